This is an optimization exercise on Yosys and OpenROAD, whose aim is small area, a short achievable clock period and few clock cycles, not a production implementation.
Only simulation tests tie the RTL to the original design; equivalence was not proved.
Runs are listed by start time; runs that overlapped did not see each other's results, and the first one shown may already differ from the original design.
The series may have gaps, and a smaller design here may also do less where the tests do not look.
Power figures rest on the tool's default switching activity, not on a simulated workload.

`design/flow/design.v`:
```
module lcs_diff #(
    parameter N  = 16,   
    parameter TW = 8     
) (
    input  wire              clk,
    input  wire              rst,
    input  wire              cmd_valid,
    output wire              cmd_ready,
    input  wire [4:0]        a_len,
    input  wire [4:0]        b_len,
    input  wire [N*TW-1:0]   a_toks,
    input  wire [N*TW-1:0]   b_toks,
    output wire              out_valid,
    input  wire              out_ready,
    output reg  [1:0]        out_op,
    output reg  [3:0]        out_idx,
    output wire [4:0]        out_len
);
    localparam OP_REM  = 2'd0;
    localparam OP_ADD  = 2'd1;
    localparam OP_KEEP = 2'd2;
    localparam OP_END  = 2'd3;
    localparam S_IDLE = 2'd0;
    localparam S_FILL = 2'd1;
    localparam S_BACK = 2'd2;
    localparam S_WALK = 2'd3;
    reg [1:0]    state;
    reg [TW-1:0] a [0:N-1];
    reg [TW-1:0] b [0:N-1];
    reg [4:0]    m, n;
    reg [4:0]    lt [0:N*N-1];
    reg [4:0]    i, j;       
    reg [3:0]    stk [0:N-1];
    reg [4:0]    sp;         
    reg [4:0]    k;          
    integer      q;
    wire [4:0] im1 = i - 5'd1;
    wire [4:0] jm1 = j - 5'd1;
    wire [7:0] idx_diag = {im1[3:0], 4'd0} + {4'd0, jm1[3:0]} - 8'd17;   
    wire [7:0] idx_left = {im1[3:0], 4'd0} + {4'd0, jm1[3:0]} - 8'd1;    
    wire [7:0] idx_up   = {im1[3:0], 4'd0} + {4'd0, jm1[3:0]} - 8'd16;   
    wire [7:0] idx_here = {im1[3:0], 4'd0} + {4'd0, jm1[3:0]};           
    wire [4:0] l_diag = (im1 == 5'd0 || jm1 == 5'd0) ? 5'd0 : lt[idx_diag];
    wire [4:0] l_left = (i   == 5'd0 || jm1 == 5'd0) ? 5'd0 : lt[idx_left];
    wire [4:0] l_up   = (im1 == 5'd0 || j   == 5'd0) ? 5'd0 : lt[idx_up];
    wire [TW-1:0] ai = a[i[3:0] - 4'd1];    
    wire [TW-1:0] bj = b[j[3:0] - 4'd1];    
    wire          match = (ai == bj);
    wire [3:0]    lcs_k  = stk[sp[3:0] - 4'd1 - k[3:0]];    
    wire [TW-1:0] c_tok  = a[lcs_k];
    wire [TW-1:0] wa     = a[i[3:0]];
    wire [TW-1:0] wb     = b[j[3:0]];
    always @(*) begin
        if (k < sp) begin
            if (wa != c_tok) begin
                out_op = OP_REM;  out_idx = i[3:0];
            end else if (wb != c_tok) begin
                out_op = OP_ADD;  out_idx = j[3:0];
            end else begin
                out_op = OP_KEEP; out_idx = lcs_k;
            end
        end else if (i < m) begin
            out_op = OP_REM;  out_idx = i[3:0];
        end else if (j < n) begin
            out_op = OP_ADD;  out_idx = j[3:0];
        end else begin
            out_op = OP_END;  out_idx = 4'd0;
        end
    end
    assign cmd_ready = (state == S_IDLE);
    assign out_valid = (state == S_WALK);
    assign out_len   = sp;
    always @(posedge clk) begin
        if (rst) begin
            state <= S_IDLE;
            sp    <= 5'd0;
            k     <= 5'd0;
            i     <= 5'd0;
            j     <= 5'd0;
            m     <= 5'd0;
            n     <= 5'd0;
        end else begin
            case (state)
            S_IDLE: begin
                if (cmd_valid) begin
                    for (q = 0; q < N; q = q + 1) begin
                        a[q] <= a_toks[q*TW +: TW];
                        b[q] <= b_toks[q*TW +: TW];
                    end
                    m     <= a_len;
                    n     <= b_len;
                    i     <= 5'd1;
                    j     <= 5'd1;
                    sp    <= 5'd0;
                    k     <= 5'd0;
                    if (a_len == 5'd0 || b_len == 5'd0)
                        state <= S_BACK;
                    else
                        state <= S_FILL;
                end
            end
            S_FILL: begin
                if (match)
                    lt[idx_here] <= l_diag + 5'd1;
                else if (l_left >= l_up)
                    lt[idx_here] <= l_left;
                else
                    lt[idx_here] <= l_up;
                if (j == n) begin
                    j <= 5'd1;
                    if (i == m) begin
                        i     <= m;
                        j     <= n;
                        state <= S_BACK;
                    end else begin
                        i <= i + 5'd1;
                    end
                end else begin
                    j <= j + 5'd1;
                end
            end
            S_BACK: begin
                if (i == 5'd0 || j == 5'd0 || m == 5'd0 || n == 5'd0) begin
                    i     <= 5'd0;
                    j     <= 5'd0;
                    k     <= 5'd0;
                    state <= S_WALK;
                end else if (match) begin
                    stk[sp[3:0]] <= i[3:0] - 4'd1;
                    sp <= sp + 5'd1;
                    i  <= i - 5'd1;
                    j  <= j - 5'd1;
                end else if (l_left >= l_up) begin
                    j <= j - 5'd1;
                end else begin
                    i <= i - 5'd1;
                end
            end
            S_WALK: begin
                if (out_ready) begin
                    case (out_op)
                    OP_REM:  i <= i + 5'd1;
                    OP_ADD:  j <= j + 5'd1;
                    OP_KEEP: begin
                        i <= i + 5'd1;
                        j <= j + 5'd1;
                        k <= k + 5'd1;
                    end
                    default: state <= S_IDLE;
                    endcase
                end
            end
            endcase
        end
    end
endmodule
```
`design/flow/run.sh`:
```
#!/bin/bash
# synth_recipe.tcl (not shown) runs the flow's synth.tcl, then flattens the netlist and writes it again
# the make line also repeats each setting of config.mk as NAME=value (left out here)
make -C /OpenROAD-flow-scripts/flow DESIGN_CONFIG=/design/flow/config.mk WORK_HOME=/design/flow/orfs CLKGATE_MAP_FILE= SYNTH_SCRIPT=/design/flow/synth_recipe.tcl finish
```
`design/flow/constraint.sdc`:
```
create_clock -name core_clock -period 11.0 [get_ports {clk}]
set_input_delay 2.2000 -clock core_clock [delete_from_list [all_inputs] [get_ports {clk}]]
set_output_delay 2.2000 -clock core_clock [all_outputs]
set_load 0.01 [all_outputs]
```
`design/flow/config.mk`:
```
export PLATFORM = sky130hd
export DESIGN_NAME = lcs_diff
export DESIGN_NICKNAME = lcs_diff
export VERILOG_FILES = /design/flow/design.v
export SDC_FILE = /design/flow/constraint.sdc
export NUM_CORES = 4
export LEC_CHECK = 0
export CAP_MARGIN = 30
export CORE_MARGIN = 2
export CORE_UTILIZATION = 40
export SLEW_MARGIN = 40
```
==> results of run 1 <==
-- cells by family after synthesis --
logic type               synth area share
XOR/XNOR                         0.005204
buffers and inverters             0.02552
AO/OA/AOI/OAI                      0.1036
multiplexers                       0.1903
AND/OR/NAND/NOR                   0.07561
adder cells (fa/ha/maj)          0.007700
flip-flops                         0.5921
-- worst max-delay path: cells and delay by family, from the launching register on --
family	cells	cell delay, ns
adders and majority gates	2	1.22
muxes	3	1.12
buffers and inverters	3	1.03
AOI/OAI and AO/OA	3	1.01
DFF	1	0.46
and+or+nand+nor	7	2.06
-- worst max path at each step --
stage	from	endpoint	slack, ns
after floorplan	j[0]	lt[0][1]	0.10
after global placement	sp[0]	out_idx[0]	1.97
after detailed placement	sp[0]	out_idx[0]	1.92
after CTS	sp[0]	out_idx[0]	0.98
after global routing	sp[0]	out_idx[0]	0.63
final	sp[0]	out_idx[0]	1.02
-- stage by stage --
step	hold WS, ns	std cells	utilization	setup WS (ns)	cell area, sq um
finish	0.4891	8615	0.4611	1.025	94230
global route	0.5231	8611	0.4610	0.6317	94220
CTS	0.4918	8601	0.4607	0.9797	94160
detailed placement	0.4825	8283	0.4325	1.925	88390
global placement	0.4787	8278	0.4316	1.974	88210
floorplan	0.4496	5634	-	0.1011	82280
-- cell usage after synthesis, types with 13 or more instances --
master / instances
edfxtp_1: 1600
mux4_2: 585
nor2_1: 442
nand2_1: 429
clkbuf_1: 307
a21oi_1: 211
mux2i_1: 202
nand3_1: 200
o21ai_0: 146
a211oi_1: 121
buf_1: 102
o221ai_1: 102
nor2b_1: 91
a22oi_1: 81
a31oi_1: 74
a221oi_1: 66
o22ai_1: 66
buf_2: 53
inv_1: 50
ha_1: 49
and3_1: 42
nor3_1: 38
a222oi_1: 37
mux2_2: 35
xnor2_1: 34
a22o_1: 33
dfxtp_1: 32
o211ai_1: 32
nand4_1: 25
a311oi_1: 24
and2_1: 24
a32oi_1: 23
nand2b_1: 23
a21o_1: 15
nor4_1: 14
o311ai_0: 14
xor2_1: 13
-- flip-flops by register name, summed over array words and instances (netlist names) --
| register | count |
|---|---|
| i | 5 |
| j | 5 |
| n | 5 |
| stk | 64 |
| b | 128 |
| sp | 5 |
| k | 5 |
| state | 2 |
| lt | 1280 |
| m | 5 |
| a | 128 |
-- cell type report --
class                   count  area (sq um)  share of cell area
clock buffers             214          4547             0.04825
flip-flops and latches   1632         48700              0.5168
well taps                2688          3363             0.03569
clock inverters           104          1216             0.01291
inverters                  52         198.9            0.002111
diodes                     13         32.53           0.0003452
multi-input cells        3476         31860              0.3381
repair buffers            436          4320             0.04585
-- per-layer routing --
| layer | global-route usage | share of wire | up-vias |
|---|---|---|---|
| met2 | 0.4149 | 0.46 | 3727 |
| met3 | 0.06532 | 0.11 | 698 |
| met5 | 0 | 0 | - |
| met4 | 0.1256 | 0.049 | 0 |
| li1 | - | - | 23340 |
| met1 | 0.3605 | 0.38 | 29400 |
==> flow_metrics.env, run 1 <==
export IMPL_detailedRoute_firstPassIterationCount=9
export IMPL_detailed_place_hpwl_mm=187.8
export IMPL_slowest_stage="fa_1"
export IMPL_worstPathCellList="ha_2, inv_1, fa_1, mux4_2, mux2i_1, nand3_1, nand2_1, buf_4, mux2_2, a221oi_2, nand4_1, and3_1, o21ai_0, nand4_1, nor3_2, nor2_1, a221oi_1, clkdlybuf4s50_1"
export IMPL_design_core_area_sq_mm=0.2044
export IMPL_dieWidth_um=457.4
export IMPL_ys_seq_area_frac=0.5921
export IMPL_n_fill_cell=17810
export IMPL_worst_setup_hold_path_clk_slew_ns=0.06
export IMPL_post_cts_buffers=0
export IMPL_report_final_slew_viol_count=0
export IMPL_initial_core_util=0.4023
export IMPL_root_buffer="clkbuf_16"
export IMPL_crit_path_max_fo=16
export IMPL_slew_headroom=0.3222
export IMPL_cts_hold_buffers=0
export IMPL_route_antenna_remaining_nets=0
export IMPL_layout_commonest_cell="edfxtp_1"
export IMPL_clk_latency_ns=0.85
export IMPL_grt_use_total=0.2694
export IMPL_setup_viol_count_final=0
export IMPL_measured_slew_at_the_worst_slew_check_pin_ns=1.011
export IMPL_synth_largest_area_cell="edfxtp_1"
export IMPL_dr_first_iter_drc_count=8333
export IMPL_cts_resized=0
export IMPL_grt_antenna_before_repair=19
export IMPL_global_route_wire_length_before_repair_mm=410.1
export IMPL_setup_worst_path_start_class="register"
export IMPL_io_pins=283
export IMPL_most_common_layout_cells="1600 x edfxtp_1, 585 x mux4_2, 435 x nor2_1, 422 x nand2_1, 282 x clkdlybuf4s50_1"
export IMPL_synth_edf_count=1600
export IMPL_numPortBuffers=282
export IMPL_flip_flop_cell_with_the_highest_count_after_synthesis="edfxtp_1"
export IMPL_r2r_worst_path_cells=25
export IMPL_finalHoldViolations=0
export IMPL_timing_reg2reg_setup_slack_ns=2.19
export IMPL_cts_tree="built"
export IMPL_min_path_cells=2
export IMPL_die_h_um=457.4
export IMPL_status="complete, no violations"
export IMPL_syn_to_final_growth_pct=14.60
export IMPL_cts_made_buffers=175
export IMPL_yosysWarningCount=3
export IMPL_setup_tns_final_ns=0
export IMPL_place_gp_congestion=0.9479
export IMPL_grt_pass1_vias=55920
export IMPL_drv_cap=0
export IMPL_post_syn_area_sq_mm=0.08223
export IMPL_endpoint_kind="output pin"
export IMPL_holdCritPathClass="register to register"
export IMPL_syn_inst=5634
export IMPL_max_clock_skew_ns=0.07732
export IMPL_post_synth_top_area_fraction=0.5843
export IMPL_post_synthesis_average_cell_area_sq_um=14.59
export IMPL_timing_critical_path_arrival_ns=7.78
export IMPL_synthesis_nets=5954
export IMPL_r2r_end="lt[142][3]"
export IMPL_min_period_over_period=0.9069
export IMPL_routed_wire_length_per_instance_um=33.38
export IMPL_finalWorstPathRequiredPeriod_ns=9.976
export IMPL_timing_critical_path_mode_cell="nand4_1"
export IMPL_crit_reg2reg_launch="j[0]"
export IMPL_drc_errors=0
export IMPL_wl_mm=287.5
export IMPL_holdCritStartpoint="m[4]"
export IMPL_clock_path_buffers=3
export IMPL_cts_htree_levels=4
export IMPL_post_synthesis_sequential_element_count=1632
export IMPL_netlist_cell_type_count=105
export IMPL_synthTopCellsByArea="edfxtp_1 58%, mux4_2 16%, mux2i_1 2.5%"
export IMPL_std_cell_rows=166
export IMPL_rsz0062_at_grt="false"
export IMPL_globalRouteOverflowTotal=0
export IMPL_fraction_of_layout_cells_with_a_size_suffix_above_1=0.1912
export IMPL_number_of_clock_sinks=1632
export IMPL_hold_end="m[4]"
export IMPL_largest_net_degree_at_the_start_of_global_routing=145
export IMPL_achievable_frequency_mhz=100.2
export IMPL_vias=57170
export IMPL_critical_path_class="register to output pin"
export IMPL_die_area_sq_mm=0.2092
export IMPL_asyncSetResetFlopFracSynth=0
export IMPL_avg_vias_per_cell=6.636
export IMPL_worst_path_largest_cell_delay_ns=0.98
export IMPL_nets=6093
export IMPL_worst_ep_required_time_ns=8.80
Testbench counts, summed over its fixed seeds: cycles 79,484.
Power of run 1 is not shown: the default activity estimate is doubtful for this run.
==> inputs of run 2 (changes only) <==
==> design/flow/design.v (replaced) <==
module lcs_diff #(
    parameter N  = 16,
    parameter TW = 8
) (
    input  wire              clk,
    input  wire              rst,
    input  wire              cmd_valid,
    output wire              cmd_ready,
    input  wire [4:0]        a_len,
    input  wire [4:0]        b_len,
    input  wire [N*TW-1:0]   a_toks,
    input  wire [N*TW-1:0]   b_toks,
    output wire              out_valid,
    input  wire              out_ready,
    output wire [1:0]        out_op,
    output wire [3:0]        out_idx,
    output wire [4:0]        out_len
);
    localparam OP_REM  = 2'd0;
    localparam OP_ADD  = 2'd1;
    localparam OP_KEEP = 2'd2;
    localparam OP_END  = 2'd3;
    localparam E_IDLE = 3'd0;
    localparam E_W1   = 3'd1;
    localparam E_DP   = 3'd2;
    localparam E_TB   = 3'd3;
    localparam E_EMB  = 3'd4;
    localparam E_DONE = 3'd5;
    localparam P_UP1  = 2'd0;
    localparam P_DOWN = 2'd1;
    localparam P_UP2  = 2'd2;
    integer q;
    function [15:0] smear_dn(input [15:0] x);
        reg [15:0] y;
        begin
            y = x;
            y = y | (y >> 1);
            y = y | (y >> 2);
            y = y | (y >> 4);
            y = y | (y >> 8);
            smear_dn = y;
        end
    endfunction
    function [15:0] smear_up(input [15:0] x);
        reg [15:0] y;
        begin
            y = x;
            y = y | (y << 1);
            y = y | (y << 2);
            y = y | (y << 4);
            y = y | (y << 8);
            smear_up = y;
        end
    endfunction
    function [15:0] lowest(input [15:0] x);
        lowest = x & (~x + 16'd1);
    endfunction
    function [3:0] enc16(input [15:0] x);    
        begin
            enc16[0] = |(x & 16'haaaa);
            enc16[1] = |(x & 16'hcccc);
            enc16[2] = |(x & 16'hf0f0);
            enc16[3] = |(x & 16'hff00);
        end
    endfunction
    function [15:0] dp_row(input [15:0] v, input [15:0] mm);
        reg [15:0] u;
        begin
            u = v & mm;
            dp_row = (v + u) | (v & ~mm);
        end
    endfunction
    wire [TW-1:0] A [0:N-1];
    wire [TW-1:0] B [0:N-1];
    genvar g;
    generate
        for (g = 0; g < N; g = g + 1) begin : g_tok
            assign A[g] = a_toks[g*TW +: TW];
            assign B[g] = b_toks[g*TW +: TW];
        end
    endgenerate
    reg [2:0]    e_st;
    reg [2:0]    e_st_n;
    reg [4:0]    m_r, n_r;
    reg          o_r;            
    reg [2:0]    pm1;            
    reg [15:0]   nmask;
    reg [2:0]    ptr;            
    reg [1:0]    pst;
    reg [2:0]    ptr_d1, ptr_d2;
    reg [TW-1:0] asel0, asel1;
    reg          av0;
    reg [15:0]   M0, M1;         
    reg [15:0]   V;
    reg [15:0]   lifo [0:N-1];
    reg [15:0]   T, X, Y, ycol, GB;
    reg          fail;
    reg [4:0]    L;
    reg [15:0]   PA_e, QB_e, qthr;
    reg          w_free;
    reg [15:0]   w_PA, w_QB, w_X;
    reg [4:0]    w_i, w_j, w_m, w_n, w_L;
    reg          ov_r;
    reg [1:0]    op_r;
    reg [3:0]    idx_r;
    reg [4:0]    len_r;
    reg          crdy_r;
    assign cmd_ready = crdy_r;
    assign out_valid = ov_r;
    assign out_op    = op_r;
    assign out_idx   = idx_r;
    assign out_len   = len_r;
    wire handoff = cmd_valid & crdy_r;
    wire       o_cur = (e_st == E_IDLE) ? a_len[0] : o_r;
    wire [2:0] ptm1  = ptr - 3'd1;
    wire [TW-1:0] a_ev  = A[{ptr, 1'b0}];
    wire [TW-1:0] a_od  = A[{ptr, 1'b1}];
    wire [TW-1:0] a_odm = A[{ptm1, 1'b1}];
    wire [TW-1:0] sel1 = o_cur ? a_ev  : a_od;
    wire [TW-1:0] sel0 = o_cur ? a_odm : a_ev;
    wire          sv0  = !(o_cur && ptr == 3'd0);
    wire [4:0] m_cur   = (e_st == E_IDLE) ? a_len : m_r;
    wire [3:0] p_cur   = (m_cur + 5'd1) >> 1;
    wire [2:0] pm1_cur = p_cur[2:0] - 3'd1;
    reg  [2:0] ptr_n;
    reg  [1:0] pst_n;
    always @(*) begin
        ptr_n = ptr;
        pst_n = pst;
        if (e_st_n == E_IDLE) begin
            ptr_n = 3'd0;
            pst_n = P_UP1;
        end else begin
            case (pst)
            P_UP1:  if (ptr == pm1_cur) pst_n = P_DOWN; else ptr_n = ptr + 3'd1;
            P_DOWN: if (ptr == 3'd0)    pst_n = P_UP2;  else ptr_n = ptr - 3'd1;
            default: if (ptr != 3'd7) ptr_n = ptr + 3'd1;
            endcase
        end
    end
    reg [15:0] cmp0, cmp1;
    always @(*) begin
        for (q = 0; q < N; q = q + 1) begin
            cmp0[q] = (B[q] == asel0) & nmask[q] & av0;
            cmp1[q] = (B[q] == asel1) & nmask[q];
        end
    end
    wire [15:0] V1 = dp_row(V,  M0);
    wire [15:0] V2 = dp_row(V1, M1);
    wire [15:0] c1  = (M1 | lifo[0]) & T;
    wire [15:0] S1  = smear_dn(c1);
    wire [15:0] H1  = S1 & ~(S1 >> 1);
    wire        d1  = |(H1 & M1);
    wire [15:0] T1  = d1 ? (S1 >> 1) : S1;
    wire        f1  = d1 ? |(GB & ~S1) : |(M1 & ycol);
    wire [15:0] GB1 = d1 ? (M1 & (S1 >> 1)) : GB;
    wire [15:0] yc1 = d1 ? H1 : ycol;
    wire [15:0] c2  = (M0 | lifo[1]) & T1;
    wire [15:0] S2  = smear_dn(c2);
    wire [15:0] H2  = S2 & ~(S2 >> 1);
    wire        d2  = |(H2 & M0);
    wire [15:0] T2  = d2 ? (S2 >> 1) : S2;
    wire        f2  = d2 ? |(GB1 & ~S2) : |(M0 & yc1);
    wire [15:0] GB2 = d2 ? (M0 & (S2 >> 1)) : GB1;
    wire [15:0] yc2 = d2 ? H2 : yc1;
    wire [15:0] oh1 = 16'd1 << {ptr_d2, ~o_r};    
    wire [15:0] oh0 = oh1 >> 1;                   
    wire        tb_last   = (ptr_d2 == 3'd0);
    wire        tb_fail_n = fail | f1 | f2;
    wire        tb_pass   = !tb_fail_n && (GB2 == 16'd0);
    wire [15:0] ey1  = lowest(Y);
    wire [15:0] ey1b = lowest(Y & ~ey1);
    wire        h1   = |(M0 & ey1);
    wire [15:0] z1   = smear_up(M0 & qthr);
    wire [15:0] l1   = z1 & ~(z1 << 1);
    wire [15:0] qt1  = h1 ? (z1 << 1) : qthr;
    wire [15:0] ey2  = h1 ? ey1b : ey1;
    wire        h2   = |(M1 & ey2);
    wire [15:0] z2   = smear_up(M1 & qt1);
    wire [15:0] l2   = z2 & ~(z2 << 1);
    wire [15:0] qt2  = h2 ? (z2 << 1) : qt1;
    wire [15:0] Ye   = Y & ~(h1 ? ey1 : 16'd0) & ~(h2 ? ey2 : 16'd0);
    wire        emb_end = (ptr_d2 == pm1) || (Ye == 16'd0);
    always @(*) begin
        e_st_n = e_st;
        case (e_st)
        E_IDLE: if (cmd_valid)
                    e_st_n = (a_len == 5'd0 || b_len == 5'd0) ? E_DONE : E_W1;
        E_W1:   e_st_n = E_DP;
        E_DP:   if (ptr_d2 == pm1) e_st_n = E_TB;
        E_TB:   if (tb_last) e_st_n = tb_pass ? E_DONE : E_EMB;
        E_EMB:  if (emb_end) e_st_n = E_DONE;
        E_DONE: if (handoff) e_st_n = E_IDLE;
        default: e_st_n = E_IDLE;
        endcase
        if (!cmd_valid) e_st_n = E_IDLE;
    end
    always @(posedge clk) begin
        asel0  <= sel0;
        asel1  <= sel1;
        av0    <= sv0;
        M0     <= cmp0;
        M1     <= cmp1;
        ptr_d1 <= ptr;
        ptr_d2 <= ptr_d1;
        if (e_st == E_DP) begin
            lifo[0] <= ~V2;
            lifo[1] <= ~V1;
            for (q = 2; q < N; q = q + 1) lifo[q] <= lifo[q-2];
        end else begin
            for (q = 0; q < N - 2; q = q + 1) lifo[q] <= lifo[q+2];
        end
        case (e_st)
        E_IDLE: begin
            m_r   <= a_len;
            n_r   <= b_len;
            o_r   <= a_len[0];
            pm1   <= pm1_cur;
            nmask <= ~(16'hffff << b_len);
            V     <= 16'hffff;
            X     <= 16'd0;
            Y     <= 16'd0;
            L     <= 5'd0;
            fail  <= 1'b0;
            GB    <= 16'd0;
            ycol  <= 16'd0;
            PA_e  <= 16'd0;
            QB_e  <= 16'd0;
            qthr  <= 16'hffff;
        end
        E_W1: begin
            T <= nmask;
        end
        E_DP: begin
            V <= V2;
        end
        E_TB: begin
            T    <= T2;
            X    <= X | (d1 ? oh1 : 16'd0) | (d2 ? oh0 : 16'd0);
            Y    <= Y | (d1 ? H1 : 16'd0) | (d2 ? H2 : 16'd0);
            L    <= L + {4'd0, d1} + {4'd0, d2};
            fail <= tb_last ? !tb_pass : tb_fail_n;
            GB   <= GB2;
            ycol <= yc2;
        end
        E_EMB: begin
            PA_e <= PA_e | (h1 ? oh0 : 16'd0) | (h2 ? oh1 : 16'd0);
            QB_e <= QB_e | (h1 ? l1 : 16'd0) | (h2 ? l2 : 16'd0);
            qthr <= qt2;
            Y    <= Ye;
        end
        default: ;
        endcase
    end
    wire [15:0] f_PA = w_free ? (fail ? PA_e : X) : w_PA;
    wire [15:0] f_QB = w_free ? (fail ? QB_e : Y) : w_QB;
    wire [15:0] f_X  = w_free ? X   : w_X;
    wire [4:0]  f_i  = w_free ? 5'd0 : w_i;
    wire [4:0]  f_j  = w_free ? 5'd0 : w_j;
    wire [4:0]  f_m  = w_free ? m_r : w_m;
    wire [4:0]  f_n  = w_free ? n_r : w_n;
    wire [4:0]  f_L  = w_free ? L   : w_L;
    wire        pa_i = f_PA[f_i[3:0]];
    wire        qb_j = f_QB[f_j[3:0]];
    wire [15:0] xlo  = lowest(f_X);
    reg  [1:0]  r_op;
    reg  [3:0]  r_idx;
    always @(*) begin
        if (f_X != 16'd0) begin
            if (!pa_i)      begin r_op = OP_REM;  r_idx = f_i[3:0]; end
            else if (!qb_j) begin r_op = OP_ADD;  r_idx = f_j[3:0]; end
            else            begin r_op = OP_KEEP; r_idx = enc16(xlo); end
        end else if (f_i < f_m) begin r_op = OP_REM; r_idx = f_i[3:0]; end
        else if (f_j < f_n)     begin r_op = OP_ADD; r_idx = f_j[3:0]; end
        else                    begin r_op = OP_END; r_idx = 4'd0; end
    end
    wire        adv_i = (r_op == OP_REM) || (r_op == OP_KEEP);
    wire        adv_j = (r_op == OP_ADD) || (r_op == OP_KEEP);
    wire load_out = !ov_r || out_ready;
    wire gen      = w_free ? handoff : 1'b1;
    reg  w_free_n;
    always @(*) begin
        w_free_n = w_free;
        if (load_out && gen) w_free_n = (r_op == OP_END);
        else if (handoff)    w_free_n = 1'b0;
    end
    always @(posedge clk) begin
        if (w_free || (load_out && gen)) begin
            w_PA <= f_PA;
            w_QB <= f_QB;
            w_m  <= f_m;
            w_n  <= f_n;
            w_L  <= f_L;
        end
        if (load_out && gen) begin
            w_i <= f_i + {4'd0, adv_i};
            w_j <= f_j + {4'd0, adv_j};
            w_X <= (r_op == OP_KEEP) ? (f_X & ~xlo) : f_X;
        end else if (w_free) begin
            w_i <= 5'd0;
            w_j <= 5'd0;
            w_X <= X;
        end
        if (load_out) begin
            op_r  <= r_op;
            idx_r <= r_idx;
            len_r <= f_L;
        end
        if (rst) begin
            e_st   <= E_IDLE;
            ptr    <= 3'd0;
            pst    <= P_UP1;
            w_free <= 1'b1;
            ov_r   <= 1'b0;
            crdy_r <= 1'b0;
        end else begin
            e_st   <= e_st_n;
            ptr    <= ptr_n;
            pst    <= pst_n;
            w_free <= w_free_n;
            if (load_out) ov_r <= gen;
            crdy_r <= (e_st_n == E_DONE) && w_free_n;
        end
    end
endmodule
==> run 2 against run 1 <==
Design area down 59%. Synthesized cell count down 33%. Critical path depth down 1. Synthesized area down 61%. Largest cell class is now multi-input combinational cells.
==> flow_metrics.env, run 2 <==
export IMPL_status="complete, no violations"
export IMPL_wl_mm=116.2
export IMPL_root_buffer="clkbuf_16"
export IMPL_r2r_end="L[4]"
export IMPL_finalWorstPathRequiredPeriod_ns=7.006
export IMPL_slowest_stage="nor4_4"
export IMPL_power_static_leakage_nw=14.99
export IMPL_endpoint_kind="register"
export IMPL_flip_flop_cell_with_the_highest_count_after_synthesis="dfxtp_1"
export IMPL_initial_core_util=0.4033
export IMPL_worstPathCellList="o21ai_1, nand4_2, nor4_4, nor3_1, and3_2, nand2_4, o211a_1, nand2_1, a32oi_1, nand3_4, inv_2, fa_1, inv_1, ha_1, nand3_1, xor2_1, nor2_1"
export IMPL_numPortBuffers=282
export IMPL_holdCritStartpoint="ptr_d1[0]"
export IMPL_synthTopCellsByArea="edfxtp_1 24%, dfxtp_1 20%, nand2_1 10%"
export IMPL_post_synthesis_average_cell_area_sq_um=8.536
export IMPL_rsz0062_at_grt="false"
export IMPL_detailed_place_area_sq_mm=0.03613
export IMPL_worst_setup_hold_path_clk_slew_ns=0.07
export IMPL_yosysMostFrequentCell="nand2_1"
export IMPL_cts_made_buffers=68
export IMPL_top_layer_used="met5"
export IMPL_die_area_sq_mm=0.08324
export IMPL_path_depth=17
export IMPL_vias=29590
export IMPL_nets=4244
export IMPL_cts_resized=0
export IMPL_detail_route_wirelength_met1_mm=51.34
export IMPL_post_synthesis_sequential_element_count=585
export IMPL_design_core_area_sq_mm=0.08029
export IMPL_synth_largest_area_cell="edfxtp_1"
export IMPL_min_period_over_period=0.6369
export IMPL_timing_critical_path_from="M1[13]"
export IMPL_post_syn_area_sq_mm=0.03238
export IMPL_post_cts_buffers=0
export IMPL_cts_htree_levels=3
export IMPL_cts_tree="built"
export IMPL_drc_errors=0
export IMPL_synthesis_nets=4092
export IMPL_clock_path_buffers=3
export IMPL_grt_pass1_vias=28110
export IMPL_most_common_layout_cells="889 x nand2_1, 315 x dfxtp_1, 282 x clkdlybuf4s50_1, 268 x nor2_1, 264 x edfxtp_1"
export IMPL_max_clock_skew_ns=0.03212
export IMPL_grt_use_total=0.2743
export IMPL_std_cell_rows=104
export IMPL_global_route_wire_length_before_repair_mm=175.5
export IMPL_holdCritPathClass="register to register"
export IMPL_cts_hold_buffers=0
export IMPL_power_ir_vdd_worst_v=0.0001237
export IMPL_measured_slew_at_the_worst_slew_check_pin_ns=0.9019
export IMPL_die_h_um=288.5
export IMPL_report_final_slew_viol_count=0
export IMPL_syn_to_final_growth_pct=18.89
export IMPL_fin_worst_hold_slack_ns=0.3267
export IMPL_largest_net_degree_at_the_start_of_global_routing=141
export IMPL_cp_top_family="simple AND/OR/NAND/NOR gates"
export IMPL_setup_worst_path_start_class="register"
export IMPL_routed_wire_length_per_instance_um=22.94
export IMPL_yosysWarningCount=2
export IMPL_post_route_cell_area_sq_mm=0.03849
export IMPL_synth_edf_count=264
export IMPL_dr_first_iter_drc_count=3213
export IMPL_timing_reg2reg_setup_slack_ns=3.99
export IMPL_dr_wl_met2_mm=50.52
export IMPL_asyncSetResetFlopFracSynth=0
export IMPL_achievable_frequency_mhz=142.7
export IMPL_critical_path_class="register to register"
export IMPL_cp_num_buf_inv=2
export IMPL_dieWidth_um=288.5
export IMPL_setup_viol_count_final=0
export IMPL_crit_reg2reg_launch="M1[13]"
export IMPL_place_gp_congestion=1.008
export IMPL_slew_headroom=0.3947
export IMPL_avg_vias_per_cell=5.841
export IMPL_regMostFlops="lifo"
export IMPL_crit_path_end="L[4]"
export IMPL_syn_inst=3793
export IMPL_route_antenna_remaining_nets=0
export IMPL_setup_tns_final_ns=0
export IMPL_io_pins=283
export IMPL_timing_critical_path_arrival_ns=7.37
export IMPL_layout_commonest_cell="nand2_1"
export IMPL_netlist_cell_type_count=99
export IMPL_wl_met3_mm=9.471
export IMPL_fraction_of_layout_cells_with_a_size_suffix_above_1=0.06948
export IMPL_detailedRoute_firstPassIterationCount=7
export IMPL_power_density_mw_per_mm2=174.7
export IMPL_yosys_top_cells_count="893 x nand2_1, 321 x dfxtp_1, 270 x nor2_1, 264 x edfxtp_1, 220 x a21oi_1"
export IMPL_grt_antenna_before_repair=10
export IMPL_number_of_clock_sinks=585
export IMPL_post_synth_top_area_fraction=0.2449
export IMPL_clk_latency_ns=0.63
export IMPL_worst_ep_required_time_ns=11.37
export IMPL_ys_seq_area_frac=0.4433
export IMPL_largest_reg_flops=256
export IMPL_finalHoldViolations=0
export IMPL_globalRouteOverflowTotal=0
export IMPL_worst_path_largest_cell_delay_ns=0.86
export IMPL_crit_path_max_fo=34
export IMPL_drv_cap=0
export IMPL_utilization=0.4794
export IMPL_r2r_worst_path_cells=17
export IMPL_detailed_place_hpwl_mm=84.93
==> run 2: cells by family after synthesis <==
group,count (synthesis),share of synthesized area
XOR/XNOR,280,0.07574
buffers and inverters,346,0.04208
adder cells (fa/ha/maj),35,0.01329
AND/OR/NAND/NOR,1622,0.2227
flip-flops,585,0.4433
AO/OA/AOI/OAI,838,0.1751
multiplexers,87,0.02775
==> run 2: through the flow <==
stage | cells | setup slack (ns) | power (mW)
after CTS | 5060 | 3.441 | 6.751
final | 5066 | 3.994 | 6.723
after detailed placement | 4934 | 3.454 | 4.390
after global routing | 5065 | 3.643 | 7.022
after global placement | 4932 | 3.547 | 4.374
after floorplan | 3793 | 5.910 | 3.824
==> run 2: per-layer routing <==
layer  track usage  vias up
li1              -    13850
met1        0.3846    14170
met2        0.4167     1326
met3       0.04921      241
met4        0.1122        6
met5             0        -
==> run 2: report_power, final <==
part	internal, mW	switching (mW)
sequential	2.50	0.246
combinational	0.677	0.955
clock	1.38	0.965
total	4.56	2.17
==> run 2: how the worst min path moves through the flow <==
stage | end | cells after the start
detailed placement | ptr_d2[0] | 0
global placement | ptr_d2[1] | 0
floorplan | ptr_d2[0] | 0
CTS | ptr_d2[0] | 0
finish | ptr_d2[0] | 0
global route | ptr_d2[0] | 0
==> run 2: layout make-up <==
class / instances / area (sq um)
antenna: 5 / 12.51
sequential: 585 / 14360
multi-input combinational: 2862 / 16780
tap: 1060 / 1326
inverter: 81 / 311.5
fill: 7765 / 41790
clock inverter: 30 / 360.3
clock buffer: 96 / 1962
timing repair buffer: 347 / 3376
Testbench counts for the RTL of run 2, summed over its fixed seeds: cycles 7,513.
==> inputs of run 3 (changes only) <==
--- a/design/flow/config.mk
+++ b/design/flow/config.mk
@@ -7,2 +7,3 @@
 export LEC_CHECK = 0
+export ABC_CLOCK_PERIOD_IN_PS = 3000
 export CAP_MARGIN = 30
@@ -10,2 +11,3 @@
 export CORE_UTILIZATION = 40
+export SETUP_SLACK_MARGIN = 5
 export SLEW_MARGIN = 40
==> run 3 against run 2 <==
Still clean. Combinational power about the same. Maximum frequency up 21%. Design area rose by 0.31%. First-iteration DRC count increased by 0.37%. Clock skew increased by 0.0027 ns. Die area unchanged. Flip-flop and latch count stayed put. Worst hold slack is essentially flat. Utilization is 0.15 points higher. Register-to-register slack better by 1.2 ns. Critical path depth unchanged. Clock power hardly changed. Critical path type unchanged. Largest cell class unchanged. Largest power group unchanged.
==> flow_metrics.env, run 3 <==
export IMPL_cts_htree_levels=3
export IMPL_yosys_top_cells_count="893 x nand2_1, 321 x dfxtp_1, 270 x nor2_1, 264 x edfxtp_1, 220 x a21oi_1"
export IMPL_clk_latency_ns=0.63
export IMPL_yosysWarningCount=2
export IMPL_yosysMostFrequentCell="nand2_1"
export IMPL_route_antenna_remaining_nets=0
export IMPL_post_synthesis_average_cell_area_sq_um=8.536
export IMPL_cp_top_family="compound AO/OA/AOI/OAI gates"
export IMPL_wl_mm=117.1
export IMPL_synth_edf_count=264
export IMPL_nets=4249
export IMPL_largest_net_degree_at_the_start_of_global_routing=141
export IMPL_syn_to_final_growth_pct=19.26
export IMPL_synthTopCellsByArea="edfxtp_1 24%, dfxtp_1 20%, nand2_1 10%"
export IMPL_cts_made_buffers=68
export IMPL_synthesis_nets=4092
export IMPL_measured_slew_at_the_worst_slew_check_pin_ns=0.9656
export IMPL_timing_critical_path_from="M1[5]"
export IMPL_critical_path_class="register to register"
export IMPL_endpoint_kind="register"
export IMPL_regMostFlops="lifo"
export IMPL_std_cell_rows=104
export IMPL_setup_viol_count_final=0
export IMPL_holdCritStartpoint="ptr_d1[0]"
export IMPL_cp_num_buf_inv=2
export IMPL_initial_core_util=0.4033
export IMPL_io_pins=283
export IMPL_place_gp_congestion=1.008
export IMPL_netlist_cell_type_count=99
export IMPL_design_core_area_sq_mm=0.08029
export IMPL_detailed_place_hpwl_mm=84.93
export IMPL_crit_reg2reg_launch="M1[5]"
export IMPL_achievable_frequency_mhz=173.0
export IMPL_asyncSetResetFlopFracSynth=0
export IMPL_avg_vias_per_cell=5.840
export IMPL_cts_hold_buffers=0
export IMPL_min_period_over_period=0.5254
export IMPL_worst_setup_hold_path_clk_slew_ns=0.06
export IMPL_post_route_cell_area_sq_mm=0.03861
export IMPL_utilization=0.4809
export IMPL_cts_tree="built"
export IMPL_most_common_layout_cells="887 x nand2_1, 315 x dfxtp_1, 282 x clkdlybuf4s50_1, 268 x nor2_1, 264 x edfxtp_1"
export IMPL_drc_errors=0
export IMPL_crit_path_max_fo=28
export IMPL_largest_reg_flops=256
export IMPL_flip_flop_cell_with_the_highest_count_after_synthesis="dfxtp_1"
export IMPL_setup_tns_final_ns=0
export IMPL_dr_first_iter_drc_count=3225
export IMPL_post_synth_top_area_fraction=0.2449
export IMPL_worstPathCellList="o21ai_1, and2_1, and4_4, a311oi_4, nand4_1, or3_1, a211oi_2, nand2_1, o311a_1, nand3_4, inv_6, fa_1, inv_1, ha_1, nand3_1, xor2_1, nor2_1"
export IMPL_report_final_slew_viol_count=0
export IMPL_synth_largest_area_cell="edfxtp_1"
export IMPL_numPortBuffers=282
export IMPL_ys_seq_area_frac=0.4433
export IMPL_power_density_mw_per_mm2=174.3
export IMPL_root_buffer="clkbuf_16"
export IMPL_power_static_leakage_nw=15.05
export IMPL_clock_path_buffers=3
export IMPL_dieWidth_um=288.5
export IMPL_rsz0062_at_grt="false"
export IMPL_vias=29620
export IMPL_detailedRoute_firstPassIterationCount=6
export IMPL_setup_worst_path_start_class="register"
export IMPL_worst_path_largest_cell_delay_ns=0.90
export IMPL_finalWorstPathRequiredPeriod_ns=5.780
export IMPL_drv_cap=0
export IMPL_max_clock_skew_ns=0.03479
export IMPL_die_area_sq_mm=0.08324
export IMPL_die_h_um=288.5
export IMPL_holdCritPathClass="register to register"
export IMPL_detailed_place_area_sq_mm=0.03613
export IMPL_grt_antenna_before_repair=7
export IMPL_globalRouteOverflowTotal=0
export IMPL_slew_headroom=0.3519
export IMPL_syn_inst=3793
export IMPL_worst_ep_required_time_ns=11.37
export IMPL_finalHoldViolations=0
export IMPL_layout_commonest_cell="nand2_1"
export IMPL_post_syn_area_sq_mm=0.03238
export IMPL_grt_pass1_vias=28210
export IMPL_routed_wire_length_per_instance_um=23.09
export IMPL_fraction_of_layout_cells_with_a_size_suffix_above_1=0.07289
export IMPL_power_ir_vdd_worst_v=0.0001236
export IMPL_post_synthesis_sequential_element_count=585
export IMPL_grt_use_total=0.2763
export IMPL_status="complete, no violations"
export IMPL_timing_critical_path_arrival_ns=6.15
export IMPL_slowest_stage="dfxtp_1"
export IMPL_global_route_wire_length_before_repair_mm=176.9
export IMPL_number_of_clock_sinks=585
-- run 3: cell counts after synthesis --
Identical to the previous run, type by type.
-- run 3: cell type report --
| cell class | count | area [sq um] |
|---|---|---|
| timing repair buffer | 350 | 3386 |
| tap | 1060 | 1326 |
| sequential | 585 | 14360 |
| antenna | 6 | 15.01 |
| fill | 7765 | 41680 |
| clock buffer | 96 | 1962 |
| clock inverter | 30 | 360.3 |
| inverter | 81 | 316.6 |
| multi-input combinational | 2864 | 16880 |
-- run 3: power by group --
part	internal [mW]	switching [mW]
Combinational	0.679	0.958
Sequential	2.50	0.246
Clock	1.38	0.966
Total	4.56	2.17
-- run 3: cells by family after synthesis --
logic type	Yosys count	synth area share
multiplexers	87	0.02775
buffers and inverters	346	0.04208
XOR/XNOR	280	0.07574
AND/OR/NAND/NOR	1622	0.2227
flip-flops	585	0.4433
AO/OA/AOI/OAI	838	0.1751
adder cells (fa/ha/maj)	35	0.01329
-- run 3: per-stage QoR --
step	hold slack (ns)	instances	power [mW]	setup WS, ns
detailed placement	0.3128	4934	4.390	3.454
global placement	0.3121	4932	4.374	3.547
floorplan	0.3096	3793	3.824	5.910
CTS	0.3258	5064	6.755	5.039
finish	0.3268	5072	6.729	5.220
global route	0.3316	5070	7.028	5.008
-- run 3: routing by layer --
layer  part of all wire  global-route usage
met5                  0                   0
met4              0.041              0.1122
met3              0.080             0.04400
met2               0.43              0.4189
met1               0.45              0.3922
-- run 3: path summary, 6_finish.rpt --
check / end / slack (ns) / cells after the start
max reg2reg: L[4] / 5.22 / 17
min reg2reg: ptr_d2[0] / 0.33 / 0
min: ptr_d2[0] / 0.33 / 0
max: L[4] / 5.22 / 17
-- run 3: what timing repair did --
action | CTS | global route
setup endpoints to repair | 74 | 47
setup buffers | 2 | 2
gates cloned | 2 | 0
gates resized for setup | 10 | 7
pin swaps | 3 | 2
==> inputs of run 4 (changes only) <==
--- a/design/flow/design.v
+++ b/design/flow/design.v
@@ -86,3 +86,2 @@
     reg [2:0]    pm1;            
-    reg [15:0]   nmask;
     reg [2:0]    ptr;            
@@ -91,3 +90,3 @@
     reg [TW-1:0] asel0, asel1;
-    reg          av0;
+    reg          av1;
     reg [15:0]   M0, M1;         
@@ -97,7 +96,12 @@
     reg          fail;
-    reg [4:0]    L;
-    reg [15:0]   PA_e, QB_e, qthr;
-    reg          w_free;
-    reg [15:0]   w_PA, w_QB, w_X;
-    reg [4:0]    w_i, w_j, w_m, w_n, w_L;
+    reg          w_busy;         
+    reg          e_pend;         
+    reg [4:0]    e_len;
+    reg [15:0]   PAs, QBs;       
+    reg [15:0]   Xr, sX;         
+    reg [3:0]    xidx;           
+    reg          hx, hx2;        
+    reg [3:0]    w_i, w_j;
+    reg [4:0]    a_rem, b_rem;
+    reg [4:0]    w_L;
     reg          ov_r;
@@ -114,9 +118,4 @@
     wire       o_cur = (e_st == E_IDLE) ? a_len[0] : o_r;
-    wire [2:0] ptm1  = ptr - 3'd1;
-    wire [TW-1:0] a_ev  = A[{ptr, 1'b0}];
-    wire [TW-1:0] a_od  = A[{ptr, 1'b1}];
-    wire [TW-1:0] a_odm = A[{ptm1, 1'b1}];
-    wire [TW-1:0] sel1 = o_cur ? a_ev  : a_od;
-    wire [TW-1:0] sel0 = o_cur ? a_odm : a_ev;
-    wire          sv0  = !(o_cur && ptr == 3'd0);
+    wire [TW-1:0] sel0 = A[{ptr, 1'b0}];
+    wire [TW-1:0] sel1 = A[{ptr, 1'b1}];
     wire [4:0] m_cur   = (e_st == E_IDLE) ? a_len : m_r;
@@ -124,2 +123,5 @@
     wire [2:0] pm1_cur = p_cur[2:0] - 3'd1;
+    wire       one_pair = (e_st == E_IDLE) ? (a_len[4:2] == 3'd0 && a_len[1:0] != 2'd3)
+                                           : (ptr == pm1);
+    wire       sv1     = !(o_cur && one_pair);
     reg  [2:0] ptr_n;
@@ -129,3 +131,3 @@
         pst_n = pst;
-        if (e_st_n == E_IDLE) begin
+        if (!cmd_valid || crdy_r) begin
             ptr_n = 3'd0;
@@ -134,3 +136,3 @@
             case (pst)
-            P_UP1:  if (ptr == pm1_cur) pst_n = P_DOWN; else ptr_n = ptr + 3'd1;
+            P_UP1:  if (one_pair) pst_n = P_DOWN; else ptr_n = ptr + 3'd1;
             P_DOWN: if (ptr == 3'd0)    pst_n = P_UP2;  else ptr_n = ptr - 3'd1;
@@ -143,4 +145,4 @@
         for (q = 0; q < N; q = q + 1) begin
-            cmp0[q] = (B[q] == asel0) & nmask[q] & av0;
-            cmp1[q] = (B[q] == asel1) & nmask[q];
+            cmp0[q] = (B[q] == asel0);
+            cmp1[q] = (B[q] == asel1) & av1;
         end
@@ -165,4 +167,5 @@
     wire [15:0] yc2 = d2 ? H2 : yc1;
-    wire [15:0] oh1 = 16'd1 << {ptr_d2, ~o_r};    
-    wire [15:0] oh0 = oh1 >> 1;                   
+    wire [15:0] oh0 = 16'd1 << {ptr_d2, 1'b0};    
+    wire [15:0] oh1 = 16'd1 << {ptr_d2, 1'b1};    
+    wire        dum = o_r && (ptr_d2 == pm1);     
     wire        tb_last   = (ptr_d2 == 3'd0);
@@ -170,8 +173,10 @@
     wire        tb_pass   = !tb_fail_n && (GB2 == 16'd0);
-    wire [15:0] ey1  = lowest(Y);
-    wire [15:0] ey1b = lowest(Y & ~ey1);
+    wire [15:0] yr   = Y & T;
+    wire [15:0] ey1  = lowest(yr);
+    wire [15:0] ey1b = lowest(yr & ~ey1);
     wire        h1   = |(M0 & ey1);
-    wire [15:0] z1   = smear_up(M0 & qthr);
+    wire [15:0] z1   = smear_up(M0 & T);
     wire [15:0] l1   = z1 & ~(z1 << 1);
-    wire [15:0] qt1  = h1 ? (z1 << 1) : qthr;
+    wire [15:0] qt1  = h1 ? (z1 << 1) : T;
+    wire [15:0] Y1   = h1 ? ((Y & ~ey1) | l1) : Y;
     wire [15:0] ey2  = h1 ? ey1b : ey1;
@@ -181,4 +186,4 @@
     wire [15:0] qt2  = h2 ? (z2 << 1) : qt1;
-    wire [15:0] Ye   = Y & ~(h1 ? ey1 : 16'd0) & ~(h2 ? ey2 : 16'd0);
-    wire        emb_end = (ptr_d2 == pm1) || (Ye == 16'd0);
+    wire [15:0] Y2   = h2 ? ((Y1 & ~ey2) | l2) : Y1;
+    wire        emb_end = (ptr_d2 == pm1) || ((Y2 & qt2) == 16'd0);
     always @(*) begin
@@ -200,3 +205,3 @@
         asel1  <= sel1;
-        av0    <= sv0;
+        av1    <= sv1;
         M0     <= cmp0;
@@ -206,3 +211,3 @@
         if (e_st == E_DP) begin
-            lifo[0] <= ~V2;
+            lifo[0] <= dum ? 16'hffff : ~V2;
             lifo[1] <= ~V1;
@@ -218,3 +223,2 @@
             pm1   <= pm1_cur;
-            nmask <= ~(16'hffff << b_len);
             V     <= 16'hffff;
@@ -222,3 +226,2 @@
             Y     <= 16'd0;
-            L     <= 5'd0;
             fail  <= 1'b0;
@@ -226,8 +229,5 @@
             ycol  <= 16'd0;
-            PA_e  <= 16'd0;
-            QB_e  <= 16'd0;
-            qthr  <= 16'hffff;
         end
         E_W1: begin
-            T <= nmask;
+            T <= ~(16'hffff << n_r);
         end
@@ -237,15 +237,14 @@
         E_TB: begin
-            T    <= T2;
+            if (!tb_last) T <= T2;
             X    <= X | (d1 ? oh1 : 16'd0) | (d2 ? oh0 : 16'd0);
             Y    <= Y | (d1 ? H1 : 16'd0) | (d2 ? H2 : 16'd0);
-            L    <= L + {4'd0, d1} + {4'd0, d2};
             fail <= tb_last ? !tb_pass : tb_fail_n;
             GB   <= GB2;
-            ycol <= yc2;
+            ycol <= tb_last ? 16'd0 : yc2;
+            if (tb_last) T <= 16'hffff;
         end
         E_EMB: begin
-            PA_e <= PA_e | (h1 ? oh0 : 16'd0) | (h2 ? oh1 : 16'd0);
-            QB_e <= QB_e | (h1 ? l1 : 16'd0) | (h2 ? l2 : 16'd0);
-            qthr <= qt2;
-            Y    <= Ye;
+            ycol <= ycol | (h1 ? oh0 : 16'd0) | (h2 ? oh1 : 16'd0);
+            T    <= qt2;
+            Y    <= Y2;
         end
@@ -254,13 +253,4 @@
     end
-    wire [15:0] f_PA = w_free ? (fail ? PA_e : X) : w_PA;
-    wire [15:0] f_QB = w_free ? (fail ? QB_e : Y) : w_QB;
-    wire [15:0] f_X  = w_free ? X   : w_X;
-    wire [4:0]  f_i  = w_free ? 5'd0 : w_i;
-    wire [4:0]  f_j  = w_free ? 5'd0 : w_j;
-    wire [4:0]  f_m  = w_free ? m_r : w_m;
-    wire [4:0]  f_n  = w_free ? n_r : w_n;
-    wire [4:0]  f_L  = w_free ? L   : w_L;
-    wire        pa_i = f_PA[f_i[3:0]];
-    wire        qb_j = f_QB[f_j[3:0]];
-    wire [15:0] xlo  = lowest(f_X);
+    wire        a_nz = (a_rem != 5'd0);
+    wire        b_nz = (b_rem != 5'd0);
     reg  [1:0]  r_op;
@@ -268,42 +258,70 @@
     always @(*) begin
-        if (f_X != 16'd0) begin
-            if (!pa_i)      begin r_op = OP_REM;  r_idx = f_i[3:0]; end
-            else if (!qb_j) begin r_op = OP_ADD;  r_idx = f_j[3:0]; end
-            else            begin r_op = OP_KEEP; r_idx = enc16(xlo); end
-        end else if (f_i < f_m) begin r_op = OP_REM; r_idx = f_i[3:0]; end
-        else if (f_j < f_n)     begin r_op = OP_ADD; r_idx = f_j[3:0]; end
-        else                    begin r_op = OP_END; r_idx = 4'd0; end
+        if (hx) begin
+            if (!PAs[0])      begin r_op = OP_REM;  r_idx = w_i;  end
+            else if (!QBs[0]) begin r_op = OP_ADD;  r_idx = w_j;  end
+            else              begin r_op = OP_KEEP; r_idx = xidx; end
+        end else if (a_nz) begin r_op = OP_REM; r_idx = w_i; end
+        else if (b_nz)     begin r_op = OP_ADD; r_idx = w_j; end
+        else               begin r_op = OP_END; r_idx = 4'd0; end
     end
-    wire        adv_i = (r_op == OP_REM) || (r_op == OP_KEEP);
-    wire        adv_j = (r_op == OP_ADD) || (r_op == OP_KEEP);
+    wire        r_keep = hx & PAs[0] & QBs[0];
+    wire        adv_i  = hx ? (~PAs[0] | QBs[0]) : a_nz;    
+    wire        adv_jk = hx ? PAs[0] : (~a_nz & b_nz);      
+    wire        hx_n   = r_keep ? hx2 : hx;
+    wire        anz_n  = adv_i ? (a_rem != 5'd1) : a_nz;
+    wire        bnz_n  = adv_jk ? (b_rem != 5'd1) : b_nz;
+    wire        last   = !hx_n && !anz_n && !bnz_n;
+    wire [15:0] sxl    = lowest(sX);
+    wire [15:0] exl    = lowest(X);
+    wire [15:0] ex2    = X & ~exl;
     wire load_out = !ov_r || out_ready;
-    wire gen      = w_free ? handoff : 1'b1;
-    reg  w_free_n;
-    always @(*) begin
-        w_free_n = w_free;
-        if (load_out && gen) w_free_n = (r_op == OP_END);
-        else if (handoff)    w_free_n = 1'b0;
-    end
+    wire w_step   = load_out && !e_pend && w_busy;
+    wire w_free_n = w_busy ? (w_step && (last || r_op == OP_END)) : !handoff;
     always @(posedge clk) begin
-        if (w_free || (load_out && gen)) begin
-            w_PA <= f_PA;
-            w_QB <= f_QB;
-            w_m  <= f_m;
-            w_n  <= f_n;
-            w_L  <= f_L;
-        end
-        if (load_out && gen) begin
-            w_i <= f_i + {4'd0, adv_i};
-            w_j <= f_j + {4'd0, adv_j};
-            w_X <= (r_op == OP_KEEP) ? (f_X & ~xlo) : f_X;
-        end else if (w_free) begin
-            w_i <= 5'd0;
-            w_j <= 5'd0;
-            w_X <= X;
+        if (crdy_r) begin
+            PAs   <= fail ? ycol : X;
+            QBs   <= Y;
+            Xr    <= X;
+            sX    <= ex2;
+            xidx  <= enc16(exl);
+            hx    <= (X != 16'd0);
+            hx2   <= (ex2 != 16'd0);
+            w_i   <= 4'd0;
+            w_j   <= 4'd0;
+            a_rem <= m_r;
+            b_rem <= n_r;
+            w_L   <= 5'd0;
+        end else if (w_step) begin
+            if (adv_i) begin
+                PAs   <= PAs >> 1;
+                w_i   <= w_i + 4'd1;
+                a_rem <= a_rem - 5'd1;
+            end
+            if (adv_jk) begin
+                QBs   <= QBs >> 1;
+                w_j   <= w_j + 4'd1;
+                b_rem <= b_rem - 5'd1;
+            end
+            if (r_keep) begin
+                Xr   <= sX;
+                sX   <= sX & ~sxl;
+                xidx <= enc16(sxl);
+                hx   <= hx2;
+                hx2  <= ((sX & ~sxl) != 16'd0);
+                w_L  <= w_L + 5'd1;
+            end
         end
         if (load_out) begin
-            op_r  <= r_op;
-            idx_r <= r_idx;
-            len_r <= f_L;
+            if (e_pend) begin
+                op_r  <= OP_END;
+                idx_r <= 4'd0;
+                len_r <= e_len;
+            end else begin
+                op_r  <= r_op;
+                idx_r <= r_idx;
+                len_r <= w_L;
+            end
         end
+        if (w_step && last && r_op != OP_END)
+            e_len <= w_L + {4'd0, r_keep};
         if (rst) begin
@@ -312,3 +330,4 @@
             pst    <= P_UP1;
-            w_free <= 1'b1;
+            w_busy <= 1'b0;
+            e_pend <= 1'b0;
             ov_r   <= 1'b0;
@@ -319,4 +338,8 @@
             pst    <= pst_n;
-            w_free <= w_free_n;
-            if (load_out) ov_r <= gen;
+            w_busy <= !w_free_n;
+            if (load_out) ov_r <= e_pend || w_busy;
+            if (load_out && e_pend)
+                e_pend <= 1'b0;
+            else if (w_step && last && r_op != OP_END)
+                e_pend <= 1'b1;
             crdy_r <= (e_st_n == E_DONE) && w_free_n;
--- a/design/flow/config.mk
+++ b/design/flow/config.mk
@@ -7,3 +7,2 @@
 export LEC_CHECK = 0
-export ABC_CLOCK_PERIOD_IN_PS = 3000
 export CAP_MARGIN = 30
==> run 4 against run 3 <==
Critical endpoint is now fail. Flip-flop and latch count down 59. First-iteration DRC count is 5.1% higher. Utilization is essentially flat. Critical path depth shrank 3. Die area shrank 6.2%. Sequential power increased by 18%. Via count is 3.9% lower. Synthesized area decreased by 6.3%. Critical path type unchanged. Sequential share of layout area decreased by 1.9 points. Count of clock-buffer cells in the layout is 18 lower.
==> flow_metrics.env, run 4 <==
export IMPL_largest_reg_flops=256
export IMPL_route_antenna_remaining_nets=0
export IMPL_achievable_frequency_mhz=175.2
export IMPL_post_synthesis_average_cell_area_sq_um=8.385
export IMPL_cts_made_buffers=55
export IMPL_critical_path_class="register to register"
export IMPL_setup_tns_final_ns=0
export IMPL_synth_adder_area_share=0.01064
export IMPL_grt_antenna_before_repair=2
export IMPL_yosysWarningCount=2
export IMPL_asyncSetResetFlopFracSynth=0
export IMPL_status="complete, no violations"
export IMPL_design_core_area_sq_mm=0.07482
export IMPL_cts_hold_buffers=0
export IMPL_synth_xor_area_share=0.08422
export IMPL_initial_core_util=0.4055
export IMPL_die_h_um=279.4
export IMPL_vias=28460
export IMPL_power_ir_vdd_worst_v=0.0001353
export IMPL_netlist_cell_type_count=104
export IMPL_cp_top_family="simple AND/OR/NAND/NOR gates"
export IMPL_syn_to_final_growth_pct=18.55
export IMPL_nets=4065
export IMPL_report_final_slew_viol_count=0
export IMPL_yosys_top_cells_count="842 x nand2_1, 309 x dfxtp_1, 259 x nor2_1, 218 x a21oi_1, 217 x edfxtp_1"
export IMPL_total_power_mw=8.661
export IMPL_io_pins=283
export IMPL_power_static_leakage_nw=13.90
export IMPL_flip_flop_cell_with_the_highest_count_after_synthesis="dfxtp_1"
export IMPL_synthTopCellsByArea="edfxtp_1 21%, dfxtp_1 20%, nand2_1 10%"
export IMPL_synth_compound_gate_area_share=0.1762
export IMPL_crit_path_max_fo=26
export IMPL_cts_htree_levels=2
export IMPL_synthesis_nets=3909
export IMPL_number_of_diodes_added_for_antenna_fixing=0
export IMPL_fraction_of_layout_cells_with_a_size_suffix_above_1=0.07302
export IMPL_pwr_share_clk=0.232
export IMPL_dr_first_iter_drc_count=3390
export IMPL_largest_net_degree_at_the_start_of_global_routing=200
export IMPL_number_of_clock_sinks=526
export IMPL_muxShareOfSynthArea=0.03460
export IMPL_cts_tree="built"
export IMPL_place_gp_congestion=1.069
export IMPL_rsz0062_at_grt="false"
export IMPL_yosysMostFrequentCell="nand2_1"
export IMPL_endpoint_kind="register"
export IMPL_post_route_cell_area_sq_mm=0.03596
export IMPL_clk_latency_ns=0.65
export IMPL_finalHoldViolations=0
export IMPL_clock_path_buffers=3
export IMPL_post_synthesis_sequential_element_count=526
export IMPL_avg_vias_per_cell=5.942
export IMPL_die_area_sq_mm=0.07806
export IMPL_numPortBuffers=282
export IMPL_synth_edf_count=217
export IMPL_slowest_stage="edfxtp_1"
export IMPL_timing_critical_path_mode_cell="nand4_2"
export IMPL_syn_inst=3618
export IMPL_slew_headroom=0.4410
export IMPL_drv_cap=0
export IMPL_worst_ep_required_time_ns=11.38
export IMPL_root_buffer="clkbuf_16"
export IMPL_routed_wire_length_per_instance_um=22.59
export IMPL_detailed_place_area_sq_mm=0.03393
export IMPL_layoutNonFillerInstCount=4790
export IMPL_post_syn_area_sq_mm=0.03034
export IMPL_worstPathCellList="o21ai_1, nand4_2, nor4_4, nand4_1, nand4_2, buf_4, mux2i_1, nand4_2, nor4b_4, a2111oi_4, and2_2, nor4b_2, nand2_1, and3_1"
export IMPL_setup_worst_path_start_class="register"
export IMPL_detailedRoute_firstPassIterationCount=9
export IMPL_netSwitchingFraction=0.4113
export IMPL_setup_viol_count_final=0
export IMPL_utilization=0.4807
export IMPL_worst_path_largest_cell_delay_ns=0.61
export IMPL_wl_mm=108.2
export IMPL_power_switching_mw=3.562
export IMPL_power_density_mw_per_mm2=240.8
export IMPL_max_clock_skew_ns=0.04266
export IMPL_holdCritPathClass="register to register"
export IMPL_globalRouteOverflowTotal=0
export IMPL_finalWorstPathRequiredPeriod_ns=5.707
export IMPL_post_synth_top_area_fraction=0.2148
export IMPL_comb_power_share=0.395
export IMPL_fin_ws_ns=5.293
export IMPL_p_seq_frac=0.373
export IMPL_grt_pass1_vias=27080
export IMPL_most_common_layout_cells="840 x nand2_1, 308 x dfxtp_1, 282 x clkdlybuf4s50_1, 258 x nor2_1"
export IMPL_layout_commonest_cell="nand2_1"
export IMPL_worst_setup_hold_path_clk_slew_ns=0.07
export IMPL_ys_seq_area_frac=0.4187
export IMPL_timing_critical_path_arrival_ns=6.09
export IMPL_synth_comb_area_leader="simple AND/OR/NAND/NOR gates"
export IMPL_detailed_place_hpwl_mm=80.40
export IMPL_dieWidth_um=279.4
export IMPL_grt_use_total=0.2694
export IMPL_place_inst=4684
export IMPL_simple_gate_area_share_of_the_yosys_netlist=0.2330
export IMPL_fin_worst_hold_slack_ns=0.3271
export IMPL_measured_slew_at_the_worst_slew_check_pin_ns=0.8385
export IMPL_std_cell_rows=100
export IMPL_drc_errors=0
export IMPL_global_route_wire_length_before_repair_mm=164.1
export IMPL_cp_num_buf_inv=1
export IMPL_cell_internal_pwr_mw=5.099
export IMPL_min_period_over_period=0.5189
export IMPL_synth_largest_area_cell="edfxtp_1"
export IMPL_dpl_worst_slack_ns=5.214
export IMPL_regMostFlops="lifo"
run 4: cell count changes after synthesis, sizes merged, moves of 17 or more:
cell and delta:
and3 +17, nand3 -45, a221oi -35, nand4 +28, xor2 -47, nand2 -50
xnor2 +56, o22ai +23, o211ai -17, edfxtp -47, mux2 +22
run 4: kinds of logic after synthesis:
family	after synthesis
simple gates	1558
compound gates	797
flops	526
buf+inv	321
xor+xnor	290
mux	99
fa+ha+maj	27
run 4: layout make-up:
cell class / instances / area, sq um
fillers: 7276 / 38860
repair buffers: 350 / 3374
clock inverters: 26 / 326.6
inverters: 70 / 275.3
clock buffers: 78 / 1660
flip-flops and latches: 526 / 12710
multi-input cells: 2771 / 16410
well taps: 969 / 1212
run 4: path summary, 6_finish.rpt:
kind,slack (ns),startpoint,to,cells after the start
setup / recovery,5.29,T[13],fail,14
hold / removal,0.33,ptr_d1[0],ptr_d2[0],0
setup reg to reg,5.29,T[13],fail,14
hold reg to reg,0.33,ptr_d1[0],ptr_d2[0],0
run 4: repair_timing:
action                                  CTS  global route
gates resized for setup                   0             2
setup buffers                             0             0
endpoints found under the setup margin    0             4
run 4: per-layer routing:
layer  up-vias  global-route usage  part of all wire
li1      13210                   -                 -
met1     13450              0.3671              0.43
met2      1457              0.4183              0.44
met3       341             0.04587             0.087
met4         2              0.1216             0.049
met5         -                   0           0.00011
run 4: power groups by stage:
stage	sequential [mW]	clock, mW	combinational, mW
after floorplan	2.94	0	2.49
after global placement	3.25	0	3.30
after detailed placement	3.24	0	3.32
after CTS	3.21	2.05	3.33
after global routing	3.29	2.12	3.69
final	3.23	2.01	3.42
Testbench counts for the RTL of run 4, summed over its fixed seeds: cycles 7,513.
==> inputs of run 5 (changes only) <==
==> design/flow/flow/run.sh (new file) <==
#!/bin/bash
set -euo pipefail
bash standard.sh SETUP_SLACK_MARGIN=7 finish > make_finish.log 2>&1
==> design/flow/standard.sh (new file) <==
#!/bin/bash
# synth_recipe.tcl (not shown) runs the flow's synth.tcl, then flattens the netlist and writes it again
# the make line also repeats each setting of config.mk as NAME=value (left out here)
make -C /OpenROAD-flow-scripts/flow DESIGN_CONFIG=/design/flow/config.mk WORK_HOME=/design/flow/orfs CLKGATE_MAP_FILE= SYNTH_SCRIPT=/design/flow/synth_recipe.tcl "${@:-finish}"
removed: design/flow/run.sh
==> run 5 against run 4 <==
Still clean. Setup slack better by 1.4 ns. Non-clock buffer count increased by 207. Global-route usage increased by 1.7 points. Combinational power rose by 31%. Clock skew about the same. Critical path type unchanged.
==> flow_metrics.env, run 5 <==
export IMPL_layout_commonest_cell="nand2_1"
export IMPL_worst_path_largest_cell_delay_ns=0.50
export IMPL_crit_reg2reg_launch="T[15]"
export IMPL_min_period_over_period=0.3960
export IMPL_synthesis_nets=3909
export IMPL_timing_reg2reg_setup_slack_ns=6.64
export IMPL_asyncSetResetFlopFracSynth=0
export IMPL_drc_errors=0
export IMPL_status="complete, no violations"
export IMPL_number_of_clock_sinks=526
export IMPL_report_final_slew_viol_count=0
export IMPL_holdCritStartpoint="ptr_d1[0]"
export IMPL_setup_tns_final_ns=0
export IMPL_fin_worst_hold_slack_ns=0.3269
export IMPL_crit_path_max_fo=7
export IMPL_detailedRoute_firstPassIterationCount=11
export IMPL_std_cell_rows=100
export IMPL_min_path_cells=0
export IMPL_die_area_sq_mm=0.07806
export IMPL_measured_slew_at_the_worst_slew_check_pin_ns=1.007
export IMPL_globalRouteOverflowTotal=0
export IMPL_yosysMostFrequentCell="nand2_1"
export IMPL_cts_tree="built"
export IMPL_dr_first_iter_drc_count=4182
export IMPL_ys_seq_area_frac=0.4187
export IMPL_routed_wire_length_per_instance_um=23.33
export IMPL_setup_viol_count_final=0
export IMPL_netlist_cell_type_count=104
export IMPL_cts_htree_levels=2
export IMPL_post_synthesis_sequential_element_count=526
export IMPL_drv_cap=0
export IMPL_fraction_of_layout_cells_with_a_size_suffix_above_1=0.1551
export IMPL_synth_largest_area_cell="edfxtp_1"
export IMPL_vias=30080
export IMPL_detailed_place_hpwl_mm=80.40
export IMPL_yosys_top_cells_count="842 x nand2_1, 309 x dfxtp_1, 259 x nor2_1, 218 x a21oi_1, 217 x edfxtp_1"
export IMPL_post_syn_area_sq_mm=0.03034
export IMPL_avg_vias_per_cell=6.009
export IMPL_grt_use_total=0.2867
export IMPL_wl_mm=116.8
export IMPL_critical_path_class="register to register"
export IMPL_post_synthesis_average_cell_area_sq_um=8.385
export IMPL_synth_edf_count=217
export IMPL_most_common_layout_cells="834 x nand2_1, 296 x dfxtp_1, 282 x clkdlybuf4s50_1, 251 x nor2_1, 232 x buf_4"
export IMPL_syn_to_final_growth_pct=28.84
export IMPL_hold_end="ptr_d2[0]"
export IMPL_timing_critical_path_arrival_ns=4.72
export IMPL_r2r_end="GB[2]"
export IMPL_slowest_stage="edfxtp_1"
export IMPL_route_antenna_remaining_nets=0
export IMPL_finalHoldViolations=0
export IMPL_place_gp_congestion=1.069
export IMPL_cp_num_buf_inv=6
export IMPL_syn_inst=3618
export IMPL_worstPathCellList="buf_6, buf_4, nand2_1, a31oi_4, o21ai_2, or3_4, buf_12, o41ai_4, a21boi_4, and2_1, nor2b_2, a2111oi_4, buf_6, buf_12, nand2_8, buf_4, a211oi_2, a211oi_1"
export IMPL_flip_flop_cell_with_the_highest_count_after_synthesis="dfxtp_1"
export IMPL_nets=4280
export IMPL_power_density_mw_per_mm2=248.2
export IMPL_utilization=0.5224
export IMPL_cp_top_family="compound AO/OA/AOI/OAI gates"
export IMPL_holdCritPathClass="register to register"
export IMPL_yosysWarningCount=2
export IMPL_layoutNonFillerInstCount=5006
export IMPL_design_core_area_sq_mm=0.07482
export IMPL_achievable_frequency_mhz=229.5
export IMPL_endpoint_kind="register"
export IMPL_synthTopCellsByArea="edfxtp_1 21%, dfxtp_1 20%, nand2_1 10%"
export IMPL_r2r_worst_path_cells=18
export IMPL_io_pins=283
export IMPL_largest_net_degree_at_the_start_of_global_routing=200
export IMPL_largest_reg_flops=256
export IMPL_rsz0062_at_grt="true"
export IMPL_initial_core_util=0.4055
export IMPL_global_route_wire_length_before_repair_mm=173.7
export IMPL_regMostFlops="lifo"
export IMPL_power_ir_vdd_worst_v=0.0001349
export IMPL_max_clock_skew_ns=0.04310
export IMPL_clock_path_buffers=3
export IMPL_die_h_um=279.4
export IMPL_root_buffer="clkbuf_16"
export IMPL_power_static_leakage_nw=15.32
export IMPL_cts_hold_buffers=0
export IMPL_post_synth_top_area_fraction=0.2148
export IMPL_worst_ep_required_time_ns=11.37
export IMPL_worst_setup_hold_path_clk_slew_ns=0.06
export IMPL_grt_antenna_before_repair=4
export IMPL_numPortBuffers=282
export IMPL_slew_headroom=0.3269
export IMPL_finalWorstPathRequiredPeriod_ns=4.356
export IMPL_place_inst=4684
export IMPL_setup_worst_path_start_class="register"
export IMPL_grt_pass1_vias=28440
export IMPL_cts_made_buffers=55
export IMPL_clk_latency_ns=0.66
export IMPL_dieWidth_um=279.4
[run 5: cell counts after synthesis]
Identical to the previous run, type by type.
[run 5: worst reg2reg max path: cells and delay by family (launching register included)]
| family | cells | cell delay, ns |
|---|---|---|
| AOI/OAI and AO/OA | 7 | 1.51 |
| buffers and inverters | 6 | 1.00 |
| and+or+nand+nor | 5 | 1.06 |
| DFF | 1 | 0.50 |
[run 5: layout make-up]
class | count | area (sq um)
Fill cell | 6940 | 35740
Multi-Input combinational cell | 2779 | 17540
Sequential cell | 526 | 12730
Timing Repair Buffer | 557 | 5326
Clock buffer | 78 | 1660
Tap cell | 969 | 1212
Clock inverter | 26 | 326.6
Inverter | 70 | 286.5
Antenna cell | 1 | 2.502
[run 5: metrics by stage]
stage | setup slack (ns) | total power, mW | instance area [sq um]
floorplan | 7.161 | 5.435 | 30340
global placement | 5.081 | 6.547 | 33870
detailed placement | 5.214 | 6.560 | 33930
CTS | 6.865 | 9.267 | 38120
global route | 6.594 | 10.11 | 39080
finish | 6.644 | 9.700 | 39090
[run 5: metal layers]
layer,share of wire,vias up,GRT usage,wire length [um]
met1,0.40,14080,0.3788,47010
li1,-,13660,-,-
met2,0.43,1822,0.4384,49910
met3,0.11,524,0.06739,12550
met4,0.063,2,0.1447,7307
met5,0.00011,-,0,13
[run 5: worst max-delay path by stage]
stage / slack [ns] / from / end / cells after the start
after global placement: 5.08 / T[13] / GB[2] / 13
final: 6.64 / T[15] / GB[2] / 18
after detailed placement: 5.21 / T[3] / e_st[0] / 15
after floorplan: 7.16 / T[15] / T[7] / 14
after CTS: 6.87 / Y[2] / crdy_r / 17
after global routing: 6.59 / T[0] / e_st[0] / 20
[run 5: timing repair]
item	CTS	global route
resized for setup	174	97
pin swaps	59	49
cloned	13	2
setup buffers	149	52
setup endpoints to repair	76	82
[run 5: logic make-up after synthesis]
family / share of synthesized area
AOI/OAI and AO/OA: 0.1762
xor gates and xnor gates: 0.08422
adders and majority gates: 0.01064
buffers and inverters: 0.04260
DFF: 0.4187
muxes: 0.03460
and+or+nand+nor: 0.2330
[run 5: power by group]
part / internal [mW] / total, mW / switching, mW
Combinational: 1.87 / 4.48 / 2.61
Clock: 1.18 / 2.02 / 0.839
Sequential: 2.66 / 3.19 / 0.538
==> inputs of run 6 (changes only) <==
--- a/design/flow/design.v
+++ b/design/flow/design.v
@@ -28,2 +28,3 @@
     localparam E_DONE = 3'd5;
+    localparam E_POST = 3'd6;    
     localparam P_UP1  = 2'd0;
@@ -89,2 +90,3 @@
     reg [2:0]    ptr_d1, ptr_d2;
+    reg          u_first, u_last;    
     reg [TW-1:0] asel0, asel1;
@@ -96,2 +98,3 @@
     reg          fail;
+    reg [15:0]   PA_e, qthr;
     reg          w_busy;         
@@ -111,3 +114,4 @@
     reg          crdy_r;
-    assign cmd_ready = crdy_r;
+    reg          is_post;
+    assign cmd_ready = crdy_r & ~(is_post & fail);
     assign out_valid = ov_r;
@@ -116,3 +120,3 @@
     assign out_len   = len_r;
-    wire handoff = cmd_valid & crdy_r;
+    wire handoff = cmd_valid & cmd_ready;
     wire       o_cur = (e_st == E_IDLE) ? a_len[0] : o_r;
@@ -131,3 +135,3 @@
         pst_n = pst;
-        if (!cmd_valid || crdy_r) begin
+        if (!cmd_valid || cmd_ready) begin
             ptr_n = 3'd0;
@@ -151,2 +155,3 @@
     wire [15:0] V2 = dp_row(V1, M1);
+    wire        dum = o_r && u_last;              
     wire [15:0] c1  = (M1 | lifo[0]) & T;
@@ -155,3 +160,2 @@
     wire        d1  = |(H1 & M1);
-    wire [15:0] T1  = d1 ? (S1 >> 1) : S1;
     wire        f1  = d1 ? |(GB & ~S1) : |(M1 & ycol);
@@ -159,6 +163,10 @@
     wire [15:0] yc1 = d1 ? H1 : ycol;
-    wire [15:0] c2  = (M0 | lifo[1]) & T1;
-    wire [15:0] S2  = smear_dn(c2);
-    wire [15:0] H2  = S2 & ~(S2 >> 1);
-    wire        d2  = |(H2 & M0);
+    wire [15:0] ti2 = dum ? T : (S1 >> 1);
+    wire [15:0] c2  = (M0 | lifo[1]) & ti2;
+    wire [15:0] S2s = smear_dn(c2);
+    wire [15:0] H2s = S2s & ~(S2s >> 1);
+    wire        sc2 = d1 | dum;
+    wire [15:0] S2  = sc2 ? S2s : S1;
+    wire [15:0] H2  = sc2 ? H2s : H1;
+    wire        d2  = sc2 ? |(H2s & M0) : |(H1 & M0);
     wire [15:0] T2  = d2 ? (S2 >> 1) : S2;
@@ -169,7 +177,6 @@
     wire [15:0] oh1 = 16'd1 << {ptr_d2, 1'b1};    
-    wire        dum = o_r && (ptr_d2 == pm1);     
-    wire        tb_last   = (ptr_d2 == 3'd0);
+    wire        tb_last   = u_first;
     wire        tb_fail_n = fail | f1 | f2;
     wire        tb_pass   = !tb_fail_n && (GB2 == 16'd0);
-    wire [15:0] yr   = Y & T;
+    wire [15:0] yr   = Y & qthr;
     wire [15:0] ey1  = lowest(yr);
@@ -177,5 +184,5 @@
     wire        h1   = |(M0 & ey1);
-    wire [15:0] z1   = smear_up(M0 & T);
+    wire [15:0] z1   = smear_up(M0 & qthr);
     wire [15:0] l1   = z1 & ~(z1 << 1);
-    wire [15:0] qt1  = h1 ? (z1 << 1) : T;
+    wire [15:0] qt1  = h1 ? (z1 << 1) : qthr;
     wire [15:0] Y1   = h1 ? ((Y & ~ey1) | l1) : Y;
@@ -187,3 +194,3 @@
     wire [15:0] Y2   = h2 ? ((Y1 & ~ey2) | l2) : Y1;
-    wire        emb_end = (ptr_d2 == pm1) || ((Y2 & qt2) == 16'd0);
+    wire        emb_end = u_last || ((Y2 & qt2) == 16'd0);
     always @(*) begin
@@ -194,4 +201,6 @@
         E_W1:   e_st_n = E_DP;
-        E_DP:   if (ptr_d2 == pm1) e_st_n = E_TB;
-        E_TB:   if (tb_last) e_st_n = tb_pass ? E_DONE : E_EMB;
+        E_DP:   if (u_last) e_st_n = E_TB;
+        E_TB:   if (tb_last) e_st_n = E_POST;
+        E_POST: if (fail) e_st_n = emb_end ? E_DONE : E_EMB;
+                else      e_st_n = handoff ? E_IDLE : E_DONE;
         E_EMB:  if (emb_end) e_st_n = E_DONE;
@@ -210,2 +219,4 @@
         ptr_d2 <= ptr_d1;
+        u_first <= (ptr_d1 == 3'd0);
+        u_last  <= (ptr_d1 == pm1);
         if (e_st == E_DP) begin
@@ -229,2 +240,4 @@
             ycol  <= 16'd0;
+            PA_e  <= 16'd0;
+            qthr  <= 16'hffff;
         end
@@ -237,3 +250,3 @@
         E_TB: begin
-            if (!tb_last) T <= T2;
+            T    <= T2;
             X    <= X | (d1 ? oh1 : 16'd0) | (d2 ? oh0 : 16'd0);
@@ -242,8 +255,7 @@
             GB   <= GB2;
-            ycol <= tb_last ? 16'd0 : yc2;
-            if (tb_last) T <= 16'hffff;
+            ycol <= yc2;
         end
-        E_EMB: begin
-            ycol <= ycol | (h1 ? oh0 : 16'd0) | (h2 ? oh1 : 16'd0);
-            T    <= qt2;
+        E_EMB, E_POST: if (e_st == E_EMB || fail) begin
+            PA_e <= PA_e | (h1 ? oh0 : 16'd0) | (h2 ? oh1 : 16'd0);
+            qthr <= qt2;
             Y    <= Y2;
@@ -281,3 +293,3 @@
         if (crdy_r) begin
-            PAs   <= fail ? ycol : X;
+            PAs   <= fail ? PA_e : X;
             QBs   <= Y;
@@ -334,2 +346,3 @@
             crdy_r <= 1'b0;
+            is_post <= 1'b0;
         end else begin
@@ -344,3 +357,4 @@
                 e_pend <= 1'b1;
-            crdy_r <= (e_st_n == E_DONE) && w_free_n;
+            crdy_r <= (e_st_n == E_DONE || e_st_n == E_POST) && w_free_n;
+            is_post <= (e_st_n == E_POST);
         end
==> design/flow/flow/run.sh (replaced) <==
#!/bin/bash
set -euo pipefail
bash standard.sh SETUP_SLACK_MARGIN=7 'BUFFER_PORTS_ARGS=-buffer_cell sky130_fd_sc_hd__buf_1' finish > make_finish.log 2>&1
--- a/design/flow/config.mk
+++ b/design/flow/config.mk
@@ -10,3 +10,2 @@
 export CORE_UTILIZATION = 40
-export SETUP_SLACK_MARGIN = 5
 export SLEW_MARGIN = 40
==> run 6 against run 5 <==
Cell count grew 1.0%. Non-clock buffer count shrank 130. Total power shrank 23%. Setup slack gained 0.27 ns. Utilization shrank 5.3 points. Combinational power shrank 42%. Design area shrank 5.5%. Global-route usage shrank 1.9 points. Critical path type unchanged. Critical endpoint is now Y[3]. Largest power group is now registers.
==> flow_metrics.env, run 6 <==
export IMPL_status="complete, no violations"
export IMPL_timing_critical_path_arrival_ns=4.43
export IMPL_syn_inst=3723
export IMPL_global_route_wire_length_before_repair_mm=171.7
export IMPL_p_seq_frac=0.371
export IMPL_largest_reg_flops=256
export IMPL_achievable_frequency_mhz=244.5
export IMPL_asyncSetResetFlopFracSynth=0
export IMPL_power_switching_mw=2.766
export IMPL_detailed_place_hpwl_mm=80.87
export IMPL_regMostFlops="lifo"
export IMPL_measured_slew_at_the_worst_slew_check_pin_ns=0.9618
export IMPL_post_synthesis_average_cell_area_sq_um=8.507
export IMPL_routed_wire_length_per_instance_um=22.44
export IMPL_io_pins=283
export IMPL_clock_path_buffers=3
export IMPL_fraction_of_layout_cells_with_a_size_suffix_above_1=0.1025
export IMPL_worstPathCellList="o21ai_4, buf_4, nand2_1, o21ai_0, nor4_2, buf_4, nand3_1, buf_12, nand4_1, o32a_4, buf_16, o21a_1, a311oi_1, o22ai_1"
export IMPL_netSwitchingFraction=0.3693
export IMPL_detailedRoute_firstPassIterationCount=9
export IMPL_critical_path_class="register to register"
export IMPL_die_h_um=285.4
export IMPL_wl_mm=113.5
export IMPL_power_static_leakage_nw=13.88
export IMPL_cts_hold_buffers=0
export IMPL_avg_vias_per_cell=5.979
export IMPL_initial_core_util=0.4022
export IMPL_timing_reg2reg_setup_slack_ns=6.91
export IMPL_layout_commonest_cell="nand2_1"
export IMPL_synth_edf_count=249
export IMPL_setup_tns_final_ns=0
export IMPL_yosysWarningCount=2
export IMPL_grt_pass1_vias=28690
export IMPL_comb_power_share=0.349
export IMPL_die_area_sq_mm=0.08145
export IMPL_holdCritPathClass="register to register"
export IMPL_max_clock_skew_ns=0.03389
export IMPL_power_density_mw_per_mm2=202.8
export IMPL_synth_largest_area_cell="edfxtp_1"
export IMPL_post_synth_top_area_fraction=0.2361
export IMPL_power_ir_vdd_worst_v=0.0001374
export IMPL_nets=4248
export IMPL_dieWidth_um=285.4
export IMPL_drv_cap=0
export IMPL_setup_viol_count_final=0
export IMPL_design_core_area_sq_mm=0.07874
export IMPL_n_fill_cell=7794
export IMPL_route_antenna_remaining_nets=0
export IMPL_grt_use_met3=0.04672
export IMPL_seqCellArea_sq_mm=0.01374
export IMPL_number_of_diodes_added_for_antenna_fixing=0
export IMPL_place_gp_congestion=0.9925
export IMPL_slew_headroom=0.3535
export IMPL_largest_net_degree_at_the_start_of_global_routing=144
export IMPL_most_common_layout_cells="855 x nand2_1, 300 x dfxtp_1, 282 x buf_1, 250 x nor2_1, 249 x edfxtp_1"
export IMPL_yosys_top_cells_count="861 x nand2_1, 312 x dfxtp_1, 255 x nor2_1, 249 x edfxtp_1, 205 x clkbuf_1"
export IMPL_path_depth=14
export IMPL_finalWorstPathRequiredPeriod_ns=4.089
export IMPL_flip_flop_cell_with_the_highest_count_after_synthesis="dfxtp_1"
export IMPL_post_synthesis_sequential_element_count=561
export IMPL_clk_latency_ns=0.65
export IMPL_endpoint_kind="register"
export IMPL_met2_usage=0.4167
export IMPL_cts_made_buffers=61
export IMPL_yosysMostFrequentCell="nand2_1"
export IMPL_worst_path_largest_cell_delay_ns=0.58
export IMPL_cts_tree="built"
export IMPL_finalHoldViolations=0
export IMPL_report_final_slew_viol_count=0
export IMPL_rsz0062_at_grt="true"
export IMPL_timing_critical_path_mode_cell="buf_4"
export IMPL_grtUsageMet1=0.3636
export IMPL_min_path_cells=2
export IMPL_slowest_stage="o21ai_0"
export IMPL_grt_use_total=0.2681
export IMPL_drc_errors=0
export IMPL_ys_seq_area_frac=0.4333
export IMPL_std_cell_rows=103
export IMPL_numPortBuffers=282
export IMPL_synthesis_nets=4014
export IMPL_setup_worst_path_start_class="register"
export IMPL_vias=30240
export IMPL_cp_num_buf_inv=4
export IMPL_netlist_cell_type_count=101
export IMPL_global_route_hottest_layer="met2"
export IMPL_syn_to_final_growth_pct=16.62
export IMPL_dr_first_iter_drc_count=3642
export IMPL_post_syn_area_sq_mm=0.03167
export IMPL_worst_ep_required_time_ns=11.34
export IMPL_multi_input_comb_area_sq_mm=0.01722
export IMPL_r2r_worst_path_cells=14
export IMPL_cell_internal_pwr_mw=4.724
export IMPL_worst_setup_hold_path_clk_slew_ns=0.07
export IMPL_fin_worst_hold_slack_ns=0.4254
export IMPL_cts_htree_levels=2
export IMPL_root_buffer="clkbuf_16"
export IMPL_synthTopCellsByArea="edfxtp_1 24%, dfxtp_1 20%, nand2_1 10%"
export IMPL_grt_antenna_before_repair=2
export IMPL_globalRouteOverflowTotal=0
export IMPL_crit_path_max_fo=42
export IMPL_pwr_share_clk=0.281
export IMPL_min_period_over_period=0.3718
export IMPL_number_of_clock_sinks=561
export IMPL_cp_top_family="compound AO/OA/AOI/OAI gates"
## run 6: changes by cell type in the layout (fill, tap and decap cells not counted), moves of 18 or more
cell and change:
a21oi_1 -18, a211oi_1 +22, edfxtp_1 +32, nor3_1 +20
clkdlybuf4s50_1 -282, buf_4 -107, nand2_1 +21, buf_1 +282
## run 6: per-stage QoR
step                      worst slack (ns)  power, mW  instances  cell area, sq um    util
after floorplan                      7.098      4.341       3723             31670       -
after global placement               5.411      5.043       4870             33640  0.4272
after detailed placement             5.295      5.041       4872             33700  0.4280
after CTS                            7.002      7.298       5021             36310  0.4611
after global routing                 6.854      7.815       5058             36940  0.4691
final                                6.911      7.490       5058             36940  0.4691
## run 6: timing repair
action / 4_1_cts / 5_1_grt
pin swaps: 11 / 14
cloned: 2 / 3
resized for setup: 66 / 57
setup endpoints to repair: 100 / 86
setup buffers: 33 / 34
## run 6: worst paths after layout
path	from	to
worst max-delay path	M1[15]	Y[3]
worst min register to register	lifo[13][13]	lifo[11][13]
worst min-delay path	lifo[13][13]	lifo[11][13]
worst max register to register	M1[15]	Y[3]
## run 6: kinds of logic after synthesis
logic type,share of synthesized area
multiplexers,0.03401
AO/OA/AOI/OAI,0.1790
buffers and inverters,0.04014
XOR/XNOR,0.07984
AND/OR/NAND/NOR,0.2236
adder cells (fa/ha/maj),0.01019
flip-flops,0.4333
## run 6: area by class of cell
class	count	area share
clock inverter	35	0.009892
multi-input combinational	2843	0.4663
timing repair buffer	427	0.06430
sequential	561	0.3720
inverter	63	0.006606
clock buffer	79	0.04536
tap	1050	0.03557
## run 6: power groups by stage
stage / clock network [mW] / logic, mW / registers, mW
6_report: 2.10 / 2.61 / 2.78
5_1_grt: 2.22 / 2.79 / 2.81
4_1_cts: 2.14 / 2.39 / 2.77
3_5_place_dp: 0 / 2.22 / 2.82
3_3_place_gp: 0 / 2.23 / 2.81
2_1_floorplan: 0 / 1.68 / 2.66
## run 6: worst min-delay path, delay by kind of cell (launching register included)
kind             cells  cell delay [ns]
DFF                  1             0.31
and+or+nand+nor      2             0.09
## run 6: per-layer routing
metal | share of wire | up-vias
met1 | 0.41 | 14380
li1 | - | 13880
met2 | 0.44 | 1620
met4 | 0.055 | 0
met3 | 0.094 | 368
met5 | 0 | -
Testbench counts for the RTL of run 6, summed over its fixed seeds: cycles 7,513.
==> inputs of run 7 (changes only) <==
==> design/flow/flow/run.sh (replaced) <==
#!/bin/bash
set -euo pipefail
bash standard.sh SETUP_SLACK_MARGIN=7.5 'BUFFER_PORTS_ARGS=-buffer_cell sky130_fd_sc_hd__buf_1' finish > make_finish.log 2>&1
==> run 7 against run 6 <==
Still clean. Register-to-register slack gained 0.21 ns. Largest power group is now combinational cells. Global-route usage grew 1.9 points. Clock skew grew 0.0080 ns. Non-clock buffer count grew 129. Sequential share of layout area shrank 2.5 points. Critical path type unchanged. Total power grew 10%.
==> flow_metrics.env, run 7 <==
export IMPL_rsz0062_at_grt="true"
export IMPL_yosys_top_cells_count="861 x nand2_1, 312 x dfxtp_1, 255 x nor2_1, 249 x edfxtp_1, 205 x clkbuf_1"
export IMPL_die_area_sq_mm=0.08145
export IMPL_status="complete, no violations"
export IMPL_utilization=0.5042
export IMPL_holdCritPathClass="register to register"
export IMPL_number_of_clock_sinks=561
export IMPL_route_antenna_remaining_nets=0
export IMPL_root_buffer="clkbuf_16"
export IMPL_cts_tree="built"
export IMPL_most_common_layout_cells="847 x nand2_1, 292 x dfxtp_1, 281 x buf_1, 249 x edfxtp_1, 235 x nor2_1"
export IMPL_grt_antenna_before_repair=4
export IMPL_dr_first_iter_drc_count=3688
export IMPL_worst_setup_hold_path_clk_slew_ns=0.07
export IMPL_std_cell_rows=103
export IMPL_post_syn_area_sq_mm=0.03167
export IMPL_flip_flop_cell_with_the_highest_count_after_synthesis="dfxtp_1"
export IMPL_power_density_mw_per_mm2=208.1
export IMPL_netlist_cell_type_count=101
export IMPL_initial_core_util=0.4022
export IMPL_achievable_frequency_mhz=258.0
export IMPL_yosysWarningCount=2
export IMPL_finalWorstPathRequiredPeriod_ns=3.876
export IMPL_synth_edf_count=249
export IMPL_cts_made_buffers=61
export IMPL_report_final_slew_viol_count=0
export IMPL_dieWidth_um=285.4
export IMPL_endpoint_kind="register"
export IMPL_post_route_cell_area_sq_mm=0.03970
export IMPL_globalRouteOverflowTotal=0
export IMPL_slew_headroom=0.3710
export IMPL_synth_largest_area_cell="edfxtp_1"
export IMPL_numPortBuffers=282
export IMPL_synthTopCellsByArea="edfxtp_1 24%, dfxtp_1 20%, nand2_1 10%"
export IMPL_layout_commonest_cell="nand2_1"
export IMPL_finalHoldViolations=0
export IMPL_detailed_place_hpwl_mm=81.64
export IMPL_clock_path_buffers=3
export IMPL_io_pins=283
export IMPL_grt_pass1_vias=29500
export IMPL_place_gp_congestion=0.9912
export IMPL_design_core_area_sq_mm=0.07874
export IMPL_post_synth_top_area_fraction=0.2361
export IMPL_detailedRoute_firstPassIterationCount=10
export IMPL_post_synthesis_average_cell_area_sq_um=8.507
export IMPL_crit_path_max_fo=5
export IMPL_setup_worst_path_start_class="register"
export IMPL_max_clock_skew_ns=0.04192
export IMPL_detailed_place_area_sq_mm=0.03372
export IMPL_post_synthesis_sequential_element_count=561
export IMPL_largest_reg_flops=256
export IMPL_ys_seq_area_frac=0.4333
export IMPL_routed_wire_length_per_instance_um=23.74
export IMPL_measured_slew_at_the_worst_slew_check_pin_ns=0.9355
export IMPL_power_ir_vdd_worst_v=0.0001435
export IMPL_syn_inst=3723
export IMPL_critical_path_class="register to register"
export IMPL_grt_use_total=0.2870
export IMPL_asyncSetResetFlopFracSynth=0
export IMPL_power_static_leakage_nw=14.99
export IMPL_avg_vias_per_cell=6.063
export IMPL_worst_ep_required_time_ns=11.46
export IMPL_timing_critical_path_arrival_ns=4.33
export IMPL_global_route_wire_length_before_repair_mm=181.9
export IMPL_largest_net_degree_at_the_start_of_global_routing=106
export IMPL_syn_to_final_growth_pct=25.35
export IMPL_drc_errors=0
export IMPL_fraction_of_layout_cells_with_a_size_suffix_above_1=0.1750
export IMPL_cts_htree_levels=2
export IMPL_setup_tns_final_ns=0
export IMPL_wl_mm=123.3
export IMPL_cts_hold_buffers=0
export IMPL_vias=31500
export IMPL_yosysMostFrequentCell="nand2_1"
export IMPL_min_period_over_period=0.3524
export IMPL_die_h_um=285.4
export IMPL_setup_viol_count_final=0
export IMPL_regMostFlops="lifo"
export IMPL_synthesis_nets=4014
export IMPL_drv_cap=0
export IMPL_nets=4382
export IMPL_clk_latency_ns=0.66
[run 7: cell types whose count changed in the layout (fill, tap and decap cells not counted), moves of 9 or more]
cell / delta
nor2_4: +11
nor2_1: -15
o21ai_2: +9
a211oi_1: -12
a211oi_2: +12
buf_6: +28
clkbuf_16: +9
o21ai_0: -22
a21oi_2: +30
a21oi_1: -32
buf_4: +73
[run 7: cell type report]
| type | count | area [sq um] |
|---|---|---|
| repair buffers | 556 | 3871 |
| well taps | 1050 | 1314 |
| fillers | 7444 | 39040 |
| multi-input cells | 2846 | 18430 |
| clock inverters | 22 | 165.2 |
| clock buffers | 94 | 1859 |
| repair inverters | 2 | 17.52 |
| inverters | 63 | 275.3 |
| flip-flops and latches | 561 | 13770 |
| diodes | 1 | 2.502 |
[run 7: report_power, final]
group / internal [mW] / switching (mW)
clock: 1.17 / 0.893
sequential: 2.49 / 0.314
combinational: 1.47 / 1.92
total: 5.13 / 3.13
[run 7: path summary, 6_finish.rpt]
kind	start	slack, ns	to	depth (start not counted)
max	qthr[0]	7.12	Y[0]	16
min	ptr_d1[2]	0.39	ptr_d2[2]	0
max reg2reg	qthr[0]	7.12	Y[0]	16
min reg2reg	ptr_d1[2]	0.39	ptr_d2[2]	0
[run 7: routing by layer]
layer	vias to the layer above	GRT usage	wire length, um
met5	-	0	16
met4	2	0.1559	8239
met3	517	0.05904	12950
met2	1888	0.4417	53460
met1	14940	0.3778	48680
li1	14150	-	-
[run 7: cell families after synthesis]
logic type,after synthesis,synth area share
XOR/XNOR,287,0.07984
multiplexers,103,0.03401
buffers and inverters,320,0.04014
AND/OR/NAND/NOR,1593,0.2236
AO/OA/AOI/OAI,832,0.1790
adder cells (fa/ha/maj),27,0.01019
flip-flops,561,0.4333
[run 7: repair_timing]
item,4_1_cts,5_1_grt
pin swaps,78,85
resized for setup,270,202
setup buffers,128,57
endpoints found under the setup margin,123,113
cloned,16,12
[run 7: through the flow]
| step | setup slack, ns | hold slack, ns | power, mW | cells |
|---|---|---|---|---|
| CTS | 7.249 | 0.3908 | 7.752 | 5125 |
| finish | 7.124 | 0.3893 | 8.261 | 5195 |
| global placement | 5.461 | 0.3752 | 5.068 | 4863 |
| detailed placement | 5.606 | 0.3815 | 5.065 | 4865 |
| floorplan | 7.511 | 0.3540 | 4.346 | 3723 |
| global route | 7.042 | 0.4027 | 8.564 | 5195 |
[run 7: critical path: stages, from the launching register on]
cell and delay [ns]:
edfxtp_1 0.44, a222oi_1 0.37, buf_4 0.21, buf_6 0.13, and4_4 0.24, nor3_2 0.08, a211o_1 0.33, a221oi_4 0.34
mux2i_4 0.16, a311oi_4 0.31, buf_4 0.19, nand4_4 0.14, buf_6 0.18, buf_6 0.13, a22oi_2 0.16, o22ai_2 0.10
o22ai_1 0.15
==> inputs of run 8 (changes only) <==
--- a/design/flow/design.v
+++ b/design/flow/design.v
@@ -23,3 +23,2 @@
     localparam E_IDLE = 3'd0;
-    localparam E_W1   = 3'd1;
     localparam E_DP   = 3'd2;
@@ -95,3 +94,3 @@
     reg [15:0]   V;
-    reg [15:0]   lifo [0:N-1];
+    reg [15:0]   vst [0:8];
     reg [15:0]   T, X, Y, ycol, GB;
@@ -121,11 +120,11 @@
     wire handoff = cmd_valid & cmd_ready;
-    wire       o_cur = (e_st == E_IDLE) ? a_len[0] : o_r;
-    wire [TW-1:0] sel0 = A[{ptr, 1'b0}];
-    wire [TW-1:0] sel1 = A[{ptr, 1'b1}];
-    wire [4:0] m_cur   = (e_st == E_IDLE) ? a_len : m_r;
-    wire [3:0] p_cur   = (m_cur + 5'd1) >> 1;
+    wire       idle  = (e_st == E_IDLE);
+    wire       le2   = (a_len[4:2] == 3'd0) && (a_len[1:0] != 2'd3);    
+    wire       le4   = (a_len[4:3] == 2'd0) && (a_len[2:0] <= 3'd4);    
+    wire [2:0] pe    = idle ? {2'b00, ~le2} : ptr;
+    wire [TW-1:0] sel0 = idle ? (le2 ? A[0] : A[2]) : A[{ptr, 1'b0}];
+    wire [TW-1:0] sel1 = idle ? (le2 ? A[1] : A[3]) : A[{ptr, 1'b1}];
+    wire [3:0] p_cur   = (a_len + 5'd1) >> 1;
     wire [2:0] pm1_cur = p_cur[2:0] - 3'd1;
-    wire       one_pair = (e_st == E_IDLE) ? (a_len[4:2] == 3'd0 && a_len[1:0] != 2'd3)
-                                           : (ptr == pm1);
-    wire       sv1     = !(o_cur && one_pair);
+    wire       sv1     = idle ? !(a_len == 5'd1 || a_len == 5'd3) : !(o_r && ptr == pm1);
     reg  [2:0] ptr_n;
@@ -138,5 +137,8 @@
             pst_n = P_UP1;
+        end else if (idle) begin
+            ptr_n = le2 ? 3'd0 : le4 ? 3'd1 : 3'd2;
+            pst_n = le4 ? P_DOWN : P_UP1;
         end else begin
             case (pst)
-            P_UP1:  if (one_pair) pst_n = P_DOWN; else ptr_n = ptr + 3'd1;
+            P_UP1:  if (ptr == pm1) pst_n = P_DOWN; else ptr_n = ptr + 3'd1;
             P_DOWN: if (ptr == 3'd0)    pst_n = P_UP2;  else ptr_n = ptr - 3'd1;
@@ -149,4 +151,4 @@
         for (q = 0; q < N; q = q + 1) begin
-            cmp0[q] = (B[q] == asel0);
-            cmp1[q] = (B[q] == asel1) & av1;
+            cmp0[q] = idle ? (B[q] == A[0]) : (B[q] == asel0);
+            cmp1[q] = idle ? (B[q] == A[1]) & (a_len != 5'd1) : (B[q] == asel1) & av1;
         end
@@ -155,4 +157,6 @@
     wire [15:0] V2 = dp_row(V1, M1);
+    wire [15:0] Dr2 = ~vst[0] | {16{dum}};
+    wire [15:0] Dr1 = ~dp_row(vst[1], M0);
     wire        dum = o_r && u_last;              
-    wire [15:0] c1  = (M1 | lifo[0]) & T;
+    wire [15:0] c1  = (M1 | Dr2) & T;
     wire [15:0] S1  = smear_dn(c1);
@@ -164,3 +168,3 @@
     wire [15:0] ti2 = dum ? T : (S1 >> 1);
-    wire [15:0] c2  = (M0 | lifo[1]) & ti2;
+    wire [15:0] c2  = (M0 | Dr1) & ti2;
     wire [15:0] S2s = smear_dn(c2);
@@ -199,4 +203,3 @@
         E_IDLE: if (cmd_valid)
-                    e_st_n = (a_len == 5'd0 || b_len == 5'd0) ? E_DONE : E_W1;
-        E_W1:   e_st_n = E_DP;
+                    e_st_n = (a_len == 5'd0 || b_len == 5'd0) ? E_DONE : E_DP;
         E_DP:   if (u_last) e_st_n = E_TB;
@@ -217,12 +220,11 @@
         M1     <= cmp1;
-        ptr_d1 <= ptr;
-        ptr_d2 <= ptr_d1;
-        u_first <= (ptr_d1 == 3'd0);
-        u_last  <= (ptr_d1 == pm1);
-        if (e_st == E_DP) begin
-            lifo[0] <= dum ? 16'hffff : ~V2;
-            lifo[1] <= ~V1;
-            for (q = 2; q < N; q = q + 1) lifo[q] <= lifo[q-2];
+        ptr_d1 <= pe;
+        ptr_d2 <= idle ? 3'd0 : ptr_d1;
+        u_first <= idle ? 1'b1 : (ptr_d1 == 3'd0);
+        u_last  <= idle ? le2  : (ptr_d1 == pm1);
+        if (idle || e_st == E_DP) begin
+            vst[0] <= idle ? 16'hffff : V2;
+            for (q = 1; q < 9; q = q + 1) vst[q] <= vst[q-1];
         end else begin
-            for (q = 0; q < N - 2; q = q + 1) lifo[q] <= lifo[q+2];
+            for (q = 0; q < 8; q = q + 1) vst[q] <= vst[q+1];
         end
@@ -235,2 +237,3 @@
             V     <= 16'hffff;
+            T     <= ~(16'hffff << b_len);
             X     <= 16'd0;
@@ -243,5 +246,2 @@
         end
-        E_W1: begin
-            T <= ~(16'hffff << n_r);
-        end
         E_DP: begin
==> design/flow/flow/run.sh (replaced) <==
#!/bin/bash
set -euo pipefail
bash standard.sh SETUP_SLACK_MARGIN=7 'BUFFER_PORTS_ARGS=-buffer_cell sky130_fd_sc_hd__buf_1' finish > make_finish.log 2>&1
==> run 8 against run 7 <==
Still clean on timing, DRC and antenna. Critical path depth decreased by 2. Flip-flop and latch count is 113 lower. Die area shrank 4.4%. Sequential share of layout area decreased by 3.1 points. Clock power shrank 17%. Routed wire length shrank 8.1%. Global-route usage decreased by 0.56 points. Design area down 9.2%.
==> flow_metrics.env, run 8 <==
export IMPL_seqCellArea_sq_mm=0.01137
export IMPL_wl_mm=113.3
export IMPL_root_buffer="clkbuf_16"
export IMPL_syn_inst=3383
export IMPL_ys_seq_area_frac=0.3749
export IMPL_asyncSetResetFlopFracSynth=0
export IMPL_setup_worst_path_start_class="register"
export IMPL_nets=3972
export IMPL_worst_path_largest_cell_delay_ns=0.47
export IMPL_timing_critical_path_arrival_ns=4.99
export IMPL_number_of_clock_sinks=448
export IMPL_io_pins=283
export IMPL_std_cell_rows=100
export IMPL_clk_latency_ns=0.62
export IMPL_largest_reg_flops=144
export IMPL_slowest_stage="and4_2"
export IMPL_power_density_mw_per_mm2=130.8
export IMPL_number_of_diodes_added_for_antenna_fixing=0
export IMPL_regMostFlops="vst"
export IMPL_cts_htree_levels=2
export IMPL_cts_tree="built"
export IMPL_flip_flop_cell_with_the_highest_count_after_synthesis="edfxtp_1"
export IMPL_drc_errors=0
export IMPL_yosys_top_cells_count="369 x xor2_1, 284 x nor2_1, 270 x nand2_1, 237 x edfxtp_1, 211 x dfxtp_1"
export IMPL_min_period_over_period=0.4236
export IMPL_worstPathCellList="and2_1, buf_12, o21ai_2, and4_4, and4_2, and3_2, nor4_4, buf_6, a2111oi_4, a211oi_1, a2111oi_4, nand4_1, o31ai_2, o32ai_2"
export IMPL_vias=29170
export IMPL_crit_reg2reg_launch="m_r[0]"
export IMPL_avg_vias_per_cell=6.224
export IMPL_r2r_worst_path_cells=14
export IMPL_most_common_layout_cells="369 x xor2_1, 282 x buf_1, 266 x nand2_1, 266 x nor2_1, 237 x edfxtp_1"
export IMPL_p_seq_frac=0.398
export IMPL_post_synthesis_average_cell_area_sq_um=8.941
export IMPL_comb_power_share=0.241
export IMPL_endpoint_kind="register"
export IMPL_detailed_place_area_sq_mm=0.03250
export IMPL_worst_setup_hold_path_clk_slew_ns=0.07
export IMPL_globalRouteOverflowTotal=0
export IMPL_synth_largest_area_cell="edfxtp_1"
export IMPL_timing_critical_path_mode_cell="a2111oi_4"
export IMPL_total_power_mw=4.712
export IMPL_grt_use_total=0.2814
export IMPL_cts_made_buffers=50
export IMPL_finalWorstPathRequiredPeriod_ns=4.660
export IMPL_report_final_slew_viol_count=0
export IMPL_post_syn_area_sq_mm=0.03025
export IMPL_worst_ep_required_time_ns=11.33
export IMPL_yosysMostFrequentCell="xor2_1"
export IMPL_n_fill_cell=7107
export IMPL_place_inst=4473
export IMPL_layout_commonest_cell="xor2_1"
export IMPL_multi_input_comb_area_sq_mm=0.01872
export IMPL_detailed_place_hpwl_mm=79.30
export IMPL_achievable_frequency_mhz=214.6
export IMPL_route_antenna_remaining_nets=0
export IMPL_setup_viol_count_final=0
export IMPL_synthesis_nets=3679
export IMPL_timing_reg2reg_setup_slack_ns=6.34
export IMPL_grt_antenna_before_repair=0
export IMPL_fraction_of_layout_cells_with_a_size_suffix_above_1=0.1735
export IMPL_crit_path_end="fail"
export IMPL_place_gp_congestion=1.021
export IMPL_post_synth_top_area_fraction=0.2353
export IMPL_critical_path_class="register to register"
export IMPL_design_core_area_sq_mm=0.07470
export IMPL_routed_wire_length_per_instance_um=24.19
export IMPL_detailedRoute_firstPassIterationCount=10
export IMPL_post_synthesis_sequential_element_count=448
export IMPL_timing_critical_path_from="m_r[0]"
export IMPL_cts_hold_buffers=0
export IMPL_power_static_leakage_nw=13.10
export IMPL_status="complete, no violations"
export IMPL_synth_edf_count=237
export IMPL_slew_headroom=0.4315
export IMPL_r2r_end="fail"
export IMPL_cell_internal_pwr_mw=3.232
export IMPL_netlist_cell_type_count=102
export IMPL_max_clock_skew_ns=0.02507
export IMPL_measured_slew_at_the_worst_slew_check_pin_ns=0.8471
export IMPL_finalHoldViolations=0
export IMPL_setup_tns_final_ns=0
export IMPL_dieWidth_um=279.0
export IMPL_syn_to_final_growth_pct=19.14
export IMPL_global_route_wire_length_before_repair_mm=171.1
export IMPL_drv_cap=0
export IMPL_die_h_um=279.0
export IMPL_pwr_share_clk=0.362
export IMPL_dr_first_iter_drc_count=3330
export IMPL_die_area_sq_mm=0.07784
export IMPL_post_route_cell_area_sq_mm=0.03604
export IMPL_dpl_worst_slack_ns=4.904
export IMPL_rsz0062_at_grt="true"
export IMPL_synthTopCellsByArea="edfxtp_1 24%, dfxtp_1 14%, xor2_1 11%"
export IMPL_numPortBuffers=282
export IMPL_yosysWarningCount=2
export IMPL_holdCritPathClass="register to register"
export IMPL_layoutNonFillerInstCount=4686
export IMPL_fin_ws_ns=6.340
export IMPL_largest_net_degree_at_the_start_of_global_routing=77
export IMPL_power_ir_vdd_worst_v=0.0001127
export IMPL_netSwitchingFraction=0.3141
export IMPL_power_switching_mw=1.480
export IMPL_grt_pass1_vias=28100
export IMPL_initial_core_util=0.4050
export IMPL_crit_path_max_fo=45
export IMPL_clock_path_buffers=3
run 8: cells by family after synthesis:
group / synth area share
simple gates: 0.1767
compound gates: 0.1992
flops: 0.3749
xor+xnor: 0.1207
buf+inv: 0.04194
mux: 0.07371
fa+ha+maj: 0.01278
run 8: per-stage QoR:
| step | util | hold WS [ns] |
|---|---|---|
| after floorplan | - | 0.4044 |
| after global placement | 0.4341 | 0.4125 |
| after detailed placement | 0.4350 | 0.4142 |
| after CTS | 0.4723 | 0.4284 |
| after global routing | 0.4825 | 0.4439 |
| final | 0.4825 | 0.4264 |
run 8: critical path, delay by kind of cell, from the launching register on:
family | cells | cell delay (ns)
flip-flops | 1 | 0.44
AO/OA/AOI/OAI | 6 | 1.69
buffers and inverters | 2 | 0.41
AND/OR/NAND/NOR | 6 | 1.79
run 8: routing by layer:
metal,GRT usage,part of all wire,vias up
met5,0,0,-
met4,0.1157,0.045,0
met3,0.05205,0.098,337
met2,0.4454,0.45,1670
met1,0.3779,0.41,13980
li1,-,-,13190
run 8: cell type report:
class / count / share of cell area
Multi-Input combinational cell: 2628 / 0.5194
Clock buffer: 80 / 0.04281
Clock inverter: 13 / 0.003507
Timing Repair Buffer: 475 / 0.07742
Sequential cell: 448 / 0.3155
Tap cell: 969 / 0.03364
Inverter: 73 / 0.007742
run 8: worst min path at each step:
stage,end,from,depth (start not counted)
floorplan,vst[8][0],vst[7][0],0
global placement,vst[8][0],vst[7][0],0
detailed placement,vst[8][14],vst[7][14],0
CTS,vst[8][7],vst[7][7],0
global route,vst[8][6],vst[7][6],0
finish,vst[8][7],vst[7][7],0
run 8: timing repair:
| action | CTS | global route |
|---|---|---|
| pin swaps | 27 | 35 |
| setup endpoints to repair | 100 | 103 |
| cloned | 9 | 2 |
| resized for setup | 85 | 87 |
| setup buffers | 65 | 44 |
run 8: power by group through the flow:
stage               registers, mW  logic, mW  clock network (mW)
global route                 1.88       1.20                1.79
CTS                          1.87       1.05                1.73
detailed placement           1.91      0.948                   0
floorplan                    1.88      0.676                   0
finish                       1.87       1.13                1.70
global placement             1.91      0.947                   0
Testbench counts for the RTL of run 8, summed over its fixed seeds: cycles 7,319.
==> inputs of run 9 (changes only) <==
--- a/design/flow/design.v
+++ b/design/flow/design.v
@@ -54,4 +54,29 @@
     endfunction
+    function himatch(input [15:0] c, input [15:0] mm);
+        reg [7:0] a1, m1;
+        reg [3:0] a2, m2;
+        reg [1:0] a3, m3;
+        integer k;
+        begin
+            for (k = 0; k < 8; k = k + 1) begin
+                a1[k] = c[2*k+1] | c[2*k];
+                m1[k] = c[2*k+1] ? mm[2*k+1] : (c[2*k] & mm[2*k]);
+            end
+            for (k = 0; k < 4; k = k + 1) begin
+                a2[k] = a1[2*k+1] | a1[2*k];
+                m2[k] = a1[2*k+1] ? m1[2*k+1] : m1[2*k];
+            end
+            for (k = 0; k < 2; k = k + 1) begin
+                a3[k] = a2[2*k+1] | a2[2*k];
+                m3[k] = a2[2*k+1] ? m2[2*k+1] : m2[2*k];
+            end
+            himatch = a3[1] ? m3[1] : m3[0];
+        end
+    endfunction
     function [15:0] lowest(input [15:0] x);
-        lowest = x & (~x + 16'd1);
+        reg [15:0] z;
+        begin
+            z = smear_up(x);
+            lowest = z & ~(z << 1);
+        end
     endfunction
@@ -66,6 +91,13 @@
     function [15:0] dp_row(input [15:0] v, input [15:0] mm);
-        reg [15:0] u;
+        reg [15:0] u, gg, pp, cc;
         begin
-            u = v & mm;
-            dp_row = (v + u) | (v & ~mm);
+            u  = v & mm;
+            gg = u;                  
+            pp = v & ~u;             
+            gg = gg | (pp & (gg << 1));  pp = pp & (pp << 1);
+            gg = gg | (pp & (gg << 2));  pp = pp & (pp << 2);
+            gg = gg | (pp & (gg << 4));  pp = pp & (pp << 4);
+            gg = gg | (pp & (gg << 8));
+            cc = gg << 1;            
+            dp_row = ((v & ~u) ^ cc) | (v & ~mm);
         end
@@ -88,4 +120,6 @@
     reg [1:0]    pst;
-    reg [2:0]    ptr_d1, ptr_d2;
+    reg [2:0]    ptr_d1, ptr_d2, ptr_d3;
     reg          u_first, u_last;    
+    reg          t_first, t_last;    
+    reg          dum_r;              
     reg [TW-1:0] asel0, asel1;
@@ -93,2 +127,4 @@
     reg [15:0]   M0, M1;         
+    reg [15:0]   Md0, Md1;       
+    reg [15:0]   Dr1r;           
     reg [15:0]   V;
@@ -138,7 +174,8 @@
         end else if (idle) begin
-            ptr_n = le2 ? 3'd0 : le4 ? 3'd1 : 3'd2;
-            pst_n = le4 ? P_DOWN : P_UP1;
+            ptr_n = le2 ? 3'd1 : le4 ? 3'd0 : 3'd2;
+            pst_n = le2 ? P_UP2 : le4 ? P_DOWN : P_UP1;
         end else begin
             case (pst)
-            P_UP1:  if (ptr == pm1) pst_n = P_DOWN; else ptr_n = ptr + 3'd1;
+            P_UP1:  if (ptr == pm1) begin pst_n = P_DOWN; ptr_n = ptr - 3'd1; end
+                    else ptr_n = ptr + 3'd1;
             P_DOWN: if (ptr == 3'd0)    pst_n = P_UP2;  else ptr_n = ptr - 3'd1;
@@ -158,13 +195,13 @@
     wire [15:0] Dr2 = ~vst[0] | {16{dum}};
-    wire [15:0] Dr1 = ~dp_row(vst[1], M0);
-    wire        dum = o_r && u_last;              
-    wire [15:0] c1  = (M1 | Dr2) & T;
+    wire [15:0] Dr1 = Dr1r;
+    wire        dum = dum_r;                      
+    wire [15:0] c1  = (Md1 | Dr2) & T;
     wire [15:0] S1  = smear_dn(c1);
     wire [15:0] H1  = S1 & ~(S1 >> 1);
-    wire        d1  = |(H1 & M1);
-    wire        f1  = d1 ? |(GB & ~S1) : |(M1 & ycol);
-    wire [15:0] GB1 = d1 ? (M1 & (S1 >> 1)) : GB;
+    wire        d1  = himatch(c1, Md1);
+    wire        f1  = d1 ? |(GB & ~S1) : |(Md1 & ycol);
+    wire [15:0] GB1 = d1 ? (Md1 & (S1 >> 1)) : GB;
     wire [15:0] yc1 = d1 ? H1 : ycol;
     wire [15:0] ti2 = dum ? T : (S1 >> 1);
-    wire [15:0] c2  = (M0 | Dr1) & ti2;
+    wire [15:0] c2  = (Md0 | Dr1) & ti2;
     wire [15:0] S2s = smear_dn(c2);
@@ -174,10 +211,10 @@
     wire [15:0] H2  = sc2 ? H2s : H1;
-    wire        d2  = sc2 ? |(H2s & M0) : |(H1 & M0);
+    wire        d2  = sc2 ? himatch(c2, Md0) : |(H1 & Md0);
     wire [15:0] T2  = d2 ? (S2 >> 1) : S2;
-    wire        f2  = d2 ? |(GB1 & ~S2) : |(M0 & yc1);
-    wire [15:0] GB2 = d2 ? (M0 & (S2 >> 1)) : GB1;
+    wire        f2  = d2 ? |(GB1 & ~S2) : |(Md0 & yc1);
+    wire [15:0] GB2 = d2 ? (Md0 & (S2 >> 1)) : GB1;
     wire [15:0] yc2 = d2 ? H2 : yc1;
-    wire [15:0] oh0 = 16'd1 << {ptr_d2, 1'b0};    
-    wire [15:0] oh1 = 16'd1 << {ptr_d2, 1'b1};    
-    wire        tb_last   = u_first;
+    wire [15:0] oh0 = 16'd1 << {ptr_d3, 1'b0};    
+    wire [15:0] oh1 = 16'd1 << {ptr_d3, 1'b1};    
+    wire        tb_last   = t_first;
     wire        tb_fail_n = fail | f1 | f2;
@@ -187,4 +224,4 @@
     wire [15:0] ey1b = lowest(yr & ~ey1);
-    wire        h1   = |(M0 & ey1);
-    wire [15:0] z1   = smear_up(M0 & qthr);
+    wire        h1   = |(Md0 & ey1);
+    wire [15:0] z1   = smear_up(Md0 & qthr);
     wire [15:0] l1   = z1 & ~(z1 << 1);
@@ -193,4 +230,4 @@
     wire [15:0] ey2  = h1 ? ey1b : ey1;
-    wire        h2   = |(M1 & ey2);
-    wire [15:0] z2   = smear_up(M1 & qt1);
+    wire        h2   = |(Md1 & ey2);
+    wire [15:0] z2   = smear_up(Md1 & qt1);
     wire [15:0] l2   = z2 & ~(z2 << 1);
@@ -198,3 +235,3 @@
     wire [15:0] Y2   = h2 ? ((Y1 & ~ey2) | l2) : Y1;
-    wire        emb_end = u_last || ((Y2 & qt2) == 16'd0);
+    wire        emb_end = t_last || ((Y & qthr) == 16'd0);
     always @(*) begin
@@ -220,2 +257,9 @@
         M1     <= cmp1;
+        Md0    <= M0;
+        Md1    <= M1;
+        Dr1r   <= ~dp_row((e_st == E_DP) ? vst[0] : vst[2], M0);
+        ptr_d3 <= ptr_d2;
+        t_first <= u_first;
+        t_last  <= u_last;
+        dum_r   <= o_r && u_last;
         ptr_d1 <= pe;
==> run 9 against run 8 <==
Design area is 2.6% higher. Sequential share of layout area rose by 2.1 points. Synthesized cell count shrank 0.65%. Utilization decreased by 0.38 points. Global-route usage shrank 2.6 points. Clock power is 15% higher. Critical path type unchanged. Highest routed layer is now met5.
==> flow_metrics.env, run 9 <==
export IMPL_routed_wire_length_per_instance_um=22.63
export IMPL_finalHoldViolations=0
export IMPL_crit_path_max_fo=16
export IMPL_clk_latency_ns=0.63
export IMPL_ys_seq_area_frac=0.3989
export IMPL_cts_htree_levels=2
export IMPL_largest_reg_flops=144
export IMPL_grt_use_total=0.2557
export IMPL_fraction_of_layout_cells_with_a_size_suffix_above_1=0.1595
export IMPL_measured_slew_at_the_worst_slew_check_pin_ns=0.8706
export IMPL_largest_net_degree_at_the_start_of_global_routing=86
export IMPL_root_buffer="clkbuf_16"
export IMPL_utilization=0.4787
export IMPL_dieWidth_um=283.0
export IMPL_n_fill_cell=7356
export IMPL_drc_errors=0
export IMPL_rsz0062_at_grt="true"
export IMPL_die_h_um=283.0
export IMPL_cts_made_buffers=55
export IMPL_most_common_layout_cells="310 x xor2_1, 288 x nand2_1, 282 x buf_1, 271 x nor2_1, 255 x dfxtp_1"
export IMPL_yosysWarningCount=2
export IMPL_synthesis_nets=3690
export IMPL_grt_pass1_vias=26930
export IMPL_vias=28220
export IMPL_fin_ws_ns=6.963
export IMPL_setup_worst_path_start_class="register"
export IMPL_synth_largest_area_cell="edfxtp_1"
export IMPL_cts_tree="built"
export IMPL_post_synth_top_area_fraction=0.2285
export IMPL_dr_first_iter_drc_count=3342
export IMPL_timing_critical_path_arrival_ns=4.40
export IMPL_setup_viol_count_final=0
export IMPL_total_power_mw=5.342
export IMPL_numPortBuffers=282
export IMPL_grt_antenna_before_repair=11
export IMPL_route_antenna_remaining_nets=0
export IMPL_max_clock_skew_ns=0.03586
export IMPL_design_core_area_sq_mm=0.07721
export IMPL_synth_edf_count=237
export IMPL_place_gp_congestion=0.9717
export IMPL_power_ir_vdd_worst_v=0.0001325
export IMPL_status="complete, no violations"
export IMPL_detailedRoute_firstPassIterationCount=9
export IMPL_setup_tns_final_ns=0
export IMPL_detailed_place_hpwl_mm=75.40
export IMPL_post_syn_area_sq_mm=0.03114
export IMPL_globalRouteOverflowTotal=0
export IMPL_netlist_cell_type_count=91
export IMPL_power_static_leakage_nw=13.65
export IMPL_initial_core_util=0.4033
export IMPL_timing_reg2reg_setup_slack_ns=6.96
export IMPL_std_cell_rows=102
export IMPL_min_period_over_period=0.3670
export IMPL_flip_flop_cell_with_the_highest_count_after_synthesis="dfxtp_1"
export IMPL_nets=4000
export IMPL_post_synthesis_sequential_element_count=502
export IMPL_avg_vias_per_cell=5.923
export IMPL_number_of_clock_sinks=502
export IMPL_endpoint_kind="register"
export IMPL_clock_path_buffers=3
export IMPL_yosysMostFrequentCell="xor2_1"
export IMPL_power_density_mw_per_mm2=144.5
export IMPL_worst_setup_hold_path_clk_slew_ns=0.06
export IMPL_achievable_frequency_mhz=247.7
export IMPL_yosys_top_cells_count="310 x xor2_1, 296 x nand2_1, 276 x nor2_1, 265 x dfxtp_1, 237 x edfxtp_1"
export IMPL_critical_path_class="register to register"
export IMPL_asyncSetResetFlopFracSynth=0
export IMPL_drv_cap=0
export IMPL_finalWorstPathRequiredPeriod_ns=4.037
export IMPL_syn_inst=3361
export IMPL_layout_commonest_cell="xor2_1"
export IMPL_syn_to_final_growth_pct=18.68
export IMPL_io_pins=283
export IMPL_slew_headroom=0.4161
export IMPL_synthTopCellsByArea="edfxtp_1 23%, dfxtp_1 17%, xor2_1 8.7%"
export IMPL_place_inst=4537
export IMPL_die_area_sq_mm=0.08010
export IMPL_worst_ep_required_time_ns=11.36
export IMPL_regMostFlops="vst"
export IMPL_post_synthesis_average_cell_area_sq_um=9.265
export IMPL_layoutNonFillerInstCount=4764
export IMPL_global_route_wire_length_before_repair_mm=162.7
export IMPL_report_final_slew_viol_count=0
export IMPL_holdCritPathClass="register to register"
export IMPL_dpl_worst_slack_ns=5.666
export IMPL_wl_mm=107.8
==> run 9: cell count changes after synthesis, moves of 23 or more <==
cell / change
o21ai_0: -31
ha_1: +33
a211oi_1: -28
o22ai_1: -23
dfxtp_1: +54
xnor2_1: +58
nand2_1: +26
nor3_1: -23
or2_2: +26
xor2_1: -59
==> run 9: cells by family (layout without fill, tap and decap cells) <==
kind of cell	after synthesis	in the layout	synth area share
compound gates	784	785	0.1755
xor+xnor	416	416	0.1170
fa+ha+maj	67	67	0.02628
buf+inv	287	642	0.03612
flops	502	502	0.3989
mux	212	212	0.07413
other cells	0	6	0
simple gates	1093	1094	0.1721
==> run 9: worst paths after layout <==
path              startpoint      end  cells after the start
hold reg to reg      u_first  t_first                      0
setup reg to reg       dum_r    Y[12]                     15
hold / removal       u_first  t_first                      0
setup / recovery       dum_r    Y[12]                     15
==> run 9: worst max-delay path: stages, from the launching register on <==
cell and delay (ns):
dfxtp_4 0.35, buf_12 0.14, or3b_1 0.42, and2_1 0.22
a2111oi_1 0.47, o32a_4 0.35, o21ai_4 0.07, buf_12 0.14
buf_12 0.13, nor4_1 0.30, a21oi_1 0.09, and2_4 0.19
buf_12 0.17, a221oi_4 0.32, o32ai_2 0.14, a31o_2 0.25
==> run 9: cell type report <==
cell class / count / area [sq um] / area share
inverter: 77 / 290.3 / 0.007854
timing repair buffer: 461 / 2748 / 0.07434
multi-input combinational: 2574 / 18200 / 0.4924
tap: 1040 / 1301 / 0.03521
clock buffer: 76 / 1652 / 0.04469
clock inverter: 28 / 310.3 / 0.008396
antenna: 6 / 15.01 / 0.0004062
sequential: 502 / 12440 / 0.3367
==> run 9: per-layer routing <==
| layer | vias to the layer above | global-route usage | wire (um) |
|---|---|---|---|
| li1 | 13000 | - | - |
| met1 | 13580 | 0.3554 | 46490 |
| met2 | 1366 | 0.3940 | 47190 |
| met3 | 262 | 0.04654 | 9721 |
| met4 | 8 | 0.09787 | 4365 |
| met5 | - | 0 | 49 |
==> run 9: repair_timing <==
| item | 4_1_cts | 5_1_grt |
|---|---|---|
| hold buffers | 0 | 0 |
| endpoints found under the setup margin | 105 | 94 |
| cloned | 10 | 3 |
| pin swaps | 17 | 37 |
| setup buffers | 41 | 63 |
| gates resized for setup | 86 | 74 |
==> run 9: per-stage QoR <==
step | cell area [sq um] | hold slack (ns)
floorplan | 31140 | 0.3096
global placement | 33200 | 0.3112
finish | 36960 | 0.3259
detailed placement | 33260 | 0.3138
global route | 36950 | 0.3314
CTS | 36120 | 0.3276
==> run 9: report_power, final <==
group / total, mW / internal (mW) / leakage, nW / switching [mW]
clock: 1.96 / 1.15 / 0.966 / 0.802
sequential: 2.09 / 2.02 / 4.47 / 0.0734
combinational: 1.30 / 0.514 / 8.22 / 0.781
Testbench counts for the RTL of run 9, summed over its fixed seeds: cycles 7,338.
==> inputs of run 10 (changes only) <==
--- a/design/flow/config.mk
+++ b/design/flow/config.mk
@@ -10,2 +10,3 @@
 export CORE_UTILIZATION = 40
+export CTS_BUF_LIST = sky130_fd_sc_hd__clkbuf_4 sky130_fd_sc_hd__clkbuf_8
 export SLEW_MARGIN = 40
==> run 10 against run 9 <==
Still clean. Non-clock buffer count rose by 14. Flip-flop and latch count did not move. Design area rose by 0.59%. Register-to-register slack improved by 0.02 ns. Worst hold slack improved by 0.0018 ns. Count of clock-buffer cells in the layout rose by 61. Utilization rose by 0.28 points. First-iteration DRC count rose by 0.90%. Cell count rose by 1.4%. Routed wire length rose by 1.4%. Setup slack improved by 0.025 ns. Highest routed layer unchanged.
==> flow_metrics.env, run 10 <==
export IMPL_grt_use_total=0.2575
export IMPL_finalHoldViolations=0
export IMPL_crit_path_max_fo=14
export IMPL_holdCritPathClass="register to register"
export IMPL_syn_to_final_growth_pct=19.38
export IMPL_avg_vias_per_cell=5.901
export IMPL_netSwitchingFraction=0.3191
export IMPL_std_cell_rows=102
export IMPL_report_final_slew_viol_count=0
export IMPL_layout_commonest_cell="xor2_1"
export IMPL_setup_tns_final_ns=0
export IMPL_yosysWarningCount=2
export IMPL_grt_pass1_vias=27150
export IMPL_post_syn_area_sq_mm=0.03114
export IMPL_worst_ep_required_time_ns=11.45
export IMPL_min_period_over_period=0.3647
export IMPL_clk_latency_ns=0.72
export IMPL_ys_seq_area_frac=0.3989
export IMPL_routed_wire_length_per_instance_um=22.64
export IMPL_flip_flop_cell_with_the_highest_count_after_synthesis="dfxtp_1"
export IMPL_setup_viol_count_final=0
export IMPL_setup_worst_path_start_class="register"
export IMPL_post_synthesis_average_cell_area_sq_um=9.265
export IMPL_number_of_clock_sinks=502
export IMPL_layoutNonFillerInstCount=4831
export IMPL_power_static_leakage_nw=13.79
export IMPL_vias=28510
export IMPL_synthTopCellsByArea="edfxtp_1 23%, dfxtp_1 17%, xor2_1 8.7%"
export IMPL_dr_first_iter_drc_count=3372
export IMPL_p_seq_frac=0.395
export IMPL_dieWidth_um=283.0
export IMPL_cts_htree_levels=3
export IMPL_io_pins=283
export IMPL_critical_path_class="register to register"
export IMPL_fraction_of_layout_cells_with_a_size_suffix_above_1=0.1812
export IMPL_most_common_layout_cells="310 x xor2_1, 287 x nand2_1, 281 x buf_1, 270 x nor2_1, 257 x dfxtp_1"
export IMPL_power_switching_mw=1.688
export IMPL_measured_slew_at_the_worst_slew_check_pin_ns=0.8595
export IMPL_syn_inst=3361
export IMPL_rsz0062_at_grt="true"
export IMPL_post_synth_top_area_fraction=0.2285
export IMPL_largest_net_degree_at_the_start_of_global_routing=86
export IMPL_nets=4044
export IMPL_n_fill_cell=7362
export IMPL_comb_power_share=0.252
export IMPL_cts_hold_buffers=0
export IMPL_globalRouteOverflowTotal=0
export IMPL_detailed_place_area_sq_mm=0.03326
export IMPL_r2r_worst_path_cells=13
export IMPL_timing_critical_path_mode_cell="a2111oi_0"
export IMPL_post_route_cell_area_sq_mm=0.03718
export IMPL_die_area_sq_mm=0.08010
export IMPL_post_synthesis_sequential_element_count=502
export IMPL_netlist_cell_type_count=91
export IMPL_worst_path_largest_cell_delay_ns=0.52
export IMPL_worstPathCellList="buf_12, or3b_4, and2_1, a2111oi_0, o32a_4, o21ai_4, buf_12, buf_4, a2111oi_0, a41oi_1, a2111oi_0, nand4_1, a31o_1"
export IMPL_worst_setup_hold_path_clk_slew_ns=0.07
export IMPL_status="complete, no violations"
export IMPL_wl_mm=109.4
export IMPL_asyncSetResetFlopFracSynth=0
export IMPL_detailedRoute_firstPassIterationCount=7
export IMPL_design_core_area_sq_mm=0.07721
export IMPL_power_ir_vdd_worst_v=0.00009145
export IMPL_power_density_mw_per_mm2=142.3
export IMPL_place_inst=4537
export IMPL_yosys_top_cells_count="310 x xor2_1, 296 x nand2_1, 276 x nor2_1, 265 x dfxtp_1, 237 x edfxtp_1"
export IMPL_grt_antenna_before_repair=12
export IMPL_place_gp_congestion=0.9717
export IMPL_finalWorstPathRequiredPeriod_ns=4.012
export IMPL_synthesis_nets=3690
export IMPL_endpoint_kind="register"
export IMPL_yosysMostFrequentCell="xor2_1"
export IMPL_max_clock_skew_ns=0.06278
export IMPL_slew_headroom=0.4270
export IMPL_slowest_stage="a2111oi_0"
export IMPL_timing_critical_path_arrival_ns=4.46
export IMPL_cell_internal_pwr_mw=3.603
export IMPL_synth_edf_count=237
export IMPL_detailed_place_hpwl_mm=75.40
export IMPL_largest_reg_flops=144
export IMPL_regMostFlops="vst"
export IMPL_drv_cap=0
export IMPL_cts_made_buffers=85
export IMPL_total_power_mw=5.291
export IMPL_root_buffer="clkbuf_8"
export IMPL_route_antenna_remaining_nets=0
export IMPL_clock_path_buffers=3
export IMPL_numPortBuffers=282
export IMPL_min_path_cells=0
export IMPL_initial_core_util=0.4033
export IMPL_drc_errors=0
export IMPL_global_route_wire_length_before_repair_mm=163.5
export IMPL_achievable_frequency_mhz=249.2
export IMPL_die_h_um=283.0
export IMPL_pwr_share_clk=0.353
export IMPL_cts_tree="built"
export IMPL_synth_largest_area_cell="edfxtp_1"
## run 10: cell families (layout without fill, tap and decap cells)
group,Yosys count,count (layout),share of synthesized area
AND/OR/NAND/NOR,1093,1094,0.1721
flip-flops,502,502,0.3989
adder cells (fa/ha/maj),67,67,0.02628
buffers and inverters,287,709,0.03612
AO/OA/AOI/OAI,784,785,0.1755
multiplexers,212,212,0.07413
other,0,6,0
XOR/XNOR,416,416,0.1170
## run 10: layout make-up
| type | instances | area, sq um | share of cell area |
|---|---|---|---|
| Multi-Input combinational cell | 2574 | 18300 | 0.4923 |
| Timing Repair Buffer | 475 | 2897 | 0.07791 |
| Clock buffer | 137 | 1729 | 0.04651 |
| Clock inverter | 20 | 198.9 | 0.005351 |
| Inverter | 77 | 290.3 | 0.007808 |
| Sequential cell | 502 | 12440 | 0.3347 |
| Antenna cell | 6 | 15.01 | 0.0004039 |
| Tap cell | 1040 | 1301 | 0.03500 |
## run 10: repair_timing
action / CTS / global route
hold endpoints to repair: 0 / 0
setup buffers: 40 / 74
gates resized for setup: 85 / 104
gates cloned: 8 / 9
endpoints found under the setup margin: 105 / 103
pin swaps: 23 / 48
## run 10: final timing paths
| check | startpoint | to | slack [ns] |
|---|---|---|---|
| setup / recovery | dum_r | fail | 6.99 |
| hold / removal | u_first | t_first | 0.33 |
| setup reg to reg | dum_r | fail | 6.99 |
| hold reg to reg | u_first | t_first | 0.33 |
## run 10: routing by layer
layer	wire (um)	GRT usage	vias up
met1	46440	0.3546	13630
met2	47760	0.3939	1498
met3	10350	0.05016	280
met4	4763	0.1076	8
met5	49	0	-
li1	-	-	13090
## run 10: metrics by stage
stage | worst slack (ns) | util | hold WS [ns]
final | 6.988 | 0.4815 | 0.3277
after global routing | 6.870 | 0.4815 | 0.3329
after CTS | 6.958 | 0.4662 | 0.3297
after detailed placement | 5.666 | 0.4308 | 0.3138
after global placement | 5.699 | 0.4300 | 0.3112
after floorplan | 7.086 | - | 0.3096
## run 10: power by group through the flow
stage	clock [mW]	sequential [mW]	combinational, mW
6_report	1.87	2.09	1.33
5_1_grt	1.98	2.10	1.41
4_1_cts	1.90	2.09	1.14
3_5_place_dp	0	2.13	1.03
3_3_place_gp	0	2.13	1.03
2_1_floorplan	0	2.09	0.735
## run 10: critical path, delay by kind of cell (launching register included)
family          cells  cell delay (ns)
compound gates      7             2.19
flops               1             0.35
buf+inv             3             0.45
simple gates        3             0.77
==> inputs of run 11 (changes only) <==
--- a/design/flow/config.mk
+++ b/design/flow/config.mk
@@ -9,4 +9,3 @@
 export CORE_MARGIN = 2
-export CORE_UTILIZATION = 40
-export CTS_BUF_LIST = sky130_fd_sc_hd__clkbuf_4 sky130_fd_sc_hd__clkbuf_8
+export CORE_UTILIZATION = 55
 export SLEW_MARGIN = 40
==> run 11 against run 10 <==
Sequential share of layout area grew 0.31 points. Total power grew 0.36%. Routed wire length grew 2.1%. Clock skew shrank 0.032 ns. Utilization grew 17 points. Via count grew 2.6%. Sequential power is essentially flat. Global-route usage grew 10 points. Die area shrank 27%. Worst hold slack is essentially flat. Design area shrank 0.89%.
==> flow_metrics.env, run 11 <==
export IMPL_status="complete, no violations"
export IMPL_root_buffer="clkbuf_16"
export IMPL_post_route_cell_area_sq_mm=0.03685
export IMPL_cell_internal_pwr_mw=3.645
export IMPL_dr_first_iter_drc_count=3598
export IMPL_achievable_frequency_mhz=249.7
export IMPL_post_synthesis_sequential_element_count=502
export IMPL_clock_path_buffers=3
export IMPL_dpl_worst_slack_ns=5.684
export IMPL_total_power_mw=5.310
export IMPL_fraction_of_layout_cells_with_a_size_suffix_above_1=0.1682
export IMPL_yosys_top_cells_count="310 x xor2_1, 296 x nand2_1, 276 x nor2_1, 265 x dfxtp_1, 237 x edfxtp_1"
export IMPL_finalHoldViolations=0
export IMPL_regMostFlops="vst"
export IMPL_cts_htree_levels=2
export IMPL_measured_slew_at_the_worst_slew_check_pin_ns=0.8961
export IMPL_cts_tree="built"
export IMPL_globalRouteOverflowTotal=0
export IMPL_fin_ws_ns=6.996
export IMPL_power_density_mw_per_mm2=144.1
export IMPL_initial_core_util=0.5544
export IMPL_multi_input_comb_area_sq_mm=0.01832
export IMPL_power_static_leakage_nw=13.77
export IMPL_io_pins=283
export IMPL_synth_edf_count=237
export IMPL_layout_commonest_cell="xor2_1"
export IMPL_ys_seq_area_frac=0.3989
export IMPL_grt_pass1_vias=27840
export IMPL_yosysWarningCount=2
export IMPL_flip_flop_cell_with_the_highest_count_after_synthesis="dfxtp_1"
export IMPL_comb_power_share=0.247
export IMPL_power_ir_vdd_worst_v=0.0001381
export IMPL_slew_headroom=0.3975
export IMPL_holdCritPathClass="register to register"
export IMPL_grt_antenna_before_repair=13
export IMPL_post_syn_area_sq_mm=0.03114
export IMPL_route_antenna_remaining_nets=0
export IMPL_most_common_layout_cells="310 x xor2_1, 289 x nand2_1, 281 x buf_1, 273 x nor2_1, 253 x dfxtp_1"
export IMPL_drc_errors=0
export IMPL_post_synth_top_area_fraction=0.2285
export IMPL_setup_viol_count_final=0
export IMPL_power_switching_mw=1.665
export IMPL_detailed_place_area_sq_mm=0.03285
export IMPL_seqCellArea_sq_mm=0.01245
export IMPL_largest_net_degree_at_the_start_of_global_routing=89
export IMPL_grt_use_total=0.3578
export IMPL_routed_wire_length_per_instance_um=24.81
export IMPL_critical_path_class="register to register"
export IMPL_post_synthesis_average_cell_area_sq_um=9.265
export IMPL_syn_to_final_growth_pct=18.33
export IMPL_yosysMostFrequentCell="xor2_1"
export IMPL_rsz0062_at_grt="true"
export IMPL_std_cell_rows=87
export IMPL_endpoint_kind="register"
export IMPL_design_core_area_sq_mm=0.05617
export IMPL_die_h_um=242.0
export IMPL_finalWorstPathRequiredPeriod_ns=4.004
export IMPL_nets=4019
export IMPL_report_final_slew_viol_count=0
export IMPL_die_area_sq_mm=0.05854
export IMPL_max_clock_skew_ns=0.03123
export IMPL_synth_largest_area_cell="edfxtp_1"
export IMPL_p_seq_frac=0.393
export IMPL_numPortBuffers=282
export IMPL_wl_mm=111.6
export IMPL_clk_latency_ns=0.63
export IMPL_dieWidth_um=242.0
export IMPL_place_gp_congestion=0.9838
export IMPL_vias=29240
export IMPL_cts_made_buffers=53
export IMPL_drv_cap=0
export IMPL_min_period_over_period=0.3640
export IMPL_worst_ep_required_time_ns=11.37
export IMPL_asyncSetResetFlopFracSynth=0
export IMPL_crit_path_max_fo=10
export IMPL_netSwitchingFraction=0.3135
export IMPL_fin_worst_hold_slack_ns=0.3277
export IMPL_global_route_wire_length_before_repair_mm=164.8
export IMPL_largest_reg_flops=144
export IMPL_avg_vias_per_cell=6.499
export IMPL_timing_reg2reg_setup_slack_ns=7.00
export IMPL_synthTopCellsByArea="edfxtp_1 23%, dfxtp_1 17%, xor2_1 8.7%"
export IMPL_syn_inst=3361
export IMPL_synthesis_nets=3690
export IMPL_detailedRoute_firstPassIterationCount=10
export IMPL_n_fill_cell=4615
export IMPL_pwr_share_clk=0.359
export IMPL_detailed_place_hpwl_mm=77.13
export IMPL_number_of_clock_sinks=502
export IMPL_setup_worst_path_start_class="register"
export IMPL_timing_critical_path_arrival_ns=4.38
export IMPL_setup_tns_final_ns=0
export IMPL_netlist_cell_type_count=91
export IMPL_worst_setup_hold_path_clk_slew_ns=0.06
## run 11: cells by family after synthesis
family / after synthesis / share of synthesized area
flops: 502 / 0.3989
simple gates: 1093 / 0.1721
fa+ha+maj: 67 / 0.02628
buf+inv: 287 / 0.03612
compound gates: 784 / 0.1755
mux: 212 / 0.07413
xor+xnor: 416 / 0.1170
## run 11: metal layers
layer	global-route usage	routed length, um
met3	0.06824	11060
met2	0.5595	49900
met1	0.4832	45140
met5	0	60
met4	0.1596	5467
## run 11: through the flow
| stage | util | cells |
|---|---|---|
| after floorplan | - | 3361 |
| after global placement | 0.5842 | 4246 |
| after detailed placement | 0.5848 | 4246 |
| after CTS | 0.6326 | 4398 |
| after global routing | 0.6559 | 4496 |
| final | 0.6560 | 4499 |
## run 11: final cells by class
type	instances	area share
repair buffers	482	0.08071
diodes	9	0.0006112
inverters	77	0.007980
clock buffers	69	0.03871
well taps	756	0.02567
flip-flops and latches	502	0.3378
clock inverters	30	0.01138
multi-input cells	2574	0.4971
## run 11: path summary, 6_finish.rpt
| path | from | cells after the start | end |
|---|---|---|---|
| setup / recovery | Md0[14] | 14 | qthr[1] |
| hold / removal | ptr_d2[2] | 0 | ptr_d3[2] |
| setup reg to reg | Md0[14] | 14 | qthr[1] |
| hold reg to reg | ptr_d2[2] | 0 | ptr_d3[2] |
## run 11: critical path, stage by stage, from the launching register on
cell and delay, ns:
dfxtp_1 0.66, a32o_1 0.24, a41oi_1 0.05, o21ai_0 0.46, and2_4 0.30, nor3_4 0.05
buf_6 0.14, buf_12 0.13, mux2i_1 0.13, nor4_2 0.32, nand4_1 0.18, or4_4 0.54
buf_12 0.17, mux2i_1 0.11, a211o_1 0.27
## run 11: what timing repair did
item | 4_1_cts | 5_1_grt
resized for setup | 76 | 111
setup buffers | 47 | 84
cloned | 6 | 8
endpoints found under the hold margin | 0 | 0
setup endpoints to repair | 107 | 73
pin swaps | 12 | 48
hold buffers | 0 | 0
## run 11: power groups by stage
stage / clock network [mW] / registers, mW / logic (mW)
floorplan: 0 / 2.09 / 0.735
global placement: 0 / 2.12 / 1.02
detailed placement: 0 / 2.13 / 1.03
CTS: 1.92 / 2.08 / 1.13
global route: 1.99 / 2.09 / 1.38
finish: 1.91 / 2.09 / 1.31
==> inputs of run 12 (changes only) <==
--- a/design/flow/config.mk
+++ b/design/flow/config.mk
@@ -7,5 +7,6 @@
 export LEC_CHECK = 0
+export ABC_AREA = 1
 export CAP_MARGIN = 30
 export CORE_MARGIN = 2
-export CORE_UTILIZATION = 55
+export CORE_UTILIZATION = 40
 export SLEW_MARGIN = 40
==> run 12 against run 11 <==
Maximum frequency up 2.6%. Combinational power up 21%. Count of clock-buffer cells in the layout up 2. Sequential share of layout area up 0.77 points. Global-route usage down 11 points. Largest power group unchanged. Clock power up 6%. Sequential power up 9.6%. Register-to-register slack better by 0.17 ns. Utilization down 19 points. Critical path type is now input port to register. Critical endpoint is now M1[6]. Setup slack better by 0.10 ns. Cell count up 22%. Flip-flop and latch count unchanged.
==> flow_metrics.env, run 12 <==
export IMPL_avg_vias_per_cell=5.431
export IMPL_grt_use_total=0.2477
export IMPL_achievable_frequency_mhz=256.2
export IMPL_routed_wire_length_per_instance_um=18.97
export IMPL_dieWidth_um=284.9
export IMPL_flip_flop_cell_with_the_highest_count_after_synthesis="dfxtp_1"
export IMPL_timing_critical_path_arrival_ns=4.36
export IMPL_die_h_um=284.9
export IMPL_dr_first_iter_drc_count=2999
export IMPL_status="complete, no violations"
export IMPL_setup_tns_final_ns=0
export IMPL_detailed_place_hpwl_mm=77.34
export IMPL_globalRouteOverflowTotal=0
export IMPL_ys_seq_area_frac=0.3937
export IMPL_synth_xor_area_share=0.07966
export IMPL_setup_viol_count_final=0
export IMPL_post_syn_area_sq_mm=0.03155
export IMPL_worst_setup_hold_path_clk_slew_ns=0.06
export IMPL_dpl_worst_slack_ns=5.822
export IMPL_cts_hold_buffers=0
export IMPL_measured_slew_at_the_worst_slew_check_pin_ns=0.8156
export IMPL_min_period_over_period=0.3549
export IMPL_crit_path_max_fo=10
export IMPL_io_pins=283
export IMPL_muxShareOfSynthArea=0.02677
export IMPL_grt_antenna_before_repair=3
export IMPL_slew_headroom=0.4563
export IMPL_design_core_area_sq_mm=0.07772
export IMPL_die_area_sq_mm=0.08115
export IMPL_drv_cap=0
export IMPL_cts_htree_levels=2
export IMPL_power_ir_vdd_worst_v=0.0001316
export IMPL_wl_met3_mm=8.541
export IMPL_endpoint_kind="register"
export IMPL_post_synthesis_average_cell_area_sq_um=7.576
export IMPL_yosysMostFrequentCell="nand2_1"
export IMPL_simple_gate_area_share_of_the_yosys_netlist=0.2542
export IMPL_detail_route_wirelength_met1_mm=46.09
export IMPL_worst_ep_required_time_ns=11.46
export IMPL_std_cell_rows=102
export IMPL_synth_compound_gate_area_share=0.1394
export IMPL_critical_path_class="input port to register"
export IMPL_synthesis_nets=4494
export IMPL_clock_path_buffers=3
export IMPL_yosysWarningCount=2
export IMPL_power_static_leakage_nw=15.23
export IMPL_cts_tree="built"
export IMPL_global_route_wire_length_before_repair_mm=160.4
export IMPL_syn_inst=4165
export IMPL_post_synth_top_area_fraction=0.2255
export IMPL_finalHoldViolations=0
export IMPL_wl_mm=104.2
export IMPL_synth_largest_area_cell="edfxtp_1"
export IMPL_synth_edf_count=237
export IMPL_layout_commonest_cell="nand2_1"
export IMPL_holdCritPathClass="register to register"
export IMPL_synth_comb_area_leader="simple AND/OR/NAND/NOR gates"
export IMPL_place_gp_congestion=0.9509
export IMPL_number_of_clock_sinks=502
export IMPL_power_density_mw_per_mm2=163.7
export IMPL_detailedRoute_firstPassIterationCount=8
export IMPL_finalWorstPathRequiredPeriod_ns=3.904
export IMPL_nets=4734
export IMPL_max_clock_skew_ns=0.06061
export IMPL_syn_to_final_growth_pct=13.97
export IMPL_synthTopCellsByArea="edfxtp_1 23%, dfxtp_1 17%, nand2_1 11%"
export IMPL_route_antenna_remaining_nets=0
export IMPL_post_synthesis_sequential_element_count=502
export IMPL_clk_latency_ns=0.65
export IMPL_largest_net_degree_at_the_start_of_global_routing=86
export IMPL_asyncSetResetFlopFracSynth=0
export IMPL_yosys_top_cells_count="937 x nand2_1, 481 x inv_1, 406 x nor2_1, 265 x dfxtp_1, 244 x o21ai_0"
export IMPL_synth_adder_area_share=0.02340
export IMPL_vias=29850
export IMPL_numPortBuffers=282
export IMPL_report_final_slew_viol_count=0
export IMPL_largest_reg_flops=144
export IMPL_most_common_layout_cells="931 x nand2_1, 478 x inv_1, 401 x nor2_1, 282 x buf_1, 263 x dfxtp_1"
export IMPL_root_buffer="clkbuf_16"
export IMPL_cts_made_buffers=55
export IMPL_fin_ws_ns=7.096
export IMPL_dr_wl_met2_mm=45.99
export IMPL_setup_worst_path_start_class="input port"
export IMPL_fraction_of_layout_cells_with_a_size_suffix_above_1=0.08109
export IMPL_netlist_cell_type_count=69
export IMPL_initial_core_util=0.4060
export IMPL_rsz0062_at_grt="true"
export IMPL_drc_errors=0
export IMPL_grt_pass1_vias=28010
export IMPL_top_layer_used="met5"
export IMPL_regMostFlops="vst"
## run 12: changes by cell type in the layout (fill, tap and decap cells not counted), moves of 59 or more
| cell | delta |
|---|---|
| nor2_1 | +128 |
| buf_4 | -112 |
| nand2_1 | +642 |
| mux2_2 | -69 |
| nand3_1 | +159 |
| o21ai_0 | +136 |
| xor2_1 | -157 |
| o22ai_1 | +59 |
| inv_1 | +404 |
## run 12: power breakdown
part	total (mW)	internal (mW)	switching [mW]
registers	2.29	2.18	0.110
clock network	2.03	1.22	0.809
logic	1.58	0.509	1.07
total	5.89	3.90	1.99
## run 12: area by class of cell
type	count	area, sq um
multi-input combinational	3004	16750
sequential	502	12420
tap	1040	1301
clock buffer	71	1592
timing repair inverter	1	8.758
inverter	501	1908
timing repair buffer	340	1538
fill	7828	41760
clock inverter	33	434.2
antenna	3	7.507
## run 12: metal layers
layer | up-vias | track usage
met5 | - | 0
met1 | 13830 | 0.3515
met2 | 1345 | 0.3856
met4 | 2 | 0.08303
met3 | 214 | 0.03616
li1 | 14450 | -
## run 12: critical path, cell delays in order
cell and delay, ns:
buf_1 0.10, nor2_1 0.16, inv_1 0.06, nor2_1 0.15
nand2_1 0.13, nand2_1 0.45, clkinv_1 0.66, nand3_1 0.27
o41ai_1 0.16
## run 12: worst paths after layout
check / slack [ns] / to / start / depth (start not counted)
worst min-delay path: 0.33 / ptr_d3[1] / ptr_d2[1] / 0
worst max register to register: 7.17 / Y[14] / qthr[0] / 22
worst min register to register: 0.33 / ptr_d3[1] / ptr_d2[1] / 0
worst max-delay path: 7.10 / M1[6] / a_len[3] / 9
## run 12: timing repair
| item | 4_1_cts | 5_1_grt |
|---|---|---|
| setup buffers | 3 | 11 |
| cloned | 3 | 4 |
| setup endpoints to repair | 129 | 121 |
| resized for setup | 11 | 19 |
| pin swaps | 2 | 5 |
## run 12: logic make-up (layout without fill, tap and decap cells)
kind of cell	after synthesis	in the layout
multiplexers	75	75
buffers and inverters	665	946
adder cells (fa/ha/maj)	59	59
AND/OR/NAND/NOR	1843	1849
other	0	3
flip-flops	502	502
XOR/XNOR	287	287
AO/OA/AOI/OAI	734	734
## run 12: stage by stage
| stage | instance area (sq um) | power [mW] | hold slack [ns] | cells | utilization |
|---|---|---|---|---|---|
| after floorplan | 31560 | 3.372 | 0.3096 | 4165 | - |
| after global placement | 33560 | 3.807 | 0.3118 | 5366 | 0.4318 |
| after detailed placement | 33580 | 3.809 | 0.3121 | 5367 | 0.4321 |
| after global routing | 35960 | 6.169 | 0.3372 | 5492 | 0.4626 |
| after CTS | 35710 | 5.872 | 0.3273 | 5477 | 0.4594 |
| final | 35960 | 5.888 | 0.3281 | 5495 | 0.4627 |
==> inputs of run 13 (changes only) <==
==> design/flow/flow/run.sh (replaced) <==
#!/bin/bash
set -euo pipefail
bash standard.sh SETUP_SLACK_MARGIN=6.5 'BUFFER_PORTS_ARGS=-buffer_cell sky130_fd_sc_hd__buf_1' finish > make_finish.log 2>&1
--- a/design/flow/config.mk
+++ b/design/flow/config.mk
@@ -7,3 +7,2 @@
 export LEC_CHECK = 0
-export ABC_AREA = 1
 export CAP_MARGIN = 30
==> run 13 against run 12 <==
Sequential share of layout area rose by 0.28 points. Global-route usage rose by 0.20 points. Maximum frequency fell by 9.4%. Total power fell by 12%. Die area fell by 1.3%. Worst hold slack got worse by 0.0028 ns. Non-clock buffer count rose by 38. Clock skew fell by 0.025 ns. Clock power fell by 3%. Design area fell by 0.76%. Register-to-register slack got worse by 0.48 ns.
==> flow_metrics.env, run 13 <==
export IMPL_setup_tns_final_ns=0
export IMPL_post_synthesis_average_cell_area_sq_um=9.265
export IMPL_post_syn_area_sq_mm=0.03114
export IMPL_crit_reg2reg_launch="dum_r"
export IMPL_initial_core_util=0.4033
export IMPL_design_core_area_sq_mm=0.07721
export IMPL_dieWidth_um=283.0
export IMPL_place_gp_congestion=0.9717
export IMPL_die_area_sq_mm=0.08010
export IMPL_ys_seq_area_frac=0.3989
export IMPL_synth_largest_area_cell="edfxtp_1"
export IMPL_syn_inst=3361
export IMPL_asyncSetResetFlopFracSynth=0
export IMPL_avg_vias_per_cell=5.900
export IMPL_drv_cap=0
export IMPL_setup_worst_path_start_class="register"
export IMPL_number_of_clock_sinks=502
export IMPL_synthTopCellsByArea="edfxtp_1 23%, dfxtp_1 17%, xor2_1 8.7%"
export IMPL_root_buffer="clkbuf_16"
export IMPL_grt_pass1_vias=26450
export IMPL_largest_net_degree_at_the_start_of_global_routing=86
export IMPL_drc_errors=0
export IMPL_timing_critical_path_from="dum_r"
export IMPL_dr_first_iter_drc_count=3103
export IMPL_measured_slew_at_the_worst_slew_check_pin_ns=0.8739
export IMPL_synth_edf_count=237
export IMPL_cts_hold_buffers=0
export IMPL_wl_mm=104.3
export IMPL_power_ir_vdd_worst_v=0.0001324
export IMPL_vias=27620
export IMPL_rsz0062_at_grt="true"
export IMPL_min_period_over_period=0.3918
export IMPL_routed_wire_length_per_instance_um=22.29
export IMPL_fraction_of_layout_cells_with_a_size_suffix_above_1=0.1254
export IMPL_cts_made_buffers=55
export IMPL_detailedRoute_firstPassIterationCount=9
export IMPL_endpoint_kind="register"
export IMPL_place_inst=4537
export IMPL_power_static_leakage_nw=13.04
export IMPL_r2r_end="fail"
export IMPL_holdCritStartpoint="u_first"
export IMPL_netlist_cell_type_count=91
export IMPL_largest_reg_flops=144
export IMPL_worst_setup_hold_path_clk_slew_ns=0.06
export IMPL_clock_path_buffers=3
export IMPL_achievable_frequency_mhz=232.0
export IMPL_yosysWarningCount=2
export IMPL_layoutNonFillerInstCount=4681
export IMPL_nets=3917
export IMPL_r2r_worst_path_cells=13
export IMPL_synthesis_nets=3690
export IMPL_worst_ep_required_time_ns=11.37
export IMPL_syn_to_final_growth_pct=14.60
export IMPL_grt_use_total=0.2498
export IMPL_cts_tree="built"
export IMPL_layout_commonest_cell="xor2_1"
export IMPL_std_cell_rows=102
export IMPL_timing_critical_path_arrival_ns=4.68
export IMPL_flip_flop_cell_with_the_highest_count_after_synthesis="dfxtp_1"
export IMPL_globalRouteOverflowTotal=0
export IMPL_status="complete, no violations"
export IMPL_slew_headroom=0.4174
export IMPL_setup_viol_count_final=0
export IMPL_numPortBuffers=282
export IMPL_most_common_layout_cells="310 x xor2_1, 293 x nand2_1, 282 x buf_1, 275 x nor2_1, 260 x dfxtp_1"
export IMPL_clk_latency_ns=0.63
export IMPL_post_synth_top_area_fraction=0.2285
export IMPL_max_clock_skew_ns=0.03591
export IMPL_detailed_place_hpwl_mm=75.40
export IMPL_report_final_slew_viol_count=0
export IMPL_critical_path_class="register to register"
export IMPL_crit_path_end="fail"
export IMPL_yosys_top_cells_count="310 x xor2_1, 296 x nand2_1, 276 x nor2_1, 265 x dfxtp_1, 237 x edfxtp_1"
export IMPL_holdCritPathClass="register to register"
export IMPL_global_route_wire_length_before_repair_mm=159.4
export IMPL_die_h_um=283.0
export IMPL_cts_htree_levels=2
export IMPL_regMostFlops="vst"
export IMPL_io_pins=283
export IMPL_grt_antenna_before_repair=10
export IMPL_yosysMostFrequentCell="xor2_1"
export IMPL_power_density_mw_per_mm2=144.6
export IMPL_finalHoldViolations=0
export IMPL_finalWorstPathRequiredPeriod_ns=4.310
export IMPL_timing_reg2reg_setup_slack_ns=6.69
export IMPL_post_synthesis_sequential_element_count=502
export IMPL_route_antenna_remaining_nets=0
export IMPL_crit_path_max_fo=53
run 13: changes by cell type in the layout (fill, tap and decap cells not counted), sizes merged, moves of 38 or more:
cell and delta:
and2 +45, nand2 -661, o22ai -58, mux2i +66, nand3 -161, inv -415
nand2b +42, nor2 -153, mux2 +71, xor2 +157, o31ai +38, o21ai -133
run 13: report_power, final:
| group | internal [mW] | leakage (nW) | switching [mW] |
|---|---|---|---|
| Sequential | 2.02 | 4.46 | 0.0742 |
| Combinational | 0.397 | 7.62 | 0.718 |
| Clock | 1.15 | 0.966 | 0.801 |
| Total | 3.57 | 13.0 | 1.59 |
run 13: worst min path at each step:
stage               slack, ns  depth (start not counted)         to
global route             0.33                          0    t_first
global placement         0.31                          0    t_first
finish                   0.33                          0    t_first
CTS                      0.33                          0    t_first
detailed placement       0.31                          0    t_first
floorplan                0.31                          0  ptr_d3[0]
run 13: per-stage QoR:
stage                     power, mW  cell area [sq um]    util  setup WS, ns  hold slack (ns)
after global placement        3.157              33200  0.4300         5.699           0.3112
final                         5.162              35690  0.4622         6.690           0.3254
after CTS                     5.146              35440  0.4590         6.509           0.3276
after floorplan               2.824              31140       -         7.086           0.3096
after detailed placement      3.160              33260  0.4308         5.666           0.3138
after global routing          5.351              35680  0.4622         6.480           0.3314
run 13: per-layer routing:
metal  up-vias  share of wire  track usage
met4         6          0.037      0.09295
met2      1264           0.44       0.3833
met5         -        0.00034            0
met1     13280           0.44       0.3520
li1      12840              -            -
met3       232          0.083      0.04147
run 13: final cells by class:
class / count / area (sq um)
Antenna cell: 6 / 15.01
Multi-Input combinational cell: 2574 / 17840
Clock inverter: 28 / 310.3
Tap cell: 1040 / 1301
Fill cell: 7476 / 41520
Inverter: 77 / 290.3
Clock buffer: 76 / 1652
Timing Repair Buffer: 378 / 1847
Sequential cell: 502 / 12430
run 13: logic make-up (layout without fill, tap and decap cells):
| kind of cell | after synthesis | after routing | share of synthesized area |
|---|---|---|---|
| buffers and inverters | 287 | 559 | 0.03612 |
| adder cells (fa/ha/maj) | 67 | 67 | 0.02628 |
| flip-flops | 502 | 502 | 0.3989 |
| AO/OA/AOI/OAI | 784 | 785 | 0.1755 |
| AND/OR/NAND/NOR | 1093 | 1094 | 0.1721 |
| other | 0 | 6 | 0 |
| multiplexers | 212 | 212 | 0.07413 |
| XOR/XNOR | 416 | 416 | 0.1170 |
run 13: timing repair:
item                                    4_1_cts  5_1_grt
gates resized for setup                      25       24
cloned                                        2        1
endpoints found under the setup margin       98       61
pin swaps                                     8       10
setup buffers                                12       19
run 13: worst max-delay path: stages, from the launching register on:
cell and delay [ns]:
dfxtp_2 0.31, buf_6 0.20, or3b_1 0.47, a222oi_1 0.42, buf_2 0.21, nand2_2 0.10, o32a_4 0.46, o21ai_4 0.28
mux2i_1 0.42, nor2_1 0.11, or4_1 0.59, nor3_2 0.13, nand4_1 0.11, a31o_1 0.22
==> inputs of run 14 (changes only) <==
==> design/flow/flow/run.sh (replaced) <==
#!/bin/bash
set -euo pipefail
bash standard.sh SETUP_SLACK_MARGIN=7.4 'BUFFER_PORTS_ARGS=-buffer_cell sky130_fd_sc_hd__buf_1' finish > make_finish.log 2>&1
--- a/design/flow/config.mk
+++ b/design/flow/config.mk
@@ -7,2 +7,3 @@
 export LEC_CHECK = 0
+export ABC_AREA = 1
 export CAP_MARGIN = 30
==> run 14 against run 13 <==
Still clean. Clock skew increased by 0.017 ns. Cell count up 19%. Non-clock buffer count increased by 18. Register-to-register slack improved by 0.78 ns. Routed wire length up 3.1%. Maximum frequency rose by 13%. Combinational power up 54%. Critical path depth is 10 lower. Die area increased by 1.3%. Critical path type is now register to output pin.
==> flow_metrics.env, run 14 <==
export IMPL_clk_latency_ns=0.65
export IMPL_rsz0062_at_grt="true"
export IMPL_min_period_over_period=0.3456
export IMPL_measured_slew_at_the_worst_slew_check_pin_ns=0.9195
export IMPL_place_inst=5366
export IMPL_synth_largest_area_cell="edfxtp_1"
export IMPL_post_synthesis_average_cell_area_sq_um=7.576
export IMPL_report_final_slew_viol_count=0
export IMPL_number_of_clock_sinks=502
export IMPL_achievable_frequency_mhz=263.0
export IMPL_layoutNonFillerInstCount=5552
export IMPL_dieWidth_um=284.9
export IMPL_synthesis_nets=4494
export IMPL_route_antenna_remaining_nets=0
export IMPL_clock_path_buffers=3
export IMPL_grt_pass1_vias=28480
export IMPL_numPortBuffers=282
export IMPL_yosysMostFrequentCell="nand2_1"
export IMPL_finalWorstPathRequiredPeriod_ns=3.802
export IMPL_power_ir_vdd_worst_v=0.0001344
export IMPL_fin_ws_ns=7.198
export IMPL_die_h_um=284.9
export IMPL_worst_ep_required_time_ns=8.80
export IMPL_place_gp_congestion=0.9745
export IMPL_post_route_cell_area_sq_mm=0.03690
export IMPL_timing_reg2reg_setup_slack_ns=7.47
export IMPL_initial_core_util=0.4060
export IMPL_slowest_stage="edfxtp_1"
export IMPL_most_common_layout_cells="906 x nand2_1, 475 x inv_1, 388 x nor2_1, 281 x buf_1, 262 x dfxtp_1"
export IMPL_syn_to_final_growth_pct=16.95
export IMPL_post_syn_area_sq_mm=0.03155
export IMPL_critical_path_class="register to output pin"
export IMPL_utilization=0.4748
export IMPL_cts_made_buffers=54
export IMPL_wl_mm=107.6
export IMPL_die_area_sq_mm=0.08115
export IMPL_cp_top_family="flip-flops"
export IMPL_vias=30410
export IMPL_detailed_place_hpwl_mm=77.24
export IMPL_yosys_top_cells_count="937 x nand2_1, 481 x inv_1, 406 x nor2_1, 265 x dfxtp_1, 244 x o21ai_0"
export IMPL_status="complete, no violations"
export IMPL_syn_inst=4165
export IMPL_worst_path_largest_cell_delay_ns=0.44
export IMPL_detailed_place_area_sq_mm=0.03361
export IMPL_layout_commonest_cell="nand2_1"
export IMPL_r2r_end="Y[15]"
export IMPL_fraction_of_layout_cells_with_a_size_suffix_above_1=0.1091
export IMPL_globalRouteOverflowTotal=0
export IMPL_worst_setup_hold_path_clk_slew_ns=0.06
export IMPL_cts_htree_levels=2
export IMPL_dpl_worst_slack_ns=5.543
export IMPL_root_buffer="clkbuf_16"
export IMPL_hold_end="t_first"
export IMPL_drc_errors=0
export IMPL_holdCritStartpoint="u_first"
export IMPL_netlist_cell_type_count=69
export IMPL_post_synth_top_area_fraction=0.2255
export IMPL_crit_reg2reg_launch="Y[1]"
export IMPL_min_path_cells=0
export IMPL_power_static_leakage_nw=15.63
export IMPL_nets=4793
export IMPL_power_density_mw_per_mm2=160.3
export IMPL_slew_headroom=0.3823
export IMPL_holdCritPathClass="register to register"
export IMPL_crit_path_max_fo=2
export IMPL_regMostFlops="vst"
export IMPL_cts_tree="built"
export IMPL_cts_hold_buffers=0
export IMPL_post_synthesis_sequential_element_count=502
export IMPL_global_route_wire_length_before_repair_mm=163.5
export IMPL_detailedRoute_firstPassIterationCount=9
export IMPL_avg_vias_per_cell=5.476
export IMPL_cp_num_buf_inv=2
export IMPL_ys_seq_area_frac=0.3937
export IMPL_largest_reg_flops=144
export IMPL_routed_wire_length_per_instance_um=19.37
export IMPL_setup_worst_path_start_class="register"
export IMPL_synth_edf_count=237
export IMPL_design_core_area_sq_mm=0.07772
export IMPL_endpoint_kind="output pin"
export IMPL_grt_use_total=0.2538
export IMPL_synthTopCellsByArea="edfxtp_1 23%, dfxtp_1 17%, nand2_1 11%"
export IMPL_drv_cap=0
export IMPL_flip_flop_cell_with_the_highest_count_after_synthesis="dfxtp_1"
export IMPL_yosysWarningCount=2
export IMPL_largest_net_degree_at_the_start_of_global_routing=100
export IMPL_dr_first_iter_drc_count=3287
export IMPL_finalHoldViolations=0
export IMPL_std_cell_rows=102
export IMPL_setup_tns_final_ns=0
export IMPL_timing_critical_path_arrival_ns=1.60
export IMPL_grt_antenna_before_repair=9
export IMPL_worstPathCellList="buf_12, a21oi_4, buf_6"
export IMPL_r2r_worst_path_cells=23
export IMPL_max_clock_skew_ns=0.05274
export IMPL_setup_viol_count_final=0
export IMPL_io_pins=283
export IMPL_asyncSetResetFlopFracSynth=0
-- run 14: cell count changes after synthesis, sizes merged, moves of 37 or more --
cell and change:
nand2b -42, o22ai +58, nand2 +660, nand3 +159, inv +418, mux2i -66
mux2 -71, a222oi -37, xor2 -157, and2 -45, o21ai +134, nor2 +152
o31ai -38, clkbuf -55
-- run 14: cell type report --
cell class                 count  area [sq um]
fill                        7766         40820
multi-input combinational   3009         17160
sequential                   502         12430
timing repair buffer         396          2197
inverter                     501          1941
clock buffer                  75          1607
tap                         1040          1301
clock inverter                26         259.0
antenna                        3         7.507
-- run 14: worst max-delay path by stage --
stage                     startpoint   endpoint  slack [ns]  depth (start not counted)
final                           fail  cmd_ready        7.20                          3
after global routing            fail  cmd_ready        7.15                          3
after CTS                       fail  cmd_ready        7.20                          3
after detailed placement       dum_r      T[14]        5.54                         18
after global placement         dum_r      T[14]        5.74                         18
after floorplan           a_toks[12]      M1[0]        7.41                          5
-- run 14: cell families (layout without fill, tap and decap cells) --
family / after synthesis / count (layout) / synth area share
AOI/OAI and AO/OA: 734 / 734 / 0.1394
xor gates and xnor gates: 287 / 287 / 0.07966
adders and majority gates: 59 / 59 / 0.02340
buffers and inverters: 665 / 998 / 0.08287
DFF: 502 / 502 / 0.3937
muxes: 75 / 75 / 0.02677
other: 0 / 3 / 0
and+or+nand+nor: 1843 / 1854 / 0.2542
-- run 14: power breakdown --
group | switching, mW | internal [mW] | leakage, nW
Combinational | 1.16 | 0.576 | 10.2
Clock | 0.800 | 1.10 | 0.933
Sequential | 0.110 | 2.18 | 4.51
Total | 2.07 | 3.85 | 15.6
-- run 14: per-layer routing --
| layer | vias to the layer above | global-route usage | part of all wire |
|---|---|---|---|
| met2 | 1370 | 0.4055 | 0.45 |
| li1 | 14580 | - | - |
| met5 | - | 0 | 0.00060 |
| met4 | 10 | 0.08263 | 0.035 |
| met1 | 14210 | 0.3460 | 0.43 |
| met3 | 234 | 0.04696 | 0.090 |
-- run 14: per-stage QoR --
stage,power [mW],hold slack [ns]
CTS,5.848,0.3436
finish,5.914,0.3437
floorplan,3.372,0.3096
global placement,3.796,0.3242
global route,6.187,0.3494
detailed placement,3.811,0.3294
-- run 14: repair_timing --
| action | in CTS | in global routing |
|---|---|---|
| gates cloned | 12 | 2 |
| pin swaps | 17 | 54 |
| setup buffers | 32 | 36 |
| resized for setup | 51 | 105 |
| endpoints found under the setup margin | 109 | 126 |
==> inputs of run 15 (changes only) <==
==> design/flow/flow/run.sh (replaced) <==
#!/bin/bash
set -euo pipefail
bash standard.sh SETUP_SLACK_MARGIN=7.8 'BUFFER_PORTS_ARGS=-buffer_cell sky130_fd_sc_hd__buf_1' finish > make_finish.log 2>&1
==> run 15 against run 14 <==
Maximum frequency hardly changed. Utilization is 3.6 points higher. Clock power is 7% higher. Critical path type unchanged. Synthesized area stayed put. Combinational power is 18% higher. Via count is 4.2% higher. Flip-flop and latch count stayed put. Critical path depth stayed put. Worst hold slack worse by 0.016 ns.
==> flow_metrics.env, run 15 <==
export IMPL_achievable_frequency_mhz=262.9
export IMPL_finalWorstPathRequiredPeriod_ns=3.804
export IMPL_wl_mm=113.3
export IMPL_largest_reg_flops=144
export IMPL_netlist_cell_type_count=69
export IMPL_post_synthesis_average_cell_area_sq_um=7.576
export IMPL_syn_to_final_growth_pct=25.71
export IMPL_rsz0062_at_grt="true"
export IMPL_grt_pass1_vias=29930
export IMPL_power_static_leakage_nw=16.79
export IMPL_timing_critical_path_arrival_ns=1.60
export IMPL_report_final_slew_viol_count=0
export IMPL_setup_viol_count_final=0
export IMPL_drc_errors=0
export IMPL_setup_worst_path_start_class="register"
export IMPL_netSwitchingFraction=0.3523
export IMPL_pwr_share_clk=0.321
export IMPL_std_cell_rows=102
export IMPL_fraction_of_layout_cells_with_a_size_suffix_above_1=0.1872
export IMPL_post_syn_area_sq_mm=0.03155
export IMPL_yosys_top_cells_count="937 x nand2_1, 481 x inv_1, 406 x nor2_1, 265 x dfxtp_1, 244 x o21ai_0"
export IMPL_initial_core_util=0.4060
export IMPL_synth_comb_area_leader="simple AND/OR/NAND/NOR gates"
export IMPL_cell_internal_pwr_mw=4.130
export IMPL_timing_critical_path_from="fail"
export IMPL_simple_gate_area_share_of_the_yosys_netlist=0.2542
export IMPL_clock_path_buffers=3
export IMPL_holdCritPathClass="register to register"
export IMPL_number_of_clock_sinks=502
export IMPL_holdCritStartpoint="ptr_d2[1]"
export IMPL_vias=31670
export IMPL_measured_slew_at_the_worst_slew_check_pin_ns=0.8209
export IMPL_dieWidth_um=284.9
export IMPL_muxShareOfSynthArea=0.02677
export IMPL_slowest_stage="edfxtp_1"
export IMPL_worstPathCellList="buf_12, a21oi_4, buf_6"
export IMPL_yosysMostFrequentCell="nand2_1"
export IMPL_most_common_layout_cells="833 x nand2_1, 461 x inv_1, 351 x nor2_1, 264 x buf_1, 255 x dfxtp_1"
export IMPL_layout_commonest_cell="nand2_1"
export IMPL_min_period_over_period=0.3458
export IMPL_status="complete, no violations"
export IMPL_critical_path_class="register to output pin"
export IMPL_detailed_place_hpwl_mm=77.50
export IMPL_min_path_cells=0
export IMPL_die_h_um=284.9
export IMPL_largest_net_degree_at_the_start_of_global_routing=101
export IMPL_worst_setup_hold_path_clk_slew_ns=0.07
export IMPL_grt_antenna_before_repair=10
export IMPL_dr_first_iter_drc_count=3439
export IMPL_cts_hold_buffers=0
export IMPL_max_clock_skew_ns=0.02687
export IMPL_regMostFlops="vst"
export IMPL_finalHoldViolations=0
export IMPL_post_synth_top_area_fraction=0.2255
export IMPL_io_pins=283
export IMPL_routed_wire_length_per_instance_um=19.94
export IMPL_r2r_worst_path_cells=22
export IMPL_ys_seq_area_frac=0.3937
export IMPL_synth_adder_area_share=0.02340
export IMPL_endpoint_kind="output pin"
export IMPL_p_seq_frac=0.359
export IMPL_yosysWarningCount=2
export IMPL_fin_worst_hold_slack_ns=0.3274
export IMPL_grt_use_total=0.2645
export IMPL_global_route_wire_length_before_repair_mm=170.1
export IMPL_cts_made_buffers=58
export IMPL_power_density_mw_per_mm2=160.7
export IMPL_comb_power_share=0.320
export IMPL_design_core_area_sq_mm=0.07772
export IMPL_slew_headroom=0.4485
export IMPL_route_antenna_remaining_nets=0
export IMPL_syn_inst=4165
export IMPL_synth_compound_gate_area_share=0.1394
export IMPL_avg_vias_per_cell=5.576
export IMPL_flip_flop_cell_with_the_highest_count_after_synthesis="dfxtp_1"
export IMPL_numPortBuffers=282
export IMPL_crit_path_max_fo=2
export IMPL_detailedRoute_firstPassIterationCount=8
export IMPL_worst_ep_required_time_ns=8.80
export IMPL_post_synthesis_sequential_element_count=502
export IMPL_globalRouteOverflowTotal=0
export IMPL_power_switching_mw=2.247
export IMPL_synth_xor_area_share=0.07966
export IMPL_place_gp_congestion=0.9675
export IMPL_worst_path_largest_cell_delay_ns=0.43
export IMPL_root_buffer="clkbuf_16"
export IMPL_drv_cap=0
export IMPL_die_area_sq_mm=0.08115
export IMPL_synth_edf_count=237
export IMPL_nets=4911
export IMPL_synthesis_nets=4494
export IMPL_clk_latency_ns=0.64
export IMPL_synth_largest_area_cell="edfxtp_1"
export IMPL_asyncSetResetFlopFracSynth=0
export IMPL_power_ir_vdd_worst_v=0.0001328
export IMPL_synthTopCellsByArea="edfxtp_1 23%, dfxtp_1 17%, nand2_1 11%"
export IMPL_setup_tns_final_ns=0
export IMPL_crit_reg2reg_launch="Y[1]"
export IMPL_cts_htree_levels=2
export IMPL_cts_tree="built"
[run 15: cell count changes in the layout (fill, tap and decap cells not counted), sizes merged, moves of 2 or more]
cell      before  now
buf          393  487
clkbuf        77   94
clkinvlp       3    5
diode          3    8
inv          495  503
[run 15: area by class of cell]
class	count	area [sq um]
Tap cell	1040	1301
Antenna cell	8	20.02
Sequential cell	502	12440
Clock buffer	79	1779
Inverter	501	1992
Timing Repair Buffer	504	3374
Multi-Input combinational cell	3010	18440
Clock inverter	31	271.5
Timing Repair inverter	5	48.80
Fill cell	7429	38050
[run 15: per-layer routing]
layer / share of wire / GRT usage / wire length [um] / up-vias
met5: 0.00036 / 0 / 41 / -
li1: - / - / - / 14860
met4: 0.042 / 0.09566 / 4810 / 6
met2: 0.45 / 0.4262 / 51010 / 1670
met3: 0.087 / 0.03984 / 9873 / 317
met1: 0.42 / 0.3595 / 47540 / 14820
[run 15: power groups by stage]
stage	Sequential (mW)	Combinational, mW	Clock (mW)
3_3_place_gp	2.32	1.48	0
2_1_floorplan	2.28	1.11	0
5_1_grt	2.31	2.18	2.15
3_5_place_dp	2.32	1.49	0
4_1_cts	2.29	1.79	2.08
6_report	2.29	2.04	2.04
[run 15: timing repair]
item | in CTS | in global routing
pin swaps | 96 | 106
hold endpoints to repair | 0 | 0
setup buffers | 128 | 51
cloned | 20 | 4
endpoints found under the setup margin | 156 | 129
resized for setup | 267 | 234
[run 15: metrics by stage]
step / power [mW] / utilization / std cells / setup slack, ns / instance area [sq um]
6_report: 6.376 / 0.5104 / 5680 / 7.196 / 39670
3_3_place_gp: 3.799 / 0.4346 / 5358 / 5.729 / 33780
5_1_grt: 6.643 / 0.5103 / 5678 / 7.167 / 39660
4_1_cts: 6.156 / 0.4934 / 5617 / 7.160 / 38350
2_1_floorplan: 3.395 / - / 4165 / 7.625 / 32080
3_5_place_dp: 3.808 / 0.4351 / 5359 / 5.529 / 33820
[run 15: cell families after synthesis]
family                     count (synthesis)
xor gates and xnor gates                 287
muxes                                     75
AOI/OAI and AO/OA                        734
buffers and inverters                    665
and+or+nand+nor                         1843
DFF                                      502
adders and majority gates                 59
[run 15: final timing paths]
kind,endpoint,slack (ns)
max,cmd_ready,7.20
min,ptr_d3[1],0.33
max reg2reg,qthr[7],7.46
min reg2reg,ptr_d3[1],0.33
[run 15: critical path, delay by kind of cell (launching register included)]
family,cells,cell delay [ns]
AOI/OAI and AO/OA,1,0.22
buffers and inverters,2,0.31
DFF,1,0.43
==> inputs of run 16 (changes only) <==
--- a/design/flow/design.v
+++ b/design/flow/design.v
@@ -150,3 +150,4 @@
     reg          is_post;
-    assign cmd_ready = crdy_r & ~(is_post & fail);
+    reg          blk_r;          
+    assign cmd_ready = crdy_r & ~blk_r;
     assign out_valid = ov_r;
@@ -185,2 +186,5 @@
     end
+    wire [TW-1:0] opa0 = idle ? A[0] : asel0;
+    wire [TW-1:0] opa1 = idle ? A[1] : asel1;
+    wire          opv1 = idle ? (a_len != 5'd1) : av1;
     reg [15:0] cmp0, cmp1;
@@ -188,4 +192,4 @@
         for (q = 0; q < N; q = q + 1) begin
-            cmp0[q] = idle ? (B[q] == A[0]) : (B[q] == asel0);
-            cmp1[q] = idle ? (B[q] == A[1]) & (a_len != 5'd1) : (B[q] == asel1) & av1;
+            cmp0[q] = (B[q] == opa0);
+            cmp1[q] = (B[q] == opa1) & opv1;
         end
@@ -221,2 +225,4 @@
     wire        tb_pass   = !tb_fail_n && (GB2 == 16'd0);
+    wire        fail_n    = (e_st == E_TB) ? (tb_last ? !tb_pass : tb_fail_n)
+                          : (e_st == E_IDLE) ? 1'b0 : fail;
     wire [15:0] yr   = Y & qthr;
@@ -297,3 +303,3 @@
             Y    <= Y | (d1 ? H1 : 16'd0) | (d2 ? H2 : 16'd0);
-            fail <= tb_last ? !tb_pass : tb_fail_n;
+            fail <= fail_n;
             GB   <= GB2;
@@ -391,2 +397,3 @@
             is_post <= 1'b0;
+            blk_r   <= 1'b0;
         end else begin
@@ -403,2 +410,3 @@
             is_post <= (e_st_n == E_POST);
+            blk_r   <= (e_st_n == E_POST) && fail_n;
         end
==> design/flow/flow/run.sh (replaced) <==
#!/bin/bash
set -euo pipefail
bash standard.sh SETUP_SLACK_MARGIN=7.4 'BUFFER_PORTS_ARGS=-buffer_cell sky130_fd_sc_hd__buf_1' finish > make_finish.log 2>&1
==> run 16 against run 15 <==
Total power decreased by 5.8%. Synthesized area down 3.7%. Clock skew about the same. Clock power fell by 8%. Utilization shrank 3.6 points. Worst hold slack better by 0.0073 ns. Flip-flop and latch count unchanged. Global-route usage is 0.11 points higher. Sequential share of layout area rose by 3.3 points. Still clean on timing, DRC and antenna. Cell count shrank 3.5%. Combinational power is 12% lower.
==> flow_metrics.env, run 16 <==
export IMPL_place_inst=5287
export IMPL_globalRouteOverflowTotal=0
export IMPL_cts_made_buffers=55
export IMPL_root_buffer="clkbuf_16"
export IMPL_finalHoldViolations=0
export IMPL_power_ir_vdd_worst_v=0.0001236
export IMPL_drc_errors=0
export IMPL_place_gp_congestion=1.025
export IMPL_die_area_sq_mm=0.07817
export IMPL_layoutNonFillerInstCount=5483
export IMPL_post_synth_top_area_fraction=0.2343
export IMPL_synth_edf_count=237
export IMPL_n_fill_cell=7616
export IMPL_crit_path_max_fo=8
export IMPL_rsz0062_at_grt="true"
export IMPL_syn_inst=4145
export IMPL_netlist_cell_type_count=66
export IMPL_report_final_slew_viol_count=0
export IMPL_clk_latency_ns=0.63
export IMPL_most_common_layout_cells="1111 x nand2_1, 466 x inv_1, 366 x nor2_1, 277 x buf_1, 268 x o21ai_0"
export IMPL_synthTopCellsByArea="edfxtp_1 23%, dfxtp_1 17%, nand2_1 14%"
export IMPL_std_cell_rows=101
export IMPL_total_power_mw=6.004
export IMPL_flip_flop_cell_with_the_highest_count_after_synthesis="dfxtp_1"
export IMPL_fin_worst_hold_slack_ns=0.3347
export IMPL_synth_largest_area_cell="edfxtp_1"
export IMPL_slew_headroom=0.4846
export IMPL_achievable_frequency_mhz=278.7
export IMPL_timing_critical_path_arrival_ns=3.96
export IMPL_cts_tree="built"
export IMPL_min_path_cells=0
export IMPL_finalWorstPathRequiredPeriod_ns=3.588
export IMPL_nets=4788
export IMPL_fraction_of_layout_cells_with_a_size_suffix_above_1=0.1062
export IMPL_detailedRoute_firstPassIterationCount=7
export IMPL_cts_htree_levels=2
export IMPL_post_synthesis_sequential_element_count=502
export IMPL_detailed_place_hpwl_mm=78.67
export IMPL_global_route_wire_length_before_repair_mm=161.5
export IMPL_die_h_um=279.6
export IMPL_post_synthesis_average_cell_area_sq_um=7.329
export IMPL_worst_setup_hold_path_clk_slew_ns=0.06
export IMPL_setup_viol_count_final=0
export IMPL_worst_ep_required_time_ns=11.37
export IMPL_dieWidth_um=279.6
export IMPL_cts_hold_buffers=0
export IMPL_route_antenna_remaining_nets=0
export IMPL_avg_vias_per_cell=5.448
export IMPL_r2r_worst_path_cells=25
export IMPL_largest_net_degree_at_the_start_of_global_routing=88
export IMPL_max_clock_skew_ns=0.02642
export IMPL_numPortBuffers=282
export IMPL_power_static_leakage_nw=15.81
export IMPL_wl_mm=108.8
export IMPL_vias=29870
export IMPL_drv_cap=0
export IMPL_regMostFlops="vst"
export IMPL_setup_worst_path_start_class="register"
export IMPL_holdCritPathClass="register to register"
export IMPL_setup_tns_final_ns=0
export IMPL_measured_slew_at_the_worst_slew_check_pin_ns=0.7730
export IMPL_yosys_top_cells_count="1161 x nand2_1, 475 x inv_1, 391 x nor2_1, 270 x o21ai_0, 265 x dfxtp_1"
export IMPL_number_of_clock_sinks=502
export IMPL_dr_first_iter_drc_count=3112
export IMPL_syn_to_final_growth_pct=18.06
export IMPL_asyncSetResetFlopFracSynth=0
export IMPL_clock_path_buffers=3
export IMPL_critical_path_class="register to register"
export IMPL_ys_seq_area_frac=0.4089
export IMPL_layout_commonest_cell="nand2_1"
export IMPL_yosysWarningCount=2
export IMPL_grt_antenna_before_repair=10
export IMPL_utilization=0.4746
export IMPL_grt_use_total=0.2656
export IMPL_initial_core_util=0.4020
export IMPL_grt_pass1_vias=27550
export IMPL_routed_wire_length_per_instance_um=19.85
export IMPL_min_period_over_period=0.3262
export IMPL_synthesis_nets=4478
export IMPL_io_pins=283
export IMPL_post_syn_area_sq_mm=0.03038
export IMPL_power_density_mw_per_mm2=167.4
export IMPL_status="complete, no violations"
export IMPL_endpoint_kind="register"
export IMPL_largest_reg_flops=144
export IMPL_yosysMostFrequentCell="nand2_1"
export IMPL_design_core_area_sq_mm=0.07557
-- run 16: cell types whose count changed in the layout (fill, tap and decap cells not counted), moves of 31 or more --
cell / delta
nand2_1: +278
mux2_2: -75
xnor2_1: -74
buf_4: -70
o21ai_0: +49
nand3_1: +42
nand2_2: -37
a21oi_1: -31
-- run 16: per-layer routing --
layer  track usage  routed length [um]  part of all wire
met1        0.3478               45280              0.42
met5             0                  60           0.00055
met4        0.1133                5259             0.048
met3       0.04804                8787             0.081
met2        0.4300               49440              0.45
-- run 16: layout make-up --
class                      instances  area [sq um]  share of cell area
antenna                            5         12.51           0.0003489
clock buffer                      72          1533             0.04274
clock inverter                    30         297.8            0.008303
inverter                         494          1932             0.05387
multi-input combinational       3006         16310              0.4546
sequential                       502         12440              0.3468
tap                              978          1224             0.03412
timing repair buffer             389          2054             0.05728
timing repair inverter             7         67.56            0.001884
-- run 16: path summary, 6_finish.rpt --
check	to	start	slack, ns
hold reg to reg	t_first	u_first	0.33
setup reg to reg	Y[4]	qthr[1]	7.41
setup / recovery	Y[4]	qthr[1]	7.41
hold / removal	t_first	u_first	0.33
-- run 16: timing repair --
action | 4_1_cts | 5_1_grt
setup buffers | 20 | 50
cloned | 11 | 8
setup endpoints to repair | 196 | 205
resized for setup | 66 | 188
pin swaps | 10 | 61
-- run 16: report_power, final --
part / switching, mW / internal (mW)
clock network: 0.804 / 1.08
logic: 1.23 / 0.568
registers: 0.125 / 2.19
-- run 16: critical path, stage by stage, from the launching register on --
cell and delay (ns):
edfxtp_1 0.45, nand2_4 0.14, nand4_4 0.13, nor2_4 0.21, nand2_4 0.09, nor2_8 0.16, nand2_4 0.11, inv_4 0.08
nand2_4 0.05, nor2_4 0.14, nand2_2 0.08, nand2_2 0.10, nor2_4 0.05, buf_12 0.14, nand3_4 0.17, buf_6 0.17
o21ai_2 0.06, nand3_1 0.09, nand4_1 0.13, nor2_4 0.19, buf_12 0.14, nand2_8 0.14, clkinv_8 0.14, nand2_4 0.06
nand3_2 0.07, nand2_2 0.05
-- run 16: cell families after synthesis --
group                    synth area share
buffers and inverters             0.08509
flip-flops                         0.4089
XOR/XNOR                          0.05391
AND/OR/NAND/NOR                    0.2850
AO/OA/AOI/OAI                      0.1411
adder cells (fa/ha/maj)           0.02595
-- run 16: stage by stage --
step	cell area [sq um]	setup WS [ns]
global placement	32260	6.023
finish	35860	7.412
global route	35860	7.262
CTS	34630	7.246
floorplan	30400	7.356
detailed placement	32290	5.962
Testbench counts for the RTL of run 16, summed over its fixed seeds: cycles 7,338.
==> inputs of run 17 (changes only) <==
--- a/design/flow/design.v
+++ b/design/flow/design.v
@@ -265,3 +265,3 @@
         Md1    <= M1;
-        Dr1r   <= ~dp_row((e_st == E_DP) ? vst[0] : vst[2], M0);
+        Dr1r   <= ~V1;
         ptr_d3 <= ptr_d2;
@@ -297,5 +297,6 @@
         E_DP: begin
-            V <= V2;
+            V <= u_last ? vst[1] : V2;
         end
         E_TB: begin
+            V    <= vst[3];
             T    <= T2;
==> run 17 against run 16 <==
Total power down 2.6%. Sequential power down 5%. Largest power group unchanged. Largest cell class unchanged. Critical endpoint is now qthr[13]. Critical path depth down 1. Maximum frequency down 0.69%. First-iteration DRC count down 14%.
==> flow_metrics.env, run 17 <==
export IMPL_yosysMostFrequentCell="nand2_1"
export IMPL_yosys_top_cells_count="919 x nand2_1, 427 x inv_1, 372 x nor2_1, 265 x dfxtp_1, 261 x o21ai_0"
export IMPL_crit_reg2reg_launch="qthr[0]"
export IMPL_timing_reg2reg_setup_slack_ns=7.39
export IMPL_dr_first_iter_drc_count=2687
export IMPL_crit_path_end="qthr[13]"
export IMPL_ys_seq_area_frac=0.4208
export IMPL_timing_critical_path_from="qthr[0]"
export IMPL_worst_path_largest_cell_delay_ns=0.42
export IMPL_synth_comb_area_leader="simple AND/OR/NAND/NOR gates"
export IMPL_largest_net_degree_at_the_start_of_global_routing=86
export IMPL_status="complete, no violations"
export IMPL_synthTopCellsByArea="edfxtp_1 24%, dfxtp_1 18%, nand2_1 12%"
export IMPL_setup_worst_path_start_class="register"
export IMPL_timing_critical_path_arrival_ns=3.95
export IMPL_globalRouteOverflowTotal=0
export IMPL_measured_slew_at_the_worst_slew_check_pin_ns=0.8686
export IMPL_worst_ep_required_time_ns=11.33
export IMPL_drc_errors=0
export IMPL_regMostFlops="vst"
export IMPL_most_common_layout_cells="840 x nand2_1, 411 x inv_1, 331 x nor2_1, 279 x buf_1, 256 x dfxtp_1"
export IMPL_timing_critical_path_mode_cell="nand2_2"
export IMPL_wl_mm=107.0
export IMPL_die_area_sq_mm=0.07599
export IMPL_r2r_end="qthr[13]"
export IMPL_vias=28520
export IMPL_synth_adder_area_share=0.01272
export IMPL_synth_xor_area_share=0.05400
export IMPL_power_ir_vdd_worst_v=0.0001112
export IMPL_min_period_over_period=0.3285
export IMPL_grt_antenna_before_repair=1
export IMPL_fraction_of_layout_cells_with_a_size_suffix_above_1=0.1582
export IMPL_post_synth_top_area_fraction=0.2411
export IMPL_report_final_slew_viol_count=0
export IMPL_flip_flop_cell_with_the_highest_count_after_synthesis="dfxtp_1"
export IMPL_route_antenna_remaining_nets=0
export IMPL_finalWorstPathRequiredPeriod_ns=3.613
export IMPL_netlist_cell_type_count=69
export IMPL_synth_edf_count=237
export IMPL_synth_largest_area_cell="edfxtp_1"
export IMPL_die_h_um=275.7
export IMPL_initial_core_util=0.4046
export IMPL_worstPathCellList="nand2_2, nand2_2, a21oi_2, nand2_2, inv_4, nand4_4, nor3_4, nand2_2, o21ai_4, nor2_4, buf_12, nand3_4, buf_4, nand2_1, o21ai_1, nand2_1, nand2_1, inv_1, nand3_2, nor2_4, buf_6, buf_4, a21oi_1, o21ai_1"
export IMPL_r2r_worst_path_cells=24
export IMPL_largest_reg_flops=144
export IMPL_numPortBuffers=282
export IMPL_post_syn_area_sq_mm=0.02952
export IMPL_achievable_frequency_mhz=276.8
export IMPL_worst_setup_hold_path_clk_slew_ns=0.06
export IMPL_root_buffer="clkbuf_16"
export IMPL_power_static_leakage_nw=14.81
export IMPL_critical_path_class="register to register"
export IMPL_syn_inst=3835
export IMPL_slew_headroom=0.4156
export IMPL_setup_tns_final_ns=0
export IMPL_crit_path_max_fo=9
export IMPL_muxShareOfSynthArea=0.03738
export IMPL_slowest_stage="edfxtp_1"
export IMPL_detailedRoute_firstPassIterationCount=6
export IMPL_simple_gate_area_share_of_the_yosys_netlist=0.2512
export IMPL_synthesis_nets=4135
export IMPL_drv_cap=0
export IMPL_syn_to_final_growth_pct=20.31
export IMPL_grt_pass1_vias=26700
export IMPL_io_pins=283
export IMPL_nets=4476
export IMPL_post_synthesis_sequential_element_count=502
export IMPL_cts_made_buffers=56
export IMPL_global_route_wire_length_before_repair_mm=158.7
export IMPL_asyncSetResetFlopFracSynth=0
export IMPL_cts_htree_levels=2
export IMPL_holdCritPathClass="register to register"
export IMPL_dieWidth_um=275.7
export IMPL_max_clock_skew_ns=0.06492
export IMPL_endpoint_kind="register"
export IMPL_design_core_area_sq_mm=0.07296
export IMPL_grt_use_total=0.2710
export IMPL_post_synthesis_average_cell_area_sq_um=7.697
export IMPL_detailed_place_hpwl_mm=77.73
export IMPL_cts_tree="built"
export IMPL_setup_viol_count_final=0
export IMPL_finalHoldViolations=0
export IMPL_utilization=0.4868
export IMPL_place_gp_congestion=1.006
export IMPL_layout_commonest_cell="nand2_1"
export IMPL_rsz0062_at_grt="true"
export IMPL_std_cell_rows=99
export IMPL_avg_vias_per_cell=5.503
export IMPL_routed_wire_length_per_instance_um=20.64
export IMPL_synth_compound_gate_area_share=0.1448
export IMPL_total_power_mw=5.848
export IMPL_clock_path_buffers=3
export IMPL_yosysWarningCount=2
export IMPL_power_density_mw_per_mm2=164.7
export IMPL_number_of_clock_sinks=502
export IMPL_clk_latency_ns=0.65
## run 17: cell types whose count changed after synthesis, moves of 9 or more
| cell | change |
|---|---|
| nand3_1 | -38 |
| o21a_1 | -14 |
| nand2_1 | -242 |
| nor2_1 | -19 |
| o21ai_1 | -16 |
| clkbuf_1 | -9 |
| o21ai_0 | -9 |
| inv_1 | -48 |
| a221oi_1 | +9 |
| ha_1 | -33 |
| nor2_4 | +9 |
| a21oi_1 | +30 |
| mux2_2 | +98 |
## run 17: how the worst min path moves through the flow
| stage | depth (start not counted) | slack (ns) | startpoint | end |
|---|---|---|---|---|
| 6_report | 0 | 0.33 | u_first | t_first |
| 5_1_grt | 0 | 0.34 | u_first | t_first |
| 4_1_cts | 0 | 0.33 | u_first | t_first |
| 3_5_place_dp | 0 | 0.32 | u_first | t_first |
| 3_3_place_gp | 0 | 0.31 | u_first | t_first |
| 2_1_floorplan | 0 | 0.31 | ptr_d2[0] | ptr_d3[0] |
## run 17: power by group
group	total [mW]	switching (mW)	internal [mW]
Combinational	1.75	1.17	0.583
Sequential	2.21	0.0984	2.12
Clock	1.88	0.812	1.07
## run 17: cells by family after synthesis
group           Yosys count
compound gates          716
mux                      98
buf+inv                 587
fa+ha+maj                30
simple gates           1720
flops                   502
xor+xnor                182
## run 17: critical path, delay by kind of cell, from the launching register on
kind | cells | cell delay (ns)
buf+inv | 6 | 0.78
simple gates | 13 | 1.48
flops | 1 | 0.42
compound gates | 5 | 0.60
## run 17: layout make-up
| cell class | count | area, sq um |
|---|---|---|
| Antenna cell | 1 | 2.502 |
| Clock buffer | 76 | 1599 |
| Clock inverter | 29 | 259.0 |
| Fill cell | 7143 | 37440 |
| Inverter | 446 | 1728 |
| Multi-Input combinational cell | 2757 | 15950 |
| Sequential cell | 502 | 12440 |
| Tap cell | 959 | 1200 |
| Timing Repair Buffer | 410 | 2315 |
| Timing Repair inverter | 3 | 22.52 |
## run 17: repair_timing
action	in CTS	in global routing
hold buffers	0	0
setup endpoints to repair	141	119
cloned	11	8
setup buffers	40	52
resized for setup	89	251
pin swaps	29	90
## run 17: stage by stage
step,instance area [sq um],worst slack (ns),cells,hold slack [ns]
detailed placement,31450,5.584,4966,0.3198
global placement,31430,5.617,4966,0.3142
CTS,34140,7.395,5122,0.3337
global route,35520,7.255,5183,0.3375
finish,35520,7.387,5183,0.3320
floorplan,29550,7.400,3835,0.3096
## run 17: routing by layer
metal / part of all wire / global-route usage / vias to the layer above
met5: 0 / 0 / -
met4: 0.051 / 0.1220 / 0
met3: 0.064 / 0.03454 / 270
met2: 0.46 / 0.4445 / 1269
met1: 0.42 / 0.3569 / 13330
li1: - / - / 13650
Testbench counts for the RTL of run 17, summed over its fixed seeds: cycles 7,338.
==> inputs of run 18 (changes only) <==
--- a/design/flow/design.v
+++ b/design/flow/design.v
@@ -129,5 +129,4 @@
     reg [15:0]   Dr1r;           
-    reg [15:0]   V;
     reg [15:0]   vst [0:8];
-    reg [15:0]   T, X, Y, ycol, GB;
+    reg [15:0]   T, X, Y, GB;
     reg          fail;
@@ -196,3 +195,4 @@
     end
-    wire [15:0] V1 = dp_row(V,  M0);
+    wire [15:0] vin = (e_st == E_TB) ? vst[2] : vst[0];
+    wire [15:0] V1 = dp_row(vin, M0);
     wire [15:0] V2 = dp_row(V1, M1);
@@ -205,2 +205,3 @@
     wire        d1  = himatch(c1, Md1);
+    wire [15:0] ycol = lowest(Y);
     wire        f1  = d1 ? |(GB & ~S1) : |(Md1 & ycol);
@@ -219,3 +220,2 @@
     wire [15:0] GB2 = d2 ? (Md0 & (S2 >> 1)) : GB1;
-    wire [15:0] yc2 = d2 ? H2 : yc1;
     wire [15:0] oh0 = 16'd1 << {ptr_d3, 1'b0};    
@@ -286,3 +286,2 @@
             pm1   <= pm1_cur;
-            V     <= 16'hffff;
             T     <= ~(16'hffff << b_len);
@@ -292,3 +291,2 @@
             GB    <= 16'd0;
-            ycol  <= 16'd0;
             PA_e  <= 16'd0;
@@ -296,7 +294,3 @@
         end
-        E_DP: begin
-            V <= u_last ? vst[1] : V2;
-        end
         E_TB: begin
-            V    <= vst[3];
             T    <= T2;
@@ -306,3 +300,2 @@
             GB   <= GB2;
-            ycol <= yc2;
         end
==> run 18 against run 17 <==
Setup slack worse by 0.041 ns. Combinational power decreased by 5%. Synthesized area fell by 3.1%. First-iteration DRC count increased by 0.93%. Non-clock buffer count grew 25. Critical path type unchanged. Largest cell class unchanged. Largest power group unchanged. Highest routed layer is now met5.
==> flow_metrics.env, run 18 <==
export IMPL_cts_htree_levels=2
export IMPL_synth_largest_area_cell="edfxtp_1"
export IMPL_design_core_area_sq_mm=0.07112
export IMPL_largest_net_degree_at_the_start_of_global_routing=94
export IMPL_max_clock_skew_ns=0.03957
export IMPL_ys_seq_area_frac=0.4009
export IMPL_number_of_clock_sinks=470
export IMPL_netlist_cell_type_count=66
export IMPL_synth_edf_count=205
export IMPL_place_gp_congestion=0.9845
export IMPL_yosysWarningCount=2
export IMPL_global_route_wire_length_before_repair_mm=153.7
export IMPL_dr_first_iter_drc_count=2712
export IMPL_grt_use_total=0.2638
export IMPL_cts_tree="built"
export IMPL_grtUsageMet1=0.3576
export IMPL_yosys_top_cells_count="861 x nand2_1, 480 x inv_1, 391 x nor2_1, 265 x dfxtp_1, 254 x o21ai_0"
export IMPL_syn_to_final_growth_pct=21.38
export IMPL_achievable_frequency_mhz=273.6
export IMPL_post_synthesis_sequential_element_count=470
export IMPL_most_common_layout_cells="803 x nand2_1, 460 x inv_1, 365 x nor2_1, 276 x buf_1, 251 x dfxtp_1"
export IMPL_vias=28610
export IMPL_std_cell_rows=98
export IMPL_yosysMostFrequentCell="nand2_1"
export IMPL_drv_cap=0
export IMPL_cts_made_buffers=53
export IMPL_initial_core_util=0.4020
export IMPL_flip_flop_cell_with_the_highest_count_after_synthesis="dfxtp_1"
export IMPL_layout_commonest_cell="nand2_1"
export IMPL_timing_critical_path_arrival_ns=4.02
export IMPL_routed_wire_length_per_instance_um=19.96
export IMPL_die_h_um=271.4
export IMPL_route_antenna_remaining_nets=0
export IMPL_detailed_place_hpwl_mm=73.89
export IMPL_largest_reg_flops=144
export IMPL_min_period_over_period=0.3322
export IMPL_syn_inst=3829
export IMPL_clk_latency_ns=0.63
export IMPL_worst_setup_hold_path_clk_slew_ns=0.07
export IMPL_rsz0062_at_grt="true"
export IMPL_numPortBuffers=282
export IMPL_layoutNonFillerInstCount=5190
export IMPL_setup_tns_final_ns=0
export IMPL_power_ir_vdd_worst_v=0.0001571
export IMPL_status="complete, no violations"
export IMPL_nets=4497
export IMPL_power_density_mw_per_mm2=162.7
export IMPL_slowest_stage="edfxtp_1"
export IMPL_die_area_sq_mm=0.07363
export IMPL_worst_path_largest_cell_delay_ns=0.43
export IMPL_timing_critical_path_mode_cell="nand2_2"
export IMPL_place_inst=4946
export IMPL_fraction_of_layout_cells_with_a_size_suffix_above_1=0.1493
export IMPL_met2_usage=0.4272
export IMPL_detailedRoute_firstPassIterationCount=9
export IMPL_synthTopCellsByArea="edfxtp_1 22%, dfxtp_1 19%, nand2_1 11%"
export IMPL_root_buffer="clkbuf_16"
export IMPL_holdCritPathClass="register to register"
export IMPL_critical_path_class="register to register"
export IMPL_synthesis_nets=4137
export IMPL_grt_antenna_before_repair=9
export IMPL_worst_ep_required_time_ns=11.37
export IMPL_setup_worst_path_start_class="register"
export IMPL_dieWidth_um=271.4
export IMPL_io_pins=283
export IMPL_report_final_slew_viol_count=0
export IMPL_endpoint_kind="register"
export IMPL_regMostFlops="vst"
export IMPL_grt_use_met3=0.04361
export IMPL_power_static_leakage_nw=15.02
export IMPL_post_synth_top_area_fraction=0.2153
export IMPL_wl_mm=103.6
export IMPL_post_syn_area_sq_mm=0.02859
export IMPL_crit_path_max_fo=8
export IMPL_clock_path_buffers=3
export IMPL_avg_vias_per_cell=5.513
export IMPL_r2r_worst_path_cells=24
export IMPL_setup_viol_count_final=0
export IMPL_post_synthesis_average_cell_area_sq_um=7.467
export IMPL_global_route_hottest_layer="met2"
export IMPL_worstPathCellList="nand2_2, nand2_2, inv_2, nand3_4, nor2_8, nand4_4, nor2_4, nand2_2, nor2_4, nand2_2, nand2_2, nor2_4, buf_12, nand3_4, clkinvlp_4, nand3_2, nand4_1, nor2_4, buf_12, nand2_8, inv_16, nand2_4, nand3_2, nand2_1"
export IMPL_min_path_cells=0
export IMPL_drc_errors=0
export IMPL_timing_reg2reg_setup_slack_ns=7.35
export IMPL_finalWorstPathRequiredPeriod_ns=3.655
export IMPL_globalRouteOverflowTotal=0
export IMPL_cts_hold_buffers=0
export IMPL_grt_pass1_vias=26520
export IMPL_asyncSetResetFlopFracSynth=0
export IMPL_measured_slew_at_the_worst_slew_check_pin_ns=0.8881
export IMPL_slew_headroom=0.4043
export IMPL_finalHoldViolations=0
run 18: cell count changes in the layout (fill, tap and decap cells not counted), moves of 18 or more:
cell / delta
inv_1: +49
nor2_1: +34
mux2_2: -19
nand4_1: +18
buf_4: +24
edfxtp_1: -32
nand2_1: -37
nand2_2: -35
nand3_1: +21
run 18: metal layers:
| layer | routed length [um] | share of wire | vias up |
|---|---|---|---|
| met2 | 47280 | 0.46 | 1338 |
| met5 | 40 | 0.00039 | - |
| li1 | - | - | 13630 |
| met3 | 8442 | 0.081 | 209 |
| met1 | 44350 | 0.43 | 13430 |
| met4 | 3490 | 0.034 | 6 |
run 18: cells by family after synthesis:
logic type | after synthesis | synth area share
buffers and inverters | 644 | 0.09015
xor gates and xnor gates | 180 | 0.05514
adders and majority gates | 38 | 0.01663
muxes | 79 | 0.03111
AOI/OAI and AO/OA | 695 | 0.1456
DFF | 470 | 0.4009
and+or+nand+nor | 1723 | 0.2606
run 18: final timing paths:
kind | from | to
setup / recovery | Y[0] | Y[8]
hold / removal | u_first | t_first
setup reg to reg | Y[0] | Y[8]
hold reg to reg | u_first | t_first
run 18: final cells by class:
cell class                      count  area (sq um)
Fill cell                        7176         36410
Multi-Input combinational cell   2727         15640
Sequential cell                   470         11490
Timing Repair Buffer              435          2509
Inverter                          497          1946
Clock buffer                       68          1519
Tap cell                          950          1189
Clock inverter                     32         344.1
Timing Repair inverter              5         50.05
Antenna cell                        6         15.01
run 18: critical path, delay by kind of cell, from the launching register on:
family	cells	cell delay (ns)
buffers and inverters	5	0.74
and+or+nand+nor	19	2.17
DFF	1	0.43
run 18: report_power, final:
group          leakage [nW]  switching, mW  internal (mW)
registers              4.20          0.101           2.01
clock network         0.914          0.785           1.08
logic                  9.91           1.10          0.569
run 18: what timing repair did:
item,4_1_cts,5_1_grt
gates resized for setup,99,219
hold endpoints to repair,0,0
setup buffers,38,77
pin swaps,21,75
endpoints found under the setup margin,116,140
cloned,12,10
run 18: through the flow:
stage | util | total power, mW | hold slack (ns) | worst slack [ns] | instance area, sq um
after floorplan | - | 3.093 | 0.3096 | 7.412 | 28620
after global placement | 0.4281 | 3.495 | 0.3139 | 5.687 | 30450
after detailed placement | 0.4283 | 3.499 | 0.3121 | 5.650 | 30460
after CTS | 0.4651 | 5.468 | 0.3267 | 7.266 | 33080
after global routing | 0.4879 | 5.885 | 0.3311 | 7.194 | 34700
final | 0.4880 | 5.647 | 0.3262 | 7.345 | 34700
Testbench counts for the RTL of run 18, summed over its fixed seeds: cycles 7,338.
==> inputs of run 19 (changes only) <==
--- a/design/flow/config.mk
+++ b/design/flow/config.mk
@@ -12 +12,2 @@
 export SLEW_MARGIN = 40
+export TNS_END_PERCENT = 5
==> run 19 against run 18 <==
Setup slack got worse by 0.036 ns. Clock skew rose by 0.0022 ns. Sequential share of layout area rose by 0.22 points. Die area did not move. Routed wire length fell by 0.97%. Combinational power barely moved. Critical path depth fell by 13. Non-clock buffer count fell by 8. Flip-flop and latch count did not move. Via count barely moved. Critical endpoint is now M1[11]. Largest cell class unchanged.
==> flow_metrics.env, run 19 <==
export IMPL_achievable_frequency_mhz=271.0
export IMPL_cell_internal_pwr_mw=3.641
export IMPL_synthesis_nets=4137
export IMPL_netSwitchingFraction=0.3491
export IMPL_timing_critical_path_arrival_ns=4.20
export IMPL_largest_net_degree_at_the_start_of_global_routing=85
export IMPL_endpoint_kind="register"
export IMPL_crit_path_max_fo=11
export IMPL_avg_vias_per_cell=5.517
export IMPL_cts_tree="built"
export IMPL_global_route_wire_length_before_repair_mm=152.2
export IMPL_fin_worst_hold_slack_ns=0.3197
export IMPL_grt_use_total=0.2621
export IMPL_worst_path_largest_cell_delay_ns=0.45
export IMPL_detailed_place_hpwl_mm=73.18
export IMPL_status="complete, no violations"
export IMPL_dieWidth_um=271.4
export IMPL_post_synthesis_average_cell_area_sq_um=7.467
export IMPL_report_final_slew_viol_count=0
export IMPL_largest_reg_flops=144
export IMPL_worstPathCellList="buf_1, inv_1, ha_1, nand2_1, nand2_1, o21ai_0, buf_4, inv_1, a2111oi_0, nand3_1, nor3_2"
export IMPL_holdCritPathClass="register to register"
export IMPL_most_common_layout_cells="815 x nand2_1, 466 x inv_1, 358 x nor2_1, 279 x buf_1, 252 x dfxtp_1"
export IMPL_die_h_um=271.4
export IMPL_die_area_sq_mm=0.07363
export IMPL_number_of_clock_sinks=470
export IMPL_nets=4488
export IMPL_drv_cap=0
export IMPL_synth_largest_area_cell="edfxtp_1"
export IMPL_yosysWarningCount=2
export IMPL_power_density_mw_per_mm2=162.4
export IMPL_setup_tns_final_ns=0
export IMPL_place_gp_congestion=0.9597
export IMPL_setup_worst_path_start_class="input port"
export IMPL_power_switching_mw=1.953
export IMPL_globalRouteOverflowTotal=0
export IMPL_asyncSetResetFlopFracSynth=0
export IMPL_p_seq_frac=0.378
export IMPL_worst_setup_hold_path_clk_slew_ns=0.06
export IMPL_power_static_leakage_nw=14.92
export IMPL_rsz0062_at_grt="true"
export IMPL_measured_slew_at_the_worst_slew_check_pin_ns=0.8525
export IMPL_fraction_of_layout_cells_with_a_size_suffix_above_1=0.1395
export IMPL_post_synth_top_area_fraction=0.2153
export IMPL_slowest_stage="a2111oi_0"
export IMPL_std_cell_rows=98
export IMPL_worst_ep_required_time_ns=11.51
export IMPL_syn_to_final_growth_pct=20.51
export IMPL_finalHoldViolations=0
export IMPL_grt_pass1_vias=26360
export IMPL_netlist_cell_type_count=66
export IMPL_max_clock_skew_ns=0.04173
export IMPL_synthTopCellsByArea="edfxtp_1 22%, dfxtp_1 19%, nand2_1 11%"
export IMPL_yosysMostFrequentCell="nand2_1"
export IMPL_grt_antenna_before_repair=14
export IMPL_syn_inst=3829
export IMPL_dr_first_iter_drc_count=2756
export IMPL_clock_path_buffers=3
export IMPL_routed_wire_length_per_instance_um=19.80
export IMPL_pwr_share_clk=0.323
export IMPL_ys_seq_area_frac=0.4009
export IMPL_multi_input_comb_area_sq_mm=0.01557
export IMPL_comb_power_share=0.299
export IMPL_setup_viol_count_final=0
export IMPL_clk_latency_ns=0.63
export IMPL_total_power_mw=5.594
export IMPL_wl_mm=102.6
export IMPL_seqCellArea_sq_mm=0.01148
export IMPL_cts_htree_levels=2
export IMPL_numPortBuffers=282
export IMPL_fin_ws_ns=7.309
export IMPL_io_pins=283
export IMPL_detailedRoute_firstPassIterationCount=8
export IMPL_finalWorstPathRequiredPeriod_ns=3.691
export IMPL_n_fill_cell=7162
export IMPL_utilization=0.4845
export IMPL_layout_commonest_cell="nand2_1"
export IMPL_drc_errors=0
export IMPL_cts_hold_buffers=0
export IMPL_initial_core_util=0.4020
export IMPL_slew_headroom=0.4281
export IMPL_synth_edf_count=205
export IMPL_flip_flop_cell_with_the_highest_count_after_synthesis="dfxtp_1"
export IMPL_critical_path_class="input port to register"
export IMPL_yosys_top_cells_count="861 x nand2_1, 480 x inv_1, 391 x nor2_1, 265 x dfxtp_1, 254 x o21ai_0"
export IMPL_post_synthesis_sequential_element_count=470
export IMPL_regMostFlops="vst"
export IMPL_vias=28600
export IMPL_min_period_over_period=0.3355
export IMPL_design_core_area_sq_mm=0.07112
export IMPL_root_buffer="clkbuf_16"
export IMPL_route_antenna_remaining_nets=0
export IMPL_power_ir_vdd_worst_v=0.0001194
export IMPL_dpl_worst_slack_ns=5.077
export IMPL_post_syn_area_sq_mm=0.02859
export IMPL_cts_made_buffers=52
[run 19: cell types whose count changed in the layout (fill, tap and decap cells not counted), sizes merged, moves of 2 or more]
cell      change
clkbuf       +15
buf          -11
clkinv        -6
clkinvlp      -6
diode         +4
inv           -4
nor2          +2
[run 19: cell families after synthesis]
kind of cell               after synthesis  share of synthesized area
DFF                                    470                     0.4009
AOI/OAI and AO/OA                      695                     0.1456
buffers and inverters                  644                    0.09015
adders and majority gates               38                    0.01663
xor gates and xnor gates               180                    0.05514
muxes                                   79                    0.03111
and+or+nand+nor                       1723                     0.2606
[run 19: critical path: cells and delay by family]
kind                     cells  cell delay (ns)
buffers and inverters        4             0.71
adder cells (fa/ha/maj)      1             0.19
AO/OA/AOI/OAI                2             0.58
AND/OR/NAND/NOR              4             0.50
[run 19: layout make-up]
| type | count | share of cell area |
|---|---|---|
| Antenna cell | 10 | 0.0007263 |
| Clock buffer | 80 | 0.04550 |
| Clock inverter | 17 | 0.006101 |
| Inverter | 497 | 0.05603 |
| Multi-Input combinational cell | 2729 | 0.4520 |
| Sequential cell | 470 | 0.3333 |
| Tap cell | 950 | 0.03450 |
| Timing Repair Buffer | 427 | 0.07107 |
| Timing Repair inverter | 3 | 0.0007989 |
[run 19: power by group through the flow]
stage | logic (mW) | clock network, mW | registers [mW]
global placement | 1.33 | 0 | 2.14
finish | 1.67 | 1.81 | 2.11
global route | 1.80 | 1.90 | 2.13
floorplan | 0.981 | 0 | 2.11
CTS | 1.47 | 1.84 | 2.11
detailed placement | 1.34 | 0 | 2.15
[run 19: what timing repair did]
action,in CTS,in global routing
setup buffers,36,73
resized for setup,91,184
cloned,14,10
setup endpoints to repair,160,178
pin swaps,20,70
hold endpoints to repair,0,0
[run 19: worst paths after layout]
kind             start        end  slack, ns  depth (start not counted)
max           a_len[1]     M1[11]       7.31                         11
min          ptr_d2[0]  ptr_d3[0]       0.32                          0
max reg2reg       Y[0]      Y[14]       7.36                         24
min reg2reg  ptr_d2[0]  ptr_d3[0]       0.32                          0
[run 19: stage by stage]
| stage | std cells | cell area (sq um) |
|---|---|---|
| 3_5_place_dp | 4943 | 30440 |
| 3_3_place_gp | 4943 | 30420 |
| 6_report | 5183 | 34460 |
| 5_1_grt | 5181 | 34450 |
| 4_1_cts | 5090 | 33020 |
| 2_1_floorplan | 3829 | 28620 |
[run 19: metal layers]
layer,routed length [um],global-route usage
met3,7866,0.04379
met5,53,0
met2,46380,0.4199
met4,4488,0.1014
met1,43810,0.3532
==> inputs of run 20 (changes only) <==
--- a/design/flow/design.v
+++ b/design/flow/design.v
@@ -75,2 +75,19 @@
     endfunction
+    function [31:0] low2(input [15:0] x);
+        reg [15:0] n0, n1, p0, p1;       
+        integer k, d;
+        begin
+            n0 = ~x;
+            n1 = x;
+            for (d = 1; d < 16; d = d * 2) begin
+                p0 = n0;
+                p1 = n1;
+                for (k = d; k < 16; k = k + 1) begin
+                    n0[k] = p0[k] & p0[k-d];
+                    n1[k] = (p1[k] & p0[k-d]) | (p0[k] & p1[k-d]);
+                end
+            end
+            low2 = {x & {n1[14:0], 1'b0}, x & {n0[14:0], 1'b1}};
+        end
+    endfunction
     function [15:0] lowest(input [15:0] x);
@@ -228,14 +245,18 @@
     wire [15:0] yr   = Y & qthr;
-    wire [15:0] ey1  = lowest(yr);
-    wire [15:0] ey1b = lowest(yr & ~ey1);
-    wire        h1   = |(Md0 & ey1);
+    wire [15:0] ey1, ey1b;                   
+    assign {ey1b, ey1} = low2(yr);
     wire [15:0] z1   = smear_up(Md0 & qthr);
     wire [15:0] l1   = z1 & ~(z1 << 1);
-    wire [15:0] qt1  = h1 ? (z1 << 1) : qthr;
-    wire [15:0] Y1   = h1 ? ((Y & ~ey1) | l1) : Y;
-    wire [15:0] ey2  = h1 ? ey1b : ey1;
-    wire        h2   = |(Md1 & ey2);
-    wire [15:0] z2   = smear_up(Md1 & qt1);
+    wire [15:0] z2a  = smear_up(Md1 & qthr);           
+    wire [15:0] z2b  = smear_up(Md1 & (z1 << 1));      
+    wire        h1   = |(Md0 & ey1);
+    wire        h2a  = |(Md1 & ey1);
+    wire        h2b  = |(Md1 & ey1b);
+    wire        h2   = h1 ? h2b : h2a;
+    wire [15:0] z2   = h1 ? z2b : z2a;
     wire [15:0] l2   = z2 & ~(z2 << 1);
+    wire [15:0] qt1  = h1 ? (z1 << 1) : qthr;
     wire [15:0] qt2  = h2 ? (z2 << 1) : qt1;
+    wire [15:0] ey2  = h1 ? ey1b : ey1;
+    wire [15:0] Y1   = h1 ? ((Y & ~ey1) | l1) : Y;
     wire [15:0] Y2   = h2 ? ((Y1 & ~ey2) | l2) : Y1;
--- a/design/flow/config.mk
+++ b/design/flow/config.mk
@@ -12,2 +12 @@
 export SLEW_MARGIN = 40
-export TNS_END_PERCENT = 5
==> run 20 against run 19 <==
Critical path type is now register to output pin. Sequential share of layout area hardly changed. Cell count rose by 3.8%. Synthesized area grew 1.6%. Flip-flop and latch count unchanged. Non-clock buffer count fell by 31. Critical endpoint is now cmd_ready. Via count grew 3.9%. Clock power grew 3%. Still clean. Largest cell class unchanged.
==> flow_metrics.env, run 20 <==
export IMPL_routed_wire_length_per_instance_um=19.98
export IMPL_setup_tns_final_ns=0
export IMPL_yosysWarningCount=2
export IMPL_grt_use_total=0.2756
export IMPL_crit_reg2reg_launch="dum_r"
export IMPL_timing_critical_path_arrival_ns=1.36
export IMPL_worst_ep_required_time_ns=8.80
export IMPL_largest_reg_flops=144
export IMPL_route_antenna_remaining_nets=0
export IMPL_post_synthesis_sequential_element_count=470
export IMPL_globalRouteOverflowTotal=0
export IMPL_detailed_place_hpwl_mm=78.65
export IMPL_endpoint_kind="output pin"
export IMPL_crit_path_end="cmd_ready"
export IMPL_place_inst=5186
export IMPL_dr_first_iter_drc_count=3318
export IMPL_drc_errors=0
export IMPL_regMostFlops="vst"
export IMPL_synth_edf_count=205
export IMPL_cts_tree="built"
export IMPL_asyncSetResetFlopFracSynth=0
export IMPL_grt_pass1_vias=27670
export IMPL_post_synth_top_area_fraction=0.2120
export IMPL_setup_worst_path_start_class="register"
export IMPL_drv_cap=0
export IMPL_power_ir_vdd_worst_v=0.0001337
export IMPL_utilization=0.4812
export IMPL_achievable_frequency_mhz=280.8
export IMPL_r2r_worst_path_cells=23
export IMPL_status="complete, no violations"
export IMPL_numPortBuffers=282
export IMPL_holdCritStartpoint="ptr_d2[1]"
export IMPL_number_of_clock_sinks=470
export IMPL_cts_hold_buffers=0
export IMPL_grt_antenna_before_repair=4
export IMPL_worst_setup_hold_path_clk_slew_ns=0.06
export IMPL_finalWorstPathRequiredPeriod_ns=3.561
export IMPL_syn_inst=4067
export IMPL_post_synthesis_average_cell_area_sq_um=7.140
export IMPL_r2r_end="fail"
export IMPL_global_route_wire_length_before_repair_mm=160.9
export IMPL_setup_viol_count_final=0
export IMPL_power_static_leakage_nw=15.31
export IMPL_netlist_cell_type_count=63
export IMPL_synth_largest_area_cell="edfxtp_1"
export IMPL_die_h_um=273.4
export IMPL_design_core_area_sq_mm=0.07173
export IMPL_cts_htree_levels=2
export IMPL_largest_net_degree_at_the_start_of_global_routing=99
export IMPL_io_pins=283
export IMPL_clk_latency_ns=0.63
export IMPL_slowest_stage="dfxtp_4"
export IMPL_slew_headroom=0.3778
export IMPL_avg_vias_per_cell=5.520
export IMPL_place_gp_congestion=0.9904
export IMPL_syn_to_final_growth_pct=18.85
export IMPL_detailedRoute_firstPassIterationCount=9
export IMPL_fraction_of_layout_cells_with_a_size_suffix_above_1=0.1060
export IMPL_layout_commonest_cell="nand2_1"
export IMPL_die_area_sq_mm=0.07477
export IMPL_timing_reg2reg_setup_slack_ns=7.50
export IMPL_nets=4705
export IMPL_layoutNonFillerInstCount=5381
export IMPL_worst_path_largest_cell_delay_ns=0.36
export IMPL_std_cell_rows=98
export IMPL_crit_path_max_fo=2
export IMPL_max_clock_skew_ns=0.03742
export IMPL_root_buffer="clkbuf_16"
export IMPL_rsz0062_at_grt="true"
export IMPL_most_common_layout_cells="1081 x nand2_1, 463 x inv_1, 358 x nor2_1, 305 x o21ai_0, 281 x buf_1"
export IMPL_vias=29700
export IMPL_critical_path_class="register to output pin"
export IMPL_power_density_mw_per_mm2=154.1
export IMPL_holdCritPathClass="register to register"
export IMPL_fin_worst_hold_slack_ns=0.3280
export IMPL_worstPathCellList="buf_12, inv_16, nor2_4, buf_6"
export IMPL_wl_mm=107.5
export IMPL_synthesis_nets=4391
export IMPL_dieWidth_um=273.4
export IMPL_finalHoldViolations=0
export IMPL_flip_flop_cell_with_the_highest_count_after_synthesis="dfxtp_1"
export IMPL_initial_core_util=0.4048
export IMPL_measured_slew_at_the_worst_slew_check_pin_ns=0.9299
export IMPL_report_final_slew_viol_count=0
export IMPL_timing_critical_path_from="crdy_r"
export IMPL_min_period_over_period=0.3237
export IMPL_yosysMostFrequentCell="nand2_1"
export IMPL_ys_seq_area_frac=0.3947
export IMPL_clock_path_buffers=3
export IMPL_post_syn_area_sq_mm=0.02904
export IMPL_yosys_top_cells_count="1123 x nand2_1, 474 x inv_1, 384 x nor2_1, 323 x o21ai_0, 265 x dfxtp_1"
export IMPL_synthTopCellsByArea="edfxtp_1 21%, dfxtp_1 18%, nand2_1 15%"
export IMPL_cts_made_buffers=53
run 20: changes by cell type in the layout (fill, tap and decap cells not counted), moves of 23 or more:
| cell | change |
|---|---|
| xnor2_1 | -23 |
| nand2_1 | +266 |
| mux2_2 | -79 |
| buf_4 | -25 |
| nand4_1 | -34 |
| o21ai_0 | +70 |
run 20: logic make-up (layout without fill, tap and decap cells):
family / after synthesis / count (layout) / share of synthesized area
and+or+nand+nor: 1943 / 1948 / 0.2841
AOI/OAI and AO/OA: 798 / 798 / 0.1648
buffers and inverters: 651 / 1005 / 0.08764
DFF: 470 / 470 / 0.3947
xor gates and xnor gates: 151 / 151 / 0.04554
adders and majority gates: 54 / 54 / 0.02327
other: 0 / 5 / 0
run 20: area by class of cell:
class,instances,area [sq um]
repair inverters,4,32.53
diodes,5,12.51
fillers,7337,37220
repair buffers,396,2200
clock inverters,19,205.2
flip-flops and latches,470,11500
inverters,505,2017
well taps,950,1189
clock buffers,81,1672
multi-input cells,2951,15690
run 20: worst max-delay path: cells and delay by family, from the launching register on:
family	cells	cell delay [ns]
buffers and inverters	3	0.27
flip-flops	1	0.36
AND/OR/NAND/NOR	1	0.11
run 20: worst min-delay path by stage:
stage	end	cells past startpoint
2_1_floorplan	ptr_d3[0]	0
3_3_place_gp	ptr_d3[0]	0
3_5_place_dp	ptr_d3[1]	0
4_1_cts	ptr_d3[1]	0
5_1_grt	ptr_d3[0]	0
6_report	ptr_d3[1]	0
run 20: metrics by stage:
stage	instance area [sq um]	power, mW	setup slack (ns)
floorplan	29050	2.900	7.436
global placement	30940	3.280	6.391
detailed placement	30950	3.276	6.317
CTS	33600	5.236	7.403
global route	34510	5.548	7.291
finish	34520	5.319	7.439
run 20: report_power, final:
part / switching [mW] / leakage [nW] / internal (mW)
Combinational: 0.940 / 10.2 / 0.452
Clock: 0.750 / 0.923 / 1.12
Sequential: 0.0844 / 4.20 / 1.97
run 20: timing repair:
action                                  CTS  global route
resized for setup                       104           152
setup buffers                            25            50
cloned                                   11             4
pin swaps                                12            36
endpoints found under the setup margin  157           145
run 20: metal layers:
layer	share of wire	vias up	global-route usage	wire, um
li1	-	14230	-	-
met1	0.42	13790	0.3656	45090
met2	0.46	1433	0.4513	49260
met3	0.083	252	0.04500	8883
met4	0.040	0	0.1017	4279
met5	0	-	0	0
Testbench counts for the RTL of run 20, summed over its fixed seeds: cycles 7,338.
==> inputs of run 21 (changes only) <==
--- a/design/flow/config.mk
+++ b/design/flow/config.mk
@@ -8,5 +8,5 @@
 export ABC_AREA = 1
-export CAP_MARGIN = 30
+export CAP_MARGIN = 15
 export CORE_MARGIN = 2
 export CORE_UTILIZATION = 40
-export SLEW_MARGIN = 40
+export SLEW_MARGIN = 15
==> run 21 against run 20 <==
Register-to-register slack worse by 0.07 ns. Largest power group unchanged. Synthesized area unchanged. Die area unchanged. Flip-flop and latch count unchanged. Sequential share of layout area about the same. Still clean. Critical path type is now register to register. Worst hold slack worse by 0.0056 ns. Clock skew down 0.0029 ns. Critical path depth up 13. Routed wire length up 0.51%. First-iteration DRC count up 2.4%. Synthesized cell count unchanged.
==> flow_metrics.env, run 21 <==
export IMPL_crit_path_max_fo=5
export IMPL_min_period_over_period=0.3245
export IMPL_number_of_clock_sinks=470
export IMPL_measured_slew_at_the_worst_slew_check_pin_ns=1.180
export IMPL_largest_net_degree_at_the_start_of_global_routing=99
export IMPL_max_clock_skew_ns=0.03452
export IMPL_post_synth_top_area_fraction=0.2120
export IMPL_std_cell_rows=98
export IMPL_worst_ep_required_time_ns=11.32
export IMPL_status="complete, no violations"
export IMPL_synth_largest_area_cell="edfxtp_1"
export IMPL_n_fill_cell=7335
export IMPL_setup_worst_path_start_class="register"
export IMPL_power_density_mw_per_mm2=153.6
export IMPL_die_h_um=273.4
export IMPL_layout_commonest_cell="nand2_1"
export IMPL_power_ir_vdd_worst_v=0.0001214
export IMPL_wl_mm=108.1
export IMPL_io_pins=283
export IMPL_endpoint_kind="register"
export IMPL_ys_seq_area_frac=0.3947
export IMPL_detailed_place_hpwl_mm=78.69
export IMPL_avg_vias_per_cell=5.566
export IMPL_drc_errors=0
export IMPL_initial_core_util=0.4048
export IMPL_clk_latency_ns=0.63
export IMPL_finalWorstPathRequiredPeriod_ns=3.570
export IMPL_cts_tree="built"
export IMPL_seqCellArea_sq_mm=0.01149
export IMPL_utilization=0.4810
export IMPL_post_synthesis_average_cell_area_sq_um=7.140
export IMPL_slowest_stage="nor3_1"
export IMPL_nets=4710
export IMPL_post_synthesis_sequential_element_count=470
export IMPL_worst_setup_hold_path_clk_slew_ns=0.06
export IMPL_asyncSetResetFlopFracSynth=0
export IMPL_vias=29970
export IMPL_path_depth=17
export IMPL_setup_viol_count_final=0
export IMPL_timing_critical_path_mode_cell="nand3_1"
export IMPL_design_core_area_sq_mm=0.07173
export IMPL_die_area_sq_mm=0.07477
export IMPL_synth_edf_count=205
export IMPL_report_final_slew_viol_count=0
export IMPL_yosysWarningCount=2
export IMPL_yosysMostFrequentCell="nand2_1"
export IMPL_multi_input_comb_area_sq_mm=0.01574
export IMPL_min_path_cells=0
export IMPL_critical_path_class="register to register"
export IMPL_power_static_leakage_nw=15.32
export IMPL_largest_reg_flops=144
export IMPL_route_antenna_remaining_nets=0
export IMPL_worst_path_largest_cell_delay_ns=0.41
export IMPL_cp_num_buf_inv=3
export IMPL_setup_tns_final_ns=0
export IMPL_grt_use_total=0.2750
export IMPL_cts_made_buffers=53
export IMPL_r2r_worst_path_cells=17
export IMPL_cts_htree_levels=2
export IMPL_routed_wire_length_per_instance_um=20.07
export IMPL_grt_antenna_before_repair=3
export IMPL_finalHoldViolations=0
export IMPL_rsz0062_at_grt="true"
export IMPL_netlist_cell_type_count=63
export IMPL_yosys_top_cells_count="1123 x nand2_1, 474 x inv_1, 384 x nor2_1, 323 x o21ai_0, 265 x dfxtp_1"
export IMPL_global_route_wire_length_before_repair_mm=160.8
export IMPL_slew_headroom=0.2114
export IMPL_dieWidth_um=273.4
export IMPL_synthTopCellsByArea="edfxtp_1 21%, dfxtp_1 18%, nand2_1 15%"
export IMPL_fin_worst_hold_slack_ns=0.3224
export IMPL_place_gp_congestion=0.9904
export IMPL_most_common_layout_cells="1085 x nand2_1, 462 x inv_1, 362 x nor2_1, 306 x o21ai_0, 281 x buf_1"
export IMPL_worstPathCellList="buf_4, inv_1, nand3_1, nor3_1, nand2_1, inv_1, nand4_1, nand3_1, o31ai_1, nor2_1, nand3_1, nand2_1, nand3_1, a21oi_1, nand2_1, a21oi_1, a21oi_1"
export IMPL_root_buffer="clkbuf_16"
export IMPL_syn_inst=4067
export IMPL_clock_path_buffers=3
export IMPL_dr_first_iter_drc_count=3396
export IMPL_post_syn_area_sq_mm=0.02904
export IMPL_cp_top_family="simple AND/OR/NAND/NOR gates"
export IMPL_achievable_frequency_mhz=280.1
export IMPL_regMostFlops="vst"
export IMPL_globalRouteOverflowTotal=0
export IMPL_detailedRoute_firstPassIterationCount=9
export IMPL_cts_hold_buffers=0
export IMPL_holdCritPathClass="register to register"
export IMPL_fraction_of_layout_cells_with_a_size_suffix_above_1=0.1081
export IMPL_grt_pass1_vias=27610
export IMPL_syn_to_final_growth_pct=18.81
export IMPL_drv_cap=0
export IMPL_numPortBuffers=282
export IMPL_synthesis_nets=4391
export IMPL_flip_flop_cell_with_the_highest_count_after_synthesis="dfxtp_1"
export IMPL_timing_critical_path_arrival_ns=3.89
## run 21: area by class of cell
class	count	area share
Clock buffer	71	0.04577
Sequential cell	470	0.3331
Antenna cell	3	0.0002176
Tap cell	950	0.03445
Timing Repair inverter	4	0.0009429
Timing Repair Buffer	399	0.06350
Clock inverter	29	0.007507
Multi-Input combinational cell	2953	0.4561
Inverter	505	0.05839
## run 21: worst register-to-register path: cells and delay by family, from the launching register on
| family | cells | cell delay (ns) |
|---|---|---|
| flops | 1 | 0.40 |
| compound gates | 4 | 0.58 |
| simple gates | 10 | 1.77 |
| buf+inv | 3 | 0.54 |
## run 21: through the flow
stage               cell area [sq um]  instances  total power, mW  worst slack [ns]
finish                          34500       5384            5.299             7.430
detailed placement              30940       5186            3.275             6.320
global placement                30940       5186            3.280             6.391
global route                    34500       5384            5.522             7.311
floorplan                       29050       4067            2.900             7.436
CTS                             33550       5327            5.206             7.401
## run 21: timing repair
action / CTS / global route
gates cloned: 10 / 8
setup buffers: 31 / 46
pin swaps: 11 / 32
gates resized for setup: 102 / 148
setup endpoints to repair: 147 / 147
## run 21: worst paths after layout
path	from	to	slack [ns]
max	Y[2]	fail	7.43
max reg2reg	Y[2]	fail	7.43
min	ptr_d2[1]	ptr_d3[1]	0.32
min reg2reg	ptr_d2[1]	ptr_d3[1]	0.32
## run 21: layer usage
metal	vias up	share of wire	track usage
met5	-	0	0
met4	0	0.041	0.09908
met3	264	0.089	0.04430
met2	1573	0.46	0.4485
met1	13900	0.41	0.3675
li1	14240	-	-
## run 21: logic make-up after synthesis
kind of cell	synth area share
compound gates	0.1648
xor+xnor	0.04554
flops	0.3947
buf+inv	0.08764
simple gates	0.2841
fa+ha+maj	0.02327
## run 21: power breakdown
| part | total (mW) | leakage (nW) | switching, mW | internal [mW] |
|---|---|---|---|---|
| sequential | 2.05 | 4.20 | 0.0840 | 1.97 |
| combinational | 1.40 | 10.2 | 0.948 | 0.453 |
| clock | 1.85 | 0.920 | 0.778 | 1.07 |
==> inputs of run 22 (changes only) <==
--- a/design/flow/design.v
+++ b/design/flow/design.v
@@ -132,3 +132,2 @@
     reg [2:0]    e_st_n;
-    reg [4:0]    m_r, n_r;
     reg          o_r;            
@@ -163,3 +162,2 @@
     reg [3:0]    idx_r;
-    reg [4:0]    len_r;
     reg          crdy_r;
@@ -171,3 +169,3 @@
     assign out_idx   = idx_r;
-    assign out_len   = len_r;
+    assign out_len   = e_len;      
     wire handoff = cmd_valid & cmd_ready;
@@ -303,4 +301,2 @@
         E_IDLE: begin
-            m_r   <= a_len;
-            n_r   <= b_len;
             o_r   <= a_len[0];
@@ -367,4 +363,4 @@
             w_j   <= 4'd0;
-            a_rem <= m_r;
-            b_rem <= n_r;
+            a_rem <= a_len;          
+            b_rem <= b_len;
             w_L   <= 5'd0;
@@ -394,3 +390,2 @@
                 idx_r <= 4'd0;
-                len_r <= e_len;
             end else begin
@@ -398,3 +393,2 @@
                 idx_r <= r_idx;
-                len_r <= w_L;
             end
@@ -403,2 +397,4 @@
             e_len <= w_L + {4'd0, r_keep};
+        else if (w_step && r_op == OP_END)
+            e_len <= w_L;
         if (rst) begin
--- a/design/flow/config.mk
+++ b/design/flow/config.mk
@@ -8,5 +8,5 @@
 export ABC_AREA = 1
-export CAP_MARGIN = 15
+export CAP_MARGIN = 30
 export CORE_MARGIN = 2
 export CORE_UTILIZATION = 40
-export SLEW_MARGIN = 15
+export SLEW_MARGIN = 40
==> run 22 against run 21 <==
Via count decreased by 2.3%. Highest routed layer is now met5. Utilization increased by 0.49 points. Still clean. Largest cell class unchanged. Sequential power decreased by 3%. Routed wire length decreased by 2.9%. Critical path depth decreased by 7. Sequential share of layout area decreased by 0.89 points.
==> flow_metrics.env, run 22 <==
export IMPL_io_pins=283
export IMPL_report_final_slew_viol_count=0
export IMPL_grt_pass1_vias=26980
export IMPL_dr_first_iter_drc_count=3287
export IMPL_post_syn_area_sq_mm=0.02849
export IMPL_global_route_wire_length_before_repair_mm=156.1
export IMPL_root_buffer="clkbuf_16"
export IMPL_regMostFlops="vst"
export IMPL_detailed_place_area_sq_mm=0.03035
export IMPL_measured_slew_at_the_worst_slew_check_pin_ns=0.8353
export IMPL_total_power_mw=5.283
export IMPL_detailedRoute_firstPassIterationCount=8
export IMPL_worst_setup_hold_path_clk_slew_ns=0.06
export IMPL_crit_reg2reg_launch="dum_r"
export IMPL_critical_path_class="input port to register"
export IMPL_die_area_sq_mm=0.07337
export IMPL_drc_errors=0
export IMPL_avg_vias_per_cell=5.502
export IMPL_route_antenna_remaining_nets=0
export IMPL_largest_reg_flops=144
export IMPL_r2r_worst_path_cells=22
export IMPL_endpoint_kind="register"
export IMPL_drv_cap=0
export IMPL_design_core_area_sq_mm=0.07027
export IMPL_worst_ep_required_time_ns=11.51
export IMPL_routed_wire_length_per_instance_um=19.72
export IMPL_crit_path_max_fo=7
export IMPL_initial_core_util=0.4054
export IMPL_number_of_clock_sinks=456
export IMPL_holdCritPathClass="register to register"
export IMPL_power_density_mw_per_mm2=154.7
export IMPL_achievable_frequency_mhz=282.6
export IMPL_post_route_cell_area_sq_mm=0.03414
export IMPL_netlist_cell_type_count=66
export IMPL_slew_headroom=0.4425
export IMPL_flip_flop_cell_with_the_highest_count_after_synthesis="dfxtp_1"
export IMPL_clk_latency_ns=0.62
export IMPL_status="complete, no violations"
export IMPL_timing_reg2reg_setup_slack_ns=7.51
export IMPL_cts_made_buffers=53
export IMPL_power_static_leakage_nw=14.89
export IMPL_place_gp_congestion=0.9996
export IMPL_cts_hold_buffers=0
export IMPL_finalHoldViolations=0
export IMPL_fraction_of_layout_cells_with_a_size_suffix_above_1=0.1163
export IMPL_detailed_place_hpwl_mm=77.33
export IMPL_holdCritStartpoint="ptr_d2[2]"
export IMPL_fin_worst_hold_slack_ns=0.3279
export IMPL_cp_top_family="compound AO/OA/AOI/OAI gates"
export IMPL_yosys_top_cells_count="1082 x nand2_1, 453 x inv_1, 398 x nor2_1, 320 x o21ai_0, 265 x dfxtp_1"
export IMPL_min_path_cells=0
export IMPL_post_synth_top_area_fraction=0.2013
export IMPL_std_cell_rows=97
export IMPL_yosysMostFrequentCell="nand2_1"
export IMPL_timing_critical_path_arrival_ns=4.04
export IMPL_die_h_um=270.9
export IMPL_setup_tns_final_ns=0
export IMPL_nets=4658
export IMPL_post_synthesis_sequential_element_count=456
export IMPL_slowest_stage="a2111oi_0"
export IMPL_asyncSetResetFlopFracSynth=0
export IMPL_cts_tree="built"
export IMPL_setup_worst_path_start_class="input port"
export IMPL_ys_seq_area_frac=0.3875
export IMPL_numPortBuffers=282
export IMPL_syn_to_final_growth_pct=19.84
export IMPL_worst_path_largest_cell_delay_ns=0.37
export IMPL_setup_viol_count_final=0
export IMPL_place_inst=5112
export IMPL_synth_edf_count=191
export IMPL_wl_mm=104.9
export IMPL_globalRouteOverflowTotal=0
export IMPL_clock_path_buffers=3
export IMPL_hold_end="ptr_d3[2]"
export IMPL_layoutNonFillerInstCount=5320
export IMPL_r2r_end="fail"
export IMPL_synthTopCellsByArea="edfxtp_1 20%, dfxtp_1 19%, nand2_1 14%"
export IMPL_largest_net_degree_at_the_start_of_global_routing=103
export IMPL_finalWorstPathRequiredPeriod_ns=3.539
export IMPL_grt_use_total=0.2704
export IMPL_syn_inst=4010
export IMPL_power_ir_vdd_worst_v=0.0001124
export IMPL_rsz0062_at_grt="true"
export IMPL_yosysWarningCount=2
export IMPL_grt_antenna_before_repair=5
export IMPL_dieWidth_um=270.9
export IMPL_most_common_layout_cells="1038 x nand2_1, 439 x inv_1, 371 x nor2_1, 299 x o21ai_0, 279 x buf_1"
export IMPL_timing_critical_path_mode_cell="nand3_1"
export IMPL_post_synthesis_average_cell_area_sq_um=7.104
export IMPL_max_clock_skew_ns=0.03161
export IMPL_worstPathCellList="buf_1, inv_1, nand3_1, nand2_4, o21ai_4, buf_4, o21ai_0, a2111oi_0, nand3_1, nor3_1"
export IMPL_synth_largest_area_cell="edfxtp_1"
export IMPL_synthesis_nets=4334
export IMPL_cp_num_buf_inv=3
export IMPL_vias=29270
export IMPL_min_period_over_period=0.3217
export IMPL_layout_commonest_cell="nand2_1"
export IMPL_cts_htree_levels=2
-- run 22: logic make-up (layout without fill, tap and decap cells) --
logic type / Yosys count / in the layout / share of synthesized area
other cells: 0 / 2 / 0
compound gates: 776 / 777 / 0.1627
fa+ha+maj: 54 / 54 / 0.02372
simple gates: 1918 / 1922 / 0.2847
flops: 456 / 456 / 0.3875
buf+inv: 629 / 992 / 0.08696
xor+xnor: 177 / 177 / 0.05442
-- run 22: metrics by stage --
step | util | setup slack [ns]
2_1_floorplan | - | 7.421
3_3_place_gp | 0.4315 | 6.230
3_5_place_dp | 0.4319 | 6.171
4_1_cts | 0.4678 | 7.400
5_1_grt | 0.4859 | 7.338
6_report | 0.4859 | 7.461
-- run 22: worst max path at each step --
stage | end | from | slack (ns) | depth (start not counted)
final | M1[6] | a_len[2] | 7.46 | 10
after global routing | Y[14] | Y[0] | 7.34 | 23
after CTS | Y[11] | Y[0] | 7.40 | 20
after detailed placement | Y[13] | Y[6] | 6.17 | 20
after global placement | Y[13] | Y[6] | 6.23 | 20
after floorplan | M1[14] | a_len[1] | 7.42 | 10
-- run 22: repair_timing --
item                                    CTS  global route
setup buffers                            16            76
endpoints found under the setup margin  146           166
gates resized for setup                 111           165
pin swaps                                15            36
gates cloned                              9             6
-- run 22: area by class of cell --
| class | count | area [sq um] |
|---|---|---|
| fill | 6997 | 36130 |
| timing repair buffer | 407 | 2300 |
| inverter | 481 | 1889 |
| clock inverter | 29 | 336.6 |
| antenna | 2 | 5.005 |
| sequential | 456 | 11070 |
| timing repair inverter | 5 | 38.79 |
| tap | 940 | 1176 |
| multi-input combinational | 2930 | 15790 |
| clock buffer | 70 | 1536 |
-- run 22: layer usage --
metal / vias to the layer above / GRT usage / part of all wire
met5: - / 0 / 0.00010
met4: 2 / 0.1074 / 0.042
met3: 225 / 0.03985 / 0.087
met2: 1519 / 0.4287 / 0.45
met1: 13520 / 0.3695 / 0.42
li1: 14000 / - / -
-- run 22: power by group --
part	internal, mW	leakage [nW]	switching [mW]
sequential	1.90	4.05	0.0853
combinational	0.458	9.93	0.964
clock	1.13	0.918	0.747
total	3.49	14.9	1.80
Testbench counts for the RTL of run 22, summed over its fixed seeds: cycles 7,338.
==> inputs of run 23 (changes only) <==
--- a/design/flow/config.mk
+++ b/design/flow/config.mk
@@ -11,2 +11,3 @@
 export CORE_UTILIZATION = 40
+export CTS_BUF_LIST = sky130_fd_sc_hd__clkbuf_8
 export SLEW_MARGIN = 40
==> run 23 against run 22 <==
Global-route usage up 0.35 points. Combinational power about the same. Design area down 1.1%. Routed wire length up 1.5%. Setup slack worse by 0.0032 ns. First-iteration DRC count about the same. Clock power down 18%. Still clean on timing, DRC and antenna.
==> flow_metrics.env, run 23 <==
export IMPL_timing_critical_path_mode_cell="nand2_1"
export IMPL_grt_use_total=0.2739
export IMPL_measured_slew_at_the_worst_slew_check_pin_ns=0.8382
export IMPL_rsz0062_at_grt="true"
export IMPL_synth_adder_area_share=0.02372
export IMPL_synth_comb_area_leader="simple AND/OR/NAND/NOR gates"
export IMPL_min_period_over_period=0.3220
export IMPL_globalRouteOverflowTotal=0
export IMPL_slew_headroom=0.4406
export IMPL_synthTopCellsByArea="edfxtp_1 20%, dfxtp_1 19%, nand2_1 14%"
export IMPL_achievable_frequency_mhz=282.3
export IMPL_detailed_place_hpwl_mm=77.33
export IMPL_wl_met3_mm=9.578
export IMPL_layoutNonFillerInstCount=5365
export IMPL_cts_hold_buffers=0
export IMPL_synth_edf_count=191
export IMPL_wl_mm=106.5
export IMPL_syn_to_final_growth_pct=18.54
export IMPL_dr_first_iter_drc_count=3289
export IMPL_endpoint_kind="register"
export IMPL_avg_vias_per_cell=5.522
export IMPL_routed_wire_length_per_instance_um=19.85
export IMPL_regMostFlops="vst"
export IMPL_largest_net_degree_at_the_start_of_global_routing=103
export IMPL_status="complete, no violations"
export IMPL_route_antenna_remaining_nets=0
export IMPL_ys_seq_area_frac=0.3875
export IMPL_timing_critical_path_arrival_ns=3.97
export IMPL_crit_path_max_fo=14
export IMPL_vias=29630
export IMPL_setup_viol_count_final=0
export IMPL_number_of_clock_sinks=456
export IMPL_detailedRoute_firstPassIterationCount=9
export IMPL_synth_xor_area_share=0.05442
export IMPL_grt_pass1_vias=27330
export IMPL_place_inst=5112
export IMPL_worst_setup_hold_path_clk_slew_ns=0.06
export IMPL_detail_route_wirelength_met1_mm=44.76
export IMPL_clk_latency_ns=0.72
export IMPL_finalHoldViolations=0
export IMPL_initial_core_util=0.4054
export IMPL_clock_path_buffers=3
export IMPL_setup_tns_final_ns=0
export IMPL_slowest_stage="edfxtp_1"
export IMPL_root_buffer="clkbuf_8"
export IMPL_cts_htree_levels=3
export IMPL_worst_ep_required_time_ns=11.43
export IMPL_largest_reg_flops=144
export IMPL_global_route_wire_length_before_repair_mm=157.6
export IMPL_synthesis_nets=4334
export IMPL_yosysMostFrequentCell="nand2_1"
export IMPL_critical_path_class="register to register"
export IMPL_most_common_layout_cells="1046 x nand2_1, 464 x inv_1, 371 x nor2_1, 295 x o21ai_0, 281 x buf_1"
export IMPL_nets=4678
export IMPL_dieWidth_um=270.9
export IMPL_worst_path_largest_cell_delay_ns=0.47
export IMPL_synth_compound_gate_area_share=0.1627
export IMPL_max_clock_skew_ns=0.05248
export IMPL_worstPathCellList="nand2_2, ha_2, inv_1, nor2_4, nand4_1, o22ai_1, nor2_1, nand4_1, nor2_2, buf_12, inv_4, buf_12, nand2_4, nor2_4, nand2_1, a21oi_2, nand3_1, nand2_1, nand2_1, nand2_1, nand2_1, nand3_1, nand2_1"
export IMPL_layout_commonest_cell="nand2_1"
export IMPL_finalWorstPathRequiredPeriod_ns=3.542
export IMPL_flip_flop_cell_with_the_highest_count_after_synthesis="dfxtp_1"
export IMPL_cts_tree="built"
export IMPL_power_static_leakage_nw=14.81
export IMPL_die_area_sq_mm=0.07337
export IMPL_dr_wl_met2_mm=47.57
export IMPL_asyncSetResetFlopFracSynth=0
export IMPL_std_cell_rows=97
export IMPL_muxShareOfSynthArea=0
export IMPL_holdCritPathClass="register to register"
export IMPL_drv_cap=0
export IMPL_place_gp_congestion=0.9996
export IMPL_fraction_of_layout_cells_with_a_size_suffix_above_1=0.1156
export IMPL_syn_inst=4010
export IMPL_numPortBuffers=282
export IMPL_power_ir_vdd_worst_v=0.00008013
export IMPL_die_h_um=270.9
export IMPL_yosys_top_cells_count="1082 x nand2_1, 453 x inv_1, 398 x nor2_1, 320 x o21ai_0, 265 x dfxtp_1"
export IMPL_fin_ws_ns=7.458
export IMPL_post_synth_top_area_fraction=0.2013
export IMPL_report_final_slew_viol_count=0
export IMPL_post_syn_area_sq_mm=0.02849
export IMPL_design_core_area_sq_mm=0.07027
export IMPL_post_synthesis_sequential_element_count=456
export IMPL_setup_worst_path_start_class="register"
export IMPL_drc_errors=0
export IMPL_netlist_cell_type_count=66
export IMPL_synth_largest_area_cell="edfxtp_1"
export IMPL_cts_made_buffers=81
export IMPL_grt_antenna_before_repair=5
export IMPL_io_pins=283
export IMPL_yosysWarningCount=2
export IMPL_dpl_worst_slack_ns=6.171
export IMPL_power_density_mw_per_mm2=146.7
export IMPL_top_layer_used="met5"
export IMPL_post_synthesis_average_cell_area_sq_um=7.104
export IMPL_simple_gate_area_share_of_the_yosys_netlist=0.2847
-- run 23: cell count changes in the layout (fill, tap and decap cells not counted), sizes merged --
| cell | before | now |
|---|---|---|
| nand2 | 1125 | 1126 |
| diode | 2 | 4 |
| clkinv | 22 | 34 |
| bufinv | 6 | 1 |
| clkbuf | 75 | 96 |
| clkinvlp | 9 | 10 |
| buf | 399 | 390 |
| inv | 478 | 500 |
-- run 23: logic make-up (layout without fill, tap and decap cells) --
family | Yosys count | count (layout)
xor gates and xnor gates | 177 | 177
other | 0 | 4
and+or+nand+nor | 1918 | 1923
DFF | 456 | 456
AOI/OAI and AO/OA | 776 | 777
buffers and inverters | 629 | 1034
adders and majority gates | 54 | 54
-- run 23: path summary, 6_finish.rpt --
kind             start         to  slack, ns  cells past startpoint
max               Y[5]      Y[14]       7.46                     23
min          ptr_d2[2]  ptr_d3[2]       0.32                      0
max reg2reg       Y[5]      Y[14]       7.46                     23
min reg2reg  ptr_d2[2]  ptr_d3[2]       0.32                      0
-- run 23: power by group --
group | switching, mW | internal [mW]
logic | 0.969 | 0.448
clock network | 0.758 | 0.792
registers | 0.0856 | 1.90
total | 1.81 | 3.14
-- run 23: repair_timing --
item | CTS | global route
cloned | 10 | 8
endpoints found under the setup margin | 146 | 116
setup buffers | 17 | 64
pin swaps | 13 | 37
resized for setup | 116 | 152
-- run 23: routing by layer --
metal / vias up / GRT usage
met5: - / 0
met4: 2 / 0.1246
met3: 238 / 0.04207
met2: 1595 / 0.4306
met1: 13720 / 0.3702
li1: 14070 / -
-- run 23: critical path, delay by kind of cell (launching register included) --
| family | cells | cell delay [ns] |
|---|---|---|
| buffers and inverters | 4 | 0.54 |
| adders and majority gates | 1 | 0.24 |
| AOI/OAI and AO/OA | 2 | 0.42 |
| DFF | 1 | 0.47 |
| and+or+nand+nor | 16 | 1.61 |
-- run 23: final cells by class --
cell class / instances / area [sq um]
clock inverter: 59 / 317.8
sequential: 456 / 11070
timing repair buffer: 398 / 2268
clock buffer: 91 / 1252
timing repair inverter: 5 / 38.79
antenna: 4 / 10.01
tap: 940 / 1176
multi-input combinational: 2931 / 15740
inverter: 481 / 1903
fill: 7076 / 36500
-- run 23: metrics by stage --
| stage | power, mW | area (sq um) | utilization | hold WS (ns) |
|---|---|---|---|---|
| after CTS | 4.854 | 32600 | 0.4639 | 0.3282 |
| after global placement | 3.238 | 30320 | 0.4315 | 0.3100 |
| after floorplan | 2.851 | 28500 | - | 0.3096 |
| after detailed placement | 3.235 | 30350 | 0.4319 | 0.3150 |
| final | 4.954 | 33770 | 0.4806 | 0.3240 |
| after global routing | 5.192 | 33770 | 0.4805 | 0.3370 |
==> inputs of run 24 (changes only) <==
==> design/flow/flow/run.sh (replaced) <==
#!/bin/bash
set -euo pipefail
bash standard.sh SETUP_SLACK_MARGIN=7.6 'BUFFER_PORTS_ARGS=-buffer_cell sky130_fd_sc_hd__buf_1' finish > make_finish.log 2>&1
--- a/design/flow/config.mk
+++ b/design/flow/config.mk
@@ -11,3 +11,2 @@
 export CORE_UTILIZATION = 40
-export CTS_BUF_LIST = sky130_fd_sc_hd__clkbuf_8
 export SLEW_MARGIN = 40
==> run 24 against run 23 <==
Still clean. Count of clock-buffer cells in the layout down 17. Cell count up 0.24%. Worst hold slack improved by 0.0014 ns. Design area is 3.7% higher. Synthesized cell count unchanged. Die area is the same. Critical path depth fell by 20. Clock power increased by about 10%. Register-to-register slack improved by 0.23 ns. Sequential power barely moved. First-iteration DRC count is 3.4% higher. Largest cell class unchanged.
==> flow_metrics.env, run 24 <==
export IMPL_route_antenna_remaining_nets=0
export IMPL_worstPathCellList="inv_12, nor2_4, buf_6"
export IMPL_finalWorstPathRequiredPeriod_ns=3.465
export IMPL_cts_hold_buffers=0
export IMPL_detailed_place_hpwl_mm=79.92
export IMPL_pwr_share_clk=0.327
export IMPL_dpl_worst_slack_ns=6.005
export IMPL_synth_xor_area_share=0.05442
export IMPL_design_core_area_sq_mm=0.07027
export IMPL_clock_path_buffers=3
export IMPL_numPortBuffers=282
export IMPL_synth_compound_gate_area_share=0.1627
export IMPL_cts_tree="built"
export IMPL_cts_htree_levels=2
export IMPL_grt_antenna_before_repair=0
export IMPL_slowest_stage="dfxtp_4"
export IMPL_most_common_layout_cells="1023 x nand2_1, 423 x inv_1, 358 x nor2_1, 288 x o21ai_0, 276 x buf_1"
export IMPL_post_synthesis_average_cell_area_sq_um=7.104
export IMPL_regMostFlops="vst"
export IMPL_global_route_wire_length_before_repair_mm=163.7
export IMPL_dieWidth_um=270.9
export IMPL_worst_setup_hold_path_clk_slew_ns=0.06
export IMPL_synth_largest_area_cell="edfxtp_1"
export IMPL_worst_ep_required_time_ns=8.80
export IMPL_layout_commonest_cell="nand2_1"
export IMPL_synthesis_nets=4334
export IMPL_detailedRoute_firstPassIterationCount=6
export IMPL_ys_seq_area_frac=0.3875
export IMPL_number_of_diodes_added_for_antenna_fixing=0
export IMPL_holdCritPathClass="register to register"
export IMPL_post_syn_area_sq_mm=0.02849
export IMPL_crit_path_max_fo=2
export IMPL_setup_tns_final_ns=0
export IMPL_setup_viol_count_final=0
export IMPL_largest_reg_flops=144
export IMPL_yosysMostFrequentCell="nand2_1"
export IMPL_slew_headroom=0.4643
export IMPL_netSwitchingFraction=0.3548
export IMPL_largest_net_degree_at_the_start_of_global_routing=92
export IMPL_place_gp_congestion=0.9988
export IMPL_synth_adder_area_share=0.02372
export IMPL_achievable_frequency_mhz=288.6
export IMPL_endpoint_kind="output pin"
export IMPL_netlist_cell_type_count=66
export IMPL_critical_path_class="register to output pin"
export IMPL_cell_internal_pwr_mw=3.381
export IMPL_syn_to_final_growth_pct=22.98
export IMPL_n_fill_cell=7064
export IMPL_grt_pass1_vias=27620
export IMPL_power_ir_vdd_worst_v=0.0001133
export IMPL_max_clock_skew_ns=0.02876
export IMPL_globalRouteOverflowTotal=0
export IMPL_asyncSetResetFlopFracSynth=0
export IMPL_std_cell_rows=97
export IMPL_yosysWarningCount=2
export IMPL_muxShareOfSynthArea=0
export IMPL_grt_use_total=0.2854
export IMPL_yosys_top_cells_count="1082 x nand2_1, 453 x inv_1, 398 x nor2_1, 320 x o21ai_0, 265 x dfxtp_1"
export IMPL_root_buffer="clkbuf_16"
export IMPL_wl_mm=109.9
export IMPL_clk_latency_ns=0.62
export IMPL_synthTopCellsByArea="edfxtp_1 20%, dfxtp_1 19%, nand2_1 14%"
export IMPL_number_of_clock_sinks=456
export IMPL_die_area_sq_mm=0.07337
export IMPL_dr_first_iter_drc_count=3401
export IMPL_die_h_um=270.9
export IMPL_finalHoldViolations=0
export IMPL_power_switching_mw=1.859
export IMPL_fin_ws_ns=7.535
export IMPL_cts_made_buffers=51
export IMPL_post_synthesis_sequential_element_count=456
export IMPL_p_seq_frac=0.380
export IMPL_worst_path_largest_cell_delay_ns=0.39
export IMPL_flip_flop_cell_with_the_highest_count_after_synthesis="dfxtp_1"
export IMPL_post_synth_top_area_fraction=0.2013
export IMPL_avg_vias_per_cell=5.573
export IMPL_timing_critical_path_arrival_ns=1.27
export IMPL_post_route_cell_area_sq_mm=0.03503
export IMPL_power_static_leakage_nw=15.23
export IMPL_simple_gate_area_share_of_the_yosys_netlist=0.2847
export IMPL_setup_worst_path_start_class="register"
export IMPL_comb_power_share=0.293
export IMPL_routed_wire_length_per_instance_um=20.44
export IMPL_io_pins=283
export IMPL_power_density_mw_per_mm2=149.6
export IMPL_nets=4719
export IMPL_report_final_slew_viol_count=0
export IMPL_drv_cap=0
export IMPL_fraction_of_layout_cells_with_a_size_suffix_above_1=0.1474
export IMPL_status="complete, no violations"
export IMPL_drc_errors=0
export IMPL_rsz0062_at_grt="true"
export IMPL_timing_reg2reg_setup_slack_ns=7.69
export IMPL_detailed_place_area_sq_mm=0.03036
export IMPL_syn_inst=4010
export IMPL_measured_slew_at_the_worst_slew_check_pin_ns=0.8035
export IMPL_synth_edf_count=191
export IMPL_initial_core_util=0.4054
export IMPL_min_period_over_period=0.3150
export IMPL_vias=29970
export IMPL_synth_comb_area_leader="simple AND/OR/NAND/NOR gates"
## run 24: cell counts after synthesis
No cell type changed its count.
## run 24: cell families after synthesis
group | after synthesis
xor gates and xnor gates | 177
AOI/OAI and AO/OA | 776
and+or+nand+nor | 1918
DFF | 456
adders and majority gates | 54
buffers and inverters | 629
## run 24: power by group through the flow
stage	sequential, mW	clock [mW]	combinational, mW
5_1_grt	2.01	1.80	1.65
3_3_place_gp	2.02	0	1.22
3_5_place_dp	2.03	0	1.22
6_report	1.99	1.71	1.54
4_1_cts	1.99	1.73	1.36
2_1_floorplan	1.99	0	0.864
## run 24: repair_timing
item | in CTS | in global routing
pin swaps | 24 | 76
endpoints found under the setup margin | 224 | 90
gates resized for setup | 192 | 211
hold endpoints to repair | 0 | 0
cloned | 14 | 4
setup buffers | 62 | 94
## run 24: path summary, 6_finish.rpt
check,start,to,cells after the start
hold / removal,ptr_d2[1],ptr_d3[1],0
setup reg to reg,qthr[0],Y[14],23
hold reg to reg,ptr_d2[1],ptr_d3[1],0
setup / recovery,crdy_r,cmd_ready,3
## run 24: per-stage QoR
step                      utilization  hold slack, ns  total power [mW]  instances
after floorplan                     -          0.3096             2.854       4010
after global placement         0.4318          0.3100             3.246       5108
after detailed placement       0.4321          0.3121             3.246       5108
after CTS                      0.4764          0.3271             5.082       5280
after global routing           0.4986          0.3348             5.456       5378
final                          0.4986          0.3255             5.240       5378
## run 24: layout make-up
class	count	area (sq um)	share of cell area
timing repair inverter	6	45.04	0.001286
sequential	456	11080	0.3161
clock buffer	74	1509	0.04307
tap	940	1176	0.03357
multi-input combinational	2930	16260	0.4642
inverter	481	1933	0.05518
timing repair buffer	469	2879	0.08218
clock inverter	22	155.1	0.004428
## run 24: routing by layer
metal / vias to the layer above / routed length, um / GRT usage
met5: - / 0 / 0
met4: 0 / 5106 / 0.1167
met3: 282 / 9772 / 0.04393
met2: 1549 / 49430 / 0.4578
met1: 14000 / 45600 / 0.3831
li1: 14140 / - / -
## run 24: critical path, delay by kind of cell (launching register included)
kind                   cells  cell delay (ns)
buffers and inverters      2             0.15
flip-flops                 1             0.39
AND/OR/NAND/NOR            1             0.11
==> inputs of run 25 (changes only) <==
--- a/design/flow/design.v
+++ b/design/flow/design.v
@@ -299,2 +299,5 @@
         end
+        T    <= (e_st == E_TB) ? T2 : ~(16'hffff << b_len);
+        GB   <= (e_st == E_TB) ? GB2 : 16'd0;
+        qthr <= (e_st == E_EMB || (e_st == E_POST && fail)) ? qt2 : 16'hffff;
         case (e_st)
@@ -303,3 +306,2 @@
             pm1   <= pm1_cur;
-            T     <= ~(16'hffff << b_len);
             X     <= 16'd0;
@@ -307,8 +309,5 @@
             fail  <= 1'b0;
-            GB    <= 16'd0;
             PA_e  <= 16'd0;
-            qthr  <= 16'hffff;
         end
         E_TB: begin
-            T    <= T2;
             X    <= X | (d1 ? oh1 : 16'd0) | (d2 ? oh0 : 16'd0);
@@ -316,3 +315,2 @@
             fail <= fail_n;
-            GB   <= GB2;
         end
@@ -320,3 +318,2 @@
             PA_e <= PA_e | (h1 ? oh0 : 16'd0) | (h2 ? oh1 : 16'd0);
-            qthr <= qt2;
             Y    <= Y2;
@@ -395,6 +392,4 @@
         end
-        if (w_step && last && r_op != OP_END)
+        if (w_step && (last || r_op == OP_END))
             e_len <= w_L + {4'd0, r_keep};
-        else if (w_step && r_op == OP_END)
-            e_len <= w_L;
         if (rst) begin
==> design/flow/flow/run.sh (replaced) <==
#!/bin/bash
set -euo pipefail
bash standard.sh SETUP_SLACK_MARGIN=7.4 'BUFFER_PORTS_ARGS=-buffer_cell sky130_fd_sc_hd__buf_1' finish > make_finish.log 2>&1
--- a/design/flow/config.mk
+++ b/design/flow/config.mk
@@ -11,2 +11,3 @@
 export CORE_UTILIZATION = 40
+export CTS_BUF_LIST = sky130_fd_sc_hd__clkbuf_8
 export SLEW_MARGIN = 40
==> run 25 against run 24 <==
Utilization fell by 2.5 points. Count of clock-buffer cells in the layout is 22 higher. Total power fell by 8.2%. Clock power is 4% lower. Synthesized cell count up 0.60%. Via count fell by 2.5%. Die area shrank 1.0%. Sequential power decreased by 3%. Worst hold slack got worse by 0.0080 ns. Clock skew rose by 0.029 ns. Cell count decreased by 0.56%. Synthesized area shrank 1.0%. Critical endpoint is now M1[2]. Largest cell class unchanged.
==> flow_metrics.env, run 25 <==
export IMPL_global_route_wire_length_before_repair_mm=158.6
export IMPL_netlist_cell_type_count=69
export IMPL_synth_edf_count=143
export IMPL_synthesis_nets=4358
export IMPL_netSwitchingFraction=0.3504
export IMPL_comb_power_share=0.256
export IMPL_std_cell_rows=97
export IMPL_syn_to_final_growth_pct=17.48
export IMPL_power_static_leakage_nw=14.91
export IMPL_yosysMostFrequentCell="nand2_1"
export IMPL_worst_ep_required_time_ns=11.61
export IMPL_power_ir_vdd_worst_v=0.00007745
export IMPL_nets=4662
export IMPL_post_synth_top_area_fraction=0.2222
export IMPL_max_clock_skew_ns=0.05728
export IMPL_n_fill_cell=7287
export IMPL_avg_vias_per_cell=5.464
export IMPL_dieWidth_um=269.5
export IMPL_timing_critical_path_mode_cell="nand2_1"
export IMPL_cp_top_family="simple AND/OR/NAND/NOR gates"
export IMPL_rsz0062_at_grt="true"
export IMPL_cell_internal_pwr_mw=3.125
export IMPL_detailedRoute_firstPassIterationCount=6
export IMPL_measured_slew_at_the_worst_slew_check_pin_ns=0.7995
export IMPL_detailed_place_hpwl_mm=79.00
export IMPL_achievable_frequency_mhz=276.6
export IMPL_initial_core_util=0.4033
export IMPL_wl_met3_mm=8.336
export IMPL_vias=29220
export IMPL_report_final_slew_viol_count=0
export IMPL_finalWorstPathRequiredPeriod_ns=3.615
export IMPL_worstPathCellList="buf_1, nand2_1, nand2_1, clkinv_2, a2111oi_1, nand2_1, nor3_1"
export IMPL_drv_cap=0
export IMPL_fraction_of_layout_cells_with_a_size_suffix_above_1=0.1094
export IMPL_clock_path_buffers=3
export IMPL_synthTopCellsByArea="dfxtp_1 22%, edfxtp_1 15%, nand2_1 15%"
export IMPL_design_core_area_sq_mm=0.06991
export IMPL_globalRouteOverflowTotal=0
export IMPL_route_antenna_remaining_nets=0
export IMPL_number_of_clock_sinks=456
export IMPL_cp_num_buf_inv=2
export IMPL_top_layer_used="met4"
export IMPL_slowest_stage="a2111oi_1"
export IMPL_post_synthesis_sequential_element_count=456
export IMPL_yosys_top_cells_count="1105 x nand2_1, 456 x inv_1, 410 x nor2_1, 313 x dfxtp_1, 289 x o21ai_0"
export IMPL_worst_path_largest_cell_delay_ns=0.65
export IMPL_synth_largest_area_cell="dfxtp_1"
export IMPL_layoutNonFillerInstCount=5348
export IMPL_setup_worst_path_start_class="input port"
export IMPL_synth_xor_area_share=0.05654
export IMPL_endpoint_kind="register"
export IMPL_grt_use_total=0.2782
export IMPL_synth_adder_area_share=0.02396
export IMPL_cts_tree="built"
export IMPL_die_h_um=269.5
export IMPL_post_synthesis_average_cell_area_sq_um=6.989
export IMPL_grt_pass1_vias=27090
export IMPL_io_pins=283
export IMPL_place_inst=5134
export IMPL_most_common_layout_cells="1074 x nand2_1, 472 x inv_1, 372 x nor2_1, 303 x dfxtp_1, 278 x o21ai_0"
export IMPL_numPortBuffers=282
export IMPL_post_route_cell_area_sq_mm=0.03312
export IMPL_muxShareOfSynthArea=0
export IMPL_largest_reg_flops=144
export IMPL_post_syn_area_sq_mm=0.02819
export IMPL_wl_mm=106.7
export IMPL_clk_latency_ns=0.70
export IMPL_flip_flop_cell_with_the_highest_count_after_synthesis="dfxtp_1"
export IMPL_worst_setup_hold_path_clk_slew_ns=0.06
export IMPL_dr_first_iter_drc_count=2868
export IMPL_largest_net_degree_at_the_start_of_global_routing=102
export IMPL_die_area_sq_mm=0.07262
export IMPL_synth_comb_area_leader="simple AND/OR/NAND/NOR gates"
export IMPL_critical_path_class="input port to register"
export IMPL_power_switching_mw=1.686
export IMPL_timing_critical_path_arrival_ns=4.22
export IMPL_slew_headroom=0.4670
export IMPL_asyncSetResetFlopFracSynth=0
export IMPL_pwr_share_clk=0.341
export IMPL_holdCritPathClass="register to register"
export IMPL_dr_wl_met2_mm=47.06
export IMPL_cts_htree_levels=3
export IMPL_cts_made_buffers=82
export IMPL_drc_errors=0
export IMPL_p_seq_frac=0.403
export IMPL_regMostFlops="vst"
export IMPL_syn_inst=4034
export IMPL_layout_commonest_cell="nand2_1"
export IMPL_simple_gate_area_share_of_the_yosys_netlist=0.2889
export IMPL_yosysWarningCount=2
export IMPL_detail_route_wirelength_met1_mm=45.37
export IMPL_routed_wire_length_per_instance_um=19.95
export IMPL_synth_compound_gate_area_share=0.1673
export IMPL_finalHoldViolations=0
export IMPL_power_density_mw_per_mm2=145.2
export IMPL_status="complete, no violations"
export IMPL_ys_seq_area_frac=0.3745
export IMPL_setup_viol_count_final=0
export IMPL_root_buffer="clkbuf_8"
export IMPL_crit_path_max_fo=13
export IMPL_min_period_over_period=0.3287
export IMPL_setup_tns_final_ns=0
export IMPL_grt_antenna_before_repair=6
export IMPL_detailed_place_area_sq_mm=0.03005
export IMPL_place_gp_congestion=0.9873
-- run 25: changes by cell type after synthesis, moves of 11 or more --
| cell | before | now |
|---|---|---|
| a21oi_1 | 161 | 177 |
| dfxtp_1 | 265 | 313 |
| edfxtp_1 | 191 | 143 |
| nand2_1 | 1082 | 1105 |
| nor2_1 | 398 | 410 |
| nor4_1 | 42 | 30 |
| o21ai_0 | 320 | 289 |
| or2_2 | 22 | 11 |
| xor2_1 | 116 | 129 |
-- run 25: area by class of cell --
| type | count | area [sq um] | area share |
|---|---|---|---|
| multi-input cells | 2950 | 15870 | 0.4791 |
| flip-flops and latches | 456 | 10580 | 0.3194 |
| inverters | 488 | 1939 | 0.05855 |
| repair buffers | 357 | 1839 | 0.05553 |
| clock buffers | 96 | 1321 | 0.03989 |
| well taps | 940 | 1176 | 0.03551 |
| clock inverters | 56 | 369.1 | 0.01114 |
| repair inverters | 3 | 22.52 | 0.0006800 |
| diodes | 2 | 5.005 | 0.0001511 |
-- run 25: worst paths after layout --
check	cells after the start	end	start	slack, ns
setup / recovery	7	M1[2]	a_toks[9]	7.38
hold reg to reg	0	ptr_d3[2]	ptr_d2[2]	0.32
hold / removal	0	ptr_d3[2]	ptr_d2[2]	0.32
setup reg to reg	18	Y[14]	qthr[5]	7.43
-- run 25: cell families (layout without fill, tap and decap cells) --
kind of cell	Yosys count	count (layout)
flops	456	456
simple gates	1929	1936
compound gates	778	778
xor+xnor	182	182
buf+inv	635	1000
other cells	0	2
fa+ha+maj	54	54
-- run 25: metrics by stage --
stage,hold slack (ns),setup slack [ns],total power [mW],utilization
final,0.3175,7.385,4.811,0.4738
after detailed placement,0.3136,6.079,3.035,0.4299
after global routing,0.3268,7.331,5.029,0.4738
after floorplan,0.3096,7.349,2.714,-
after global placement,0.3133,6.136,3.037,0.4294
after CTS,0.3226,7.403,4.716,0.4610
-- run 25: power groups by stage --
stage	Combinational (mW)	Sequential, mW	Clock [mW]
4_1_cts	1.11	1.94	1.67
3_3_place_gp	1.07	1.97	0
3_5_place_dp	1.06	1.97	0
5_1_grt	1.33	1.95	1.75
2_1_floorplan	0.768	1.95	0
6_report	1.23	1.94	1.64
-- run 25: timing repair --
item	CTS	global route
gates resized for setup	82	143
setup endpoints to repair	149	97
pin swaps	12	33
setup buffers	13	34
endpoints found under the hold margin	0	0
hold buffers	0	0
cloned	5	8
-- run 25: layer usage --
metal / up-vias / track usage
li1: 13990 / -
met5: - / 0
met2: 1416 / 0.4387
met1: 13520 / 0.3650
met3: 295 / 0.04702
met4: 0 / 0.1469
Testbench counts for the RTL of run 25, summed over its fixed seeds: cycles 7,338.
==> inputs of run 26 (changes only) <==
==> design/flow/flow/run.sh (replaced) <==
#!/bin/bash
set -euo pipefail
bash standard.sh SETUP_SLACK_MARGIN=7.6 'BUFFER_PORTS_ARGS=-buffer_cell sky130_fd_sc_hd__buf_1' finish > make_finish.log 2>&1
==> run 26 against run 25 <==
Still clean on timing, DRC and antenna. Critical path depth shrank 3. Routed wire length grew 2.9%. Total power grew 4.1%. Sequential share of layout area shrank 1.7 points. Combinational power grew 11%. Die area is the same. Synthesized area is the same. Setup slack lost 0.0057 ns. Clock skew shrank 0.0033 ns. Cell count grew 1.8%. Flip-flop and latch count is the same.
==> flow_metrics.env, run 26 <==
export IMPL_worst_setup_hold_path_clk_slew_ns=0.06
export IMPL_layout_commonest_cell="nand2_1"
export IMPL_post_synthesis_average_cell_area_sq_um=6.989
export IMPL_worst_path_largest_cell_delay_ns=0.36
export IMPL_clk_latency_ns=0.71
export IMPL_cts_htree_levels=3
export IMPL_seqCellArea_sq_mm=0.01060
export IMPL_power_static_leakage_nw=15.63
export IMPL_synth_largest_area_cell="dfxtp_1"
export IMPL_power_ir_vdd_worst_v=0.00008569
export IMPL_finalHoldViolations=0
export IMPL_design_core_area_sq_mm=0.06991
export IMPL_min_period_over_period=0.3292
export IMPL_setup_worst_path_start_class="register"
export IMPL_finalWorstPathRequiredPeriod_ns=3.621
export IMPL_die_area_sq_mm=0.07262
export IMPL_total_power_mw=5.006
export IMPL_drv_cap=0
export IMPL_wl_mm=109.8
export IMPL_cts_tree="built"
export IMPL_dieWidth_um=269.5
export IMPL_number_of_clock_sinks=456
export IMPL_synth_edf_count=143
export IMPL_slew_headroom=0.4496
export IMPL_syn_to_final_growth_pct=24.10
export IMPL_avg_vias_per_cell=5.500
export IMPL_synthesis_nets=4358
export IMPL_nets=4750
export IMPL_asyncSetResetFlopFracSynth=0
export IMPL_io_pins=283
export IMPL_fin_worst_hold_slack_ns=0.3257
export IMPL_grt_antenna_before_repair=14
export IMPL_global_route_wire_length_before_repair_mm=161.8
export IMPL_route_antenna_remaining_nets=0
export IMPL_endpoint_kind="output pin"
export IMPL_grt_use_total=0.2841
export IMPL_vias=29940
export IMPL_grt_pass1_vias=27820
export IMPL_detailed_place_hpwl_mm=78.02
export IMPL_fin_ws_ns=7.379
export IMPL_measured_slew_at_the_worst_slew_check_pin_ns=0.8256
export IMPL_post_synth_top_area_fraction=0.2222
export IMPL_dpl_worst_slack_ns=5.721
export IMPL_min_path_cells=0
export IMPL_detailedRoute_firstPassIterationCount=19
export IMPL_ys_seq_area_frac=0.3745
export IMPL_yosysMostFrequentCell="nand2_1"
export IMPL_netlist_cell_type_count=69
export IMPL_worst_ep_required_time_ns=8.80
export IMPL_multi_input_comb_area_sq_mm=0.01680
export IMPL_status="complete, no violations"
export IMPL_syn_inst=4034
export IMPL_cts_hold_buffers=0
export IMPL_cp_num_buf_inv=3
export IMPL_yosys_top_cells_count="1105 x nand2_1, 456 x inv_1, 410 x nor2_1, 313 x dfxtp_1, 289 x o21ai_0"
export IMPL_numPortBuffers=282
export IMPL_die_h_um=269.5
export IMPL_place_gp_congestion=1.016
export IMPL_r2r_worst_path_cells=22
export IMPL_report_final_slew_viol_count=0
export IMPL_crit_path_max_fo=2
export IMPL_setup_viol_count_final=0
export IMPL_n_fill_cell=7105
export IMPL_largest_reg_flops=144
export IMPL_drc_errors=0
export IMPL_achievable_frequency_mhz=276.2
export IMPL_fraction_of_layout_cells_with_a_size_suffix_above_1=0.1623
export IMPL_std_cell_rows=97
export IMPL_most_common_layout_cells="1033 x nand2_1, 453 x inv_1, 360 x nor2_1, 296 x dfxtp_1, 268 x o21ai_0"
export IMPL_globalRouteOverflowTotal=0
export IMPL_yosysWarningCount=2
export IMPL_cp_top_family="flip-flops"
export IMPL_critical_path_class="register to output pin"
export IMPL_clock_path_buffers=3
export IMPL_largest_net_degree_at_the_start_of_global_routing=89
export IMPL_post_syn_area_sq_mm=0.02819
export IMPL_path_depth=4
export IMPL_max_clock_skew_ns=0.05393
export IMPL_setup_tns_final_ns=0
export IMPL_worstPathCellList="buf_12, inv_6, nor2_4, buf_6"
export IMPL_rsz0062_at_grt="true"
export IMPL_power_density_mw_per_mm2=143.1
export IMPL_regMostFlops="vst"
export IMPL_dr_first_iter_drc_count=3186
export IMPL_synthTopCellsByArea="dfxtp_1 22%, edfxtp_1 15%, nand2_1 15%"
export IMPL_slowest_stage="dfxtp_4"
export IMPL_timing_critical_path_arrival_ns=1.42
export IMPL_cts_made_buffers=82
export IMPL_flip_flop_cell_with_the_highest_count_after_synthesis="dfxtp_1"
export IMPL_holdCritPathClass="register to register"
export IMPL_post_synthesis_sequential_element_count=456
export IMPL_routed_wire_length_per_instance_um=20.17
export IMPL_initial_core_util=0.4033
export IMPL_root_buffer="clkbuf_8"
[run 26: what timing repair did]
item                                    in CTS  in global routing
cloned                                      11                  9
pin swaps                                   33                101
gates resized for setup                    178                287
setup buffers                               59                 69
endpoints found under the setup margin     142                120
[run 26: area by class of cell]
cell class / count / area share
diodes: 12 / 0.0008582
clock buffers: 103 / 0.04051
clock inverters: 47 / 0.009047
inverters: 488 / 0.05578
multi-input cells: 2953 / 0.4801
flip-flops and latches: 456 / 0.3028
well taps: 940 / 0.03361
repair buffers: 442 / 0.07645
repair inverters: 3 / 0.0008225
[run 26: routing by layer]
metal | track usage | part of all wire | vias to the layer above
li1 | - | - | 14210
met1 | 0.3783 | 0.41 | 13770
met4 | 0.1443 | 0.053 | 0
met3 | 0.04595 | 0.093 | 328
met2 | 0.4455 | 0.44 | 1640
met5 | 0 | 0 | -
[run 26: power by group]
part	switching [mW]	internal (mW)	total, mW
registers	0.0790	1.86	1.94
logic	0.903	0.462	1.37
clock network	0.761	0.940	1.70
total	1.74	3.26	5.01
[run 26: logic make-up after synthesis]
kind of cell | share of synthesized area
buffers and inverters | 0.08875
DFF | 0.3745
adders and majority gates | 0.02396
and+or+nand+nor | 0.2889
AOI/OAI and AO/OA | 0.1673
xor gates and xnor gates | 0.05654
[run 26: path summary, 6_finish.rpt]
check | start | to | slack, ns
min | ptr_d2[2] | ptr_d3[2] | 0.33
max | crdy_r | cmd_ready | 7.38
min reg2reg | ptr_d2[2] | ptr_d3[2] | 0.33
max reg2reg | dum_r | fail | 7.59
[run 26: stage by stage]
stage,instance area [sq um],util,instances
global route,34980,0.5004,5442
finish,34990,0.5005,5444
floorplan,28310,-,4034
CTS,33220,0.4752,5354
detailed placement,30140,0.4311,5134
global placement,30100,0.4305,5133
[run 26: worst reg2reg max path: stages, from the launching register on]
cell,delay [ns]
dfxtp_4,0.42
buf_6,0.15
nor2_4,0.10
nand2_2,0.07
nand2_4,0.12
nand3_4,0.20
nor2_8,0.30
nand2_4,0.13
nor2_4,0.23
nor2_4,0.07
nand2_2,0.06
nand2_2,0.06
nor2_4,0.16
nand3_4,0.21
buf_8,0.22
nand3_2,0.07
nand2_1,0.05
nor2_1,0.11
nand2_1,0.07
nor2_1,0.12
nand2_2,0.10
nand2_2,0.09
a21oi_2,0.05
==> inputs of run 27 (changes only) <==
--- a/design/flow/design.v
+++ b/design/flow/design.v
@@ -265,3 +265,3 @@
         E_IDLE: if (cmd_valid)
-                    e_st_n = (a_len == 5'd0 || b_len == 5'd0) ? E_DONE : E_DP;
+                    e_st_n = (a_len == 5'd0 || b_len == 5'd0) ? E_EMB : E_DP;
         E_DP:   if (u_last) e_st_n = E_TB;
==> run 27 against run 26 <==
Critical path depth increased by 20. Highest routed layer unchanged. Maximum frequency increased by 3.4%. Still clean. Register-to-register slack got worse by 0.09 ns. Sequential share of layout area increased by 0.26 points. Count of clock-buffer cells in the layout decreased by 14. Total power decreased by 2.4%. Global-route usage increased by 2.4 points. Critical endpoint is now fail. Clock power decreased by 4%.
==> flow_metrics.env, run 27 <==
export IMPL_status="complete, no violations"
export IMPL_syn_inst=4000
export IMPL_detailed_place_area_sq_mm=0.02993
export IMPL_yosysWarningCount=2
export IMPL_dr_first_iter_drc_count=3049
export IMPL_worstPathCellList="buf_4, inv_6, nand3_1, nand2_1, nand2_2, nor2_2, nand2_1, nand2_2, nand2_2, nor3_4, nand2_2, nor2_1, nand2_2, nand2_8, nand2_8, buf_12, nand2_2, nand2_2, nor2_1, nand2_1, nor2_2, nand2_2, nand2_2, a21oi_2"
export IMPL_synthesis_nets=4324
export IMPL_measured_slew_at_the_worst_slew_check_pin_ns=0.9366
export IMPL_largest_reg_flops=144
export IMPL_timing_critical_path_mode_cell="nand2_2"
export IMPL_cts_hold_buffers=0
export IMPL_detailedRoute_firstPassIterationCount=9
export IMPL_post_synth_top_area_fraction=0.2242
export IMPL_cell_internal_pwr_mw=3.146
export IMPL_die_h_um=268.3
export IMPL_endpoint_kind="register"
export IMPL_global_route_wire_length_before_repair_mm=168.8
export IMPL_pwr_share_clk=0.332
export IMPL_most_common_layout_cells="1034 x nand2_1, 474 x inv_1, 314 x nor2_1, 284 x dfxtp_1, 271 x o21ai_0"
export IMPL_drv_cap=0
export IMPL_worst_setup_hold_path_clk_slew_ns=0.07
export IMPL_report_final_slew_viol_count=0
export IMPL_worst_ep_required_time_ns=11.40
export IMPL_wl_mm=115.8
export IMPL_n_fill_cell=6944
export IMPL_netSwitchingFraction=0.3564
export IMPL_fraction_of_layout_cells_with_a_size_suffix_above_1=0.1587
export IMPL_asyncSetResetFlopFracSynth=0
export IMPL_layout_commonest_cell="nand2_1"
export IMPL_min_period_over_period=0.3183
export IMPL_clock_path_buffers=3
export IMPL_detailed_place_hpwl_mm=81.22
export IMPL_total_power_mw=4.888
export IMPL_slew_headroom=0.3743
export IMPL_post_syn_area_sq_mm=0.02795
export IMPL_comb_power_share=0.279
export IMPL_critical_path_class="register to register"
export IMPL_nets=4751
export IMPL_grt_pass1_vias=28280
export IMPL_synth_edf_count=143
export IMPL_number_of_clock_sinks=456
export IMPL_flip_flop_cell_with_the_highest_count_after_synthesis="dfxtp_1"
export IMPL_fin_worst_hold_slack_ns=0.3274
export IMPL_crit_path_max_fo=8
export IMPL_cts_made_buffers=81
export IMPL_initial_core_util=0.4060
export IMPL_vias=30290
export IMPL_power_ir_vdd_worst_v=0.0001311
export IMPL_routed_wire_length_per_instance_um=21.34
export IMPL_slowest_stage="dfxtp_4"
export IMPL_post_synthesis_sequential_element_count=456
export IMPL_die_area_sq_mm=0.07199
export IMPL_grt_use_total=0.3079
export IMPL_largest_net_degree_at_the_start_of_global_routing=96
export IMPL_post_route_cell_area_sq_mm=0.03477
export IMPL_clk_latency_ns=0.74
export IMPL_worst_path_largest_cell_delay_ns=0.42
export IMPL_achievable_frequency_mhz=285.6
export IMPL_finalWorstPathRequiredPeriod_ns=3.501
export IMPL_synthTopCellsByArea="dfxtp_1 22%, edfxtp_1 15%, nand2_1 15%"
export IMPL_power_density_mw_per_mm2=140.6
export IMPL_regMostFlops="vst"
export IMPL_ys_seq_area_frac=0.3779
export IMPL_post_synthesis_average_cell_area_sq_um=6.986
export IMPL_io_pins=283
export IMPL_syn_to_final_growth_pct=24.42
export IMPL_numPortBuffers=282
export IMPL_timing_critical_path_arrival_ns=3.91
export IMPL_route_antenna_remaining_nets=0
export IMPL_place_gp_congestion=1.013
export IMPL_max_clock_skew_ns=0.07654
export IMPL_finalHoldViolations=0
export IMPL_power_static_leakage_nw=15.51
export IMPL_globalRouteOverflowTotal=0
export IMPL_holdCritPathClass="register to register"
export IMPL_cts_htree_levels=3
export IMPL_power_switching_mw=1.742
export IMPL_cts_tree="built"
export IMPL_yosysMostFrequentCell="nand2_1"
export IMPL_setup_worst_path_start_class="register"
export IMPL_root_buffer="clkbuf_8"
export IMPL_avg_vias_per_cell=5.581
export IMPL_dieWidth_um=268.3
export IMPL_p_seq_frac=0.389
export IMPL_drc_errors=0
export IMPL_yosys_top_cells_count="1107 x nand2_1, 465 x inv_1, 379 x nor2_1, 313 x dfxtp_1, 305 x o21ai_0"
export IMPL_setup_tns_final_ns=0
export IMPL_setup_viol_count_final=0
export IMPL_synth_largest_area_cell="dfxtp_1"
export IMPL_rsz0062_at_grt="true"
export IMPL_netlist_cell_type_count=62
export IMPL_design_core_area_sq_mm=0.06883
export IMPL_std_cell_rows=96
export IMPL_grt_antenna_before_repair=3
[run 27: cell types whose count changed in the layout (fill, tap and decap cells not counted), sizes merged, moves of 8 or more]
| cell | before | now |
|---|---|---|
| buf | 427 | 462 |
| clkinv | 26 | 16 |
| xnor2 | 53 | 70 |
| xor2 | 129 | 115 |
| a211oi | 17 | 7 |
| inv | 501 | 512 |
| nand2 | 1148 | 1139 |
| a221oi | 38 | 46 |
| diode | 12 | 3 |
| clkbuf | 114 | 104 |
| nand4 | 48 | 58 |
| nor2 | 431 | 393 |
[run 27: kinds of logic (layout without fill, tap and decap cells)]
kind of cell | after synthesis | after routing | synth area share
buffers and inverters | 624 | 1111 | 0.08659
AOI/OAI and AO/OA | 776 | 777 | 0.1682
DFF | 456 | 456 | 0.3779
other | 0 | 3 | 0
adders and majority gates | 54 | 54 | 0.02418
and+or+nand+nor | 1905 | 1910 | 0.2852
xor gates and xnor gates | 185 | 185 | 0.05798
[run 27: path summary, 6_finish.rpt]
kind          endpoint  slack (ns)  startpoint  cells after the start
max               fail        7.50       dum_r                     24
min          ptr_d3[0]        0.33   ptr_d2[0]                      0
max reg2reg       fail        7.50       dum_r                     24
min reg2reg  ptr_d3[0]        0.33   ptr_d2[0]                      0
[run 27: through the flow]
stage          setup slack, ns  std cells    util
2_1_floorplan            7.547       4000       -
3_3_place_gp             5.721       5100  0.4344
3_5_place_dp             5.591       5100  0.4349
4_1_cts                  7.440       5337  0.4800
5_1_grt                  7.352       5427  0.5052
6_report                 7.499       5427  0.5052
[run 27: cell type report]
cell class / count / area [sq um] / share of cell area
timing repair inverter: 6 / 52.55 / 0.001511
clock inverter: 60 / 401.6 / 0.01155
clock buffer: 89 / 1225 / 0.03523
multi-input combinational: 2926 / 16350 / 0.4702
tap: 931 / 1165 / 0.03350
inverter: 476 / 1887 / 0.05427
timing repair buffer: 480 / 3063 / 0.08809
sequential: 456 / 10620 / 0.3054
antenna: 3 / 7.507 / 0.0002159
[run 27: power groups by stage]
| stage | sequential [mW] | combinational (mW) | clock [mW] |
|---|---|---|---|
| 5_1_grt | 1.91 | 1.46 | 1.72 |
| 4_1_cts | 1.90 | 1.14 | 1.65 |
| 3_5_place_dp | 1.93 | 1.01 | 0 |
| 3_3_place_gp | 1.93 | 1.01 | 0 |
| 2_1_floorplan | 1.91 | 0.693 | 0 |
| 6_report | 1.90 | 1.36 | 1.63 |
[run 27: critical path, delay by kind of cell (launching register included)]
family / cells / cell delay (ns)
DFF: 1 / 0.42
AOI/OAI and AO/OA: 1 / 0.05
and+or+nand+nor: 20 / 2.30
buffers and inverters: 3 / 0.41
[run 27: metal layers]
layer | GRT usage | wire length [um] | vias up | part of all wire
met3 | 0.06607 | 10930 | 399 | 0.094
met2 | 0.4990 | 52090 | 1649 | 0.45
li1 | - | - | 14200 | -
met1 | 0.3831 | 45920 | 14040 | 0.40
met4 | 0.1641 | 6867 | 0 | 0.059
met5 | 0 | 0 | - | 0
[run 27: what timing repair did]
item / in CTS / in global routing
resized for setup: 204 / 283
setup buffers: 78 / 74
pin swaps: 33 / 72
setup endpoints to repair: 190 / 125
cloned: 10 / 13
Testbench counts for the RTL of run 27, summed over its fixed seeds: cycles 7,338.
==> inputs of run 28 (changes only) <==
--- a/design/flow/config.mk
+++ b/design/flow/config.mk
@@ -11,3 +11,2 @@
 export CORE_UTILIZATION = 40
-export CTS_BUF_LIST = sky130_fd_sc_hd__clkbuf_8
 export SLEW_MARGIN = 40
==> run 28 against run 27 <==
Maximum frequency down 0.24%. Setup slack worse by 0.0085 ns. Count of clock-buffer cells in the layout is 13 lower. Non-clock buffer count fell by 24. Synthesized area is the same. Die area did not move.
==> flow_metrics.env, run 28 <==
export IMPL_status="complete, no violations"
export IMPL_synth_adder_area_share=0.02418
export IMPL_globalRouteOverflowTotal=0
export IMPL_largest_reg_flops=144
export IMPL_slew_headroom=0.3949
export IMPL_worst_ep_required_time_ns=11.32
export IMPL_dieWidth_um=268.3
export IMPL_yosysMostFrequentCell="nand2_1"
export IMPL_vias=29890
export IMPL_grt_pass1_vias=27920
export IMPL_setup_worst_path_start_class="register"
export IMPL_regMostFlops="vst"
export IMPL_global_route_wire_length_before_repair_mm=167.2
export IMPL_yosysWarningCount=2
export IMPL_largest_net_degree_at_the_start_of_global_routing=96
export IMPL_route_antenna_remaining_nets=0
export IMPL_timing_critical_path_mode_cell="nand2_1"
export IMPL_report_final_slew_viol_count=0
export IMPL_achievable_frequency_mhz=285.0
export IMPL_fraction_of_layout_cells_with_a_size_suffix_above_1=0.1462
export IMPL_synthTopCellsByArea="dfxtp_1 22%, edfxtp_1 15%, nand2_1 15%"
export IMPL_nets=4697
export IMPL_asyncSetResetFlopFracSynth=0
export IMPL_synthesis_nets=4324
export IMPL_number_of_clock_sinks=456
export IMPL_post_synth_top_area_fraction=0.2242
export IMPL_design_core_area_sq_mm=0.06883
export IMPL_cts_htree_levels=2
export IMPL_drv_cap=0
export IMPL_cts_tree="built"
export IMPL_detailed_place_hpwl_mm=81.22
export IMPL_fin_worst_hold_slack_ns=0.3263
export IMPL_worst_path_largest_cell_delay_ns=0.41
export IMPL_layout_commonest_cell="nand2_1"
export IMPL_finalWorstPathRequiredPeriod_ns=3.509
export IMPL_routed_wire_length_per_instance_um=21.23
export IMPL_flip_flop_cell_with_the_highest_count_after_synthesis="dfxtp_1"
export IMPL_synth_comb_area_leader="simple AND/OR/NAND/NOR gates"
export IMPL_power_density_mw_per_mm2=146.2
export IMPL_cts_made_buffers=53
export IMPL_critical_path_class="register to register"
export IMPL_post_synthesis_sequential_element_count=456
export IMPL_min_period_over_period=0.3190
export IMPL_post_syn_area_sq_mm=0.02795
export IMPL_ys_seq_area_frac=0.3779
export IMPL_synth_xor_area_share=0.05798
export IMPL_synth_largest_area_cell="dfxtp_1"
export IMPL_dr_first_iter_drc_count=3049
export IMPL_muxShareOfSynthArea=0
export IMPL_yosys_top_cells_count="1107 x nand2_1, 465 x inv_1, 379 x nor2_1, 313 x dfxtp_1, 305 x o21ai_0"
export IMPL_synth_edf_count=143
export IMPL_clk_latency_ns=0.66
export IMPL_numPortBuffers=282
export IMPL_syn_to_final_growth_pct=24.00
export IMPL_max_clock_skew_ns=0.08071
export IMPL_netlist_cell_type_count=62
export IMPL_simple_gate_area_share_of_the_yosys_netlist=0.2852
export IMPL_place_gp_congestion=1.013
export IMPL_timing_reg2reg_setup_slack_ns=7.49
export IMPL_std_cell_rows=96
export IMPL_root_buffer="clkbuf_16"
export IMPL_timing_critical_path_arrival_ns=3.83
export IMPL_avg_vias_per_cell=5.585
export IMPL_drc_errors=0
export IMPL_die_h_um=268.3
export IMPL_worstPathCellList="inv_16, nand3_1, nand2_2, nand2_4, nor2_4, buf_4, nand2_2, inv_2, nand3_4, nand2_4, clkinvlp_4, buf_4, buf_6, nand2_1, nand2_1, nand2_1, nand4_1, nor2_2, nand3_2, nand2_1, nand2_1, a21oi_2, a21oi_1"
export IMPL_syn_inst=4000
export IMPL_grt_antenna_before_repair=2
export IMPL_post_synthesis_average_cell_area_sq_um=6.986
export IMPL_rsz0062_at_grt="true"
export IMPL_endpoint_kind="register"
export IMPL_power_static_leakage_nw=15.27
export IMPL_worst_setup_hold_path_clk_slew_ns=0.06
export IMPL_crit_path_max_fo=12
export IMPL_finalHoldViolations=0
export IMPL_slowest_stage="dfxtp_4"
export IMPL_detailedRoute_firstPassIterationCount=6
export IMPL_measured_slew_at_the_worst_slew_check_pin_ns=0.9057
export IMPL_wl_mm=113.6
export IMPL_holdCritPathClass="register to register"
export IMPL_io_pins=283
export IMPL_die_area_sq_mm=0.07199
export IMPL_initial_core_util=0.4060
export IMPL_clock_path_buffers=3
export IMPL_utilization=0.5035
export IMPL_most_common_layout_cells="1040 x nand2_1, 437 x inv_1, 323 x nor2_1, 284 x dfxtp_1, 273 x buf_1"
export IMPL_synth_compound_gate_area_share=0.1682
export IMPL_power_ir_vdd_worst_v=0.0001238
export IMPL_grt_use_total=0.3044
export IMPL_setup_tns_final_ns=0
export IMPL_setup_viol_count_final=0
run 28: report_power, final:
group / total (mW) / internal [mW] / switching, mW
registers: 1.90 / 1.83 / 0.0662
clock network: 1.87 / 1.09 / 0.780
logic: 1.30 / 0.438 / 0.858
run 28: stage by stage:
step                total power, mW  setup slack (ns)  cell area, sq um  cells
CTS                           4.928             7.502             33140   5270
floorplan                     2.604             7.547             28030   4000
detailed placement            2.940             5.591             29930   5100
global placement              2.944             5.721             29900   5100
finish                        5.065             7.491             34650   5351
global route                  5.262             7.391             34650   5351
run 28: layout make-up:
type | instances | area [sq um]
diodes | 2 | 5.005
clock buffers | 76 | 1589
clock inverters | 24 | 272.8
fillers | 6985 | 34170
inverters | 476 | 1863
multi-input cells | 2926 | 16280
flip-flops and latches | 456 | 10610
well taps | 931 | 1165
repair buffers | 456 | 2834
repair inverters | 4 | 32.53
run 28: worst paths after layout:
check            start        end  cells after the start
max reg2reg      dum_r       fail                     23
max              dum_r       fail                     23
min          ptr_d2[2]  ptr_d3[2]                      0
min reg2reg  ptr_d2[2]  ptr_d3[2]                      0
run 28: what timing repair did:
action,4_1_cts,5_1_grt
pin swaps,25,74
endpoints found under the setup margin,182,126
setup buffers,58,73
hold buffers,0,0
gates cloned,12,6
gates resized for setup,191,250
run 28: critical path, delay by kind of cell (launching register included):
family	cells	cell delay, ns
AOI/OAI and AO/OA	2	0.22
DFF	1	0.41
buffers and inverters	6	0.89
and+or+nand+nor	15	1.67
run 28: cell families after synthesis:
group,count (synthesis)
and+or+nand+nor,1905
AOI/OAI and AO/OA,776
buffers and inverters,624
DFF,456
xor gates and xnor gates,185
adders and majority gates,54
run 28: routing by layer:
| metal | routed length [um] | GRT usage |
|---|---|---|
| met5 | 0 | 0 |
| met4 | 6254 | 0.1576 |
| met3 | 10420 | 0.06433 |
| met2 | 51400 | 0.4935 |
| met1 | 45500 | 0.3809 |
==> inputs of run 29 (changes only) <==
==> design/flow/flow/run.sh (replaced) <==
#!/bin/bash
set -euo pipefail
bash standard.sh SETUP_SLACK_MARGIN=7.4 'BUFFER_PORTS_ARGS=-buffer_cell sky130_fd_sc_hd__buf_1' finish > make_finish.log 2>&1
--- a/design/flow/config.mk
+++ b/design/flow/config.mk
@@ -11,2 +11,3 @@
 export CORE_UTILIZATION = 40
+export CTS_BUF_LIST = sky130_fd_sc_hd__clkbuf_8
 export SLEW_MARGIN = 40
==> run 29 against run 28 <==
Largest cell class unchanged. Count of clock-buffer cells in the layout is 23 higher. Still clean. Utilization down 1.1 points. Routed wire length is 1.5% lower. Combinational power down 5%. Die area stayed put. Highest routed layer is now met5. Critical endpoint is now cmd_ready. Critical path type is now register to output pin.
==> flow_metrics.env, run 29 <==
export IMPL_crit_path_max_fo=2
export IMPL_endpoint_kind="output pin"
export IMPL_critical_path_class="register to output pin"
export IMPL_finalWorstPathRequiredPeriod_ns=3.758
export IMPL_routed_wire_length_per_instance_um=20.86
export IMPL_synth_edf_count=143
export IMPL_yosysMostFrequentCell="nand2_1"
export IMPL_netlist_cell_type_count=62
export IMPL_setup_tns_final_ns=0
export IMPL_cell_internal_pwr_mw=3.237
export IMPL_clock_path_buffers=3
export IMPL_synthTopCellsByArea="dfxtp_1 22%, edfxtp_1 15%, nand2_1 15%"
export IMPL_cts_htree_levels=3
export IMPL_route_antenna_remaining_nets=0
export IMPL_std_cell_rows=96
export IMPL_power_ir_vdd_worst_v=0.00009663
export IMPL_finalHoldViolations=0
export IMPL_post_synthesis_average_cell_area_sq_um=6.986
export IMPL_max_clock_skew_ns=0.05985
export IMPL_syn_to_final_growth_pct=21.27
export IMPL_clk_latency_ns=0.72
export IMPL_most_common_layout_cells="1069 x nand2_1, 466 x inv_1, 337 x nor2_1, 302 x dfxtp_1, 283 x o21ai_0"
export IMPL_power_density_mw_per_mm2=145.2
export IMPL_slowest_stage="dfxtp_4"
export IMPL_asyncSetResetFlopFracSynth=0
export IMPL_io_pins=283
export IMPL_avg_vias_per_cell=5.576
export IMPL_post_synth_top_area_fraction=0.2242
export IMPL_p_seq_frac=0.386
export IMPL_ys_seq_area_frac=0.3779
export IMPL_setup_worst_path_start_class="register"
export IMPL_crit_reg2reg_launch="Md1[0]"
export IMPL_power_switching_mw=1.683
export IMPL_number_of_clock_sinks=456
export IMPL_layoutNonFillerInstCount=5362
export IMPL_top_layer_used="met5"
export IMPL_fraction_of_layout_cells_with_a_size_suffix_above_1=0.1214
export IMPL_globalRouteOverflowTotal=0
export IMPL_largest_reg_flops=144
export IMPL_cts_tree="built"
export IMPL_netSwitchingFraction=0.3420
export IMPL_die_area_sq_mm=0.07199
export IMPL_post_syn_area_sq_mm=0.02795
export IMPL_min_period_over_period=0.3416
export IMPL_grt_pass1_vias=27370
export IMPL_achievable_frequency_mhz=266.1
export IMPL_worst_path_largest_cell_delay_ns=0.35
export IMPL_r2r_worst_path_cells=18
export IMPL_cp_num_buf_inv=4
export IMPL_synthesis_nets=4324
export IMPL_grt_antenna_before_repair=8
export IMPL_layout_commonest_cell="nand2_1"
export IMPL_design_core_area_sq_mm=0.06883
export IMPL_measured_slew_at_the_worst_slew_check_pin_ns=0.8129
export IMPL_dieWidth_um=268.3
export IMPL_comb_power_share=0.252
export IMPL_detailedRoute_firstPassIterationCount=6
export IMPL_wl_met3_mm=10.92
export IMPL_min_path_cells=0
export IMPL_die_h_um=268.3
export IMPL_pwr_share_clk=0.361
export IMPL_holdCritPathClass="register to register"
export IMPL_status="complete, no violations"
export IMPL_r2r_end="fail"
export IMPL_root_buffer="clkbuf_8"
export IMPL_cts_made_buffers=82
export IMPL_grt_use_total=0.3002
export IMPL_worst_setup_hold_path_clk_slew_ns=0.06
export IMPL_global_route_wire_length_before_repair_mm=165.2
export IMPL_regMostFlops="vst"
export IMPL_place_inst=5100
export IMPL_timing_critical_path_arrival_ns=1.56
export IMPL_hold_end="ptr_d3[1]"
export IMPL_dr_wl_met2_mm=47.95
export IMPL_power_static_leakage_nw=15.10
export IMPL_wl_mm=111.9
export IMPL_numPortBuffers=282
export IMPL_slew_headroom=0.4539
export IMPL_drc_errors=0
export IMPL_vias=29900
export IMPL_initial_core_util=0.4060
export IMPL_syn_inst=4000
export IMPL_detail_route_wirelength_met1_mm=47.25
export IMPL_largest_net_degree_at_the_start_of_global_routing=97
export IMPL_detailed_place_hpwl_mm=80.82
export IMPL_dr_first_iter_drc_count=3167
export IMPL_synth_largest_area_cell="dfxtp_1"
export IMPL_nets=4680
export IMPL_worst_ep_required_time_ns=8.80
export IMPL_worstPathCellList="buf_12, inv_8, buf_16, nor2_4, buf_6"
export IMPL_post_synthesis_sequential_element_count=456
export IMPL_holdCritStartpoint="ptr_d2[1]"
export IMPL_n_fill_cell=6989
export IMPL_report_final_slew_viol_count=0
export IMPL_drv_cap=0
export IMPL_yosysWarningCount=2
export IMPL_cts_hold_buffers=0
export IMPL_timing_reg2reg_setup_slack_ns=7.35
export IMPL_yosys_top_cells_count="1107 x nand2_1, 465 x inv_1, 379 x nor2_1, 313 x dfxtp_1, 305 x o21ai_0"
export IMPL_cp_top_family="buffers and inverters"
export IMPL_flip_flop_cell_with_the_highest_count_after_synthesis="dfxtp_1"
export IMPL_setup_viol_count_final=0
export IMPL_place_gp_congestion=1.020
export IMPL_rsz0062_at_grt="true"
[run 29: cell counts after synthesis]
Identical to the previous run, type by type.
[run 29: worst reg2reg max path, stage by stage (launching register included)]
cell     delay, ns
dfxtp_1       0.57
inv_1         0.17
o21ai_0       0.57
nand3_1       0.16
nand3_1       0.15
nand3_4       0.17
nand3_4       0.16
buf_6         0.20
nand4_1       0.16
nand2_1       0.23
nor2_1        0.09
nand3_1       0.10
nand2_1       0.07
nor2_1        0.09
nand2_1       0.07
nor2_2        0.20
nand2_2       0.13
nand2_1       0.10
a21oi_1       0.07
[run 29: layer usage]
metal,vias to the layer above,track usage
li1,14090,-
met1,13820,0.4070
met2,1681,0.4580
met3,305,0.05571
met4,4,0.1480
met5,-,0
[run 29: repair_timing]
action | CTS | global route
gates cloned | 13 | 6
resized for setup | 135 | 167
setup endpoints to repair | 153 | 131
pin swaps | 14 | 43
setup buffers | 29 | 55
[run 29: worst max-delay path by stage]
stage | slack [ns] | startpoint | depth (start not counted) | end
floorplan | 7.35 | out_ready | 6 | e_pend
global placement | 5.69 | dum_r | 18 | fail
detailed placement | 5.55 | dum_r | 18 | fail
CTS | 7.17 | crdy_r | 5 | cmd_ready
global route | 7.20 | crdy_r | 5 | cmd_ready
finish | 7.24 | crdy_r | 5 | cmd_ready
[run 29: layout make-up]
type                    instances  area (sq um)  share of cell area
clock inverters                53         470.5             0.01388
multi-input cells            2926         15900              0.4692
inverters                     476          1873             0.05527
repair buffers                413          2507             0.07399
flip-flops and latches        456         10580              0.3123
diodes                          7         17.52           0.0005169
clock buffers                  99          1363             0.04021
well taps                     931          1165             0.03437
repair inverters                1         7.507           0.0002215
[run 29: power by group through the flow]
stage / clock, mW / sequential, mW / combinational [mW]
CTS: 1.81 / 1.90 / 1.09
floorplan: 0 / 1.91 / 0.691
global route: 1.88 / 1.91 / 1.33
finish: 1.78 / 1.90 / 1.24
global placement: 0 / 1.93 / 1.00
detailed placement: 0 / 1.94 / 1.00
[run 29: metrics by stage]
step | power (mW) | worst slack (ns) | util | hold slack [ns] | area, sq um
6_report | 4.920 | 7.242 | 0.4924 | 0.3267 | 33890
4_1_cts | 4.801 | 7.172 | 0.4762 | 0.3308 | 32780
2_1_floorplan | 2.601 | 7.349 | - | 0.3096 | 27960
3_5_place_dp | 2.935 | 5.546 | 0.4343 | 0.3154 | 29890
3_3_place_gp | 2.938 | 5.690 | 0.4338 | 0.3136 | 29860
5_1_grt | 5.124 | 7.202 | 0.4923 | 0.3340 | 33890
[run 29: kinds of logic (layout without fill, tap and decap cells)]
group                      Yosys count  after routing  share of synthesized area
DFF                                456            456                     0.3779
buffers and inverters              624           1042                    0.08659
and+or+nand+nor                   1905           1911                     0.2852
other                                0              7                          0
AOI/OAI and AO/OA                  776            776                     0.1682
adders and majority gates           54             54                    0.02418
xor gates and xnor gates           185            185                    0.05798
==> inputs of run 30 (changes only) <==
==> design/flow/flow/run.sh (replaced) <==
#!/bin/bash
set -euo pipefail
bash standard.sh SETUP_SLACK_MARGIN=7.8 'BUFFER_PORTS_ARGS=-buffer_cell sky130_fd_sc_hd__buf_1' finish > make_finish.log 2>&1
--- a/design/flow/config.mk
+++ b/design/flow/config.mk
@@ -11,3 +11,2 @@
 export CORE_UTILIZATION = 40
-export CTS_BUF_LIST = sky130_fd_sc_hd__clkbuf_8
 export SLEW_MARGIN = 40
==> run 30 against run 29 <==
Still clean. Flip-flop and latch count unchanged. Critical path depth down 2. Routed wire length up 8.1%. Register-to-register slack better by 0.16 ns. Total power up 8.7%. Cell count up 1.9%. First-iteration DRC count up 8.1%. Maximum frequency up 7.2%. Clock power about the same. Design area up 9.5%. Synthesized cell count unchanged. Highest routed layer unchanged.
==> flow_metrics.env, run 30 <==
export IMPL_power_ir_vdd_worst_v=0.0001422
export IMPL_cp_top_family="flip-flops"
export IMPL_crit_path_max_fo=2
export IMPL_holdCritPathClass="register to register"
export IMPL_rsz0062_at_grt="true"
export IMPL_utilization=0.5389
export IMPL_yosys_top_cells_count="1107 x nand2_1, 465 x inv_1, 379 x nor2_1, 313 x dfxtp_1, 305 x o21ai_0"
export IMPL_yosysWarningCount=2
export IMPL_synthTopCellsByArea="dfxtp_1 22%, edfxtp_1 15%, nand2_1 15%"
export IMPL_detailed_place_hpwl_mm=84.24
export IMPL_grt_use_total=0.3210
export IMPL_wl_mm=121.0
export IMPL_drv_cap=0
export IMPL_post_synthesis_sequential_element_count=456
export IMPL_setup_viol_count_final=0
export IMPL_synth_edf_count=143
export IMPL_flip_flop_cell_with_the_highest_count_after_synthesis="dfxtp_1"
export IMPL_drc_errors=0
export IMPL_grt_antenna_before_repair=6
export IMPL_worst_path_largest_cell_delay_ns=0.39
export IMPL_layoutNonFillerInstCount=5464
export IMPL_syn_inst=4000
export IMPL_dr_first_iter_drc_count=3425
export IMPL_design_core_area_sq_mm=0.06883
export IMPL_detailedRoute_firstPassIterationCount=6
export IMPL_setup_worst_path_start_class="register"
export IMPL_asyncSetResetFlopFracSynth=0
export IMPL_comb_power_share=0.310
export IMPL_globalRouteOverflowTotal=0
export IMPL_yosysMostFrequentCell="nand2_1"
export IMPL_largest_net_degree_at_the_start_of_global_routing=106
export IMPL_cp_num_buf_inv=2
export IMPL_cts_made_buffers=52
export IMPL_worst_ep_required_time_ns=8.80
export IMPL_fraction_of_layout_cells_with_a_size_suffix_above_1=0.2050
export IMPL_global_route_wire_length_before_repair_mm=176.4
export IMPL_ys_seq_area_frac=0.3779
export IMPL_power_switching_mw=1.849
export IMPL_post_syn_area_sq_mm=0.02795
export IMPL_measured_slew_at_the_worst_slew_check_pin_ns=0.9845
export IMPL_vias=31120
export IMPL_root_buffer="clkbuf_16"
export IMPL_worstPathCellList="inv_12, nor2_4, buf_6"
export IMPL_most_common_layout_cells="991 x nand2_1, 420 x inv_1, 306 x nor2_1, 281 x dfxtp_1, 255 x buf_1"
export IMPL_cts_tree="built"
export IMPL_netSwitchingFraction=0.3456
export IMPL_cell_internal_pwr_mw=3.501
export IMPL_cts_htree_levels=2
export IMPL_avg_vias_per_cell=5.696
export IMPL_dieWidth_um=268.3
export IMPL_routed_wire_length_per_instance_um=22.14
export IMPL_std_cell_rows=96
export IMPL_io_pins=283
export IMPL_syn_to_final_growth_pct=32.73
export IMPL_number_of_clock_sinks=456
export IMPL_finalHoldViolations=0
export IMPL_report_final_slew_viol_count=0
export IMPL_nets=4806
export IMPL_post_synth_top_area_fraction=0.2242
export IMPL_critical_path_class="register to output pin"
export IMPL_slew_headroom=0.3386
export IMPL_cts_hold_buffers=0
export IMPL_timing_critical_path_arrival_ns=1.31
export IMPL_route_antenna_remaining_nets=0
export IMPL_worst_setup_hold_path_clk_slew_ns=0.06
export IMPL_netlist_cell_type_count=62
export IMPL_clk_latency_ns=0.63
export IMPL_place_inst=5094
export IMPL_post_synthesis_average_cell_area_sq_um=6.986
export IMPL_synthesis_nets=4324
export IMPL_die_h_um=268.3
export IMPL_largest_reg_flops=144
export IMPL_achievable_frequency_mhz=285.3
export IMPL_min_period_over_period=0.3186
export IMPL_initial_core_util=0.4060
export IMPL_synth_largest_area_cell="dfxtp_1"
export IMPL_endpoint_kind="output pin"
export IMPL_die_area_sq_mm=0.07199
export IMPL_finalWorstPathRequiredPeriod_ns=3.505
export IMPL_numPortBuffers=282
export IMPL_max_clock_skew_ns=0.03527
export IMPL_power_density_mw_per_mm2=144.2
export IMPL_power_static_leakage_nw=16.35
export IMPL_setup_tns_final_ns=0
export IMPL_p_seq_frac=0.356
export IMPL_layout_commonest_cell="nand2_1"
export IMPL_place_gp_congestion=1.018
export IMPL_grt_pass1_vias=28880
export IMPL_pwr_share_clk=0.335
export IMPL_clock_path_buffers=3
export IMPL_status="complete, no violations"
export IMPL_slowest_stage="dfxtp_4"
export IMPL_regMostFlops="vst"
[run 30: logic make-up (layout without fill, tap and decap cells)]
family,Yosys count,after routing,share of synthesized area
xor+xnor,185,185,0.05798
fa+ha+maj,54,54,0.02418
buf+inv,624,1146,0.08659
other cells,0,7,0
flops,456,456,0.3779
simple gates,1905,1909,0.2852
compound gates,776,776,0.1682
[run 30: cell type report]
cell class                      count  area (sq um)
Antenna cell                        7         17.52
Sequential cell                   456         10620
Timing Repair inverter             11         100.1
Clock inverter                     29         299.0
Timing Repair Buffer              561          4150
Clock buffer                       69          1468
Multi-Input combinational cell   2924         17310
Fill cell                        6682         31730
Inverter                          476          1959
Tap cell                          931          1165
[run 30: per-layer routing]
metal	up-vias	global-route usage	share of wire
li1	14340	-	-
met1	14560	0.4175	0.40
met2	1765	0.5059	0.44
met3	458	0.05361	0.092
met4	2	0.1798	0.068
met5	-	0	0.00011
[run 30: worst paths after layout]
check | startpoint | to | slack [ns] | cells past startpoint
hold reg to reg | ptr_d2[2] | ptr_d3[2] | 0.33 | 0
setup / recovery | crdy_r | cmd_ready | 7.49 | 3
setup reg to reg | Md1[1] | fail | 7.51 | 19
hold / removal | ptr_d2[2] | ptr_d3[2] | 0.33 | 0
[run 30: worst reg2reg max path, delay by kind of cell (launching register included)]
family          cells  cell delay [ns]
compound gates      2             0.24
simple gates       13             1.53
flops               1             0.65
buf+inv             4             0.76
[run 30: per-stage QoR]
stage	setup WS, ns	cell area (sq um)	hold WS (ns)	power, mW
after floorplan	7.642	28340	0.3096	2.621
after global placement	5.380	30050	0.3122	2.950
after detailed placement	5.273	30130	0.3136	2.950
after CTS	7.478	35000	0.3274	5.026
after global routing	7.385	37090	0.3293	5.525
final	7.495	37090	0.3255	5.350
[run 30: timing repair]
| action | in CTS | in global routing |
|---|---|---|
| endpoints found under the setup margin | 218 | 147 |
| setup buffers | 159 | 78 |
| resized for setup | 402 | 355 |
| cloned | 19 | 9 |
| pin swaps | 94 | 146 |
[run 30: power by group through the flow]
stage | clock network (mW) | registers [mW] | logic [mW]
6_report | 1.79 | 1.90 | 1.66
5_1_grt | 1.87 | 1.91 | 1.74
4_1_cts | 1.80 | 1.90 | 1.32
3_5_place_dp | 0 | 1.94 | 1.01
3_3_place_gp | 0 | 1.94 | 1.01
2_1_floorplan | 0 | 1.91 | 0.711
==> inputs of run 31 (changes only) <==
--- a/design/flow/design.v
+++ b/design/flow/design.v
@@ -265,3 +265,3 @@
         E_IDLE: if (cmd_valid)
-                    e_st_n = (a_len == 5'd0 || b_len == 5'd0) ? E_EMB : E_DP;
+                    e_st_n = (a_len == 5'd0 || b_len == 5'd0) ? E_DONE : E_DP;
         E_DP:   if (u_last) e_st_n = E_TB;
@@ -299,5 +299,2 @@
         end
-        T    <= (e_st == E_TB) ? T2 : ~(16'hffff << b_len);
-        GB   <= (e_st == E_TB) ? GB2 : 16'd0;
-        qthr <= (e_st == E_EMB || (e_st == E_POST && fail)) ? qt2 : 16'hffff;
         case (e_st)
@@ -306,2 +303,3 @@
             pm1   <= pm1_cur;
+            T     <= ~(16'hffff << b_len);
             X     <= 16'd0;
@@ -309,5 +307,8 @@
             fail  <= 1'b0;
+            GB    <= 16'd0;
             PA_e  <= 16'd0;
+            qthr  <= 16'hffff;
         end
         E_TB: begin
+            T    <= T2;
             X    <= X | (d1 ? oh1 : 16'd0) | (d2 ? oh0 : 16'd0);
@@ -315,2 +316,3 @@
             fail <= fail_n;
+            GB   <= GB2;
         end
@@ -318,2 +320,3 @@
             PA_e <= PA_e | (h1 ? oh0 : 16'd0) | (h2 ? oh1 : 16'd0);
+            qthr <= qt2;
             Y    <= Y2;
@@ -392,4 +395,6 @@
         end
-        if (w_step && (last || r_op == OP_END))
+        if (w_step && last && r_op != OP_END)
             e_len <= w_L + {4'd0, r_keep};
+        else if (w_step && r_op == OP_END)
+            e_len <= w_L;
         if (rst) begin
==> run 31 against run 30 <==
Sequential power up 4%. Synthesized area is 1.9% higher. Clock skew decreased by 0.016 ns. Flip-flop and latch count did not move. Via count grew 0.99%. Synthesized cell count increased by 0.25%. Utilization grew 1.2 points. Combinational power up 18%. Critical path type unchanged. Critical endpoint unchanged. Largest cell class unchanged.
==> flow_metrics.env, run 31 <==
export IMPL_post_synthesis_average_cell_area_sq_um=7.104
export IMPL_grt_use_total=0.2928
export IMPL_dieWidth_um=270.9
export IMPL_most_common_layout_cells="951 x nand2_1, 397 x inv_1, 319 x nor2_1, 266 x buf_4"
export IMPL_min_period_over_period=0.3208
export IMPL_detailed_place_area_sq_mm=0.03055
export IMPL_total_power_mw=5.750
export IMPL_yosysWarningCount=2
export IMPL_detailedRoute_firstPassIterationCount=8
export IMPL_number_of_diodes_added_for_antenna_fixing=0
export IMPL_place_gp_congestion=0.9502
export IMPL_wl_mm=116.6
export IMPL_routed_wire_length_per_instance_um=21.00
export IMPL_synth_edf_count=191
export IMPL_regMostFlops="vst"
export IMPL_power_static_leakage_nw=16.86
export IMPL_min_path_cells=0
export IMPL_slew_headroom=0.3433
export IMPL_clock_path_buffers=3
export IMPL_grt_antenna_before_repair=2
export IMPL_critical_path_class="register to output pin"
export IMPL_drc_errors=0
export IMPL_r2r_end="fail"
export IMPL_synthTopCellsByArea="edfxtp_1 20%, dfxtp_1 19%, nand2_1 14%"
export IMPL_synthesis_nets=4334
export IMPL_route_antenna_remaining_nets=0
export IMPL_syn_to_final_growth_pct=35.86
export IMPL_fraction_of_layout_cells_with_a_size_suffix_above_1=0.2353
export IMPL_hold_end="ptr_d3[0]"
export IMPL_max_clock_skew_ns=0.01924
export IMPL_yosys_top_cells_count="1082 x nand2_1, 453 x inv_1, 398 x nor2_1, 320 x o21ai_0, 265 x dfxtp_1"
export IMPL_achievable_frequency_mhz=283.3
export IMPL_measured_slew_at_the_worst_slew_check_pin_ns=0.9776
export IMPL_post_route_cell_area_sq_mm=0.03871
export IMPL_crit_path_max_fo=2
export IMPL_std_cell_rows=97
export IMPL_crit_reg2reg_launch="Md0[14]"
export IMPL_io_pins=283
export IMPL_initial_core_util=0.4054
export IMPL_rsz0062_at_grt="true"
export IMPL_setup_worst_path_start_class="register"
export IMPL_cts_made_buffers=51
export IMPL_holdCritPathClass="register to register"
export IMPL_vias=31430
export IMPL_dpl_worst_slack_ns=6.259
export IMPL_netlist_cell_type_count=66
export IMPL_timing_critical_path_arrival_ns=1.33
export IMPL_numPortBuffers=282
export IMPL_avg_vias_per_cell=5.661
export IMPL_layout_commonest_cell="nand2_1"
export IMPL_status="complete, no violations"
export IMPL_yosysMostFrequentCell="nand2_1"
export IMPL_root_buffer="clkbuf_16"
export IMPL_ys_seq_area_frac=0.3875
export IMPL_holdCritStartpoint="ptr_d2[0]"
export IMPL_power_density_mw_per_mm2=148.6
export IMPL_cts_hold_buffers=0
export IMPL_die_area_sq_mm=0.07337
export IMPL_timing_reg2reg_setup_slack_ns=7.59
export IMPL_clk_latency_ns=0.62
export IMPL_global_route_wire_length_before_repair_mm=168.0
export IMPL_cts_tree="built"
export IMPL_syn_inst=4010
export IMPL_synth_largest_area_cell="edfxtp_1"
export IMPL_worst_ep_required_time_ns=8.80
export IMPL_asyncSetResetFlopFracSynth=0
export IMPL_report_final_slew_viol_count=0
export IMPL_endpoint_kind="output pin"
export IMPL_globalRouteOverflowTotal=0
export IMPL_flip_flop_cell_with_the_highest_count_after_synthesis="dfxtp_1"
export IMPL_setup_viol_count_final=0
export IMPL_design_core_area_sq_mm=0.07027
export IMPL_r2r_worst_path_cells=20
export IMPL_largest_net_degree_at_the_start_of_global_routing=84
export IMPL_die_h_um=270.9
export IMPL_post_synthesis_sequential_element_count=456
export IMPL_power_ir_vdd_worst_v=0.0001225
export IMPL_finalWorstPathRequiredPeriod_ns=3.529
export IMPL_dr_first_iter_drc_count=3507
export IMPL_post_synth_top_area_fraction=0.2013
export IMPL_nets=4893
export IMPL_largest_reg_flops=144
export IMPL_finalHoldViolations=0
export IMPL_fin_ws_ns=7.471
export IMPL_cts_htree_levels=2
export IMPL_detailed_place_hpwl_mm=78.33
export IMPL_post_syn_area_sq_mm=0.02849
export IMPL_drv_cap=0
export IMPL_grt_pass1_vias=28120
export IMPL_setup_tns_final_ns=0
export IMPL_number_of_clock_sinks=456
export IMPL_worst_setup_hold_path_clk_slew_ns=0.06
export IMPL_n_fill_cell=6551
export IMPL_utilization=0.5508
## run 31: cell count changes after synthesis, sizes merged, moves of 5 or more
cell	delta
xnor2	-9
nor2	+22
nor4	+5
nand2	-13
edfxtp	+48
o221ai	-8
o21ai	+21
dfxtp	-48
a21oi	-15
o31ai	+6
a22o	-7
## run 31: cell type report
class	count	area (sq um)	area share
Timing Repair Buffer	640	4851	0.1253
Multi-Input combinational cell	2932	17700	0.4572
Tap cell	940	1176	0.03039
Sequential cell	456	11100	0.2867
Clock buffer	71	1506	0.03892
Timing Repair inverter	7	88.84	0.002295
Inverter	481	2013	0.05201
Clock inverter	25	274.0	0.007079
## run 31: worst max-delay path by stage
| stage | from | cells past startpoint | endpoint |
|---|---|---|---|
| floorplan | out_ready | 9 | e_len[4] |
| global route | crdy_r | 4 | cmd_ready |
| finish | crdy_r | 4 | cmd_ready |
| CTS | crdy_r | 4 | cmd_ready |
| detailed placement | dum_r | 19 | fail |
| global placement | dum_r | 19 | T[0] |
## run 31: metrics by stage
stage / hold WS [ns] / cells
floorplan: 0.3096 / 4010
global placement: 0.3111 / 5106
detailed placement: 0.3146 / 5107
CTS: 0.3285 / 5375
global route: 0.3327 / 5552
finish: 0.3257 / 5552
## run 31: worst max-delay path, cell delays in order, from the launching register on
cell and delay, ns:
dfxtp_4 0.35, buf_12 0.10, inv_6 0.03, nor2_4 0.12, buf_6 0.12
## run 31: repair_timing
action | in CTS | in global routing
cloned | 22 | 10
pin swaps | 76 | 181
resized for setup | 325 | 510
setup buffers | 150 | 167
endpoints found under the setup margin | 246 | 112
## run 31: cell families (layout without fill, tap and decap cells)
logic type / after synthesis / in the layout / synth area share
buf+inv: 629 / 1224 / 0.08696
simple gates: 1918 / 1924 / 0.2847
xor+xnor: 177 / 177 / 0.05442
fa+ha+maj: 54 / 54 / 0.02372
compound gates: 776 / 777 / 0.1627
flops: 456 / 456 / 0.3875
## run 31: routing by layer
metal  GRT usage  share of wire  vias to the layer above
li1            -              -                    14510
met1      0.4005           0.40                    14660
met2      0.4699           0.45                     1875
met3     0.04819          0.099                      381
met4     0.09538          0.052                        4
met5           0        0.00022                        -
## run 31: report_power, final
part           switching, mW  internal, mW
logic                   1.19         0.761
clock network          0.752          1.06
registers             0.0859          1.90
total                   2.03          3.72
Testbench counts for the RTL of run 31, summed over its fixed seeds: cycles 7,338.
==> inputs of run 32 (changes only) <==
--- a/design/flow/design.v
+++ b/design/flow/design.v
@@ -145,3 +145,3 @@
     reg [15:0]   Dr1r;           
-    reg [15:0]   vst [0:8];
+    reg [15:0]   vst [0:7];
     reg [15:0]   T, X, Y, GB;
@@ -210,3 +210,3 @@
     end
-    wire [15:0] vin = (e_st == E_TB) ? vst[2] : vst[0];
+    wire [15:0] vin = ((e_st == E_TB) ? vst[2] : vst[0]) | {16{u_first}};
     wire [15:0] V1 = dp_row(vin, M0);
@@ -265,3 +265,3 @@
         E_IDLE: if (cmd_valid)
-                    e_st_n = (a_len == 5'd0 || b_len == 5'd0) ? E_DONE : E_DP;
+                    e_st_n = (a_len == 5'd0 || b_len == 5'd0) ? E_EMB : E_DP;
         E_DP:   if (u_last) e_st_n = E_TB;
@@ -293,8 +293,11 @@
         u_last  <= idle ? le2  : (ptr_d1 == pm1);
-        if (idle || e_st == E_DP) begin
-            vst[0] <= idle ? 16'hffff : V2;
-            for (q = 1; q < 9; q = q + 1) vst[q] <= vst[q-1];
+        if (e_st == E_DP) begin
+            vst[0] <= V2;
+            for (q = 1; q < 8; q = q + 1) vst[q] <= vst[q-1];
         end else begin
-            for (q = 0; q < 8; q = q + 1) vst[q] <= vst[q+1];
+            for (q = 0; q < 7; q = q + 1) vst[q] <= vst[q+1];
         end
+        T    <= (e_st == E_TB) ? T2 : ~(16'hffff << b_len);
+        GB   <= (e_st == E_TB) ? GB2 : 16'd0;
+        qthr <= (e_st == E_EMB || (e_st == E_POST && fail)) ? qt2 : 16'hffff;
         case (e_st)
@@ -303,3 +306,2 @@
             pm1   <= pm1_cur;
-            T     <= ~(16'hffff << b_len);
             X     <= 16'd0;
@@ -307,8 +309,5 @@
             fail  <= 1'b0;
-            GB    <= 16'd0;
             PA_e  <= 16'd0;
-            qthr  <= 16'hffff;
         end
         E_TB: begin
-            T    <= T2;
             X    <= X | (d1 ? oh1 : 16'd0) | (d2 ? oh0 : 16'd0);
@@ -316,3 +315,2 @@
             fail <= fail_n;
-            GB   <= GB2;
         end
@@ -320,3 +318,2 @@
             PA_e <= PA_e | (h1 ? oh0 : 16'd0) | (h2 ? oh1 : 16'd0);
-            qthr <= qt2;
             Y    <= Y2;
@@ -395,6 +392,4 @@
         end
-        if (w_step && last && r_op != OP_END)
+        if (w_step && (last || r_op == OP_END))
             e_len <= w_L + {4'd0, r_keep};
-        else if (w_step && r_op == OP_END)
-            e_len <= w_L;
         if (rst) begin
==> design/flow/flow/run.sh (replaced) <==
#!/bin/bash
set -euo pipefail
bash standard.sh SETUP_SLACK_MARGIN=7.6 'BUFFER_PORTS_ARGS=-buffer_cell sky130_fd_sc_hd__buf_1' finish > make_finish.log 2>&1
==> run 32 against run 31 <==
Combinational power decreased by 36%. Flip-flop and latch count decreased by 16. Clock power decreased by 9.9%. Global-route usage decreased by 1.4 points. First-iteration DRC count decreased by 3.0%. Total power decreased by 16%. Worst hold slack got worse by 0.0026 ns. Routed wire length decreased by 11%. Non-clock buffer count decreased by 146. Cell count decreased by 5.9%. Largest power group unchanged. Highest routed layer unchanged.
==> flow_metrics.env, run 32 <==
export IMPL_slew_headroom=0.4595
export IMPL_layoutNonFillerInstCount=5227
export IMPL_min_period_over_period=0.3188
export IMPL_detailedRoute_firstPassIterationCount=7
export IMPL_asyncSetResetFlopFracSynth=0
export IMPL_largest_reg_flops=128
export IMPL_yosys_top_cells_count="933 x nand2_1, 503 x inv_1, 375 x nor2_1, 353 x o21ai_0, 297 x dfxtp_1"
export IMPL_largest_net_degree_at_the_start_of_global_routing=61
export IMPL_post_synthesis_sequential_element_count=440
export IMPL_fraction_of_layout_cells_with_a_size_suffix_above_1=0.1670
export IMPL_root_buffer="clkbuf_16"
export IMPL_design_core_area_sq_mm=0.06835
export IMPL_critical_path_class="register to register"
export IMPL_regMostFlops="vst"
export IMPL_power_density_mw_per_mm2=139.2
export IMPL_worst_setup_hold_path_clk_slew_ns=0.06
export IMPL_clk_latency_ns=0.60
export IMPL_dr_first_iter_drc_count=3403
export IMPL_ys_seq_area_frac=0.3725
export IMPL_cts_hold_buffers=0
export IMPL_global_route_wire_length_before_repair_mm=155.0
export IMPL_r2r_worst_path_cells=26
export IMPL_finalHoldViolations=0
export IMPL_detailed_place_area_sq_mm=0.02945
export IMPL_number_of_clock_sinks=440
export IMPL_cts_htree_levels=2
export IMPL_finalWorstPathRequiredPeriod_ns=3.507
export IMPL_setup_viol_count_final=0
export IMPL_comb_power_share=0.261
export IMPL_utilization=0.5047
export IMPL_crit_path_max_fo=5
export IMPL_place_gp_congestion=0.9764
export IMPL_crit_reg2reg_launch="e_st[1]"
export IMPL_layout_commonest_cell="nand2_1"
export IMPL_die_h_um=266.2
export IMPL_initial_core_util=0.4022
export IMPL_cts_tree="built"
export IMPL_post_route_cell_area_sq_mm=0.03450
export IMPL_multi_input_comb_area_sq_mm=0.01625
export IMPL_netlist_cell_type_count=72
export IMPL_pwr_share_clk=0.338
export IMPL_cts_made_buffers=48
export IMPL_globalRouteOverflowTotal=0
export IMPL_measured_slew_at_the_worst_slew_check_pin_ns=0.8057
export IMPL_grt_use_total=0.2787
export IMPL_avg_vias_per_cell=5.571
export IMPL_power_switching_mw=1.588
export IMPL_synthTopCellsByArea="dfxtp_1 22%, edfxtp_1 16%, nand2_1 13%"
export IMPL_routed_wire_length_per_instance_um=19.93
export IMPL_seqCellArea_sq_mm=0.01027
export IMPL_nets=4628
export IMPL_synth_largest_area_cell="dfxtp_1"
export IMPL_total_power_mw=4.803
export IMPL_std_cell_rows=96
export IMPL_p_seq_frac=0.401
export IMPL_endpoint_kind="register"
export IMPL_route_antenna_remaining_nets=0
export IMPL_r2r_end="vst[0][15]"
export IMPL_min_path_cells=0
export IMPL_timing_critical_path_arrival_ns=3.95
export IMPL_synthesis_nets=4220
export IMPL_hold_end="ptr_d3[1]"
export IMPL_io_pins=283
export IMPL_most_common_layout_cells="858 x nand2_1, 475 x inv_1, 325 x o21ai_0, 320 x nor2_1, 281 x dfxtp_1"
export IMPL_netSwitchingFraction=0.3306
export IMPL_holdCritStartpoint="ptr_d2[1]"
export IMPL_post_synthesis_average_cell_area_sq_um=7.056
export IMPL_clock_path_buffers=3
export IMPL_status="complete, no violations"
export IMPL_drc_errors=0
export IMPL_yosysWarningCount=2
export IMPL_detailed_place_hpwl_mm=74.81
export IMPL_yosysMostFrequentCell="nand2_1"
export IMPL_syn_inst=3896
export IMPL_power_static_leakage_nw=14.51
export IMPL_place_inst=4942
export IMPL_dieWidth_um=266.2
export IMPL_power_ir_vdd_worst_v=0.0001007
export IMPL_post_syn_area_sq_mm=0.02749
export IMPL_flip_flop_cell_with_the_highest_count_after_synthesis="dfxtp_1"
export IMPL_n_fill_cell=6830
export IMPL_grt_pass1_vias=26990
export IMPL_report_final_slew_viol_count=0
export IMPL_worst_ep_required_time_ns=11.44
export IMPL_grt_antenna_before_repair=6
export IMPL_holdCritPathClass="register to register"
export IMPL_setup_tns_final_ns=0
export IMPL_timing_reg2reg_setup_slack_ns=7.49
export IMPL_post_synth_top_area_fraction=0.2163
export IMPL_setup_worst_path_start_class="register"
export IMPL_synth_edf_count=143
export IMPL_max_clock_skew_ns=0.03201
export IMPL_cell_internal_pwr_mw=3.215
export IMPL_wl_mm=104.1
export IMPL_achievable_frequency_mhz=285.1
export IMPL_syn_to_final_growth_pct=25.49
export IMPL_vias=29120
export IMPL_numPortBuffers=282
export IMPL_rsz0062_at_grt="true"
export IMPL_drv_cap=0
export IMPL_die_area_sq_mm=0.07084
[run 32: cell types whose count changed after synthesis, sizes merged, moves of 15 or more]
cell | previous run | this run
nand2 | 1123 | 954
nand3 | 204 | 176
nor3 | 52 | 67
dfxtp | 265 | 297
a2111oi | 6 | 22
nor2 | 415 | 397
inv | 474 | 526
edfxtp | 191 | 143
o21ai | 334 | 378
o22ai | 61 | 77
[run 32: metrics by stage]
step,hold slack [ns],setup WS (ns)
floorplan,0.3096,7.575
global placement,0.3113,5.987
global route,0.3330,7.285
finish,0.3231,7.493
detailed placement,0.3121,5.885
CTS,0.3256,7.253
[run 32: cells by family after synthesis]
kind of cell,count (synthesis),share of synthesized area
xor gates and xnor gates,183,0.05831
buffers and inverters,680,0.09636
AOI/OAI and AO/OA,841,0.1855
and+or+nand+nor,1697,0.2624
adders and majority gates,55,0.02494
DFF,440,0.3725
[run 32: area by class of cell]
class                   count  share of cell area
multi-input cells        2782              0.4711
flip-flops and latches    440              0.2976
repair buffers            494             0.09057
inverters                 533             0.06170
clock buffers              60             0.03732
well taps                 882             0.03199
clock inverters            28            0.008270
repair inverters            5            0.001197
diodes                      3           0.0002176
[run 32: worst max path at each step]
stage          cells past startpoint  slack (ns)  startpoint    endpoint
2_1_floorplan                      7        7.58  a_toks[15]       M1[2]
3_3_place_gp                      19        5.99       dum_r       Y[13]
3_5_place_dp                      19        5.88       dum_r       Y[13]
4_1_cts                           26        7.25     e_st[1]  vst[0][15]
5_1_grt                           26        7.29     e_st[1]  vst[0][15]
6_report                          26        7.49     e_st[1]  vst[0][15]
[run 32: critical path, stage by stage, from the launching register on]
cell and delay [ns]:
dfxtp_2 0.36, inv_4 0.04, nor2_4 0.13, nand2_4 0.12
a21oi_2 0.16, o21ai_2 0.08, nand2_2 0.08, inv_2 0.05
ha_4 0.16, nor2_4 0.09, nand2_2 0.08, a31oi_4 0.17
inv_1 0.05, nand2_1 0.06, nand2_2 0.07, a21oi_4 0.15
nor2_2 0.05, or2_1 0.23, a21oi_2 0.17, nand2_1 0.08
a31oi_1 0.15, ha_2 0.22, nor2_2 0.06, inv_2 0.08
nor3_4 0.05, a2111oi_4 0.27, a22oi_1 0.11
[run 32: power by group through the flow]
stage          Clock, mW  Combinational (mW)  Sequential (mW)
5_1_grt             1.72                1.36             1.94
3_3_place_gp           0               0.972             1.96
2_1_floorplan          0               0.699             1.91
4_1_cts             1.66                1.10             1.92
3_5_place_dp           0               0.975             1.96
6_report            1.63                1.25             1.92
[run 32: metal layers]
metal	GRT usage	wire length [um]	vias up
li1	-	-	13840
met2	0.4493	47150	1531
met5	0	27	-
met4	0.1137	4789	4
met1	0.3711	42860	13460
met3	0.04556	9331	284
[run 32: timing repair]
item,4_1_cts,5_1_grt
endpoints found under the setup margin,110,77
cloned,14,5
gates resized for setup,186,284
setup buffers,90,85
pin swaps,73,144
Testbench counts for the RTL of run 32, summed over its fixed seeds: cycles 7,338.
==> inputs of run 33 (changes only) <==
--- a/design/flow/config.mk
+++ b/design/flow/config.mk
@@ -11,2 +11,3 @@
 export CORE_UTILIZATION = 40
+export CTS_BUF_LIST = sky130_fd_sc_hd__clkbuf_8
 export SLEW_MARGIN = 40
==> run 33 against run 32 <==
Global-route usage rose by 0.14 points. Design area grew 0.43%. Still clean on timing, DRC and antenna. Utilization is 0.22 points higher. Cell count grew 1.5%. Synthesized cell count unchanged. Combinational power hardly changed. Critical path depth is 1 lower. Die area is the same. Largest cell class unchanged. Sequential power about the same. Routed wire length increased by 0.30%. Flip-flop and latch count stayed put.
==> flow_metrics.env, run 33 <==
export IMPL_synth_largest_area_cell="dfxtp_1"
export IMPL_max_clock_skew_ns=0.04173
export IMPL_timing_critical_path_from="e_st[1]"
export IMPL_cts_tree="built"
export IMPL_multi_input_comb_area_sq_mm=0.01624
export IMPL_yosysWarningCount=2
export IMPL_power_static_leakage_nw=14.75
export IMPL_setup_viol_count_final=0
export IMPL_n_fill_cell=6795
export IMPL_dr_wl_met2_mm=47.40
export IMPL_min_period_over_period=0.3222
export IMPL_layout_commonest_cell="nand2_1"
export IMPL_timing_critical_path_arrival_ns=4.05
export IMPL_cts_made_buffers=78
export IMPL_syn_inst=3896
export IMPL_fin_ws_ns=7.456
export IMPL_detail_route_wirelength_met1_mm=42.85
export IMPL_fraction_of_layout_cells_with_a_size_suffix_above_1=0.1812
export IMPL_slowest_stage="dfxtp_2"
export IMPL_power_switching_mw=1.609
export IMPL_dr_first_iter_drc_count=3182
export IMPL_status="complete, no violations"
export IMPL_comb_power_share=0.269
export IMPL_netSwitchingFraction=0.3399
export IMPL_number_of_clock_sinks=440
export IMPL_nets=4682
export IMPL_setup_tns_final_ns=0
export IMPL_die_h_um=266.2
export IMPL_critical_path_class="register to register"
export IMPL_grt_use_total=0.2800
export IMPL_post_synthesis_average_cell_area_sq_um=7.056
export IMPL_dieWidth_um=266.2
export IMPL_design_core_area_sq_mm=0.06835
export IMPL_yosys_top_cells_count="933 x nand2_1, 503 x inv_1, 375 x nor2_1, 353 x o21ai_0, 297 x dfxtp_1"
export IMPL_seqCellArea_sq_mm=0.01027
export IMPL_grt_antenna_before_repair=7
export IMPL_worst_setup_hold_path_clk_slew_ns=0.06
export IMPL_endpoint_kind="register"
export IMPL_achievable_frequency_mhz=282.2
export IMPL_holdCritStartpoint="ptr_d2[0]"
export IMPL_netlist_cell_type_count=72
export IMPL_power_density_mw_per_mm2=136.7
export IMPL_post_synth_top_area_fraction=0.2163
export IMPL_utilization=0.5069
export IMPL_synthesis_nets=4220
export IMPL_cell_internal_pwr_mw=3.125
export IMPL_cts_htree_levels=3
export IMPL_worst_path_largest_cell_delay_ns=0.35
export IMPL_regMostFlops="vst"
export IMPL_global_route_wire_length_before_repair_mm=155.2
export IMPL_synthTopCellsByArea="dfxtp_1 22%, edfxtp_1 16%, nand2_1 13%"
export IMPL_report_final_slew_viol_count=0
export IMPL_route_antenna_remaining_nets=0
export IMPL_rsz0062_at_grt="true"
export IMPL_fin_worst_hold_slack_ns=0.3245
export IMPL_p_seq_frac=0.407
export IMPL_globalRouteOverflowTotal=0
export IMPL_place_gp_congestion=0.9764
export IMPL_detailed_place_hpwl_mm=74.81
export IMPL_vias=29300
export IMPL_place_inst=4942
export IMPL_finalHoldViolations=0
export IMPL_layoutNonFillerInstCount=5306
export IMPL_asyncSetResetFlopFracSynth=0
export IMPL_most_common_layout_cells="852 x nand2_1, 497 x inv_1, 327 x o21ai_0, 317 x nor2_1, 276 x dfxtp_1"
export IMPL_path_depth=25
export IMPL_initial_core_util=0.4022
export IMPL_power_ir_vdd_worst_v=0.00007017
export IMPL_cp_top_family="compound AO/OA/AOI/OAI gates"
export IMPL_drc_errors=0
export IMPL_post_synthesis_sequential_element_count=440
export IMPL_holdCritPathClass="register to register"
export IMPL_drv_cap=0
export IMPL_crit_path_max_fo=5
export IMPL_crit_reg2reg_launch="e_st[1]"
export IMPL_die_area_sq_mm=0.07084
export IMPL_min_path_cells=0
export IMPL_measured_slew_at_the_worst_slew_check_pin_ns=0.8030
export IMPL_routed_wire_length_per_instance_um=19.69
export IMPL_wl_met3_mm=9.259
export IMPL_clock_path_buffers=3
export IMPL_numPortBuffers=282
export IMPL_grt_pass1_vias=27250
export IMPL_cts_hold_buffers=0
export IMPL_detailedRoute_firstPassIterationCount=8
export IMPL_avg_vias_per_cell=5.522
export IMPL_pwr_share_clk=0.325
export IMPL_synth_edf_count=143
export IMPL_dpl_worst_slack_ns=5.885
export IMPL_clk_latency_ns=0.69
export IMPL_r2r_worst_path_cells=25
export IMPL_io_pins=283
export IMPL_cp_num_buf_inv=4
export IMPL_slew_headroom=0.4634
export IMPL_wl_mm=104.5
export IMPL_finalWorstPathRequiredPeriod_ns=3.544
export IMPL_root_buffer="clkbuf_8"
export IMPL_syn_to_final_growth_pct=26.03
export IMPL_ys_seq_area_frac=0.3725
export IMPL_flip_flop_cell_with_the_highest_count_after_synthesis="dfxtp_1"
export IMPL_largest_net_degree_at_the_start_of_global_routing=61
export IMPL_worst_ep_required_time_ns=11.51
export IMPL_yosysMostFrequentCell="nand2_1"
export IMPL_setup_worst_path_start_class="register"
export IMPL_post_syn_area_sq_mm=0.02749
export IMPL_std_cell_rows=96
export IMPL_largest_reg_flops=128
export IMPL_top_layer_used="met5"
## run 33: logic make-up after synthesis
kind of cell	Yosys count	synth area share
fa+ha+maj	55	0.02494
compound gates	841	0.1855
simple gates	1697	0.2624
flops	440	0.3725
buf+inv	680	0.09636
xor+xnor	183	0.05831
## run 33: layout make-up
class,instances,area share
antenna,4,0.0002889
clock buffer,94,0.03734
clock inverter,48,0.007729
inverter,533,0.06140
multi-input combinational,2783,0.4687
sequential,440,0.2965
tap,882,0.03185
timing repair buffer,518,0.09513
timing repair inverter,4,0.001047
## run 33: metal layers
layer | vias to the layer above | track usage
met5 | - | 0
met4 | 4 | 0.1295
met3 | 313 | 0.04769
met2 | 1521 | 0.4495
met1 | 13510 | 0.3675
li1 | 13950 | -
## run 33: worst register-to-register path: stages, from the launching register on
cell       delay (ns)
dfxtp_2          0.35
inv_4            0.04
nor2_4           0.13
nand2_4          0.12
a21oi_2          0.17
o21ai_2          0.07
nand2_1          0.10
inv_2            0.06
ha_4             0.16
nor2_4           0.09
nand2_2          0.08
a31oi_4          0.17
inv_1            0.05
nand2_1          0.06
nand2_2          0.06
a21oi_2          0.16
nor2_1           0.07
or2_1            0.23
a21oi_2          0.18
nand2_1          0.08
a31oi_1          0.15
ha_2             0.23
buf_4            0.12
nor2_1           0.07
a2111oi_4        0.27
a22oi_1          0.11
## run 33: what timing repair did
item	in CTS	in global routing
hold endpoints to repair	0	0
endpoints found under the setup margin	122	94
pin swaps	71	145
gates resized for setup	184	297
cloned	13	6
setup buffers	90	109
## run 33: metrics by stage
stage          total power, mW  instance area (sq um)
2_1_floorplan            2.612                  27720
3_3_place_gp             2.927                  29420
3_5_place_dp             2.932                  29450
4_1_cts                  4.590                  32630
5_1_grt                  4.957                  34640
6_report                 4.734                  34640
## run 33: final timing paths
path / endpoint / slack, ns
min: ptr_d3[0] / 0.32
max: vst[0][15] / 7.46
min reg2reg: ptr_d3[0] / 0.32
max reg2reg: vst[0][15] / 7.46
## run 33: power groups by stage
stage	combinational, mW	clock, mW	sequential, mW
floorplan	0.699	0	1.91
global placement	0.972	0	1.96
detailed placement	0.975	0	1.96
CTS	1.10	1.57	1.92
global route	1.37	1.64	1.94
finish	1.27	1.54	1.93
==> inputs of run 34 (changes only) <==
--- a/design/flow/design.v
+++ b/design/flow/design.v
@@ -163,5 +163,3 @@
     reg          crdy_r;
-    reg          is_post;
-    reg          blk_r;          
-    assign cmd_ready = crdy_r & ~blk_r;
+    assign cmd_ready = crdy_r;
     assign out_valid = ov_r;
@@ -402,4 +400,2 @@
             crdy_r <= 1'b0;
-            is_post <= 1'b0;
-            blk_r   <= 1'b0;
         end else begin
@@ -414,5 +410,3 @@
                 e_pend <= 1'b1;
-            crdy_r <= (e_st_n == E_DONE || e_st_n == E_POST) && w_free_n;
-            is_post <= (e_st_n == E_POST);
-            blk_r   <= (e_st_n == E_POST) && fail_n;
+            crdy_r <= (e_st_n == E_DONE || (e_st_n == E_POST && !fail_n)) && w_free_n;
         end
--- a/design/flow/config.mk
+++ b/design/flow/config.mk
@@ -11,3 +11,2 @@
 export CORE_UTILIZATION = 40
-export CTS_BUF_LIST = sky130_fd_sc_hd__clkbuf_8
 export SLEW_MARGIN = 40
==> run 34 against run 33 <==
Largest power group unchanged. Total power grew 5.5%. Critical path depth shrank 13. Largest cell class unchanged. Via count shrank 1.3%. Critical endpoint is now M1[2]. Clock skew shrank 0.0068 ns. Synthesized cell count grew 0.44%.
==> flow_metrics.env, run 34 <==
export IMPL_status="complete, no violations"
export IMPL_grt_pass1_vias=27130
export IMPL_total_power_mw=4.996
export IMPL_avg_vias_per_cell=5.526
export IMPL_global_route_wire_length_before_repair_mm=152.8
export IMPL_post_synthesis_average_cell_area_sq_um=7.027
export IMPL_die_h_um=266.2
export IMPL_route_antenna_remaining_nets=0
export IMPL_numPortBuffers=282
export IMPL_simple_gate_area_share_of_the_yosys_netlist=0.2717
export IMPL_regMostFlops="vst"
export IMPL_slew_headroom=0.4819
export IMPL_cts_tree="built"
export IMPL_critical_path_class="input port to register"
export IMPL_comb_power_share=0.263
export IMPL_synth_largest_area_cell="dfxtp_1"
export IMPL_yosysWarningCount=2
export IMPL_setup_worst_path_start_class="input port"
export IMPL_design_core_area_sq_mm=0.06835
export IMPL_asyncSetResetFlopFracSynth=0
export IMPL_post_syn_area_sq_mm=0.02750
export IMPL_holdCritPathClass="register to register"
export IMPL_most_common_layout_cells="857 x nand2_1, 466 x inv_1, 342 x o21ai_0, 329 x nor2_1, 276 x buf_1"
export IMPL_grt_use_total=0.2721
export IMPL_number_of_clock_sinks=439
export IMPL_setup_viol_count_final=0
export IMPL_layoutNonFillerInstCount=5231
export IMPL_muxShareOfSynthArea=0
export IMPL_crit_path_max_fo=6
export IMPL_cell_internal_pwr_mw=3.319
export IMPL_min_period_over_period=0.3123
export IMPL_max_clock_skew_ns=0.03492
export IMPL_report_final_slew_viol_count=0
export IMPL_die_area_sq_mm=0.07086
export IMPL_detailed_place_hpwl_mm=73.20
export IMPL_synth_adder_area_share=0.02457
export IMPL_measured_slew_at_the_worst_slew_check_pin_ns=0.7771
export IMPL_holdCritStartpoint="ptr_d2[1]"
export IMPL_clock_path_buffers=3
export IMPL_drc_errors=0
export IMPL_detailedRoute_firstPassIterationCount=6
export IMPL_synthTopCellsByArea="dfxtp_1 22%, edfxtp_1 16%, nand2_1 13%"
export IMPL_initial_core_util=0.4023
export IMPL_synth_compound_gate_area_share=0.1800
export IMPL_power_ir_vdd_worst_v=0.0001154
export IMPL_power_static_leakage_nw=14.48
export IMPL_yosysMostFrequentCell="nand2_1"
export IMPL_io_pins=283
export IMPL_routed_wire_length_per_instance_um=19.42
export IMPL_worst_setup_hold_path_clk_slew_ns=0.06
export IMPL_drv_cap=0
export IMPL_synth_edf_count=143
export IMPL_vias=28910
export IMPL_worst_ep_required_time_ns=11.48
export IMPL_timing_critical_path_arrival_ns=3.92
export IMPL_std_cell_rows=96
export IMPL_netlist_cell_type_count=61
export IMPL_clk_latency_ns=0.62
export IMPL_achievable_frequency_mhz=291.1
export IMPL_flip_flop_cell_with_the_highest_count_after_synthesis="dfxtp_1"
export IMPL_layout_commonest_cell="nand2_1"
export IMPL_nets=4625
export IMPL_largest_reg_flops=128
export IMPL_synthesis_nets=4237
export IMPL_place_inst=4965
export IMPL_place_gp_congestion=1.025
export IMPL_crit_reg2reg_launch="dum_r"
export IMPL_dieWidth_um=266.2
export IMPL_finalHoldViolations=0
export IMPL_n_fill_cell=6735
export IMPL_rsz0062_at_grt="true"
export IMPL_finalWorstPathRequiredPeriod_ns=3.436
export IMPL_synth_comb_area_leader="simple AND/OR/NAND/NOR gates"
export IMPL_power_switching_mw=1.677
export IMPL_syn_inst=3913
export IMPL_root_buffer="clkbuf_16"
export IMPL_cts_htree_levels=2
export IMPL_wl_mm=101.6
export IMPL_cts_made_buffers=50
export IMPL_synth_xor_area_share=0.05893
export IMPL_setup_tns_final_ns=0
export IMPL_p_seq_frac=0.383
export IMPL_yosys_top_cells_count="936 x nand2_1, 490 x inv_1, 377 x nor2_1, 376 x o21ai_0, 296 x dfxtp_1"
export IMPL_dr_first_iter_drc_count=2588
export IMPL_largest_net_degree_at_the_start_of_global_routing=85
export IMPL_post_synth_top_area_fraction=0.2155
export IMPL_timing_critical_path_from="a_len[0]"
export IMPL_post_synthesis_sequential_element_count=439
export IMPL_power_density_mw_per_mm2=146.2
export IMPL_fin_worst_hold_slack_ns=0.3284
export IMPL_netSwitchingFraction=0.3356
export IMPL_fraction_of_layout_cells_with_a_size_suffix_above_1=0.1621
export IMPL_syn_to_final_growth_pct=24.30
export IMPL_cts_hold_buffers=0
export IMPL_grt_antenna_before_repair=10
export IMPL_globalRouteOverflowTotal=0
export IMPL_endpoint_kind="register"
export IMPL_ys_seq_area_frac=0.3717
export IMPL_pwr_share_clk=0.354
[run 34: changes by cell type in the layout (fill, tap and decap cells not counted), moves of 13 or more]
| cell | delta |
|---|---|
| clkbuf_8 | -89 |
| clkbuf_16 | +50 |
| buf_4 | -38 |
| inv_1 | -31 |
| nand3_1 | +30 |
| o22ai_1 | -17 |
| o21ai_0 | +15 |
| nor2_4 | -13 |
[run 34: power groups by stage]
stage                     Clock, mW  Combinational, mW  Sequential (mW)
final                          1.77               1.31             1.91
after CTS                      1.80               1.15             1.91
after detailed placement          0               1.03             1.94
after floorplan                   0              0.746             1.90
after global placement            0               1.03             1.94
after global routing           1.86               1.42             1.93
[run 34: routing by layer]
layer  part of all wire  global-route usage  routed length (um)
met2               0.45              0.4374               45560
met5            0.00051                   0                  52
met1               0.41              0.3561               41630
met3              0.088             0.04584                8938
met4              0.053              0.1266                5419
[run 34: final timing paths]
check	end	slack [ns]	cells after the start
max	M1[2]	7.56	12
max reg2reg	crdy_r	7.62	22
min reg2reg	ptr_d3[1]	0.33	0
min	ptr_d3[1]	0.33	0
[run 34: what timing repair did]
| action | in CTS | in global routing |
|---|---|---|
| gates cloned | 11 | 3 |
| endpoints found under the hold margin | 0 | 0 |
| pin swaps | 43 | 100 |
| gates resized for setup | 181 | 268 |
| setup buffers | 69 | 83 |
| setup endpoints to repair | 110 | 87 |
[run 34: critical path, stage by stage]
cell      delay, ns
buf_4          0.14
ha_1           0.19
nand3_1        0.09
nand2_2        0.07
o21ai_2        0.10
buf_6          0.18
buf_12         0.12
buf_4          0.10
o21ai_0        0.07
a221oi_1       0.21
nand3_1        0.12
nor4_1         0.31
[run 34: layout make-up]
class                           instances  area, sq um  share of cell area
Antenna cell                            6        15.01           0.0004393
Clock buffer                           64         1406             0.04115
Inverter                              511         1997             0.05843
Timing Repair Buffer                  474         2940             0.08603
Multi-Input combinational cell       2822        16090              0.4708
Timing Repair inverter                  3        25.02           0.0007321
Tap cell                              882         1104             0.03229
Clock inverter                         30        339.1            0.009921
Sequential cell                       439        10260              0.3003
[run 34: cells by family after synthesis]
kind of cell,Yosys count
compound gates,833
xor+xnor,185
fa+ha+maj,54
buf+inv,655
flops,439
simple gates,1747
[run 34: metrics by stage]
step | util | setup slack, ns | instance area, sq um
floorplan | - | 7.563 | 27590
global placement | 0.4295 | 5.602 | 29350
detailed placement | 0.4296 | 5.875 | 29360
CTS | 0.4755 | 7.531 | 32500
global route | 0.5001 | 7.485 | 34180
finish | 0.5001 | 7.564 | 34180
Testbench counts for the RTL of run 34, summed over its fixed seeds: cycles 7,338.
==> inputs of run 35 (changes only) <==
--- a/design/flow/config.mk
+++ b/design/flow/config.mk
@@ -11,2 +11,3 @@
 export CORE_UTILIZATION = 40
+export CTS_BUF_LIST = sky130_fd_sc_hd__clkbuf_8
 export SLEW_MARGIN = 40
==> run 35 against run 34 <==
Clock power shrank about 10%. Global-route usage rose by 0.092 points. Synthesized area did not move. Maximum frequency rose by 1.3%. Routed wire length is 0.42% higher. Largest power group unchanged. Sequential share of layout area increased by 0.10 points. First-iteration DRC count is 6.1% higher. Worst hold slack is essentially flat.
==> flow_metrics.env, run 35 <==
export IMPL_finalHoldViolations=0
export IMPL_clock_path_buffers=3
export IMPL_avg_vias_per_cell=5.546
export IMPL_r2r_end="vst[0][14]"
export IMPL_crit_reg2reg_launch="e_st[2]"
export IMPL_root_buffer="clkbuf_8"
export IMPL_timing_reg2reg_setup_slack_ns=7.64
export IMPL_io_pins=283
export IMPL_netlist_cell_type_count=61
export IMPL_synthTopCellsByArea="dfxtp_1 22%, edfxtp_1 16%, nand2_1 13%"
export IMPL_detailedRoute_firstPassIterationCount=8
export IMPL_measured_slew_at_the_worst_slew_check_pin_ns=0.8087
export IMPL_syn_inst=3913
export IMPL_synth_largest_area_cell="dfxtp_1"
export IMPL_numPortBuffers=282
export IMPL_synthesis_nets=4237
export IMPL_synth_edf_count=143
export IMPL_dpl_worst_slack_ns=5.875
export IMPL_clk_latency_ns=0.70
export IMPL_synth_comb_area_leader="simple AND/OR/NAND/NOR gates"
export IMPL_fin_worst_hold_slack_ns=0.3289
export IMPL_place_gp_congestion=1.025
export IMPL_setup_viol_count_final=0
export IMPL_post_synthesis_sequential_element_count=439
export IMPL_status="complete, no violations"
export IMPL_design_core_area_sq_mm=0.06835
export IMPL_r2r_worst_path_cells=20
export IMPL_grt_pass1_vias=27330
export IMPL_max_clock_skew_ns=0.06263
export IMPL_endpoint_kind="output pin"
export IMPL_setup_worst_path_start_class="register"
export IMPL_most_common_layout_cells="853 x nand2_1, 494 x inv_1, 343 x o21ai_0, 331 x nor2_1, 272 x dfxtp_1"
export IMPL_power_ir_vdd_worst_v=0.00007309
export IMPL_slowest_stage="edfxtp_1"
export IMPL_post_syn_area_sq_mm=0.02750
export IMPL_worst_ep_required_time_ns=8.80
export IMPL_yosys_top_cells_count="936 x nand2_1, 490 x inv_1, 377 x nor2_1, 376 x o21ai_0, 296 x dfxtp_1"
export IMPL_dieWidth_um=266.2
export IMPL_finalWorstPathRequiredPeriod_ns=3.392
export IMPL_cp_num_buf_inv=1
export IMPL_setup_tns_final_ns=0
export IMPL_detailed_place_hpwl_mm=73.20
export IMPL_initial_core_util=0.4023
export IMPL_worst_path_largest_cell_delay_ns=0.36
export IMPL_min_path_cells=0
export IMPL_dr_first_iter_drc_count=2747
export IMPL_die_area_sq_mm=0.07086
export IMPL_holdCritPathClass="register to register"
export IMPL_cts_tree="built"
export IMPL_std_cell_rows=96
export IMPL_slew_headroom=0.4608
export IMPL_route_antenna_remaining_nets=0
export IMPL_muxShareOfSynthArea=0
export IMPL_vias=29270
export IMPL_cp_top_family="flip-flops"
export IMPL_synth_adder_area_share=0.02457
export IMPL_synth_xor_area_share=0.05893
export IMPL_post_synthesis_average_cell_area_sq_um=7.027
export IMPL_power_static_leakage_nw=14.57
export IMPL_power_density_mw_per_mm2=141.7
export IMPL_post_synth_top_area_fraction=0.2155
export IMPL_worst_setup_hold_path_clk_slew_ns=0.06
export IMPL_cts_htree_levels=3
export IMPL_regMostFlops="vst"
export IMPL_drc_errors=0
export IMPL_routed_wire_length_per_instance_um=19.33
export IMPL_largest_net_degree_at_the_start_of_global_routing=85
export IMPL_syn_to_final_growth_pct=23.82
export IMPL_simple_gate_area_share_of_the_yosys_netlist=0.2717
export IMPL_crit_path_max_fo=1
export IMPL_achievable_frequency_mhz=294.8
export IMPL_flip_flop_cell_with_the_highest_count_after_synthesis="dfxtp_1"
export IMPL_hold_end="ptr_d3[2]"
export IMPL_globalRouteOverflowTotal=0
export IMPL_detailed_place_area_sq_mm=0.02936
export IMPL_asyncSetResetFlopFracSynth=0
export IMPL_holdCritStartpoint="ptr_d2[2]"
export IMPL_grt_use_total=0.2730
export IMPL_ys_seq_area_frac=0.3717
export IMPL_number_of_clock_sinks=439
export IMPL_report_final_slew_viol_count=0
export IMPL_fraction_of_layout_cells_with_a_size_suffix_above_1=0.1677
export IMPL_timing_critical_path_arrival_ns=1.19
export IMPL_largest_reg_flops=128
export IMPL_drv_cap=0
export IMPL_cts_made_buffers=79
export IMPL_yosysWarningCount=2
export IMPL_rsz0062_at_grt="true"
export IMPL_grt_antenna_before_repair=12
export IMPL_synth_compound_gate_area_share=0.1800
export IMPL_die_h_um=266.2
export IMPL_nets=4648
export IMPL_layout_commonest_cell="nand2_1"
export IMPL_global_route_wire_length_before_repair_mm=152.8
export IMPL_fin_ws_ns=7.608
export IMPL_worstPathCellList="clkbuf_2"
export IMPL_post_route_cell_area_sq_mm=0.03405
export IMPL_wl_mm=102.0
export IMPL_critical_path_class="register to output pin"
export IMPL_yosysMostFrequentCell="nand2_1"
export IMPL_min_period_over_period=0.3084
==> run 35: changes by cell type in the layout (fill, tap and decap cells not counted), sizes merged <==
cell      previous run  this run
clkinv              25        22
bufbuf               6         5
nand2              969       970
clkbuf              66       103
buf                466       448
diode                6         8
clkinvlp             7         8
bufinv               5         4
inv                507       536
==> run 35: cells by family after synthesis <==
kind of cell,Yosys count
flops,439
fa+ha+maj,54
simple gates,1747
buf+inv,655
compound gates,833
xor+xnor,185
==> run 35: layout make-up <==
class / instances / area, sq um
multi-input combinational: 2823 / 16180
timing repair inverter: 4 / 41.29
inverter: 511 / 1992
timing repair buffer: 466 / 2831
clock buffer: 90 / 1239
clock inverter: 55 / 382.9
sequential: 439 / 10260
antenna: 8 / 20.02
fill: 6762 / 34300
tap: 882 / 1104
==> run 35: metrics by stage <==
step | instances | power, mW | utilization
after floorplan | 3913 | 2.649 | -
after global placement | 4965 | 2.973 | 0.4295
after detailed placement | 4965 | 2.974 | 0.4296
after CTS | 5179 | 4.675 | 0.4707
after global routing | 5277 | 5.052 | 0.4982
final | 5278 | 4.824 | 0.4982
==> run 35: repair_timing <==
item                       4_1_cts  5_1_grt
setup endpoints to repair      117      103
gates resized for setup        153      311
setup buffers                   60       84
hold buffers                     0        0
pin swaps                       35      102
cloned                           9        7
==> run 35: how the worst max path moves through the flow <==
| stage | end | startpoint | depth (start not counted) | slack (ns) |
|---|---|---|---|---|
| after floorplan | M1[7] | a_toks[9] | 7 | 7.56 |
| after global placement | Y[14] | Y[0] | 18 | 5.60 |
| after detailed placement | Y[7] | Y[0] | 17 | 5.88 |
| after CTS | vst[0][14] | e_st[2] | 25 | 7.50 |
| after global routing | vst[0][14] | e_st[1] | 25 | 7.46 |
| final | out_len[4] | e_len[4] | 1 | 7.61 |
==> run 35: report_power, final <==
group | leakage [nW] | total (mW) | internal (mW) | switching [mW]
clock | 0.939 | 1.59 | 0.853 | 0.737
sequential | 3.86 | 1.92 | 1.81 | 0.103
combinational | 9.77 | 1.32 | 0.474 | 0.844
total | 14.6 | 4.82 | 3.14 | 1.68
==> run 35: layer usage <==
metal,vias up,global-route usage,part of all wire
met5,-,0,0.00062
met1,13490,0.3558,0.41
met3,319,0.04926,0.091
met2,1558,0.4392,0.45
met4,10,0.1251,0.048
li1,13900,-,-
==> inputs of run 36 (changes only) <==
==> design/flow/flow/run.sh (replaced) <==
#!/bin/bash
set -euo pipefail
bash standard.sh SETUP_SLACK_MARGIN=7.7 'BUFFER_PORTS_ARGS=-buffer_cell sky130_fd_sc_hd__buf_1' finish > make_finish.log 2>&1
==> run 36 against run 35 <==
Setup slack got worse by 0.021 ns. Cell count up 0.55%. Sequential share of layout area down 0.43 points. Highest routed layer unchanged. Non-clock buffer count increased by 32. Total power grew 3.6%. Clock power increased by 9%. Worst hold slack about the same. First-iteration DRC count up 2.4%. Synthesized area did not move. Global-route usage increased by 0.52 points. Utilization rose by 0.76 points. Critical path type is now register to register.
==> flow_metrics.env, run 36 <==
export IMPL_met2_usage=0.4514
export IMPL_layoutNonFillerInstCount=5307
export IMPL_grt_antenna_before_repair=7
export IMPL_die_area_sq_mm=0.07086
export IMPL_nets=4680
export IMPL_timing_reg2reg_setup_slack_ns=7.59
export IMPL_ys_seq_area_frac=0.3717
export IMPL_max_clock_skew_ns=0.04152
export IMPL_timing_critical_path_mode_cell="nand2_1"
export IMPL_post_synth_top_area_fraction=0.2155
export IMPL_crit_path_max_fo=8
export IMPL_critical_path_class="register to register"
export IMPL_clock_path_buffers=3
export IMPL_crit_reg2reg_launch="dum_r"
export IMPL_regMostFlops="vst"
export IMPL_worst_setup_hold_path_clk_slew_ns=0.06
export IMPL_flip_flop_cell_with_the_highest_count_after_synthesis="dfxtp_1"
export IMPL_syn_to_final_growth_pct=25.72
export IMPL_finalWorstPathRequiredPeriod_ns=3.413
export IMPL_timing_critical_path_arrival_ns=3.82
export IMPL_clk_latency_ns=0.68
export IMPL_synthTopCellsByArea="dfxtp_1 22%, edfxtp_1 16%, nand2_1 13%"
export IMPL_global_route_wire_length_before_repair_mm=154.9
export IMPL_layout_commonest_cell="nand2_1"
export IMPL_path_depth=24
export IMPL_crit_path_end="fail"
export IMPL_drc_errors=0
export IMPL_status="complete, no violations"
export IMPL_synth_edf_count=143
export IMPL_drv_cap=0
export IMPL_setup_viol_count_final=0
export IMPL_cts_made_buffers=78
export IMPL_yosys_top_cells_count="936 x nand2_1, 490 x inv_1, 377 x nor2_1, 376 x o21ai_0, 296 x dfxtp_1"
export IMPL_slowest_stage="dfxtp_4"
export IMPL_slew_headroom=0.4892
export IMPL_cts_tree="built"
export IMPL_r2r_worst_path_cells=24
export IMPL_numPortBuffers=282
export IMPL_utilization=0.5058
export IMPL_synthesis_nets=4237
export IMPL_largest_reg_flops=128
export IMPL_route_antenna_remaining_nets=0
export IMPL_worstPathCellList="buf_12, nor2_4, nand2_2, nand2_4, buf_4, nand2_1, o21ai_0, a21oi_2, nand2_1, inv_2, nand3_4, nand2_1, inv_4, buf_12, nand2_8, nand2_8, nand2_1, nand2_1, nor2_1, nand2_1, nor2_4, nand2_2, nand2_2, nand2_1"
export IMPL_design_core_area_sq_mm=0.06835
export IMPL_post_synthesis_sequential_element_count=439
export IMPL_yosysWarningCount=2
export IMPL_post_syn_area_sq_mm=0.02750
export IMPL_asyncSetResetFlopFracSynth=0
export IMPL_rsz0062_at_grt="true"
export IMPL_dr_first_iter_drc_count=2812
export IMPL_n_fill_cell=6717
export IMPL_worst_ep_required_time_ns=11.41
export IMPL_power_static_leakage_nw=14.79
export IMPL_grt_use_total=0.2782
export IMPL_seqCellArea_sq_mm=0.01027
export IMPL_finalHoldViolations=0
export IMPL_worst_path_largest_cell_delay_ns=0.41
export IMPL_most_common_layout_cells="867 x nand2_1, 481 x inv_1, 343 x o21ai_0, 332 x nor2_1, 271 x dfxtp_1"
export IMPL_place_gp_congestion=0.9983
export IMPL_largest_net_degree_at_the_start_of_global_routing=102
export IMPL_endpoint_kind="register"
export IMPL_power_density_mw_per_mm2=144.6
export IMPL_netlist_cell_type_count=61
export IMPL_grt_pass1_vias=27520
export IMPL_global_route_hottest_layer="met2"
export IMPL_setup_worst_path_start_class="register"
export IMPL_detailedRoute_firstPassIterationCount=9
export IMPL_number_of_clock_sinks=439
export IMPL_detailed_place_hpwl_mm=73.14
export IMPL_cts_htree_levels=3
export IMPL_measured_slew_at_the_worst_slew_check_pin_ns=0.7615
export IMPL_root_buffer="clkbuf_8"
export IMPL_std_cell_rows=96
export IMPL_cp_top_family="simple AND/OR/NAND/NOR gates"
export IMPL_fin_worst_hold_slack_ns=0.3284
export IMPL_grt_use_met3=0.04760
export IMPL_post_synthesis_average_cell_area_sq_um=7.027
export IMPL_dieWidth_um=266.2
export IMPL_synth_largest_area_cell="dfxtp_1"
export IMPL_setup_tns_final_ns=0
export IMPL_wl_mm=103.6
export IMPL_cp_num_buf_inv=5
export IMPL_timing_critical_path_from="dum_r"
export IMPL_globalRouteOverflowTotal=0
export IMPL_achievable_frequency_mhz=293.0
export IMPL_avg_vias_per_cell=5.530
export IMPL_routed_wire_length_per_instance_um=19.52
export IMPL_syn_inst=3913
export IMPL_place_inst=4958
export IMPL_power_ir_vdd_worst_v=0.00008436
export IMPL_grtUsageMet1=0.3593
export IMPL_yosysMostFrequentCell="nand2_1"
export IMPL_io_pins=283
export IMPL_min_period_over_period=0.3103
export IMPL_r2r_end="fail"
export IMPL_report_final_slew_viol_count=0
export IMPL_vias=29350
export IMPL_holdCritPathClass="register to register"
export IMPL_fraction_of_layout_cells_with_a_size_suffix_above_1=0.1726
export IMPL_multi_input_comb_area_sq_mm=0.01612
export IMPL_die_h_um=266.2
export IMPL_min_path_cells=0
export IMPL_initial_core_util=0.4023
## run 36: stage by stage
stage          setup slack [ns]  power (mW)  area (sq um)
2_1_floorplan             7.604       2.660         27770
3_3_place_gp              5.512       2.979         29420
3_5_place_dp              5.800       2.978         29440
4_1_cts                   7.554       4.888         33190
5_1_grt                   7.410       5.223         34570
6_report                  7.587       4.998         34570
## run 36: how the worst min path moves through the flow
stage,endpoint,slack (ns),from
floorplan,ptr_d3[0],0.31,ptr_d2[0]
global placement,ptr_d3[1],0.31,ptr_d2[1]
detailed placement,ptr_d3[0],0.32,ptr_d2[0]
CTS,ptr_d3[0],0.33,ptr_d2[0]
global route,ptr_d3[0],0.34,ptr_d2[0]
finish,ptr_d3[0],0.33,ptr_d2[0]
## run 36: cells by family (layout without fill, tap and decap cells)
| group | after synthesis | count (layout) | share of synthesized area |
|---|---|---|---|
| flops | 439 | 439 | 0.3717 |
| buf+inv | 655 | 1157 | 0.09314 |
| fa+ha+maj | 54 | 54 | 0.02457 |
| other cells | 0 | 4 | 0 |
| compound gates | 833 | 833 | 0.1800 |
| xor+xnor | 185 | 185 | 0.05893 |
| simple gates | 1747 | 1753 | 0.2717 |
## run 36: timing repair
action	4_1_cts	5_1_grt
setup endpoints to repair	144	103
setup buffers	111	70
gates cloned	14	5
pin swaps	59	79
gates resized for setup	218	205
hold buffers	0	0
## run 36: final cells by class
| class | count | area share |
|---|---|---|
| Antenna cell | 4 | 0.0002896 |
| Clock buffer | 97 | 0.03862 |
| Clock inverter | 48 | 0.01332 |
| Inverter | 511 | 0.05845 |
| Multi-Input combinational cell | 2825 | 0.4664 |
| Sequential cell | 439 | 0.2970 |
| Tap cell | 882 | 0.03192 |
| Timing Repair Buffer | 498 | 0.09316 |
| Timing Repair inverter | 3 | 0.0009048 |
## run 36: power breakdown
group | internal, mW | switching, mW | leakage (nW)
registers | 1.81 | 0.0999 | 3.87
logic | 0.493 | 0.854 | 9.94
clock network | 0.998 | 0.742 | 0.978
## run 36: routing by layer
metal,wire [um],up-vias,part of all wire
li1,-,13940,-
met1,42450,13560,0.41
met2,46810,1508,0.45
met3,8700,333,0.084
met4,5558,6,0.054
met5,44,-,0.00042
==> inputs of run 37 (changes only) <==
==> design/flow/flow/run.sh (replaced) <==
#!/bin/bash
set -euo pipefail
bash standard.sh SETUP_SLACK_MARGIN=7.5 'BUFFER_PORTS_ARGS=-buffer_cell sky130_fd_sc_hd__buf_1' finish > make_finish.log 2>&1
==> run 37 against run 36 <==
Still clean. Maximum frequency fell by 2.3%. Non-clock buffer count fell by 64. Setup slack got worse by 0.081 ns. Combinational power fell by 7%. Utilization fell by 1.9 points. Largest cell class unchanged.
==> flow_metrics.env, run 37 <==
export IMPL_status="complete, no violations"
export IMPL_synth_xor_area_share=0.05893
export IMPL_std_cell_rows=96
export IMPL_grt_use_total=0.2713
export IMPL_die_area_sq_mm=0.07086
export IMPL_achievable_frequency_mhz=286.3
export IMPL_route_antenna_remaining_nets=0
export IMPL_design_core_area_sq_mm=0.06835
export IMPL_routed_wire_length_per_instance_um=19.29
export IMPL_dr_first_iter_drc_count=2597
export IMPL_timing_reg2reg_setup_slack_ns=7.51
export IMPL_detailed_place_hpwl_mm=73.63
export IMPL_yosysMostFrequentCell="nand2_1"
export IMPL_worst_setup_hold_path_clk_slew_ns=0.06
export IMPL_place_gp_congestion=0.9823
export IMPL_drv_cap=0
export IMPL_finalWorstPathRequiredPeriod_ns=3.493
export IMPL_post_synthesis_sequential_element_count=439
export IMPL_wl_mm=101.2
export IMPL_die_h_um=266.2
export IMPL_timing_critical_path_mode_cell="nand2_2"
export IMPL_timing_critical_path_from="dum_r"
export IMPL_power_density_mw_per_mm2=141.5
export IMPL_avg_vias_per_cell=5.514
export IMPL_synth_comb_area_leader="simple AND/OR/NAND/NOR gates"
export IMPL_vias=28910
export IMPL_cts_made_buffers=80
export IMPL_synthTopCellsByArea="dfxtp_1 22%, edfxtp_1 16%, nand2_1 13%"
export IMPL_power_ir_vdd_worst_v=0.00007561
export IMPL_syn_to_final_growth_pct=20.98
export IMPL_measured_slew_at_the_worst_slew_check_pin_ns=0.7651
export IMPL_largest_net_degree_at_the_start_of_global_routing=100
export IMPL_clock_path_buffers=3
export IMPL_grt_pass1_vias=27150
export IMPL_grt_antenna_before_repair=3
export IMPL_report_final_slew_viol_count=0
export IMPL_worst_path_largest_cell_delay_ns=0.32
export IMPL_holdCritPathClass="register to register"
export IMPL_root_buffer="clkbuf_8"
export IMPL_rsz0062_at_grt="true"
export IMPL_critical_path_class="register to register"
export IMPL_worst_ep_required_time_ns=11.44
export IMPL_post_syn_area_sq_mm=0.02750
export IMPL_flip_flop_cell_with_the_highest_count_after_synthesis="dfxtp_1"
export IMPL_r2r_worst_path_cells=25
export IMPL_dieWidth_um=266.2
export IMPL_drc_errors=0
export IMPL_power_static_leakage_nw=14.22
export IMPL_io_pins=283
export IMPL_nets=4616
export IMPL_path_depth=25
export IMPL_yosysWarningCount=2
export IMPL_synth_largest_area_cell="dfxtp_1"
export IMPL_post_route_cell_area_sq_mm=0.03327
export IMPL_n_fill_cell=6879
export IMPL_post_synthesis_average_cell_area_sq_um=7.027
export IMPL_post_synth_top_area_fraction=0.2155
export IMPL_initial_core_util=0.4023
export IMPL_slew_headroom=0.4887
export IMPL_detailedRoute_firstPassIterationCount=14
export IMPL_endpoint_kind="register"
export IMPL_slowest_stage="dfxtp_1"
export IMPL_synthesis_nets=4237
export IMPL_finalHoldViolations=0
export IMPL_layout_commonest_cell="nand2_1"
export IMPL_ys_seq_area_frac=0.3717
export IMPL_numPortBuffers=282
export IMPL_fraction_of_layout_cells_with_a_size_suffix_above_1=0.1445
export IMPL_crit_path_end="fail"
export IMPL_r2r_end="fail"
export IMPL_setup_tns_final_ns=0
export IMPL_min_period_over_period=0.3176
export IMPL_timing_critical_path_arrival_ns=3.93
export IMPL_setup_viol_count_final=0
export IMPL_detailed_place_area_sq_mm=0.02935
export IMPL_setup_worst_path_start_class="register"
export IMPL_cp_num_buf_inv=5
export IMPL_number_of_clock_sinks=439
export IMPL_cts_hold_buffers=0
export IMPL_largest_reg_flops=128
export IMPL_crit_reg2reg_launch="dum_r"
export IMPL_clk_latency_ns=0.69
export IMPL_syn_inst=3913
export IMPL_cts_htree_levels=3
export IMPL_synth_compound_gate_area_share=0.1800
export IMPL_most_common_layout_cells="874 x nand2_1, 497 x inv_1, 351 x o21ai_0, 339 x nor2_1, 279 x buf_1"
export IMPL_muxShareOfSynthArea=0
export IMPL_simple_gate_area_share_of_the_yosys_netlist=0.2717
export IMPL_yosys_top_cells_count="936 x nand2_1, 490 x inv_1, 377 x nor2_1, 376 x o21ai_0, 296 x dfxtp_1"
export IMPL_globalRouteOverflowTotal=0
export IMPL_netlist_cell_type_count=61
export IMPL_regMostFlops="vst"
export IMPL_max_clock_skew_ns=0.04111
export IMPL_synth_edf_count=143
export IMPL_cts_tree="built"
export IMPL_global_route_wire_length_before_repair_mm=151.7
export IMPL_holdCritStartpoint="ptr_d2[0]"
export IMPL_asyncSetResetFlopFracSynth=0
export IMPL_crit_path_max_fo=12
export IMPL_synth_adder_area_share=0.02457
export IMPL_cp_top_family="simple AND/OR/NAND/NOR gates"
run 37: cell counts after synthesis:
Identical to the previous run, type by type.
run 37: worst min-delay path by stage:
stage,endpoint,slack (ns),depth (start not counted)
global route,ptr_d3[0],0.35,0
CTS,ptr_d3[0],0.33,0
finish,ptr_d3[0],0.33,0
global placement,ptr_d3[0],0.31,0
floorplan,ptr_d3[0],0.31,0
detailed placement,ptr_d3[0],0.31,0
run 37: cells by family (layout without fill, tap and decap cells):
family | Yosys count | count (layout)
fa+ha+maj | 54 | 54
simple gates | 1747 | 1752
buf+inv | 655 | 1096
flops | 439 | 439
compound gates | 833 | 833
other cells | 0 | 3
xor+xnor | 185 | 185
run 37: per-layer routing:
layer | wire [um] | vias to the layer above | global-route usage | share of wire
met4 | 4163 | 2 | 0.1121 | 0.041
li1 | - | 13810 | - | -
met5 | 13 | - | 0 | 0.00013
met3 | 8856 | 281 | 0.04991 | 0.088
met2 | 47010 | 1440 | 0.4465 | 0.46
met1 | 41130 | 13380 | 0.3495 | 0.41
run 37: area by class of cell:
type                            count  area, sq um  area share
Multi-Input combinational cell   2824        15780      0.4743
Sequential cell                   439        10250      0.3081
Timing Repair Buffer              434         2504     0.07526
Inverter                          511         1994     0.05995
Clock buffer                       95         1308     0.03930
Tap cell                          882         1104     0.03317
Clock inverter                     54        299.0    0.008989
Timing Repair inverter              2        20.02   0.0006018
Antenna cell                        3        7.507   0.0002257
run 37: timing repair:
action | 4_1_cts | 5_1_grt
gates resized for setup | 126 | 229
endpoints found under the setup margin | 109 | 148
gates cloned | 6 | 8
setup buffers | 55 | 58
pin swaps | 32 | 72
run 37: metrics by stage:
stage | total power [mW] | std cells | util | setup WS [ns] | hold slack (ns)
6_report | 4.708 | 5244 | 0.4867 | 7.507 | 0.3276
5_1_grt | 4.937 | 5243 | 0.4867 | 7.415 | 0.3473
4_1_cts | 4.600 | 5175 | 0.4672 | 7.403 | 0.3279
3_5_place_dp | 2.971 | 4965 | 0.4295 | 5.837 | 0.3144
3_3_place_gp | 2.968 | 4965 | 0.4293 | 5.545 | 0.3128
2_1_floorplan | 2.646 | 3913 | - | 7.509 | 0.3096
run 37: power by group:
part	switching, mW	total (mW)	internal [mW]	leakage [nW]
Combinational	0.815	1.25	0.431	9.42
Sequential	0.0986	1.91	1.81	3.86
Clock	0.733	1.55	0.818	0.940
==> inputs of run 38 (changes only) <==
==> design/flow/flow/run.sh (replaced) <==
#!/bin/bash
set -euo pipefail
bash standard.sh SETUP_SLACK_MARGIN=7.6 'BUFFER_PORTS_ARGS=-buffer_cell sky130_fd_sc_hd__buf_1' finish > make_finish.log 2>&1
--- a/design/flow/config.mk
+++ b/design/flow/config.mk
@@ -11,3 +11,3 @@
 export CORE_UTILIZATION = 40
-export CTS_BUF_LIST = sky130_fd_sc_hd__clkbuf_8
+export CTS_BUF_LIST = sky130_fd_sc_hd__clkbuf_4
 export SLEW_MARGIN = 40
==> run 38 against run 37 <==
Setup slack got worse by 0.14 ns. Synthesized cell count is the same. Maximum frequency is 3.8% lower. Clock skew up 0.050 ns. Global-route usage is 0.24 points higher. Synthesized area is the same. Total power shrank 0.22%. Worst hold slack hardly changed. Via count increased by 1.5%. Largest cell class unchanged. Highest routed layer unchanged.
==> flow_metrics.env, run 38 <==
export IMPL_status="complete, no violations"
export IMPL_root_buffer="clkbuf_4"
export IMPL_endpoint_kind="output pin"
export IMPL_post_synthesis_average_cell_area_sq_um=7.027
export IMPL_r2r_end="vst[0][14]"
export IMPL_number_of_clock_sinks=439
export IMPL_power_density_mw_per_mm2=139.5
export IMPL_synth_edf_count=143
export IMPL_achievable_frequency_mhz=275.5
export IMPL_crit_reg2reg_launch="e_st[2]"
export IMPL_largest_net_degree_at_the_start_of_global_routing=85
export IMPL_drc_errors=0
export IMPL_power_ir_vdd_worst_v=0.00007445
export IMPL_finalHoldViolations=0
export IMPL_design_core_area_sq_mm=0.06835
export IMPL_min_path_cells=0
export IMPL_layout_commonest_cell="nand2_1"
export IMPL_met2_usage=0.4364
export IMPL_netlist_cell_type_count=61
export IMPL_grtUsageMet1=0.3536
export IMPL_grt_antenna_before_repair=13
export IMPL_post_synthesis_sequential_element_count=439
export IMPL_wl_mm=101.5
export IMPL_slowest_stage="edfxtp_1"
export IMPL_power_static_leakage_nw=14.44
export IMPL_setup_tns_final_ns=0
export IMPL_std_cell_rows=96
export IMPL_avg_vias_per_cell=5.501
export IMPL_detailedRoute_firstPassIterationCount=6
export IMPL_cts_htree_levels=3
export IMPL_muxShareOfSynthArea=0
export IMPL_numPortBuffers=282
export IMPL_holdCritStartpoint="ptr_d2[2]"
export IMPL_largest_reg_flops=128
export IMPL_yosys_top_cells_count="936 x nand2_1, 490 x inv_1, 377 x nor2_1, 376 x o21ai_0, 296 x dfxtp_1"
export IMPL_grt_use_met3=0.05490
export IMPL_place_inst=4965
export IMPL_nets=4673
export IMPL_flip_flop_cell_with_the_highest_count_after_synthesis="dfxtp_1"
export IMPL_global_route_wire_length_before_repair_mm=153.4
export IMPL_hold_end="ptr_d3[2]"
export IMPL_synth_compound_gate_area_share=0.1800
export IMPL_initial_core_util=0.4023
export IMPL_crit_path_max_fo=1
export IMPL_cts_made_buffers=119
export IMPL_worst_ep_required_time_ns=8.80
export IMPL_die_area_sq_mm=0.07086
export IMPL_most_common_layout_cells="865 x nand2_1, 470 x inv_1, 345 x o21ai_0, 334 x nor2_1, 274 x dfxtp_1"
export IMPL_die_h_um=266.2
export IMPL_dr_first_iter_drc_count=2494
export IMPL_post_synth_top_area_fraction=0.2155
export IMPL_syn_to_final_growth_pct=22.44
export IMPL_rsz0062_at_grt="true"
export IMPL_synthTopCellsByArea="dfxtp_1 22%, edfxtp_1 16%, nand2_1 13%"
export IMPL_globalRouteOverflowTotal=0
export IMPL_timing_reg2reg_setup_slack_ns=7.54
export IMPL_synth_xor_area_share=0.05893
export IMPL_fraction_of_layout_cells_with_a_size_suffix_above_1=0.1728
export IMPL_routed_wire_length_per_instance_um=19.03
export IMPL_clock_path_buffers=3
export IMPL_drv_cap=0
export IMPL_cts_hold_buffers=0
export IMPL_cts_tree="built"
export IMPL_global_route_hottest_layer="met2"
export IMPL_synth_comb_area_leader="simple AND/OR/NAND/NOR gates"
export IMPL_dieWidth_um=266.2
export IMPL_synthesis_nets=4237
export IMPL_ys_seq_area_frac=0.3717
export IMPL_simple_gate_area_share_of_the_yosys_netlist=0.2717
export IMPL_place_gp_congestion=1.025
export IMPL_post_syn_area_sq_mm=0.02750
export IMPL_min_period_over_period=0.3300
export IMPL_grt_use_total=0.2737
export IMPL_worstPathCellList="clkbuf_2"
export IMPL_asyncSetResetFlopFracSynth=0
export IMPL_holdCritPathClass="register to register"
export IMPL_critical_path_class="register to output pin"
export IMPL_synth_adder_area_share=0.02457
export IMPL_slew_headroom=0.4786
export IMPL_vias=29350
export IMPL_r2r_worst_path_cells=25
export IMPL_setup_worst_path_start_class="register"
export IMPL_setup_viol_count_final=0
export IMPL_io_pins=283
export IMPL_max_clock_skew_ns=0.09079
export IMPL_yosysMostFrequentCell="nand2_1"
export IMPL_syn_inst=3913
export IMPL_worst_setup_hold_path_clk_slew_ns=0.06
export IMPL_synth_largest_area_cell="dfxtp_1"
export IMPL_timing_critical_path_arrival_ns=1.43
export IMPL_report_final_slew_viol_count=0
export IMPL_layoutNonFillerInstCount=5335
export IMPL_worst_path_largest_cell_delay_ns=0.37
export IMPL_clk_latency_ns=0.94
export IMPL_grt_pass1_vias=27650
export IMPL_cp_num_buf_inv=1
export IMPL_finalWorstPathRequiredPeriod_ns=3.630
export IMPL_yosysWarningCount=2
export IMPL_measured_slew_at_the_worst_slew_check_pin_ns=0.7821
export IMPL_cp_top_family="flip-flops"
export IMPL_route_antenna_remaining_nets=0
export IMPL_regMostFlops="vst"
export IMPL_detailed_place_hpwl_mm=73.20
-- run 38: cell types whose count changed in the layout (fill, tap and decap cells not counted), sizes merged, moves of 3 or more --
cell	previous run	this run
clkbuf	103	192
inv	534	508
buf	423	436
clkinv	25	36
diode	3	9
clkinvlp	7	4
-- run 38: where the power goes --
| part | leakage [nW] | total [mW] | internal (mW) | switching, mW |
|---|---|---|---|---|
| sequential | 3.86 | 1.91 | 1.81 | 0.101 |
| clock | 0.919 | 1.50 | 0.771 | 0.726 |
| combinational | 9.66 | 1.29 | 0.459 | 0.831 |
| total | 14.4 | 4.70 | 3.04 | 1.66 |
-- run 38: routing by layer --
metal	up-vias	wire [um]
met5	-	34
met2	1523	45590
li1	14000	-
met1	13490	41580
met3	331	9050
met4	6	5287
-- run 38: cells by family (layout without fill, tap and decap cells) --
logic type,Yosys count,after routing
simple gates,1747,1751
compound gates,833,833
buf+inv,655,1182
flops,439,439
xor+xnor,185,185
fa+ha+maj,54,54
other cells,0,9
-- run 38: what timing repair did --
item	CTS	global route
setup buffers	66	64
pin swaps	36	93
setup endpoints to repair	111	54
resized for setup	163	244
cloned	9	6
-- run 38: worst max-delay path by stage --
stage | slack (ns) | end | startpoint | cells after the start
after floorplan | 7.56 | M1[7] | a_toks[9] | 7
after global placement | 5.60 | Y[14] | Y[0] | 18
after detailed placement | 5.88 | Y[7] | Y[0] | 17
after CTS | 7.26 | out_len[4] | e_len[4] | 1
after global routing | 7.27 | out_len[2] | e_len[2] | 1
final | 7.37 | out_len[4] | e_len[4] | 1
-- run 38: layout make-up --
cell class / instances / area [sq um]
diodes: 9 / 22.52
clock buffers: 180 / 1351
clock inverters: 36 / 191.4
fillers: 6896 / 34680
inverters: 511 / 1984
multi-input cells: 2823 / 16000
flip-flops and latches: 439 / 10250
well taps: 882 / 1104
repair buffers: 453 / 2738
repair inverters: 2 / 20.02
-- run 38: per-stage QoR --
| step | setup WS (ns) | hold slack [ns] | util | area, sq um | total power, mW |
|---|---|---|---|---|---|
| 3_5_place_dp | 5.875 | 0.3150 | 0.4296 | 29360 | 2.974 |
| 4_1_cts | 7.264 | 0.3291 | 0.4707 | 32170 | 4.581 |
| 2_1_floorplan | 7.563 | 0.3096 | - | 27590 | 2.649 |
| 5_1_grt | 7.274 | 0.3427 | 0.4926 | 33670 | 4.941 |
| 3_3_place_gp | 5.602 | 0.3153 | 0.4295 | 29350 | 2.973 |
| 6_report | 7.370 | 0.3275 | 0.4926 | 33670 | 4.698 |
==> inputs of run 39 (changes only) <==
--- a/design/flow/config.mk
+++ b/design/flow/config.mk
@@ -10,4 +10,4 @@
 export CORE_MARGIN = 2
-export CORE_UTILIZATION = 40
-export CTS_BUF_LIST = sky130_fd_sc_hd__clkbuf_4
+export CORE_UTILIZATION = 50
+export CTS_BUF_LIST = sky130_fd_sc_hd__clkbuf_8
 export SLEW_MARGIN = 40
==> run 39 against run 38 <==
Still clean on timing, DRC and antenna. Non-clock buffer count decreased by 8. Routed wire length decreased by 0.78%. Count of clock-buffer cells in the layout decreased by 89. Utilization increased by 12 points. Setup slack improved by 0.19 ns. Sequential share of layout area increased by 0.36 points. Critical path depth increased by 24. Cell count decreased by 5.0%. Design area decreased by 1.0%. Worst hold slack got worse by 0.0016 ns. Clock power increased by 7%. Critical endpoint is now vst[0][14].
==> flow_metrics.env, run 39 <==
export IMPL_yosysMostFrequentCell="nand2_1"
export IMPL_crit_path_max_fo=5
export IMPL_synth_edf_count=143
export IMPL_post_synth_top_area_fraction=0.2155
export IMPL_worst_ep_required_time_ns=11.55
export IMPL_cts_htree_levels=3
export IMPL_setup_viol_count_final=0
export IMPL_initial_core_util=0.5080
export IMPL_clock_path_buffers=3
export IMPL_regMostFlops="vst"
export IMPL_status="complete, no violations"
export IMPL_timing_critical_path_arrival_ns=4.00
export IMPL_number_of_clock_sinks=439
export IMPL_post_syn_area_sq_mm=0.02750
export IMPL_cts_made_buffers=77
export IMPL_die_area_sq_mm=0.05689
export IMPL_achievable_frequency_mhz=290.5
export IMPL_syn_to_final_growth_pct=21.22
export IMPL_avg_vias_per_cell=5.721
export IMPL_detailed_place_hpwl_mm=73.22
export IMPL_critical_path_class="register to register"
export IMPL_largest_net_degree_at_the_start_of_global_routing=79
export IMPL_r2r_worst_path_cells=25
export IMPL_endpoint_kind="register"
export IMPL_worst_setup_hold_path_clk_slew_ns=0.06
export IMPL_fraction_of_layout_cells_with_a_size_suffix_above_1=0.1585
export IMPL_timing_critical_path_from="e_st[2]"
export IMPL_die_h_um=238.5
export IMPL_asyncSetResetFlopFracSynth=0
export IMPL_nets=4626
export IMPL_detailedRoute_firstPassIterationCount=8
export IMPL_slew_headroom=0.4138
export IMPL_report_final_slew_viol_count=0
export IMPL_grt_antenna_before_repair=5
export IMPL_dr_first_iter_drc_count=3128
export IMPL_largest_reg_flops=128
export IMPL_flip_flop_cell_with_the_highest_count_after_synthesis="dfxtp_1"
export IMPL_post_synthesis_average_cell_area_sq_um=7.027
export IMPL_finalWorstPathRequiredPeriod_ns=3.442
export IMPL_r2r_end="vst[0][14]"
export IMPL_place_inst=4775
export IMPL_grt_pass1_vias=26560
export IMPL_finalHoldViolations=0
export IMPL_crit_reg2reg_launch="e_st[2]"
export IMPL_holdCritPathClass="register to register"
export IMPL_power_static_leakage_nw=14.35
export IMPL_wl_mm=100.8
export IMPL_syn_inst=3913
export IMPL_hold_end="ptr_d3[1]"
export IMPL_globalRouteOverflowTotal=0
export IMPL_max_clock_skew_ns=0.04713
export IMPL_layout_commonest_cell="nand2_1"
export IMPL_holdCritStartpoint="ptr_d2[1]"
export IMPL_drv_cap=0
export IMPL_design_core_area_sq_mm=0.05413
export IMPL_numPortBuffers=282
export IMPL_most_common_layout_cells="865 x nand2_1, 489 x inv_1, 349 x o21ai_0, 338 x nor2_1, 265 x dfxtp_1"
export IMPL_fin_worst_hold_slack_ns=0.3259
export IMPL_synth_largest_area_cell="dfxtp_1"
export IMPL_clk_latency_ns=0.70
export IMPL_drc_errors=0
export IMPL_setup_tns_final_ns=0
export IMPL_rsz0062_at_grt="true"
export IMPL_vias=28990
export IMPL_place_gp_congestion=0.9762
export IMPL_setup_worst_path_start_class="register"
export IMPL_measured_slew_at_the_worst_slew_check_pin_ns=0.8739
export IMPL_min_path_cells=0
export IMPL_synthTopCellsByArea="dfxtp_1 22%, edfxtp_1 16%, nand2_1 13%"
export IMPL_root_buffer="clkbuf_8"
export IMPL_layoutNonFillerInstCount=5067
export IMPL_routed_wire_length_per_instance_um=19.88
export IMPL_min_period_over_period=0.3129
export IMPL_power_ir_vdd_worst_v=0.0001232
export IMPL_synthesis_nets=4237
export IMPL_dieWidth_um=238.5
export IMPL_ys_seq_area_frac=0.3717
export IMPL_cts_tree="built"
export IMPL_std_cell_rows=85
export IMPL_netlist_cell_type_count=61
export IMPL_yosys_top_cells_count="936 x nand2_1, 490 x inv_1, 377 x nor2_1, 376 x o21ai_0, 296 x dfxtp_1"
export IMPL_grt_use_total=0.3373
export IMPL_post_synthesis_sequential_element_count=439
export IMPL_global_route_wire_length_before_repair_mm=149.9
export IMPL_route_antenna_remaining_nets=0
export IMPL_timing_reg2reg_setup_slack_ns=7.56
export IMPL_io_pins=283
export IMPL_yosysWarningCount=2
export IMPL_power_density_mw_per_mm2=143.3
==> run 39: cell counts after synthesis <==
Identical to the previous run, type by type.
==> run 39: power by group <==
group / internal (mW) / total (mW) / switching, mW
clock: 0.883 / 1.61 / 0.729
sequential: 1.81 / 1.91 / 0.0971
combinational: 0.444 / 1.26 / 0.812
total: 3.14 / 4.78 / 1.64
==> run 39: critical path, stage by stage (launching register included) <==
cell and delay [ns]:
dfxtp_2 0.35, clkinvlp_4 0.11, nand3_4 0.18, clkinvlp_4 0.17, nand2_2 0.08, nand3_2 0.07, nand2_2 0.09, inv_2 0.05
ha_4 0.16, nor2_4 0.12, nand2_1 0.07, a31oi_2 0.16, inv_1 0.07, nand2_1 0.07, nand2_2 0.08, a21oi_4 0.16
nor3_4 0.05, or2_4 0.24, a21oi_4 0.18, nand2_2 0.07, a31oi_1 0.14, ha_2 0.23, nor2_2 0.05, nor2_1 0.09
o211ai_1 0.13, o21a_1 0.13
==> run 39: timing repair <==
item	4_1_cts	5_1_grt
resized for setup	169	235
pin swaps	41	79
setup endpoints to repair	115	77
gates cloned	7	8
setup buffers	58	71
hold buffers	0	0
==> run 39: metrics by stage <==
stage	cell area (sq um)	power [mW]	worst slack, ns	util
2_1_floorplan	27590	2.649	7.563	-
3_3_place_gp	29090	2.952	5.692	0.5374
3_5_place_dp	29100	2.952	5.972	0.5376
4_1_cts	31860	4.651	7.485	0.5886
5_1_grt	33330	5.001	7.341	0.6157
6_report	33330	4.777	7.558	0.6158
==> run 39: routing by layer <==
| layer | share of wire | global-route usage | vias to the layer above |
|---|---|---|---|
| met2 | 0.44 | 0.5260 | 1493 |
| met5 | 0.00013 | 0 | - |
| met1 | 0.43 | 0.4624 | 13390 |
| met4 | 0.041 | 0.1314 | 2 |
| li1 | - | - | 13860 |
| met3 | 0.092 | 0.06374 | 250 |
==> run 39: logic make-up (layout without fill, tap and decap cells) <==
kind of cell,after synthesis,in the layout,share of synthesized area
compound gates,833,834,0.1800
xor+xnor,185,185,0.05893
fa+ha+maj,54,54,0.02457
buf+inv,655,1100,0.09314
flops,439,439,0.3717
other cells,0,6,0
simple gates,1747,1753,0.2717
==> run 39: how the worst max path moves through the flow <==
stage | to | depth (start not counted)
after global placement | Y[14] | 18
final | vst[0][14] | 25
after CTS | vst[0][14] | 25
after global routing | vst[0][15] | 25
after detailed placement | Y[7] | 17
after floorplan | M1[7] | 7
==> run 39: area by class of cell <==
type                    instances  area [sq um]
well taps                     696         870.8
flip-flops and latches        439         10270
inverters                     511          2002
multi-input cells            2826         15970
repair inverters                2         13.76
diodes                          6         15.01
clock inverters                51         394.1
clock buffers                  91          1252
fillers                      5155         20800
repair buffers                445          2544

separate check: timing with driven ports:
No port has a modelled driver above. Below, the same layouts with a new extraction and two added sets of constraints.
Step 1 sets driving cells, clkbuf_16 on the clock port and buf_2 on the other inputs (assumed; they add their load-dependent delay and slew).
Step 2, shift: input delay + t, output delay - t, t = (earliest + latest rising clock arrival at the registers) / 2. This alone moves slack from input paths to output paths.
Three values: ideal, step 1, step 2; two values: the first two.
run	t (ns)	setup slack, ns	pins driven straight from the clock port
run 1	0.906	1.024 / 0.933 / 1.840	1
run 2	0.659	3.994 / 3.994 / 3.994	1
run 3	0.661	5.220 / 5.220 / 5.220	1
run 4	0.678	5.293 / 5.293 / 5.293	1
run 5	0.692	6.644 / 6.644 / 6.193	1
run 6	0.696	6.911 / 6.911 / 6.898	1
run 7	0.704	7.124 / 7.124 / 7.121	1
run 8	0.663	6.340 / 6.340 / 6.340	1
run 9	0.674	6.963 / 6.963 / 6.499	1
run 10	0.747	6.988 / 6.988 / 6.460	1
run 11	0.682	6.996 / 6.996 / 6.383	1
run 12	0.683	7.096 / 7.107 / 6.425	1
run 13	0.676	6.690 / 6.690 / 6.466	1
run 14	0.692	7.198 / 7.130 / 6.942	1
run 15	0.695	7.196 / 7.127 / 7.122	1
run 16	0.688	7.412 / 7.390 / 6.775	1
run 17	0.684	7.387 / 7.387 / 6.831	1
run 18	0.660	7.345 / 7.345 / 6.767	1
run 19	0.674	7.309 / 7.301 / 6.660	1
run 20	0.673	7.439 / 7.373 / 6.870	1
run 21	0.671	7.430 / 7.397 / 6.802	1
run 22	0.666	7.461 / 7.447 / 6.826	1
run 23	0.750	7.458 / 7.414 / 6.764	1
run 24	0.669	7.535 / 7.472 / 6.964	1
run 25	0.734	7.385 / 7.414 / 6.680	1
run 26	0.740	7.379 / 7.322 / 6.936	1
run 27	0.760	7.499 / 7.442 / 6.893	1
run 28	0.682	7.491 / 7.491 / 6.972	1
run 29	0.758	7.242 / 7.177 / 6.726	1
run 30	0.677	7.495 / 7.427 / 7.111	1
run 31	0.673	7.471 / 7.410 / 7.054	1
run 32	0.653	7.493 / 7.492 / 6.905	1
run 33	0.730	7.456 / 7.415 / 6.917	1
run 34	0.661	7.564 / 7.559 / 6.898	1
run 35	0.722	7.608 / 7.555 / 6.926	1
run 36	0.720	7.587 / 7.549 / 7.011	1
run 37	0.727	7.507 / 7.507 / 6.852	1
run 38	0.950	7.370 / 7.311 / 6.764	1
run 39	0.725	7.558 / 7.558 / 6.961	1
After both steps setup and hold are still met in every run listed. For run 25, which loses most, drivers alone change the setup slack by +0.029 ns; drivers and shift together by -0.705 ns.
